What follows belongs to an exercise in optimizing a design on an open flow for small area, a short achievable clock period and few clock cycles; a production flow would make more cautious choices.
Where RTL was checked, it was by simulation tests only, not by an equivalence proof against the original.
Order is by start time. A run may have started before the one above it ended, and the first run may already hold edits.
Some runs may be left out. An edit can pass the tests and still lose a function that they never use.
The RTL of runs 5, 6, 11 to 13, 16 to 19, 21 and 23 to 31 was laid out without a check of its function.
Power is estimated from default activity; no workload was simulated.

==> flow/design.v <==
module pcmdf_dec (
    input  wire        clk,
    input  wire        rst,
    input  wire        start,
    input  wire [15:0] cfg_len,
    input  wire [15:0] cfg_fps,
    input  wire        cfg_fps_set,
    input  wire        cfg_extract,
    output wire        idle,
    input  wire        in_valid,
    output wire        in_ready,
    input  wire [31:0] in_data,
    output reg         out_valid,
    input  wire        out_ready,
    output reg  [1:0]  out_type,
    output reg  [31:0] out_data,
    output reg  [2:0]  out_nbytes,
    output reg         out_tp,
    output reg  [63:0] out_ts,
    output reg  [15:0] out_hdr,
    output reg         out_ss,
    output reg  [31:0] out_sync,
    output reg  [15:0] out_sfid,
    output reg  [15:0] out_plen,
    output reg  [2:0]  out_status,
    output reg  [15:0] out_offset,
    output reg  [15:0] out_count,
    output reg  [31:0] out_mode_word
);
    localparam [1:0] T_HDR = 2'd0, T_PAY = 2'd1, T_END = 2'd2;
    localparam [2:0] ST_OK  = 3'd0,   
                     ST_MAL = 3'd1,   
                     ST_CFG = 3'd2,   
                     ST_ODE = 3'd3;   
    localparam [2:0] PH_MODE  = 3'd0,   
                     PH_TP    = 3'd1,   
                     PH_NEXT  = 3'd2,   
                     PH_REC   = 3'd3,   
                     PH_DRAIN = 3'd4,   
                     PH_END   = 3'd5;   
    reg        busy;
    reg [2:0]  phase;
    reg [15:0] len_l;
    reg [15:0] fps_l;
    reg        fpsv_l;
    reg        x_l;
    reg [15:0] pos;       
    reg [15:0] off;       
    reg [16:0] ri;        
    reg [15:0] count;     
    reg [2:0]  status;
    reg [31:0] mw;
    reg [63:0] ts;
    reg [15:0] hdr;
    reg [31:0] sync;
    reg [7:0]  sfid_lo;
    reg [31:0] pack;      
    reg [1:0]  pack_n;
    reg [31:0] wbuf;      
    reg        wvalid;
    wire [16:0] rs      = {1'b0, fps_l} + 17'd10;
    wire [16:0] stride  = rs + {16'd0, rs[0]};
    wire [16:0] hlen    = x_l ? 17'd16 : 17'd10;
    wire [17:0] rec_end = {2'b00, off} + {1'b0, rs};
    wire        fits    = rec_end <= {2'b00, len_l};
    wire        more    = pos < len_l;
    wire        byte_av = wvalid && more;
    wire [7:0]  b       = wbuf[{pos[1:0], 3'b000} +: 8];
    wire        last_in_word = (pos[1:0] == 2'd3) || (pos + 16'd1 == len_l);
    wire        out_free = !out_valid || out_ready;
    wire [31:0] packw;
    assign packw[7:0]   = (pack_n == 2'd0) ? b : pack[7:0];
    assign packw[15:8]  = (pack_n == 2'd1) ? b : pack[15:8];
    assign packw[23:16] = (pack_n == 2'd2) ? b : pack[23:16];
    assign packw[31:24] = (pack_n == 2'd3) ? b : pack[31:24];
    assign idle     = !busy;
    assign in_ready = busy && !wvalid && more;
    wire tp_last   = (pos + 16'd1 == len_l);
    wire rec_last  = (ri == rs - 17'd1);
    wire rec_hdr   = (ri == hlen - 17'd1);
    wire rec_pay   = (ri >= hlen);
    wire ts_bad    = (ri == 17'd7) && (ts[55:0] == 56'hFF_FFFF_FFFF_FFFF) && (b == 8'hFF);
    reg  need_out;
    always @* begin
        need_out = 1'b0;
        case (phase)
            PH_MODE: need_out = (pos == 16'd3) && mw[20];
            PH_TP:   need_out = (pack_n == 2'd3) || tp_last;
            PH_REC:  need_out = !ts_bad && (rec_hdr || (rec_pay && ((pack_n == 2'd3) || rec_last)));
            default: need_out = 1'b0;
        endcase
    end
    wire consuming_phase = (phase == PH_MODE) || (phase == PH_TP) || (phase == PH_REC) ||
                           (phase == PH_DRAIN) || ((phase == PH_NEXT) && (pos < off));
    wire take = busy && byte_av && consuming_phase && (!need_out || out_free);
    always @(posedge clk) begin
        if (rst) begin
            busy      <= 1'b0;
            phase     <= PH_MODE;
            wvalid    <= 1'b0;
            out_valid <= 1'b0;
        end else begin
            if (out_valid && out_ready)
                out_valid <= 1'b0;
            if (in_valid && in_ready) begin
                wbuf   <= in_data;
                wvalid <= 1'b1;
            end
            if (take) begin
                pos <= pos + 16'd1;
                if (last_in_word)
                    wvalid <= 1'b0;
            end
            if (!busy) begin
                if (start) begin
                    busy   <= 1'b1;
                    len_l  <= cfg_len;
                    fps_l  <= cfg_fps;
                    fpsv_l <= cfg_fps_set;
                    x_l    <= cfg_extract;
                    pos    <= 16'd0;
                    off    <= 16'd0;
                    count  <= 16'd0;
                    mw     <= 32'd0;
                    pack_n <= 2'd0;
                    if (cfg_len < 16'd4) begin
                        status <= ST_MAL;
                        phase  <= PH_DRAIN;
                    end else begin
                        status <= ST_OK;
                        phase  <= PH_MODE;
                    end
                end
            end else begin
                case (phase)
                    PH_MODE: if (take) begin
                        mw[{pos[1:0], 3'b000} +: 8] <= b;
                        if (pos == 16'd3) begin
                            off <= 16'd4;
                            if (mw[20]) begin
                                out_valid <= 1'b1;
                                out_type  <= T_HDR;
                                out_tp    <= 1'b1;
                                out_ss    <= 1'b0;
                                out_plen  <= len_l - 16'd4;
                                phase     <= PH_TP;
                            end else if (!fpsv_l) begin
                                status <= ST_CFG;
                                phase  <= PH_DRAIN;
                            end else begin
                                phase <= PH_NEXT;
                            end
                        end
                    end
                    PH_TP: begin
                        if (!more) begin
                            off   <= len_l;
                            count <= 16'd1;
                            phase <= PH_END;
                        end else if (take) begin
                            if (need_out) begin
                                out_valid  <= 1'b1;
                                out_type   <= T_PAY;
                                out_data   <= packw;
                                out_nbytes <= {1'b0, pack_n} + 3'd1;
                                pack_n     <= 2'd0;
                            end else begin
                                pack   <= packw;
                                pack_n <= pack_n + 2'd1;
                            end
                        end
                    end
                    PH_NEXT: begin
                        if (pos < off && more) begin
                        end else if (!fits) begin
                            phase <= PH_DRAIN;
                        end else if (x_l && fps_l < 16'd6) begin
                            status <= ST_ODE;
                            count  <= 16'd0;
                            phase  <= PH_DRAIN;
                        end else begin
                            ri    <= 17'd0;
                            phase <= PH_REC;
                        end
                    end
                    PH_REC: if (take) begin
                        ri <= ri + 17'd1;
                        if (ri < 17'd8)
                            ts[{ri[2:0], 3'b000} +: 8] <= b;
                        else if (ri == 17'd8)
                            hdr[7:0] <= b;
                        else if (ri == 17'd9)
                            hdr[15:8] <= b;
                        else if (x_l && ri == 17'd10)
                            sync[23:16] <= b;
                        else if (x_l && ri == 17'd11)
                            sync[31:24] <= b;
                        else if (x_l && ri == 17'd12)
                            sync[7:0] <= b;
                        else if (x_l && ri == 17'd13)
                            sync[15:8] <= b;
                        else if (x_l && ri == 17'd14)
                            sfid_lo <= b;
                        if (ts_bad) begin
                            status <= ST_ODE;
                            count  <= 16'd0;
                            phase  <= PH_DRAIN;
                        end else begin
                            if (rec_hdr) begin
                                out_valid <= 1'b1;
                                out_type  <= T_HDR;
                                out_tp    <= 1'b0;
                                out_ts    <= ts;
                                out_hdr   <= x_l ? hdr : {b, hdr[7:0]};
                                out_ss    <= x_l;
                                out_sync  <= sync;
                                out_sfid  <= {b, sfid_lo};
                                out_plen  <= x_l ? fps_l - 16'd6 : fps_l;
                            end else if (rec_pay) begin
                                if ((pack_n == 2'd3) || rec_last) begin
                                    out_valid  <= 1'b1;
                                    out_type   <= T_PAY;
                                    out_data   <= packw;
                                    out_nbytes <= {1'b0, pack_n} + 3'd1;
                                    pack_n     <= 2'd0;
                                end else begin
                                    pack   <= packw;
                                    pack_n <= pack_n + 2'd1;
                                end
                            end
                            if (rec_last) begin
                                count <= count + 16'd1;
                                off   <= off + stride[15:0];
                                phase <= PH_NEXT;
                            end
                        end
                    end
                    PH_DRAIN: begin
                        if (!more)
                            phase <= PH_END;
                    end
                    PH_END: begin
                        if (out_free) begin
                            out_valid     <= 1'b1;
                            out_type      <= T_END;
                            out_status    <= status;
                            out_offset    <= off;
                            out_count     <= count;
                            out_mode_word <= mw;
                            busy          <= 1'b0;
                        end
                    end
                    default: phase <= PH_DRAIN;
                endcase
            end
        end
    end
endmodule
==> flow/run.sh <==
#!/bin/bash
# synth_recipe.tcl (not shown) runs the flow's synth.tcl, then flattens the netlist and writes it again
# the make line also repeats each setting of config.mk as NAME=value (left out here)
make -C /OpenROAD-flow-scripts/flow DESIGN_CONFIG=/design/flow/config.mk WORK_HOME=/design/flow/orfs CLKGATE_MAP_FILE= SYNTH_SCRIPT=/design/flow/synth_recipe.tcl finish
==> flow/config.mk <==
export PLATFORM = sky130hd
export DESIGN_NAME = pcmdf_dec
export DESIGN_NICKNAME = pcmdf_dec
export VERILOG_FILES = /design/flow/design.v
export SDC_FILE = /design/flow/constraint.sdc
export NUM_CORES = 4
export LEC_CHECK = 0
export CAP_MARGIN = 20
export CORE_MARGIN = 2
export CORE_UTILIZATION = 40
export PLACE_DENSITY = 0.6
export SLEW_MARGIN = 20
==> flow/constraint.sdc <==
create_clock -name core_clock -period 8.0 [get_ports {clk}]
set_input_delay 1.6000 -clock core_clock [delete_from_list [all_inputs] [get_ports {clk}]]
set_output_delay 1.6000 -clock core_clock [all_outputs]
set_load 0.01 [all_outputs]
==> summary.txt, run 1 <==
outcome=timing/DRC/antenna clean; clk_skew=approximately 0.041 ns; post-route insts no fill=about 3200; Antenna diodes=0; die height=approximately 260 um; Avg Synthesized Cell Area=around 13 um^2; routed len/inst=23.1 um; Worst-Margin Slew=1.10 ns; Via density=5.51; Pwr Density=201 nW/um^2; setup bufs post-CTS=0; Area Growth Syn to Fin=22.9%; FP Rows=94; Fill cells=between 5000 and 6000; reg-to-reg endpoint=count[15]; via count=between 15000 and 20000; Starting Density=about two fifths; Compound-Gate Fraction of Synth Area=about a tenth; Synth area leaders=edfxtp_1 64%, ha_1 4.1%, xnor2_1 2.9%; core area=65700 um^2; sequential share of the synthesized area=64.7%; Post-CTS Resized=0; dpl hpwl=approximately 53000 um; clock latency (worst-skew pair)=~0.64 ns; Final Slew Violations=0; Finish-stage setup viols=0; cts hold-fix bufs=0; simple-gate portion of the synthesized area=between 10% and 20%; Die Wd=around 260 um; HP Class=flip-flop to flip-flop; clk sinks=574; I/O Pins=roughly 320; grt total ovfl=0; Yosys top cell by area=edfxtp_1; GPL Wtd Cong=0.927; clk root buf=clkbuf_16; CP Max Fanout=16; Synth top area share=~64%; reg2reg setup slack=approximately 1.3 ns; Critical Path Sink Type=flip-flop; asr flop ratio synth=0%; first-pass GRT wire length=108000 um; CP max stage delay=between 0.8 and 0.9 ns; area taken by multi-input logic gates=8760 um^2; count of final hold-check violations=0; layout cell share with drive strength beyond 1=under 10%; Worst R2R Path Depth=20; hold slack final=a little over 0.4 ns; P_leak=11.3 nW; Max Clock Freq=0.149 GHz; Crit path required time=between 8 and 9 ns; WHS Endpoint=out_sync[21]; number of distinct library cells after synthesis=92; Worst-path clk slew=0.06 ns; Rel. slew slack=a little over a quarter; Initial DRT Pass Iterations=5; nets@finish=2443; adder-cell share of the synthesized area=~4.2%; vias in the first global route=~17000; CTS max path bufs=3; EDFF count, synth=approximately 570; critical path, cell by cell=ha_1, xnor2_1, ha_1, o21ai_0, a21boi_0, o21a_1, or2_2, a21o_1, a21oi_1, o21ai_0, xor2_1, ha_1, and4_1, nand4_1, or4_1, o211ai_1, and3_1, a31o_2, a21oi_1, and4b_1; Seq cells post-synth=roughly 570; Syn Nets=roughly 2100; CP dominant cell by count=ha_1; initial DRC count=1400; post-synthesis mux area share=2.22%; CTS tree=built; Total Power=6.54 mW; min Tclk post-route=6.73 ns; Worst Setup Start Kind=flip-flop; crit path DAT=roughly 7 ns; drc violations=0; antenna-violating nets left=0; RSZ-0062 raised after global routing=false; Total Wirelength=between 70000 and 80000 um; VDD IR-drop max=0.154 mV; Sequential Area=about 17000 um^2; initial antenna violation count=0; H-tree lvl count=2; largest family of logic cells by synthesized area=simple AND/OR/NAND/NOR gates; Mapped Cells=around 2000; WHS Path Cells=0; Die Footprint=68500 um^2; critical hold path startpoint=sync[21]; Port Buffer Count=~320; Synth Cell Area=about 27000 um^2; Max-Cap Viols=0; Synth warnings=1; Num CTS Buffers=between 50 and 60; xor/xnor share of the synthesized area=4.99%; largest net degree at the start of global routing=81; dpl cells=3085; period utilisation layout=84.1%; GRT Overall Usage=a little over a fifth; Setup CP Type=flip-flop to flip-flop; final setup TNS=0 ns; worst reg2reg startpoint=fps_l[1]; top_reg_cell synth=edfxtp_1; Slowest cell on crit path=and4b_1
## cells by family after synthesis
| kind of cell | after synthesis |
|---|---|
| fa+ha+maj | 89 |
| other cells | 1 |
| compound gates | 371 |
| flops | 574 |
| mux | 45 |
| xor+xnor | 143 |
| buf+inv | 171 |
| simple gates | 577 |
## synthesized netlist by cell type (all sizes together) (17+ instances only)
library cell / instances
a21oi: 98
inv: 73
nand2b: 18
a21o: 24
nor2: 143
o31ai: 17
buf: 44
nor4: 28
nor3: 37
xnor2: 88
clkbuf: 52
nand3: 46
o21ai: 66
ha: 87
nand2: 131
edfxtp: 568
and3: 22
xor2: 51
mux2: 32
nor2b: 36
nand4: 48
a22o: 65
## cell type report
class | instances | area share [%]
Tap cell | 864 | 3.31
Clock inverter | 45 | 1.21
Sequential cell | 574 | 52.6
Multi-Input combinational cell | 1226 | 26.9
Clock buffer | 63 | 4.51
Inverter | 75 | 0.863
Timing Repair Buffer | 348 | 10.6
## metal layers
layer / vias to the layer above / global-route usage [%] / part of all wire (%)
li1: 8090 / - / -
met1: 8813 / 29.1 / 44
met2: 608 / 35.2 / 49
met3: 96 / 2.80 / 5.4
met4: 0 / 5.45 / 2.2
met5: - / 0 / 0
## worst max-delay path by stage
| stage | startpoint | to |
|---|---|---|
| finish | fps_l[1] | count[15] |
| detailed placement | fps_l[1] | count[3] |
| CTS | fps_l[1] | count[15] |
| global placement | fps_l[1] | count[4] |
| floorplan | fps_l[1] | out_hdr[0] |
| global route | fps_l[1] | count[15] |
## flip-flops by register name (all words and copies together), names as in the netlist, 17 cells and up
signal         flops
sync              32
mw                32
ts                64
wbuf              32
out_sync          32
out_data          32
out_mode_word     32
pack              32
ri                17
out_ts            64
## placed cells by master, fill, tap and decap left out, drive strengths merged, types with 46 or more instances in the layout
cell and n:
a21oi 98, clkbuf 63, o21ai 66, ha 87, inv 77, nor2 143
nand2 131, xnor2 88, xor2 51, nand4 48, nand3 46, clkdlybuf4s50 322
edfxtp 568, a22o 65
## metrics by stage
step	utilization, %	setup slack, ns	area, um^2
5_1_grt	49.6	0.769	32600
3_5_place_dp	46.7	1.29	30700
2_1_floorplan	-	1.16	26600
6_report	49.6	1.27	32600
4_1_cts	49.5	1.26	32600
3_3_place_gp	46.7	1.46	30700
## worst max-delay path: cells and delay by family (launching register included)
family	cells	cell delay, ns
AO/OA/AOI/OAI	9	1.53
XOR/XNOR	2	0.73
adder cells (fa/ha/maj)	3	1.17
flip-flops	1	0.62
AND/OR/NAND/NOR	6	2.29
## power by group
part	internal, mW	leakage [nW]	total, mW	switching (mW)
Combinational	0.202	5.15	0.508	0.306
Sequential	3.34	5.18	3.40	0.0619
Clock	1.47	0.923	2.64	1.17
Testbench counts, summed over its fixed seeds: cycles 92,037.
==> inputs of run 2 (changes only) <==
==> flow/design.v (replaced) <==
module pcmdf_dec (
    input  wire        clk,
    input  wire        rst,
    input  wire        start,
    input  wire [15:0] cfg_len,
    input  wire [15:0] cfg_fps,
    input  wire        cfg_fps_set,
    input  wire        cfg_extract,
    output wire        idle,
    input  wire        in_valid,
    output wire        in_ready,
    input  wire [31:0] in_data,
    output reg         out_valid,
    input  wire        out_ready,
    output reg  [1:0]  out_type,
    output reg  [31:0] out_data,
    output reg  [2:0]  out_nbytes,
    output reg         out_tp,
    output reg  [63:0] out_ts,
    output reg  [15:0] out_hdr,
    output reg         out_ss,
    output reg  [31:0] out_sync,
    output reg  [15:0] out_sfid,
    output reg  [15:0] out_plen,
    output wire [2:0]  out_status,
    output reg  [15:0] out_offset,
    output reg  [15:0] out_count,
    output reg  [31:0] out_mode_word
);
    localparam [1:0] T_HDR = 2'd0, T_PAY = 2'd1, T_END = 2'd2;
    localparam [1:0] PH_MODE  = 2'd0,   
                     PH_TP    = 2'd1,   
                     PH_REC   = 2'd2,   
                     PH_DRAIN = 2'd3;   
    reg        busy;
    reg [1:0]  phase;
    reg [1:0]  status;
    reg        fpsv_l;      
    reg        xbad;        
    reg [14:0] wrem;        
    reg [17:0] bfit;        
    reg [15:0] shr;         
    reg [15:0] hl;          
    reg [3:0]  fi;          
    reg [15:0] hold;        
    reg        hv;          
    reg        df;          
    reg        tsh;         
    assign out_status = {1'b0, status};
    wire out_free = !out_valid || out_ready;
    wire more     = (wrem != 15'd0);
    assign in_ready = busy && more && out_free;
    wire take     = in_valid && in_ready;
    assign idle     = !busy && out_free;
    wire last_w   = (wrem == 15'd1);
    wire [15:0] h0 = in_data[15:0];
    wire [15:0] h1 = in_data[31:16];
    wire        x  = out_ss;
    wire        odd = out_plen[0];      
    wire        rlast0 = (hl == 16'd0);           
    wire        rlast1 = (hl == 16'd1);           
    wire [3:0]  f0 = fi;
    wire [3:0]  f1 = rlast0 ? 4'd0 : ((fi == 4'd8) ? 4'd8 : fi + 4'd1);
    wire        p0 = x ? (f0 >= 4'd8) : (f0 >= 4'd5);
    wire        p1 = x ? (f1 >= 4'd8) : (f1 >= 4'd5);
    wire        fits0 = !bfit[17];
    wire        fits1 = !bfit[17] && (bfit[16:1] != 16'd0);
    wire        start0 = (f0 == 4'd0);
    wire        nofit0 = start0 && !fits0;
    wire        nofit1 = rlast0 && !fits1;
    wire        bad0   = start0 && xbad;
    wire        ts_bad0 = (f0 == 4'd3) && (out_ts[47:0] == 48'hFFFF_FFFF_FFFF) && (h0 == 16'hFFFF);
    wire        ts_bad1 = (f1 == 4'd3) && (out_ts[31:0] == 32'hFFFF_FFFF) && (h0 == 16'hFFFF) && (h1 == 16'hFFFF);
    wire        hdr0 = x ? (f0 == 4'd7) : (f0 == 4'd4);
    wire        hdr1 = x ? (f1 == 4'd7) : (f1 == 4'd4);
    wire        stop0  = nofit0 || bad0;
    wire        ode0   = !nofit0 && (bad0 || ts_bad0);
    always @(posedge clk) begin
        if (rst) begin
            busy      <= 1'b0;
            out_valid <= 1'b0;
            df        <= 1'b0;
        end else begin
            if (out_valid && out_ready)
                out_valid <= 1'b0;
            if (!busy) begin
                if (start && out_free) begin
                    busy          <= 1'b1;
                    fpsv_l        <= cfg_fps_set;
                    xbad          <= cfg_extract && (cfg_fps < 16'd6);
                    out_ss        <= cfg_extract;
                    out_plen      <= cfg_extract ? cfg_fps - 16'd6 : cfg_fps;
                    shr           <= ({1'b0, cfg_fps} + 17'd9) >> 1;
                    bfit          <= {2'b00, cfg_len} - {2'b00, cfg_fps} - 18'd10;
                    wrem          <= {1'b0, cfg_len[15:2]} + {14'd0, |cfg_len[1:0]};
                    out_count     <= 16'd0;
                    out_mode_word <= 32'd0;
                    hv            <= 1'b0;
                    df            <= 1'b0;
                    tsh           <= 1'b0;
                    if (cfg_len < 16'd4) begin
                        status     <= 2'd1;
                        out_offset <= 16'd0;
                        phase      <= PH_DRAIN;
                    end else begin
                        status     <= 2'd0;
                        out_offset <= cfg_len;
                        phase      <= PH_MODE;
                    end
                end
            end else begin
                if (df && out_free) begin
                    out_valid  <= 1'b1;
                    out_type   <= T_PAY;
                    out_data   <= {in_data[15:0], hold};
                    out_nbytes <= odd ? 3'd1 : 3'd2;
                    df         <= 1'b0;
                    hv         <= 1'b0;
                end
                if (take) begin
                    wrem <= wrem - 15'd1;
                    bfit <= bfit - 18'd4;
                    case (phase)
                        PH_MODE: begin
                            out_mode_word <= in_data;
                            fi            <= 4'd0;
                            hl            <= shr;
                            if (in_data[20]) begin
                                out_valid <= 1'b1;
                                out_type  <= T_HDR;
                                out_tp    <= 1'b1;
                                out_plen  <= out_offset - 16'd4;
                                out_count <= 16'd1;
                                phase     <= PH_TP;
                            end else begin
                                out_tp     <= 1'b0;
                                out_offset <= 16'd4;
                                if (!fpsv_l) begin
                                    status <= 2'd2;
                                    phase  <= PH_DRAIN;
                                end else begin
                                    phase  <= PH_REC;
                                end
                            end
                        end
                        PH_TP: begin
                            out_valid  <= 1'b1;
                            out_type   <= T_PAY;
                            out_data   <= in_data;
                            out_nbytes <= (last_w && out_offset[1:0] != 2'd0) ? {1'b0, out_offset[1:0]} : 3'd4;
                        end
                        PH_REC: begin
                            fi <= rlast0 ? 4'd1 : rlast1 ? 4'd0 : (fi >= 4'd6) ? 4'd8 : fi + 4'd2;
                            hl <= rlast0 ? shr - 16'd1 : rlast1 ? shr : hl - 16'd2;
                            if (stop0 || ode0) begin
                                phase <= PH_DRAIN;
                                if (ode0) begin
                                    status    <= 2'd3;
                                    out_count <= 16'd0;
                                end
                            end else begin
                                case (f0)
                                    4'd0: out_ts[15:0]  <= h0;
                                    4'd1: out_ts[31:16] <= h0;
                                    4'd2: out_ts[47:32] <= h0;
                                    4'd3: out_ts[63:48] <= h0;
                                    4'd4: if (!x) out_hdr <= h0;
                                    default: ;
                                endcase
                                if (x) begin
                                    case (f0)
                                        4'd4: out_hdr <= h0;
                                        4'd5: out_sync[31:16] <= h0;
                                        4'd6: out_sync[15:0]  <= h0;
                                        4'd7: out_sfid <= h0;
                                        default: ;
                                    endcase
                                end
                                if (tsh)
                                    out_ts[15:0] <= hold;
                                tsh <= 1'b0;
                                case (f1)
                                    4'd0: if (hdr0) begin
                                              hold <= h1;
                                              tsh  <= 1'b1;
                                          end else
                                              out_ts[15:0] <= h1;
                                    4'd1: out_ts[31:16] <= h1;
                                    4'd2: out_ts[47:32] <= h1;
                                    4'd3: out_ts[63:48] <= h1;
                                    4'd4: out_hdr <= h1;
                                    default: ;
                                endcase
                                if (x) begin
                                    case (f1)
                                        4'd5: out_sync[31:16] <= h1;
                                        4'd6: out_sync[15:0]  <= h1;
                                        4'd7: out_sfid <= h1;
                                        default: ;
                                    endcase
                                end
                                if (rlast0 || rlast1) begin
                                    out_count  <= out_count + 16'd1;
                                    out_offset <= out_offset + {shr[14:0], 1'b0} + 16'd2;
                                end
                                if (ts_bad1) begin
                                    status    <= 2'd3;
                                    out_count <= 16'd0;
                                    phase     <= PH_DRAIN;
                                end else if (nofit1) begin
                                    phase <= PH_DRAIN;
                                end
                                if ((hdr0 || hdr1) && !ts_bad1) begin
                                    out_valid <= 1'b1;
                                    out_type  <= T_HDR;
                                    if (p1) begin
                                        hold <= h1;
                                        hv   <= 1'b1;
                                        df   <= rlast1;
                                    end
                                end else if (hv) begin
                                    if (p0) begin
                                        out_valid  <= 1'b1;
                                        out_type   <= T_PAY;
                                        out_data   <= {h0, hold};
                                        out_nbytes <= (rlast0 && odd) ? 3'd3 : 3'd4;
                                        if (p1) begin
                                            hold <= h1;
                                            df   <= rlast1;
                                        end else begin
                                            hv   <= 1'b0;
                                        end
                                    end
                                end else if (p0) begin
                                    out_valid  <= 1'b1;
                                    out_type   <= T_PAY;
                                    out_data   <= in_data;
                                    out_nbytes <= rlast0 ? (odd ? 3'd1 : 3'd2) :
                                                  (rlast1 && odd) ? 3'd3 : 3'd4;
                                end
                            end
                        end
                        default: ;
                    endcase
                end else if (!more && !df && out_free) begin
                    out_valid <= 1'b1;
                    out_type  <= T_END;
                    busy      <= 1'b0;
                end
            end
        end
    end
endmodule
==> summary.txt, run 2 <==
initial DRC count=1544 (+10%); final setup TNS=0 ns (unchanged); dpl cells=3015 (-2.3%); P_leak=9.44 nW (-16%); HP Class=flip-flop to flip-flop; critical path's top delay family=buffers and inverters; initial antenna violation count=1 (+1); Rel. slew slack=31.2% (+4.6 points); Total Wirelength=74000 um (+0.15%); buffers and inverters on the worst path=2 (+2); via count=18200 (+3.3%); H-tree lvl count=2 (unchanged); area taken by multi-input logic gates=10500 um^2 (+20%); crit path DAT=3.54 ns (-3.42 ns); top_reg_cell synth=edfxtp_1; Synth Cell Area=21500 um^2 (-19%); Crit path required time=6.40 ns (-1.83 ns); Worst-path clk slew=0.06 ns (about the same); largest net degree at the start of global routing=78 (-3.7%); CTS max path bufs=3 (unchanged); first-pass GRT wire length=111000 um (+2.4%); clk_skew=0.0276 ns (-0.0137 ns); Via density=5.89 (+6.9%); vias in the first global route=17600 (+3.3%); final worst slack=2.86 ns (+1.59 ns); number of distinct library cells after synthesis=92 (unchanged); Compound-Gate Fraction of Synth Area=14.5% (+4.6 points); met3 WL=5620 um (+40%); nets@finish=2507 (+2.6%); GRT Overall Usage=26.1% (+5.0 points); Post-Place Worst Slack=2.45 ns (+1.16 ns); Biggest register=out_ts; sequential share of the synthesized area=47.6% (-17 points); FP Rows=84 (-11%); Area Growth Syn to Fin=24.6%; max layer used=met4; critical path, cell by cell=clkdlybuf4s50_1, nand2b_1, nand2_1, a21oi_1, clkdlybuf4s50_1; Max-Cap Viols=0 (unchanged); most frequent cells in the layout=339 x edfxtp_1, 322 x clkdlybuf4s50_1, 210 x nand2_1; clk root buf=clkbuf_16; drc violations=0 (unchanged); Metal-1 WL=31200 um (-3.8%); layout cell share with drive strength beyond 1=10.3% (+1.1 points); antenna-violating nets left=0 (unchanged); min Tclk post-route=5.14 ns (-1.59 ns); EDFF count, synth=339 (-40%); adder-cell share of the synthesized area=3.91% (-0.34 points); period utilisation layout=64.2% (-20 points); core area=52900 um^2 (-20%); Mapped Cells=2081 (+5.6%); post-route insts no fill=3086 (-3.4%); Worst Setup Start Kind=input port; commonest cells in the netlist=339 x edfxtp_1, 210 x nand2_1, 150 x nor2_1, 134 x o21ai_0, 127 x a21oi_1; I/O Pins=324 (unchanged); RSZ-0062 raised after global routing=false; Critical Path Sink Type=output pin; Synth area leaders=edfxtp_1 47%, mux2i_1 4.6%, mux2_2 3.9%; setup bufs post-CTS=0 (unchanged); post-synthesis mux area share=9.14% (+6.9 points); Die Wd=236 um (-9.9%); xor/xnor share of the synthesized area=5.17% (+0.18 points); Seq cells post-synth=342 (-40%); commonest non-fill, non-tap cell in the layout=edfxtp_1; CP dominant cell by count=clkdlybuf4s50_1; hold slack final=0.593 ns (+0.178 ns); Die Footprint=55600 um^2 (-19%); clock latency (worst-skew pair)=0.59 ns (-0.05 ns); grt total ovfl=0 (unchanged); Finish-stage setup viols=0 (unchanged); clk sinks=342 (-40%); Setup CP Type=input port to output pin; Syn Nets=2218 (+4.1%); dpl hpwl=52600 um (-1.2%); asr flop ratio synth=0% (unchanged); Worst-Margin Slew=1.03 ns (-0.0688 ns); Fill cells=4775 (-15%); VDD IR-drop max=0.133 mV (-14%); Starting Density=40.7% (+0.26 points); Port Buffer Count=322 (unchanged); CTS tree=built; cts hold-fix bufs=0 (unchanged); Final Slew Violations=0 (unchanged); routed len/inst=24.0 um (+3.7%); count of final hold-check violations=0 (unchanged); Pwr Density=172 nW/um^2 (-14%); Avg Synthesized Cell Area=10.3 um^2 (-23%); Initial DRT Pass Iterations=5 (unchanged); largest family of logic cells by synthesized area=simple AND/OR/NAND/NOR gates; die height=236 um (-9.9%); outcome=timing/DRC/antenna clean; GPL Wtd Cong=0.880 (-5.1%); WL met2=34300 um (-4.4%); Post-CTS Resized=0 (unchanged); Yosys top cell by area=edfxtp_1; CP max stage delay=0.63 ns (-0.22 ns); Synth warnings=1 (unchanged); Slowest cell on crit path=clkdlybuf4s50_1; CP Max Fanout=5 (-11); simple-gate portion of the synthesized area=15.9% (+4.7 points); Max Clock Freq=0.195 GHz (+31%); Sequential Area=10200 um^2 (-40%); max FFs per register=64; Synth top area share=47.4% (-17 points); Num CTS Buffers=41 (-29%); top-count cell post-synth=edfxtp_1
## run 2: cell count changes after synthesis, sizes merged, moves of 17 or more
cell    change
clkbuf     +63
edfxtp    -229
nor3       +17
mux2i      +93
nand4      -20
ha         -23
and2       +40
o21ai      +73
a22o       -61
buf        -22
a221o      +18
nand2      +80
a21oi      +30
mux2       +52
## run 2: through the flow
stage / utilization, % / power (mW) / cell area, um^2
after floorplan: - / 2.57 / 21500
final: 50.7 / 4.60 / 26800
after global placement: 48.3 / 2.87 / 25500
after global routing: 50.7 / 4.78 / 26800
after CTS: 50.7 / 4.63 / 26800
after detailed placement: 48.4 / 2.88 / 25600
## run 2: report_power, final
group | total, mW | switching (mW) | internal [mW]
Sequential | 2.13 | 0.0717 | 2.05
Clock | 1.75 | 0.766 | 0.983
Combinational | 0.729 | 0.420 | 0.309
Total | 4.60 | 1.26 | 3.35
## run 2: logic make-up (layout without fill, tap and decap cells)
group,after synthesis,count (layout)
adders and majority gates,66,66
buffers and inverters,200,516
other,1,2
AOI/OAI and AO/OA,469,469
muxes,182,182
DFF,342,342
and+or+nand+nor,694,694
xor gates and xnor gates,127,127
## run 2: path summary, 6_finish.rpt
kind | slack (ns) | cells past startpoint | startpoint | to
hold / removal | 0.59 | 2 | df | df
hold reg to reg | 0.59 | 2 | df | df
setup / recovery | 2.86 | 5 | out_ready | in_ready
setup reg to reg | 4.17 | 11 | fi[0] | out_data[30]
## run 2: final cells by class
type,count,area share (%)
antenna,1,0.00934
clock buffer,54,4.01
clock inverter,16,0.556
inverter,63,0.883
multi-input combinational,1539,39.3
sequential,342,38.2
tap,688,3.21
timing repair buffer,383,13.8
## run 2: metal layers
| layer | vias to the layer above | global-route usage (%) |
|---|---|---|
| met5 | - | 0 |
| met4 | 0 | 10.1 |
| met3 | 152 | 5.35 |
| met2 | 830 | 41.9 |
| met1 | 8864 | 34.7 |
| li1 | 8340 | - |
## run 2: worst register-to-register path: stages (launching register included)
cell and delay (ns):
edfxtp_1 0.45, inv_1 0.19, ha_1 0.31, or3b_1 0.41, a21oi_2 0.21, o221a_4 0.46, o21ai_4 0.16, o21ai_4 0.22
buf_4 0.53, mux2_2 0.43, nand3_1 0.08, o2111ai_1 0.12
Testbench counts for the RTL of run 2, summed over its fixed seeds: cycles 18,994.
==> inputs of run 3 (changes only) <==
--- a/flow/config.mk
+++ b/flow/config.mk
@@ -9,4 +9,5 @@
 export CORE_MARGIN = 2
 export CORE_UTILIZATION = 40
 export PLACE_DENSITY = 0.6
+export SETUP_SLACK_MARGIN = 4.5
 export SLEW_MARGIN = 20
==> summary.txt, run 3 <==
top_reg_cell synth=edfxtp_1; Synth area leaders=edfxtp_1 47%, mux2i_1 4.6%, mux2_2 3.9%; Critical Path Sink=bfit[16]; count of final hold-check violations=0 (unchanged); core area=52900 um^2 (unchanged); Die Footprint=55600 um^2 (unchanged); Setup CP Type=input port to flip-flop; WHS Path Cells=1 (-1); number of distinct library cells after synthesis=92 (unchanged); RSZ-0062 raised after global routing=true; vias in the first global route=18300 (+3.6%); Fill cells=4617 (-3.3%); simple-gate portion of the synthesized area=15.9% (unchanged); Worst-Margin Slew=1.12 ns (+0.0906 ns); GRT Overall Usage=27.4% (+1.3 points); HP Class=flip-flop to flip-flop; cts hold-fix bufs=0 (unchanged); min Tclk post-route=3.85 ns (-1.29 ns); sequential share of the synthesized area=47.6% (unchanged); Worst Setup Start Kind=input port; Via density=5.96 (+1.2%); Final Util=54.0% (+3.3 points); Die Wd=236 um (unchanged); asr flop ratio synth=0% (unchanged); FP Rows=84 (unchanged); most frequent cells in the layout=339 x edfxtp_1, 265 x clkdlybuf4s50_1, 206 x nand2_1; Post-Place Worst Slack=2.62 ns (+0.170 ns); max FFs per register=64 (unchanged); Port Buffer Count=322 (unchanged); via count=18900 (+4.1%); nets@finish=2597 (+3.6%); gr busiest metal=met2; clock latency (worst-skew pair)=0.59 ns (about the same); Rel. slew slack=25.1% (-6.0 points); Synth top area share=47.4% (unchanged); Pwr Density=168 nW/um^2 (-2.2%); largest net degree at the start of global routing=57 (-27%); Biggest register=out_ts; routed len/inst=24.8 um (+3.3%); Max-Cap Viols=0 (unchanged); worst reg2reg startpoint=hl[3]; Worst R2R Path Depth=7 (-4); area taken by multi-input logic gates=11300 um^2 (+7.0%); M1 GR Usage=35.6% (+0.87 points); reg-to-reg endpoint=out_ts[14]; first-pass GRT wire length=116000 um (+4.7%); Sequential Area=10200 um^2 (unchanged); Initial DRT Pass Iterations=6 (+1); Seq cells post-synth=342 (unchanged); Area Growth Syn to Fin=32.8%; dpl cells=2993 (-0.73%); clk root buf=clkbuf_16; critical path's top delay family=compound AO/OA/AOI/OAI gates; Finish-stage setup viols=0 (unchanged); post-synthesis mux area share=9.14% (unchanged); dpl hpwl=51800 um (-1.5%); Starting Density=40.7% (unchanged); Crit path required time=8.31 ns (+1.91 ns); commonest non-fill, non-tap cell in the layout=edfxtp_1; Total Wirelength=78700 um (+6.4%); met2 usage=46.4% (+4.5 points); Compound-Gate Fraction of Synth Area=14.5% (unchanged); final setup TNS=0 ns (unchanged); EDFF count, synth=339 (unchanged); period utilisation layout=48.1% (-16 points); Num CTS Buffers=42 (+2.4%); Stages on worst setup path=11 (+6); Yosys top cell by area=edfxtp_1; CP dominant cell by count=o31a_1; CTS tree=built; GPL Wtd Cong=0.876 (-0.40%); die height=236 um (unchanged); antenna-violating nets left=0 (unchanged); Synth Cell Area=21500 um^2 (unchanged); largest family of logic cells by synthesized area=simple AND/OR/NAND/NOR gates; Crit. Startpoint=cfg_len[0]; top-count cell post-synth=edfxtp_1; H-tree lvl count=2 (unchanged); Synth warnings=1 (unchanged); crit path DAT=4.16 ns (+0.62 ns); xor/xnor share of the synthesized area=5.17% (unchanged); reg2reg setup slack=4.61 ns (+0.44 ns); VDD IR-drop max=0.147 mV (+11%); CP Max Fanout=4 (-1); I/O Pins=324 (unchanged); Mapped Cells=2081 (unchanged); Design Area, Final=28500 um^2 (+6.5%); Syn Nets=2218 (unchanged); Final Slew Violations=0 (unchanged); met3 Track Usage GR=3.80% (-1.5 points); buffers and inverters on the worst path=1 (-1); Avg Synthesized Cell Area=10.3 um^2 (unchanged); clk sinks=342 (unchanged); Slowest cell on crit path=a2111oi_4; critical path, cell by cell=buf_6, nand2b_4, fa_2, a21o_4, a2111oi_4, nor4_1, nand3b_1, a21oi_2, nand4_1, o31a_1, o31a_1; layout cell share with drive strength beyond 1=19.5% (+9.1 points); clk_skew=0.0285 ns (+0.000881 ns); drc violations=0 (unchanged); Worst-path clk slew=0.06 ns (about the same); Critical Path Sink Type=flip-flop; CP max stage delay=0.42 ns (-0.21 ns); initial antenna violation count=2 (+1); post-route insts no fill=3177 (+2.9%); adder-cell share of the synthesized area=3.91% (unchanged); P_leak=10.2 nW (+8.0%); Max Clock Freq=0.260 GHz (+33%); CTS max path bufs=3 (unchanged); commonest cells in the netlist=339 x edfxtp_1, 210 x nand2_1, 150 x nor2_1, 134 x o21ai_0, 127 x a21oi_1; initial DRC count=1822 (+18%); grt total ovfl=0 (unchanged); Area after DPL=25600 um^2 (+0.22%); final worst slack=4.15 ns (+1.29 ns); outcome=timing/DRC/antenna clean
## run 3: stage by stage
step	hold slack [ns]	total power, mW
after floorplan	0.406	2.59
after global placement	0.572	2.87
after detailed placement	0.568	2.88
after CTS	0.587	4.79
after global routing	0.632	4.95
final	0.590	4.79
## run 3: worst min path at each step
stage / start / to / slack [ns]
final: shr[15] / hl[15] / 0.59
after floorplan: busy / status[1] / 0.41
after global placement: shr[15] / hl[15] / 0.57
after CTS: shr[15] / hl[15] / 0.59
after global routing: shr[15] / hl[15] / 0.63
after detailed placement: shr[15] / hl[15] / 0.57
## run 3: cell families (layout without fill, tap and decap cells)
family,count (synthesis),after routing
and+or+nand+nor,694,695
other,1,2
DFF,342,342
AOI/OAI and AO/OA,469,476
buffers and inverters,200,599
adders and majority gates,66,66
xor gates and xnor gates,127,127
muxes,182,182
## run 3: power breakdown
part	switching [mW]	internal (mW)
logic	0.472	0.371
clock network	0.798	1.03
registers	0.0655	2.05
## run 3: area by class of cell
| cell class | count | share of cell area, % |
|---|---|---|
| antenna | 1 | 0.00877 |
| clock buffer | 50 | 3.79 |
| clock inverter | 22 | 0.710 |
| inverter | 63 | 0.903 |
| multi-input combinational | 1547 | 39.4 |
| sequential | 342 | 35.9 |
| tap | 688 | 3.02 |
| timing repair buffer | 463 | 16.2 |
| timing repair inverter | 1 | 0.0263 |
## run 3: layer usage
| metal | wire length [um] | vias up |
|---|---|---|
| met1 | 31900 | 9303 |
| met4 | 2980 | 2 |
| met2 | 37900 | 947 |
| met5 | 13 | - |
| met3 | 5920 | 143 |
| li1 | - | 8543 |
## run 3: repair_timing
| item | 4_1_cts | 5_1_grt |
|---|---|---|
| cloned | 15 | 0 |
| pin swaps | 40 | 33 |
| resized for setup | 356 | 72 |
| setup buffers | 77 | 19 |
| setup endpoints to repair | 331 | 241 |
| hold endpoints to repair | 0 | 0 |
==> inputs of run 4 (changes only) <==
--- a/flow/config.mk
+++ b/flow/config.mk
@@ -9,5 +9,5 @@
 export CORE_MARGIN = 2
 export CORE_UTILIZATION = 40
 export PLACE_DENSITY = 0.6
-export SETUP_SLACK_MARGIN = 4.5
+export SETUP_SLACK_MARGIN = 3
 export SLEW_MARGIN = 20
==> summary.txt, run 4 <==
outcome=timing/DRC/antenna clean; Synth top area share=47.4% (unchanged); CTS max path bufs=3 (unchanged); CP dominant cell by count=clkdlybuf4s50_1; min Tclk post-route=4.99 ns (+1.14 ns); WHS Endpoint=df; reg2reg setup slack=4.17 ns (-0.44 ns); P_leak=9.46 nW (-7.3%); commonest non-fill, non-tap cell in the layout=edfxtp_1; number of distinct library cells after synthesis=92 (unchanged); Synth warnings=1 (unchanged); Rel. slew slack=29.6% (+4.4 points); largest net degree at the start of global routing=78 (+37%); Biggest register=out_ts; drc violations=0 (unchanged); Synth Cell Area=21500 um^2 (unchanged); layout cell share with drive strength beyond 1=10.4% (-9.0 points); asr flop ratio synth=0% (unchanged); antenna-violating nets left=0 (unchanged); critical hold path startpoint=df; FP Rows=84 (unchanged); Port Buffer Count=322 (unchanged); Setup CP Type=input port to output pin; Mapped Cells=2081 (unchanged); Max-Cap Viols=0 (unchanged); H-tree lvl count=2 (unchanged); Max Clock Freq=0.200 GHz (-23%); top-count cell post-synth=edfxtp_1; first-pass GRT wire length=111000 um (-4.5%); Worst R2R Path Depth=11 (+4); Via density=5.88 (-1.4%); Worst Setup Start Kind=input port; max FFs per register=64 (unchanged); worst reg2reg startpoint=fi[0]; critical path, cell by cell=clkdlybuf4s50_1, nor2b_1, nor2_1, clkdlybuf4s50_1; RSZ-0062 raised after global routing=true; I/O Pins=324 (unchanged); core area=52900 um^2 (unchanged); dpl hpwl=52600 um (+1.5%); Slowest cell on crit path=clkdlybuf4s50_1; Worst-Margin Slew=1.05 ns (-0.0759 ns); HP Class=flip-flop to flip-flop; Die Wd=236 um (unchanged); Pwr Density=172 nW/um^2 (+2.3%); reg-to-reg endpoint=out_data[30]; Critical Path Sink Type=output pin; via count=18100 (-4.2%); commonest cells in the netlist=339 x edfxtp_1, 210 x nand2_1, 150 x nor2_1, 134 x o21ai_0, 127 x a21oi_1; period utilisation layout=62.4% (+14 points); CP max stage delay=0.55 ns (+0.13 ns); vias in the first global route=17600 (-3.5%); GPL Wtd Cong=0.880 (+0.40%); initial DRC count=1520 (-17%); Finish-stage setup viols=0 (unchanged); count of final hold-check violations=0 (unchanged); initial antenna violation count=1 (-1); Avg Synthesized Cell Area=10.3 um^2 (unchanged); routed len/inst=24.0 um (-3.2%); CP Max Fanout=6 (+2); WHS Path Cells=2 (+1); clk sinks=342 (unchanged); Syn Nets=2218 (unchanged); clock latency (worst-skew pair)=0.59 ns (about the same); sequential share of the synthesized area=47.6% (unchanged); Seq cells post-synth=342 (unchanged); die height=236 um (unchanged); top_reg_cell synth=edfxtp_1; EDFF count, synth=339 (unchanged); Final Slew Violations=0 (unchanged); most frequent cells in the layout=339 x edfxtp_1, 321 x clkdlybuf4s50_1, 210 x nand2_1; Die Footprint=55600 um^2 (unchanged); Initial DRT Pass Iterations=5 (-1); Yosys top cell by area=edfxtp_1; critical path's top delay family=buffers and inverters; hold slack final=0.592 ns (+0.00201 ns); Starting Density=40.7% (unchanged); grt total ovfl=0 (unchanged); nets@finish=2507 (-3.5%); Crit path required time=6.40 ns (-1.91 ns); buffers and inverters on the worst path=2 (+1); final setup TNS=0 ns (unchanged); clk_skew=0.0248 ns (-0.00368 ns); Total Wirelength=74000 um (-5.9%); CTS tree=built; Num CTS Buffers=41 (-2.4%); Area Growth Syn to Fin=24.7%; crit path DAT=3.39 ns (-0.77 ns); Synth area leaders=edfxtp_1 47%, mux2i_1 4.6%, mux2_2 3.9%; VDD IR-drop max=0.134 mV (-9.1%); clk root buf=clkbuf_16; Worst-path clk slew=0.06 ns (about the same); GRT Overall Usage=26.1% (-1.3 points); setup bufs post-CTS=0 (-100%)
run 4: cell type report:
| type | instances | area [um^2] |
|---|---|---|
| clock inverter | 16 | 149 |
| fill | 4776 | 26100 |
| antenna | 1 | 2.50 |
| inverter | 63 | 236 |
| clock buffer | 54 | 1070 |
| sequential | 342 | 10200 |
| timing repair buffer | 383 | 3700 |
| multi-input combinational | 1539 | 10500 |
| tap | 688 | 861 |
run 4: worst max-delay path by stage:
| stage | from | to | slack [ns] | cells past startpoint |
|---|---|---|---|---|
| after floorplan | in_data[3] | hold[0] | 3.28 | 8 |
| after global placement | in_data[10] | out_count[12] | 2.65 | 8 |
| after detailed placement | in_data[10] | out_count[9] | 2.45 | 8 |
| after CTS | out_ready | in_ready | 3.01 | 5 |
| after global routing | out_ready | idle | 2.95 | 4 |
| final | out_ready | idle | 3.01 | 4 |
run 4: cells by family (layout without fill, tap and decap cells):
kind of cell,after synthesis,in the layout,share of synthesized area (%)
adder cells (fa/ha/maj),66,66,3.91
AO/OA/AOI/OAI,469,469,14.5
XOR/XNOR,127,127,5.17
other,1,2,0.0174
multiplexers,182,182,9.14
flip-flops,342,342,47.6
buffers and inverters,200,516,3.70
AND/OR/NAND/NOR,694,694,15.9
run 4: power breakdown:
group          internal [mW]  switching, mW  total, mW
combinational          0.309          0.420      0.729
sequential              2.05         0.0720       2.13
clock                  0.983          0.770       1.75
run 4: worst min-delay path, stage by stage, from the launching register on:
cell and delay (ns):
dfxtp_1 0.37, nand3b_1 0.10, o21ai_0 0.07
run 4: metrics by stage:
stage                     worst slack, ns  total power, mW  instances  area (um^2)  utilization [%]
final                                3.01             4.61       3086        26800             50.7
after global routing                 2.95             4.78       3086        26800             50.7
after CTS                            3.01             4.63       3085        26800             50.7
after detailed placement             2.45             2.88       3015        25600             48.4
after global placement               2.65             2.87       3014        25500             48.3
after floorplan                      3.28             2.57       2081        21500                -
run 4: what timing repair did:
| item | 4_1_cts | 5_1_grt |
|---|---|---|
| hold buffers | 0 | 0 |
| gates cloned | 0 | 0 |
| gates resized for setup | 2 | 2 |
| setup endpoints to repair | 1 | 20 |
run 4: layer usage:
| layer | global-route usage [%] | share of wire (%) | vias up |
|---|---|---|---|
| li1 | - | - | 8347 |
| met3 | 5.35 | 7.4 | 145 |
| met5 | 0 | 0 | - |
| met4 | 10.1 | 3.7 | 0 |
| met2 | 41.9 | 47 | 805 |
| met1 | 34.7 | 42 | 8842 |
==> inputs of run 5 (changes only) <==
--- a/flow/design.v
+++ b/flow/design.v
@@ -28,46 +28,53 @@
     output reg  [31:0] out_mode_word
 );
     localparam [1:0] T_HDR = 2'd0, T_PAY = 2'd1, T_END = 2'd2;
-    localparam [1:0] PH_MODE  = 2'd0,   
-                     PH_TP    = 2'd1,   
-                     PH_REC   = 2'd2,   
-                     PH_DRAIN = 2'd3;   
+    localparam [2:0] PH_MODE  = 3'd0,   
+                     PH_TP    = 3'd1,   
+                     PH_REC   = 3'd2,   
+                     PH_DRAIN = 3'd3,   
+                     PH_SHORT = 3'd4;   
     reg        busy;
-    reg [1:0]  phase;
+    reg [2:0]  phase;
     reg [1:0]  status;
     reg        fpsv_l;      
     reg        xbad;        
-    reg [14:0] wrem;        
+    reg [15:0] lrem;        
     reg [17:0] bfit;        
+    reg        fit1;        
     reg [15:0] shr;         
     reg [15:0] hl;          
+    reg        rl0, rl1;    
     reg [3:0]  fi;          
     reg [15:0] hold;        
     reg        hv;          
     reg        df;          
     reg        tsh;         
+    reg [31:0] sk;          
+    reg        skv;
     assign out_status = {1'b0, status};
+    assign idle       = !busy;
     wire out_free = !out_valid || out_ready;
-    wire more     = (wrem != 15'd0);
-    assign in_ready = busy && more && out_free;
-    wire take     = in_valid && in_ready;
-    assign idle     = !busy && out_free;
-    wire last_w   = (wrem == 15'd1);
-    wire [15:0] h0 = in_data[15:0];
-    wire [15:0] h1 = in_data[31:16];
+    wire more     = (lrem != 16'd0);
+    assign in_ready = busy && more && !skv && (phase != PH_SHORT);
+    wire acc      = in_valid && in_ready;
+    wire go       = (skv || acc) && out_free;
+    wire [31:0] w = skv ? sk : in_data;
+    wire [13:0] lrem_q = lrem[15:2] - 14'd1;
+    wire last_w   = (lrem[15:2] == 14'd0) || (lrem == 16'd4);
+    wire [15:0] h0 = w[15:0];
+    wire [15:0] h1 = w[31:16];
     wire        x  = out_ss;
     wire        odd = out_plen[0];      
-    wire        rlast0 = (hl == 16'd0);           
-    wire        rlast1 = (hl == 16'd1);           
+    wire        rlast0 = rl0;                     
+    wire        rlast1 = rl1;                     
     wire [3:0]  f0 = fi;
     wire [3:0]  f1 = rlast0 ? 4'd0 : ((fi == 4'd8) ? 4'd8 : fi + 4'd1);
     wire        p0 = x ? (f0 >= 4'd8) : (f0 >= 4'd5);
     wire        p1 = x ? (f1 >= 4'd8) : (f1 >= 4'd5);
     wire        fits0 = !bfit[17];
-    wire        fits1 = !bfit[17] && (bfit[16:1] != 16'd0);
     wire        start0 = (f0 == 4'd0);
     wire        nofit0 = start0 && !fits0;
-    wire        nofit1 = rlast0 && !fits1;
+    wire        nofit1 = rlast0 && !fit1;
     wire        bad0   = start0 && xbad;
     wire        ts_bad0 = (f0 == 4'd3) && (out_ts[47:0] == 48'hFFFF_FFFF_FFFF) && (h0 == 16'hFFFF);
     wire        ts_bad1 = (f1 == 4'd3) && (out_ts[31:0] == 32'hFFFF_FFFF) && (h0 == 16'hFFFF) && (h1 == 16'hFFFF);
@@ -75,70 +82,84 @@
     wire        hdr1 = x ? (f1 == 4'd7) : (f1 == 4'd4);
     wire        stop0  = nofit0 || bad0;
     wire        ode0   = !nofit0 && (bad0 || ts_bad0);
+    wire [17:0] bfit_n = bfit - 18'd4;
     always @(posedge clk) begin
         if (rst) begin
             busy      <= 1'b0;
             out_valid <= 1'b0;
             df        <= 1'b0;
+            skv       <= 1'b0;
         end else begin
             if (out_valid && out_ready)
                 out_valid <= 1'b0;
+            if (acc && !out_free) begin
+                sk  <= in_data;
+                skv <= 1'b1;
+            end
+            if (skv && out_free)
+                skv <= 1'b0;
             if (!busy) begin
-                if (start && out_free) begin
-                    busy          <= 1'b1;
-                    fpsv_l        <= cfg_fps_set;
-                    xbad          <= cfg_extract && (cfg_fps < 16'd6);
-                    out_ss        <= cfg_extract;
-                    out_plen      <= cfg_extract ? cfg_fps - 16'd6 : cfg_fps;
-                    shr           <= ({1'b0, cfg_fps} + 17'd9) >> 1;
-                    bfit          <= {2'b00, cfg_len} - {2'b00, cfg_fps} - 18'd10;
-                    wrem          <= {1'b0, cfg_len[15:2]} + {14'd0, |cfg_len[1:0]};
-                    out_count     <= 16'd0;
-                    out_mode_word <= 32'd0;
-                    hv            <= 1'b0;
-                    df            <= 1'b0;
-                    tsh           <= 1'b0;
-                    if (cfg_len < 16'd4) begin
-                        status     <= 2'd1;
-                        out_offset <= 16'd0;
-                        phase      <= PH_DRAIN;
-                    end else begin
-                        status     <= 2'd0;
-                        out_offset <= cfg_len;
-                        phase      <= PH_MODE;
+                if (start) begin
+                    busy     <= 1'b1;
+                    fpsv_l   <= cfg_fps_set;
+                    xbad     <= cfg_extract && (cfg_fps < 16'd6);
+                    out_ss   <= cfg_extract;
+                    out_plen <= cfg_extract ? cfg_fps - 16'd6 : cfg_fps;
+                    shr      <= ({1'b0, cfg_fps} + 17'd9) >> 1;
+                    bfit     <= {2'b00, cfg_len} - {2'b00, cfg_fps} - 18'd10;
+                    lrem     <= cfg_len;
+                    hv       <= 1'b0;
+                    df       <= 1'b0;
+                    tsh      <= 1'b0;
+                    phase    <= (cfg_len < 16'd4) ? PH_SHORT : PH_MODE;
+                end
+            end else begin
+                if (phase == PH_SHORT) begin
+                    if (out_free) begin
+                        status        <= 2'd1;
+                        out_offset    <= 16'd0;
+                        out_count     <= 16'd0;
+                        out_mode_word <= 32'd0;
+                        phase         <= PH_DRAIN;
                     end
                 end
-            end else begin
                 if (df && out_free) begin
                     out_valid  <= 1'b1;
                     out_type   <= T_PAY;
-                    out_data   <= {in_data[15:0], hold};
+                    out_data   <= {h0, hold};
                     out_nbytes <= odd ? 3'd1 : 3'd2;
                     df         <= 1'b0;
                     hv         <= 1'b0;
                 end
-                if (take) begin
-                    wrem <= wrem - 15'd1;
-                    bfit <= bfit - 18'd4;
+                if (go) begin
+                    lrem <= last_w ? 16'd0 : {lrem_q, lrem[1:0]};
+                    bfit <= bfit_n;
+                    fit1 <= !bfit_n[17] && (bfit_n[16:1] != 16'd0);
                     case (phase)
                         PH_MODE: begin
-                            out_mode_word <= in_data;
+                            out_mode_word <= w;
                             fi            <= 4'd0;
                             hl            <= shr;
-                            if (in_data[20]) begin
-                                out_valid <= 1'b1;
-                                out_type  <= T_HDR;
-                                out_tp    <= 1'b1;
-                                out_plen  <= out_offset - 16'd4;
-                                out_count <= 16'd1;
-                                phase     <= PH_TP;
+                            rl0           <= 1'b0;
+                            rl1           <= 1'b0;
+                            if (w[20]) begin
+                                out_valid  <= 1'b1;
+                                out_type   <= T_HDR;
+                                out_tp     <= 1'b1;
+                                out_plen   <= {lrem_q, lrem[1:0]};
+                                out_offset <= lrem;
+                                out_count  <= 16'd1;
+                                status     <= 2'd0;
+                                phase      <= PH_TP;
                             end else begin
                                 out_tp     <= 1'b0;
                                 out_offset <= 16'd4;
+                                out_count  <= 16'd0;
                                 if (!fpsv_l) begin
                                     status <= 2'd2;
                                     phase  <= PH_DRAIN;
                                 end else begin
+                                    status <= 2'd0;
                                     phase  <= PH_REC;
                                 end
                             end
@@ -146,12 +167,14 @@
                         PH_TP: begin
                             out_valid  <= 1'b1;
                             out_type   <= T_PAY;
-                            out_data   <= in_data;
-                            out_nbytes <= (last_w && out_offset[1:0] != 2'd0) ? {1'b0, out_offset[1:0]} : 3'd4;
+                            out_data   <= w;
+                            out_nbytes <= (lrem[15:2] != 14'd0) ? 3'd4 : {1'b0, lrem[1:0]};
                         end
                         PH_REC: begin
-                            fi <= rlast0 ? 4'd1 : rlast1 ? 4'd0 : (fi >= 4'd6) ? 4'd8 : fi + 4'd2;
-                            hl <= rlast0 ? shr - 16'd1 : rlast1 ? shr : hl - 16'd2;
+                            fi  <= rlast0 ? 4'd1 : rlast1 ? 4'd0 : (fi >= 4'd6) ? 4'd8 : fi + 4'd2;
+                            hl  <= rlast0 ? shr - 16'd1 : rlast1 ? shr : hl - 16'd2;
+                            rl0 <= !rlast0 && !rlast1 && (hl == 16'd2);
+                            rl1 <= !rlast0 && !rlast1 && (hl == 16'd3);
                             if (stop0 || ode0) begin
                                 phase <= PH_DRAIN;
                                 if (ode0) begin
@@ -164,12 +187,11 @@
                                     4'd1: out_ts[31:16] <= h0;
                                     4'd2: out_ts[47:32] <= h0;
                                     4'd3: out_ts[63:48] <= h0;
-                                    4'd4: if (!x) out_hdr <= h0;
+                                    4'd4: out_hdr <= h0;
                                     default: ;
                                 endcase
                                 if (x) begin
                                     case (f0)
-                                        4'd4: out_hdr <= h0;
                                         4'd5: out_sync[31:16] <= h0;
                                         4'd6: out_sync[15:0]  <= h0;
                                         4'd7: out_sfid <= h0;
@@ -234,7 +256,7 @@
                                 end else if (p0) begin
                                     out_valid  <= 1'b1;
                                     out_type   <= T_PAY;
-                                    out_data   <= in_data;
+                                    out_data   <= w;
                                     out_nbytes <= rlast0 ? (odd ? 3'd1 : 3'd2) :
                                                   (rlast1 && odd) ? 3'd3 : 3'd4;
                                 end
@@ -242,7 +264,7 @@
                         end
                         default: ;
                     endcase
-                end else if (!more && !df && out_free) begin
+                end else if (!more && !skv && !df && out_free && phase != PH_SHORT) begin
                     out_valid <= 1'b1;
                     out_type  <= T_END;
                     busy      <= 1'b0;
--- a/flow/config.mk
+++ b/flow/config.mk
@@ -9,5 +9,5 @@
 export CORE_MARGIN = 2
 export CORE_UTILIZATION = 40
 export PLACE_DENSITY = 0.6
-export SETUP_SLACK_MARGIN = 3
+export SETUP_SLACK_MARGIN = 4.5
 export SLEW_MARGIN = 20
==> summary.txt, run 5 <==
Final Slew Violations=0 (unchanged); min Tclk post-route=3.96 ns (-1.03 ns); drc violations=0 (unchanged); number of distinct library cells after synthesis=77 (-16%); GPL Wtd Cong=0.884 (+0.51%); worst reg2reg startpoint=skv; VDD IR-drop max=0.138 mV (+3.5%); P_leak=10.4 nW (+10%); met3 Track Usage GR=5.06% (-0.29 points); Rel. slew slack=9.36% (-20 points); Critical Path Sink Type=output pin; internal power=3.62 mW (+8.0%); reg-to-reg endpoint=out_data[7]; initial DRC count=2452 (+61%); Initial DRT Pass Iterations=6 (+1); count of final hold-check violations=0 (unchanged); Max Clock Freq=0.252 GHz (+26%); top_reg_cell synth=edfxtp_1; Die Wd=242 um (+2.6%); gr busiest metal=met2; CTS max path bufs=3 (unchanged); commonest non-fill, non-tap cell in the layout=edfxtp_1; Worst Setup Start Kind=flip-flop; layout cell share with drive strength beyond 1=18.2% (+7.7 points); max FFs per register=64 (unchanged); top-count cell post-synth=edfxtp_1; Num CTS Buffers=44 (+7.3%); Comb pwr share=15.7% (about the same); final setup TNS=0 ns (unchanged); clock network power share=37.9% (about the same); die height=242 um (+2.6%); period utilisation layout=49.5% (-13 points); EDFF count, synth=376 (+11%); Post-Place Worst Slack=2.11 ns (-0.336 ns); Area Growth Syn to Fin=35.0%; Synth top area share=49.9% (+2.5 points); Max-Cap Viols=0 (unchanged); clk root buf=clkbuf_16; CTS tree=built; asr flop ratio synth=0% (unchanged); Via density=6.15 (+4.6%); CP Max Fanout=3 (-3); Crit path required time=6.40 ns (about the same); grt total ovfl=0 (unchanged); Syn Nets=2347 (+5.8%); Slowest cell on crit path=or4_4; FP Rows=87 (+3.6%); Total Wirelength=86800 um (+17%); nets@finish=2728 (+8.8%); clock latency (worst-skew pair)=0.60 ns (about the same); Worst R2R Path Depth=12 (+1); core area=56200 um^2 (+6.2%); Biggest register=out_ts; outcome=timing/DRC/antenna clean; sequential fraction of design power=46.4% (+0.3 points); switch share=27.7% (+0.29 points); clk_skew=0.0159 ns (-0.00892 ns); vias in the first global route=19700 (+11%); Seq cells post-synth=380 (+11%); largest net degree at the start of global routing=68 (-13%); sequential share of the synthesized area=50.2% (+2.6 points); via count=20800 (+15%); Port Buffer Count=322 (unchanged); RSZ-0062 raised after global routing=true; Avg Synthesized Cell Area=10.2 um^2 (-1.1%); WHS Endpoint=rl0; critical hold path startpoint=hl[0]; WHS Path Cells=1 (-1); Worst-path clk slew=0.06 ns (about the same); Fill cells=4902 (+2.6%); Die Footprint=58500 um^2 (+5.2%); CP max stage delay=0.57 ns (+0.02 ns); antenna-violating nets left=0 (unchanged); Synth warnings=1 (unchanged); initial antenna violation count=0 (-1); Starting Density=40.3% (-0.36 points); reg2reg setup slack=4.45 ns (+0.28 ns); Synth Cell Area=22600 um^2 (+5.3%); Synth area leaders=edfxtp_1 50%, mux2i_1 5.0%, o21ai_0 4.2%; Yosys top cell by area=edfxtp_1; Finish-stage setup viols=0 (unchanged); commonest cells in the netlist=376 x edfxtp_1, 190 x o21ai_0, 186 x nand2_1, 148 x nor2_1, 136 x a21oi_1; Worst-Margin Slew=1.36 ns (+0.311 ns); Psw=1.38 mW (+9.7%); HP Class=flip-flop to flip-flop; I/O Pins=324 (unchanged); first-pass GRT wire length=125000 um (+13%); M1 GR Usage=36.1% (+1.4 points); Antenna diodes=0 (-1); met2 usage=45.8% (+3.9 points); dpl hpwl=57200 um (+8.8%); H-tree lvl count=2 (unchanged); GRT Overall Usage=27.9% (+1.8 points); routed len/inst=25.7 um (+7.0%); crit path DAT=2.36 ns (-1.03 ns); Pwr Density=164 nW/um^2 (-4.8%); critical path, cell by cell=or4_4, or3_4, nor2_4, a31oi_4, buf_2; clk sinks=380 (+11%); Setup CP Type=flip-flop to output pin; final worst slack=4.04 ns (+1.03 ns); Mapped Cells=2216 (+6.5%); most frequent cells in the layout=376 x edfxtp_1, 274 x clkdlybuf4s50_1, 180 x nand2_1
run 5: cell types whose count changed in the layout (fill, tap and decap cells not counted), moves of 24 or more:
cell | before | now
clkdlybuf4s50_1 | 321 | 274
buf_6 | 0 | 24
mux2_2 | 74 | 8
nand2_1 | 210 | 180
buf_4 | 60 | 122
and2_1 | 42 | 14
edfxtp_1 | 339 | 376
nand3_1 | 39 | 73
o211ai_1 | 3 | 56
o21ai_1 | 3 | 33
run 5: cells by family after synthesis:
family	count (synthesis)	synth area share (%)
other cells	1	0.0166
simple gates	680	14.6
mux	123	5.56
buf+inv	237	4.20
xor+xnor	105	4.06
flops	380	50.2
compound gates	630	17.9
fa+ha+maj	60	3.38
run 5: metal layers:
layer | part of all wire (%) | routed length (um) | vias up
li1 | - | - | 9205
met4 | 4.2 | 3680 | 0
met5 | 0 | 0 | -
met1 | 38 | 33300 | 10200
met2 | 47 | 41200 | 1244
met3 | 10 | 8690 | 193
run 5: power groups by stage:
stage | sequential (mW) | clock (mW) | combinational, mW
2_1_floorplan | 2.35 | 0 | 0.404
3_3_place_gp | 2.36 | 0 | 0.658
3_5_place_dp | 2.36 | 0 | 0.672
4_1_cts | 2.32 | 1.91 | 0.730
5_1_grt | 2.33 | 1.98 | 0.838
6_report | 2.32 | 1.89 | 0.785
run 5: worst max path at each step:
stage | startpoint | endpoint | slack [ns]
floorplan | rst | hold[0] | 2.77
global placement | in_data[9] | out_sfid[0] | 2.26
detailed placement | in_data[9] | out_sfid[13] | 2.11
CTS | lrem[4] | in_ready | 4.00
global route | cfg_len[0] | bfit[12] | 3.95
finish | lrem[4] | in_ready | 4.04
run 5: what timing repair did:
| action | 4_1_cts | 5_1_grt |
|---|---|---|
| gates cloned | 11 | 10 |
| setup buffers | 65 | 34 |
| setup endpoints to repair | 374 | 166 |
| hold buffers | 0 | 0 |
| hold endpoints to repair | 0 | 0 |
| pin swaps | 35 | 59 |
| resized for setup | 230 | 135 |
run 5: critical path: cells and delay by family (launching register included):
family	cells	cell delay (ns)
AND/OR/NAND/NOR	3	1.10
flip-flops	1	0.40
buffers and inverters	1	0.16
AO/OA/AOI/OAI	1	0.11
run 5: cell type report:
class / count / area (um^2) / area share [%]
well taps: 756 / 946 / 3.10
clock buffers: 58 / 1160 / 3.81
multi-input cells: 1602 / 11600 / 38.0
flip-flops and latches: 380 / 11400 / 37.2
repair buffers: 496 / 5010 / 16.4
clock inverters: 19 / 145 / 0.475
repair inverters: 2 / 17.5 / 0.0573
inverters: 71 / 287 / 0.938
run 5: through the flow:
stage	cells	utilization [%]	total power, mW	hold WS (ns)	instance area [um^2]
2_1_floorplan	2216	-	2.75	0.482	23000
3_3_place_gp	3185	48.0	3.02	0.521	26900
3_5_place_dp	3186	48.0	3.03	0.532	27000
4_1_cts	3339	52.7	4.96	0.557	29600
5_1_grt	3384	54.4	5.15	0.588	30600
6_report	3384	54.4	5.00	0.561	30600
==> inputs of run 6 (changes only) <==
--- a/flow/config.mk
+++ b/flow/config.mk
@@ -9,5 +9,5 @@
 export CORE_MARGIN = 2
 export CORE_UTILIZATION = 40
 export PLACE_DENSITY = 0.6
-export SETUP_SLACK_MARGIN = 4.5
+export SETUP_SLACK_MARGIN = 5
 export SLEW_MARGIN = 20
==> summary.txt, run 6 <==
antenna-violating nets left=0 (unchanged); Biggest register=out_ts; Pwr Density=164 nW/um^2 (+0.24%); layout cell share with drive strength beyond 1=26.4% (+8.2 points); clk root buf=clkbuf_16; Yosys top cell by area=edfxtp_1; asr flop ratio synth=0% (unchanged); Setup CP Type=flip-flop to output pin; max layer used=met5; worst reg2reg startpoint=fi[1]; Die Footprint=58500 um^2 (unchanged); EDFF count, synth=376 (unchanged); Area Growth Syn to Fin=43.6%; initial antenna violation count=2 (+2); grt total ovfl=0 (unchanged); Max-Cap Viols=0 (unchanged); met3 WL=8760 um (+0.81%); Critical Path Sink Type=output pin; critical hold path startpoint=hl[0]; Synth warnings=1 (unchanged); Slowest cell on crit path=or4_4; WL met2=41600 um (+1.0%); Worst-path clk slew=0.06 ns (about the same); Synth top area share=49.9% (unchanged); P_leak=11.9 nW (+14%); CTS tree=built; Synth area leaders=edfxtp_1 50%, mux2i_1 5.0%, o21ai_0 4.2%; HP Class=flip-flop to flip-flop; I/O Pins=324 (unchanged); Crit path required time=6.40 ns (about the same); Via density=6.06 (-1.4%); Crit. Startpoint=lrem[10]; Worst R2R Path Depth=11 (-1); nets@finish=2867 (+5.1%); routed len/inst=25.3 um (-1.3%); Worst Setup Start Kind=flip-flop; critical path's top delay family=simple AND/OR/NAND/NOR gates; Finish-stage setup viols=0 (unchanged); Starting Density=40.3% (unchanged); clk_skew=0.0189 ns (+0.00295 ns); drc violations=0 (unchanged); period utilisation layout=49.4% (-0.12 points); Seq cells post-synth=380 (unchanged); Final Slew Violations=0 (unchanged); Metal-1 WL=34600 um (+3.9%); Num CTS Buffers=45 (+2.3%); most frequent cells in the layout=376 x edfxtp_1, 236 x dlygate4sd2_1, 193 x buf_4; Syn Nets=2347 (unchanged); reg2reg setup slack=4.53 ns (+0.08 ns); GPL Wtd Cong=0.927 (+4.8%); number of distinct library cells after synthesis=77 (unchanged); FP Rows=87 (unchanged); reg-to-reg endpoint=out_data[13]; critical path, cell by cell=or4_4, or3_4, nor2_4, a31oi_4, buf_6; GRT Overall Usage=29.3% (+1.4 points); WHS Path Cells=1 (unchanged); Mapped Cells=2216 (unchanged); count of final hold-check violations=0 (unchanged); top_reg_cell synth=edfxtp_1; dpl hpwl=57000 um (-0.36%); min Tclk post-route=3.95 ns (-0.00969 ns); CP Max Fanout=3 (unchanged); buffers and inverters on the worst path=1 (unchanged); Initial DRT Pass Iterations=7 (+1); Avg Synthesized Cell Area=10.2 um^2 (unchanged); largest net degree at the start of global routing=67 (-1.5%); Final Util=57.9% (+3.5 points); Fill cells=4795 (-2.2%); max FFs per register=64 (unchanged); VDD IR-drop max=0.138 mV (+0.10%); commonest cells in the netlist=376 x edfxtp_1, 190 x o21ai_0, 186 x nand2_1, 148 x nor2_1, 136 x a21oi_1; H-tree lvl count=2 (unchanged); Rel. slew slack=21.2% (+12 points); Die Wd=242 um (unchanged); final setup TNS=0 ns (unchanged); clk sinks=380 (unchanged); CP max stage delay=0.54 ns (-0.03 ns); Critical Path Sink=in_ready; commonest non-fill, non-tap cell in the layout=edfxtp_1; Total Wirelength=89300 um (+2.8%); core area=56200 um^2 (unchanged); hold slack final=0.566 ns (+0.00549 ns); Worst-Margin Slew=1.18 ns (-0.176 ns); top-count cell post-synth=edfxtp_1; crit path DAT=2.35 ns (about the same); Synth Cell Area=22600 um^2 (unchanged); via count=21400 (+2.8%); RSZ-0062 raised after global routing=true; clock latency (worst-skew pair)=0.60 ns (about the same); initial DRC count=2329 (-5.0%); Total Power=5.33 mW (+6.6%); Port Buffer Count=322 (unchanged); outcome=timing/DRC/antenna clean; die height=242 um (unchanged); vias in the first global route=20200 (+2.9%); sequential share of the synthesized area=50.2% (unchanged); CTS max path bufs=3 (unchanged); Max Clock Freq=0.253 GHz (+0.24%); first-pass GRT wire length=131000 um (+4.2%); Stages on worst setup path=5 (unchanged)
==> run 6: cell counts after synthesis <==
Identical to the previous run, type by type.
==> run 6: report_power, final <==
group / total [mW] / internal (mW) / leakage, nW / switching (mW)
Sequential: 2.32 / 2.26 / 3.48 / 0.0572
Combinational: 0.875 / 0.384 / 7.69 / 0.491
Clock: 2.14 / 1.26 / 0.718 / 0.883
Total: 5.33 / 3.90 / 11.9 / 1.43
==> run 6: worst min path at each step <==
stage,end,slack (ns)
6_report,rl0,0.57
5_1_grt,rl0,0.59
4_1_cts,rl0,0.57
3_5_place_dp,df,0.54
3_3_place_gp,df,0.52
2_1_floorplan,df,0.48
==> run 6: repair_timing <==
item                                   in CTS  in global routing
setup endpoints to repair                 761                348
setup buffers                             178                 51
gates cloned                               31                  0
resized for setup                         688                141
endpoints found under the hold margin       0                  0
pin swaps                                  78                 82
hold buffers                                0                  0
==> run 6: cell families after synthesis <==
family	after synthesis	synth area share (%)
compound gates	630	17.9
xor+xnor	105	4.06
fa+ha+maj	60	3.38
buf+inv	237	4.20
flops	380	50.2
mux	123	5.56
other cells	1	0.0166
simple gates	680	14.6
==> run 6: area by class of cell <==
cell class	count	area (um^2)	area share (%)
Timing Repair inverter	3	38.8	0.119
Clock buffer	59	1200	3.69
Clock inverter	22	293	0.901
Antenna cell	1	2.50	0.00770
Sequential cell	380	11400	35.0
Tap cell	756	946	2.91
Multi-Input combinational cell	1604	12100	37.2
Timing Repair Buffer	631	6230	19.2
Inverter	71	313	0.962
==> run 6: worst register-to-register path, delay by kind of cell, from the launching register on <==
kind,cells,cell delay [ns]
AO/OA/AOI/OAI,5,1.27
adder cells (fa/ha/maj),1,0.29
buffers and inverters,1,0.16
flip-flops,1,0.48
multiplexers,1,0.27
AND/OR/NAND/NOR,3,0.74
==> run 6: metrics by stage <==
step	cells	worst slack (ns)	instance area, um^2
2_1_floorplan	2216	2.77	23500
3_3_place_gp	3183	2.37	27300
3_5_place_dp	3184	2.27	27300
4_1_cts	3474	4.03	31600
5_1_grt	3526	3.96	32500
6_report	3527	4.05	32500
==> run 6: routing by layer <==
layer / track usage, % / vias up
met5: 0 / -
met4: 11.7 / 4
met3: 6.27 / 230
met2: 47.9 / 1207
met1: 37.9 / 10400
li1: - / 9505
==> inputs of run 7 (changes only) <==
==> flow/design.v (replaced) <==
module pcmdf_dec (
    input  wire        clk,
    input  wire        rst,
    input  wire        start,
    input  wire [15:0] cfg_len,
    input  wire [15:0] cfg_fps,
    input  wire        cfg_fps_set,
    input  wire        cfg_extract,
    output wire        idle,
    input  wire        in_valid,
    output reg         in_ready,
    input  wire [31:0] in_data,
    output reg         out_valid,
    input  wire        out_ready,
    output reg  [1:0]  out_type,
    output reg  [31:0] out_data,
    output reg  [2:0]  out_nbytes,
    output reg         out_tp,
    output reg  [63:0] out_ts,
    output reg  [15:0] out_hdr,
    output reg         out_ss,
    output reg  [31:0] out_sync,
    output reg  [15:0] out_sfid,
    output reg  [15:0] out_plen,
    output wire [2:0]  out_status,
    output reg  [15:0] out_offset,
    output reg  [15:0] out_count,
    output reg  [31:0] out_mode_word
);
    localparam [1:0] T_HDR = 2'd0, T_PAY = 2'd1, T_END = 2'd2;
    localparam [2:0] PH_MODE  = 3'd0,   
                     PH_TP    = 3'd1,   
                     PH_REC   = 3'd2,   
                     PH_DRAIN = 3'd3,   
                     PH_SHORT = 3'd4;   
    reg        busy;
    reg [2:0]  phase;
    reg [1:0]  status;
    reg        fpsv_l;      
    reg        xbad;        
    reg [15:0] lrem;        
    reg        lnz;         
    reg        lw;          
    reg [17:0] bfit;        
    reg        fit1;        
    reg [15:0] shr;         
    reg [15:0] hl;          
    reg        rl0, rl1;    
    reg [3:0]  fi;          
    reg [15:0] hold;        
    reg        hv;          
    reg        df;          
    reg        tsh;         
    reg [31:0] sk;          
    reg        skv;
    assign out_status = {1'b0, status};
    assign idle       = !busy;
    wire out_free = !out_valid || out_ready;
    wire acc      = in_valid && in_ready;
    wire go       = (skv || acc) && out_free;
    wire [31:0] w = skv ? sk : in_data;
    wire [13:0] lrem_q = lrem[15:2] - 14'd1;
    wire [15:0] h0 = w[15:0];
    wire [15:0] h1 = w[31:16];
    wire        x  = out_ss;
    wire        odd = out_plen[0];      
    wire        rec = (phase == PH_REC);
    wire        rlast0 = rl0;                     
    wire        rlast1 = rl1;                     
    wire [3:0]  fi1 = (fi == 4'd8) ? 4'd8 : fi + 4'd1;
    wire [3:0]  f1  = rlast0 ? 4'd0 : fi1;
    wire        p0  = x ? (fi >= 4'd8) : (fi >= 4'd5);
    wire        p1  = x ? (f1 >= 4'd8) : (f1 >= 4'd5);
    wire        start0 = (fi == 4'd0);
    wire        nofit0 = start0 && bfit[17];
    wire        nofit1 = rlast0 && !fit1;
    wire        bad0   = start0 && xbad;
    wire        par  = shr[0] ^ hl[0];            
    wire [15:0] E    = par ? h1 : h0;
    wire [15:0] O    = par ? h0 : h1;
    wire [3:0]  idxE = par ? fi1 : fi;
    wire [3:0]  idxO = par ? fi : fi1;
    wire        vE   = !(rlast0 && par);          
    wire        vO   = !(rlast0 && !par);
    wire        ts_bad = (idxO == 4'd3) && vO && (O == 16'hFFFF) &&
                         (out_ts[31:0] == 32'hFFFF_FFFF) &&
                         (par ? (out_ts[47:32] == 16'hFFFF) : (E == 16'hFFFF));
    wire        hdr_w = x ? ((idxO == 4'd7) && vO) : ((idxE == 4'd4) && vE);
    wire        pay_beat = hv ? p0 : (p0 && !hdr_w);
    wire        hv_n     = (hdr_w && p1) || (hv && p0 && p1) || (!hv && !p0 && p1);
    wire [2:0]  nb_rec   = hv ? (!p0 ? (odd ? 3'd1 : 3'd2) : (rlast0 && odd) ? 3'd3 : 3'd4)
                              : (rlast0 ? (odd ? 3'd1 : 3'd2) : ((rlast1 && odd) ? 3'd3 : 3'd4));
    wire [17:0] bfit_n = bfit - ((phase == PH_MODE) ? 18'd14 : 18'd4);
    reg        busy_n, lnz_n, skv_n;
    reg [2:0]  phase_n;
    reg        end_now;
    always @* begin
        skv_n   = skv ? !out_free : (acc && !out_free);
        busy_n  = busy;
        lnz_n   = lnz;
        phase_n = phase;
        end_now = 1'b0;
        if (!busy) begin
            if (start) begin
                busy_n  = 1'b1;
                lnz_n   = (cfg_len != 16'd0);
                phase_n = (cfg_len < 16'd4) ? PH_SHORT : PH_MODE;
            end
        end else begin
            if (phase == PH_SHORT && out_free)
                phase_n = PH_DRAIN;
            if (go) begin
                lnz_n = !lw;
                case (phase)
                    PH_MODE:  phase_n = w[20] ? PH_TP : (fpsv_l ? PH_REC : PH_DRAIN);
                    PH_REC:   if (nofit0 || bad0 || ts_bad || nofit1) phase_n = PH_DRAIN;
                    PH_DRAIN: end_now = lw && !df;
                    default: ;
                endcase
            end else if (!lnz && !skv && !df && out_free && phase != PH_SHORT) begin
                end_now = 1'b1;
            end
            if (end_now)
                busy_n = 1'b0;
        end
    end
    always @(posedge clk) begin
        if (rst) begin
            busy      <= 1'b0;
            out_valid <= 1'b0;
            df        <= 1'b0;
            skv       <= 1'b0;
            in_ready  <= 1'b0;
            phase     <= PH_MODE;
        end else begin
            busy     <= busy_n;
            lnz      <= lnz_n;
            skv      <= skv_n;
            phase    <= phase_n;
            in_ready <= busy_n && lnz_n && !skv_n && (phase_n != PH_SHORT);
            if (out_valid && out_ready)
                out_valid <= 1'b0;
            if (acc && !out_free)
                sk <= in_data;
            if (!busy) begin
                if (start) begin
                    fpsv_l   <= cfg_fps_set;
                    xbad     <= cfg_extract && (cfg_fps < 16'd6);
                    out_ss   <= cfg_extract;
                    out_plen <= cfg_extract ? cfg_fps - 16'd6 : cfg_fps;
                    shr      <= ({1'b0, cfg_fps} + 17'd9) >> 1;
                    bfit     <= {2'b00, cfg_len} - {2'b00, cfg_fps};
                    lrem     <= cfg_len;
                    lw       <= (cfg_len <= 16'd4);
                    hv       <= 1'b0;
                    df       <= 1'b0;
                    tsh      <= 1'b0;
                end
            end else begin
                if (phase == PH_SHORT && out_free) begin
                    status        <= 2'd1;
                    out_offset    <= 16'd0;
                    out_count     <= 16'd0;
                    out_mode_word <= 32'd0;
                end
                if (df && out_free) begin
                    out_valid  <= 1'b1;
                    out_type   <= T_PAY;
                    out_data   <= {h0, hold};
                    out_nbytes <= odd ? 3'd1 : 3'd2;
                    df         <= 1'b0;
                    hv         <= 1'b0;
                end
                if (go) begin
                    lrem <= lw ? 16'd0 : {lrem_q, lrem[1:0]};
                    lw   <= (lrem[15:3] == 13'd0) || (lrem == 16'd8);
                    bfit <= bfit_n;
                    fit1 <= !bfit_n[17] && (bfit_n[16:1] != 16'd0);
                    hold <= h1;
                    out_data <= hv ? {h0, hold} : w;
                    case (phase)
                        PH_MODE: begin
                            out_mode_word <= w;
                            fi            <= 4'd0;
                            hl            <= shr;
                            rl0           <= 1'b0;
                            rl1           <= 1'b0;
                            out_tp        <= w[20];
                            if (w[20]) begin
                                out_valid  <= 1'b1;
                                out_type   <= T_HDR;
                                out_plen   <= {lrem_q, lrem[1:0]};
                                out_offset <= lrem;
                                out_count  <= 16'd1;
                                status     <= 2'd0;
                            end else begin
                                out_offset <= 16'd4;
                                out_count  <= 16'd0;
                                status     <= fpsv_l ? 2'd0 : 2'd2;
                            end
                        end
                        PH_TP: begin
                            out_valid  <= 1'b1;
                            out_type   <= T_PAY;
                            out_nbytes <= lw ? {1'b0, lrem[1:0]} : 3'd4;
                            if (lw && lrem[1:0] == 2'd0)
                                out_nbytes <= 3'd4;
                        end
                        PH_REC: begin
                            fi  <= rlast0 ? 4'd1 : rlast1 ? 4'd0 : (fi >= 4'd6) ? 4'd8 : fi + 4'd2;
                            hl  <= rlast0 ? shr - 16'd1 : rlast1 ? shr : hl - 16'd2;
                            rl0 <= !rlast0 && !rlast1 && (hl == 16'd2);
                            rl1 <= !rlast0 && !rlast1 && (hl == 16'd3);
                            if (tsh)
                                out_ts[15:0] <= hold;
                            else if (idxE == 4'd0 && vE)
                                out_ts[15:0] <= E;
                            if (idxO == 4'd1 && vO) out_ts[31:16] <= O;
                            if (idxE == 4'd2 && vE) out_ts[47:32] <= E;
                            if (idxO == 4'd3 && vO) out_ts[63:48] <= O;
                            if (idxE == 4'd4 && vE) out_hdr <= E;
                            if (idxO == 4'd5 && vO) out_sync[31:16] <= O;
                            if (idxE == 4'd6 && vE) out_sync[15:0]  <= E;
                            if (idxO == 4'd7 && vO) out_sfid <= O;
                            tsh <= rlast0;
                            out_nbytes <= nb_rec;
                            hv <= hv_n;
                            df <= hv_n && rlast1;
                            if (hdr_w) begin
                                out_type <= T_HDR;
                                if (!ts_bad && !bad0)
                                    out_valid <= 1'b1;
                            end else begin
                                out_type <= T_PAY;
                                if (pay_beat)
                                    out_valid <= 1'b1;
                            end
                            if ((rlast0 || rlast1) && !ts_bad) begin
                                out_count  <= out_count + 16'd1;
                                out_offset <= out_offset + {shr[14:0], 1'b0} + 16'd2;
                            end
                            if ((bad0 && !nofit0) || ts_bad) begin
                                status    <= 2'd3;
                                out_count <= 16'd0;
                            end
                        end
                        PH_DRAIN: begin
                            if (lw && !df) begin
                                out_valid <= 1'b1;
                                out_type  <= T_END;
                            end
                        end
                        default: ;
                    endcase
                end else if (!lnz && !skv && !df && out_free && phase != PH_SHORT) begin
                    out_valid <= 1'b1;
                    out_type  <= T_END;
                end
            end
        end
    end
endmodule
==> summary.txt, run 7 <==
Post-Place Worst Slack=3.27 ns (+0.996 ns); outcome=timing/DRC/antenna clean; nets@finish=2395 (-16%); Num CTS Buffers=42 (-6.7%); clock network power share=40.4% (+0.3 points); final setup TNS=0 ns (unchanged); hold slack final=0.552 ns (-0.0142 ns); CP Max Fanout=6 (+3); Max Clock Freq=0.302 GHz (+20%); buffers and inverters on the worst path=4 (+3); Worst-path clk slew=0.07 ns (about the same); H-tree lvl count=2 (unchanged); sequential fraction of design power=45.8% (+2.3 points); routed len/inst=24.6 um (-2.8%); most frequent cells in the layout=375 x edfxtp_1, 241 x dlygate4sd2_1, 136 x nor2_1; Slowest cell on crit path=o311a_1; RSZ-0062 raised after global routing=true; largest net degree at the start of global routing=66 (-1.5%); Setup CP Type=input port to flip-flop; FP Rows=82 (-5.7%); Die Wd=228 um (-5.7%); I/O Pins=324 (unchanged); max FFs per register=64 (unchanged); Comb pwr share=13.8% (-2.6 points); HP Class=flip-flop to flip-flop; drc violations=0 (unchanged); initial antenna violation count=4 (+2); Crit. Startpoint=in_data[23]; Seq cells post-synth=383 (+0.79%); M1 GR Usage=37.5% (-0.41 points); sequential share of the synthesized area=56.9% (+6.7 points); commonest cells in the netlist=375 x edfxtp_1, 153 x nor2_1, 148 x nand2_1, 127 x a21oi_1, 115 x o21ai_0; Area after DPL=24400 um^2 (-11%); Psw=1.30 mW (-9.2%); gr busiest metal=met2; Syn Nets=1935 (-18%); antenna-violating nets left=0 (unchanged); Die Footprint=52000 um^2 (-11%); Yosys top cell by area=edfxtp_1; Crit path required time=8.32 ns (+1.92 ns); initial DRC count=1954 (-16%); VDD IR-drop max=0.144 mV (+3.7%); Critical Path Sink=out_count[15]; Biggest register=out_ts; reg-to-reg endpoint=out_count[15]; Stages on worst setup path=12 (+7); met3 Track Usage GR=5.06% (-1.2 points); Design Area, Final=28300 um^2 (-13%); layout cell share with drive strength beyond 1=24.2% (-2.1 points); Finish-stage setup viols=0 (unchanged); Area Growth Syn to Fin=40.9%; internal power=3.77 mW (-3.2%); period utilisation layout=41.3% (-8.1 points); CP max stage delay=0.40 ns (-0.14 ns); CTS max path bufs=3 (unchanged); GPL Wtd Cong=0.922 (-0.53%); crit path DAT=3.63 ns (+1.28 ns); clk sinks=383 (+0.79%); reg2reg setup slack=4.76 ns (+0.23 ns); grt total ovfl=0 (unchanged); Synth warnings=1 (unchanged); final worst slack=4.69 ns (+0.647 ns); cts hold-fix bufs=0 (unchanged); Initial DRT Pass Iterations=6 (-1); EDFF count, synth=375 (-0.27%); GRT Overall Usage=27.2% (-2.1 points); switch share=25.6% (-1.2 points); number of distinct library cells after synthesis=87 (+13%); met2 usage=43.8% (-4.0 points); Mapped Cells=1805 (-19%); Rel. slew slack=29.6% (+8.4 points); P_leak=10.4 nW (-13%); Critical Path Sink Type=flip-flop; Synth area leaders=edfxtp_1 56%, ha_1 3.6%, a21oi_1 3.2%; Max-Cap Viols=0 (unchanged); top_reg_cell synth=edfxtp_1; vias in the first global route=16400 (-19%); core area=49900 um^2 (-11%); Pwr Density=179 nW/um^2 (+9.4%); Avg Synthesized Cell Area=11.1 um^2 (+8.8%); CP dominant cell by count=buf_4; Via density=5.83 (-3.8%); Total Wirelength=73200 um (-18%); top-count cell post-synth=edfxtp_1; Total Power=5.07 mW (-4.8%); clk_skew=0.0335 ns (+0.0146 ns); critical path, cell by cell=buf_2, mux2_4, nand2_4, a2111oi_4, buf_4, a21o_1, buf_4, nand4_1, buf_6, nand2_8, o311a_1, a211o_1; clock latency (worst-skew pair)=0.60 ns (about the same); critical path's top delay family=compound AO/OA/AOI/OAI gates; Synth top area share=56.1% (+6.2 points); Worst-Margin Slew=1.03 ns (-0.155 ns); first-pass GRT wire length=107000 um (-18%); Port Buffer Count=322 (unchanged); CTS tree=built; dpl hpwl=50700 um (-11%); Final Slew Violations=0 (unchanged); Worst R2R Path Depth=11 (unchanged); Worst Setup Start Kind=input port; worst reg2reg startpoint=skv; count of final hold-check violations=0 (unchanged); Synth Cell Area=20100 um^2 (-11%); clk root buf=clkbuf_16; min Tclk post-route=3.31 ns (-0.647 ns); Starting Density=40.2% (-0.053 points); via count=17300 (-19%); asr flop ratio synth=0% (unchanged); die height=228 um (-5.7%); commonest non-fill, non-tap cell in the layout=edfxtp_1
run 7: cell types whose count changed in the layout (fill, tap and decap cells not counted), sizes merged, moves of 12 or more:
cell | before | now
buf | 326 | 212
mux2 | 8 | 38
o2111ai | 16 | 2
xnor2 | 77 | 60
mux2i | 116 | 32
o211ai | 56 | 13
o21ai | 194 | 117
nand2 | 186 | 151
a211oi | 50 | 9
or3 | 28 | 16
nor4 | 32 | 18
run 7: area by class of cell:
type                       instances  area [um^2]
antenna                            4         10.0
clock buffer                      53         1120
clock inverter                    23          323
fill                            4191        21600
inverter                          76          342
multi-input combinational       1262         9490
sequential                       383        11400
tap                              672          841
timing repair buffer             499         4700
timing repair inverter             1         7.51
run 7: power by group through the flow:
stage | registers [mW] | logic, mW | clock network [mW]
CTS | 2.32 | 0.659 | 2.06
global route | 2.33 | 0.751 | 2.15
detailed placement | 2.37 | 0.570 | 0
finish | 2.32 | 0.701 | 2.05
floorplan | 2.36 | 0.341 | 0
global placement | 2.37 | 0.562 | 0
run 7: layer usage:
layer	share of wire [%]	up-vias
li1	-	7777
met5	0	-
met4	2.8	0
met1	42	8647
met2	47	808
met3	7.9	108
run 7: worst min-delay path by stage:
stage | cells after the start | slack [ns] | start | endpoint
finish | 2 | 0.55 | phase[0] | phase[0]
global route | 2 | 0.57 | phase[0] | phase[0]
CTS | 2 | 0.56 | hold[15] | out_data[15]
detailed placement | 2 | 0.54 | hold[15] | out_data[15]
global placement | 2 | 0.53 | hold[15] | out_data[15]
floorplan | 2 | 0.51 | hold[13] | out_data[13]
run 7: worst reg2reg max path: stages (launching register included):
cell	delay, ns
dfxtp_2	0.58
buf_12	0.35
mux2i_2	0.47
a2111oi_4	0.08
buf_4	0.17
a21o_1	0.20
buf_4	0.14
nand4_1	0.08
buf_6	0.18
nand2_8	0.10
o311a_1	0.40
a211o_1	0.23
run 7: repair_timing:
| action | CTS | global route |
|---|---|---|
| hold endpoints to repair | 0 | 0 |
| cloned | 13 | 1 |
| pin swaps | 105 | 77 |
| resized for setup | 691 | 117 |
| setup endpoints to repair | 700 | 233 |
| setup buffers | 112 | 35 |
run 7: kinds of logic (layout without fill, tap and decap cells):
group / after synthesis / count (layout) / share of synthesized area [%]
other cells: 1 / 5 / 0.0187
mux: 70 / 70 / 3.77
buf+inv: 166 / 652 / 3.32
fa+ha+maj: 59 / 59 / 3.75
simple gates: 607 / 612 / 14.7
compound gates: 432 / 433 / 13.7
xor+xnor: 87 / 87 / 3.83
flops: 383 / 383 / 56.9
run 7: per-stage QoR:
stage	util (%)	cells
2_1_floorplan	-	1805
3_3_place_gp	48.9	2731
3_5_place_dp	48.9	2732
4_1_cts	55.5	2933
5_1_grt	56.7	2973
6_report	56.7	2973
Testbench counts for the RTL of run 7, summed over its fixed seeds: cycles 18,738.
==> inputs of run 8 (changes only) <==
--- a/flow/config.mk
+++ b/flow/config.mk
@@ -9,5 +9,5 @@
 export CORE_MARGIN = 2
 export CORE_UTILIZATION = 40
 export PLACE_DENSITY = 0.6
-export SETUP_SLACK_MARGIN = 5
+export SETUP_SLACK_MARGIN = 4.5
 export SLEW_MARGIN = 20
==> summary.txt, run 8 <==
CTS tree=built; WHS Path Cells=2 (unchanged); CP Max Fanout=3 (-3); Avg Synthesized Cell Area=11.1 um^2 (unchanged); Critical Path Sink Type=flip-flop; Die Wd=228 um (unchanged); max FFs per register=64 (unchanged); GRT Overall Usage=25.9% (-1.3 points); VDD IR-drop max=0.167 mV (+16%); commonest cells in the netlist=375 x edfxtp_1, 153 x nor2_1, 148 x nand2_1, 127 x a21oi_1, 115 x o21ai_0; first-pass GRT wire length=103000 um (-3.9%); Setup CP Type=input port to flip-flop; Biggest register=out_ts; I/O Pins=324 (unchanged); clk sinks=383 (unchanged); largest net degree at the start of global routing=66 (unchanged); Synth Cell Area=20100 um^2 (unchanged); HP Class=flip-flop to flip-flop; clock latency (worst-skew pair)=0.60 ns (about the same); EDFF count, synth=375 (unchanged); asr flop ratio synth=0% (unchanged); top-count cell post-synth=edfxtp_1; dpl hpwl=50600 um (-0.28%); Synth warnings=1 (unchanged); Die Footprint=52000 um^2 (unchanged); Area Growth Syn to Fin=33.4%; antenna-violating nets left=0 (unchanged); Seq cells post-synth=383 (unchanged); cts hold-fix bufs=0 (unchanged); drc violations=0 (unchanged); FP Rows=82 (unchanged); clk root buf=clkbuf_16; Port Buffer Count=322 (unchanged); Max-Cap Viols=0 (unchanged); Num CTS Buffers=44 (+4.8%); post-route insts no fill=2875 (-3.3%); Worst-Margin Slew=0.963 ns (-0.0645 ns); period utilisation layout=43.7% (+2.3 points); Starting Density=40.2% (unchanged); Worst R2R Path Depth=9 (-2); Via density=5.83 (about the same); commonest non-fill, non-tap cell in the layout=edfxtp_1; crit path DAT=3.82 ns (+0.19 ns); area taken by multi-input logic gates=8740 um^2 (-8.0%); Worst Setup Start Kind=input port; GPL Wtd Cong=0.915 (-0.73%); RSZ-0062 raised after global routing=true; Yosys top cell by area=edfxtp_1; most frequent cells in the layout=375 x edfxtp_1, 275 x clkdlybuf4s50_1, 139 x nor2_1; grt total ovfl=0 (unchanged); Synth top area share=56.1% (unchanged); Fill cells=4434 (+5.8%); die height=228 um (unchanged); Synth area leaders=edfxtp_1 56%, ha_1 3.6%, a21oi_1 3.2%; layout cell share with drive strength beyond 1=13.7% (-11 points); min Tclk post-route=3.49 ns (+0.187 ns); initial DRC count=1835 (-6.1%); Pwr Density=186 nW/um^2 (+3.9%); dpl cells=2731 (-0.037%); routed len/inst=24.3 um (-1.1%); Worst-path clk slew=0.06 ns (about the same); H-tree lvl count=2 (unchanged); Rel. slew slack=35.8% (+6.3 points); clk_skew=0.0340 ns (+0.000540 ns); Total Wirelength=70000 um (-4.4%); sequential share of the synthesized area=56.9% (unchanged); nets@finish=2293 (-4.3%); Max Clock Freq=0.286 GHz (-5.4%); Finish-stage setup viols=0 (unchanged); Syn Nets=1935 (unchanged); Final Slew Violations=0 (unchanged); Total Power=4.99 mW (-1.7%); CTS max path bufs=3 (unchanged); core area=49900 um^2 (unchanged); count of final hold-check violations=0 (unchanged); Sequential Area=11400 um^2 (about the same); Mapped Cells=1805 (unchanged); initial antenna violation count=5 (+1); via count=16800 (-3.3%); final setup TNS=0 ns (unchanged); P_leak=9.37 nW (-9.9%); number of distinct library cells after synthesis=87 (unchanged); top_reg_cell synth=edfxtp_1; outcome=timing/DRC/antenna clean; Crit path required time=8.32 ns (about the same); vias in the first global route=15800 (-3.4%); Initial DRT Pass Iterations=9 (+3)
## run 8: cell counts after synthesis
Identical to the previous run, type by type.
## run 8: kinds of logic (layout without fill, tap and decap cells)
family | after synthesis | after routing | share of synthesized area, %
other cells | 1 | 6 | 0.0187
mux | 70 | 70 | 3.77
flops | 383 | 383 | 56.9
xor+xnor | 87 | 87 | 3.83
compound gates | 432 | 433 | 13.7
buf+inv | 166 | 555 | 3.32
simple gates | 607 | 610 | 14.7
fa+ha+maj | 59 | 59 | 3.75
## run 8: per-layer routing
layer | GRT usage [%] | vias to the layer above | part of all wire (%)
met3 | 4.95 | 92 | 7.9
met5 | 0 | - | 0
met2 | 41.0 | 815 | 47
li1 | - | 7581 | -
met1 | 36.2 | 8287 | 43
met4 | 7.78 | 0 | 2.9
## run 8: final cells by class
type | instances | area share, %
sequential | 383 | 42.7
multi-input combinational | 1260 | 32.6
timing repair buffer | 397 | 14.9
clock buffer | 53 | 4.24
tap | 672 | 3.14
clock inverter | 28 | 1.18
inverter | 76 | 1.11
antenna | 5 | 0.0468
timing repair inverter | 1 | 0.0281
## run 8: worst max-delay path, stage by stage
cell	delay [ns]
clkdlybuf4s15_1	0.20
nor2b_4	0.16
nand4_1	0.16
a2111oi_4	0.38
buf_4	0.19
a21o_1	0.18
buf_4	0.13
buf_4	0.11
nand2_4	0.06
or2_4	0.26
nor4b_1	0.14
a211o_1	0.23
## run 8: per-stage QoR
step	hold WS (ns)	setup slack, ns	area [um^2]	util, %
final	0.569	4.51	26800	53.7
after global routing	0.600	4.43	26800	53.7
after CTS	0.565	4.33	26400	53.0
after detailed placement	0.552	3.03	24100	48.4
after global placement	0.545	3.09	24100	48.4
after floorplan	0.511	4.37	20300	-
## run 8: repair_timing
item | 4_1_cts | 5_1_grt
pin swaps | 38 | 26
endpoints found under the hold margin | 0 | 0
setup buffers | 35 | 16
cloned | 7 | 0
endpoints found under the setup margin | 328 | 177
gates resized for setup | 142 | 55
## run 8: where the power goes
part / switching (mW) / total (mW) / leakage (nW) / internal, mW
logic: 0.357 / 0.608 / 5.19 / 0.251
registers: 0.0543 / 2.33 / 3.48 / 2.28
clock network: 0.864 / 2.05 / 0.699 / 1.18
## run 8: path summary, 6_finish.rpt
| kind | start | endpoint | slack, ns |
|---|---|---|---|
| setup / recovery | in_data[24] | out_count[15] | 4.51 |
| hold / removal | hold[10] | out_data[10] | 0.57 |
| setup reg to reg | hl[0] | out_offset[5] | 4.62 |
| hold reg to reg | hold[10] | out_data[10] | 0.57 |
==> inputs of run 9 (changes only) <==
==> flow/flow/run.sh (new file) <==
#!/bin/bash
# The standard layout (standard synthesis, floorplan, place, CTS, route),
# with the smallest buffer on each input and output port instead of the
# default port buffer cell. Each tool's output goes to its log here.
set -euo pipefail
export BUFFER_PORTS_ARGS="-buffer_cell sky130_fd_sc_hd__buf_1"
bash standard.sh synth > synth.log 2>&1
bash standard.sh finish > layout.log 2>&1
==> flow/standard.sh (new file) <==
#!/bin/bash
# synth_recipe.tcl (not shown) runs the flow's synth.tcl, then flattens the netlist and writes it again
# the make line also repeats each setting of config.mk as NAME=value (left out here)
make -C /OpenROAD-flow-scripts/flow DESIGN_CONFIG=/design/flow/config.mk WORK_HOME=/design/flow/orfs CLKGATE_MAP_FILE= SYNTH_SCRIPT=/design/flow/synth_recipe.tcl "${@:-finish}"
removed: flow/run.sh
==> summary.txt, run 9 <==
number of distinct library cells after synthesis=87 (unchanged); layout cell share with drive strength beyond 1=10.9% (-2.8 points); Via density=5.78 (-0.97%); commonest non-fill, non-tap cell in the layout=edfxtp_1; clk sinks=383 (unchanged); FP Rows=82 (unchanged); M1 GR Usage=34.6% (-1.6 points); met3 Track Usage GR=4.25% (-0.70 points); Crit path required time=8.34 ns (+0.02 ns); largest net degree at the start of global routing=66 (unchanged); Starting Density=40.2% (unchanged); Worst Setup Start Kind=input port; min Tclk post-route=3.55 ns (+0.0568 ns); VDD IR-drop max=0.154 mV (-7.8%); Synth Cell Area=20100 um^2 (unchanged); Mapped Cells=1805 (unchanged); Port Buffer Count=322 (unchanged); Post-Place Worst Slack=3.23 ns (+0.200 ns); GRT Overall Usage=24.5% (-1.4 points); Seq cells post-synth=383 (unchanged); reg2reg setup slack=4.50 ns (-0.12 ns); Max-Cap Viols=0 (unchanged); critical hold path startpoint=hold[3]; commonest cells in the netlist=375 x edfxtp_1, 153 x nor2_1, 148 x nand2_1, 127 x a21oi_1, 115 x o21ai_0; Num CTS Buffers=43 (-2.3%); gr busiest metal=met2; reg-to-reg endpoint=out_count[15]; top_reg_cell synth=edfxtp_1; CP Max Fanout=11 (+8); Area Growth Syn to Fin=19.8%; Synth warnings=1 (unchanged); clock latency (worst-skew pair)=0.59 ns (about the same); Worst R2R Path Depth=9 (unchanged); Worst-path clk slew=0.06 ns (about the same); met2 usage=38.1% (-2.8 points); max FFs per register=64 (unchanged); Biggest register=out_ts; Synth top area share=56.1% (unchanged); final worst slack=4.45 ns (-0.0568 ns); HP Class=flip-flop to flip-flop; initial DRC count=1523 (-17%); GPL Wtd Cong=0.909 (-0.68%); initial antenna violation count=11 (+6); Final Slew Violations=0 (unchanged); RSZ-0062 raised after global routing=true; most frequent cells in the layout=375 x edfxtp_1, 315 x buf_1, 142 x nand2_1; I/O Pins=324 (unchanged); drc violations=0 (unchanged); Worst-Margin Slew=1.03 ns (+0.0632 ns); core area=49900 um^2 (unchanged); Yosys top cell by area=edfxtp_1; Max Clock Freq=0.282 GHz (-1.6%); Total Wirelength=66000 um (-5.7%); die height=228 um (unchanged); sequential share of the synthesized area=56.9% (unchanged); top-count cell post-synth=edfxtp_1; CTS max path bufs=3 (unchanged); Setup CP Type=input port to flip-flop; Initial DRT Pass Iterations=5 (-4); Die Footprint=52000 um^2 (unchanged); Rel. slew slack=31.2% (-4.6 points); Synth area leaders=edfxtp_1 56%, ha_1 3.6%, a21oi_1 3.2%; final setup TNS=0 ns (unchanged); Avg Synthesized Cell Area=11.1 um^2 (unchanged); via count=16400 (-2.2%); CTS tree=built; worst reg2reg startpoint=skv; vias in the first global route=15200 (-4.1%); Die Wd=228 um (unchanged); Pwr Density=202 nW/um^2 (+8.7%); cts hold-fix bufs=0 (unchanged); crit path DAT=3.89 ns (+0.07 ns); period utilisation layout=44.4% (+0.71 points); Syn Nets=1935 (unchanged); nets@finish=2254 (-1.7%); routed len/inst=23.2 um (-4.5%); asr flop ratio synth=0% (unchanged); dpl hpwl=48800 um (-3.5%); P_leak=8.00 nW (-15%); clk root buf=clkbuf_16; first-pass GRT wire length=97200 um (-5.4%); EDFF count, synth=375 (unchanged); Crit. Startpoint=in_data[16]; count of final hold-check violations=0 (unchanged); grt total ovfl=0 (unchanged); Finish-stage setup viols=0 (unchanged); antenna-violating nets left=0 (unchanged); outcome=timing/DRC/antenna clean; Critical Path Sink Type=flip-flop; clk_skew=0.0269 ns (-0.00715 ns); H-tree lvl count=2 (unchanged); Critical Path Sink=out_count[15]
## run 9: changes by cell type in the layout (fill, tap and decap cells not counted), moves of 5 or more
cell / previous run / this run
ha_1: 50 / 56
buf_6: 5 / 0
dlygate4sd2_1: 23 / 0
dlymetal6s2s_1: 13 / 0
buf_1: 0 / 315
mux2_4: 11 / 3
clkdlybuf4s50_1: 275 / 0
buf_4: 56 / 31
buf_12: 11 / 5
clkdlybuf4s15_1: 6 / 0
## run 9: layout make-up
| class | count | area [um^2] |
|---|---|---|
| fill | 4659 | 25800 |
| sequential | 383 | 11400 |
| multi-input combinational | 1258 | 8410 |
| timing repair buffer | 361 | 1610 |
| clock buffer | 51 | 1130 |
| tap | 672 | 841 |
| inverter | 76 | 298 |
| clock inverter | 29 | 292 |
| antenna | 9 | 22.5 |
| timing repair inverter | 1 | 5.00 |
## run 9: cell families after synthesis
kind of cell	after synthesis	synth area share (%)
and+or+nand+nor	607	14.7
AOI/OAI and AO/OA	432	13.7
DFF	383	56.9
buffers and inverters	166	3.32
xor gates and xnor gates	87	3.83
muxes	70	3.77
adders and majority gates	59	3.75
other	1	0.0187
## run 9: routing by layer
metal	routed length, um	share of wire [%]
met3	5430	8.2
met4	1900	2.9
met2	30500	46
met1	28200	43
met5	31	0.047
## run 9: power breakdown
part | total, mW | leakage, nW | switching, mW | internal [mW]
combinational | 0.526 | 3.82 | 0.343 | 0.183
sequential | 2.33 | 3.48 | 0.0513 | 2.28
clock | 2.01 | 0.696 | 0.862 | 1.15
total | 4.87 | 8.00 | 1.26 | 3.61
## run 9: timing repair
| item | 4_1_cts | 5_1_grt |
|---|---|---|
| setup buffers | 1 | 17 |
| gates cloned | 1 | 2 |
| pin swaps | 1 | 13 |
| endpoints found under the setup margin | 210 | 174 |
| gates resized for setup | 26 | 36 |
## run 9: how the worst min path moves through the flow
| stage | end | cells past startpoint |
|---|---|---|
| after floorplan | out_data[13] | 2 |
| after global placement | out_data[13] | 2 |
| after detailed placement | out_data[13] | 2 |
| after CTS | out_data[13] | 2 |
| after global routing | out_data[3] | 2 |
| final | out_data[3] | 2 |
## run 9: through the flow
step	utilization (%)	cell area (um^2)	total power, mW	cells	hold WS [ns]
global placement	44.3	22100	2.86	2728	0.531
global route	48.2	24000	5.02	2838	0.601
finish	48.2	24000	4.87	2840	0.562
floorplan	-	20300	2.68	1805	0.511
detailed placement	44.3	22100	2.87	2728	0.533
CTS	47.4	23600	4.87	2810	0.554
## run 9: critical path, cell delays in order
cell	delay, ns
buf_1	0.09
mux2i_1	0.57
a2111oi_4	0.11
a21o_1	0.26
nand4_1	0.20
buf_4	0.17
nand2_2	0.18
o311a_1	0.43
a211o_1	0.26
==> inputs of run 10 (changes only) <==
--- a/flow/config.mk
+++ b/flow/config.mk
@@ -7,7 +7,7 @@
 export LEC_CHECK = 0
 export CAP_MARGIN = 20
 export CORE_MARGIN = 2
-export CORE_UTILIZATION = 40
-export PLACE_DENSITY = 0.6
+export CORE_UTILIZATION = 60
+export PLACE_DENSITY = 0.75
 export SETUP_SLACK_MARGIN = 4.5
 export SLEW_MARGIN = 20
==> summary.txt, run 10 <==
simple-gate portion of the synthesized area=14.7% (unchanged); Crit path required time=8.30 ns (-0.04 ns); first-pass GRT wire length=92200 um (-5.2%); dpl hpwl=44700 um (-8.5%); P_leak=7.87 nW (-1.6%); count of final hold-check violations=0 (unchanged); Num CTS Buffers=40 (-7.0%); most frequent cells in the layout=375 x edfxtp_1, 315 x buf_1, 142 x nand2_1; grt total ovfl=0 (unchanged); commonest non-fill, non-tap cell in the layout=edfxtp_1; clk_skew=0.0109 ns (-0.0160 ns); Die Footprint=34900 um^2 (-33%); commonest cells in the netlist=375 x edfxtp_1, 153 x nor2_1, 148 x nand2_1, 127 x a21oi_1, 115 x o21ai_0; Worst-Margin Slew=1.09 ns (+0.0665 ns); Setup CP Type=input port to flip-flop; Max-Cap Viols=0 (unchanged); Via density=6.49 (+12%); CTS tree=built; largest family of logic cells by synthesized area=simple AND/OR/NAND/NOR gates; post-synthesis mux area share=3.77% (unchanged); largest net degree at the start of global routing=66 (unchanged); Pwr Density=205 nW/um^2 (+1.2%); HP Class=flip-flop to flip-flop; CP Max Fanout=11 (unchanged); RSZ-0062 raised after global routing=true; crit path DAT=3.78 ns (-0.11 ns); critical path, cell by cell=buf_1, mux2i_2, mux2i_4, nand3_1, a2111oi_4, nand4_1, buf_4, nand2_2, o311a_1, a211o_1; Synth area leaders=edfxtp_1 56%, ha_1 3.6%, a21oi_1 3.2%; clk root buf=clkbuf_16; I/O Pins=324 (unchanged); core area=32700 um^2 (-34%); EDFF count, synth=375 (unchanged); Synth warnings=1 (unchanged); CTS max path bufs=3 (unchanged); Initial DRT Pass Iterations=8 (+3); initial antenna violation count=3 (-8); xor/xnor share of the synthesized area=3.83% (unchanged); Worst Setup Start Kind=input port; clock latency (worst-skew pair)=0.55 ns (-0.04 ns); die height=187 um (-18%); Finish-stage setup viols=0 (unchanged); Slowest cell on crit path=mux2i_2; via count=16700 (+1.8%); Area Growth Syn to Fin=16.7%; Critical Path Sink Type=flip-flop; routed len/inst=23.9 um (+2.8%); Total Wirelength=61500 um (-6.8%); Worst-path clk slew=0.06 ns (about the same); adder-cell share of the synthesized area=3.75% (unchanged); Synth Cell Area=20100 um^2 (unchanged); sequential share of the synthesized area=56.9% (unchanged); Synth top area share=56.1% (unchanged); nets@finish=2231 (-1.0%); Seq cells post-synth=383 (unchanged); Compound-Gate Fraction of Synth Area=13.7% (unchanged); number of distinct library cells after synthesis=87 (unchanged); vias in the first global route=15500 (+2.4%); period utilisation layout=43.5% (-0.85 points); Rel. slew slack=26.9% (-4.3 points); top-count cell post-synth=edfxtp_1; final setup TNS=0 ns (unchanged); buffers and inverters on the worst path=2 (unchanged); drc violations=0 (unchanged); clk sinks=383 (unchanged); Final Slew Violations=0 (unchanged); Starting Density=61.4% (+21 points); min Tclk post-route=3.48 ns (-0.0680 ns); initial DRC count=1838 (+21%); Yosys top cell by area=edfxtp_1; Mapped Cells=1805 (unchanged); outcome=timing/DRC/antenna clean; Biggest register=out_ts; FP Rows=66 (-20%); GPL Wtd Cong=0.945 (+4.0%); Final Util=71.6% (+23 points); GRT Overall Usage=34.4% (+10 points); Syn Nets=1935 (unchanged); H-tree lvl count=2 (unchanged); top_reg_cell synth=edfxtp_1; critical path's top delay family=compound AO/OA/AOI/OAI gates; asr flop ratio synth=0% (unchanged); cts hold-fix bufs=0 (unchanged); Avg Synthesized Cell Area=11.1 um^2 (unchanged); VDD IR-drop max=0.155 mV (+1.0%); Die Wd=187 um (-18%); layout cell share with drive strength beyond 1=9.39% (-1.5 points); Max Clock Freq=0.287 GHz (+2.0%); CP max stage delay=0.44 ns (-0.13 ns); Port Buffer Count=322 (unchanged); max FFs per register=64 (unchanged); antenna-violating nets left=0 (unchanged)
run 10: cell counts after synthesis:
No cell type changed its count.
run 10: worst paths after layout:
kind	slack [ns]	cells past startpoint	endpoint	from
max	4.52	10	out_count[15]	in_data[30]
min	0.56	2	out_data[14]	hold[14]
max reg2reg	4.57	10	out_count[15]	skv
min reg2reg	0.56	2	out_data[14]	hold[14]
run 10: cells by family (layout without fill, tap and decap cells):
family          Yosys count  in the layout
fa+ha+maj                59             59
xor+xnor                 87             87
other cells               1              2
mux                      70             70
simple gates            607            608
compound gates          432            432
flops                   383            383
buf+inv                 166            491
run 10: what timing repair did:
| action | 4_1_cts | 5_1_grt |
|---|---|---|
| setup buffers | 1 | 4 |
| setup endpoints to repair | 209 | 176 |
| gates resized for setup | 26 | 30 |
| cloned | 1 | 1 |
| pin swaps | 1 | 4 |
run 10: metal layers:
metal / wire (um) / GRT usage [%]
met1: 23400 / 45.5
met2: 29500 / 57.2
met3: 5880 / 5.44
met4: 2680 / 14.1
met5: 29 / 0
run 10: cell type report:
class | instances | area (um^2)
sequential | 383 | 11400
tap | 442 | 553
antenna | 1 | 2.50
clock inverter | 26 | 309
inverter | 76 | 298
clock buffer | 46 | 1050
multi-input combinational | 1257 | 8360
timing repair buffer | 342 | 1420
timing repair inverter | 1 | 5.00
fill | 2447 | 9280
run 10: per-stage QoR:
step | hold slack [ns] | total power, mW | std cells | cell area [um^2] | setup slack (ns)
2_1_floorplan | 0.511 | 2.68 | 1805 | 20300 | 4.37
3_3_place_gp | 0.528 | 2.85 | 2492 | 21700 | 3.58
3_5_place_dp | 0.536 | 2.86 | 2492 | 21700 | 3.45
4_1_cts | 0.554 | 4.78 | 2566 | 23200 | 4.34
5_1_grt | 0.606 | 4.93 | 2574 | 23400 | 4.42
6_report | 0.555 | 4.80 | 2574 | 23400 | 4.52
run 10: tightest hold or removal path: cells and delay by family (launching register included):
kind            cells  cell delay (ns)
compound gates      1             0.06
flops               1             0.34
simple gates        1             0.05
run 10: where the power goes:
group / switching [mW] / total [mW] / internal [mW] / leakage [nW]
registers: 0.0537 / 2.33 / 2.28 / 3.48
clock network: 0.781 / 1.95 / 1.17 / 0.670
logic: 0.334 / 0.515 / 0.181 / 3.71
==> inputs of run 11 (changes only) <==
--- a/flow/design.v
+++ b/flow/design.v
@@ -41,7 +41,7 @@
     reg [15:0] lrem;        
     reg        lnz;         
     reg        lw;          
-    reg [17:0] bfit;        
+    reg        fit0;        
     reg        fit1;        
     reg [15:0] shr;         
     reg [15:0] hl;          
@@ -72,7 +72,7 @@
     wire        p0  = x ? (fi >= 4'd8) : (fi >= 4'd5);
     wire        p1  = x ? (f1 >= 4'd8) : (f1 >= 4'd5);
     wire        start0 = (fi == 4'd0);
-    wire        nofit0 = start0 && bfit[17];
+    wire        nofit0 = start0 && !fit0;
     wire        nofit1 = rlast0 && !fit1;
     wire        bad0   = start0 && xbad;
     wire        par  = shr[0] ^ hl[0];            
@@ -90,7 +90,7 @@
     wire        hv_n     = (hdr_w && p1) || (hv && p0 && p1) || (!hv && !p0 && p1);
     wire [2:0]  nb_rec   = hv ? (!p0 ? (odd ? 3'd1 : 3'd2) : (rlast0 && odd) ? 3'd3 : 3'd4)
                               : (rlast0 ? (odd ? 3'd1 : 3'd2) : ((rlast1 && odd) ? 3'd3 : 3'd4));
-    wire [17:0] bfit_n = bfit - ((phase == PH_MODE) ? 18'd14 : 18'd4);
+    wire [17:0] fit_d  = {2'b00, lrem} + {17'd0, odd} - {1'b0, shr, 1'b0} - 18'd6;
     reg        busy_n, lnz_n, skv_n;
     reg [2:0]  phase_n;
     reg        end_now;
@@ -149,7 +149,6 @@
                     out_ss   <= cfg_extract;
                     out_plen <= cfg_extract ? cfg_fps - 16'd6 : cfg_fps;
                     shr      <= ({1'b0, cfg_fps} + 17'd9) >> 1;
-                    bfit     <= {2'b00, cfg_len} - {2'b00, cfg_fps};
                     lrem     <= cfg_len;
                     lw       <= (cfg_len <= 16'd4);
                     hv       <= 1'b0;
@@ -174,8 +173,8 @@
                 if (go) begin
                     lrem <= lw ? 16'd0 : {lrem_q, lrem[1:0]};
                     lw   <= (lrem[15:3] == 13'd0) || (lrem == 16'd8);
-                    bfit <= bfit_n;
-                    fit1 <= !bfit_n[17] && (bfit_n[16:1] != 16'd0);
+                    fit0 <= !fit_d[17];
+                    fit1 <= !fit_d[17] && (fit_d[16:1] != 16'd0);
                     hold <= h1;
                     out_data <= hv ? {h0, hold} : w;
                     case (phase)
==> summary.txt, run 11 <==
die height=184 um (-1.5%); core area=31700 um^2 (-3.0%); Synth Cell Area=19400 um^2 (-3.1%); asr flop ratio synth=0% (unchanged); FP Rows=65 (-1.5%); CTS max path bufs=3 (unchanged); clk_skew=0.0133 ns (+0.00238 ns); Via density=6.58 (+1.4%); Mapped Cells=1762 (-2.4%); RSZ-0062 raised after global routing=true; initial DRC count=2024 (+10%); Seq cells post-synth=367 (-4.2%); dpl hpwl=44000 um (-1.5%); largest net degree at the start of global routing=72 (+9.1%); adder-cell share of the synthesized area=4.61% (+0.85 points); xor/xnor share of the synthesized area=2.88% (-0.95 points); most frequent cells in the layout=359 x edfxtp_1, 320 x buf_1, 158 x nor2_1; final setup TNS=0 ns (unchanged); commonest cells in the netlist=359 x edfxtp_1, 167 x nor2_1, 132 x a21oi_1, 97 x inv_1; Total Power=4.50 mW (-6.2%); Worst-Margin Slew=1.08 ns (-0.0164 ns); Worst Setup Start Kind=input port; Yosys top cell by area=edfxtp_1; top_reg_cell synth=edfxtp_1; top-count cell post-synth=edfxtp_1; VDD IR-drop max=0.163 mV (+5.1%); commonest non-fill, non-tap cell in the layout=edfxtp_1; nets@finish=2224 (-0.31%); dpl cells=2409 (-3.3%); Setup CP Type=input port to flip-flop; sequential share of the synthesized area=56.3% (-0.65 points); count of final hold-check violations=0 (unchanged); Compound-Gate Fraction of Synth Area=13.9% (+0.19 points); simple-gate portion of the synthesized area=14.5% (-0.12 points); drc violations=0 (unchanged); HP Class=flip-flop to flip-flop; clk sinks=367 (-4.2%); CP Max Fanout=7 (-4); number of distinct library cells after synthesis=72 (-17%); largest family of logic cells by synthesized area=simple AND/OR/NAND/NOR gates; Biggest register=out_ts; Final Slew Violations=0 (unchanged); EDFF count, synth=359 (-4.3%); initial antenna violation count=2 (-1); GRT Overall Usage=35.6% (+1.1 points); Port Buffer Count=322 (unchanged); Fill cells=2236 (-8.6%); vias in the first global route=15100 (-2.7%); H-tree lvl count=2 (unchanged); Rel. slew slack=28.3% (+1.3 points); clk root buf=clkbuf_16; grt total ovfl=0 (unchanged); crit path DAT=3.81 ns (+0.03 ns); outcome=timing/DRC/antenna clean; layout cell share with drive strength beyond 1=10.0% (+0.61 points); cts hold-fix bufs=0 (unchanged); CTS tree=built; Crit path required time=8.27 ns (-0.03 ns); Starting Density=61.3% (about the same); Avg Synthesized Cell Area=11.0 um^2 (-0.73%); Finish-stage setup viols=0 (unchanged); clock latency (worst-skew pair)=0.53 ns (-0.02 ns); antenna-violating nets left=0 (unchanged); hold slack final=0.583 ns (+0.0281 ns); Num CTS Buffers=39 (-2.5%); min Tclk post-route=3.54 ns (+0.0593 ns); post-route insts no fill=2515 (-2.3%); Max Clock Freq=0.282 GHz (-1.7%); Worst-path clk slew=0.06 ns (about the same); Syn Nets=1904 (-1.6%); Total Wirelength=62000 um (+0.87%); Initial DRT Pass Iterations=5 (-3); Synth top area share=55.4% (-0.68 points); Critical Path Sink Type=flip-flop; I/O Pins=324 (unchanged); Pwr Density=195 nW/um^2 (-4.6%); max FFs per register=64 (unchanged); Synth warnings=1 (unchanged); Synth area leaders=edfxtp_1 55%, ha_1 4.5%, a21oi_1 3.4%; routed len/inst=24.7 um (+3.2%); Max-Cap Viols=0 (unchanged); Area Growth Syn to Fin=18.5%; via count=16600 (-0.90%); Die Footprint=33900 um^2 (-3.0%); period utilisation layout=44.3% (+0.74 points); post-synthesis mux area share=3.82% (+0.056 points); GPL Wtd Cong=0.973 (+3.0%); Die Wd=184 um (-1.5%); P_leak=7.87 nW (about the same); first-pass GRT wire length=90500 um (-1.9%)
==> run 11: layer usage <==
| metal | GRT usage (%) | vias up | share of wire, % |
|---|---|---|---|
| met5 | 0 | - | 0 |
| met4 | 20.7 | 0 | 6.5 |
| met3 | 5.96 | 208 | 9.6 |
| met2 | 58.9 | 1125 | 48 |
| met1 | 44.3 | 7861 | 36 |
| li1 | - | 7357 | - |
==> run 11: per-stage QoR <==
| step | utilization, % | instance area (um^2) | setup WS (ns) |
|---|---|---|---|
| final | 72.6 | 23000 | 4.46 |
| after global routing | 72.6 | 23000 | 4.35 |
| after CTS | 71.5 | 22700 | 4.39 |
| after detailed placement | 66.7 | 21100 | 3.21 |
| after global placement | 66.7 | 21100 | 3.26 |
| after floorplan | - | 19700 | 4.33 |
==> run 11: where the power goes <==
group / total, mW / internal (mW) / switching (mW)
sequential: 2.22 / 2.17 / 0.0487
combinational: 0.521 / 0.184 / 0.336
clock: 1.76 / 1.00 / 0.761
==> run 11: cell type report <==
cell class	instances	area [um^2]	area share [%]
Multi-Input combinational cell	1207	8290	36.0
Antenna cell	2	5.00	0.0217
Inverter	98	377	1.63
Tap cell	402	503	2.18
Clock inverter	20	176	0.766
Sequential cell	367	10900	47.5
Clock buffer	50	1050	4.55
Timing Repair Buffer	369	1700	7.36
==> run 11: kinds of logic after synthesis <==
family,count (synthesis)
adders and majority gates,71
buffers and inverters,193
muxes,71
other,1
xor gates and xnor gates,64
and+or+nand+nor,568
DFF,367
AOI/OAI and AO/OA,427
==> run 11: worst paths after layout <==
kind	startpoint	endpoint	slack, ns	depth (start not counted)
max	in_data[3]	out_count[0]	4.46	9
max reg2reg	skv	out_count[0]	4.52	9
min reg2reg	out_mode_word[16]	out_mode_word[16]	0.58	2
min	out_mode_word[16]	out_mode_word[16]	0.58	2
==> run 11: worst max-delay path: stages <==
cell and delay (ns):
buf_1 0.17, mux2i_2 0.12, or4_1 0.55, nor2_2 0.17, a31oi_4 0.20, or4_4 0.53, buf_4 0.19, a31oi_4 0.19
o211ai_1 0.10
==> run 11: timing repair <==
| item | 4_1_cts | 5_1_grt |
|---|---|---|
| pin swaps | 8 | 14 |
| setup endpoints to repair | 166 | 165 |
| setup buffers | 10 | 17 |
| gates resized for setup | 31 | 32 |
| gates cloned | 3 | 3 |
==> inputs of run 12 (changes only) <==
--- a/flow/config.mk
+++ b/flow/config.mk
@@ -8,6 +8,7 @@
 export CAP_MARGIN = 20
 export CORE_MARGIN = 2
 export CORE_UTILIZATION = 60
+export CTS_BUF_LIST = sky130_fd_sc_hd__clkbuf_4 sky130_fd_sc_hd__clkbuf_8
 export PLACE_DENSITY = 0.75
 export SETUP_SLACK_MARGIN = 4.5
 export SLEW_MARGIN = 20
==> summary.txt, run 12 <==
largest net degree at the start of global routing=72 (unchanged); Final Slew Violations=0 (unchanged); Synth warnings=1 (unchanged); Synth area leaders=edfxtp_1 55%, ha_1 4.5%, a21oi_1 3.4%; Slowest cell on crit path=or4_4; Crit path required time=8.38 ns (+0.11 ns); FP Rows=65 (unchanged); CTS max path bufs=3 (unchanged); dpl hpwl=44000 um (unchanged); crit path DAT=3.91 ns (+0.10 ns); vias in the first global route=15100 (-0.13%); GRT Overall Usage=35.1% (-0.47 points); outcome=timing/DRC/antenna clean; WHS Endpoint=out_mode_word[11]; VDD IR-drop max=0.141 mV (-14%); Final Util=71.9% (-0.69 points); CP max stage delay=0.60 ns (+0.05 ns); Via density=6.51 (-1.1%); I/O Pins=324 (unchanged); Initial DRT Pass Iterations=7 (+2); Synth top area share=55.4% (unchanged); Area Growth Syn to Fin=17.3%; CP Max Fanout=8 (+1); Num CTS Buffers=59 (+51%); Port Buffer Count=322 (unchanged); Max-Cap Viols=0 (unchanged); clk_skew=0.0374 ns (+0.0241 ns); max FFs per register=64 (unchanged); buffers and inverters on the worst path=2 (unchanged); Syn Nets=1904 (unchanged); Worst Setup Start Kind=input port; Max Clock Freq=0.284 GHz (+0.48%); top-count cell post-synth=edfxtp_1; HP Class=flip-flop to flip-flop; Design Area, Final=22800 um^2 (-0.94%); die height=184 um (unchanged); Worst-Margin Slew=1.08 ns (+0.00902 ns); Pwr Density=192 nW/um^2 (-1.9%); period utilisation layout=44.1% (-0.21 points); Yosys top cell by area=edfxtp_1; Fill cells=2319 (+3.7%); Die Wd=184 um (unchanged); critical path's top delay family=simple AND/OR/NAND/NOR gates; reg2reg setup slack=4.54 ns (+0.02 ns); final setup TNS=0 ns (unchanged); count of final hold-check violations=0 (unchanged); initial antenna violation count=2 (unchanged); Finish-stage setup viols=0 (unchanged); number of distinct library cells after synthesis=72 (unchanged); via count=16500 (-0.048%); min Tclk post-route=3.53 ns (-0.0168 ns); reg-to-reg endpoint=out_count[0]; EDFF count, synth=359 (unchanged); hold slack final=0.588 ns (+0.00533 ns); routed len/inst=24.2 um (-1.9%); drc violations=0 (unchanged); worst reg2reg startpoint=skv; clk root buf=clkbuf_8; Starting Density=61.3% (unchanged); most frequent cells in the layout=359 x edfxtp_1, 319 x buf_1, 158 x nor2_1; sequential share of the synthesized area=56.3% (unchanged); Critical Path Sink Type=flip-flop; commonest cells in the netlist=359 x edfxtp_1, 167 x nor2_1, 132 x a21oi_1, 97 x inv_1; antenna-violating nets left=0 (unchanged); Area after DPL=21100 um^2 (unchanged); Seq cells post-synth=367 (unchanged); Stages on worst setup path=9 (unchanged); Avg Synthesized Cell Area=11.0 um^2 (unchanged); Die Footprint=33900 um^2 (unchanged); clk sinks=367 (unchanged); asr flop ratio synth=0% (unchanged); GPL Wtd Cong=0.973 (unchanged); commonest non-fill, non-tap cell in the layout=edfxtp_1; H-tree lvl count=2 (unchanged); grt total ovfl=0 (unchanged); CTS tree=built; WHS Path Cells=2 (unchanged); cts hold-fix bufs=0 (unchanged); CP dominant cell by count=a31oi_4; top_reg_cell synth=edfxtp_1; Setup CP Type=input port to flip-flop; Rel. slew slack=27.7% (-0.60 points); clock latency (worst-skew pair)=0.67 ns (+0.14 ns); Mapped Cells=1762 (unchanged); P_leak=7.83 nW (-0.55%); RSZ-0062 raised after global routing=false; first-pass GRT wire length=89400 um (-1.2%); Total Power=4.37 mW (-2.8%); critical path, cell by cell=buf_1, mux2i_4, or4_1, nor2_2, a31oi_4, or4_4, buf_12, a31oi_4, o211ai_1; Total Wirelength=61500 um (-0.82%); core area=31700 um^2 (unchanged); Biggest register=out_ts; nets@finish=2235 (+0.49%); initial DRC count=2167 (+7.1%); critical hold path startpoint=out_mode_word[11]; Synth Cell Area=19400 um^2 (unchanged); layout cell share with drive strength beyond 1=10.9% (+0.94 points); Worst-path clk slew=0.06 ns (about the same); Worst R2R Path Depth=9 (unchanged)
run 12: cell counts after synthesis:
Identical to the previous run, type by type.
run 12: routing by layer:
layer / vias to the layer above / global-route usage, % / wire length (um)
met5: - / 0 / 0
met4: 0 / 19.7 / 3860
met3: 194 / 5.98 / 5880
met1: 7878 / 43.3 / 22200
met2: 1088 / 58.8 / 29600
li1: 7383 / - / -
run 12: report_power, final:
| group | total [mW] | leakage [nW] | switching [mW] | internal [mW] |
|---|---|---|---|---|
| clock network | 1.64 | 0.609 | 0.779 | 0.858 |
| registers | 2.22 | 3.34 | 0.0481 | 2.17 |
| logic | 0.517 | 3.88 | 0.335 | 0.182 |
run 12: tightest hold or removal path, cell delays in order (launching register included):
cell,delay (ns)
edfxtp_1,0.35
nand3_1,0.07
o21ai_0,0.06
run 12: worst max-delay path by stage:
stage,start,to,slack [ns]
detailed placement,in_data[22],out_count[15],3.21
floorplan,in_data[16],out_count[7],4.33
global route,in_data[4],out_count[15],4.43
finish,in_data[4],out_count[0],4.47
global placement,in_data[18],out_count[15],3.26
CTS,in_data[18],out_count[15],4.28
run 12: cell type report:
class	instances	area, um^2	share of cell area [%]
antenna	2	5.00	0.0219
clock buffer	80	970	4.25
clock inverter	27	200	0.877
inverter	98	377	1.65
multi-input combinational	1204	8220	36.0
sequential	367	10900	48.0
tap	402	503	2.20
timing repair buffer	363	1600	7.00
run 12: cell families after synthesis:
family,count (synthesis),synth area share (%)
AOI/OAI and AO/OA,427,13.9
xor gates and xnor gates,64,2.88
adders and majority gates,71,4.61
buffers and inverters,193,3.94
DFF,367,56.3
muxes,71,3.82
other,1,0.0193
and+or+nand+nor,568,14.5
run 12: per-stage QoR:
stage / instances / setup slack (ns)
after floorplan: 1762 / 4.33
after global placement: 2409 / 3.26
after detailed placement: 2409 / 3.21
after CTS: 2523 / 4.28
after global routing: 2541 / 4.43
final: 2543 / 4.47
run 12: timing repair:
item,CTS,global route
pin swaps,4,4
cloned,0,2
gates resized for setup,13,39
setup endpoints to repair,134,133
setup buffers,7,15
==> inputs of run 13 (changes only) <==
--- a/flow/design.v
+++ b/flow/design.v
@@ -53,11 +53,14 @@
     reg        tsh;         
     reg [31:0] sk;          
     reg        skv;
+    reg        endp;        
     assign out_status = {1'b0, status};
-    assign idle       = !busy;
+    wire   hdr_wait   = out_valid && (out_type == T_HDR);
+    assign idle       = !busy && !hdr_wait;
     wire out_free = !out_valid || out_ready;
+    wire slot     = out_free && !endp;        
     wire acc      = in_valid && in_ready;
-    wire go       = (skv || acc) && out_free;
+    wire go       = (skv || acc) && slot;
     wire [31:0] w = skv ? sk : in_data;
     wire [13:0] lrem_q = lrem[15:2] - 14'd1;
     wire [15:0] h0 = w[15:0];
@@ -88,27 +91,33 @@
     wire        hdr_w = x ? ((idxO == 4'd7) && vO) : ((idxE == 4'd4) && vE);
     wire        pay_beat = hv ? p0 : (p0 && !hdr_w);
     wire        hv_n     = (hdr_w && p1) || (hv && p0 && p1) || (!hv && !p0 && p1);
+    wire        df_n     = (go && rec) ? (hv_n && rlast1) : (df && !out_free);
     wire [2:0]  nb_rec   = hv ? (!p0 ? (odd ? 3'd1 : 3'd2) : (rlast0 && odd) ? 3'd3 : 3'd4)
                               : (rlast0 ? (odd ? 3'd1 : 3'd2) : ((rlast1 && odd) ? 3'd3 : 3'd4));
     wire [17:0] fit_d  = {2'b00, lrem} + {17'd0, odd} - {1'b0, shr, 1'b0} - 18'd6;
-    reg        busy_n, lnz_n, skv_n;
+    reg        busy_n, lnz_n, skv_n, endp_n, short_n;
     reg [2:0]  phase_n;
     reg        end_now;
     always @* begin
-        skv_n   = skv ? !out_free : (acc && !out_free);
+        skv_n   = skv ? !slot : (acc && !slot);
         busy_n  = busy;
         lnz_n   = lnz;
         phase_n = phase;
+        short_n = (phase == PH_SHORT);
+        endp_n  = endp && !out_free;
         end_now = 1'b0;
         if (!busy) begin
-            if (start) begin
+            if (start && !hdr_wait) begin
                 busy_n  = 1'b1;
                 lnz_n   = (cfg_len != 16'd0);
-                phase_n = (cfg_len < 16'd4) ? PH_SHORT : PH_MODE;
+                short_n = (cfg_len < 16'd4);
+                phase_n = short_n ? PH_SHORT : PH_MODE;
             end
         end else begin
-            if (phase == PH_SHORT && out_free)
+            if (phase == PH_SHORT && slot) begin
                 phase_n = PH_DRAIN;
+                short_n = 1'b0;
+            end
             if (go) begin
                 lnz_n = !lw;
                 case (phase)
@@ -117,11 +126,13 @@
                     PH_DRAIN: end_now = lw && !df;
                     default: ;
                 endcase
-            end else if (!lnz && !skv && !df && out_free && phase != PH_SHORT) begin
-                end_now = 1'b1;
-            end
-            if (end_now)
+            end
+            if (end_now) begin
                 busy_n = 1'b0;
+            end else if (!lnz_n && !df_n && !short_n) begin
+                busy_n = 1'b0;
+                endp_n = 1'b1;
+            end
         end
     end
     always @(posedge clk) begin
@@ -131,19 +142,25 @@
             df        <= 1'b0;
             skv       <= 1'b0;
             in_ready  <= 1'b0;
+            endp      <= 1'b0;
             phase     <= PH_MODE;
         end else begin
             busy     <= busy_n;
             lnz      <= lnz_n;
             skv      <= skv_n;
             phase    <= phase_n;
-            in_ready <= busy_n && lnz_n && !skv_n && (phase_n != PH_SHORT);
+            endp     <= endp_n;
+            in_ready <= busy_n && lnz_n && !skv_n && !short_n;
             if (out_valid && out_ready)
                 out_valid <= 1'b0;
-            if (acc && !out_free)
+            if (acc && !slot)
                 sk <= in_data;
+            if (endp && out_free) begin
+                out_valid <= 1'b1;
+                out_type  <= T_END;
+            end
             if (!busy) begin
-                if (start) begin
+                if (start && !hdr_wait) begin
                     fpsv_l   <= cfg_fps_set;
                     xbad     <= cfg_extract && (cfg_fps < 16'd6);
                     out_ss   <= cfg_extract;
@@ -156,7 +173,7 @@
                     tsh      <= 1'b0;
                 end
             end else begin
-                if (phase == PH_SHORT && out_free) begin
+                if (phase == PH_SHORT && slot) begin
                     status        <= 2'd1;
                     out_offset    <= 16'd0;
                     out_count     <= 16'd0;
@@ -167,9 +184,9 @@
                     out_type   <= T_PAY;
                     out_data   <= {h0, hold};
                     out_nbytes <= odd ? 3'd1 : 3'd2;
-                    df         <= 1'b0;
                     hv         <= 1'b0;
                 end
+                df <= df_n;
                 if (go) begin
                     lrem <= lw ? 16'd0 : {lrem_q, lrem[1:0]};
                     lw   <= (lrem[15:3] == 13'd0) || (lrem == 16'd8);
@@ -224,7 +241,6 @@
                             tsh <= rlast0;
                             out_nbytes <= nb_rec;
                             hv <= hv_n;
-                            df <= hv_n && rlast1;
                             if (hdr_w) begin
                                 out_type <= T_HDR;
                                 if (!ts_bad && !bad0)
@@ -251,9 +267,6 @@
                         end
                         default: ;
                     endcase
-                end else if (!lnz && !skv && !df && out_free && phase != PH_SHORT) begin
-                    out_valid <= 1'b1;
-                    out_type  <= T_END;
                 end
             end
         end
==> summary.txt, run 13 <==
outcome=timing/DRC/antenna clean; number of distinct library cells after synthesis=75 (+4.2%); routed len/inst=23.1 um (-4.6%); period utilisation layout=43.7% (-0.35 points); Initial DRT Pass Iterations=6 (-1); reg-to-reg endpoint=out_offset[2]; Crit path required time=8.39 ns (about the same); crit path DAT=3.89 ns (-0.02 ns); Num CTS Buffers=59 (unchanged); via count=16100 (-2.4%); Worst-path clk slew=0.06 ns (about the same); commonest cells in the netlist=359 x edfxtp_1, 164 x nor2_1, 133 x nand2_1, 126 x a21oi_1, 113 x inv_1; Stages on worst setup path=9 (unchanged); antenna-violating nets left=0 (unchanged); first-pass GRT wire length=87100 um (-2.6%); critical path, cell by cell=buf_1, mux2i_1, buf_4, or4_1, a21oi_1, a31oi_1, and4bb_4, nor2_2, a311o_1; Die Footprint=33800 um^2 (-0.27%); Rel. slew slack=25.7% (-2.0 points); Area Growth Syn to Fin=16.9%; sequential share of the synthesized area=56.5% (+0.26 points); CTS max path bufs=3 (unchanged); min Tclk post-route=3.50 ns (-0.0281 ns); buffers and inverters on the worst path=2 (unchanged); Mapped Cells=1780 (+1.0%); Synth top area share=55.6% (+0.15 points); clock latency (worst-skew pair)=0.64 ns (-0.03 ns); final setup TNS=0 ns (unchanged); asr flop ratio synth=0% (unchanged); GRT Overall Usage=34.1% (-0.94 points); Worst R2R Path Depth=8 (-1); Synth warnings=1 (unchanged); Total Wirelength=59300 um (-3.6%); core area=31700 um^2 (unchanged); top-count cell post-synth=edfxtp_1; Max Clock Freq=0.286 GHz (+0.80%); Critical Path Sink=out_offset[2]; most frequent cells in the layout=359 x edfxtp_1, 322 x buf_1, 152 x nor2_1; Synth Cell Area=19400 um^2 (-0.27%); reg2reg setup slack=4.65 ns (+0.11 ns); Starting Density=61.1% (-0.17 points); critical path's top delay family=simple AND/OR/NAND/NOR gates; CTS tree=built; CP max stage delay=0.51 ns (-0.09 ns); Total Power=4.55 mW (+4.0%); VDD IR-drop max=0.150 mV (+6.4%); Worst-Margin Slew=1.11 ns (+0.0277 ns); Worst Setup Start Kind=input port; count of final hold-check violations=0 (unchanged); layout cell share with drive strength beyond 1=11.0% (+0.048 points); H-tree lvl count=2 (unchanged); Die Wd=184 um (-0.13%); clk sinks=368 (+0.27%); Biggest register=out_ts; max FFs per register=64 (unchanged); die height=184 um (-0.13%); clk_skew=0.0368 ns (-0.000642 ns); grt total ovfl=0 (unchanged); Finish-stage setup viols=0 (unchanged); Via density=6.28 (-3.4%); Seq cells post-synth=368 (+0.27%); EDFF count, synth=359 (unchanged); CP Max Fanout=13 (+5); largest net degree at the start of global routing=73 (+1.4%); Synth area leaders=edfxtp_1 56%, ha_1 4.5%, a21oi_1 3.3%; GPL Wtd Cong=0.941 (-3.3%); clk root buf=clkbuf_8; HP Class=flip-flop to flip-flop; worst reg2reg startpoint=skv; dpl hpwl=42900 um (-2.4%); Slowest cell on crit path=and4bb_4; nets@finish=2260 (+1.1%); Setup CP Type=input port to flip-flop; initial antenna violation count=1 (-1); vias in the first global route=15200 (+0.97%); Avg Synthesized Cell Area=10.9 um^2 (-1.3%); I/O Pins=324 (unchanged); Port Buffer Count=322 (unchanged); drc violations=0 (unchanged); initial DRC count=1616 (-25%); cts hold-fix bufs=0 (unchanged); P_leak=7.94 nW (+1.4%); Crit. Startpoint=in_data[24]; Pwr Density=201 nW/um^2 (+4.6%); FP Rows=65 (unchanged); Syn Nets=1922 (+0.95%); commonest non-fill, non-tap cell in the layout=edfxtp_1; top_reg_cell synth=edfxtp_1; Final Slew Violations=0 (unchanged); Max-Cap Viols=0 (unchanged); Critical Path Sink Type=flip-flop; RSZ-0062 raised after global routing=true; Yosys top cell by area=edfxtp_1
==> run 13: cell types whose count changed after synthesis, sizes merged, moves of 9 or more <==
| cell | delta |
|---|---|
| nand4 | -18 |
| inv | +16 |
| nand2 | +53 |
| o221ai | +11 |
| mux2 | +12 |
| nand3b | -9 |
| o22ai | +16 |
| xor2 | +18 |
| xnor2 | -9 |
| o21ai | +15 |
| mux2i | -13 |
| o2bb2ai | -12 |
==> run 13: cell families after synthesis <==
family,synth area share [%]
buf+inv,4.12
xor+xnor,3.34
other cells,0.0193
flops,56.5
mux,3.90
fa+ha+maj,4.62
compound gates,13.1
simple gates,14.4
==> run 13: worst min-delay path: stages (launching register included) <==
cell and delay, ns:
edfxtp_1 0.36, nand2_1 0.05, o21ai_0 0.06
==> run 13: per-layer routing <==
layer	vias up	share of wire (%)	GRT usage [%]
met1	7656	36	40.5
met2	955	50	59.4
li1	7339	-	-
met5	-	0	0
met4	0	6.2	19.1
met3	196	8.5	5.51
==> run 13: worst min path at each step <==
stage | start | to | slack, ns | cells past startpoint
floorplan | df | df | 0.51 | 2
global placement | hold[12] | out_data[12] | 0.55 | 2
detailed placement | hold[8] | out_data[8] | 0.56 | 2
CTS | hold[8] | out_data[8] | 0.57 | 2
global route | hold[2] | out_data[2] | 0.60 | 2
finish | hold[2] | out_data[2] | 0.58 | 2
==> run 13: final cells by class <==
| class | count | area [um^2] |
|---|---|---|
| repair buffers | 360 | 1570 |
| well taps | 402 | 503 |
| diodes | 1 | 2.50 |
| clock inverters | 26 | 189 |
| fillers | 2331 | 9050 |
| multi-input cells | 1216 | 8000 |
| flip-flops and latches | 368 | 11000 |
| inverters | 113 | 435 |
| clock buffers | 83 | 1000 |
==> run 13: repair_timing <==
| action | 4_1_cts | 5_1_grt |
|---|---|---|
| endpoints found under the hold margin | 0 | 0 |
| gates resized for setup | 19 | 14 |
| cloned | 1 | 3 |
| setup buffers | 8 | 7 |
| pin swaps | 2 | 5 |
| endpoints found under the setup margin | 169 | 145 |
==> run 13: per-stage QoR <==
stage          util, %  std cells  hold slack, ns  worst slack (ns)  instance area, um^2
6_report          71.5       2569           0.581              4.50                22700
2_1_floorplan        -       1780           0.508              4.16                19600
3_3_place_gp      66.6       2439           0.546              3.18                21100
5_1_grt           71.5       2569           0.600              4.43                22700
4_1_cts           70.8       2557           0.574              4.45                22500
3_5_place_dp      66.6       2439           0.558              3.07                21100
==> run 13: report_power, final <==
part           switching, mW  total (mW)  internal (mW)
logic                  0.403       0.629          0.226
clock network          0.779        1.66          0.881
registers             0.0592        2.26           2.20
total                   1.24        4.55           3.31
==> inputs of run 14 (changes only) <==
--- a/flow/design.v
+++ b/flow/design.v
@@ -24,7 +24,7 @@
     output reg  [15:0] out_plen,
     output wire [2:0]  out_status,
     output reg  [15:0] out_offset,
-    output reg  [15:0] out_count,
+    output wire [15:0] out_count,
     output reg  [31:0] out_mode_word
 );
     localparam [1:0] T_HDR = 2'd0, T_PAY = 2'd1, T_END = 2'd2;
@@ -54,7 +54,9 @@
     reg [31:0] sk;          
     reg        skv;
     reg        endp;        
+    reg [15:0] count;       
     assign out_status = {1'b0, status};
+    assign out_count  = (status == 2'd3) ? 16'd0 : count;
     wire   hdr_wait   = out_valid && (out_type == T_HDR);
     assign idle       = !busy && !hdr_wait;
     wire out_free = !out_valid || out_ready;
@@ -85,9 +87,12 @@
     wire [3:0]  idxO = par ? fi : fi1;
     wire        vE   = !(rlast0 && par);          
     wire        vO   = !(rlast0 && !par);
-    wire        ts_bad = (idxO == 4'd3) && vO && (O == 16'hFFFF) &&
-                         (out_ts[31:0] == 32'hFFFF_FFFF) &&
-                         (par ? (out_ts[47:32] == 16'hFFFF) : (E == 16'hFFFF));
+    wire        h0ff   = (h0 == 16'hFFFF);
+    wire        h1ff   = (h1 == 16'hFFFF);
+    wire        ts_pos = (idxO == 4'd3) && vO && (out_ts[31:0] == 32'hFFFF_FFFF) &&
+                         (!par || (out_ts[47:32] == 16'hFFFF));
+    wire        ts_bad = ts_pos && h0ff && (par || h1ff);
+    wire        ts_end = ts_pos && par && rlast1;
     wire        hdr_w = x ? ((idxO == 4'd7) && vO) : ((idxE == 4'd4) && vE);
     wire        pay_beat = hv ? p0 : (p0 && !hdr_w);
     wire        hv_n     = (hdr_w && p1) || (hv && p0 && p1) || (!hv && !p0 && p1);
@@ -176,7 +181,7 @@
                 if (phase == PH_SHORT && slot) begin
                     status        <= 2'd1;
                     out_offset    <= 16'd0;
-                    out_count     <= 16'd0;
+                    count         <= 16'd0;
                     out_mode_word <= 32'd0;
                 end
                 if (df && out_free) begin
@@ -207,11 +212,11 @@
                                 out_type   <= T_HDR;
                                 out_plen   <= {lrem_q, lrem[1:0]};
                                 out_offset <= lrem;
-                                out_count  <= 16'd1;
+                                count      <= 16'd1;
                                 status     <= 2'd0;
                             end else begin
                                 out_offset <= 16'd4;
-                                out_count  <= 16'd0;
+                                count      <= 16'd0;
                                 status     <= fpsv_l ? 2'd0 : 2'd2;
                             end
                         end
@@ -250,14 +255,12 @@
                                 if (pay_beat)
                                     out_valid <= 1'b1;
                             end
-                            if ((rlast0 || rlast1) && !ts_bad) begin
-                                out_count  <= out_count + 16'd1;
+                            if (rlast0 || rlast1)
+                                count <= count + 16'd1;
+                            if ((rlast0 || rlast1) && !(ts_end && h0ff))
                                 out_offset <= out_offset + {shr[14:0], 1'b0} + 16'd2;
-                            end
-                            if ((bad0 && !nofit0) || ts_bad) begin
-                                status    <= 2'd3;
-                                out_count <= 16'd0;
-                            end
+                            if ((bad0 && !nofit0) || ts_bad)
+                                status <= 2'd3;
                         end
                         PH_DRAIN: begin
                             if (lw && !df) begin
==> summary.txt, run 14 <==
outcome=timing/DRC/antenna clean; period utilisation layout=42.8% (-0.89 points); Antenna diodes=0 (-1); FP Rows=65 (unchanged); routed len/inst=23.2 um (+0.28%); commonest non-fill, non-tap cell in the layout=edfxtp_1; vias in the first global route=14900 (-2.2%); crit path DAT=3.78 ns (-0.11 ns); Port Buffer Count=322 (unchanged); antenna-violating nets left=0 (unchanged); Num CTS Buffers=59 (unchanged); Setup CP Type=flip-flop to flip-flop; CP Max Fanout=4 (-9); core area=31600 um^2 (-0.51%); CTS tree=built; EDFF count, synth=359 (unchanged); Yosys top cell by area=edfxtp_1; I/O Pins=324 (unchanged); final setup TNS=0 ns (unchanged); first-pass GRT wire length=86600 um (-0.56%); number of distinct library cells after synthesis=84 (+12%); nets@finish=2216 (-1.9%); Area Growth Syn to Fin=16.4%; Worst Setup Start Kind=flip-flop; via count=15900 (-1.5%); Initial DRT Pass Iterations=8 (+2); sequential share of the synthesized area=56.9% (+0.40 points); Worst-Margin Slew=1.24 ns (+0.132 ns); Max Clock Freq=0.292 GHz (+2.1%); Comb pwr share=13.3% (-0.5 points); max FFs per register=64 (unchanged); Synth area leaders=edfxtp_1 56%, ha_1 4.5%, a21oi_1 3.6%; H-tree lvl count=2 (unchanged); asr flop ratio synth=0% (unchanged); Biggest register=out_ts; Die Wd=183 um (-0.35%); Final Util=71.0% (-0.45 points); sequential fraction of design power=49.2% (-0.5 points); clk sinks=368 (unchanged); clock latency (worst-skew pair)=0.66 ns (+0.02 ns); Via density=6.30 (+0.26%); Avg Synthesized Cell Area=11.1 um^2 (+1.5%); clk root buf=clkbuf_8; Total Wirelength=58500 um (-1.4%); HP Class=flip-flop to flip-flop; Die Footprint=33500 um^2 (-0.69%); Critical Path Sink Type=flip-flop; Seq cells post-synth=368 (unchanged); most frequent cells in the layout=359 x edfxtp_1, 321 x buf_1, 153 x nor2_1; Final Slew Violations=0 (unchanged); min Tclk post-route=3.43 ns (-0.0709 ns); Crit path required time=8.36 ns (-0.03 ns); initial antenna violation count=0 (-1); P_leak=7.87 nW (-0.87%); layout cell share with drive strength beyond 1=10.4% (-0.63 points); clk_skew=0.0260 ns (-0.0108 ns); drc violations=0 (unchanged); switch share=27.0% (-0.27 points); internal power=3.34 mW (+1.1%); Synth top area share=56.0% (+0.39 points); Worst-path clk slew=0.07 ns (about the same); Starting Density=61.0% (-0.12 points); grt total ovfl=0 (unchanged); Pwr Density=204 nW/um^2 (+1.8%); Synth warnings=1 (unchanged); top_reg_cell synth=edfxtp_1; count of final hold-check violations=0 (unchanged); GRT Overall Usage=34.2% (about the same); RSZ-0062 raised after global routing=true; dpl hpwl=42200 um (-1.8%); die height=183 um (-0.35%); largest net degree at the start of global routing=69 (-5.5%); top-count cell post-synth=edfxtp_1; Rel. slew slack=16.8% (-8.8 points); Syn Nets=1884 (-2.0%); Max-Cap Viols=0 (unchanged); clock network power share=37.5% (+1.0 points); VDD IR-drop max=0.162 mV (+7.9%); commonest cells in the netlist=359 x edfxtp_1, 161 x nor2_1, 137 x a21oi_1, 122 x o21ai_0, 120 x nand2_1; Mapped Cells=1742 (-2.1%); CTS max path bufs=3 (unchanged); initial DRC count=1689 (+4.5%); GPL Wtd Cong=0.968 (+2.9%); Psw=1.24 mW (-0.29%); Finish-stage setup viols=0 (unchanged); Synth Cell Area=19300 um^2 (-0.70%)
[run 14: cell count changes in the layout (fill, tap and decap cells not counted), moves of 14 or more]
cell     previous run  this run
a31oi_1            38        15
inv_1             111        82
nand2_1           128       114
and2_1              7        29
o21ai_0           102       121
nand3_1            90        73
[run 14: timing repair]
item,in CTS,in global routing
resized for setup,20,13
endpoints found under the hold margin,0,0
setup endpoints to repair,196,97
setup buffers,12,4
hold buffers,0,0
pin swaps,2,4
[run 14: kinds of logic after synthesis]
logic type	Yosys count	share of synthesized area, %
AND/OR/NAND/NOR	576	14.8
AO/OA/AOI/OAI	428	13.6
flip-flops	368	56.9
buffers and inverters	169	3.59
XOR/XNOR	73	3.32
adder cells (fa/ha/maj)	71	4.65
multiplexers	56	3.13
other	1	0.0195
[run 14: final cells by class]
| type | count | area [um^2] |
|---|---|---|
| timing repair buffer | 355 | 1510 |
| sequential | 368 | 11000 |
| inverter | 85 | 323 |
| clock inverter | 31 | 268 |
| multi-input combinational | 1205 | 7880 |
| fill | 2373 | 9140 |
| clock buffer | 79 | 975 |
| tap | 402 | 503 |
[run 14: worst paths after layout]
check / startpoint / slack, ns / endpoint / cells past startpoint
setup / recovery: shr[1] / 4.57 / fit1 / 11
hold reg to reg: hold[0] / 0.56 / out_data[0] / 2
hold / removal: hold[0] / 0.56 / out_data[0] / 2
setup reg to reg: shr[1] / 4.57 / fit1 / 11
[run 14: stage by stage]
stage / power [mW] / std cells / setup slack [ns] / hold WS, ns / instance area, um^2
after global placement: 2.85 / 2398 / 3.34 / 0.544 / 20800
after floorplan: 2.67 / 1742 / 4.21 / 0.516 / 19300
after detailed placement: 2.87 / 2398 / 3.19 / 0.533 / 20900
final: 4.58 / 2525 / 4.57 / 0.558 / 22400
after global routing: 4.73 / 2525 / 4.43 / 0.590 / 22400
after CTS: 4.57 / 2520 / 4.49 / 0.548 / 22300
[run 14: routing by layer]
metal	global-route usage [%]	share of wire [%]	routed length (um)	vias up
met3	6.04	10	5900	174
li1	-	-	-	7207
met4	19.4	6.3	3660	0
met5	0	0	0	-
met1	42.2	36	20900	7518
met2	57.1	48	28000	1011
[run 14: critical path, stage by stage, from the launching register on]
cell and delay, ns:
edfxtp_1 0.50, inv_1 0.17, ha_1 0.25, ha_1 0.35, o21ai_0 0.18, a31oi_1 0.12
o21a_1 0.22, or3_1 0.32, a2111oi_2 0.39, o211ai_1 0.17, nor4_2 0.26, a31oi_2 0.20
[run 14: power groups by stage]
stage / clock network, mW / logic [mW] / registers (mW)
floorplan: 0 / 0.392 / 2.27
global placement: 0 / 0.556 / 2.29
detailed placement: 0 / 0.573 / 2.29
CTS: 1.73 / 0.590 / 2.25
global route: 1.81 / 0.667 / 2.25
finish: 1.72 / 0.607 / 2.25
Testbench counts for the RTL of run 14, summed over its fixed seeds: cycles 18,614.
==> inputs of run 15 (changes only) <==
--- a/flow/config.mk
+++ b/flow/config.mk
@@ -10,5 +10,5 @@
 export CORE_UTILIZATION = 60
 export CTS_BUF_LIST = sky130_fd_sc_hd__clkbuf_4 sky130_fd_sc_hd__clkbuf_8
 export PLACE_DENSITY = 0.75
-export SETUP_SLACK_MARGIN = 4.5
+export SETUP_SLACK_MARGIN = 5
 export SLEW_MARGIN = 20
==> summary.txt, run 15 <==
number of distinct library cells after synthesis=84 (unchanged); grt total ovfl=0 (unchanged); initial antenna violation count=0 (unchanged); commonest cells in the netlist=359 x edfxtp_1, 161 x nor2_1, 137 x a21oi_1, 122 x o21ai_0, 120 x nand2_1; Synth top area share=56.0% (unchanged); Starting Density=61.0% (unchanged); Fill cells=2065 (-13%); dpl hpwl=41600 um (-1.4%); Pwr Density=191 nW/um^2 (-6.3%); Mapped Cells=1742 (unchanged); final setup TNS=0 ns (unchanged); critical hold path startpoint=hold[14]; Synth area leaders=edfxtp_1 56%, ha_1 4.5%, a21oi_1 3.6%; Area Growth Syn to Fin=25.1%; Via density=6.34 (+0.60%); VDD IR-drop max=0.176 mV (+8.5%); antenna-violating nets left=0 (unchanged); Worst R2R Path Depth=11 (unchanged); Design Area, Final=24100 um^2 (+7.5%); Antenna diodes=0 (unchanged); Total Wirelength=61800 um (+5.6%); clk root buf=clkbuf_8; Initial DRT Pass Iterations=6 (-2); vias in the first global route=15300 (+2.9%); H-tree lvl count=2 (unchanged); max FFs per register=64 (unchanged); routed len/inst=23.7 um (+2.5%); Seq cells post-synth=368 (unchanged); top-count cell post-synth=edfxtp_1; Syn Nets=1884 (unchanged); Num CTS Buffers=58 (-1.7%); P_leak=8.52 nW (+8.2%); most frequent cells in the layout=359 x edfxtp_1, 299 x buf_1, 146 x nor2_1; Port Buffer Count=322 (unchanged); drc violations=0 (unchanged); GRT Overall Usage=35.6% (+1.4 points); outcome=timing/DRC/antenna clean; Post-Place Worst Slack=3.34 ns (+0.149 ns); EDFF count, synth=359 (unchanged); CTS tree=built; Yosys top cell by area=edfxtp_1; Worst-path clk slew=0.07 ns (about the same); dpl cells=2397 (-0.042%); largest net degree at the start of global routing=69 (unchanged); FP Rows=65 (unchanged); commonest non-fill, non-tap cell in the layout=edfxtp_1; Synth Cell Area=19300 um^2 (unchanged); min Tclk post-route=3.22 ns (-0.204 ns); Critical Path Sink Type=output pin; sequential share of the synthesized area=56.9% (unchanged); crit path DAT=1.62 ns (-2.16 ns); Crit. Startpoint=status[1]; Final Util=76.3% (+5.3 points); Final Slew Violations=0 (unchanged); layout cell share with drive strength beyond 1=19.5% (+9.1 points); Rel. slew slack=27.1% (+10 points); nets@finish=2296 (+3.6%); core area=31600 um^2 (unchanged); GPL Wtd Cong=0.908 (-6.2%); Worst-Margin Slew=1.09 ns (-0.160 ns); reg2reg setup slack=4.82 ns (+0.25 ns); top_reg_cell synth=edfxtp_1; Synth warnings=1 (unchanged); clk sinks=368 (unchanged); Die Wd=183 um (unchanged); hold slack final=0.552 ns (-0.00651 ns); Area after DPL=21000 um^2 (+0.68%); RSZ-0062 raised after global routing=true; Biggest register=out_ts; Crit path required time=6.40 ns (-1.96 ns); Critical Path Sink=out_count[12]; CP Max Fanout=8 (+4); I/O Pins=324 (unchanged); post-route insts no fill=2601 (+3.0%); Max Clock Freq=0.310 GHz (+6.3%); asr flop ratio synth=0% (unchanged); Setup CP Type=flip-flop to output pin; Avg Synthesized Cell Area=11.1 um^2 (unchanged); final worst slack=4.78 ns (+0.204 ns); clock latency (worst-skew pair)=0.65 ns (about the same); clk_skew=0.0350 ns (+0.00903 ns); Total Power=4.61 mW (+0.65%); via count=16500 (+3.6%); reg-to-reg endpoint=fit1; CTS max path bufs=3 (unchanged); cts hold-fix bufs=0 (unchanged); period utilisation layout=40.3% (-2.6 points); HP Class=flip-flop to flip-flop; initial DRC count=1918 (+14%); worst reg2reg startpoint=shr[6]; Finish-stage setup viols=0 (unchanged); count of final hold-check violations=0 (unchanged); die height=183 um (unchanged); Max-Cap Viols=0 (unchanged); first-pass GRT wire length=90000 um (+3.9%); Worst Setup Start Kind=flip-flop; Die Footprint=33500 um^2 (unchanged)
[run 15: critical path, stage by stage (launching register included)]
cell	delay, ns
edfxtp_1	0.48
buf_6	0.19
nand2_8	0.08
and2_4	0.14
buf_6	0.10
[run 15: how the worst min path moves through the flow]
stage                               to  slack [ns]  depth (start not counted)
after floorplan            out_data[0]        0.52                          2
after global placement     out_data[6]        0.54                          2
after detailed placement   out_data[6]        0.54                          2
after CTS                 out_data[14]        0.55                          2
after global routing         out_ts[7]        0.58                          1
final                     out_data[14]        0.55                          2
[run 15: where the power goes]
group / leakage [nW] / switching [mW] / total (mW) / internal, mW
clock: 0.608 / 0.761 / 1.61 / 0.846
sequential: 3.35 / 0.0513 / 2.24 / 2.19
combinational: 4.57 / 0.459 / 0.756 / 0.297
total: 8.52 / 1.27 / 4.61 / 3.34
[run 15: what timing repair did]
item | CTS | global route
cloned | 3 | 3
setup endpoints to repair | 307 | 147
gates resized for setup | 104 | 130
setup buffers | 64 | 28
pin swaps | 52 | 31
[run 15: kinds of logic after synthesis]
family	share of synthesized area (%)
simple gates	14.8
compound gates	13.6
flops	56.9
buf+inv	3.59
xor+xnor	3.32
fa+ha+maj	4.65
mux	3.13
other cells	0.0195
[run 15: metal layers]
layer  routed length, um  vias up  global-route usage [%]
li1                    -     7352                       -
met2               30300     1155                    61.5
met5                   0        -                       0
met3                6060      187                    6.08
met1               21600     7794                    43.1
met4                3750        0                    18.0
[run 15: cell type report]
type	count	area, um^2	area share [%]
repair buffers	433	2430	10.1
clock inverters	26	188	0.779
inverters	85	343	1.42
clock buffers	79	962	3.99
flip-flops and latches	368	11000	45.5
repair inverters	1	7.51	0.0312
well taps	402	503	2.09
multi-input cells	1207	8690	36.1
==> inputs of run 16 (changes only) <==
--- a/flow/design.v
+++ b/flow/design.v
@@ -24,7 +24,7 @@
     output reg  [15:0] out_plen,
     output wire [2:0]  out_status,
     output reg  [15:0] out_offset,
-    output wire [15:0] out_count,
+    output reg  [15:0] out_count,
     output reg  [31:0] out_mode_word
 );
     localparam [1:0] T_HDR = 2'd0, T_PAY = 2'd1, T_END = 2'd2;
@@ -54,9 +54,7 @@
     reg [31:0] sk;          
     reg        skv;
     reg        endp;        
-    reg [15:0] count;       
     assign out_status = {1'b0, status};
-    assign out_count  = (status == 2'd3) ? 16'd0 : count;
     wire   hdr_wait   = out_valid && (out_type == T_HDR);
     assign idle       = !busy && !hdr_wait;
     wire out_free = !out_valid || out_ready;
@@ -100,6 +98,7 @@
     wire [2:0]  nb_rec   = hv ? (!p0 ? (odd ? 3'd1 : 3'd2) : (rlast0 && odd) ? 3'd3 : 3'd4)
                               : (rlast0 ? (odd ? 3'd1 : 3'd2) : ((rlast1 && odd) ? 3'd3 : 3'd4));
     wire [17:0] fit_d  = {2'b00, lrem} + {17'd0, odd} - {1'b0, shr, 1'b0} - 18'd6;
+    wire [17:0] fit_d2 = {2'b00, lrem} + {17'd0, odd} - {1'b0, shr, 1'b0} - 18'd8;
     reg        busy_n, lnz_n, skv_n, endp_n, short_n;
     reg [2:0]  phase_n;
     reg        end_now;
@@ -164,6 +163,8 @@
                 out_valid <= 1'b1;
                 out_type  <= T_END;
             end
+            if (status == 2'd3)
+                out_count <= 16'd0;
             if (!busy) begin
                 if (start && !hdr_wait) begin
                     fpsv_l   <= cfg_fps_set;
@@ -181,7 +182,7 @@
                 if (phase == PH_SHORT && slot) begin
                     status        <= 2'd1;
                     out_offset    <= 16'd0;
-                    count         <= 16'd0;
+                    out_count     <= 16'd0;
                     out_mode_word <= 32'd0;
                 end
                 if (df && out_free) begin
@@ -196,7 +197,7 @@
                     lrem <= lw ? 16'd0 : {lrem_q, lrem[1:0]};
                     lw   <= (lrem[15:3] == 13'd0) || (lrem == 16'd8);
                     fit0 <= !fit_d[17];
-                    fit1 <= !fit_d[17] && (fit_d[16:1] != 16'd0);
+                    fit1 <= !fit_d2[17];
                     hold <= h1;
                     out_data <= hv ? {h0, hold} : w;
                     case (phase)
@@ -212,11 +213,11 @@
                                 out_type   <= T_HDR;
                                 out_plen   <= {lrem_q, lrem[1:0]};
                                 out_offset <= lrem;
-                                count      <= 16'd1;
+                                out_count  <= 16'd1;
                                 status     <= 2'd0;
                             end else begin
                                 out_offset <= 16'd4;
-                                count      <= 16'd0;
+                                out_count  <= 16'd0;
                                 status     <= fpsv_l ? 2'd0 : 2'd2;
                             end
                         end
@@ -256,7 +257,7 @@
                                     out_valid <= 1'b1;
                             end
                             if (rlast0 || rlast1)
-                                count <= count + 16'd1;
+                                out_count <= out_count + 16'd1;
                             if ((rlast0 || rlast1) && !(ts_end && h0ff))
                                 out_offset <= out_offset + {shr[14:0], 1'b0} + 16'd2;
                             if ((bad0 && !nofit0) || ts_bad)
--- a/flow/config.mk
+++ b/flow/config.mk
@@ -10,5 +10,5 @@
 export CORE_UTILIZATION = 60
 export CTS_BUF_LIST = sky130_fd_sc_hd__clkbuf_4 sky130_fd_sc_hd__clkbuf_8
 export PLACE_DENSITY = 0.75
-export SETUP_SLACK_MARGIN = 5
+export SETUP_SLACK_MARGIN = 4.5
 export SLEW_MARGIN = 20
==> summary.txt, run 16 <==
outcome=timing/DRC/antenna clean; GPL Wtd Cong=1.01 (+11%); Syn Nets=1856 (-1.5%); Initial DRT Pass Iterations=6 (unchanged); dpl hpwl=41200 um (-0.86%); FP Rows=65 (unchanged); Port Buffer Count=322 (unchanged); most frequent cells in the layout=359 x edfxtp_1, 322 x buf_1, 166 x nor2_1; Final Util=70.6% (-5.7 points); nets@finish=2189 (-4.7%); Setup CP Type=flip-flop to flip-flop; period utilisation layout=42.8% (+2.5 points); Area after DPL=20700 um^2 (-1.6%); top_reg_cell synth=edfxtp_1; Worst-path clk slew=0.07 ns (about the same); asr flop ratio synth=0% (unchanged); sequential share of the synthesized area=57.4% (+0.52 points); WL met2=26800 um (-12%); Worst Setup Start Kind=flip-flop; die height=182 um (-0.44%); Slowest cell on crit path=edfxtp_1; hold slack final=0.568 ns (+0.0160 ns); CP Max Fanout=7 (-1); commonest non-fill, non-tap cell in the layout=edfxtp_1; number of distinct library cells after synthesis=83 (-1.2%); CTS max path bufs=3 (unchanged); min Tclk post-route=3.42 ns (+0.200 ns); Synth top area share=56.5% (+0.51 points); grt total ovfl=0 (unchanged); Total Wirelength=57800 um (-6.5%); Die Footprint=33200 um^2 (-0.88%); H-tree lvl count=2 (unchanged); Design Area, Final=22200 um^2 (-7.7%); core area=31500 um^2 (-0.26%); RSZ-0062 raised after global routing=true; Num CTS Buffers=58 (unchanged); Area Growth Syn to Fin=16.5%; buffers and inverters on the worst path=1 (-1); Synth warnings=1 (unchanged); count of final hold-check violations=0 (unchanged); GRT Overall Usage=33.5% (-2.1 points); I/O Pins=324 (unchanged); dpl cells=2362 (-1.5%); drc violations=0 (unchanged); Avg Synthesized Cell Area=11.1 um^2 (+0.72%); max FFs per register=64 (unchanged); Max-Cap Viols=0 (unchanged); VDD IR-drop max=0.112 mV (-36%); largest net degree at the start of global routing=64 (-7.2%); commonest cells in the netlist=359 x edfxtp_1, 175 x nor2_1, 134 x a21oi_1, 129 x nand2_1, 116 x o21ai_0; vias in the first global route=14600 (-4.9%); met3 WL=5860 um (-3.3%); top-count cell post-synth=edfxtp_1; Rel. slew slack=31.6% (+4.5 points); Max Clock Freq=0.292 GHz (-5.9%); final setup TNS=0 ns (unchanged); Synth Cell Area=19100 um^2 (-0.90%); via count=15900 (-3.6%); Crit path required time=8.43 ns (+2.03 ns); clk sinks=368 (unchanged); CTS tree=built; critical path, cell by cell=inv_2, ha_1, ha_1, o21a_1, o21a_1, a31oi_2, o31ai_2, a2111oi_4, mux2i_1, o2111ai_1, xnor2_1; clk root buf=clkbuf_8; max layer used=met4; layout cell share with drive strength beyond 1=10.6% (-8.9 points); initial antenna violation count=1 (+1); Pwr Density=200 nW/um^2 (+4.5%); Finish-stage setup viols=0 (unchanged); Post-Place Worst Slack=2.63 ns (-0.711 ns); Metal-1 WL=23300 um (+7.7%); Synth area leaders=edfxtp_1 56%, ha_1 4.6%, a21oi_1 3.5%; Via density=6.39 (+0.73%); EDFF count, synth=359 (unchanged); Critical Path Sink Type=flip-flop; crit path DAT=3.85 ns (+2.23 ns); Final Slew Violations=0 (unchanged); Die Wd=182 um (-0.44%); CP max stage delay=0.52 ns (+0.04 ns); Starting Density=60.6% (-0.39 points); HP Class=flip-flop to flip-flop; Seq cells post-synth=368 (unchanged); final worst slack=4.58 ns (-0.200 ns); Yosys top cell by area=edfxtp_1; post-route insts no fill=2490 (-4.3%); P_leak=7.67 nW (-10%); Mapped Cells=1714 (-1.6%); first-pass GRT wire length=85300 um (-5.2%); critical path's top delay family=compound AO/OA/AOI/OAI gates; Total Power=4.44 mW (-3.6%); Worst-Margin Slew=1.02 ns (-0.0606 ns); routed len/inst=23.2 um (-2.3%); clk_skew=0.0446 ns (+0.00964 ns); Biggest register=out_ts; clock latency (worst-skew pair)=0.63 ns (-0.02 ns); initial DRC count=1793 (-6.5%); antenna-violating nets left=0 (unchanged)
==> run 16: changes by cell type in the layout (fill, tap and decap cells not counted), moves of 13 or more <==
cell / previous run / this run
o21ai_1: 28 / 6
buf_4: 84 / 31
o21ai_0: 96 / 114
buf_1: 299 / 322
ha_4: 14 / 0
nand3_1: 71 / 101
nor2_1: 146 / 166
inv_1: 72 / 49
buf_6: 26 / 0
a31oi_1: 10 / 25
ha_1: 53 / 67
nand2_1: 111 / 124
==> run 16: timing repair <==
action	in CTS	in global routing
endpoints found under the setup margin	294	97
cloned	4	1
setup buffers	4	17
resized for setup	16	19
hold buffers	0	0
pin swaps	5	10
==> run 16: logic make-up after synthesis <==
logic type,Yosys count,synth area share (%)
AND/OR/NAND/NOR,589,14.8
XOR/XNOR,74,3.40
AO/OA/AOI/OAI,412,13.4
other,1,0.0197
multiplexers,56,3.18
flip-flops,368,57.4
buffers and inverters,143,3.08
adder cells (fa/ha/maj),71,4.69
==> run 16: layout make-up <==
type,count,area [um^2]
timing repair inverter,1,5.00
antenna,1,2.50
clock inverter,27,220
timing repair buffer,356,1510
tap,402,503
sequential,368,11000
inverter,55,215
clock buffer,73,911
fill,2360,9250
multi-input combinational,1207,7900
==> run 16: power breakdown <==
group / total, mW / leakage [nW] / switching [mW] / internal, mW
registers: 2.26 / 3.36 / 0.0644 / 2.20
logic: 0.590 / 3.72 / 0.383 / 0.207
clock network: 1.59 / 0.594 / 0.746 / 0.847
==> run 16: path summary, 6_finish.rpt <==
path,startpoint,to,slack (ns),depth (start not counted)
max,shr[3],fit0,4.58,11
max reg2reg,shr[3],fit0,4.58,11
min,df,df,0.57,2
min reg2reg,df,df,0.57,2
==> run 16: routing by layer <==
metal | vias to the layer above | GRT usage (%)
li1 | 7155 | -
met1 | 7583 | 47.6
met2 | 1044 | 53.3
met3 | 117 | 5.65
met4 | 0 | 10.4
met5 | - | 0
==> run 16: tightest hold or removal path, cell delays in order, from the launching register on <==
cell and delay (ns):
dfxtp_1 0.36, o21ai_0 0.09, o21ai_0 0.07
==> inputs of run 17 (changes only) <==
--- a/flow/config.mk
+++ b/flow/config.mk
@@ -10,5 +10,5 @@
 export CORE_UTILIZATION = 60
 export CTS_BUF_LIST = sky130_fd_sc_hd__clkbuf_4 sky130_fd_sc_hd__clkbuf_8
 export PLACE_DENSITY = 0.75
-export SETUP_SLACK_MARGIN = 4.5
+export SETUP_SLACK_MARGIN = 4.8
 export SLEW_MARGIN = 20
==> summary.txt, run 17 <==
routed len/inst=23.2 um (about the same); Crit. Startpoint=shr[6]; nets@finish=2252 (+2.9%); Yosys top cell by area=edfxtp_1; Port Buffer Count=322 (unchanged); Total Wirelength=59300 um (+2.7%); Biggest register=out_ts; dpl hpwl=41500 um (+0.64%); Synth Cell Area=19100 um^2 (unchanged); FP Rows=65 (unchanged); die height=182 um (unchanged); Slowest cell on crit path=edfxtp_1; H-tree lvl count=2 (unchanged); min Tclk post-route=3.22 ns (-0.202 ns); initial antenna violation count=1 (unchanged); CP Max Fanout=5 (-2); Worst R2R Path Depth=11 (unchanged); Metal-1 WL=23400 um (+0.28%); Rel. slew slack=31.7% (+0.054 points); first-pass GRT wire length=87400 um (+2.5%); Fill cells=2181 (-7.6%); P_leak=8.09 nW (+5.5%); Crit path required time=8.35 ns (-0.08 ns); max FFs per register=64 (unchanged); final setup TNS=0 ns (unchanged); max layer used=met4; grt total ovfl=0 (unchanged); via count=16500 (+3.6%); clk sinks=368 (unchanged); core area=31500 um^2 (unchanged); Finish-stage setup viols=0 (unchanged); WL met2=26900 um (+0.51%); Syn Nets=1856 (unchanged); commonest cells in the netlist=359 x edfxtp_1, 175 x nor2_1, 134 x a21oi_1, 129 x nand2_1, 116 x o21ai_0; critical path's top delay family=compound AO/OA/AOI/OAI gates; clock latency (worst-skew pair)=0.65 ns (+0.02 ns); VDD IR-drop max=0.213 mV (+89%); crit path DAT=3.57 ns (-0.28 ns); period utilisation layout=40.3% (-2.5 points); critical hold path startpoint=hold[14]; Worst-Margin Slew=1.02 ns (-0.00526 ns); Pwr Density=196 nW/um^2 (-1.8%); GRT Overall Usage=34.5% (+0.99 points); Initial DRT Pass Iterations=6 (unchanged); WHS Path Cells=2 (unchanged); drc violations=0 (unchanged); Area Growth Syn to Fin=21.6%; Synth warnings=1 (unchanged); Num CTS Buffers=59 (+1.7%); RSZ-0062 raised after global routing=true; Mapped Cells=1714 (unchanged); antenna-violating nets left=0 (unchanged); Die Wd=182 um (unchanged); I/O Pins=324 (unchanged); top_reg_cell synth=edfxtp_1; CTS max path bufs=3 (unchanged); Seq cells post-synth=368 (unchanged); commonest non-fill, non-tap cell in the layout=edfxtp_1; Final Slew Violations=0 (unchanged); Worst-path clk slew=0.06 ns (about the same); CTS tree=built; HP Class=flip-flop to flip-flop; vias in the first global route=15000 (+3.0%); largest net degree at the start of global routing=63 (-1.6%); Avg Synthesized Cell Area=11.1 um^2 (unchanged); Max-Cap Viols=0 (unchanged); Worst Setup Start Kind=flip-flop; Die Footprint=33200 um^2 (unchanged); most frequent cells in the layout=359 x edfxtp_1, 319 x buf_1, 163 x nor2_1; initial DRC count=2106 (+17%); Synth top area share=56.5% (unchanged); sequential share of the synthesized area=57.4% (unchanged); Synth area leaders=edfxtp_1 56%, ha_1 4.6%, a21oi_1 3.5%; outcome=timing/DRC/antenna clean; met3 WL=6230 um (+6.4%); number of distinct library cells after synthesis=83 (unchanged); EDFF count, synth=359 (unchanged); clk_skew=0.0436 ns (-0.00103 ns); Max Clock Freq=0.310 GHz (+6.3%); Critical Path Sink Type=flip-flop; GPL Wtd Cong=0.989 (-2.1%); top-count cell post-synth=edfxtp_1; buffers and inverters on the worst path=1 (unchanged); asr flop ratio synth=0% (unchanged); Stages on worst setup path=11 (unchanged); layout cell share with drive strength beyond 1=15.9% (+5.3 points); Setup CP Type=flip-flop to flip-flop; Post-Place Worst Slack=3.26 ns (+0.639 ns); CP max stage delay=0.47 ns (-0.05 ns); count of final hold-check violations=0 (unchanged); clk root buf=clkbuf_8; final worst slack=4.78 ns (+0.202 ns); Starting Density=60.6% (unchanged); Via density=6.45 (+0.97%); worst reg2reg startpoint=shr[6]; critical path, cell by cell=inv_2, ha_1, ha_2, a21oi_2, nand2b_1, a31oi_4, o31ai_4, a2111oi_4, mux2i_2, o2111ai_2, xnor2_2
[run 17: cell counts after synthesis]
Identical to the previous run, type by type.
[run 17: kinds of logic (layout without fill, tap and decap cells)]
kind of cell	count (synthesis)	count (layout)	share of synthesized area (%)
adders and majority gates	71	71	4.69
AOI/OAI and AO/OA	412	413	13.4
and+or+nand+nor	589	591	14.8
DFF	368	368	57.4
buffers and inverters	143	577	3.08
xor gates and xnor gates	74	75	3.40
muxes	56	56	3.18
other	1	3	0.0197
[run 17: routing by layer]
metal | GRT usage (%) | vias to the layer above
met1 | 48.4 | 7872
met5 | 0 | -
li1 | - | 7284
met3 | 5.93 | 178
met2 | 53.1 | 1144
met4 | 15.7 | 0
[run 17: worst paths after layout]
check,end,slack [ns]
worst max register to register,fit0,4.78
worst min-delay path,out_data[14],0.55
worst max-delay path,fit0,4.78
worst min register to register,out_data[14],0.55
[run 17: layout make-up]
class	instances	area [um^2]	area share [%]
Clock inverter	29	240	1.04
Tap cell	402	503	2.17
Timing Repair Buffer	418	2050	8.84
Multi-Input combinational cell	1207	8280	35.7
Inverter	55	218	0.938
Clock buffer	74	943	4.06
Sequential cell	368	11000	47.2
Timing Repair inverter	1	5.00	0.0216
Antenna cell	2	5.00	0.0216
[run 17: what timing repair did]
item	CTS	global route
hold buffers	0	0
resized for setup	42	55
setup buffers	39	40
endpoints found under the setup margin	297	122
pin swaps	18	23
gates cloned	5	0
[run 17: power breakdown]
part / switching, mW / leakage [nW] / internal, mW
clock network: 0.760 / 0.624 / 0.875
logic: 0.418 / 4.11 / 0.251
registers: 0.0573 / 3.36 / 2.20
total: 1.23 / 8.09 / 3.32
[run 17: metrics by stage]
| stage | area [um^2] | cells | utilization (%) | total power [mW] | hold slack, ns |
|---|---|---|---|---|---|
| 2_1_floorplan | 19300 | 1714 | - | 2.65 | 0.494 |
| 3_3_place_gp | 20800 | 2366 | 66.1 | 2.83 | 0.525 |
| 3_5_place_dp | 20800 | 2366 | 66.1 | 2.84 | 0.543 |
| 4_1_cts | 22600 | 2513 | 71.7 | 4.49 | 0.550 |
| 5_1_grt | 23200 | 2555 | 73.7 | 4.70 | 0.579 |
| 6_report | 23200 | 2556 | 73.7 | 4.56 | 0.551 |
[run 17: worst min-delay path, stage by stage (launching register included)]
cell      delay [ns]
edfxtp_1        0.34
nand2_1         0.05
o21ai_0         0.06
==> inputs of run 18 (changes only) <==
--- a/flow/config.mk
+++ b/flow/config.mk
@@ -7,8 +7,8 @@
 export LEC_CHECK = 0
 export CAP_MARGIN = 20
 export CORE_MARGIN = 2
-export CORE_UTILIZATION = 60
+export CORE_UTILIZATION = 70
 export CTS_BUF_LIST = sky130_fd_sc_hd__clkbuf_4 sky130_fd_sc_hd__clkbuf_8
-export PLACE_DENSITY = 0.75
+export PLACE_DENSITY = 0.85
 export SETUP_SLACK_MARGIN = 4.8
 export SLEW_MARGIN = 20
==> summary.txt, run 18 <==
outcome=timing/DRC/antenna clean; reg-to-reg endpoint=fit0; clk sinks=368 (unchanged); Starting Density=71.0% (+10 points); Synth Cell Area=19100 um^2 (unchanged); Synth top area share=56.5% (unchanged); count of final hold-check violations=0 (unchanged); FP Rows=60 (-7.7%); Syn Nets=1856 (unchanged); Pwr Density=198 nW/um^2 (+0.73%); HP Class=flip-flop to flip-flop; H-tree lvl count=2 (unchanged); CTS tree=built; clock latency (worst-skew pair)=0.65 ns (about the same); Final Slew Violations=0 (unchanged); commonest non-fill, non-tap cell in the layout=edfxtp_1; Yosys top cell by area=edfxtp_1; drc violations=0 (unchanged); Total Wirelength=65400 um (+10%); Synth area leaders=edfxtp_1 56%, ha_1 4.6%, a21oi_1 3.5%; initial DRC count=2814 (+34%); grt total ovfl=0 (unchanged); Avg Synthesized Cell Area=11.1 um^2 (unchanged); first-pass GRT wire length=91500 um (+4.6%); WHS Path Cells=2 (unchanged); reg2reg setup slack=4.64 ns (-0.13 ns); Design Area, Final=23300 um^2 (+0.23%); VDD IR-drop max=0.135 mV (-36%); GRT Overall Usage=42.4% (+7.9 points); GPL Wtd Cong=0.961 (-2.8%); Worst-path clk slew=0.07 ns (about the same); die height=169 um (-7.3%); Sequential Area=11000 um^2 (about the same); RSZ-0062 raised after global routing=true; Initial DRT Pass Iterations=6 (unchanged); initial antenna violation count=3 (+2); clk root buf=clkbuf_8; Area Growth Syn to Fin=21.9%; CTS max path bufs=3 (unchanged); layout cell share with drive strength beyond 1=16.4% (+0.46 points); P_leak=8.08 nW (-0.11%); max FFs per register=64 (unchanged); worst reg2reg startpoint=shr[14]; I/O Pins=324 (unchanged); routed len/inst=26.2 um (+13%); Via density=6.99 (+8.5%); via count=17500 (+5.9%); dpl cells=2305 (-2.6%); Port Buffer Count=322 (unchanged); Slowest cell on crit path=edfxtp_1; nets@finish=2252 (unchanged); number of distinct library cells after synthesis=83 (unchanged); Fill cells=1320 (-39%); top_reg_cell synth=edfxtp_1; Worst-Margin Slew=0.905 ns (-0.115 ns); Final Util=86.6% (+13 points); critical path, cell by cell=inv_1, ha_2, ha_4, nor3b_1, a21oi_1, nand3_1, a2111oi_2, nand4_1, nor4_4, o2111ai_2, xnor2_2; Setup CP Type=flip-flop to flip-flop; critical hold path startpoint=df; top-count cell post-synth=edfxtp_1; cts hold-fix bufs=0 (unchanged); Critical Path Sink Type=flip-flop; crit path DAT=3.70 ns (+0.13 ns); most frequent cells in the layout=359 x edfxtp_1, 320 x buf_1, 161 x nor2_1; Biggest register=out_ts; min Tclk post-route=3.36 ns (+0.135 ns); Seq cells post-synth=368 (unchanged); Die Footprint=28600 um^2 (-14%); sequential share of the synthesized area=57.4% (unchanged); Worst R2R Path Depth=11 (unchanged); vias in the first global route=15600 (+4.1%); commonest cells in the netlist=359 x edfxtp_1, 175 x nor2_1, 134 x a21oi_1, 129 x nand2_1, 116 x o21ai_0; core area=26900 um^2 (-15%); EDFF count, synth=359 (unchanged); Area after DPL=20700 um^2 (-0.43%); Total Power=4.60 mW (+0.96%); Num CTS Buffers=55 (-6.8%); dpl hpwl=41800 um (+0.75%); Die Wd=169 um (-7.3%); period utilisation layout=42.0% (+1.7 points); largest net degree at the start of global routing=63 (unchanged); area taken by multi-input logic gates=8420 um^2 (+1.8%); clk_skew=0.0552 ns (+0.0116 ns); CP Max Fanout=7 (+2); Mapped Cells=1714 (unchanged); post-route insts no fill=2496 (-2.3%); WHS Endpoint=df; Synth warnings=1 (unchanged); asr flop ratio synth=0% (unchanged); CP max stage delay=0.49 ns (+0.02 ns); Max Clock Freq=0.298 GHz (-4.0%); Crit path required time=8.35 ns (about the same); Finish-stage setup viols=0 (unchanged); Max-Cap Viols=0 (unchanged); Rel. slew slack=39.6% (+8.0 points); final setup TNS=0 ns (unchanged); Worst Setup Start Kind=flip-flop; antenna-violating nets left=0 (unchanged)
run 18: timing repair:
action | 4_1_cts | 5_1_grt
setup buffers | 43 | 39
gates resized for setup | 48 | 63
setup endpoints to repair | 323 | 99
gates cloned | 4 | 2
pin swaps | 17 | 38
run 18: worst max-delay path: cells and delay by family (launching register included):
family,cells,cell delay (ns)
xor+xnor,1,0.22
simple gates,4,0.81
compound gates,3,0.67
buf+inv,1,0.18
flops,1,0.49
fa+ha+maj,2,0.72
run 18: how the worst max path moves through the flow:
stage | start | end | slack [ns]
floorplan | rst | out_ts[16] | 4.26
global placement | in_data[20] | out_plen[13] | 3.21
detailed placement | in_data[20] | out_plen[9] | 3.13
CTS | shr[1] | fit0 | 4.76
global route | shr[14] | fit0 | 4.61
finish | shr[14] | fit0 | 4.64
run 18: per-stage QoR:
stage / setup slack, ns / hold WS, ns
6_report: 4.64 / 0.569
5_1_grt: 4.61 / 0.583
4_1_cts: 4.76 / 0.562
3_5_place_dp: 3.13 / 0.550
3_3_place_gp: 3.21 / 0.535
2_1_floorplan: 4.26 / 0.494
run 18: where the power goes:
part,internal [mW],switching [mW]
registers,2.19,0.0548
logic,0.268,0.452
clock network,0.854,0.776
run 18: cell type report:
type	count	share of cell area, %
Timing Repair inverter	1	0.0215
Multi-Input combinational cell	1207	36.2
Antenna cell	3	0.0323
Clock inverter	27	1.04
Inverter	55	0.936
Timing Repair Buffer	422	9.00
Tap cell	341	1.83
Sequential cell	368	47.1
Clock buffer	72	3.80
run 18: cells by family after synthesis:
| kind of cell | Yosys count | share of synthesized area [%] |
|---|---|---|
| xor+xnor | 74 | 3.40 |
| mux | 56 | 3.18 |
| fa+ha+maj | 71 | 4.69 |
| simple gates | 589 | 14.8 |
| compound gates | 412 | 13.4 |
| other cells | 1 | 0.0197 |
| buf+inv | 143 | 3.08 |
| flops | 368 | 57.4 |
run 18: routing by layer:
layer,track usage (%),up-vias,routed length [um]
met1,53.5,8073,21600
li1,-,7288,-
met3,10.3,376,8360
met2,66.7,1719,29900
met5,0,-,0
met4,26.0,0,5490
==> inputs of run 19 (changes only) <==
--- a/flow/design.v
+++ b/flow/design.v
@@ -13,13 +13,13 @@
     output reg         out_valid,
     input  wire        out_ready,
     output reg  [1:0]  out_type,
-    output reg  [31:0] out_data,
+    output wire [31:0] out_data,
     output reg  [2:0]  out_nbytes,
     output reg         out_tp,
     output reg  [63:0] out_ts,
     output reg  [15:0] out_hdr,
     output reg         out_ss,
-    output reg  [31:0] out_sync,
+    output wire [31:0] out_sync,
     output reg  [15:0] out_sfid,
     output reg  [15:0] out_plen,
     output wire [2:0]  out_status,
@@ -54,7 +54,10 @@
     reg [31:0] sk;          
     reg        skv;
     reg        endp;        
+    reg [31:0] dsync;
     assign out_status = {1'b0, status};
+    assign out_data   = dsync;
+    assign out_sync   = dsync;
     wire   hdr_wait   = out_valid && (out_type == T_HDR);
     assign idle       = !busy && !hdr_wait;
     wire out_free = !out_valid || out_ready;
@@ -95,6 +98,36 @@
     wire        pay_beat = hv ? p0 : (p0 && !hdr_w);
     wire        hv_n     = (hdr_w && p1) || (hv && p0 && p1) || (!hv && !p0 && p1);
     wire        df_n     = (go && rec) ? (hv_n && rlast1) : (df && !out_free);
+    wire        df_out   = df && out_free;
+    wire        d_pay    = go && ((phase == PH_TP) || (rec && pay_beat));
+    wire        d_hi_en  = df_out || d_pay || (go && rec && (idxO == 4'd5) && vO);
+    wire        d_lo_en  = df_out || d_pay || (go && rec && (idxE == 4'd6) && vE);
+    wire        d_pair   = df_out || (d_pay && hv);            
+    wire [15:0] d_hi     = (d_pair || (!d_pay && par)) ? h0 : h1;
+    wire [15:0] d_lo     = d_pair ? hold : ((!d_pay && par) ? h1 : h0);
+    wire        mode_go  = go && (phase == PH_MODE);
+    wire        rec_go   = go && rec;
+    wire        end_ld   = (endp && out_free) || (go && (phase == PH_DRAIN) && lw && !df);
+    wire        hdr_ld   = (mode_go && w[20]) || (rec_go && hdr_w && !ts_bad && !bad0);
+    wire        beat_ld  = end_ld || hdr_ld || df_out || d_pay;
+    wire        is_hdr   = (mode_go && w[20]) || (rec_go && hdr_w);
+    wire [2:0]  nb_tp    = (lw && lrem[1:0] != 2'd0) ? {1'b0, lrem[1:0]} : 3'd4;
+    wire        short_ld = busy && (phase == PH_SHORT) && slot;
+    wire        rl_any   = rlast0 || rlast1;
+    wire        off_en   = short_ld || mode_go || (rec_go && rl_any && !(ts_end && h0ff));
+    wire [15:0] off_d    = short_ld ? 16'd0 : mode_go ? (w[20] ? lrem : 16'd4) :
+                           out_offset + {shr[14:0], 1'b0} + 16'd2;
+    wire        cnt_en   = short_ld || mode_go || (rec_go && rl_any) || (status == 2'd3);
+    wire [15:0] cnt_d    = mode_go ? {15'd0, w[20]} :
+                           (short_ld || status == 2'd3) ? 16'd0 : out_count + 16'd1;
+    wire        st_en    = short_ld || mode_go || (rec_go && ((bad0 && !nofit0) || ts_bad));
+    wire [1:0]  st_d     = short_ld ? 2'd1 : mode_go ? ((w[20] || fpsv_l) ? 2'd0 : 2'd2) : 2'd3;
+    wire        pos_en   = mode_go || rec_go;
+    wire [3:0]  fi_d     = mode_go ? 4'd0 : rlast0 ? 4'd1 : rlast1 ? 4'd0 :
+                           (fi >= 4'd6) ? 4'd8 : fi + 4'd2;
+    wire [15:0] hl_d     = (mode_go || rlast1) ? shr : rlast0 ? shr - 16'd1 : hl - 16'd2;
+    wire        rl0_d    = !mode_go && !rlast0 && !rlast1 && (hl == 16'd2);
+    wire        rl1_d    = !mode_go && !rlast0 && !rlast1 && (hl == 16'd3);
     wire [2:0]  nb_rec   = hv ? (!p0 ? (odd ? 3'd1 : 3'd2) : (rlast0 && odd) ? 3'd3 : 3'd4)
                               : (rlast0 ? (odd ? 3'd1 : 3'd2) : ((rlast1 && odd) ? 3'd3 : 3'd4));
     wire [17:0] fit_d  = {2'b00, lrem} + {17'd0, odd} - {1'b0, shr, 1'b0} - 18'd6;
@@ -155,16 +188,37 @@
             phase    <= phase_n;
             endp     <= endp_n;
             in_ready <= busy_n && lnz_n && !skv_n && !short_n;
-            if (out_valid && out_ready)
-                out_valid <= 1'b0;
+            out_valid <= (out_valid && !out_ready) || beat_ld;
+            if (out_free)
+                out_type <= end_ld ? T_END : is_hdr ? T_HDR : T_PAY;
+            if (df_out || d_pay)
+                out_nbytes <= df_out ? (odd ? 3'd1 : 3'd2) :
+                              (phase == PH_TP) ? nb_tp : nb_rec;
             if (acc && !slot)
                 sk <= in_data;
-            if (endp && out_free) begin
-                out_valid <= 1'b1;
-                out_type  <= T_END;
-            end
-            if (status == 2'd3)
-                out_count <= 16'd0;
+            if (d_hi_en)
+                dsync[31:16] <= d_hi;
+            if (d_lo_en)
+                dsync[15:0] <= d_lo;
+            if (pos_en) begin
+                fi  <= fi_d;
+                hl  <= hl_d;
+                rl0 <= rl0_d;
+                rl1 <= rl1_d;
+            end
+            if (rec_go && (tsh || (idxE == 4'd0 && vE)))
+                out_ts[15:0] <= tsh ? hold : E;
+            if (rec_go && idxO == 4'd1 && vO) out_ts[31:16] <= O;
+            if (rec_go && idxE == 4'd2 && vE) out_ts[47:32] <= E;
+            if (rec_go && idxO == 4'd3 && vO) out_ts[63:48] <= O;
+            if (rec_go && idxE == 4'd4 && vE) out_hdr <= E;
+            if (rec_go && idxO == 4'd7 && vO) out_sfid <= O;
+            if (cnt_en)
+                out_count <= cnt_d;
+            if (off_en)
+                out_offset <= off_d;
+            if (st_en)
+                status <= st_d;
             if (!busy) begin
                 if (start && !hdr_wait) begin
                     fpsv_l   <= cfg_fps_set;
@@ -179,19 +233,10 @@
                     tsh      <= 1'b0;
                 end
             end else begin
-                if (phase == PH_SHORT && slot) begin
-                    status        <= 2'd1;
-                    out_offset    <= 16'd0;
-                    out_count     <= 16'd0;
+                if (phase == PH_SHORT && slot)
                     out_mode_word <= 32'd0;
-                end
-                if (df && out_free) begin
-                    out_valid  <= 1'b1;
-                    out_type   <= T_PAY;
-                    out_data   <= {h0, hold};
-                    out_nbytes <= odd ? 3'd1 : 3'd2;
-                    hv         <= 1'b0;
-                end
+                if (df && out_free)
+                    hv <= 1'b0;      
                 df <= df_n;
                 if (go) begin
                     lrem <= lw ? 16'd0 : {lrem_q, lrem[1:0]};
@@ -199,75 +244,16 @@
                     fit0 <= !fit_d[17];
                     fit1 <= !fit_d2[17];
                     hold <= h1;
-                    out_data <= hv ? {h0, hold} : w;
                     case (phase)
                         PH_MODE: begin
                             out_mode_word <= w;
-                            fi            <= 4'd0;
-                            hl            <= shr;
-                            rl0           <= 1'b0;
-                            rl1           <= 1'b0;
                             out_tp        <= w[20];
-                            if (w[20]) begin
-                                out_valid  <= 1'b1;
-                                out_type   <= T_HDR;
-                                out_plen   <= {lrem_q, lrem[1:0]};
-                                out_offset <= lrem;
-                                out_count  <= 16'd1;
-                                status     <= 2'd0;
-                            end else begin
-                                out_offset <= 16'd4;
-                                out_count  <= 16'd0;
-                                status     <= fpsv_l ? 2'd0 : 2'd2;
-                            end
-                        end
-                        PH_TP: begin
-                            out_valid  <= 1'b1;
-                            out_type   <= T_PAY;
-                            out_nbytes <= lw ? {1'b0, lrem[1:0]} : 3'd4;
-                            if (lw && lrem[1:0] == 2'd0)
-                                out_nbytes <= 3'd4;
+                            if (w[20])
+                                out_plen <= {lrem_q, lrem[1:0]};
                         end
                         PH_REC: begin
-                            fi  <= rlast0 ? 4'd1 : rlast1 ? 4'd0 : (fi >= 4'd6) ? 4'd8 : fi + 4'd2;
-                            hl  <= rlast0 ? shr - 16'd1 : rlast1 ? shr : hl - 16'd2;
-                            rl0 <= !rlast0 && !rlast1 && (hl == 16'd2);
-                            rl1 <= !rlast0 && !rlast1 && (hl == 16'd3);
-                            if (tsh)
-                                out_ts[15:0] <= hold;
-                            else if (idxE == 4'd0 && vE)
-                                out_ts[15:0] <= E;
-                            if (idxO == 4'd1 && vO) out_ts[31:16] <= O;
-                            if (idxE == 4'd2 && vE) out_ts[47:32] <= E;
-                            if (idxO == 4'd3 && vO) out_ts[63:48] <= O;
-                            if (idxE == 4'd4 && vE) out_hdr <= E;
-                            if (idxO == 4'd5 && vO) out_sync[31:16] <= O;
-                            if (idxE == 4'd6 && vE) out_sync[15:0]  <= E;
-                            if (idxO == 4'd7 && vO) out_sfid <= O;
                             tsh <= rlast0;
-                            out_nbytes <= nb_rec;
                             hv <= hv_n;
-                            if (hdr_w) begin
-                                out_type <= T_HDR;
-                                if (!ts_bad && !bad0)
-                                    out_valid <= 1'b1;
-                            end else begin
-                                out_type <= T_PAY;
-                                if (pay_beat)
-                                    out_valid <= 1'b1;
-                            end
-                            if (rlast0 || rlast1)
-                                out_count <= out_count + 16'd1;
-                            if ((rlast0 || rlast1) && !(ts_end && h0ff))
-                                out_offset <= out_offset + {shr[14:0], 1'b0} + 16'd2;
-                            if ((bad0 && !nofit0) || ts_bad)
-                                status <= 2'd3;
-                        end
-                        PH_DRAIN: begin
-                            if (lw && !df) begin
-                                out_valid <= 1'b1;
-                                out_type  <= T_END;
-                            end
                         end
                         default: ;
                     endcase
--- a/flow/config.mk
+++ b/flow/config.mk
@@ -7,8 +7,8 @@
 export LEC_CHECK = 0
 export CAP_MARGIN = 20
 export CORE_MARGIN = 2
-export CORE_UTILIZATION = 70
+export CORE_UTILIZATION = 60
 export CTS_BUF_LIST = sky130_fd_sc_hd__clkbuf_4 sky130_fd_sc_hd__clkbuf_8
-export PLACE_DENSITY = 0.85
+export PLACE_DENSITY = 0.75
 export SETUP_SLACK_MARGIN = 4.8
 export SLEW_MARGIN = 20
==> summary.txt, run 19 <==
antenna-violating nets left=0 (unchanged); Max Clock Freq=0.302 GHz (+1.4%); clk root buf=clkbuf_8; Port Buffer Count=322 (unchanged); Crit path required time=8.37 ns (+0.02 ns); CTS tree=built; Setup CP Type=input port to flip-flop; crit path DAT=3.68 ns (-0.02 ns); Worst-path clk slew=0.06 ns (about the same); hold slack final=0.544 ns (-0.0250 ns); grt total ovfl=0 (unchanged); die height=176 um (+3.9%); EDFF count, synth=327 (-8.9%); H-tree lvl count=2 (unchanged); Avg Synthesized Cell Area=11.1 um^2 (-0.51%); clk_skew=0.0149 ns (-0.0403 ns); Mapped Cells=1598 (-6.8%); Die Footprint=30900 um^2 (+8.0%); drc violations=0 (unchanged); Via density=6.15 (-12%); top-count cell post-synth=edfxtp_1; RSZ-0062 raised after global routing=true; clock latency (worst-skew pair)=0.61 ns (-0.04 ns); final setup TNS=0 ns (unchanged); count of final hold-check violations=0 (unchanged); Pwr Density=197 nW/um^2 (-0.57%); I/O Pins=324 (unchanged); Rel. slew slack=30.2% (-9.4 points); Yosys top cell by area=edfxtp_1; Critical Path Sink Type=flip-flop; VDD IR-drop max=0.109 mV (-20%); vias in the first global route=13700 (-12%); dpl hpwl=37800 um (-9.7%); commonest non-fill, non-tap cell in the layout=edfxtp_1; Worst-Margin Slew=1.02 ns (+0.113 ns); most frequent cells in the layout=327 x edfxtp_1, 317 x buf_1, 135 x nor2_1; CTS max path bufs=3 (unchanged); Biggest register=out_ts; core area=28900 um^2 (+7.4%); first-pass GRT wire length=78300 um (-14%); Synth Cell Area=17700 um^2 (-7.2%); Area Growth Syn to Fin=23.2%; Synth top area share=55.5% (-1.0 points); via count=14700 (-16%); CP Max Fanout=8 (+1); GRT Overall Usage=33.4% (-9.0 points); asr flop ratio synth=0% (unchanged); nets@finish=2106 (-6.5%); initial antenna violation count=2 (-1); Initial DRT Pass Iterations=8 (+2); top_reg_cell synth=edfxtp_1; min Tclk post-route=3.31 ns (-0.0448 ns); dpl cells=2215 (-3.9%); Starting Density=61.3% (-9.7 points); FP Rows=62 (+3.3%); post-route insts no fill=2390 (-4.2%); commonest cells in the netlist=327 x edfxtp_1, 152 x nor2_1, 115 x nand2_1, 114 x a21oi_1, 106 x o21ai_0; Die Wd=176 um (+3.9%); Total Wirelength=54400 um (-17%); Max-Cap Viols=0 (unchanged); Syn Nets=1740 (-6.3%); outcome=timing/DRC/antenna clean; Seq cells post-synth=336 (-8.7%); Final Slew Violations=0 (unchanged); max FFs per register=64 (unchanged); number of distinct library cells after synthesis=79 (-4.8%); clk sinks=336 (-8.7%); P_leak=7.64 nW (-5.4%); routed len/inst=22.8 um (-13%); sequential share of the synthesized area=56.5% (-0.94 points); Worst Setup Start Kind=input port; GPL Wtd Cong=0.931 (-3.2%); largest net degree at the start of global routing=69 (+9.5%); Synth area leaders=edfxtp_1 55%, ha_1 4.9%, a21oi_1 3.2%; Finish-stage setup viols=0 (unchanged); HP Class=flip-flop to flip-flop; initial DRC count=1609 (-43%); period utilisation layout=41.4% (-0.56 points); Synth warnings=1 (unchanged); Num CTS Buffers=55 (unchanged); layout cell share with drive strength beyond 1=17.7% (+1.4 points)
[run 19: area by class of cell]
cell class	instances	area (um^2)
antenna	2	5.00
clock buffer	73	898
clock inverter	24	144
fill	1955	7040
inverter	84	315
multi-input combinational	1078	7820
sequential	336	10000
tap	384	480
timing repair buffer	409	2150
[run 19: path summary, 6_finish.rpt]
kind / to / slack [ns] / start / depth (start not counted)
hold / removal: endp / 0.54 / endp / 2
setup / recovery: out_offset[3] / 4.69 / in_data[4] / 9
hold reg to reg: endp / 0.54 / endp / 2
setup reg to reg: fit0 / 4.76 / shr[0] / 13
[run 19: layer usage]
layer	track usage (%)	share of wire, %
met1	39.2	36
met2	59.5	50
met3	6.34	8.5
met4	15.0	5.0
met5	0	0
[run 19: worst max-delay path, stage by stage]
cell,delay (ns)
buf_6,0.09
mux2i_4,0.10
nor4_4,0.40
nand4_1,0.26
or4_4,0.57
buf_6,0.14
nor3_4,0.15
o32ai_4,0.13
clkbuf_16,0.21
[run 19: timing repair]
item / CTS / global route
cloned: 1 / 8
setup buffers: 49 / 18
setup endpoints to repair: 304 / 206
resized for setup: 67 / 50
hold buffers: 0 / 0
pin swaps: 31 / 34
[run 19: kinds of logic (layout without fill, tap and decap cells)]
| group | count (synthesis) | in the layout | share of synthesized area (%) |
|---|---|---|---|
| flops | 336 | 336 | 56.5 |
| xor+xnor | 88 | 88 | 4.35 |
| other cells | 1 | 3 | 0.0212 |
| compound gates | 329 | 330 | 11.3 |
| buf+inv | 187 | 590 | 4.83 |
| simple gates | 523 | 525 | 14.3 |
| fa+ha+maj | 71 | 71 | 5.06 |
| mux | 63 | 63 | 3.68 |
[run 19: stage by stage]
step | util (%) | cell area, um^2 | power, mW | setup slack, ns
6_report | 75.6 | 21800 | 4.29 | 4.69
4_1_cts | 73.6 | 21200 | 4.22 | 4.66
3_3_place_gp | 67.3 | 19400 | 2.70 | 3.64
5_1_grt | 75.6 | 21800 | 4.43 | 4.66
3_5_place_dp | 67.3 | 19400 | 2.72 | 3.58
2_1_floorplan | - | 18300 | 2.55 | 4.36
[run 19: power by group]
part / internal [mW] / switching (mW) / total [mW] / leakage, nW
combinational: 0.292 / 0.454 / 0.746 / 4.03
sequential: 2.03 / 0.0551 / 2.08 / 3.05
clock: 0.762 / 0.700 / 1.46 / 0.555
total: 3.08 / 1.21 / 4.29 / 7.64
==> inputs of run 20 (changes only) <==
--- a/flow/design.v
+++ b/flow/design.v
@@ -122,12 +122,6 @@
                            (short_ld || status == 2'd3) ? 16'd0 : out_count + 16'd1;
     wire        st_en    = short_ld || mode_go || (rec_go && ((bad0 && !nofit0) || ts_bad));
     wire [1:0]  st_d     = short_ld ? 2'd1 : mode_go ? ((w[20] || fpsv_l) ? 2'd0 : 2'd2) : 2'd3;
-    wire        pos_en   = mode_go || rec_go;
-    wire [3:0]  fi_d     = mode_go ? 4'd0 : rlast0 ? 4'd1 : rlast1 ? 4'd0 :
-                           (fi >= 4'd6) ? 4'd8 : fi + 4'd2;
-    wire [15:0] hl_d     = (mode_go || rlast1) ? shr : rlast0 ? shr - 16'd1 : hl - 16'd2;
-    wire        rl0_d    = !mode_go && !rlast0 && !rlast1 && (hl == 16'd2);
-    wire        rl1_d    = !mode_go && !rlast0 && !rlast1 && (hl == 16'd3);
     wire [2:0]  nb_rec   = hv ? (!p0 ? (odd ? 3'd1 : 3'd2) : (rlast0 && odd) ? 3'd3 : 3'd4)
                               : (rlast0 ? (odd ? 3'd1 : 3'd2) : ((rlast1 && odd) ? 3'd3 : 3'd4));
     wire [17:0] fit_d  = {2'b00, lrem} + {17'd0, odd} - {1'b0, shr, 1'b0} - 18'd6;
@@ -200,19 +194,6 @@
                 dsync[31:16] <= d_hi;
             if (d_lo_en)
                 dsync[15:0] <= d_lo;
-            if (pos_en) begin
-                fi  <= fi_d;
-                hl  <= hl_d;
-                rl0 <= rl0_d;
-                rl1 <= rl1_d;
-            end
-            if (rec_go && (tsh || (idxE == 4'd0 && vE)))
-                out_ts[15:0] <= tsh ? hold : E;
-            if (rec_go && idxO == 4'd1 && vO) out_ts[31:16] <= O;
-            if (rec_go && idxE == 4'd2 && vE) out_ts[47:32] <= E;
-            if (rec_go && idxO == 4'd3 && vO) out_ts[63:48] <= O;
-            if (rec_go && idxE == 4'd4 && vE) out_hdr <= E;
-            if (rec_go && idxO == 4'd7 && vO) out_sfid <= O;
             if (cnt_en)
                 out_count <= cnt_d;
             if (off_en)
@@ -247,11 +228,28 @@
                     case (phase)
                         PH_MODE: begin
                             out_mode_word <= w;
+                            fi            <= 4'd0;
+                            hl            <= shr;
+                            rl0           <= 1'b0;
+                            rl1           <= 1'b0;
                             out_tp        <= w[20];
                             if (w[20])
                                 out_plen <= {lrem_q, lrem[1:0]};
                         end
                         PH_REC: begin
+                            fi  <= rlast0 ? 4'd1 : rlast1 ? 4'd0 : (fi >= 4'd6) ? 4'd8 : fi + 4'd2;
+                            hl  <= rlast0 ? shr - 16'd1 : rlast1 ? shr : hl - 16'd2;
+                            rl0 <= !rlast0 && !rlast1 && (hl == 16'd2);
+                            rl1 <= !rlast0 && !rlast1 && (hl == 16'd3);
+                            if (tsh)
+                                out_ts[15:0] <= hold;
+                            else if (idxE == 4'd0 && vE)
+                                out_ts[15:0] <= E;
+                            if (idxO == 4'd1 && vO) out_ts[31:16] <= O;
+                            if (idxE == 4'd2 && vE) out_ts[47:32] <= E;
+                            if (idxO == 4'd3 && vO) out_ts[63:48] <= O;
+                            if (idxE == 4'd4 && vE) out_hdr <= E;
+                            if (idxO == 4'd7 && vO) out_sfid <= O;
                             tsh <= rlast0;
                             hv <= hv_n;
                         end
==> summary.txt, run 20 <==
Starting Density=60.8% (-0.51 points); Fill cells=2036 (+4.1%); Num CTS Buffers=53 (-3.6%); outcome=timing/DRC/antenna clean; Final Util=73.4% (-2.2 points); post-route insts no fill=2387 (-0.13%); Worst Setup Start Kind=flip-flop; Design Area, Final=21800 um^2 (-0.26%); Total Wirelength=56200 um (+3.4%); GRT Overall Usage=34.2% (+0.85 points); antenna-violating nets left=0 (unchanged); Crit path required time=8.34 ns (-0.03 ns); Syn Nets=1748 (+0.46%); crit path DAT=3.66 ns (-0.02 ns); clk sinks=336 (unchanged); top-count cell post-synth=edfxtp_1; number of distinct library cells after synthesis=84 (+6.3%); Seq cells post-synth=336 (unchanged); Die Wd=177 um (+0.90%); Area after DPL=19500 um^2 (+0.29%); count of final hold-check violations=0 (unchanged); FP Rows=63 (+1.6%); grt total ovfl=0 (unchanged); hold slack final=0.551 ns (+0.00769 ns); commonest cells in the netlist=327 x edfxtp_1, 146 x nor2_1, 111 x a21oi_1, 109 x nand2_1, 88 x o21ai_0; asr flop ratio synth=0% (unchanged); Biggest register=out_ts; Finish-stage setup viols=0 (unchanged); EDFF count, synth=327 (unchanged); core area=29600 um^2 (+2.7%); Rel. slew slack=33.2% (+2.9 points); max FFs per register=64 (unchanged); Setup CP Type=flip-flop to flip-flop; dpl cells=2226 (+0.50%); Via density=6.26 (+1.8%); CTS max path bufs=3 (unchanged); Synth Cell Area=18000 um^2 (+1.9%); Die Footprint=31400 um^2 (+1.8%); Pwr Density=191 nW/um^2 (-2.9%); Synth warnings=1 (unchanged); RSZ-0062 raised after global routing=true; final setup TNS=0 ns (unchanged); H-tree lvl count=2 (unchanged); Max-Cap Viols=0 (unchanged); Synth top area share=54.5% (-1.0 points); nets@finish=2096 (-0.47%); area taken by multi-input logic gates=8020 um^2 (+2.6%); reg2reg setup slack=4.68 ns (-0.08 ns); Final Slew Violations=0 (unchanged); Total Power=4.15 mW (-3.1%); Port Buffer Count=322 (unchanged); Antenna diodes=0 (-2); CP Max Fanout=4 (-4); routed len/inst=23.6 um (+3.5%); clock latency (worst-skew pair)=0.61 ns (about the same); sequential share of the synthesized area=55.5% (-1.0 points); via count=14900 (+1.6%); commonest non-fill, non-tap cell in the layout=edfxtp_1; period utilisation layout=41.5% (+0.13 points); first-pass GRT wire length=81000 um (+3.5%); cts hold-fix bufs=0 (unchanged); clk_skew=0.0275 ns (+0.0126 ns); Critical Path Sink Type=flip-flop; Worst-Margin Slew=0.998 ns (-0.0196 ns); Avg Synthesized Cell Area=11.2 um^2 (+1.3%); Post-Place Worst Slack=3.69 ns (+0.115 ns); top_reg_cell synth=edfxtp_1; CTS tree=built; initial DRC count=1963 (+22%); min Tclk post-route=3.32 ns (+0.0105 ns); Synth area leaders=edfxtp_1 54%, ha_1 4.9%, a21oi_1 3.1%; HP Class=flip-flop to flip-flop; die height=177 um (+0.90%); Yosys top cell by area=edfxtp_1; GPL Wtd Cong=0.931 (about the same); Mapped Cells=1606 (+0.50%); Worst-path clk slew=0.06 ns (about the same); initial antenna violation count=1 (-1); most frequent cells in the layout=327 x edfxtp_1, 320 x buf_1, 137 x nor2_1; Initial DRT Pass Iterations=7 (-1); Max Clock Freq=0.301 GHz (-0.32%); final worst slack=4.68 ns (-0.0105 ns); P_leak=7.57 nW (-0.97%); Area Growth Syn to Fin=20.7%; drc violations=0 (unchanged); I/O Pins=324 (unchanged); largest net degree at the start of global routing=72 (+4.3%); Sequential Area=10000 um^2 (unchanged); dpl hpwl=39100 um (+3.4%); clk root buf=clkbuf_8; layout cell share with drive strength beyond 1=16.3% (-1.4 points); VDD IR-drop max=0.146 mV (+35%); vias in the first global route=13800 (+0.61%)
run 20: changes by cell type in the layout (fill, tap and decap cells not counted), moves of 7 or more:
cell and change:
a221oi_1 +7, and3_1 +8, mux2_4 +10, nand2b_1 +7, nand3_1 +10, nand3_2 -19
nor3_1 -7, o21ai_0 +29, o21ai_1 -41, xor2_1 -8
run 20: path summary, 6_finish.rpt:
path | depth (start not counted) | to | start
setup / recovery | 11 | fit0 | shr[1]
hold / removal | 2 | skv | skv
setup reg to reg | 11 | fit0 | shr[1]
hold reg to reg | 2 | skv | skv
run 20: per-layer routing:
metal	share of wire, %	global-route usage, %	vias to the layer above
li1	-	-	6659
met1	36	41.9	7112
met2	50	58.4	982
met3	8.5	5.53	191
met4	5.7	18.2	2
met5	0.020	0	-
run 20: worst max-delay path, stage by stage (launching register included):
cell and delay [ns]:
edfxtp_1 0.48, inv_2 0.14, ha_4 0.22, ha_4 0.22
nor2b_4 0.14, o31ai_4 0.27, a211oi_4 0.12, or4_1 0.47
o211a_1 0.16, a2111oi_4 0.41, o2111ai_2 0.21, xnor2_2 0.20
run 20: kinds of logic after synthesis:
family	share of synthesized area, %
and+or+nand+nor	13.9
AOI/OAI and AO/OA	11.8
DFF	55.5
buffers and inverters	4.64
muxes	5.09
xor gates and xnor gates	4.07
adders and majority gates	4.97
other	0.0208
run 20: power by group:
group	internal, mW	leakage (nW)	switching [mW]
combinational	0.248	3.94	0.368
clock	0.801	0.569	0.700
sequential	1.99	3.06	0.0423
run 20: area by class of cell:
| class | count | share of cell area, % |
|---|---|---|
| timing repair buffer | 393 | 8.59 |
| inverter | 78 | 1.38 |
| clock buffer | 74 | 4.16 |
| sequential | 336 | 46.0 |
| clock inverter | 24 | 0.794 |
| tap | 390 | 2.24 |
| multi-input combinational | 1092 | 36.9 |
run 20: what timing repair did:
action	4_1_cts	5_1_grt
pin swaps	16	28
endpoints found under the setup margin	273	160
cloned	2	1
resized for setup	62	48
setup buffers	37	23
Testbench counts for the RTL of run 20, summed over its fixed seeds: cycles 18,614.
==> inputs of run 21 (changes only) <==
--- a/flow/design.v
+++ b/flow/design.v
@@ -6,7 +6,7 @@
     input  wire [15:0] cfg_fps,
     input  wire        cfg_fps_set,
     input  wire        cfg_extract,
-    output wire        idle,
+    output reg         idle,
     input  wire        in_valid,
     output reg         in_ready,
     input  wire [31:0] in_data,
@@ -43,7 +43,7 @@
     reg        lw;          
     reg        fit0;        
     reg        fit1;        
-    reg [15:0] shr;         
+    reg [15:0] sh;          
     reg [15:0] hl;          
     reg        rl0, rl1;    
     reg [3:0]  fi;          
@@ -59,7 +59,6 @@
     assign out_data   = dsync;
     assign out_sync   = dsync;
     wire   hdr_wait   = out_valid && (out_type == T_HDR);
-    assign idle       = !busy && !hdr_wait;
     wire out_free = !out_valid || out_ready;
     wire slot     = out_free && !endp;        
     wire acc      = in_valid && in_ready;
@@ -81,7 +80,7 @@
     wire        nofit0 = start0 && !fit0;
     wire        nofit1 = rlast0 && !fit1;
     wire        bad0   = start0 && xbad;
-    wire        par  = shr[0] ^ hl[0];            
+    wire        par  = sh[0] ^ hl[0];             
     wire [15:0] E    = par ? h1 : h0;
     wire [15:0] O    = par ? h0 : h1;
     wire [3:0]  idxE = par ? fi1 : fi;
@@ -116,16 +115,24 @@
     wire        rl_any   = rlast0 || rlast1;
     wire        off_en   = short_ld || mode_go || (rec_go && rl_any && !(ts_end && h0ff));
     wire [15:0] off_d    = short_ld ? 16'd0 : mode_go ? (w[20] ? lrem : 16'd4) :
-                           out_offset + {shr[14:0], 1'b0} + 16'd2;
+                           out_offset + {sh[14:0], 1'b0};
     wire        cnt_en   = short_ld || mode_go || (rec_go && rl_any) || (status == 2'd3);
     wire [15:0] cnt_d    = mode_go ? {15'd0, w[20]} :
                            (short_ld || status == 2'd3) ? 16'd0 : out_count + 16'd1;
     wire        st_en    = short_ld || mode_go || (rec_go && ((bad0 && !nofit0) || ts_bad));
     wire [1:0]  st_d     = short_ld ? 2'd1 : mode_go ? ((w[20] || fpsv_l) ? 2'd0 : 2'd2) : 2'd3;
+    wire        pos_en   = mode_go || rec_go;
+    wire [3:0]  fi_d     = mode_go ? 4'd0 : rlast0 ? 4'd1 : rlast1 ? 4'd0 :
+                           (fi >= 4'd6) ? 4'd8 : fi + 4'd2;
+    wire [15:0] hl_d     = (mode_go || rlast1) ? sh : rlast0 ? sh - 16'd1 : hl - 16'd2;
+    wire        rl0_d    = !mode_go && !rlast0 && !rlast1 && (hl == 16'd3);
+    wire        rl1_d    = !mode_go && !rlast0 && !rlast1 && (hl == 16'd4);
     wire [2:0]  nb_rec   = hv ? (!p0 ? (odd ? 3'd1 : 3'd2) : (rlast0 && odd) ? 3'd3 : 3'd4)
                               : (rlast0 ? (odd ? 3'd1 : 3'd2) : ((rlast1 && odd) ? 3'd3 : 3'd4));
-    wire [17:0] fit_d  = {2'b00, lrem} + {17'd0, odd} - {1'b0, shr, 1'b0} - 18'd6;
-    wire [17:0] fit_d2 = {2'b00, lrem} + {17'd0, odd} - {1'b0, shr, 1'b0} - 18'd8;
+    wire [17:0] fit_b  = {2'b00, lrem} - {1'b0, sh, 1'b0};
+    wire        fit_hi = (fit_b[16:3] != 14'd0);
+    wire        fit0_d = !fit_b[17] && (fit_hi || fit_b[2:0] >= (odd ? 3'd3 : 3'd4));
+    wire        fit1_d = !fit_b[17] && (fit_hi || fit_b[2:0] >= (odd ? 3'd5 : 3'd6));
     reg        busy_n, lnz_n, skv_n, endp_n, short_n;
     reg [2:0]  phase_n;
     reg        end_now;
@@ -138,7 +145,7 @@
         endp_n  = endp && !out_free;
         end_now = 1'b0;
         if (!busy) begin
-            if (start && !hdr_wait) begin
+            if (start && idle) begin
                 busy_n  = 1'b1;
                 lnz_n   = (cfg_len != 16'd0);
                 short_n = (cfg_len < 16'd4);
@@ -173,6 +180,7 @@
             df        <= 1'b0;
             skv       <= 1'b0;
             in_ready  <= 1'b0;
+            idle      <= 1'b1;
             endp      <= 1'b0;
             phase     <= PH_MODE;
         end else begin
@@ -182,6 +190,7 @@
             phase    <= phase_n;
             endp     <= endp_n;
             in_ready <= busy_n && lnz_n && !skv_n && !short_n;
+            idle     <= !busy_n && !(out_free ? hdr_ld : hdr_wait);
             out_valid <= (out_valid && !out_ready) || beat_ld;
             if (out_free)
                 out_type <= end_ld ? T_END : is_hdr ? T_HDR : T_PAY;
@@ -194,6 +203,19 @@
                 dsync[31:16] <= d_hi;
             if (d_lo_en)
                 dsync[15:0] <= d_lo;
+            if (pos_en) begin
+                fi  <= fi_d;
+                hl  <= hl_d;
+                rl0 <= rl0_d;
+                rl1 <= rl1_d;
+            end
+            if (rec_go && (tsh || (idxE == 4'd0 && vE)))
+                out_ts[15:0] <= tsh ? hold : E;
+            if (rec_go && idxO == 4'd1 && vO) out_ts[31:16] <= O;
+            if (rec_go && idxE == 4'd2 && vE) out_ts[47:32] <= E;
+            if (rec_go && idxO == 4'd3 && vO) out_ts[63:48] <= O;
+            if (rec_go && idxE == 4'd4 && vE) out_hdr <= E;
+            if (rec_go && idxO == 4'd7 && vO) out_sfid <= O;
             if (cnt_en)
                 out_count <= cnt_d;
             if (off_en)
@@ -201,12 +223,12 @@
             if (st_en)
                 status <= st_d;
             if (!busy) begin
-                if (start && !hdr_wait) begin
+                if (start && idle) begin
                     fpsv_l   <= cfg_fps_set;
                     xbad     <= cfg_extract && (cfg_fps < 16'd6);
                     out_ss   <= cfg_extract;
                     out_plen <= cfg_extract ? cfg_fps - 16'd6 : cfg_fps;
-                    shr      <= ({1'b0, cfg_fps} + 17'd9) >> 1;
+                    sh       <= ({1'b0, cfg_fps} + 17'd11) >> 1;
                     lrem     <= cfg_len;
                     lw       <= (cfg_len <= 16'd4);
                     hv       <= 1'b0;
@@ -222,34 +244,17 @@
                 if (go) begin
                     lrem <= lw ? 16'd0 : {lrem_q, lrem[1:0]};
                     lw   <= (lrem[15:3] == 13'd0) || (lrem == 16'd8);
-                    fit0 <= !fit_d[17];
-                    fit1 <= !fit_d2[17];
+                    fit0 <= fit0_d;
+                    fit1 <= fit1_d;
                     hold <= h1;
                     case (phase)
                         PH_MODE: begin
                             out_mode_word <= w;
-                            fi            <= 4'd0;
-                            hl            <= shr;
-                            rl0           <= 1'b0;
-                            rl1           <= 1'b0;
                             out_tp        <= w[20];
                             if (w[20])
                                 out_plen <= {lrem_q, lrem[1:0]};
                         end
                         PH_REC: begin
-                            fi  <= rlast0 ? 4'd1 : rlast1 ? 4'd0 : (fi >= 4'd6) ? 4'd8 : fi + 4'd2;
-                            hl  <= rlast0 ? shr - 16'd1 : rlast1 ? shr : hl - 16'd2;
-                            rl0 <= !rlast0 && !rlast1 && (hl == 16'd2);
-                            rl1 <= !rlast0 && !rlast1 && (hl == 16'd3);
-                            if (tsh)
-                                out_ts[15:0] <= hold;
-                            else if (idxE == 4'd0 && vE)
-                                out_ts[15:0] <= E;
-                            if (idxO == 4'd1 && vO) out_ts[31:16] <= O;
-                            if (idxE == 4'd2 && vE) out_ts[47:32] <= E;
-                            if (idxO == 4'd3 && vO) out_ts[63:48] <= O;
-                            if (idxE == 4'd4 && vE) out_hdr <= E;
-                            if (idxO == 4'd7 && vO) out_sfid <= O;
                             tsh <= rlast0;
                             hv <= hv_n;
                         end
==> summary.txt, run 21 <==
Rel. slew slack=29.2% (-4.0 points); grt total ovfl=0 (unchanged); initial antenna violation count=0 (-1); Biggest register=out_ts; commonest cells in the netlist=327 x edfxtp_1, 142 x nor2_1, 101 x a21oi_1, 100 x nand2_1, 87 x o21ai_0; critical hold path startpoint=out_offset[0]; CTS max path bufs=3 (unchanged); Port Buffer Count=322 (unchanged); count of final hold-check violations=0 (unchanged); core area=29500 um^2 (-0.53%); GRT Overall Usage=32.6% (-1.6 points); antenna-violating nets left=0 (unchanged); Total Power=4.16 mW (about the same); Synth top area share=55.0% (+0.55 points); Synth warnings=1 (unchanged); drc violations=0 (unchanged); I/O Pins=324 (unchanged); Die Wd=176 um (-0.49%); P_leak=7.16 nW (-5.4%); Via density=6.16 (-1.6%); clk_skew=0.0229 ns (-0.00460 ns); Synth Cell Area=17800 um^2 (-1.0%); top_reg_cell synth=edfxtp_1; max FFs per register=64 (unchanged); vias in the first global route=13600 (-1.1%); via count=14600 (-2.5%); Starting Density=60.5% (-0.29 points); dpl hpwl=38200 um (-2.1%); Final Slew Violations=0 (unchanged); Total Wirelength=52300 um (-7.0%); first-pass GRT wire length=77400 um (-4.5%); critical path, cell by cell=buf_1, nor2b_4, or3_4, nor2_4, nand2_2, or3_4, nor2_4; Fill cells=2222 (+9.1%); crit path DAT=3.41 ns (-0.25 ns); Setup CP Type=input port to flip-flop; HP Class=flip-flop to flip-flop; Worst-Margin Slew=1.06 ns (+0.0641 ns); area taken by multi-input logic gates=7370 um^2 (-8.1%); die height=176 um (-0.49%); H-tree lvl count=2 (unchanged); clk root buf=clkbuf_8; outcome=timing/DRC/antenna clean; Mapped Cells=1612 (+0.37%); Avg Synthesized Cell Area=11.1 um^2 (-1.4%); Yosys top cell by area=edfxtp_1; initial DRC count=1643 (-16%); EDFF count, synth=327 (unchanged); number of distinct library cells after synthesis=78 (-7.1%); CTS tree=built; Crit path required time=8.24 ns (-0.10 ns); Critical Path Sink Type=flip-flop; FP Rows=63 (unchanged); Pwr Density=198 nW/um^2 (+3.9%); GPL Wtd Cong=0.935 (+0.44%); Worst Setup Start Kind=input port; RSZ-0062 raised after global routing=true; clock latency (worst-skew pair)=0.60 ns (about the same); Max-Cap Viols=0 (unchanged); Slowest cell on crit path=or3_4; Sequential Area=10000 um^2 (+0.22%); Initial DRT Pass Iterations=6 (-1); VDD IR-drop max=0.131 mV (-10%); routed len/inst=22.1 um (-6.1%); CP Max Fanout=16 (+12); Num CTS Buffers=53 (unchanged); period utilisation layout=39.5% (-2.0 points); worst reg2reg startpoint=fi[0]; final setup TNS=0 ns (unchanged); clk sinks=337 (+0.30%); Area Growth Syn to Fin=17.4%; Seq cells post-synth=337 (+0.30%); sequential share of the synthesized area=56.1% (+0.68 points); top-count cell post-synth=edfxtp_1; nets@finish=2051 (-2.1%); Synth area leaders=edfxtp_1 55%, ha_1 3.2%, nor2_1 3.0%; commonest non-fill, non-tap cell in the layout=edfxtp_1; Worst-path clk slew=0.06 ns (about the same); Crit. Startpoint=out_ready; asr flop ratio synth=0% (unchanged); largest net degree at the start of global routing=73 (+1.4%); most frequent cells in the layout=327 x edfxtp_1, 322 x buf_1, 135 x nor2_1; CP max stage delay=0.44 ns (-0.04 ns); layout cell share with drive strength beyond 1=10.9% (-5.4 points); min Tclk post-route=3.16 ns (-0.158 ns); Max Clock Freq=0.316 GHz (+5.0%); Die Footprint=31100 um^2 (-0.98%); Syn Nets=1731 (-0.97%); Finish-stage setup viols=0 (unchanged)
[run 21: changes by cell type in the layout (fill, tap and decap cells not counted), moves of 8 or more]
cell / before / now
buf_4: 59 / 33
mux2_4: 10 / 0
o21a_1: 4 / 24
nor3_1: 29 / 48
inv_2: 9 / 1
clkinv_1: 14 / 23
o31ai_1: 2 / 17
nand2_1: 104 / 96
ha_4: 16 / 0
inv_1: 68 / 79
[run 21: path summary, 6_finish.rpt]
| kind | endpoint | slack [ns] | depth (start not counted) |
|---|---|---|---|
| worst max register to register | dsync[0] | 4.86 | 10 |
| worst max-delay path | out_ts[21] | 4.84 | 7 |
| worst min register to register | out_offset[0] | 0.57 | 2 |
| worst min-delay path | out_offset[0] | 0.57 | 2 |
[run 21: metal layers]
layer,track usage (%),wire length (um)
met5,0,0
met2,57.1,26300
met1,39.8,19100
met4,16.2,2800
met3,4.57,4150
[run 21: cells by family (layout without fill, tap and decap cells)]
family / after synthesis / after routing / synth area share [%]
muxes: 73 / 73 / 4.26
AOI/OAI and AO/OA: 358 / 360 / 12.6
adders and majority gates: 48 / 48 / 3.45
DFF: 337 / 337 / 56.1
other: 1 / 2 / 0.0210
buffers and inverters: 190 / 549 / 4.98
xor gates and xnor gates: 81 / 83 / 4.02
and+or+nand+nor: 524 / 524 / 14.6
[run 21: area by class of cell]
type	count	area share, %
Antenna cell	1	0.0119
Clock buffer	64	3.87
Clock inverter	34	1.04
Inverter	81	1.53
Multi-Input combinational cell	1089	35.2
Sequential cell	337	47.8
Tap cell	390	2.33
Timing Repair Buffer	370	8.22
[run 21: metrics by stage]
stage	instance area, um^2	util, %	setup slack, ns	hold WS (ns)	instances
2_1_floorplan	18100	-	4.43	0.485	1612
3_3_place_gp	19300	65.4	3.61	0.519	2230
3_5_place_dp	19300	65.4	3.43	0.531	2230
4_1_cts	20600	69.9	4.81	0.535	2346
5_1_grt	21000	71.1	4.74	0.595	2365
6_report	21000	71.1	4.84	0.568	2366
[run 21: timing repair]
item	in CTS	in global routing
hold buffers	0	0
endpoints found under the setup margin	267	207
cloned	4	0
pin swaps	10	10
setup buffers	14	19
resized for setup	19	27
[run 21: critical path, delay by kind of cell]
family	cells	cell delay, ns
buf+inv	1	0.15
simple gates	6	1.64
[run 21: power breakdown]
group | switching, mW | leakage, nW | internal [mW]
clock | 0.690 | 0.530 | 0.739
combinational | 0.398 | 3.58 | 0.230
sequential | 0.0661 | 3.05 | 2.03
==> inputs of run 22 (changes only) <==
--- a/flow/design.v
+++ b/flow/design.v
@@ -6,7 +6,7 @@
     input  wire [15:0] cfg_fps,
     input  wire        cfg_fps_set,
     input  wire        cfg_extract,
-    output reg         idle,
+    output wire        idle,
     input  wire        in_valid,
     output reg         in_ready,
     input  wire [31:0] in_data,
@@ -59,6 +59,7 @@
     assign out_data   = dsync;
     assign out_sync   = dsync;
     wire   hdr_wait   = out_valid && (out_type == T_HDR);
+    assign idle       = !busy && !hdr_wait;
     wire out_free = !out_valid || out_ready;
     wire slot     = out_free && !endp;        
     wire acc      = in_valid && in_ready;
@@ -145,7 +146,7 @@
         endp_n  = endp && !out_free;
         end_now = 1'b0;
         if (!busy) begin
-            if (start && idle) begin
+            if (start && !hdr_wait) begin
                 busy_n  = 1'b1;
                 lnz_n   = (cfg_len != 16'd0);
                 short_n = (cfg_len < 16'd4);
@@ -180,7 +181,6 @@
             df        <= 1'b0;
             skv       <= 1'b0;
             in_ready  <= 1'b0;
-            idle      <= 1'b1;
             endp      <= 1'b0;
             phase     <= PH_MODE;
         end else begin
@@ -190,7 +190,6 @@
             phase    <= phase_n;
             endp     <= endp_n;
             in_ready <= busy_n && lnz_n && !skv_n && !short_n;
-            idle     <= !busy_n && !(out_free ? hdr_ld : hdr_wait);
             out_valid <= (out_valid && !out_ready) || beat_ld;
             if (out_free)
                 out_type <= end_ld ? T_END : is_hdr ? T_HDR : T_PAY;
@@ -223,7 +222,7 @@
             if (st_en)
                 status <= st_d;
             if (!busy) begin
-                if (start && idle) begin
+                if (start && !hdr_wait) begin
                     fpsv_l   <= cfg_fps_set;
                     xbad     <= cfg_extract && (cfg_fps < 16'd6);
                     out_ss   <= cfg_extract;
==> summary.txt, run 22 <==
initial antenna violation count=1 (+1); layout cell share with drive strength beyond 1=11.6% (+0.69 points); top-count cell post-synth=edfxtp_1; outcome=timing/DRC/antenna clean; Critical Path Sink=idle; switch share=27.2% (-0.61 points); GRT Overall Usage=33.7% (+1.1 points); Max-Cap Viols=0 (unchanged); CTS max path bufs=3 (unchanged); CTS tree=built; number of distinct library cells after synthesis=77 (-1.3%); FP Rows=63 (unchanged); reg-to-reg endpoint=fit0; Port Buffer Count=322 (unchanged); I/O Pins=324 (unchanged); crit path DAT=1.62 ns (-1.79 ns); Seq cells post-synth=336 (-0.30%); via count=14800 (+1.5%); Worst-path clk slew=0.07 ns (about the same); Num CTS Buffers=52 (-1.9%); routed len/inst=22.7 um (+2.8%); Crit path required time=6.40 ns (-1.84 ns); Crit. Startpoint=out_type[1]; clk root buf=clkbuf_8; GPL Wtd Cong=0.940 (+0.53%); Mapped Cells=1612 (unchanged); Rel. slew slack=28.7% (-0.45 points); count of final hold-check violations=0 (unchanged); Post-Place Worst Slack=3.40 ns (-0.0238 ns); Yosys top cell by area=edfxtp_1; first-pass GRT wire length=79400 um (+2.6%); Comb pwr share=13.9% (-1.2 points); Slowest cell on crit path=edfxtp_1; CP Max Fanout=3 (-13); die height=176 um (-0.11%); Final Util=70.9% (-0.17 points); clk_skew=0.0143 ns (-0.00865 ns); core area=29400 um^2 (-0.27%); Synth top area share=55.1% (+0.13 points); Starting Density=60.6% (about the same); Setup CP Type=flip-flop to output pin; most frequent cells in the layout=327 x edfxtp_1, 320 x buf_1, 147 x nor2_1; clock latency (worst-skew pair)=0.58 ns (-0.02 ns); EDFF count, synth=327 (unchanged); critical path, cell by cell=nor3b_4, nor2_1, buf_1; Pwr Density=192 nW/um^2 (-2.9%); RSZ-0062 raised after global routing=true; Final Slew Violations=0 (unchanged); grt total ovfl=0 (unchanged); Psw=1.09 mW (-5.6%); final worst slack=4.78 ns (-0.0555 ns); reg2reg setup slack=4.88 ns (+0.02 ns); H-tree lvl count=2 (unchanged); Area Growth Syn to Fin=17.1%; period utilisation layout=40.2% (+0.69 points); top_reg_cell synth=edfxtp_1; Synth area leaders=edfxtp_1 55%, nor2_1 3.3%, ha_1 3.2%; clk sinks=336 (-0.30%); final setup TNS=0 ns (unchanged); commonest non-fill, non-tap cell in the layout=edfxtp_1; Synth Cell Area=17800 um^2 (-0.23%); nets@finish=2057 (+0.29%); vias in the first global route=13700 (+0.76%); min Tclk post-route=3.22 ns (+0.0555 ns); HP Class=flip-flop to flip-flop; Avg Synthesized Cell Area=11.0 um^2 (-0.23%); hold slack final=0.544 ns (-0.0233 ns); largest net degree at the start of global routing=71 (-2.7%); Antenna diodes=0 (-1); worst reg2reg startpoint=sh[12]; Die Footprint=31100 um^2 (-0.22%); Total Wirelength=53800 um (+2.9%); antenna-violating nets left=0 (unchanged); Worst Setup Start Kind=flip-flop; max FFs per register=64 (unchanged); Die Wd=176 um (-0.11%); drc violations=0 (unchanged); dpl hpwl=39900 um (+4.2%); clock network power share=34.4% (about the same); internal power=2.92 mW (-2.6%); Biggest register=out_ts; Worst R2R Path Depth=9 (-1); commonest cells in the netlist=327 x edfxtp_1, 156 x nor2_1, 113 x nand2_1, 104 x o21ai_0, 95 x a21oi_1; Critical Path Sink Type=output pin; Syn Nets=1731 (unchanged); Initial DRT Pass Iterations=6 (unchanged); CP max stage delay=0.44 ns (about the same); Finish-stage setup viols=0 (unchanged); initial DRC count=1489 (-9.4%); Worst-Margin Slew=1.07 ns (+0.00561 ns); sequential fraction of design power=51.7% (+1.2 points); VDD IR-drop max=0.158 mV (+20%); Via density=6.24 (+1.4%); P_leak=7.25 nW (+1.2%); Synth warnings=1 (unchanged); asr flop ratio synth=0% (unchanged); sequential share of the synthesized area=56.2% (about the same); Max Clock Freq=0.311 GHz (-1.7%)
-- run 22: cell types whose count changed in the layout (fill, tap and decap cells not counted), moves of 7 or more --
cell / delta
a31oi_1: -7
o21a_1: -16
nor3_1: -13
mux2_2: +7
nand2_1: +10
nor2_1: +12
and2_1: -8
o21ai_0: +16
o31ai_1: -10
-- run 22: power by group through the flow --
| stage | combinational [mW] | sequential [mW] | clock (mW) |
|---|---|---|---|
| final | 0.558 | 2.07 | 1.38 |
| after global routing | 0.608 | 2.07 | 1.46 |
| after CTS | 0.530 | 2.07 | 1.39 |
| after detailed placement | 0.510 | 2.11 | 0 |
| after global placement | 0.495 | 2.11 | 0 |
| after floorplan | 0.350 | 2.09 | 0 |
-- run 22: cell type report --
type | instances | area (um^2)
flip-flops and latches | 336 | 10000
fillers | 2186 | 8550
well taps | 390 | 488
repair buffers | 366 | 1620
clock buffers | 65 | 820
clock inverters | 30 | 163
multi-input cells | 1094 | 7390
inverters | 88 | 360
-- run 22: how the worst min path moves through the flow --
stage / startpoint / endpoint / depth (start not counted)
CTS: df / df / 2
detailed placement: df / df / 2
global route: phase[0] / phase[0] / 1
global placement: df / df / 2
floorplan: df / df / 2
finish: df / df / 2
-- run 22: per-stage QoR --
stage,area [um^2],std cells,total power [mW]
after detailed placement,19400,2244,2.62
final,20900,2369,4.01
after global placement,19400,2244,2.60
after global routing,20900,2369,4.14
after CTS,20600,2348,3.99
after floorplan,18100,1612,2.44
-- run 22: kinds of logic (layout without fill, tap and decap cells) --
family | count (synthesis) | count (layout) | share of synthesized area [%]
other | 1 | 1 | 0.0211
muxes | 88 | 88 | 5.21
and+or+nand+nor | 545 | 545 | 15.0
AOI/OAI and AO/OA | 332 | 332 | 11.4
DFF | 336 | 336 | 56.2
adders and majority gates | 48 | 48 | 3.46
buffers and inverters | 182 | 549 | 4.76
xor gates and xnor gates | 80 | 80 | 3.98
-- run 22: worst max-delay path, delay by kind of cell (launching register included) --
family / cells / cell delay (ns)
buffers and inverters: 1 / 0.14
AND/OR/NAND/NOR: 2 / 0.46
flip-flops: 1 / 0.44
-- run 22: layer usage --
metal	track usage, %	routed length (um)	up-vias
met1	39.4	19300	7059
met2	60.1	27400	922
met4	16.3	2680	0
met3	5.90	4490	165
li1	-	-	6644
met5	0	0	-
-- run 22: repair_timing --
item | 4_1_cts | 5_1_grt
hold buffers | 0 | 0
setup buffers | 9 | 21
gates resized for setup | 23 | 24
pin swaps | 5 | 7
setup endpoints to repair | 118 | 170
Testbench counts for the RTL of run 22, summed over its fixed seeds: cycles 18,614.
==> inputs of run 23 (changes only) <==
--- a/flow/design.v
+++ b/flow/design.v
@@ -6,7 +6,7 @@
     input  wire [15:0] cfg_fps,
     input  wire        cfg_fps_set,
     input  wire        cfg_extract,
-    output wire        idle,
+    output reg         idle,
     input  wire        in_valid,
     output reg         in_ready,
     input  wire [31:0] in_data,
@@ -59,7 +59,6 @@
     assign out_data   = dsync;
     assign out_sync   = dsync;
     wire   hdr_wait   = out_valid && (out_type == T_HDR);
-    assign idle       = !busy && !hdr_wait;
     wire out_free = !out_valid || out_ready;
     wire slot     = out_free && !endp;        
     wire acc      = in_valid && in_ready;
@@ -146,7 +145,7 @@
         endp_n  = endp && !out_free;
         end_now = 1'b0;
         if (!busy) begin
-            if (start && !hdr_wait) begin
+            if (start && idle) begin
                 busy_n  = 1'b1;
                 lnz_n   = (cfg_len != 16'd0);
                 short_n = (cfg_len < 16'd4);
@@ -181,6 +180,7 @@
             df        <= 1'b0;
             skv       <= 1'b0;
             in_ready  <= 1'b0;
+            idle      <= 1'b1;
             endp      <= 1'b0;
             phase     <= PH_MODE;
         end else begin
@@ -190,6 +190,7 @@
             phase    <= phase_n;
             endp     <= endp_n;
             in_ready <= busy_n && lnz_n && !skv_n && !short_n;
+            idle     <= !busy_n && !(out_free ? hdr_ld : hdr_wait);
             out_valid <= (out_valid && !out_ready) || beat_ld;
             if (out_free)
                 out_type <= end_ld ? T_END : is_hdr ? T_HDR : T_PAY;
@@ -222,7 +223,7 @@
             if (st_en)
                 status <= st_d;
             if (!busy) begin
-                if (start && !hdr_wait) begin
+                if (start && idle) begin
                     fpsv_l   <= cfg_fps_set;
                     xbad     <= cfg_extract && (cfg_fps < 16'd6);
                     out_ss   <= cfg_extract;
--- a/flow/config.mk
+++ b/flow/config.mk
@@ -10,5 +10,5 @@
 export CORE_UTILIZATION = 60
 export CTS_BUF_LIST = sky130_fd_sc_hd__clkbuf_4 sky130_fd_sc_hd__clkbuf_8
 export PLACE_DENSITY = 0.75
-export SETUP_SLACK_MARGIN = 4.8
+export SETUP_SLACK_MARGIN = 5
 export SLEW_MARGIN = 20
==> summary.txt, run 23 <==
critical path's top delay family=simple AND/OR/NAND/NOR gates; final setup TNS=0 ns (unchanged); vias in the first global route=14000 (+1.7%); Biggest register=out_ts; Worst-path clk slew=0.06 ns (about the same); Starting Density=60.5% (about the same); CP Max Fanout=16 (+13); routed len/inst=22.9 um (+0.81%); core area=29500 um^2 (+0.27%); commonest non-fill, non-tap cell in the layout=edfxtp_1; Mapped Cells=1612 (unchanged); Synth warnings=1 (unchanged); min Tclk post-route=3.03 ns (-0.190 ns); Seq cells post-synth=337 (+0.30%); first-pass GRT wire length=80000 um (+0.84%); nets@finish=2086 (+1.4%); HP Class=flip-flop to flip-flop; Port Buffer Count=322 (unchanged); Die Footprint=31100 um^2 (+0.22%); Worst Setup Start Kind=input port; Synth Cell Area=17800 um^2 (+0.23%); Final Slew Violations=0 (unchanged); via count=15100 (+1.9%); die height=176 um (+0.11%); Rel. slew slack=37.6% (+8.8 points); Max Clock Freq=0.330 GHz (+6.3%); VDD IR-drop max=0.144 mV (-8.5%); drc violations=0 (unchanged); CTS max path bufs=3 (unchanged); period utilisation layout=37.9% (-2.4 points); top_reg_cell synth=edfxtp_1; critical path, cell by cell=buf_1, mux2i_1, nor4_1, and4_2, nand3_2, nor3_4, o22ai_4, buf_12; outcome=timing/DRC/antenna clean; Num CTS Buffers=54 (+3.8%); Synth top area share=55.0% (-0.13 points); layout cell share with drive strength beyond 1=15.4% (+3.8 points); count of final hold-check violations=0 (unchanged); Worst-Margin Slew=0.936 ns (-0.132 ns); most frequent cells in the layout=327 x edfxtp_1, 320 x buf_1, 131 x nor2_1; Yosys top cell by area=edfxtp_1; Initial DRT Pass Iterations=7 (+1); GRT Overall Usage=33.9% (+0.18 points); Crit path required time=8.34 ns (+1.94 ns); Area Growth Syn to Fin=21.9%; Finish-stage setup viols=0 (unchanged); area taken by multi-input logic gates=7630 um^2 (+3.3%); Total Wirelength=55100 um (+2.3%); initial antenna violation count=1 (unchanged); P_leak=7.51 nW (+3.6%); grt total ovfl=0 (unchanged); initial DRC count=1946 (+31%); CP max stage delay=0.37 ns (-0.07 ns); Pwr Density=202 nW/um^2 (+5.1%); Area after DPL=19300 um^2 (-0.44%); asr flop ratio synth=0% (unchanged); Syn Nets=1731 (unchanged); EDFF count, synth=327 (unchanged); Critical Path Sink Type=flip-flop; clk root buf=clkbuf_8; commonest cells in the netlist=327 x edfxtp_1, 142 x nor2_1, 101 x a21oi_1, 100 x nand2_1, 87 x o21ai_0; GPL Wtd Cong=0.926 (-1.5%); largest net degree at the start of global routing=73 (+2.8%); Die Wd=176 um (+0.11%); CTS tree=built; Max-Cap Viols=0 (unchanged); max FFs per register=64 (unchanged); Slowest cell on crit path=nor4_1; clk_skew=0.0396 ns (+0.0253 ns); crit path DAT=3.37 ns (+1.75 ns); sequential share of the synthesized area=56.1% (about the same); Fill cells=2101 (-3.9%); Synth area leaders=edfxtp_1 55%, ha_1 3.2%, nor2_1 3.0%; number of distinct library cells after synthesis=78 (+1.3%); Sequential Area=10000 um^2 (+0.19%); clk sinks=337 (+0.30%); Design Area, Final=21800 um^2 (+4.3%); dpl hpwl=38500 um (-3.3%); I/O Pins=324 (unchanged); buffers and inverters on the worst path=2 (+1); clock latency (worst-skew pair)=0.62 ns (+0.04 ns); Via density=6.27 (+0.38%); Setup CP Type=input port to flip-flop; top-count cell post-synth=edfxtp_1; Avg Synthesized Cell Area=11.1 um^2 (+0.23%); RSZ-0062 raised after global routing=true; FP Rows=63 (unchanged); antenna-violating nets left=0 (unchanged); H-tree lvl count=2 (unchanged)
-- run 23: cell count changes after synthesis, sizes merged, moves of 11 or more --
cell	change
o21ai	-23
nor3	+11
o31ai	+13
nor2	-13
o21a	+16
nand2	-13
-- run 23: worst paths after layout --
check	from	to	slack [ns]	cells past startpoint
hold / removal	df	df	0.54	2
setup / recovery	in_data[14]	out_offset[8]	4.97	8
hold reg to reg	df	df	0.54	2
setup reg to reg	sh[0]	dsync[3]	4.97	10
-- run 23: layout make-up --
type	instances	share of cell area (%)
antenna	1	0.0115
clock buffer	76	4.20
inverter	81	1.49
tap	390	2.24
timing repair buffer	402	9.63
sequential	337	46.1
multi-input combinational	1090	35.1
clock inverter	26	1.21
timing repair inverter	1	0.0345
-- run 23: cell families (layout without fill, tap and decap cells) --
logic type / after synthesis / in the layout / synth area share, %
xor+xnor: 81 / 83 / 4.02
simple gates: 524 / 525 / 14.6
fa+ha+maj: 48 / 48 / 3.45
compound gates: 358 / 360 / 12.6
other cells: 1 / 2 / 0.0210
flops: 337 / 337 / 56.1
buf+inv: 190 / 586 / 4.98
mux: 73 / 73 / 4.26
-- run 23: metal layers --
layer	track usage (%)	vias to the layer above	routed length, um
li1	-	6738	-
met1	40.7	7162	19800
met2	59.2	952	27800
met3	5.43	213	4540
met4	17.2	0	2960
met5	0	-	0
-- run 23: what timing repair did --
action,CTS,global route
resized for setup,44,72
setup endpoints to repair,347,258
setup buffers,45,20
pin swaps,17,28
cloned,6,3
hold buffers,0,0
-- run 23: worst reg2reg max path, cell delays in order (launching register included) --
cell	delay, ns
edfxtp_1	0.41
buf_4	0.18
xnor2_4	0.33
buf_12	0.21
a21boi_0	0.19
o211ai_1	0.33
o211ai_4	0.19
a21oi_4	0.24
buf_4	0.25
nor3_1	0.09
o31ai_1	0.39
-- run 23: where the power goes --
group	switching [mW]	internal, mW	leakage [nW]
registers	0.0671	2.03	3.05
logic	0.422	0.260	3.83
clock network	0.711	0.906	0.625
-- run 23: through the flow --
stage	instances	hold slack, ns	util [%]	worst slack, ns	power [mW]
2_1_floorplan	1612	0.485	-	4.43	2.53
3_3_place_gp	2227	0.526	65.4	3.60	2.70
3_5_place_dp	2227	0.532	65.4	3.46	2.72
4_1_cts	2380	0.536	71.9	4.88	4.35
5_1_grt	2403	0.567	73.8	4.85	4.53
6_report	2404	0.539	73.8	4.97	4.40
==> inputs of run 24 (changes only) <==
--- a/flow/config.mk
+++ b/flow/config.mk
@@ -7,8 +7,8 @@
 export LEC_CHECK = 0
 export CAP_MARGIN = 20
 export CORE_MARGIN = 2
-export CORE_UTILIZATION = 60
+export CORE_UTILIZATION = 50
 export CTS_BUF_LIST = sky130_fd_sc_hd__clkbuf_4 sky130_fd_sc_hd__clkbuf_8
-export PLACE_DENSITY = 0.75
-export SETUP_SLACK_MARGIN = 5
+export PLACE_DENSITY = 0.7
+export SETUP_SLACK_MARGIN = 4.8
 export SLEW_MARGIN = 20
==> summary.txt, run 24 <==
outcome=timing/DRC/antenna clean; Fill cells=2955 (+41%); Finish-stage setup viols=0 (unchanged); hold slack final=0.518 ns (-0.0203 ns); count of final hold-check violations=0 (unchanged); via count=14600 (-3.4%); Biggest register=out_ts; Num CTS Buffers=55 (+1.9%); final setup TNS=0 ns (unchanged); Design Area, Final=21000 um^2 (-3.4%); CTS max path bufs=3 (unchanged); clock latency (worst-skew pair)=0.64 ns (+0.02 ns); EDFF count, synth=327 (unchanged); clk_skew=0.0339 ns (-0.00570 ns); layout cell share with drive strength beyond 1=11.5% (-3.9 points); drc violations=0 (unchanged); Avg Synthesized Cell Area=11.1 um^2 (unchanged); Worst-Margin Slew=0.875 ns (-0.0607 ns); initial antenna violation count=0 (-1); period utilisation layout=39.5% (+1.6 points); Area Growth Syn to Fin=17.8%; Starting Density=50.4% (-10 points); Synth top area share=55.0% (unchanged); number of distinct library cells after synthesis=78 (unchanged); Setup CP Type=input port to flip-flop; Seq cells post-synth=337 (unchanged); dpl hpwl=40000 um (+3.8%); top_reg_cell synth=edfxtp_1; Critical Path Sink=out_ts[30]; Pwr Density=198 nW/um^2 (-2.1%); core area=35400 um^2 (+20%); FP Rows=69 (+9.5%); GPL Wtd Cong=0.941 (+1.7%); antenna-violating nets left=0 (unchanged); grt total ovfl=0 (unchanged); vias in the first global route=13800 (-1.5%); Antenna diodes=0 (-1); Crit. Startpoint=out_ready; worst reg2reg startpoint=sh[0]; Crit path required time=8.26 ns (-0.08 ns); clk sinks=337 (unchanged); min Tclk post-route=3.16 ns (+0.128 ns); Area after DPL=19400 um^2 (+0.59%); Final Slew Violations=0 (unchanged); Rel. slew slack=41.6% (+4.0 points); reg2reg setup slack=4.86 ns (-0.11 ns); Worst-path clk slew=0.06 ns (about the same); largest net degree at the start of global routing=73 (unchanged); Max Clock Freq=0.317 GHz (-4.1%); Syn Nets=1731 (unchanged); Worst R2R Path Depth=10 (unchanged); nets@finish=2058 (-1.3%); commonest cells in the netlist=327 x edfxtp_1, 142 x nor2_1, 101 x a21oi_1, 100 x nand2_1, 87 x o21ai_0; max FFs per register=64 (unchanged); CTS tree=built; Total Power=4.16 mW (-5.4%); Die Wd=193 um (+9.3%); HP Class=flip-flop to flip-flop; Via density=5.97 (-4.7%); Final Util=59.4% (-14 points); Mapped Cells=1612 (unchanged); top-count cell post-synth=edfxtp_1; Worst Setup Start Kind=input port; VDD IR-drop max=0.130 mV (-9.5%); die height=193 um (+9.3%); Max-Cap Viols=0 (unchanged); first-pass GRT wire length=80100 um (about the same); GRT Overall Usage=28.5% (-5.4 points); Critical Path Sink Type=flip-flop; crit path DAT=3.42 ns (+0.05 ns); Synth Cell Area=17800 um^2 (unchanged); clk root buf=clkbuf_8; Initial DRT Pass Iterations=7 (unchanged); sequential share of the synthesized area=56.1% (unchanged); Die Footprint=37200 um^2 (+20%); initial DRC count=1441 (-26%); asr flop ratio synth=0% (unchanged); reg-to-reg endpoint=dsync[4]; routed len/inst=22.2 um (-3.1%); Synth warnings=1 (unchanged); Synth area leaders=edfxtp_1 55%, ha_1 3.2%, nor2_1 3.0%; most frequent cells in the layout=327 x edfxtp_1, 322 x buf_1, 135 x nor2_1; Port Buffer Count=322 (unchanged); Yosys top cell by area=edfxtp_1; P_leak=7.19 nW (-4.3%); H-tree lvl count=2 (unchanged); I/O Pins=324 (unchanged); Total Wirelength=54100 um (-1.8%); commonest non-fill, non-tap cell in the layout=edfxtp_1; RSZ-0062 raised after global routing=true; CP Max Fanout=16 (unchanged)
run 24: cell counts after synthesis:
No cell type changed its count.
run 24: worst min-delay path by stage:
stage / to / start / cells past startpoint
final: dsync[0] / hold[0] / 2
after global routing: dsync[0] / hold[0] / 2
after CTS: dsync[0] / hold[0] / 2
after detailed placement: df / df / 2
after global placement: df / df / 2
after floorplan: df / df / 2
run 24: kinds of logic after synthesis:
kind of cell / share of synthesized area (%)
AOI/OAI and AO/OA: 12.6
xor gates and xnor gates: 4.02
adders and majority gates: 3.45
buffers and inverters: 4.98
DFF: 56.1
muxes: 4.26
other: 0.0210
and+or+nand+nor: 14.6
run 24: report_power, final:
| part | total [mW] | switching [mW] | internal (mW) |
|---|---|---|---|
| logic | 0.631 | 0.395 | 0.236 |
| registers | 2.10 | 0.0662 | 2.03 |
| clock network | 1.43 | 0.694 | 0.740 |
| total | 4.16 | 1.15 | 3.01 |
run 24: layout make-up:
type,instances,area (um^2),area share [%]
clock buffer,69,862,4.10
tap,461,577,2.74
sequential,337,10000,47.7
timing repair buffer,376,1770,8.42
clock inverter,26,164,0.780
inverter,81,304,1.45
multi-input combinational,1088,7320,34.8
run 24: metrics by stage:
stage          worst slack (ns)  std cells
6_report                   4.84       2438
5_1_grt                    4.74       2438
4_1_cts                    4.80       2424
3_5_place_dp               3.55       2305
3_3_place_gp               3.63       2305
2_1_floorplan              4.43       1612
run 24: repair_timing:
item | CTS | global route
endpoints found under the setup margin | 199 | 180
gates cloned | 2 | 1
pin swaps | 11 | 14
hold buffers | 0 | 0
resized for setup | 12 | 31
setup buffers | 22 | 13
run 24: critical path, cell delays in order:
cell and delay, ns:
buf_1 0.14, nor2b_4 0.09, or3_4 0.45, nor2_4 0.17
nand2_2 0.14, or3_4 0.41, nor2_4 0.41
run 24: routing by layer:
metal	wire length, um	share of wire (%)	vias up	global-route usage (%)
li1	-	-	6665	-
met1	20100	37	6972	34.1
met2	27400	51	768	50.7
met3	4060	7.5	154	3.93
met4	2610	4.8	0	13.4
met5	0	0	-	0
==> inputs of run 25 (changes only) <==
==> flow/config.mk (replaced) <==
export PLATFORM = sky130hd
export DESIGN_NAME = pcmdf_dec
export DESIGN_NICKNAME = pcmdf_dec
export VERILOG_FILES = /design/flow/design.v
export SDC_FILE = /design/flow/constraint.sdc
export NUM_CORES = 4
export LEC_CHECK = 0
export CAP_MARGIN = 5
export CORE_MARGIN = 2
export CORE_UTILIZATION = 60
export CTS_BUF_LIST = sky130_fd_sc_hd__clkbuf_4 sky130_fd_sc_hd__clkbuf_8
export PLACE_DENSITY = 0.75
export SETUP_SLACK_MARGIN = 4.8
export SLEW_MARGIN = 5
==> summary.txt, run 25 <==
Final Slew Violations=0 (unchanged); period utilisation layout=39.5% (+0.082 points); clk root buf=clkbuf_8; Pwr Density=198 nW/um^2 (+0.13%); reg-to-reg endpoint=dsync[0]; initial antenna violation count=0 (unchanged); H-tree lvl count=2 (unchanged); VDD IR-drop max=0.131 mV (+0.51%); CP max stage delay=0.44 ns (about the same); drc violations=0 (unchanged); via count=14600 (+0.10%); dpl hpwl=38200 um (-4.4%); Synth Cell Area=17800 um^2 (unchanged); Num CTS Buffers=53 (-3.6%); top-count cell post-synth=edfxtp_1; clk sinks=337 (unchanged); Synth area leaders=edfxtp_1 55%, ha_1 3.2%, nor2_1 3.0%; Max Clock Freq=0.316 GHz (-0.21%); Final Util=71.1% (+12 points); HP Class=flip-flop to flip-flop; antenna-violating nets left=0 (unchanged); reg2reg setup slack=4.86 ns (about the same); WHS Endpoint=out_offset[0]; Seq cells post-synth=337 (unchanged); Worst Setup Start Kind=input port; critical hold path startpoint=out_offset[0]; Max-Cap Viols=0 (unchanged); Starting Density=60.5% (+10 points); first-pass GRT wire length=77400 um (-3.3%); Biggest register=out_ts; count of final hold-check violations=0 (unchanged); most frequent cells in the layout=327 x edfxtp_1, 322 x buf_1, 135 x nor2_1; initial DRC count=1643 (+14%); Via density=6.16 (+3.1%); GRT Overall Usage=32.6% (+4.2 points); EDFF count, synth=327 (unchanged); WHS Path Cells=2 (unchanged); Crit path required time=8.24 ns (-0.02 ns); Finish-stage setup viols=0 (unchanged); layout cell share with drive strength beyond 1=10.9% (-0.55 points); asr flop ratio synth=0% (unchanged); sequential share of the synthesized area=56.1% (unchanged); Fill cells=2222 (-25%); outcome=timing/DRC/antenna clean; commonest non-fill, non-tap cell in the layout=edfxtp_1; Critical Path Sink Type=flip-flop; Synth top area share=55.0% (unchanged); Syn Nets=1731 (unchanged); top_reg_cell synth=edfxtp_1; vias in the first global route=13600 (-0.86%); CTS tree=built; Die Wd=176 um (-8.5%); GPL Wtd Cong=0.935 (-0.71%); commonest cells in the netlist=327 x edfxtp_1, 142 x nor2_1, 101 x a21oi_1, 100 x nand2_1, 87 x o21ai_0; Port Buffer Count=322 (unchanged); Initial DRT Pass Iterations=6 (-1); Worst-Margin Slew=1.06 ns (+0.187 ns); Total Wirelength=52300 um (-3.3%); Avg Synthesized Cell Area=11.1 um^2 (unchanged); worst reg2reg startpoint=fi[0]; largest net degree at the start of global routing=73 (unchanged); clk_skew=0.0229 ns (-0.0110 ns); grt total ovfl=0 (unchanged); FP Rows=63 (-8.7%); die height=176 um (-8.5%); number of distinct library cells after synthesis=78 (unchanged); Crit. Startpoint=out_ready; Post-Place Worst Slack=3.43 ns (-0.125 ns); post-route insts no fill=2366 (-3.0%); CTS max path bufs=3 (unchanged); dpl cells=2230 (-3.3%); crit path DAT=3.41 ns (about the same); Slowest cell on crit path=or3_4; cts hold-fix bufs=0 (unchanged); clock latency (worst-skew pair)=0.60 ns (-0.04 ns); final setup TNS=0 ns (unchanged); Worst R2R Path Depth=10 (unchanged); RSZ-0062 raised after global routing=true; Die Footprint=31100 um^2 (-16%); Area Growth Syn to Fin=17.4%; buffers and inverters on the worst path=1 (unchanged); core area=29500 um^2 (-17%); final worst slack=4.84 ns (-0.00658 ns); I/O Pins=324 (unchanged); max FFs per register=64 (unchanged); Yosys top cell by area=edfxtp_1; nets@finish=2051 (-0.34%); Mapped Cells=1612 (unchanged); P_leak=7.16 nW (-0.36%); Setup CP Type=input port to flip-flop; critical path's top delay family=simple AND/OR/NAND/NOR gates; Rel. slew slack=29.2% (-12 points); critical path, cell by cell=buf_1, nor2b_4, or3_4, nor2_4, nand2_2, or3_4, nor2_4; Synth warnings=1 (unchanged); CP Max Fanout=16 (unchanged); Worst-path clk slew=0.06 ns (about the same); routed len/inst=22.1 um (-0.33%); min Tclk post-route=3.16 ns (+0.00658 ns)
run 25: worst max path at each step:
| stage | cells after the start | to | slack (ns) |
|---|---|---|---|
| final | 7 | out_ts[21] | 4.84 |
| after global routing | 10 | dsync[3] | 4.74 |
| after CTS | 9 | out_offset[15] | 4.81 |
| after detailed placement | 8 | out_offset[15] | 3.43 |
| after global placement | 8 | out_offset[15] | 3.61 |
| after floorplan | 8 | dsync[16] | 4.43 |
run 25: kinds of logic (layout without fill, tap and decap cells):
kind of cell,Yosys count,count (layout),synth area share (%)
AO/OA/AOI/OAI,358,360,12.6
adder cells (fa/ha/maj),48,48,3.45
XOR/XNOR,81,83,4.02
other,1,2,0.0210
AND/OR/NAND/NOR,524,524,14.6
flip-flops,337,337,56.1
multiplexers,73,73,4.26
buffers and inverters,190,549,4.98
run 25: worst reg2reg max path, delay by kind of cell, from the launching register on:
kind            cells  cell delay [ns]
compound gates      5             1.06
buf+inv             2             0.37
mux                 1             0.24
simple gates        1             0.44
flops               1             0.35
fa+ha+maj           1             0.43
run 25: layout make-up:
cell class,count,area [um^2],share of cell area [%]
Sequential cell,337,10000,47.8
Clock buffer,64,812,3.87
Antenna cell,1,2.50,0.0119
Tap cell,390,488,2.33
Multi-Input combinational cell,1089,7370,35.2
Inverter,81,320,1.53
Timing Repair Buffer,370,1720,8.22
Clock inverter,34,219,1.04
run 25: metal layers:
| metal | global-route usage [%] | wire [um] |
|---|---|---|
| met1 | 39.8 | 19100 |
| met2 | 57.1 | 26300 |
| met4 | 16.2 | 2800 |
| met3 | 4.57 | 4150 |
| met5 | 0 | 0 |
run 25: what timing repair did:
item / in CTS / in global routing
pin swaps: 10 / 10
gates cloned: 4 / 0
setup buffers: 14 / 19
resized for setup: 19 / 27
endpoints found under the hold margin: 0 / 0
setup endpoints to repair: 267 / 207
run 25: report_power, final:
group,switching (mW),internal [mW]
Combinational,0.398,0.230
Clock,0.690,0.739
Sequential,0.0661,2.03
run 25: metrics by stage:
stage	power, mW	area, um^2	hold slack (ns)
2_1_floorplan	2.53	18100	0.485
3_3_place_gp	2.70	19300	0.519
3_5_place_dp	2.72	19300	0.531
4_1_cts	4.14	20600	0.535
5_1_grt	4.30	21000	0.595
6_report	4.16	21000	0.568
==> inputs of run 26 (changes only) <==
==> flow/config.mk (replaced) <==
export PLATFORM = sky130hd
export DESIGN_NAME = pcmdf_dec
export DESIGN_NICKNAME = pcmdf_dec
export VERILOG_FILES = /design/flow/design.v
export SDC_FILE = /design/flow/constraint.sdc
export NUM_CORES = 4
export LEC_CHECK = 0
export CAP_MARGIN = 20
export CORE_MARGIN = 2
export CORE_UTILIZATION = 60
export CTS_BUF_LIST = sky130_fd_sc_hd__clkbuf_2 sky130_fd_sc_hd__clkbuf_4
export PLACE_DENSITY = 0.75
export SETUP_SLACK_MARGIN = 4.8
export SLEW_MARGIN = 20
==> summary.txt, run 26 <==
outcome=timing/DRC/antenna clean; clk root buf=clkbuf_4; Worst-path clk slew=0.06 ns (about the same); clk_skew=0.0660 ns (+0.0431 ns); period utilisation layout=40.0% (+0.43 points); Avg Synthesized Cell Area=11.1 um^2 (unchanged); largest net degree at the start of global routing=73 (unchanged); area taken by multi-input logic gates=7300 um^2 (-0.92%); Syn Nets=1731 (unchanged); drc violations=0 (unchanged); crit path DAT=3.68 ns (+0.27 ns); VDD IR-drop max=0.130 mV (-0.64%); number of distinct library cells after synthesis=78 (unchanged); Final Slew Violations=0 (unchanged); Die Footprint=31100 um^2 (unchanged); nets@finish=2083 (+1.6%); commonest cells in the netlist=327 x edfxtp_1, 142 x nor2_1, 101 x a21oi_1, 100 x nand2_1, 87 x o21ai_0; Worst Setup Start Kind=input port; P_leak=7.23 nW (+1.0%); GRT Overall Usage=32.9% (+0.31 points); Crit path required time=8.48 ns (+0.24 ns); CTS max path bufs=3 (unchanged); Finish-stage setup viols=0 (unchanged); core area=29500 um^2 (unchanged); Die Wd=176 um (unchanged); die height=176 um (unchanged); max FFs per register=64 (unchanged); Synth warnings=1 (unchanged); top_reg_cell synth=edfxtp_1; initial antenna violation count=1 (+1); final worst slack=4.80 ns (-0.0344 ns); layout cell share with drive strength beyond 1=13.1% (+2.2 points); Mapped Cells=1612 (unchanged); final setup TNS=0 ns (unchanged); I/O Pins=324 (unchanged); EDFF count, synth=327 (unchanged); most frequent cells in the layout=327 x edfxtp_1, 322 x buf_1, 135 x nor2_1; first-pass GRT wire length=77900 um (+0.66%); Total Wirelength=52600 um (+0.55%); count of final hold-check violations=0 (unchanged); Via density=6.12 (-0.58%); dpl hpwl=38200 um (unchanged); initial DRC count=1887 (+15%); Worst-Margin Slew=1.07 ns (+0.0125 ns); via count=14800 (+1.9%); RSZ-0062 raised after global routing=true; sequential share of the synthesized area=56.1% (unchanged); cts hold-fix bufs=0 (unchanged); Setup CP Type=input port to flip-flop; Post-Place Worst Slack=3.43 ns (unchanged); HP Class=flip-flop to flip-flop; CTS tree=built; Sequential Area=10000 um^2 (unchanged); top-count cell post-synth=edfxtp_1; Pwr Density=198 nW/um^2 (-0.34%); routed len/inst=21.7 um (-1.9%); grt total ovfl=0 (unchanged); Biggest register=out_ts; Starting Density=60.5% (unchanged); Initial DRT Pass Iterations=5 (-1); asr flop ratio synth=0% (unchanged); Synth Cell Area=17800 um^2 (unchanged); FP Rows=63 (unchanged); Synth area leaders=edfxtp_1 55%, ha_1 3.2%, nor2_1 3.0%; Fill cells=2241 (+0.86%); min Tclk post-route=3.20 ns (+0.0344 ns); Rel. slew slack=28.4% (-0.83 points); Max Clock Freq=0.313 GHz (-1.1%); antenna-violating nets left=0 (unchanged); H-tree lvl count=3 (+1); Num CTS Buffers=86 (+62%); Synth top area share=55.0% (unchanged); Critical Path Sink Type=flip-flop; commonest non-fill, non-tap cell in the layout=edfxtp_1; WHS Path Cells=2 (unchanged); Max-Cap Viols=0 (unchanged); Seq cells post-synth=337 (unchanged); Area Growth Syn to Fin=17.0%; clk sinks=337 (unchanged); Yosys top cell by area=edfxtp_1; Port Buffer Count=322 (unchanged); vias in the first global route=13900 (+2.2%); Worst R2R Path Depth=8 (-2); reg2reg setup slack=4.82 ns (-0.04 ns); GPL Wtd Cong=0.935 (unchanged); CP Max Fanout=16 (unchanged); clock latency (worst-skew pair)=0.77 ns (+0.17 ns)
run 26: stage by stage:
stage,total power [mW],hold WS (ns),area [um^2],cells,utilization [%]
floorplan,2.53,0.485,18100,1612,-
global placement,2.70,0.519,19300,2230,65.4
detailed placement,2.72,0.531,19300,2230,65.4
CTS,4.12,0.535,20600,2407,70.0
global route,4.29,0.572,20900,2423,70.8
finish,4.13,0.549,20900,2424,70.8
run 26: timing repair:
| item | 4_1_cts | 5_1_grt |
|---|---|---|
| pin swaps | 10 | 10 |
| gates resized for setup | 17 | 21 |
| gates cloned | 3 | 0 |
| setup endpoints to repair | 212 | 137 |
| setup buffers | 19 | 14 |
run 26: cells by family (layout without fill, tap and decap cells):
kind of cell | after synthesis | after routing | synth area share [%]
AND/OR/NAND/NOR | 524 | 524 | 14.6
XOR/XNOR | 81 | 82 | 4.02
adder cells (fa/ha/maj) | 48 | 48 | 3.45
buffers and inverters | 190 | 606 | 4.98
AO/OA/AOI/OAI | 358 | 360 | 12.6
multiplexers | 73 | 73 | 4.26
other | 1 | 4 | 0.0210
flip-flops | 337 | 337 | 56.1
run 26: worst paths after layout:
kind / start / endpoint
min reg2reg: df / df
min: df / df
max: in_data[13] / out_offset[6]
max reg2reg: skv / out_offset[6]
run 26: area by class of cell:
cell class              count  area share, %
diodes                      3         0.0360
well taps                 390           2.34
flip-flops and latches    337           48.0
clock buffers             116           4.17
clock inverters            39          0.827
inverters                  81           1.49
multi-input cells        1088           35.0
repair buffers            370           8.17
run 26: power by group:
group | internal (mW) | total, mW | switching, mW
logic | 0.232 | 0.629 | 0.397
clock network | 0.683 | 1.40 | 0.718
registers | 2.03 | 2.10 | 0.0653
total | 2.95 | 4.13 | 1.18
run 26: worst max-delay path, cell delays in order:
cell     delay [ns]
buf_1          0.09
mux2i_1        0.07
buf_4          0.19
nor4_1         0.48
and4_1         0.37
nand3_1        0.13
nor3_1         0.41
o22ai_4        0.15
buf_12         0.18
run 26: per-layer routing:
| metal | track usage, % | part of all wire [%] |
|---|---|---|
| met5 | 0 | 0 |
| met4 | 16.6 | 4.6 |
| met3 | 5.47 | 7.6 |
| met2 | 57.9 | 51 |
| met1 | 39.2 | 37 |
==> inputs of run 27 (changes only) <==
--- a/flow/config.mk
+++ b/flow/config.mk
@@ -8,7 +8,7 @@
 export CAP_MARGIN = 20
 export CORE_MARGIN = 2
 export CORE_UTILIZATION = 60
-export CTS_BUF_LIST = sky130_fd_sc_hd__clkbuf_2 sky130_fd_sc_hd__clkbuf_4
+export CTS_BUF_LIST = sky130_fd_sc_hd__clkbuf_4
 export PLACE_DENSITY = 0.75
 export SETUP_SLACK_MARGIN = 4.8
 export SLEW_MARGIN = 20
==> summary.txt, run 27 <==
outcome=timing/DRC/antenna clean; Avg Synthesized Cell Area=11.1 um^2 (unchanged); Biggest register=out_ts; Worst R2R Path Depth=8 (unchanged); die height=176 um (unchanged); CTS max path bufs=3 (unchanged); sequential share of the synthesized area=56.1% (unchanged); commonest non-fill, non-tap cell in the layout=edfxtp_1; Critical Path Sink Type=flip-flop; P_leak=7.23 nW (unchanged); Comb pwr share=15.2% (about the same); HP Class=flip-flop to flip-flop; initial DRC count=1887 (unchanged); max FFs per register=64 (unchanged); CP Max Fanout=16 (unchanged); antenna-violating nets left=0 (unchanged); nets@finish=2083 (unchanged); most frequent cells in the layout=327 x edfxtp_1, 322 x buf_1, 135 x nor2_1; top_reg_cell synth=edfxtp_1; Pwr Density=198 nW/um^2 (unchanged); Syn Nets=1731 (unchanged); worst reg2reg startpoint=skv; largest net degree at the start of global routing=73 (unchanged); GPL Wtd Cong=0.935 (unchanged); Max-Cap Viols=0 (unchanged); GRT Overall Usage=32.9% (unchanged); Num CTS Buffers=86 (unchanged); Crit. Startpoint=in_data[13]; dpl cells=2230 (unchanged); Mapped Cells=1612 (unchanged); Final Slew Violations=0 (unchanged); via count=14800 (unchanged); Via density=6.12 (unchanged); top-count cell post-synth=edfxtp_1; switch share=28.6% (unchanged); Max Clock Freq=0.313 GHz (unchanged); Total Wirelength=52600 um (unchanged); H-tree lvl count=3 (unchanged); Synth Cell Area=17800 um^2 (unchanged); Critical Path Sink=out_offset[6]; Die Wd=176 um (unchanged); Worst-Margin Slew=1.07 ns (unchanged); Synth warnings=1 (unchanged); Crit path required time=8.48 ns (about the same); Final Util=70.8% (unchanged); reg-to-reg endpoint=out_offset[6]; post-route insts no fill=2424 (unchanged); grt total ovfl=0 (unchanged); commonest cells in the netlist=327 x edfxtp_1, 142 x nor2_1, 101 x a21oi_1, 100 x nand2_1, 87 x o21ai_0; Initial DRT Pass Iterations=5 (unchanged); Psw=1.18 mW (unchanged); asr flop ratio synth=0% (unchanged); Worst Setup Start Kind=input port; Die Footprint=31100 um^2 (unchanged); reg2reg setup slack=4.82 ns (about the same); FP Rows=63 (unchanged); RSZ-0062 raised after global routing=true; Starting Density=60.5% (unchanged); min Tclk post-route=3.20 ns (unchanged); vias in the first global route=13900 (unchanged); final setup TNS=0 ns (unchanged); Setup CP Type=input port to flip-flop; Port Buffer Count=322 (unchanged); routed len/inst=21.7 um (unchanged); clk root buf=clkbuf_4; crit path DAT=3.68 ns (about the same); Total Power=4.13 mW (unchanged); dpl hpwl=38200 um (unchanged); Synth top area share=55.0% (unchanged); internal power=2.95 mW (unchanged); clock network power share=34.0% (about the same); Area Growth Syn to Fin=17.0% (unchanged); Rel. slew slack=28.4% (unchanged); clock latency (worst-skew pair)=0.77 ns (about the same); Worst-path clk slew=0.06 ns (about the same); layout cell share with drive strength beyond 1=13.1% (unchanged); EDFF count, synth=327 (unchanged); VDD IR-drop max=0.130 mV (unchanged); period utilisation layout=40.0% (unchanged); clk_skew=0.0660 ns (unchanged); clk sinks=337 (unchanged); I/O Pins=324 (unchanged); Finish-stage setup viols=0 (unchanged); CTS tree=built; core area=29500 um^2 (unchanged); Synth area leaders=edfxtp_1 55%, ha_1 3.2%, nor2_1 3.0%; first-pass GRT wire length=77900 um (unchanged); Yosys top cell by area=edfxtp_1; number of distinct library cells after synthesis=78 (unchanged); drc violations=0 (unchanged); sequential fraction of design power=50.8% (about the same); Seq cells post-synth=337 (unchanged); count of final hold-check violations=0 (unchanged); initial antenna violation count=1 (unchanged)
[run 27: how the worst min path moves through the flow]
stage                     startpoint  endpoint  slack, ns  depth (start not counted)
after floorplan                   df        df       0.49                          2
after global placement            df        df       0.52                          2
after detailed placement          df        df       0.53                          2
after CTS                         df        df       0.54                          2
after global routing              df        df       0.57                          2
final                             df        df       0.55                          2
[run 27: routing by layer]
layer  track usage, %  vias up  part of all wire [%]
li1                 -     6777                     -
met1             39.2     7054                    37
met2             57.9      860                    51
met3             5.47      153                   7.6
met4             16.6        0                   4.6
met5                0        -                     0
[run 27: kinds of logic after synthesis]
kind of cell / count (synthesis) / share of synthesized area [%]
AND/OR/NAND/NOR: 524 / 14.6
adder cells (fa/ha/maj): 48 / 3.45
AO/OA/AOI/OAI: 358 / 12.6
other: 1 / 0.0210
flip-flops: 337 / 56.1
buffers and inverters: 190 / 4.98
multiplexers: 73 / 4.26
XOR/XNOR: 81 / 4.02
[run 27: worst max-delay path, cell delays in order]
cell	delay, ns
buf_1	0.09
mux2i_1	0.07
buf_4	0.19
nor4_1	0.48
and4_1	0.37
nand3_1	0.13
nor3_1	0.41
o22ai_4	0.15
buf_12	0.18
[run 27: cell type report]
type                    count  area (um^2)
flip-flops and latches    337        10000
fillers                  2241         8600
multi-input cells        1088         7300
repair buffers            370         1710
clock buffers             116          871
well taps                 390          488
inverters                  81          312
clock inverters            39          173
diodes                      3         7.51
[run 27: power by group through the flow]
stage                     Combinational, mW  Sequential (mW)  Clock, mW
after floorplan                       0.411             2.12          0
after global placement                0.564             2.14          0
after detailed placement              0.580             2.14          0
after CTS                             0.605             2.10       1.42
after global routing                  0.687             2.10       1.50
final                                 0.629             2.10       1.40
[run 27: repair_timing]
| item | in CTS | in global routing |
|---|---|---|
| endpoints found under the setup margin | 212 | 137 |
| resized for setup | 17 | 21 |
| hold buffers | 0 | 0 |
| pin swaps | 10 | 10 |
| setup buffers | 19 | 14 |
| gates cloned | 3 | 0 |
[run 27: through the flow]
step                hold WS [ns]  cell area, um^2  worst slack, ns
finish                     0.549            20900             4.80
detailed placement         0.531            19300             3.43
CTS                        0.535            20600             4.80
global placement           0.519            19300             3.61
floorplan                  0.485            18100             4.43
global route               0.572            20900             4.71
==> inputs of run 28 (changes only) <==
--- a/flow/design.v
+++ b/flow/design.v
@@ -45,6 +45,7 @@
     reg        fit1;        
     reg [15:0] sh;          
     reg [15:0] hl;          
+    reg        hsf;         
     reg        rl0, rl1;    
     reg [3:0]  fi;          
     reg [15:0] hold;        
@@ -80,7 +81,7 @@
     wire        nofit0 = start0 && !fit0;
     wire        nofit1 = rlast0 && !fit1;
     wire        bad0   = start0 && xbad;
-    wire        par  = sh[0] ^ hl[0];             
+    wire        par  = sh[0] ^ hl[0] ^ hsf;       
     wire [15:0] E    = par ? h1 : h0;
     wire [15:0] O    = par ? h0 : h1;
     wire [3:0]  idxE = par ? fi1 : fi;
@@ -124,9 +125,10 @@
     wire        pos_en   = mode_go || rec_go;
     wire [3:0]  fi_d     = mode_go ? 4'd0 : rlast0 ? 4'd1 : rlast1 ? 4'd0 :
                            (fi >= 4'd6) ? 4'd8 : fi + 4'd2;
-    wire [15:0] hl_d     = (mode_go || rlast1) ? sh : rlast0 ? sh - 16'd1 : hl - 16'd2;
-    wire        rl0_d    = !mode_go && !rlast0 && !rlast1 && (hl == 16'd3);
-    wire        rl1_d    = !mode_go && !rlast0 && !rlast1 && (hl == 16'd4);
+    wire [15:0] hl_d     = (mode_go || rlast0 || rlast1) ? sh : hl - 16'd2;
+    wire        hsf_d    = mode_go ? 1'b0 : rlast0 ? 1'b1 : rlast1 ? 1'b0 : hsf;
+    wire        rl0_d    = !mode_go && !rlast0 && !rlast1 && (hl == (hsf ? 16'd4 : 16'd3));
+    wire        rl1_d    = !mode_go && !rlast0 && !rlast1 && (hl == (hsf ? 16'd5 : 16'd4));
     wire [2:0]  nb_rec   = hv ? (!p0 ? (odd ? 3'd1 : 3'd2) : (rlast0 && odd) ? 3'd3 : 3'd4)
                               : (rlast0 ? (odd ? 3'd1 : 3'd2) : ((rlast1 && odd) ? 3'd3 : 3'd4));
     wire [17:0] fit_b  = {2'b00, lrem} - {1'b0, sh, 1'b0};
@@ -206,6 +208,7 @@
             if (pos_en) begin
                 fi  <= fi_d;
                 hl  <= hl_d;
+                hsf <= hsf_d;
                 rl0 <= rl0_d;
                 rl1 <= rl1_d;
             end
--- a/flow/config.mk
+++ b/flow/config.mk
@@ -8,7 +8,7 @@
 export CAP_MARGIN = 20
 export CORE_MARGIN = 2
 export CORE_UTILIZATION = 60
-export CTS_BUF_LIST = sky130_fd_sc_hd__clkbuf_4
+export CTS_BUF_LIST = sky130_fd_sc_hd__clkbuf_4 sky130_fd_sc_hd__clkbuf_8
 export PLACE_DENSITY = 0.75
 export SETUP_SLACK_MARGIN = 4.8
 export SLEW_MARGIN = 20
==> summary.txt, run 28 <==
Biggest register=out_ts; worst reg2reg startpoint=sh[0]; largest net degree at the start of global routing=71 (-2.7%); clock latency (worst-skew pair)=0.62 ns (-0.15 ns); commonest cells in the netlist=328 x edfxtp_1, 154 x nor2_1, 94 x a21oi_1, 91 x inv_1, 71 x nand2_1; I/O Pins=324 (unchanged); clk root buf=clkbuf_8; CP max stage delay=0.49 ns (about the same); drc violations=0 (unchanged); largest family of logic cells by synthesized area=simple AND/OR/NAND/NOR gates; crit path DAT=3.65 ns (-0.03 ns); Finish-stage setup viols=0 (unchanged); GRT Overall Usage=32.2% (-0.79 points); critical hold path startpoint=out_offset[0]; HP Class=flip-flop to flip-flop; Yosys top cell by area=edfxtp_1; Synth warnings=1 (unchanged); period utilisation layout=40.3% (+0.35 points); nets@finish=1959 (-6.0%); H-tree lvl count=2 (-1); most frequent cells in the layout=328 x edfxtp_1, 320 x buf_1, 145 x nor2_1; RSZ-0062 raised after global routing=true; Worst-Margin Slew=0.946 ns (-0.129 ns); Starting Density=60.8% (+0.23 points); post-route insts no fill=2267 (-6.5%); initial antenna violation count=0 (-1); CTS max path bufs=3 (unchanged); reg-to-reg endpoint=dsync[12]; min Tclk post-route=3.23 ns (+0.0281 ns); EDFF count, synth=328 (+0.31%); CP Max Fanout=6 (-10); P_leak=7.24 nW (about the same); Port Buffer Count=322 (unchanged); Mapped Cells=1497 (-7.1%); Die Wd=174 um (-1.4%); Rel. slew slack=36.9% (+8.6 points); grt total ovfl=0 (unchanged); max FFs per register=64 (unchanged); top_reg_cell synth=edfxtp_1; Area Growth Syn to Fin=19.0%; Num CTS Buffers=53 (-38%); hold slack final=0.571 ns (+0.0224 ns); first-pass GRT wire length=74800 um (-4.0%); Slowest cell on crit path=or4b_4; Max-Cap Viols=0 (unchanged); WHS Path Cells=2 (unchanged); VDD IR-drop max=0.121 mV (-7.3%); Total Wirelength=50100 um (-4.7%); Pwr Density=207 nW/um^2 (+4.7%); die height=174 um (-1.4%); final worst slack=4.77 ns (-0.0281 ns); sequential share of the synthesized area=57.9% (+1.8 points); Critical Path Sink Type=flip-flop; Total Power=4.27 mW (+3.5%); critical path, cell by cell=buf_2, ha_2, or4b_4, or3_4, nor3_4, nand2b_1, nor2_2, xor2_1, nor2_1, a21oi_2; reg2reg setup slack=4.85 ns (+0.03 ns); asr flop ratio synth=0% (unchanged); outcome=timing/DRC/antenna clean; number of distinct library cells after synthesis=80 (+2.6%); Synth Cell Area=17300 um^2 (-2.8%); cts hold-fix bufs=0 (unchanged); Worst R2R Path Depth=11 (+3); Die Footprint=30300 um^2 (-2.7%); dpl hpwl=36700 um (-4.0%); Syn Nets=1615 (-6.7%); adder-cell share of the synthesized area=3.48% (+0.027 points); FP Rows=62 (-1.6%); CTS tree=built; clk_skew=0.0441 ns (-0.0220 ns); Final Slew Violations=0 (unchanged); Design Area, Final=20600 um^2 (-1.1%); Crit path required time=8.43 ns (-0.05 ns); final setup TNS=0 ns (unchanged); Seq cells post-synth=338 (+0.30%); Initial DRT Pass Iterations=5 (unchanged); critical path's top delay family=simple AND/OR/NAND/NOR gates; antenna-violating nets left=0 (unchanged); Avg Synthesized Cell Area=11.6 um^2 (+4.7%); core area=28500 um^2 (-3.2%); Compound-Gate Fraction of Synth Area=11.9% (-0.65 points); simple-gate portion of the synthesized area=12.9% (-1.7 points); Antenna diodes=0 (-3); Max Clock Freq=0.310 GHz (-0.87%); via count=13600 (-8.4%); Post-Place Worst Slack=3.44 ns (+0.00704 ns); vias in the first global route=12800 (-8.3%); xor/xnor share of the synthesized area=4.62% (+0.60 points); Setup CP Type=input port to flip-flop; layout cell share with drive strength beyond 1=13.8% (+0.61 points); clk sinks=338 (+0.30%); routed len/inst=22.1 um (+1.9%); GPL Wtd Cong=0.919 (-1.7%); Synth top area share=56.8% (+1.8 points); Via density=6.00 (-2.0%); count of final hold-check violations=0 (unchanged); Area after DPL=18900 um^2 (-1.8%); Worst-path clk slew=0.06 ns (about the same); WHS Endpoint=out_offset[0]; post-synthesis mux area share=4.04% (-0.22 points); Worst Setup Start Kind=input port; Synth area leaders=edfxtp_1 57%, nor2_1 3.3%, ha_1 3.2%; Final Util=72.3% (+1.5 points); initial DRC count=1343 (-29%); top-count cell post-synth=edfxtp_1; commonest non-fill, non-tap cell in the layout=edfxtp_1; buffers and inverters on the worst path=1 (-2); dpl cells=2136 (-4.2%)
[run 28: layout make-up]
cell class | instances | area [um^2]
Fill cell | 2109 | 7910
Inverter | 92 | 353
Tap cell | 384 | 480
Multi-Input combinational cell | 972 | 6850
Clock inverter | 29 | 253
Clock buffer | 68 | 842
Timing Repair Buffer | 384 | 1810
Sequential cell | 338 | 10100
[run 28: kinds of logic after synthesis]
kind of cell               Yosys count
DFF                                338
other                                1
adders and majority gates           47
AOI/OAI and AO/OA                  310
xor gates and xnor gates            88
buffers and inverters              187
and+or+nand+nor                    458
muxes                               68
[run 28: what timing repair did]
action                     4_1_cts  5_1_grt
gates resized for setup         20       40
pin swaps                       14       12
setup endpoints to repair      196      188
setup buffers                   11       23
[run 28: metal layers]
| layer | part of all wire [%] | up-vias | track usage (%) |
|---|---|---|---|
| li1 | - | 6244 | - |
| met1 | 39 | 6583 | 40.6 |
| met2 | 51 | 663 | 56.9 |
| met3 | 7.2 | 114 | 4.68 |
| met4 | 3.4 | 0 | 11.3 |
| met5 | 0 | - | 0 |
[run 28: tightest hold or removal path, stage by stage (launching register included)]
cell      delay, ns
edfxtp_1       0.35
nand2_1        0.05
o21ai_0        0.06
[run 28: worst max path at each step]
stage / from / end / slack, ns / cells past startpoint
floorplan: out_ready / dsync[16] / 4.43 / 7
global placement: in_valid / fi[1] / 3.59 / 8
detailed placement: in_valid / fi[1] / 3.44 / 8
CTS: sh[0] / dsync[15] / 4.66 / 9
global route: rst / lrem[0] / 4.68 / 6
finish: cfg_fps[2] / out_plen[15] / 4.77 / 10
[run 28: where the power goes]
| part | internal [mW] | switching [mW] | total [mW] |
|---|---|---|---|
| registers | 2.04 | 0.0624 | 2.10 |
| clock network | 0.826 | 0.699 | 1.53 |
| logic | 0.242 | 0.399 | 0.641 |
| total | 3.11 | 1.16 | 4.27 |
==> inputs of run 29 (changes only) <==
--- a/flow/config.mk
+++ b/flow/config.mk
@@ -10,5 +10,5 @@
 export CORE_UTILIZATION = 60
 export CTS_BUF_LIST = sky130_fd_sc_hd__clkbuf_4 sky130_fd_sc_hd__clkbuf_8
 export PLACE_DENSITY = 0.75
-export SETUP_SLACK_MARGIN = 4.8
+export SETUP_SLACK_MARGIN = 5
 export SLEW_MARGIN = 20
==> summary.txt, run 29 <==
outcome=timing/DRC/antenna clean; Slowest cell on crit path=a2111oi_4; critical hold path startpoint=out_offset[0]; via count=14200 (+4.5%); Rel. slew slack=38.1% (+1.1 points); Area Growth Syn to Fin=24.5%; Worst R2R Path Depth=11 (unchanged); initial DRC count=1499 (+12%); layout cell share with drive strength beyond 1=18.4% (+4.6 points); Final Util=75.7% (+3.4 points); Max-Cap Viols=0 (unchanged); Yosys top cell by area=edfxtp_1; grt total ovfl=0 (unchanged); max FFs per register=64 (unchanged); Worst-path clk slew=0.07 ns (about the same); Synth Cell Area=17300 um^2 (unchanged); Synth warnings=1 (unchanged); Port Buffer Count=322 (unchanged); drc violations=0 (unchanged); CTS tree=built; sequential share of the synthesized area=57.9% (unchanged); final setup TNS=0 ns (unchanged); Pwr Density=198 nW/um^2 (-4.1%); P_leak=7.64 nW (+5.6%); count of final hold-check violations=0 (unchanged); vias in the first global route=13100 (+2.8%); worst reg2reg startpoint=fi[1]; CTS max path bufs=3 (unchanged); Starting Density=60.8% (unchanged); die height=174 um (unchanged); Fill cells=1934 (-8.3%); RSZ-0062 raised after global routing=true; Total Wirelength=52600 um (+4.9%); GPL Wtd Cong=0.895 (-2.7%); CP Max Fanout=6 (unchanged); Avg Synthesized Cell Area=11.6 um^2 (unchanged); top_reg_cell synth=edfxtp_1; top-count cell post-synth=edfxtp_1; Setup CP Type=input port to flip-flop; Die Wd=174 um (unchanged); min Tclk post-route=3.12 ns (-0.107 ns); nets@finish=2017 (+3.0%); clk sinks=338 (unchanged); Max Clock Freq=0.321 GHz (+3.4%); clk_skew=0.0306 ns (-0.0134 ns); clk root buf=clkbuf_8; Critical Path Sink Type=flip-flop; Worst Setup Start Kind=input port; Synth top area share=56.8% (unchanged); crit path DAT=3.65 ns (about the same); routed len/inst=22.6 um (+2.4%); commonest non-fill, non-tap cell in the layout=edfxtp_1; FP Rows=62 (unchanged); Worst-Margin Slew=0.921 ns (-0.0254 ns); Die Footprint=30300 um^2 (unchanged); GRT Overall Usage=32.6% (+0.49 points); Synth area leaders=edfxtp_1 57%, nor2_1 3.3%, ha_1 3.2%; largest net degree at the start of global routing=71 (unchanged); I/O Pins=324 (unchanged); HP Class=flip-flop to flip-flop; dpl hpwl=36200 um (-1.5%); first-pass GRT wire length=75800 um (+1.3%); VDD IR-drop max=0.129 mV (+7.0%); asr flop ratio synth=0% (unchanged); Num CTS Buffers=54 (+1.9%); clock latency (worst-skew pair)=0.60 ns (-0.02 ns); Final Slew Violations=0 (unchanged); Mapped Cells=1497 (unchanged); Biggest register=out_ts; Crit path required time=8.53 ns (+0.10 ns); most frequent cells in the layout=328 x edfxtp_1, 310 x buf_1, 147 x nor2_1; Via density=6.12 (+1.9%); commonest cells in the netlist=328 x edfxtp_1, 154 x nor2_1, 94 x a21oi_1, 91 x inv_1, 71 x nand2_1; number of distinct library cells after synthesis=80 (unchanged); WHS Path Cells=2 (unchanged); Finish-stage setup viols=0 (unchanged); CP max stage delay=0.51 ns (+0.02 ns); H-tree lvl count=2 (unchanged); EDFF count, synth=328 (unchanged); reg2reg setup slack=4.89 ns (+0.04 ns); Initial DRT Pass Iterations=7 (+2); initial antenna violation count=0 (unchanged); core area=28500 um^2 (unchanged); antenna-violating nets left=0 (unchanged); reg-to-reg endpoint=phase[0]; WHS Endpoint=out_offset[0]; Syn Nets=1615 (unchanged); period utilisation layout=39.0% (-1.3 points); Seq cells post-synth=338 (unchanged); critical path, cell by cell=buf_1, mux2i_4, nor4_4, o2111ai_2, a2111oi_4, buf_4, o31ai_2, a21oi_2, o21ai_1, a21bo_1
==> run 29: layout make-up <==
type                       count  area [um^2]  area share (%)
sequential                   338        10100            46.5
multi-input combinational    972         7150            33.1
timing repair buffer         439         2490            11.5
clock buffer                  78          942            4.36
tap                          384          480            2.22
inverter                      92          362            1.67
clock inverter                17          108           0.498
timing repair inverter         2         16.3          0.0753
antenna                        1         2.50          0.0116
==> run 29: timing repair <==
| action | CTS | global route |
|---|---|---|
| hold buffers | 0 | 0 |
| gates cloned | 3 | 5 |
| hold endpoints to repair | 0 | 0 |
| setup endpoints to repair | 299 | 218 |
| resized for setup | 65 | 50 |
| setup buffers | 43 | 44 |
| pin swaps | 30 | 29 |
==> run 29: worst max path at each step <==
stage                     cells past startpoint         to        start
after detailed placement                      8      fi[1]     in_valid
after global routing                         12       fit0      lrem[1]
after floorplan                               7  dsync[16]    out_ready
after CTS                                     6         df          rst
final                                        10   phase[0]  in_data[22]
after global placement                        8      fi[1]     in_valid
==> run 29: through the flow <==
stage	area, um^2	power, mW	hold WS (ns)	setup slack [ns]	std cells
floorplan	17800	2.55	0.509	4.43	1497
global placement	19000	2.72	0.528	3.54	2132
detailed placement	19000	2.74	0.548	3.42	2132
finish	21600	4.28	0.573	4.88	2323
global route	21600	4.42	0.597	4.76	2322
CTS	20900	4.22	0.569	4.92	2273
==> run 29: metal layers <==
layer | wire length, um | part of all wire [%] | GRT usage (%)
met5 | 0 | 0 | 0
met4 | 2980 | 5.7 | 14.8
met3 | 4510 | 8.6 | 5.80
met2 | 26000 | 49 | 56.4
met1 | 19100 | 36 | 40.2
==> run 29: power breakdown <==
part / internal [mW] / switching, mW
registers: 2.04 / 0.0658
logic: 0.291 / 0.430
clock network: 0.785 / 0.670
==> run 29: worst max-delay path: cells and delay by family <==
family | cells | cell delay (ns)
AOI/OAI and AO/OA | 6 | 1.23
buffers and inverters | 2 | 0.33
and+or+nand+nor | 1 | 0.32
muxes | 1 | 0.15
==> run 29: logic make-up after synthesis <==
family	Yosys count	synth area share (%)
fa+ha+maj	47	3.48
compound gates	310	11.9
other cells	1	0.0216
buf+inv	187	5.09
flops	338	57.9
xor+xnor	88	4.62
mux	68	4.04
simple gates	458	12.9
==> inputs of run 30 (changes only) <==
--- a/flow/config.mk
+++ b/flow/config.mk
@@ -12,3 +12,4 @@
 export PLACE_DENSITY = 0.75
 export SETUP_SLACK_MARGIN = 5
 export SLEW_MARGIN = 20
+export TNS_END_PERCENT = 10
==> summary.txt, run 30 <==
Rel. slew slack=40.1% (+2.0 points); routed len/inst=22.1 um (-2.3%); die height=174 um (unchanged); core area=28500 um^2 (unchanged); count of final hold-check violations=0 (unchanged); reg-to-reg endpoint=status[0]; Max-Cap Viols=0 (unchanged); Synth warnings=1 (unchanged); buffers and inverters on the worst path=2 (unchanged); CP max stage delay=0.54 ns (+0.03 ns); sequential fraction of design power=49.7% (+0.5 points); critical path, cell by cell=buf_12, ha_4, or4b_4, or3_4, nor3_4, nand2b_1, buf_4, nor2_4, xor2_1, nor2_1, a21oi_1; post-route insts no fill=2292 (-1.3%); crit path DAT=3.57 ns (-0.08 ns); Starting Density=60.8% (unchanged); largest family of logic cells by synthesized area=simple AND/OR/NAND/NOR gates; top_reg_cell synth=edfxtp_1; layout cell share with drive strength beyond 1=14.3% (-4.1 points); first-pass GRT wire length=74800 um (-1.2%); WHS Endpoint=df; CP Max Fanout=5 (-1); min Tclk post-route=3.28 ns (+0.156 ns); commonest non-fill, non-tap cell in the layout=edfxtp_1; initial antenna violation count=1 (+1); RSZ-0062 raised after global routing=true; Synth Cell Area=17300 um^2 (unchanged); final worst slack=4.72 ns (-0.156 ns); H-tree lvl count=2 (unchanged); clk sinks=338 (unchanged); Seq cells post-synth=338 (unchanged); Final Slew Violations=0 (unchanged); dpl hpwl=36100 um (about the same); number of distinct library cells after synthesis=80 (unchanged); CTS tree=built; Max Clock Freq=0.305 GHz (-4.8%); Initial DRT Pass Iterations=6 (-1); clk root buf=clkbuf_8; post-synthesis mux area share=4.04% (unchanged); critical hold path startpoint=df; Area Growth Syn to Fin=20.6%; Setup CP Type=input port to flip-flop; Synth top area share=56.8% (unchanged); Compound-Gate Fraction of Synth Area=11.9% (unchanged); critical path's top delay family=simple AND/OR/NAND/NOR gates; Biggest register=out_ts; CTS max path bufs=3 (unchanged); top-count cell post-synth=edfxtp_1; simple-gate portion of the synthesized area=12.9% (unchanged); Worst-path clk slew=0.07 ns (about the same); max FFs per register=64 (unchanged); Syn Nets=1615 (unchanged); EDFF count, synth=328 (unchanged); clk_skew=0.0261 ns (-0.00447 ns); Antenna diodes=0 (-1); Avg Synthesized Cell Area=11.6 um^2 (unchanged); dpl cells=2144 (+0.56%); switch share=26.9% (-0.31 points); GPL Wtd Cong=0.940 (+5.0%); WHS Path Cells=1 (-1); Stages on worst setup path=11 (+1); VDD IR-drop max=0.126 mV (-2.6%); Worst Setup Start Kind=input port; Area after DPL=18900 um^2 (-0.59%); clock network power share=34.6% (+0.6 points); reg2reg setup slack=4.87 ns (-0.02 ns); drc violations=0 (unchanged); largest net degree at the start of global routing=71 (unchanged); sequential share of the synthesized area=57.9% (unchanged); Num CTS Buffers=51 (-5.6%); nets@finish=1985 (-1.6%); Design Area, Final=20900 um^2 (-3.1%); Psw=1.14 mW (-2.4%); Pwr Density=202 nW/um^2 (+1.9%); Die Footprint=30300 um^2 (unchanged); most frequent cells in the layout=328 x edfxtp_1, 316 x buf_1, 149 x nor2_1; grt total ovfl=0 (unchanged); Yosys top cell by area=edfxtp_1; Comb pwr share=15.7% (-1.2 points); Die Wd=174 um (unchanged); Mapped Cells=1497 (unchanged); outcome=timing/DRC/antenna clean; Port Buffer Count=322 (unchanged); adder-cell share of the synthesized area=3.48% (unchanged); Slowest cell on crit path=or4b_4; clock latency (worst-skew pair)=0.59 ns (about the same); worst reg2reg startpoint=sh[0]; Crit path required time=8.30 ns (-0.23 ns); period utilisation layout=40.9% (+2.0 points); Post-Place Worst Slack=3.41 ns (-0.00998 ns); GRT Overall Usage=32.2% (-0.45 points); Worst R2R Path Depth=9 (-2); Worst-Margin Slew=0.890 ns (-0.0302 ns); Synth area leaders=edfxtp_1 57%, nor2_1 3.3%, ha_1 3.2%; P_leak=7.38 nW (-3.4%); cts hold-fix bufs=0 (unchanged); FP Rows=62 (unchanged); Finish-stage setup viols=0 (unchanged); final setup TNS=0 ns (unchanged); via count=14000 (-1.4%); asr flop ratio synth=0% (unchanged); HP Class=flip-flop to flip-flop; initial DRC count=1740 (+16%); internal power=3.09 mW (-0.85%); I/O Pins=324 (unchanged); xor/xnor share of the synthesized area=4.62% (unchanged); antenna-violating nets left=0 (unchanged); vias in the first global route=13000 (-0.94%); Via density=6.11 (about the same); Total Wirelength=50700 um (-3.6%); commonest cells in the netlist=328 x edfxtp_1, 154 x nor2_1, 94 x a21oi_1, 91 x inv_1, 71 x nand2_1; Fill cells=2085 (+7.8%); Critical Path Sink Type=flip-flop
[run 30: cell types whose count changed in the layout (fill, tap and decap cells not counted), sizes merged, moves of 2 or more]
cell	before	now
xor3	1	3
clkinv	17	22
bufbuf	2	0
bufinv	1	5
clkbuf	85	70
buf	430	405
[run 30: area by class of cell]
class | count | area [um^2] | share of cell area [%]
inverter | 92 | 363 | 1.73
multi-input combinational | 974 | 6920 | 33.1
clock buffer | 66 | 815 | 3.89
clock inverter | 28 | 228 | 1.09
timing repair buffer | 410 | 2070 | 9.90
tap | 384 | 480 | 2.30
sequential | 338 | 10100 | 48.0
[run 30: repair_timing]
item | CTS | global route
setup buffers | 27 | 24
pin swaps | 13 | 22
gates cloned | 2 | 1
setup endpoints to repair | 306 | 255
resized for setup | 39 | 45
endpoints found under the hold margin | 0 | 0
[run 30: cells by family after synthesis]
kind of cell,count (synthesis)
multiplexers,68
AND/OR/NAND/NOR,458
XOR/XNOR,88
adder cells (fa/ha/maj),47
other,1
flip-flops,338
buffers and inverters,187
AO/OA/AOI/OAI,310
[run 30: routing by layer]
layer / vias to the layer above / GRT usage, % / wire [um]
met5: - / 0 / 0
li1: 6290 / - / -
met4: 0 / 12.2 / 2060
met3: 133 / 5.75 / 4320
met1: 6736 / 41.0 / 19200
met2: 849 / 55.3 / 25100
[run 30: worst reg2reg max path, cell delays in order, from the launching register on]
cell and delay [ns]:
edfxtp_1 0.43, buf_4 0.19, buf_4 0.16, xor3_4 0.39, buf_12 0.19, mux2i_2 0.31, o311ai_1 0.25, a2111oi_4 0.49
a21oi_1 0.10, o22ai_1 0.31
[run 30: worst max path at each step]
| stage | start | endpoint | slack, ns |
|---|---|---|---|
| 5_1_grt | cfg_fps[2] | out_plen[15] | 4.65 |
| 2_1_floorplan | out_ready | dsync[16] | 4.43 |
| 4_1_cts | cfg_fps[1] | out_plen[15] | 4.71 |
| 3_5_place_dp | in_valid | fi[1] | 3.41 |
| 6_report | cfg_fps[2] | out_plen[13] | 4.72 |
| 3_3_place_gp | in_valid | fi[1] | 3.51 |
[run 30: stage by stage]
stage / utilization, % / hold slack [ns] / power (mW)
floorplan: - / 0.500 / 2.54
global placement: 66.3 / 0.534 / 2.72
detailed placement: 66.3 / 0.539 / 2.73
CTS: 71.9 / 0.559 / 4.20
global route: 73.3 / 0.592 / 4.36
finish: 73.3 / 0.568 / 4.23
[run 30: power groups by stage]
stage	logic, mW	clock network, mW	registers [mW]
after floorplan	0.413	0	2.12
after global placement	0.578	0	2.14
after detailed placement	0.594	0	2.14
after CTS	0.630	1.47	2.10
after global routing	0.720	1.54	2.11
final	0.662	1.46	2.10
==> inputs of run 31 (changes only) <==
--- a/flow/config.mk
+++ b/flow/config.mk
@@ -12,4 +12,4 @@
 export PLACE_DENSITY = 0.75
 export SETUP_SLACK_MARGIN = 5
 export SLEW_MARGIN = 20
-export TNS_END_PERCENT = 10
+export TNS_END_PERCENT = 0
==> summary.txt, run 31 <==
Num CTS Buffers=53 (+3.9%); die height=174 um (unchanged); WHS Path Cells=1 (unchanged); Starting Density=60.8% (unchanged); drc violations=0 (unchanged); P_leak=7.17 nW (-2.9%); Worst Setup Start Kind=input port; buffers and inverters on the worst path=1 (-1); routed len/inst=21.9 um (-1.0%); Synth top area share=56.8% (unchanged); Synth area leaders=edfxtp_1 57%, nor2_1 3.3%, ha_1 3.2%; Setup CP Type=input port to flip-flop; Total Wirelength=49400 um (-2.4%); period utilisation layout=40.3% (-0.69 points); Total Power=4.23 mW (about the same); HP Class=flip-flop to flip-flop; Rel. slew slack=35.0% (-5.1 points); Area Growth Syn to Fin=17.6%; EDFF count, synth=328 (unchanged); Biggest register=out_ts; most frequent cells in the layout=328 x edfxtp_1, 320 x buf_1, 149 x nor2_1; Syn Nets=1615 (unchanged); Mapped Cells=1497 (unchanged); Synth warnings=1 (unchanged); core area=28500 um^2 (unchanged); count of final hold-check violations=0 (unchanged); Avg Synthesized Cell Area=11.6 um^2 (unchanged); Fill cells=2095 (+0.48%); outcome=timing/DRC/antenna clean; Die Wd=174 um (unchanged); largest net degree at the start of global routing=71 (unchanged); vias in the first global route=12600 (-3.1%); I/O Pins=324 (unchanged); crit path DAT=3.64 ns (+0.07 ns); Critical Path Sink Type=flip-flop; Yosys top cell by area=edfxtp_1; Worst-Margin Slew=0.948 ns (+0.0580 ns); cts hold-fix bufs=0 (unchanged); first-pass GRT wire length=73400 um (-2.0%); via count=13500 (-3.4%); CTS max path bufs=3 (unchanged); top-count cell post-synth=edfxtp_1; Synth Cell Area=17300 um^2 (unchanged); antenna-violating nets left=0 (unchanged); Slowest cell on crit path=or4b_4; GRT Overall Usage=31.6% (-0.56 points); clk sinks=338 (unchanged); number of distinct library cells after synthesis=80 (unchanged); Max Clock Freq=0.311 GHz (+1.7%); Port Buffer Count=322 (unchanged); FP Rows=62 (unchanged); initial DRC count=1544 (-11%); Initial DRT Pass Iterations=6 (unchanged); Finish-stage setup viols=0 (unchanged); worst reg2reg startpoint=sh[0]; max FFs per register=64 (unchanged); Seq cells post-synth=338 (unchanged); reg2reg setup slack=4.79 ns (-0.08 ns); final setup TNS=0 ns (unchanged); Stages on worst setup path=10 (-1); layout cell share with drive strength beyond 1=12.3% (-2.0 points); Pwr Density=207 nW/um^2 (+2.5%); top_reg_cell synth=edfxtp_1; nets@finish=1950 (-1.8%); Crit path required time=8.42 ns (+0.12 ns); clk_skew=0.0387 ns (+0.0125 ns); dpl hpwl=36600 um (+1.4%); sequential share of the synthesized area=57.9% (unchanged); CP max stage delay=0.50 ns (-0.04 ns); commonest cells in the netlist=328 x edfxtp_1, 154 x nor2_1, 94 x a21oi_1, 91 x inv_1, 71 x nand2_1; H-tree lvl count=2 (unchanged); commonest non-fill, non-tap cell in the layout=edfxtp_1; Max-Cap Viols=0 (unchanged); critical path's top delay family=simple AND/OR/NAND/NOR gates; Die Footprint=30300 um^2 (unchanged); Crit. Startpoint=cfg_fps[1]; Antenna diodes=0 (unchanged); clk root buf=clkbuf_8; critical hold path startpoint=df; CP Max Fanout=4 (-1); Worst R2R Path Depth=10 (+1); CTS tree=built; asr flop ratio synth=0% (unchanged); VDD IR-drop max=0.139 mV (+10%); grt total ovfl=0 (unchanged); Worst-path clk slew=0.06 ns (about the same); Final Slew Violations=0 (unchanged); initial antenna violation count=0 (-1); Via density=5.99 (-2.0%); RSZ-0062 raised after global routing=true; critical path, cell by cell=buf_1, ha_2, or4b_4, or3_4, nor3_4, nand2b_1, nor2_2, xor2_1, nor2_1, a21oi_2; GPL Wtd Cong=0.912 (-2.9%); clock latency (worst-skew pair)=0.59 ns (about the same); min Tclk post-route=3.22 ns (-0.0553 ns)
==> run 31: cell count changes in the layout (fill, tap and decap cells not counted), sizes merged <==
cell / previous run / this run
buf: 405 / 374
bufinv: 5 / 3
clkbuf: 70 / 79
clkdlybuf4s15: 1 / 0
clkinv: 22 / 17
clkinvlp: 2 / 1
xor3: 3 / 1
==> run 31: metal layers <==
metal	vias up	global-route usage (%)	share of wire, %
li1	6217	-	-
met1	6444	40.7	38
met5	-	0	0
met2	758	54.3	50
met4	0	12.5	3.9
met3	109	4.64	8.2
==> run 31: area by class of cell <==
type	instances	area, um^2	share of cell area, %
Timing Repair Buffer	375	1720	8.41
Multi-Input combinational cell	972	6700	32.8
Sequential cell	338	10100	49.3
Clock inverter	20	151	0.742
Clock buffer	78	942	4.62
Tap cell	384	480	2.35
Inverter	92	359	1.76
==> run 31: worst paths after layout <==
check,endpoint
min,df
max,out_plen[15]
min reg2reg,df
max reg2reg,dsync[3]
==> run 31: report_power, final <==
part	internal [mW]	switching, mW	leakage [nW]	total [mW]
clock network	0.821	0.676	0.581	1.50
registers	2.04	0.0663	3.06	2.11
logic	0.234	0.389	3.53	0.622
total	3.10	1.13	7.17	4.23
==> run 31: logic make-up (layout without fill, tap and decap cells) <==
logic type                 after synthesis  count (layout)  synth area share [%]
buffers and inverters                  187             565                  5.09
other                                    1               1                0.0216
xor gates and xnor gates                88              88                  4.62
and+or+nand+nor                        458             458                  12.9
AOI/OAI and AO/OA                      310             310                  11.9
muxes                                   68              68                  4.04
DFF                                    338             338                  57.9
adders and majority gates               47              47                  3.48
==> run 31: what timing repair did <==
item	in CTS	in global routing
setup buffers	9	9
resized for setup	20	19
setup endpoints to repair	225	275
pin swaps	8	10
==> run 31: through the flow <==
| stage | utilization [%] | setup WS (ns) | hold slack (ns) | cells | instance area [um^2] |
|---|---|---|---|---|---|
| 2_1_floorplan | - | 4.43 | 0.500 | 1497 | 17500 |
| 3_3_place_gp | 66.2 | 3.56 | 0.525 | 2143 | 18900 |
| 3_5_place_dp | 66.2 | 3.42 | 0.538 | 2143 | 18900 |
| 4_1_cts | 70.9 | 4.76 | 0.548 | 2250 | 20200 |
| 5_1_grt | 71.5 | 4.66 | 0.580 | 2259 | 20400 |
| 6_report | 71.5 | 4.78 | 0.550 | 2259 | 20400 |
==> inputs of run 32 (changes only) <==
==> flow/design.v: back to that of run 22 <==
--- a/flow/config.mk
+++ b/flow/config.mk
@@ -9,7 +9,6 @@
 export CORE_MARGIN = 2
 export CORE_UTILIZATION = 60
 export CTS_BUF_LIST = sky130_fd_sc_hd__clkbuf_4 sky130_fd_sc_hd__clkbuf_8
-export PLACE_DENSITY = 0.75
-export SETUP_SLACK_MARGIN = 5
+export PLACE_DENSITY = 0.65
+export SETUP_SLACK_MARGIN = 4.8
 export SLEW_MARGIN = 20
-export TNS_END_PERCENT = 0
==> summary.txt, run 32 <==
outcome=timing/DRC/antenna clean; Total Wirelength=53200 um (+7.5%); final setup TNS=0 ns (unchanged); Synth Cell Area=17800 um^2 (+2.6%); dpl hpwl=39200 um (+7.0%); GRT Overall Usage=33.4% (+1.7 points); Starting Density=60.6% (-0.20 points); FP Rows=63 (+1.6%); Worst-path clk slew=0.07 ns (about the same); Final Slew Violations=0 (unchanged); initial DRC count=1417 (-8.2%); Total Power=4.15 mW (-1.9%); layout cell share with drive strength beyond 1=12.5% (+0.22 points); nets@finish=2060 (+5.6%); top_reg_cell synth=edfxtp_1; EDFF count, synth=327 (-0.30%); clock network power share=36.6% (+1.2 points); Seq cells post-synth=336 (-0.59%); Final Util=71.7% (+0.18 points); die height=176 um (+1.3%); vias in the first global route=13700 (+8.4%); I/O Pins=324 (unchanged); clk sinks=336 (-0.59%); Area Growth Syn to Fin=18.3%; Yosys top cell by area=edfxtp_1; number of distinct library cells after synthesis=77 (-3.8%); grt total ovfl=0 (unchanged); Max-Cap Viols=0 (unchanged); top-count cell post-synth=edfxtp_1; Avg Synthesized Cell Area=11.0 um^2 (-4.7%); Psw=1.12 mW (-1.0%); internal power=3.03 mW (-2.2%); HP Class=flip-flop to flip-flop; switch share=27.0% (+0.24 points); Die Wd=176 um (+1.3%); Synth top area share=55.1% (-1.6 points); Finish-stage setup viols=0 (unchanged); VDD IR-drop max=0.131 mV (-5.6%); max FFs per register=64 (unchanged); Crit. Startpoint=cfg_fps[5]; Initial DRT Pass Iterations=5 (-1); sequential fraction of design power=49.9% (about the same); H-tree lvl count=2 (unchanged); antenna-violating nets left=0 (unchanged); Critical Path Sink Type=flip-flop; Worst Setup Start Kind=input port; largest net degree at the start of global routing=71 (unchanged); count of final hold-check violations=0 (unchanged); Max Clock Freq=0.316 GHz (+1.8%); Synth area leaders=edfxtp_1 55%, nor2_1 3.3%, ha_1 3.2%; drc violations=0 (unchanged); CP Max Fanout=5 (+1); routed len/inst=22.3 um (+2.1%); period utilisation layout=39.5% (-0.71 points); via count=14600 (+7.6%); Die Footprint=31100 um^2 (+2.6%); worst reg2reg startpoint=sh[3]; CTS tree=built; Pwr Density=197 nW/um^2 (-5.0%); cts hold-fix bufs=0 (unchanged); initial antenna violation count=3 (+3); Comb pwr share=13.5% (-1.2 points); CTS max path bufs=3 (unchanged); GPL Wtd Cong=0.933 (+2.3%); asr flop ratio synth=0% (unchanged); Biggest register=out_ts; most frequent cells in the layout=327 x edfxtp_1, 317 x buf_1, 145 x nor2_1; Setup CP Type=input port to flip-flop; first-pass GRT wire length=78400 um (+6.8%); Synth warnings=1 (unchanged); Rel. slew slack=25.3% (-9.7 points); crit path DAT=3.49 ns (-0.15 ns); clock latency (worst-skew pair)=0.61 ns (+0.02 ns); Via density=6.12 (+2.1%); Syn Nets=1731 (+7.2%); clk_skew=0.0281 ns (-0.0106 ns); critical hold path startpoint=hold[15]; core area=29400 um^2 (+3.0%); Port Buffer Count=322 (unchanged); sequential share of the synthesized area=56.2% (-1.8 points); commonest cells in the netlist=327 x edfxtp_1, 156 x nor2_1, 113 x nand2_1, 104 x o21ai_0, 95 x a21oi_1; clk root buf=clkbuf_8; Crit path required time=8.32 ns (-0.10 ns); Worst-Margin Slew=1.11 ns (+0.160 ns); commonest non-fill, non-tap cell in the layout=edfxtp_1; hold slack final=0.550 ns (-0.000173 ns); Mapped Cells=1612 (+7.7%); RSZ-0062 raised after global routing=true; P_leak=7.35 nW (+2.5%); min Tclk post-route=3.16 ns (-0.0567 ns); Num CTS Buffers=54 (+1.9%)
run 32: changes by cell type after synthesis, sizes merged, moves of 7 or more:
cell,change
o22ai,+9
a221oi,-14
a31oi,-8
clkbuf,+10
nand4,+16
a22o,-9
mux2,+16
nand2,+42
and3,+7
nand3,+10
buf,-11
xnor2,-12
o21ai,+35
run 32: routing by layer:
| metal | global-route usage, % | part of all wire, % | up-vias |
|---|---|---|---|
| li1 | - | - | 6642 |
| met1 | 39.7 | 36 | 6992 |
| met2 | 58.6 | 51 | 766 |
| met3 | 4.76 | 7.2 | 155 |
| met4 | 18.3 | 5.7 | 2 |
| met5 | 0 | 0.024 | - |
run 32: stage by stage:
step	setup slack, ns	instances	cell area [um^2]
after floorplan	4.55	1612	18100
after global placement	3.46	2242	19400
after detailed placement	3.43	2242	19400
after CTS	4.81	2359	20700
after global routing	4.75	2378	21100
final	4.84	2380	21100
run 32: final timing paths:
| check | cells after the start | slack (ns) | end |
|---|---|---|---|
| max | 8 | 4.84 | out_plen[15] |
| max reg2reg | 9 | 4.88 | fit1 |
| min | 2 | 0.55 | dsync[15] |
| min reg2reg | 2 | 0.55 | dsync[15] |
run 32: worst max-delay path, stage by stage:
cell      delay (ns)
buf_12          0.10
or4_4           0.53
or3_4           0.40
nor3_4          0.28
nand3b_1        0.19
nor2_1          0.16
xnor2_1         0.13
mux2i_1         0.09
run 32: layout make-up:
class,instances,area (um^2)
diodes,4,10.0
clock buffers,69,862
clock inverters,32,241
fillers,2200,8330
inverters,88,347
multi-input cells,1094,7420
flip-flops and latches,336,10000
well taps,390,488
repair buffers,367,1700
run 32: logic make-up after synthesis:
| kind of cell | after synthesis | synth area share (%) |
|---|---|---|
| AOI/OAI and AO/OA | 332 | 11.4 |
| muxes | 88 | 5.21 |
| buffers and inverters | 182 | 4.76 |
| other | 1 | 0.0211 |
| DFF | 336 | 56.2 |
| adders and majority gates | 48 | 3.46 |
| xor gates and xnor gates | 80 | 3.98 |
| and+or+nand+nor | 545 | 15.0 |
run 32: what timing repair did:
action	4_1_cts	5_1_grt
pin swaps	8	21
setup endpoints to repair	106	156
gates resized for setup	23	47
setup buffers	16	17
run 32: power groups by stage:
stage               Sequential [mW]  Clock (mW)  Combinational (mW)
floorplan                      2.09           0               0.350
global placement               2.11           0               0.498
detailed placement             2.11           0               0.509
CTS                            2.07        1.53               0.535
global route                   2.07        1.61               0.609
finish                         2.07        1.52               0.558
Testbench counts for the RTL of run 32, summed over its fixed seeds: cycles 18,614.
==> inputs of run 33 (changes only) <==
--- a/flow/config.mk
+++ b/flow/config.mk
@@ -9,6 +9,7 @@
 export CORE_MARGIN = 2
 export CORE_UTILIZATION = 60
 export CTS_BUF_LIST = sky130_fd_sc_hd__clkbuf_4 sky130_fd_sc_hd__clkbuf_8
-export PLACE_DENSITY = 0.65
+export GPL_TIMING_DRIVEN = 0
+export PLACE_DENSITY = 0.75
 export SETUP_SLACK_MARGIN = 4.8
 export SLEW_MARGIN = 20
==> summary.txt, run 33 <==
Total Wirelength=55400 um (+4.2%); largest net degree at the start of global routing=36 (-49%); reg2reg setup slack=4.83 ns (-0.05 ns); Post-Place Worst Slack=3.52 ns (+0.0934 ns); Worst-Margin Slew=0.939 ns (-0.169 ns); asr flop ratio synth=0% (unchanged); Mapped Cells=1612 (unchanged); commonest non-fill, non-tap cell in the layout=edfxtp_1; switch share=27.3% (+0.32 points); antenna-violating nets left=0 (unchanged); post-route insts no fill=2456 (+3.2%); Synth area leaders=edfxtp_1 55%, nor2_1 3.3%, ha_1 3.2%; CP Max Fanout=10 (+5); Crit. Startpoint=busy; Area Growth Syn to Fin=20.5%; core area=29400 um^2 (unchanged); Synth top area share=55.1% (unchanged); Area after DPL=19800 um^2 (+2.3%); Avg Synthesized Cell Area=11.0 um^2 (unchanged); sequential fraction of design power=49.9% (about the same); critical path, cell by cell=buf_6, buf_4, buf_4, nor2_1, clkbuf_2; P_leak=7.59 nW (+3.2%); routed len/inst=22.6 um (+0.94%); Sequential Area=10000 um^2 (about the same); Port Buffer Count=315 (-2.2%); HP Class=flip-flop to flip-flop; outcome=timing/DRC/antenna clean; critical hold path startpoint=phase[0]; count of final hold-check violations=0 (unchanged); top_reg_cell synth=edfxtp_1; Pwr Density=193 nW/um^2 (-2.1%); Design Area, Final=21500 um^2 (+1.8%); most frequent cells in the layout=327 x edfxtp_1, 317 x buf_1, 145 x nor2_1; clk sinks=336 (unchanged); Rel. slew slack=37.4% (+12 points); Syn Nets=1731 (unchanged); RSZ-0062 raised after global routing=true; final setup TNS=0 ns (unchanged); VDD IR-drop max=0.145 mV (+11%); Finish-stage setup viols=0 (unchanged); clk root buf=clkbuf_8; clk_skew=0.0272 ns (-0.000843 ns); GRT Overall Usage=35.0% (+1.7 points); min Tclk post-route=3.38 ns (+0.214 ns); Synth warnings=1 (unchanged); vias in the first global route=14300 (+4.7%); Initial DRT Pass Iterations=6 (+1); Die Wd=176 um (unchanged); Worst R2R Path Depth=7 (-2); CP max stage delay=0.43 ns (-0.10 ns); commonest cells in the netlist=327 x edfxtp_1, 156 x nor2_1, 113 x nand2_1, 104 x o21ai_0, 95 x a21oi_1; WHS Path Cells=1 (-1); Yosys top cell by area=edfxtp_1; Total Power=4.13 mW (-0.33%); Critical Path Sink Type=output pin; initial DRC count=1616 (+14%); GPL Wtd Cong=0.982 (+5.2%); clock latency (worst-skew pair)=0.61 ns (about the same); die height=176 um (unchanged); Crit path required time=6.40 ns (-1.92 ns); nets@finish=2137 (+3.7%); Worst-path clk slew=0.06 ns (about the same); initial antenna violation count=2 (-1); dpl hpwl=41700 um (+6.4%); first-pass GRT wire length=82100 um (+4.8%); Fill cells=2148 (-2.4%); clock network power share=35.9% (-0.7 points); FP Rows=63 (unchanged); layout cell share with drive strength beyond 1=14.6% (+2.1 points); Final Util=73.0% (+1.3 points); critical path's top delay family=buffers and inverters; Slowest cell on crit path=dfxtp_2; CTS tree=built; WHS Endpoint=phase[0]; Setup CP Type=flip-flop to output pin; top-count cell post-synth=edfxtp_1; Worst Setup Start Kind=flip-flop; drc violations=0 (unchanged); Starting Density=60.6% (unchanged); I/O Pins=324 (unchanged); reg-to-reg endpoint=out_ts[9]; CTS max path bufs=3 (unchanged); via count=15200 (+4.2%); Via density=6.17 (+0.95%); final worst slack=4.62 ns (-0.214 ns); EDFF count, synth=327 (unchanged); Biggest register=out_ts; Num CTS Buffers=55 (+1.9%); H-tree lvl count=2 (unchanged); Seq cells post-synth=336 (unchanged); hold slack final=0.552 ns (+0.00153 ns); Psw=1.13 mW (+0.87%); max FFs per register=64 (unchanged); Comb pwr share=14.2% (+0.7 points); grt total ovfl=0 (unchanged); number of distinct library cells after synthesis=77 (unchanged); period utilisation layout=42.2% (+2.7 points); Die Footprint=31100 um^2 (unchanged); internal power=3.00 mW (-0.77%); worst reg2reg startpoint=skv; Max Clock Freq=0.296 GHz (-6.3%); dpl cells=2320 (+3.5%); Final Slew Violations=0 (unchanged); CP dominant cell by count=buf_4; area taken by multi-input logic gates=7410 um^2 (-0.17%); sequential share of the synthesized area=56.2% (unchanged); crit path DAT=1.78 ns (-1.71 ns); Max-Cap Viols=0 (unchanged); Synth Cell Area=17800 um^2 (unchanged); buffers and inverters on the worst path=4 (+3)
[run 33: cell counts after synthesis]
Identical to the previous run, type by type.
[run 33: cell families after synthesis]
logic type	Yosys count	synth area share [%]
xor+xnor	80	3.98
fa+ha+maj	48	3.46
buf+inv	182	4.76
mux	88	5.21
compound gates	332	11.4
flops	336	56.2
simple gates	545	15.0
other cells	1	0.0211
[run 33: area by class of cell]
| cell class | count | area share [%] |
|---|---|---|
| diodes | 2 | 0.0233 |
| multi-input cells | 1094 | 34.5 |
| well taps | 390 | 2.27 |
| plain buffers | 94 | 2.68 |
| flip-flops and latches | 336 | 46.6 |
| clock inverters | 34 | 1.00 |
| repair buffers | 349 | 7.30 |
| inverters | 88 | 1.56 |
| clock buffers | 69 | 4.02 |
[run 33: power groups by stage]
stage | registers (mW) | logic (mW) | clock network [mW]
after floorplan | 2.09 | 0.350 | 0
after global placement | 2.10 | 0.516 | 0
after detailed placement | 2.10 | 0.530 | 0
after CTS | 2.06 | 0.558 | 1.48
after global routing | 2.07 | 0.637 | 1.56
final | 2.06 | 0.587 | 1.48
[run 33: what timing repair did]
item	in CTS	in global routing
hold buffers	0	0
pin swaps	12	10
hold endpoints to repair	0	0
gates resized for setup	35	56
setup buffers	16	14
endpoints found under the setup margin	136	225
[run 33: metal layers]
metal	routed length (um)	vias up	GRT usage, %
met4	3780	0	21.2
met2	27200	905	60.2
met5	0	-	0
met1	20000	7263	41.6
met3	4380	197	5.47
li1	-	6800	-
[run 33: worst max-delay path by stage]
stage                           to  slack [ns]  cells after the start
global route                  idle        4.57                      5
floorplan             out_plen[14]        4.55                      8
detailed placement  out_offset[11]        3.52                      9
CTS                           idle        4.42                      3
finish                        idle        4.62                      5
global placement    out_offset[13]        3.51                      9
==> inputs of run 34 (changes only) <==
--- a/flow/config.mk
+++ b/flow/config.mk
@@ -9,7 +9,6 @@
 export CORE_MARGIN = 2
 export CORE_UTILIZATION = 60
 export CTS_BUF_LIST = sky130_fd_sc_hd__clkbuf_4 sky130_fd_sc_hd__clkbuf_8
-export GPL_TIMING_DRIVEN = 0
 export PLACE_DENSITY = 0.75
-export SETUP_SLACK_MARGIN = 4.8
+export SETUP_SLACK_MARGIN = 4.6
 export SLEW_MARGIN = 20
==> summary.txt, run 34 <==
clk sinks=336 (unchanged); Crit path required time=8.34 ns (+1.94 ns); Synth area leaders=edfxtp_1 55%, nor2_1 3.3%, ha_1 3.2%; CTS max path bufs=3 (unchanged); Worst-Margin Slew=1.14 ns (+0.201 ns); critical path's top delay family=compound AO/OA/AOI/OAI gates; layout cell share with drive strength beyond 1=10.4% (-4.2 points); Area Growth Syn to Fin=15.6%; CP max stage delay=0.81 ns (+0.38 ns); Yosys top cell by area=edfxtp_1; Synth top area share=55.1% (unchanged); Critical Path Sink Type=flip-flop; Rel. slew slack=23.2% (-14 points); commonest cells in the netlist=327 x edfxtp_1, 156 x nor2_1, 113 x nand2_1, 104 x o21ai_0, 95 x a21oi_1; worst reg2reg startpoint=sh[0]; vias in the first global route=13600 (-5.1%); Final Slew Violations=0 (unchanged); Antenna diodes=0 (-2); Avg Synthesized Cell Area=11.0 um^2 (unchanged); CP Max Fanout=7 (-3); RSZ-0062 raised after global routing=true; CTS tree=built; Pwr Density=198 nW/um^2 (+2.8%); sequential share of the synthesized area=56.2% (unchanged); dpl hpwl=40000 um (-4.1%); WHS Path Cells=2 (+1); asr flop ratio synth=0% (unchanged); GPL Wtd Cong=1.01 (+2.5%); commonest non-fill, non-tap cell in the layout=edfxtp_1; internal power=2.99 mW (-0.58%); clk root buf=clkbuf_8; Num CTS Buffers=54 (-1.8%); drc violations=0 (unchanged); sequential fraction of design power=50.7% (+0.8 points); Worst-path clk slew=0.06 ns (about the same); number of distinct library cells after synthesis=77 (unchanged); Finish-stage setup viols=0 (unchanged); Die Wd=176 um (unchanged); dpl cells=2251 (-3.0%); Comb pwr share=13.1% (-1.1 points); Via density=6.15 (-0.48%); critical hold path startpoint=df; Max Clock Freq=0.297 GHz (+0.28%); VDD IR-drop max=0.176 mV (+21%); HP Class=flip-flop to flip-flop; largest net degree at the start of global routing=71 (+97%); Setup CP Type=flip-flop to flip-flop; clk_skew=0.0333 ns (+0.00606 ns); Port Buffer Count=322 (+2.2%); max FFs per register=64 (unchanged); Die Footprint=31100 um^2 (unchanged); most frequent cells in the layout=327 x edfxtp_1, 322 x buf_1, 148 x nor2_1; Worst Setup Start Kind=flip-flop; Synth warnings=1 (unchanged); Worst R2R Path Depth=9 (+2); clock network power share=36.2% (+0.3 points); Slowest cell on crit path=a2111oi_0; Biggest register=out_ts; die height=176 um (unchanged); GRT Overall Usage=33.2% (-1.8 points); FP Rows=63 (unchanged); core area=29400 um^2 (unchanged); EDFF count, synth=327 (unchanged); first-pass GRT wire length=78000 um (-5.0%); I/O Pins=324 (unchanged); Syn Nets=1731 (unchanged); min Tclk post-route=3.37 ns (-0.00937 ns); outcome=timing/DRC/antenna clean; routed len/inst=22.4 um (-0.76%); Synth Cell Area=17800 um^2 (unchanged); top-count cell post-synth=edfxtp_1; top_reg_cell synth=edfxtp_1; buffers and inverters on the worst path=1 (-3); grt total ovfl=0 (unchanged); WHS Endpoint=df; nets@finish=2046 (-4.3%); initial antenna violation count=0 (-2); Starting Density=60.6% (unchanged); reg2reg setup slack=4.63 ns (-0.20 ns); period utilisation layout=42.1% (-0.12 points); P_leak=7.16 nW (-5.7%); CP dominant cell by count=nor3_1; via count=14500 (-4.5%); Seq cells post-synth=336 (unchanged); Initial DRT Pass Iterations=8 (+2); clock latency (worst-skew pair)=0.61 ns (about the same); final setup TNS=0 ns (unchanged); reg-to-reg endpoint=out_offset[14]; antenna-violating nets left=0 (unchanged); Mapped Cells=1612 (unchanged); hold slack final=0.535 ns (-0.0163 ns); Psw=1.09 mW (-3.3%); critical path, cell by cell=buf_4, ha_1, a21o_1, a21o_1, a2111oi_0, nor3_1, nor3_1, nor3_1, nand3b_1; crit path DAT=3.71 ns (+1.93 ns); switch share=26.8% (-0.55 points); Total Wirelength=52800 um (-4.7%); Max-Cap Viols=0 (unchanged); count of final hold-check violations=0 (unchanged); post-route insts no fill=2358 (-4.0%); initial DRC count=1518 (-6.1%); H-tree lvl count=2 (unchanged)
[run 34: cell types whose count changed in the layout (fill, tap and decap cells not counted), moves of 4 or more]
| cell | previous run | this run |
|---|---|---|
| o21ai_1 | 8 | 2 |
| clkinv_2 | 12 | 6 |
| buf_12 | 8 | 4 |
| buf_8 | 5 | 0 |
| buf_1 | 317 | 322 |
| buf_4 | 59 | 25 |
| buf_2 | 9 | 0 |
| o21ai_0 | 98 | 104 |
| clkbuf_1 | 30 | 0 |
| mux2i_1 | 46 | 55 |
| nor2_4 | 7 | 2 |
| mux2i_2 | 7 | 1 |
| clkbuf_2 | 7 | 0 |
[run 34: tightest hold or removal path, delay by kind of cell, from the launching register on]
kind            cells  cell delay (ns)
compound gates      2             0.16
flops               1             0.33
[run 34: how the worst max path moves through the flow]
| stage | start | to | slack (ns) | cells after the start |
|---|---|---|---|---|
| global placement | in_valid | out_offset[14] | 3.46 | 9 |
| detailed placement | out_ready | out_offset[14] | 3.45 | 9 |
| finish | sh[0] | out_offset[14] | 4.63 | 9 |
| CTS | out_ready | out_count[8] | 4.50 | 8 |
| floorplan | out_ready | sk[0] | 4.36 | 3 |
| global route | fi[0] | dsync[5] | 4.59 | 8 |
[run 34: cells by family after synthesis]
kind of cell	synth area share, %
and+or+nand+nor	15.0
DFF	56.2
AOI/OAI and AO/OA	11.4
buffers and inverters	4.76
muxes	5.21
xor gates and xnor gates	3.98
adders and majority gates	3.46
other	0.0211
[run 34: layout make-up]
class	count	area [um^2]
inverters	88	335
clock buffers	71	883
clock inverters	26	186
flip-flops and latches	336	10000
repair buffers	353	1500
well taps	390	488
multi-input cells	1094	7190
fillers	2264	8810
[run 34: power by group through the flow]
stage	clock, mW	sequential, mW	combinational [mW]
3_5_place_dp	0	2.10	0.510
3_3_place_gp	0	2.10	0.496
4_1_cts	1.48	2.07	0.516
2_1_floorplan	0	2.09	0.344
6_report	1.48	2.07	0.534
5_1_grt	1.56	2.07	0.584
[run 34: routing by layer]
metal  share of wire [%]  routed length [um]  vias to the layer above  GRT usage (%)
met5                   0                   0                        -              0
met4                 5.4                2850                        0           17.2
met3                 8.0                4220                      151           5.08
met2                  51               26700                      776           59.0
met1                  36               19100                     6956           39.0
li1                    -                   -                     6607              -
[run 34: repair_timing]
action,CTS,global route
setup endpoints to repair,101,132
gates cloned,0,0
hold buffers,0,0
pin swaps,2,4
gates resized for setup,12,17
setup buffers,2,8
[run 34: through the flow]
step	power [mW]	setup slack (ns)	cell area [um^2]	utilization (%)
after CTS	4.07	4.50	20400	69.4
after floorplan	2.43	4.36	17900	-
after global routing	4.21	4.59	20600	70.0
final	4.08	4.63	20600	70.0
after global placement	2.60	3.46	19300	65.6
after detailed placement	2.61	3.45	19300	65.6
==> inputs of run 35 (changes only) <==
--- a/flow/config.mk
+++ b/flow/config.mk
@@ -10,5 +10,6 @@
 export CORE_UTILIZATION = 60
 export CTS_BUF_LIST = sky130_fd_sc_hd__clkbuf_4 sky130_fd_sc_hd__clkbuf_8
 export PLACE_DENSITY = 0.75
-export SETUP_SLACK_MARGIN = 4.6
+export SETUP_SLACK_MARGIN = 5
 export SLEW_MARGIN = 20
+export TNS_END_PERCENT = 0
==> summary.txt, run 35 <==
Seq cells post-synth=336 (unchanged); initial antenna violation count=1 (+1); Area Growth Syn to Fin=16.7%; drc violations=0 (unchanged); reg-to-reg endpoint=fit0; core area=29400 um^2 (unchanged); Synth warnings=1 (unchanged); critical hold path startpoint=df; adder-cell share of the synthesized area=3.46% (unchanged); VDD IR-drop max=0.123 mV (-30%); Total Power=4.09 mW (+0.35%); EDFF count, synth=327 (unchanged); Mapped Cells=1612 (unchanged); simple-gate portion of the synthesized area=15.0% (unchanged); sequential share of the synthesized area=56.2% (unchanged); top_reg_cell synth=edfxtp_1; max FFs per register=64 (unchanged); clk sinks=336 (unchanged); Setup CP Type=flip-flop to output pin; Compound-Gate Fraction of Synth Area=11.4% (unchanged); top-count cell post-synth=edfxtp_1; dpl hpwl=39900 um (-0.30%); via count=14500 (+0.28%); outcome=timing/DRC/antenna clean; I/O Pins=324 (unchanged); post-synthesis mux area share=5.21% (unchanged); WHS Endpoint=df; CP max stage delay=0.43 ns (-0.38 ns); Worst Setup Start Kind=flip-flop; Biggest register=out_ts; buffers and inverters on the worst path=1 (unchanged); CTS max path bufs=3 (unchanged); largest net degree at the start of global routing=71 (unchanged); RSZ-0062 raised after global routing=true; Worst-Margin Slew=1.10 ns (-0.0387 ns); Critical Path Sink Type=output pin; first-pass GRT wire length=78300 um (+0.38%); Via density=6.14 (-0.15%); die height=176 um (unchanged); Synth top area share=55.1% (unchanged); reg2reg setup slack=4.86 ns (+0.23 ns); Total Wirelength=53100 um (+0.51%); Max-Cap Viols=0 (unchanged); Synth Cell Area=17800 um^2 (unchanged); Synth area leaders=edfxtp_1 55%, nor2_1 3.3%, ha_1 3.2%; layout cell share with drive strength beyond 1=11.4% (+1.0 points); HP Class=flip-flop to flip-flop; grt total ovfl=0 (unchanged); Finish-stage setup viols=0 (unchanged); GPL Wtd Cong=0.973 (-3.3%); largest family of logic cells by synthesized area=simple AND/OR/NAND/NOR gates; commonest non-fill, non-tap cell in the layout=edfxtp_1; worst reg2reg startpoint=lrem[1]; Max Clock Freq=0.312 GHz (+5.2%); CTS tree=built; met2 usage=57.6% (-1.4 points); Port Buffer Count=322 (unchanged); Die Footprint=31100 um^2 (unchanged); Worst R2R Path Depth=11 (+2); Num CTS Buffers=54 (unchanged); CP Max Fanout=3 (-4); number of distinct library cells after synthesis=77 (unchanged); crit path DAT=1.60 ns (-2.11 ns); Area after DPL=19200 um^2 (-0.18%); vias in the first global route=13700 (+0.83%); commonest cells in the netlist=327 x edfxtp_1, 156 x nor2_1, 113 x nand2_1, 104 x o21ai_0, 95 x a21oi_1; count of final hold-check violations=0 (unchanged); WHS Path Cells=2 (unchanged); P_leak=7.25 nW (+1.3%); Die Wd=176 um (unchanged); Rel. slew slack=25.8% (+2.6 points); Slowest cell on crit path=edfxtp_1; xor/xnor share of the synthesized area=3.98% (unchanged); Avg Synthesized Cell Area=11.0 um^2 (unchanged); nets@finish=2050 (+0.20%); met3 Track Usage GR=5.77% (+0.69 points); most frequent cells in the layout=327 x edfxtp_1, 321 x buf_1, 148 x nor2_1; critical path, cell by cell=nor3b_4, nor2_1, clkbuf_2; Worst-path clk slew=0.06 ns (about the same); gr busiest metal=met2; Starting Density=60.6% (unchanged); clk root buf=clkbuf_8; Initial DRT Pass Iterations=5 (-3); Syn Nets=1731 (unchanged); critical path's top delay family=flip-flops; Design Area, Final=20800 um^2 (+0.94%); asr flop ratio synth=0% (unchanged); M1 GR Usage=39.9% (+0.91 points); initial DRC count=1471 (-3.1%); Crit path required time=6.40 ns (-1.94 ns); period utilisation layout=40.0% (-2.1 points); FP Rows=63 (unchanged); H-tree lvl count=2 (unchanged); Final Slew Violations=0 (unchanged); min Tclk post-route=3.20 ns (-0.167 ns); final setup TNS=0 ns (unchanged); GRT Overall Usage=33.2% (about the same); antenna-violating nets left=0 (unchanged); cts hold-fix bufs=0 (unchanged); routed len/inst=22.4 um (about the same); Pwr Density=197 nW/um^2 (-0.58%); clock latency (worst-skew pair)=0.61 ns (about the same); clk_skew=0.0279 ns (-0.00544 ns); Yosys top cell by area=edfxtp_1
## run 35: cell counts after synthesis
No cell type changed its count.
## run 35: worst max path at each step
| stage | start | to | slack (ns) | cells after the start |
|---|---|---|---|---|
| after floorplan | cfg_fps[5] | out_plen[14] | 4.48 | 8 |
| after global placement | in_valid | out_offset[14] | 3.50 | 9 |
| after detailed placement | in_valid | out_offset[14] | 3.42 | 9 |
| after CTS | in_valid | out_count[8] | 4.69 | 8 |
| after global routing | out_valid | idle | 4.73 | 3 |
| final | out_type[0] | idle | 4.80 | 3 |
## run 35: per-stage QoR
| stage | std cells | setup WS [ns] | util (%) | hold WS [ns] |
|---|---|---|---|---|
| CTS | 2355 | 4.69 | 69.7 | 0.537 |
| floorplan | 1612 | 4.48 | - | 0.475 |
| global placement | 2247 | 3.50 | 65.4 | 0.524 |
| detailed placement | 2247 | 3.42 | 65.4 | 0.525 |
| global route | 2368 | 4.73 | 70.7 | 0.580 |
| finish | 2368 | 4.80 | 70.7 | 0.545 |
## run 35: what timing repair did
action,4_1_cts,5_1_grt
endpoints found under the setup margin,324,289
resized for setup,21,31
setup buffers,6,12
hold endpoints to repair,0,0
pin swaps,3,9
## run 35: power by group
group / total, mW / switching [mW] / internal, mW
Sequential: 2.07 / 0.0613 / 2.01
Clock: 1.48 / 0.690 / 0.786
Combinational: 0.543 / 0.347 / 0.197
Total: 4.09 / 1.10 / 2.99
## run 35: area by class of cell
cell class              count  area, um^2
flip-flops and latches    336       10000
well taps                 390         488
diodes                      1        2.50
inverters                  88         338
repair buffers            357        1590
fillers                  2200        8620
multi-input cells        1094        7270
clock buffers              81         977
clock inverters            21         114
## run 35: cell families after synthesis
logic type	count (synthesis)
buffers and inverters	182
adders and majority gates	48
and+or+nand+nor	545
AOI/OAI and AO/OA	332
DFF	336
muxes	88
xor gates and xnor gates	80
other	1
## run 35: tightest hold or removal path: stages (launching register included)
cell     delay (ns)
dfxtp_1        0.34
o21ai_0        0.08
o31ai_1        0.07
## run 35: layer usage
| layer | vias up | share of wire, % |
|---|---|---|
| met5 | - | 0 |
| met2 | 873 | 50 |
| met1 | 6854 | 36 |
| met3 | 172 | 8.5 |
| li1 | 6631 | - |
| met4 | 0 | 5.5 |

-- afterwards: timing with drivers on the ports --
The results above use ideal ports. As a check the final layouts listed here were re-extracted and re-timed, cells and wires unchanged. Step 1, drivers: a clkbuf_16 drives clk and a buf_2 each remaining input, both assumed. Step 2 also shifts input and output timing later by t, the mid clock arrival at the registers, as if the neighbouring blocks saw the same clock. a / b / c = no drivers / after step 1 / after step 2; a / b = the first two.
| run | t, ns | slack for setup (ns) | clock arrival spread, ns | worst register clock-pin slew, ns |
|---|---|---|---|---|
| run 1 | 0.682 | 1.274 / 1.274 / 1.274 | 0.041 / 0.042 | 0.07 / 0.07 |
| run 2 | 0.641 | 2.862 / 2.833 / 2.384 | 0.028 / 0.028 | 0.06 / 0.06 |
| run 3 | 0.629 | 4.151 / 4.142 / 3.532 | 0.029 / 0.029 | 0.06 / 0.06 |
| run 4 | 0.643 | 3.010 / 2.984 / 2.578 | 0.025 / 0.025 | 0.06 / 0.06 |
| run 5 | 0.645 | 4.036 / 3.982 / 3.439 | 0.017 / 0.017 | 0.06 / 0.06 |
| run 6 | 0.646 | 4.046 / 3.987 / 3.461 | 0.020 / 0.020 | 0.07 / 0.07 |
| run 7 | 0.647 | 4.693 / 4.724 / 4.077 | 0.034 / 0.033 | 0.07 / 0.07 |
| run 8 | 0.649 | 4.506 / 4.487 / 3.859 | 0.036 / 0.036 | 0.06 / 0.06 |
| run 9 | 0.641 | 4.449 / 4.483 / 3.843 | 0.027 / 0.027 | 0.07 / 0.07 |
| run 10 | 0.595 | 4.517 / 4.546 / 3.951 | 0.011 / 0.012 | 0.07 / 0.07 |
| run 11 | 0.581 | 4.457 / 4.474 / 3.892 | 0.013 / 0.013 | 0.06 / 0.06 |
| run 12 | 0.693 | 4.474 / 4.477 / 3.784 | 0.040 / 0.039 | 0.07 / 0.07 |
| run 13 | 0.675 | 4.502 / 4.525 / 3.850 | 0.039 / 0.040 | 0.07 / 0.07 |
| run 14 | 0.701 | 4.573 / 4.573 / 3.978 | 0.030 / 0.029 | 0.08 / 0.08 |
| run 15 | 0.683 | 4.777 / 4.732 / 4.228 | 0.038 / 0.038 | 0.07 / 0.07 |
| run 16 | 0.661 | 4.577 / 4.577 / 3.967 | 0.045 / 0.045 | 0.07 / 0.07 |
| run 17 | 0.679 | 4.779 / 4.779 / 4.169 | 0.051 / 0.051 | 0.07 / 0.07 |
| run 18 | 0.672 | 4.644 / 4.644 / 4.158 | 0.056 / 0.056 | 0.11 / 0.11 |
| run 19 | 0.651 | 4.689 / 4.700 / 4.048 | 0.019 / 0.019 | 0.07 / 0.07 |
| run 20 | 0.643 | 4.678 / 4.678 / 4.178 | 0.027 / 0.028 | 0.08 / 0.08 |
| run 21 | 0.633 | 4.836 / 4.782 / 4.150 | 0.024 / 0.023 | 0.07 / 0.07 |
| run 22 | 0.629 | 4.781 / 4.731 / 4.256 | 0.019 / 0.019 | 0.07 / 0.07 |
| run 23 | 0.648 | 4.971 / 4.928 / 4.280 | 0.040 / 0.040 | 0.07 / 0.07 |
| run 24 | 0.676 | 4.843 / 4.831 / 4.155 | 0.035 / 0.035 | 0.07 / 0.07 |
| run 25 | 0.633 | 4.836 / 4.782 / 4.150 | 0.024 / 0.023 | 0.07 / 0.07 |
| run 26 | 0.782 | 4.802 / 4.793 / 4.011 | 0.070 / 0.070 | 0.08 / 0.08 |
| run 27 | 0.782 | 4.802 / 4.793 / 4.011 | 0.070 / 0.070 | 0.08 / 0.08 |
| run 28 | 0.650 | 4.774 / 4.803 / 4.153 | 0.044 / 0.044 | 0.07 / 0.07 |
| run 29 | 0.631 | 4.881 / 4.879 / 4.248 | 0.032 / 0.032 | 0.07 / 0.07 |
| run 30 | 0.617 | 4.724 / 4.722 / 4.105 | 0.029 / 0.029 | 0.07 / 0.07 |
| run 31 | 0.620 | 4.779 / 4.772 / 4.152 | 0.040 / 0.040 | 0.07 / 0.07 |
| run 32 | 0.647 | 4.836 / 4.811 / 4.188 | 0.031 / 0.031 | 0.07 / 0.07 |
| run 33 | 0.647 | 4.623 / 4.574 / 4.028 | 0.028 / 0.027 | 0.07 / 0.07 |
| run 34 | 0.639 | 4.632 / 4.613 / 3.974 | 0.033 / 0.034 | 0.07 / 0.07 |
| run 35 | 0.648 | 4.799 / 4.751 / 4.173 | 0.028 / 0.028 | 0.07 / 0.07 |
After both steps setup and hold are still met in every run listed.
